This design comes from an exercise in tuning for small area and a short achievable clock period on the open sky130 flow, not from production work.
In this exercise RTL edits were held to simulation tests only and were not proved equivalent to the original.
Order is by start time. A run may have started before the one above it ended, and the first run may already hold edits.
Some runs may be left out. An edit can pass the tests and still lose a function that they never use.

==> flow/run.sh <==
#!/bin/bash
# synth_recipe.tcl (not shown) runs the flow's synth.tcl, then flattens the netlist and writes it again
# the make line also repeats each setting of config.mk as NAME=value (left out here)
make -C /OpenROAD-flow-scripts/flow DESIGN_CONFIG=/design/flow/config.mk WORK_HOME=/design/flow/orfs CLKGATE_MAP_FILE= SYNTH_SCRIPT=/design/flow/synth_recipe.tcl finish
==> flow/config.mk <==
export PLATFORM = sky130hd
export DESIGN_NAME = infoled_core
export DESIGN_NICKNAME = infoled_core
export VERILOG_FILES = /design/flow/design.v
export SDC_FILE = /design/flow/constraint.sdc
export NUM_CORES = 4
export LEC_CHECK = 0
export ABC_AREA = 1
export CAP_MARGIN = 20
export CORE_MARGIN = 2
export CORE_UTILIZATION = 55
export SLEW_MARGIN = 20
==> flow/design.v <==
module infoled_frame_encoder (
    input  wire [15:0] payload,
    output wire [1:0]  checksum,
    output wire [45:0] frame
);
    localparam [9:0] PREAMBLE = 10'h136;    
    assign checksum = payload[1:0]   ^ payload[3:2]   ^ payload[5:4]   ^ payload[7:6]
                    ^ payload[9:8]   ^ payload[11:10] ^ payload[13:12] ^ payload[15:14];
    genvar i;
    assign frame[9:0] = PREAMBLE;
    generate
        for (i = 0; i < 2; i = i + 1) begin : g_ck
            assign frame[10 + 2*i] =  checksum[i];
            assign frame[11 + 2*i] = ~checksum[i];
        end
        for (i = 0; i < 16; i = i + 1) begin : g_pl
            assign frame[14 + 2*i] =  payload[i];
            assign frame[15 + 2*i] = ~payload[i];
        end
    endgenerate
endmodule
module infoled_pattern_clock (
    input  wire [1:0]  pattern,
    input  wire [31:0] elapsed,
    output reg  [7:0]  brightness,
    output reg         calib_active,
    output reg  [3:0]  calib_index,
    output reg         frame_active,
    output reg  [5:0]  frame_index
);
    localparam [31:0] SLOT             = 32'd8333;
    localparam [31:0] CALIB_W          = 32'd83330;
    localparam [31:0] BURST_END        = 32'd466648;
    localparam [31:0] PERIOD_CONSTANT  = 32'd383318;
    localparam [31:0] PERIOD_FASTBLINK = 32'd1000000;
    localparam [31:0] PERIOD_SLOWBLINK = 32'd2000000;
    localparam [31:0] PERIOD_BREATHING = 32'd2000000;
    localparam [31:0] HALF_BREATHING   = 32'd1000000;
    localparam [31:0] QUARTER_BREATHING = 32'd500000;
    wire [31:0] t_const = elapsed % PERIOD_CONSTANT;
    wire [31:0] t_fast  = elapsed % PERIOD_FASTBLINK;
    wire [31:0] t_slow  = elapsed % PERIOD_SLOWBLINK;
    wire [31:0] t_breat = elapsed % PERIOD_BREATHING;
    wire [31:0] br_rise = ((32'd255 * t_breat) / HALF_BREATHING) / 32'd2;
    wire [31:0] br_fall = ((32'd255 * (PERIOD_BREATHING - t_breat)) / HALF_BREATHING) / 32'd2;
    wire [7:0]  br      = (t_breat < HALF_BREATHING) ? br_rise[7:0] : br_fall[7:0];
    wire [31:0] u_breat = (t_breat + QUARTER_BREATHING) % HALF_BREATHING;
    reg  [31:0] s;
    reg         burst_on;
    wire [31:0] const_index = t_const / SLOT;
    wire [31:0] burst_calib_index = s / SLOT;
    wire [31:0] burst_frame_index = (s - CALIB_W) / SLOT;
    always @* begin
        s        = 32'd0;
        burst_on = 1'b0;
        case (pattern)
            2'b01: begin s = t_fast;  burst_on = (t_fast < PERIOD_FASTBLINK / 2); end
            2'b10: begin s = t_slow;  burst_on = (t_slow < PERIOD_SLOWBLINK / 2); end
            2'b11: begin s = u_breat; burst_on = 1'b1; end
            default: begin s = 32'd0; burst_on = 1'b0; end
        endcase
    end
    always @* begin
        brightness   = 8'd0;
        calib_active = 1'b0;
        calib_index  = 4'd0;
        frame_active = 1'b0;
        frame_index  = 6'd0;
        if (pattern == 2'b00) begin
            brightness   = 8'd255;
            frame_active = 1'b1;
            frame_index  = const_index[5:0];
        end else begin
            if (pattern == 2'b11)
                brightness = br;
            else
                brightness = burst_on ? 8'd255 : 8'd0;
            if (burst_on) begin
                if (s < CALIB_W) begin
                    calib_active = 1'b1;
                    calib_index  = burst_calib_index[3:0];
                end else if (s < BURST_END) begin
                    frame_active = 1'b1;
                    frame_index  = burst_frame_index[5:0];
                end
            end
        end
    end
endmodule
module infoled_core (
    input  wire        clk,
    input  wire        rst,
    input  wire [31:0] now_us,
    input  wire        cmd_valid,
    input  wire [18:0] cmd_word,
    input  wire [5:0]  sym_rd_addr,
    output wire        out_symbol_value,
    output wire [7:0]  out_brightness,
    output wire        out_flatten,
    output wire [7:0]  ri_brightness,
    output wire        ri_calib_active,
    output wire [3:0]  ri_calib_index,
    output wire        ri_frame_active,
    output wire [5:0]  ri_frame_index,
    output wire [1:0]  checksum,
    output wire [15:0] payload_q,
    output wire [31:0] epoch_q,
    output wire [4:0]  status,
    output wire        sym_rd_data,
    output wire        sym_rd_valid
);
    localparam [2:0] OP_NOP        = 3'b000;
    localparam [2:0] OP_LOAD       = 3'b001;
    localparam [2:0] OP_SELECT     = 3'b010;
    localparam [2:0] OP_ENABLE     = 3'b011;
    localparam [2:0] OP_DISABLE    = 3'b100;
    localparam [2:0] OP_CLEAR_ERR  = 3'b101;
    reg [15:0] payload;
    reg [1:0]  pattern;
    reg        en;
    reg [31:0] epoch;
    reg        err_busy;
    reg        err_illegal;
    wire [2:0]  op   = cmd_word[18:16];
    wire [15:0] data = cmd_word[15:0];
    always @(posedge clk) begin
        if (rst) begin
            payload     <= 16'h0000;
            pattern     <= 2'b00;
            en          <= 1'b0;
            epoch       <= 32'd0;
            err_busy    <= 1'b0;
            err_illegal <= 1'b0;
        end else if (cmd_valid) begin
            case (op)
                OP_NOP: ;
                OP_LOAD: begin
                    if (!en) payload  <= data;
                    else     err_busy <= 1'b1;
                end
                OP_SELECT: begin
                    if (!en) pattern  <= data[1:0];
                    else     err_busy <= 1'b1;
                end
                OP_ENABLE: begin
                    en    <= 1'b1;
                    epoch <= now_us;
                end
                OP_DISABLE:   en <= 1'b0;
                OP_CLEAR_ERR: begin
                    err_busy    <= 1'b0;
                    err_illegal <= 1'b0;
                end
                default: err_illegal <= 1'b1;
            endcase
        end
    end
    wire [45:0] frame;
    infoled_frame_encoder u_enc (
        .payload  (payload),
        .checksum (checksum),
        .frame    (frame)
    );
    wire [31:0] elapsed = now_us - epoch;
    wire [7:0]  tick_brightness;
    wire        tick_calib_active;
    wire [3:0]  tick_calib_index;
    wire        tick_frame_active;
    wire [5:0]  tick_frame_index;
    infoled_pattern_clock u_clk (
        .pattern      (pattern),
        .elapsed      (elapsed),
        .brightness   (tick_brightness),
        .calib_active (tick_calib_active),
        .calib_index  (tick_calib_index),
        .frame_active (tick_frame_active),
        .frame_index  (tick_frame_index)
    );
    assign ri_brightness   = en ? tick_brightness   : 8'd0;
    assign ri_calib_active = en ? tick_calib_active : 1'b0;
    assign ri_calib_index  = en ? tick_calib_index  : 4'd0;
    assign ri_frame_active = en ? tick_frame_active : 1'b0;
    assign ri_frame_index  = en ? tick_frame_index  : 6'd0;
    wire frame_sym = (ri_frame_index < 6'd46) ? frame[ri_frame_index] : 1'b0;
    assign out_symbol_value = ri_calib_active ? ri_calib_index[0] :
                              ri_frame_active ? frame_sym : 1'b0;
    assign out_brightness   = ri_brightness;
    assign out_flatten      = ~(ri_calib_active | ri_frame_active);
    assign sym_rd_valid = (sym_rd_addr < 6'd46);
    assign sym_rd_data  = sym_rd_valid ? frame[sym_rd_addr] : 1'b0;
    assign payload_q = payload;
    assign epoch_q   = epoch;
    assign status    = {pattern, err_illegal, err_busy, en};
endmodule
==> flow/constraint.sdc <==
create_clock -name core_clock -period 200.0 [get_ports {clk}]
set_input_delay 40.0000 -clock core_clock [delete_from_list [all_inputs] [get_ports {clk}]]
set_output_delay 40.0000 -clock core_clock [all_outputs]
set_load 0.01 [all_outputs]
==> results of run 1 <==
[per-stage QoR]
stage	hold slack (ns)	setup slack [ns]	area, µm²
after floorplan	0.438	72.75	123000
after global placement	0.465	48.84	124000
after detailed placement	0.471	49.52	124000
after CTS	0.485	49.26	125000
after global routing	0.510	39.44	125000
final	0.485	48.62	125000
[worst max-delay path: cells and delay by family]
family | cells | cell delay [ns]
buffers and inverters | 38 | 8.64
xor gates and xnor gates | 13 | 4.60
adders and majority gates | 5 | 1.49
and+or+nand+nor | 250 | 46.64
AOI/OAI and AO/OA | 42 | 9.76
[registers in the layout, summed over array words and instances, names as in the netlist]
signal       flops
en               1
epoch           32
err_busy         1
err_illegal      1
pattern          2
payload         16
[layer usage]
| layer | global-route usage (%) | part of all wire [%] | routed length, µm | vias to the layer above |
|---|---|---|---|---|
| met2 | 54.8 | 43 | 176000 | 4502 |
| met4 | 9.75 | 3.2 | 13000 | 2 |
| li1 | - | - | - | 70900 |
| met5 | 0 | 0.0083 | 34 | - |
| met3 | 2.79 | 6.6 | 26800 | 632 |
| met1 | 48.5 | 47 | 191000 | 62700 |
[kinds of logic (layout without fill, tap and decap cells)]
logic type | after synthesis | count (layout) | share of synthesized area (%)
DFF | 53 | 53 | 0.861
muxes | 6 | 6 | 0.0508
and+or+nand+nor | 15400 | 15400 | 62.4
buffers and inverters | 3929 | 3750 | 14.9
AOI/OAI and AO/OA | 1768 | 1768 | 8.71
adders and majority gates | 451 | 451 | 6.14
xor gates and xnor gates | 916 | 916 | 6.93
[final timing paths]
kind | start | end | slack (ns) | depth (start not counted)
setup / recovery | now_us[0] | out_symbol_value | 48.62 | 348
hold / removal | epoch[17] | epoch[17] | 0.49 | 2
setup reg to reg | en | payload[3] | 198.20 | 6
hold reg to reg | epoch[17] | epoch[17] | 0.49 | 2
[cells in the mapped netlist, types with 48 or more instances]
library cell	number	area [µm²]
nand2_2	1376	8610
buf_2	52	260
nand3b_1	129	968
buf_6	84	946
buf_8	80	1200
nand3_2	297	2970
a21oi_2	48	420
inv_1	2917	10900
nand2_4	586	6600
clkinv_1	91	342
o21ai_1	130	651
a21oi_1	575	2880
nand3_1	2383	11900
o21bai_1	72	541
xor2_2	55	895
nor2_1	2094	7860
xnor2_1	124	1090
o21ai_2	55	482
nor4_1	73	457
fa_1	256	5120
nand4_1	624	3900
dfxtp_1	53	1060
nor3_1	301	1510
nor2_2	350	2190
nand2_1	6814	25600
inv_2	409	1540
ha_1	194	2430
nor2_4	118	1330
xor2_1	729	6380
o21ai_0	523	2620
[cell type report]
type,instances,share of cell area [%]
flip-flops and latches,53,0.851
clock inverters,3,0.0231
inverters,3539,11.2
multi-input cells,18600,83.3
clock buffers,5,0.100
repair buffers,203,1.52
well taps,2975,2.99
==> results_dict.tcl, run 1 <==
set metrics [dict create \
    rsz0062_at_grt "no" \
    cp_max_fo 38 \
    ys_seq_elements 53 \
    async_reset_ff_share_pct 0 \
    slowest_delay_ns 0.96 \
    synth_cell_types 126 \
    drv_slew 0 \
    final_cell_mix "nand2_1 (6812), inv_1 (2914), nand3_1 (2381)" \
    multiInputGateArea_mm2 0.104 \
    dr_total_vias 139000 \
    cp.arrival_ns 111.38 \
    cts_tree "built" \
    fillCellCount 24400 \
    crit_slowest_cell "o21ai_0" \
    max_clock_freq_ghz 0.00661 \
    boundaryPins 147 \
    drt_iter0_drc 12100 \
    via_per_inst 5.47 \
    ant_nets 0 \
    dr.pass1.iters 10 \
    crit_required_ns 160.00 \
    place_inst 25300 \
    finalHoldViolations 0 \
    antenna_found_initial 2 \
    wl_per_cell_um 16.1 \
    overflow 0 \
    fin_skew_ns 0.0138 \
    period_minus_slack_ns 151.38 \
    relSlewSlack_pct 20.8 \
    hp-class "reg2reg" \
    die_w_um 477 \
    dp_hpwl_mm 345 \
    status "complete, no violations" \
    cts_htree_levels 2 \
    die_h_um 477 \
    wl_mm 407 \
    place.gp.congestion 1.01 \
    drive_above_1_share_pct 16.9 \
    grt_start_max_net_pins 64 \
    utilization_pct 56.0 \
    fin_cells 25400 \
    portBuffers 146 \
    nNetsFinal 22900 \
    grt_pass1_vias 125000 \
    syn-cell-area_mm2 0.123 \
    crit_path_end_kind "output pin" \
    coreArea_mm2 0.223 \
    postCtsSetupRepairBufs 0 \
    die_area_mm2 0.228 \
    ys_warn_count 2 \
    crit_path_frequent_cell "nand2_1" \
    drc_errors 0 \
    critPathLaunchType "primary input" \
    clk_pin_slew_ns 0.09 \
    synth_fp_nets 23100 \
    cts_made_buffers 5 \
    timing_worst_setup_path_type "in2out" \
    start_util_pct 55.4 \
    cts_hold_buf 0 \
    finalSetupTns_ns 0 \
    setup_viol 0 \
    cts_resized 0 \
    clockRootBuffer "clkbuf_16" \
    cts_sinks 53 \
    area_growth_pct 1.18 \
    postSynthAreaPerCell_um2 5.46 \
    worst_pin_slew_ns 1.17 \
    antennaDiodeCount 0 \
    rows 173 \
    grt_pass1_wl_mm 657 \
    synth_seq_area_share_pct 0.861 \
    maxCapViolations 0 \
    cts_buffer_depth 2 \
    fin_crit_sh_pct 75.7 \
    synth_edf_count 0 \
    final_common_cell "nand2_1" \
    synthFlopType "dfxtp_1" \
    synthCells 22600 \
    clk_latency_ns 0.34 \
    regArea_mm2 0.00106 \
    grt_use_total_pct 34.2 \
]
Power of run 1 is not shown: default switching activity piles up to over one toggle a cycle in this logic, so the estimate is an artifact.
==> inputs of run 2 (changes only) <==
==> flow/design.v (replaced) <==
module infoled_frame_encoder (
    input  wire [15:0] payload,
    output wire [1:0]  checksum,
    output wire [45:0] frame
);
    localparam [9:0] PREAMBLE = 10'h136;    
    assign checksum = payload[1:0]   ^ payload[3:2]   ^ payload[5:4]   ^ payload[7:6]
                    ^ payload[9:8]   ^ payload[11:10] ^ payload[13:12] ^ payload[15:14];
    genvar i;
    assign frame[9:0] = PREAMBLE;
    generate
        for (i = 0; i < 2; i = i + 1) begin : g_ck
            assign frame[10 + 2*i] =  checksum[i];
            assign frame[11 + 2*i] = ~checksum[i];
        end
        for (i = 0; i < 16; i = i + 1) begin : g_pl
            assign frame[14 + 2*i] =  payload[i];
            assign frame[15 + 2*i] = ~payload[i];
        end
    endgenerate
endmodule
module infoled_pattern_clock (
    input  wire [31:0] now_us,
    input  wire [31:0] epoch,
    input  wire [1:0]  pattern,
    output wire        on1,
    output wire        h,
    output wire        inb,
    output wire        cal,
    output wire [7:0]  q,
    output wire [5:0]  fi,
    output wire [5:0]  idx0,
    output wire [6:0]  br
);
    wire n0 = ~epoch[0];
    wire n1 = ~epoch[1];
    wire n2 = ~epoch[2];
    wire n3 = ~epoch[3];
    wire n4 = ~epoch[4];
    wire n5 = ~epoch[5];
    wire n6 = ~epoch[6];
    wire n7 = ~epoch[7];
    wire n8 = ~epoch[8];
    wire n9 = ~epoch[9];
    wire n10 = ~epoch[10];
    wire n11 = ~epoch[11];
    wire n12 = ~epoch[12];
    wire n13 = ~epoch[13];
    wire n14 = ~epoch[14];
    wire n15 = ~epoch[15];
    wire n16 = ~epoch[16];
    wire n17 = ~epoch[17];
    wire n18 = ~epoch[18];
    wire n19 = ~epoch[19];
    wire n20 = ~epoch[20];
    wire n21 = ~epoch[21];
    wire n22 = ~epoch[22];
    wire n23 = ~epoch[23];
    wire n24 = ~epoch[24];
    wire n25 = ~epoch[25];
    wire n26 = ~epoch[26];
    wire n27 = ~epoch[27];
    wire n28 = ~epoch[28];
    wire n29 = ~epoch[29];
    wire n30 = ~epoch[30];
    wire n31 = ~epoch[31];
    wire n32 = now_us[0] ^ n0;
    wire n33 = ~n32;
    wire n34 = now_us[0] | n0;
    wire n35, n36;
    infoled_fa u35 (.a(now_us[1]), .b(n1), .c(n34), .s(n35), .co(n36));
    wire n37, n38;
    infoled_fa u37 (.a(now_us[2]), .b(n2), .c(n36), .s(n37), .co(n38));
    wire n39, n40;
    infoled_fa u39 (.a(now_us[3]), .b(n3), .c(n38), .s(n39), .co(n40));
    wire n41, n42;
    infoled_fa u41 (.a(now_us[4]), .b(n4), .c(n40), .s(n41), .co(n42));
    wire n43, n44;
    infoled_fa u43 (.a(now_us[5]), .b(n5), .c(n42), .s(n43), .co(n44));
    wire n45, n46;
    infoled_fa u45 (.a(now_us[6]), .b(n6), .c(n44), .s(n45), .co(n46));
    wire n47, n48;
    infoled_fa u47 (.a(now_us[7]), .b(n7), .c(n46), .s(n47), .co(n48));
    wire n49, n50;
    infoled_fa u49 (.a(now_us[8]), .b(n8), .c(n48), .s(n49), .co(n50));
    wire n51, n52;
    infoled_fa u51 (.a(now_us[9]), .b(n9), .c(n50), .s(n51), .co(n52));
    wire n53, n54;
    infoled_fa u53 (.a(now_us[10]), .b(n10), .c(n52), .s(n53), .co(n54));
    wire n55, n56;
    infoled_fa u55 (.a(now_us[11]), .b(n11), .c(n54), .s(n55), .co(n56));
    wire n57, n58;
    infoled_fa u57 (.a(now_us[12]), .b(n12), .c(n56), .s(n57), .co(n58));
    wire n59, n60;
    infoled_fa u59 (.a(now_us[13]), .b(n13), .c(n58), .s(n59), .co(n60));
    wire n61, n62;
    infoled_fa u61 (.a(now_us[14]), .b(n14), .c(n60), .s(n61), .co(n62));
    wire n63, n64;
    infoled_fa u63 (.a(now_us[15]), .b(n15), .c(n62), .s(n63), .co(n64));
    wire n65, n66;
    infoled_fa u65 (.a(now_us[16]), .b(n16), .c(n64), .s(n65), .co(n66));
    wire n67, n68;
    infoled_fa u67 (.a(now_us[17]), .b(n17), .c(n66), .s(n67), .co(n68));
    wire n69, n70;
    infoled_fa u69 (.a(now_us[18]), .b(n18), .c(n68), .s(n69), .co(n70));
    wire n71, n72;
    infoled_fa u71 (.a(now_us[19]), .b(n19), .c(n70), .s(n71), .co(n72));
    wire n73, n74;
    infoled_fa u73 (.a(now_us[20]), .b(n20), .c(n72), .s(n73), .co(n74));
    wire n75, n76;
    infoled_fa u75 (.a(now_us[21]), .b(n21), .c(n74), .s(n75), .co(n76));
    wire n77, n78;
    infoled_fa u77 (.a(now_us[22]), .b(n22), .c(n76), .s(n77), .co(n78));
    wire n79, n80;
    infoled_fa u79 (.a(now_us[23]), .b(n23), .c(n78), .s(n79), .co(n80));
    wire n81, n82;
    infoled_fa u81 (.a(now_us[24]), .b(n24), .c(n80), .s(n81), .co(n82));
    wire n83, n84;
    infoled_fa u83 (.a(now_us[25]), .b(n25), .c(n82), .s(n83), .co(n84));
    wire n85, n86;
    infoled_fa u85 (.a(now_us[26]), .b(n26), .c(n84), .s(n85), .co(n86));
    wire n87, n88;
    infoled_fa u87 (.a(now_us[27]), .b(n27), .c(n86), .s(n87), .co(n88));
    wire n89, n90;
    infoled_fa u89 (.a(now_us[28]), .b(n28), .c(n88), .s(n89), .co(n90));
    wire n91, n92;
    infoled_fa u91 (.a(now_us[29]), .b(n29), .c(n90), .s(n91), .co(n92));
    wire n93, n94;
    infoled_fa u93 (.a(now_us[30]), .b(n30), .c(n92), .s(n93), .co(n94));
    wire n95, n96;
    infoled_fa u95 (.a(now_us[31]), .b(n31), .c(n94), .s(n95), .co(n96));
    wire n97 = ~n81;
    wire n98 = ~n83;
    wire n99 = ~n85;
    wire n100 = ~n91;
    wire n101 = ~n93;
    wire n102, n103;
    infoled_fa u102 (.a(n47), .b(n97), .c(n98), .s(n102), .co(n103));
    wire n104, n105;
    infoled_fa u104 (.a(n87), .b(n100), .c(n101), .s(n104), .co(n105));
    wire n106, n107;
    infoled_fa u106 (.a(n49), .b(n99), .c(n89), .s(n106), .co(n107));
    wire n108, n109;
    infoled_fa u108 (.a(n51), .b(n79), .c(n87), .s(n108), .co(n109));
    wire n110, n111;
    infoled_fa u110 (.a(n53), .b(n79), .c(n98), .s(n110), .co(n111));
    wire n112, n113;
    infoled_fa u112 (.a(n55), .b(n79), .c(n97), .s(n112), .co(n113));
    wire n114, n115;
    infoled_fa u114 (.a(n98), .b(n99), .c(n100), .s(n114), .co(n115));
    wire n116, n117;
    infoled_fa u116 (.a(n57), .b(n99), .c(n87), .s(n116), .co(n117));
    wire n118 = n100 ^ n101;
    wire n119 = ~n118;
    wire n120 = n100 | n101;
    wire n121, n122;
    infoled_fa u121 (.a(n59), .b(n79), .c(n97), .s(n121), .co(n122));
    wire n123, n124;
    infoled_fa u123 (.a(n89), .b(n100), .c(n101), .s(n123), .co(n124));
    wire n125, n126;
    infoled_fa u125 (.a(n61), .b(n79), .c(n98), .s(n125), .co(n126));
    wire n127 = n87 ^ n101;
    wire n128 = ~n127;
    wire n129 = n87 | n101;
    wire n130, n131;
    infoled_fa u130 (.a(n63), .b(n79), .c(n97), .s(n130), .co(n131));
    wire n132, n133;
    infoled_fa u132 (.a(n98), .b(n99), .c(n89), .s(n132), .co(n133));
    wire n134 = n101 ^ n95;
    wire n135 = ~n134;
    wire n136 = n101 | n95;
    wire n137, n138;
    infoled_fa u137 (.a(n65), .b(n79), .c(n99), .s(n137), .co(n138));
    wire n139, n140;
    infoled_fa u139 (.a(n67), .b(n97), .c(n98), .s(n139), .co(n140));
    wire n141, n142;
    infoled_fa u141 (.a(n87), .b(n89), .c(n101), .s(n141), .co(n142));
    wire n143, n144;
    infoled_fa u143 (.a(n69), .b(n79), .c(n98), .s(n143), .co(n144));
    wire n145, n146;
    infoled_fa u145 (.a(n99), .b(n89), .c(n95), .s(n145), .co(n146));
    wire n147, n148;
    infoled_fa u147 (.a(n73), .b(n97), .c(n100), .s(n147), .co(n148));
    wire n149, n150;
    infoled_fa u149 (.a(n102), .b(n104), .c(n95), .s(n149), .co(n150));
    wire n151, n152;
    infoled_fa u151 (.a(n103), .b(n105), .c(n106), .s(n151), .co(n152));
    wire n153, n154;
    infoled_fa u153 (.a(n107), .b(n108), .c(n100), .s(n153), .co(n154));
    wire n155, n156;
    infoled_fa u155 (.a(n109), .b(n110), .c(n89), .s(n155), .co(n156));
    wire n157, n158;
    infoled_fa u157 (.a(n111), .b(n112), .c(n114), .s(n157), .co(n158));
    wire n159, n160;
    infoled_fa u159 (.a(n113), .b(n115), .c(n116), .s(n159), .co(n160));
    wire n161, n162;
    infoled_fa u161 (.a(n117), .b(n120), .c(n121), .s(n161), .co(n162));
    wire n163, n164;
    infoled_fa u163 (.a(n122), .b(n124), .c(n125), .s(n163), .co(n164));
    wire n165, n166;
    infoled_fa u165 (.a(n126), .b(n129), .c(n130), .s(n165), .co(n166));
    wire n167, n168;
    infoled_fa u167 (.a(n131), .b(n133), .c(n136), .s(n167), .co(n168));
    wire n169, n170;
    infoled_fa u169 (.a(n138), .b(n105), .c(n139), .s(n169), .co(n170));
    wire n171, n172;
    infoled_fa u171 (.a(n140), .b(n142), .c(n143), .s(n171), .co(n172));
    wire n173, n174;
    infoled_fa u173 (.a(n144), .b(n146), .c(n71), .s(n173), .co(n174));
    wire n175, n176;
    infoled_fa u175 (.a(n150), .b(n151), .c(n95), .s(n175), .co(n176));
    wire n177, n178;
    infoled_fa u177 (.a(n152), .b(n153), .c(n95), .s(n177), .co(n178));
    wire n179, n180;
    infoled_fa u179 (.a(n158), .b(n159), .c(n119), .s(n179), .co(n180));
    wire n181, n182;
    infoled_fa u181 (.a(n160), .b(n161), .c(n123), .s(n181), .co(n182));
    wire n183, n184;
    infoled_fa u183 (.a(n162), .b(n163), .c(n128), .s(n183), .co(n184));
    wire n185, n186;
    infoled_fa u185 (.a(n164), .b(n165), .c(n132), .s(n185), .co(n186));
    wire n187, n188;
    infoled_fa u187 (.a(n166), .b(n167), .c(n137), .s(n187), .co(n188));
    wire n189, n190;
    infoled_fa u189 (.a(n168), .b(n169), .c(n141), .s(n189), .co(n190));
    wire n191, n192;
    infoled_fa u191 (.a(n170), .b(n171), .c(n145), .s(n191), .co(n192));
    wire n193, n194;
    infoled_fa u193 (.a(n172), .b(n173), .c(n99), .s(n193), .co(n194));
    wire n195, n196;
    infoled_fa u195 (.a(n174), .b(n147), .c(n95), .s(n195), .co(n196));
    wire n197, n198;
    infoled_fa u197 (.a(n178), .b(n154), .c(n155), .s(n197), .co(n198));
    wire n199, n200;
    infoled_fa u199 (.a(n180), .b(n181), .c(n95), .s(n199), .co(n200));
    wire n201, n202;
    infoled_fa u201 (.a(n184), .b(n185), .c(n135), .s(n201), .co(n202));
    wire n203, n204;
    infoled_fa u203 (.a(n186), .b(n187), .c(n104), .s(n203), .co(n204));
    wire n205, n206;
    infoled_fa u205 (.a(n188), .b(n189), .c(n95), .s(n205), .co(n206));
    wire n207, n208;
    infoled_fa u207 (.a(n196), .b(n148), .c(n75), .s(n207), .co(n208));
    wire n209, n210;
    infoled_fa u209 (.a(n198), .b(n156), .c(n157), .s(n209), .co(n210));
    wire n211, n212;
    infoled_fa u211 (.a(n200), .b(n182), .c(n183), .s(n211), .co(n212));
    wire n213, n214;
    infoled_fa u213 (.a(n206), .b(n190), .c(n191), .s(n213), .co(n214));
    wire n215, n216;
    infoled_fa u215 (.a(n214), .b(n192), .c(n193), .s(n215), .co(n216));
    wire n217, n218;
    infoled_fa u217 (.a(n216), .b(n194), .c(n195), .s(n217), .co(n218));
    wire n219, n220;
    infoled_ha u219 (.a(n176), .b(n177), .s(n219), .co(n220));
    wire n221, n222;
    infoled_ha u221 (.a(n197), .b(n220), .s(n221), .co(n222));
    wire n223, n224;
    infoled_ha u223 (.a(n209), .b(n222), .s(n223), .co(n224));
    wire n225, n226;
    infoled_fa u225 (.a(n210), .b(n179), .c(n224), .s(n225), .co(n226));
    wire n227, n228;
    infoled_ha u227 (.a(n199), .b(n226), .s(n227), .co(n228));
    wire n229, n230;
    infoled_ha u229 (.a(n211), .b(n228), .s(n229), .co(n230));
    wire n231, n232;
    infoled_fa u231 (.a(n212), .b(n201), .c(n230), .s(n231), .co(n232));
    wire n233, n234;
    infoled_fa u233 (.a(n202), .b(n203), .c(n232), .s(n233), .co(n234));
    wire n235, n236;
    infoled_fa u235 (.a(n204), .b(n205), .c(n234), .s(n235), .co(n236));
    wire n237, n238;
    infoled_ha u237 (.a(n213), .b(n236), .s(n237), .co(n238));
    wire n239, n240;
    infoled_ha u239 (.a(n215), .b(n238), .s(n239), .co(n240));
    wire n241, n242;
    infoled_ha u241 (.a(n217), .b(n240), .s(n241), .co(n242));
    wire n243, n244;
    infoled_fa u243 (.a(n218), .b(n207), .c(n242), .s(n243), .co(n244));
    wire n245, n246;
    infoled_fa u245 (.a(n208), .b(n77), .c(n244), .s(n245), .co(n246));
    wire n247 = ~n149;
    wire n248 = ~n175;
    wire n249 = ~n219;
    wire n250 = ~n221;
    wire n251 = n250 & n249;
    wire n252 = ~n223;
    wire n253 = n252 & n251;
    wire n254 = ~n225;
    wire n255 = n254 | n253;
    wire n256 = ~n227;
    wire n257 = n256 & n255;
    wire n258 = ~n229;
    wire n259 = n258 & n257;
    wire n260 = ~n231;
    wire n261 = n260 & n259;
    wire n262 = ~n233;
    wire n263 = n262 & n261;
    wire n264 = ~n235;
    wire n265 = n264 | n263;
    wire n266 = ~n237;
    wire n267 = n266 & n265;
    wire n268 = ~n239;
    wire n269 = n268 | n267;
    wire n270 = ~n241;
    wire n271 = n270 | n269;
    wire n272 = ~n243;
    wire n273 = n272 | n271;
    wire n274 = ~n245;
    wire n275 = n274 | n273;
    wire n276 = ~n246;
    wire n277 = n276 & n275;
    wire n278 = ~n277;
    wire n279 = n219 ^ n278;
    wire n280 = n278 & n249;
    wire n281 = n221 ^ n280;
    wire n282 = n278 & n251;
    wire n283 = n223 ^ n282;
    wire n284 = ~n253;
    wire n285 = n278 & n284;
    wire n286 = n225 ^ n285;
    wire n287 = n278 & n255;
    wire n288 = n227 ^ n287;
    wire n289 = n278 & n257;
    wire n290 = n229 ^ n289;
    wire n291 = n278 & n259;
    wire n292 = n231 ^ n291;
    wire n293 = n278 & n261;
    wire n294 = n233 ^ n293;
    wire n295 = ~n263;
    wire n296 = n278 & n295;
    wire n297 = n235 ^ n296;
    wire n298 = n278 & n265;
    wire n299 = n237 ^ n298;
    wire n300 = ~n267;
    wire n301 = n278 & n300;
    wire n302 = n239 ^ n301;
    wire n303 = ~n269;
    wire n304 = n278 & n303;
    wire n305 = n241 ^ n304;
    wire n306 = ~n271;
    wire n307 = n278 & n306;
    wire n308 = n243 ^ n307;
    wire n309 = ~n273;
    wire n310 = n278 & n309;
    wire n311 = n245 ^ n310;
    wire n312 = n278 & n275;
    wire n313 = n246 ^ n312;
    wire n314 = ~n279;
    wire n315 = n314 & n248;
    wire n316 = ~n281;
    wire n317 = n316 & n315;
    wire n318 = ~n283;
    wire n319 = n318 | n317;
    wire n320 = ~n286;
    wire n321 = n320 & n319;
    wire n322 = ~n288;
    wire n323 = n322 & n321;
    wire n324 = ~n290;
    wire n325 = n324 & n323;
    wire n326 = ~n292;
    wire n327 = n326 & n325;
    wire n328 = ~n294;
    wire n329 = n328 | n327;
    wire n330 = ~n297;
    wire n331 = n330 & n329;
    wire n332 = ~n299;
    wire n333 = n332 | n331;
    wire n334 = ~n302;
    wire n335 = n334 | n333;
    wire n336 = ~n305;
    wire n337 = n336 | n335;
    wire n338 = ~n308;
    wire n339 = n338 | n337;
    wire n340 = ~n311;
    wire n341 = n340 & n339;
    wire n342 = ~n341;
    wire n343 = n175 ^ n342;
    wire n344 = n342 & n248;
    wire n345 = n279 ^ n344;
    wire n346 = n342 & n315;
    wire n347 = n281 ^ n346;
    wire n348 = ~n317;
    wire n349 = n342 & n348;
    wire n350 = n283 ^ n349;
    wire n351 = n342 & n319;
    wire n352 = n286 ^ n351;
    wire n353 = n342 & n321;
    wire n354 = n288 ^ n353;
    wire n355 = n342 & n323;
    wire n356 = n290 ^ n355;
    wire n357 = n342 & n325;
    wire n358 = n292 ^ n357;
    wire n359 = ~n327;
    wire n360 = n342 & n359;
    wire n361 = n294 ^ n360;
    wire n362 = n342 & n329;
    wire n363 = n297 ^ n362;
    wire n364 = ~n331;
    wire n365 = n342 & n364;
    wire n366 = n299 ^ n365;
    wire n367 = ~n333;
    wire n368 = n342 & n367;
    wire n369 = n302 ^ n368;
    wire n370 = ~n335;
    wire n371 = n342 & n370;
    wire n372 = n305 ^ n371;
    wire n373 = ~n337;
    wire n374 = n342 & n373;
    wire n375 = n308 ^ n374;
    wire n376 = n342 & n339;
    wire n377 = n311 ^ n376;
    wire n378 = ~n343;
    wire n379 = n378 & n247;
    wire n380 = ~n345;
    wire n381 = n380 & n379;
    wire n382 = ~n347;
    wire n383 = n382 | n381;
    wire n384 = ~n350;
    wire n385 = n384 & n383;
    wire n386 = ~n352;
    wire n387 = n386 & n385;
    wire n388 = ~n354;
    wire n389 = n388 & n387;
    wire n390 = ~n356;
    wire n391 = n390 & n389;
    wire n392 = ~n358;
    wire n393 = n392 | n391;
    wire n394 = ~n361;
    wire n395 = n394 & n393;
    wire n396 = ~n363;
    wire n397 = n396 | n395;
    wire n398 = ~n366;
    wire n399 = n398 | n397;
    wire n400 = ~n369;
    wire n401 = n400 | n399;
    wire n402 = ~n372;
    wire n403 = n402 | n401;
    wire n404 = ~n375;
    wire n405 = n404 & n403;
    wire n406 = ~n405;
    wire n407 = n149 ^ n406;
    wire n408 = n406 & n247;
    wire n409 = n343 ^ n408;
    wire n410 = n406 & n379;
    wire n411 = n345 ^ n410;
    wire n412 = ~n381;
    wire n413 = n406 & n412;
    wire n414 = n347 ^ n413;
    wire n415 = n406 & n383;
    wire n416 = n350 ^ n415;
    wire n417 = n406 & n385;
    wire n418 = n352 ^ n417;
    wire n419 = n406 & n387;
    wire n420 = n354 ^ n419;
    wire n421 = n406 & n389;
    wire n422 = n356 ^ n421;
    wire n423 = ~n391;
    wire n424 = n406 & n423;
    wire n425 = n358 ^ n424;
    wire n426 = n406 & n393;
    wire n427 = n361 ^ n426;
    wire n428 = ~n395;
    wire n429 = n406 & n428;
    wire n430 = n363 ^ n429;
    wire n431 = ~n397;
    wire n432 = n406 & n431;
    wire n433 = n366 ^ n432;
    wire n434 = ~n399;
    wire n435 = n406 & n434;
    wire n436 = n369 ^ n435;
    wire n437 = ~n401;
    wire n438 = n406 & n437;
    wire n439 = n372 ^ n438;
    wire n440 = n406 & n403;
    wire n441 = n375 ^ n440;
    wire n442 = ~n43;
    wire n443 = ~n45;
    wire n444 = ~n407;
    wire n445 = n444 & n443;
    wire n446 = ~n409;
    wire n447 = n446 & n445;
    wire n448 = ~n411;
    wire n449 = n448 | n447;
    wire n450 = ~n414;
    wire n451 = n450 & n449;
    wire n452 = ~n416;
    wire n453 = n452 & n451;
    wire n454 = ~n418;
    wire n455 = n454 & n453;
    wire n456 = ~n420;
    wire n457 = n456 & n455;
    wire n458 = ~n422;
    wire n459 = n458 | n457;
    wire n460 = ~n425;
    wire n461 = n460 & n459;
    wire n462 = ~n427;
    wire n463 = n462 | n461;
    wire n464 = ~n430;
    wire n465 = n464 | n463;
    wire n466 = ~n433;
    wire n467 = n466 | n465;
    wire n468 = ~n436;
    wire n469 = n468 | n467;
    wire n470 = ~n439;
    wire n471 = n470 & n469;
    wire n472 = ~n471;
    wire n473 = n45 ^ n472;
    wire n474 = n472 & n443;
    wire n475 = n407 ^ n474;
    wire n476 = n472 & n445;
    wire n477 = n409 ^ n476;
    wire n478 = ~n447;
    wire n479 = n472 & n478;
    wire n480 = n411 ^ n479;
    wire n481 = n472 & n449;
    wire n482 = n414 ^ n481;
    wire n483 = n472 & n451;
    wire n484 = n416 ^ n483;
    wire n485 = n472 & n453;
    wire n486 = n418 ^ n485;
    wire n487 = n472 & n455;
    wire n488 = n420 ^ n487;
    wire n489 = ~n457;
    wire n490 = n472 & n489;
    wire n491 = n422 ^ n490;
    wire n492 = n472 & n459;
    wire n493 = n425 ^ n492;
    wire n494 = ~n461;
    wire n495 = n472 & n494;
    wire n496 = n427 ^ n495;
    wire n497 = ~n463;
    wire n498 = n472 & n497;
    wire n499 = n430 ^ n498;
    wire n500 = ~n465;
    wire n501 = n472 & n500;
    wire n502 = n433 ^ n501;
    wire n503 = ~n467;
    wire n504 = n472 & n503;
    wire n505 = n436 ^ n504;
    wire n506 = n472 & n469;
    wire n507 = n439 ^ n506;
    wire n508 = ~n473;
    wire n509 = n508 & n442;
    wire n510 = ~n475;
    wire n511 = n510 & n509;
    wire n512 = ~n477;
    wire n513 = n512 | n511;
    wire n514 = ~n480;
    wire n515 = n514 & n513;
    wire n516 = ~n482;
    wire n517 = n516 & n515;
    wire n518 = ~n484;
    wire n519 = n518 & n517;
    wire n520 = ~n486;
    wire n521 = n520 & n519;
    wire n522 = ~n488;
    wire n523 = n522 | n521;
    wire n524 = ~n491;
    wire n525 = n524 & n523;
    wire n526 = ~n493;
    wire n527 = n526 | n525;
    wire n528 = ~n496;
    wire n529 = n528 | n527;
    wire n530 = ~n499;
    wire n531 = n530 | n529;
    wire n532 = ~n502;
    wire n533 = n532 | n531;
    wire n534 = ~n505;
    wire n535 = n534 & n533;
    wire n536 = ~n535;
    wire n537 = ~n536;
    wire n538 = ~n537;
    wire n539, n540;
    infoled_fa u539 (.a(n473), .b(n538), .c(n43), .s(n539), .co(n540));
    wire n541, n542;
    infoled_fa u541 (.a(n475), .b(n538), .c(n540), .s(n541), .co(n542));
    wire n543, n544;
    infoled_fa u543 (.a(n477), .b(n537), .c(n542), .s(n543), .co(n544));
    wire n545, n546;
    infoled_fa u545 (.a(n480), .b(n538), .c(n544), .s(n545), .co(n546));
    wire n547, n548;
    infoled_fa u547 (.a(n482), .b(n538), .c(n546), .s(n547), .co(n548));
    wire n549, n550;
    infoled_fa u549 (.a(n484), .b(n538), .c(n548), .s(n549), .co(n550));
    wire n551, n552;
    infoled_fa u551 (.a(n486), .b(n538), .c(n550), .s(n551), .co(n552));
    wire n553, n554;
    infoled_fa u553 (.a(n488), .b(n537), .c(n552), .s(n553), .co(n554));
    wire n555, n556;
    infoled_fa u555 (.a(n491), .b(n538), .c(n554), .s(n555), .co(n556));
    wire n557, n558;
    infoled_fa u557 (.a(n493), .b(n537), .c(n556), .s(n557), .co(n558));
    wire n559, n560;
    infoled_fa u559 (.a(n496), .b(n537), .c(n558), .s(n559), .co(n560));
    wire n561, n562;
    infoled_fa u561 (.a(n499), .b(n537), .c(n560), .s(n561), .co(n562));
    wire n563, n564;
    infoled_fa u563 (.a(n502), .b(n537), .c(n562), .s(n563), .co(n564));
    wire n565, n566;
    infoled_fa u565 (.a(n505), .b(n538), .c(n564), .s(n565), .co(n566));
    wire n567 = pattern[0] & pattern[1];
    wire n568 = ~pattern[0];
    wire n569 = ~pattern[1];
    wire n570 = n568 & n569;
    wire n571 = n568 & pattern[1];
    wire n572 = n567 ? n442 : n43;
    wire n573 = n567 ? n539 : n473;
    wire n574 = n567 ? n541 : n475;
    wire n575 = n567 ? n543 : n477;
    wire n576 = n567 ? n545 : n480;
    wire n577 = n567 ? n547 : n482;
    wire n578 = n567 ? n549 : n484;
    wire n579 = n567 ? n551 : n486;
    wire n580 = n567 ? n553 : n488;
    wire n581 = n567 ? n555 : n491;
    wire n582 = n567 ? n557 : n493;
    wire n583 = n567 ? n559 : n496;
    wire n584 = n567 ? n561 : n499;
    wire n585 = n567 ? n563 : n502;
    wire n586 = n567 ? n565 : n505;
    wire n587 = ~n73;
    wire n588 = ~n75;
    wire n589 = ~n77;
    wire n590 = ~n79;
    wire n591, n592;
    infoled_fa u591 (.a(n35), .b(n71), .c(n587), .s(n591), .co(n592));
    wire n593, n594;
    infoled_fa u593 (.a(n589), .b(n83), .c(n85), .s(n593), .co(n594));
    wire n595 = n100 ^ n93;
    wire n596 = ~n595;
    wire n597 = n100 | n93;
    wire n598, n599;
    infoled_fa u598 (.a(n37), .b(n588), .c(n590), .s(n598), .co(n599));
    wire n600, n601;
    infoled_fa u600 (.a(n83), .b(n85), .c(n87), .s(n600), .co(n601));
    wire n602, n603;
    infoled_fa u602 (.a(n39), .b(n71), .c(n97), .s(n602), .co(n603));
    wire n604, n605;
    infoled_fa u604 (.a(n87), .b(n89), .c(n93), .s(n604), .co(n605));
    wire n606, n607;
    infoled_fa u606 (.a(n41), .b(n589), .c(n85), .s(n606), .co(n607));
    wire n608, n609;
    infoled_fa u608 (.a(n43), .b(n71), .c(n589), .s(n608), .co(n609));
    wire n610, n611;
    infoled_fa u610 (.a(n590), .b(n85), .c(n87), .s(n610), .co(n611));
    wire n612, n613;
    infoled_fa u612 (.a(n45), .b(n590), .c(n97), .s(n612), .co(n613));
    wire n614, n615;
    infoled_fa u614 (.a(n83), .b(n87), .c(n89), .s(n614), .co(n615));
    wire n616, n617;
    infoled_fa u616 (.a(n47), .b(n71), .c(n589), .s(n616), .co(n617));
    wire n618, n619;
    infoled_fa u618 (.a(n97), .b(n83), .c(n89), .s(n618), .co(n619));
    wire n620, n621;
    infoled_fa u620 (.a(n49), .b(n590), .c(n83), .s(n620), .co(n621));
    wire n622, n623;
    infoled_fa u622 (.a(n51), .b(n71), .c(n589), .s(n622), .co(n623));
    wire n624, n625;
    infoled_fa u624 (.a(n97), .b(n83), .c(n85), .s(n624), .co(n625));
    wire n626, n627;
    infoled_fa u626 (.a(n53), .b(n71), .c(n587), .s(n626), .co(n627));
    wire n628, n629;
    infoled_fa u628 (.a(n589), .b(n590), .c(n85), .s(n628), .co(n629));
    wire n630, n631;
    infoled_fa u630 (.a(n87), .b(n100), .c(n95), .s(n630), .co(n631));
    wire n632, n633;
    infoled_fa u632 (.a(n55), .b(n587), .c(n588), .s(n632), .co(n633));
    wire n634, n635;
    infoled_fa u634 (.a(n590), .b(n97), .c(n85), .s(n634), .co(n635));
    wire n636, n637;
    infoled_fa u636 (.a(n57), .b(n588), .c(n589), .s(n636), .co(n637));
    wire n638, n639;
    infoled_fa u638 (.a(n97), .b(n87), .c(n89), .s(n638), .co(n639));
    wire n640, n641;
    infoled_fa u640 (.a(n59), .b(n71), .c(n590), .s(n640), .co(n641));
    wire n642, n643;
    infoled_fa u642 (.a(n83), .b(n85), .c(n89), .s(n642), .co(n643));
    wire n644, n645;
    infoled_fa u644 (.a(n61), .b(n589), .c(n97), .s(n644), .co(n645));
    wire n646, n647;
    infoled_fa u646 (.a(n85), .b(n87), .c(n100), .s(n646), .co(n647));
    wire n648, n649;
    infoled_fa u648 (.a(n63), .b(n587), .c(n590), .s(n648), .co(n649));
    wire n650, n651;
    infoled_fa u650 (.a(n65), .b(n587), .c(n588), .s(n650), .co(n651));
    wire n652, n653;
    infoled_fa u652 (.a(n67), .b(n71), .c(n588), .s(n652), .co(n653));
    wire n654, n655;
    infoled_fa u654 (.a(n83), .b(n100), .c(n95), .s(n654), .co(n655));
    wire n656, n657;
    infoled_fa u656 (.a(n591), .b(n593), .c(n596), .s(n656), .co(n657));
    wire n658, n659;
    infoled_fa u658 (.a(n592), .b(n594), .c(n597), .s(n658), .co(n659));
    wire n660, n661;
    infoled_fa u660 (.a(n598), .b(n600), .c(n100), .s(n660), .co(n661));
    wire n662, n663;
    infoled_fa u662 (.a(n599), .b(n601), .c(n602), .s(n662), .co(n663));
    wire n664, n665;
    infoled_fa u664 (.a(n603), .b(n605), .c(n606), .s(n664), .co(n665));
    wire n666, n667;
    infoled_fa u666 (.a(n607), .b(n608), .c(n610), .s(n666), .co(n667));
    wire n668, n669;
    infoled_fa u668 (.a(n609), .b(n611), .c(n612), .s(n668), .co(n669));
    wire n670, n671;
    infoled_fa u670 (.a(n613), .b(n615), .c(n616), .s(n670), .co(n671));
    wire n672, n673;
    infoled_fa u672 (.a(n617), .b(n619), .c(n620), .s(n672), .co(n673));
    wire n674, n675;
    infoled_fa u674 (.a(n621), .b(n622), .c(n624), .s(n674), .co(n675));
    wire n676, n677;
    infoled_fa u676 (.a(n623), .b(n625), .c(n626), .s(n676), .co(n677));
    wire n678, n679;
    infoled_fa u678 (.a(n627), .b(n629), .c(n631), .s(n678), .co(n679));
    wire n680, n681;
    infoled_fa u680 (.a(n632), .b(n634), .c(n604), .s(n680), .co(n681));
    wire n682, n683;
    infoled_fa u682 (.a(n633), .b(n635), .c(n605), .s(n682), .co(n683));
    wire n684, n685;
    infoled_fa u684 (.a(n636), .b(n638), .c(n95), .s(n684), .co(n685));
    wire n686, n687;
    infoled_fa u686 (.a(n637), .b(n639), .c(n640), .s(n686), .co(n687));
    wire n688, n689;
    infoled_fa u688 (.a(n641), .b(n643), .c(n644), .s(n688), .co(n689));
    wire n690, n691;
    infoled_fa u690 (.a(n645), .b(n647), .c(n648), .s(n690), .co(n691));
    wire n692, n693;
    infoled_fa u692 (.a(n649), .b(n650), .c(n618), .s(n692), .co(n693));
    wire n694, n695;
    infoled_fa u694 (.a(n651), .b(n619), .c(n652), .s(n694), .co(n695));
    wire n696, n697;
    infoled_fa u696 (.a(n653), .b(n655), .c(n69), .s(n696), .co(n697));
    wire n698, n699;
    infoled_fa u698 (.a(n657), .b(n658), .c(n660), .s(n698), .co(n699));
    wire n700, n701;
    infoled_fa u700 (.a(n659), .b(n661), .c(n662), .s(n700), .co(n701));
    wire n702, n703;
    infoled_fa u702 (.a(n663), .b(n664), .c(n89), .s(n702), .co(n703));
    wire n704, n705;
    infoled_fa u704 (.a(n665), .b(n666), .c(n100), .s(n704), .co(n705));
    wire n706, n707;
    infoled_fa u706 (.a(n667), .b(n668), .c(n614), .s(n706), .co(n707));
    wire n708, n709;
    infoled_fa u708 (.a(n669), .b(n670), .c(n618), .s(n708), .co(n709));
    wire n710, n711;
    infoled_fa u710 (.a(n671), .b(n672), .c(n100), .s(n710), .co(n711));
    wire n712, n713;
    infoled_fa u712 (.a(n673), .b(n674), .c(n100), .s(n712), .co(n713));
    wire n714, n715;
    infoled_fa u714 (.a(n675), .b(n676), .c(n628), .s(n714), .co(n715));
    wire n716, n717;
    infoled_fa u716 (.a(n677), .b(n678), .c(n680), .s(n716), .co(n717));
    wire n718, n719;
    infoled_fa u718 (.a(n679), .b(n681), .c(n682), .s(n718), .co(n719));
    wire n720, n721;
    infoled_fa u720 (.a(n683), .b(n685), .c(n686), .s(n720), .co(n721));
    wire n722, n723;
    infoled_fa u722 (.a(n687), .b(n688), .c(n646), .s(n722), .co(n723));
    wire n724, n725;
    infoled_fa u724 (.a(n689), .b(n690), .c(n87), .s(n724), .co(n725));
    wire n726, n727;
    infoled_fa u726 (.a(n691), .b(n692), .c(n93), .s(n726), .co(n727));
    wire n728, n729;
    infoled_fa u728 (.a(n693), .b(n694), .c(n654), .s(n728), .co(n729));
    wire n730, n731;
    infoled_fa u730 (.a(n699), .b(n700), .c(n604), .s(n730), .co(n731));
    wire n732, n733;
    infoled_fa u732 (.a(n701), .b(n702), .c(n95), .s(n732), .co(n733));
    wire n734 = n703 ^ n704;
    wire n735 = ~n734;
    wire n736 = n703 | n704;
    wire n737, n738;
    infoled_fa u737 (.a(n707), .b(n708), .c(n100), .s(n737), .co(n738));
    wire n739, n740;
    infoled_fa u739 (.a(n711), .b(n712), .c(n93), .s(n739), .co(n740));
    wire n741, n742;
    infoled_fa u741 (.a(n713), .b(n714), .c(n630), .s(n741), .co(n742));
    wire n743 = n715 ^ n716;
    wire n744 = ~n743;
    wire n745 = n715 | n716;
    wire n746, n747;
    infoled_fa u746 (.a(n717), .b(n718), .c(n684), .s(n746), .co(n747));
    wire n748, n749;
    infoled_fa u748 (.a(n719), .b(n720), .c(n642), .s(n748), .co(n749));
    wire n750 = n721 ^ n722;
    wire n751 = ~n750;
    wire n752 = n721 | n722;
    wire n753, n754;
    infoled_fa u753 (.a(n723), .b(n724), .c(n89), .s(n753), .co(n754));
    wire n755 = n727 ^ n728;
    wire n756 = ~n755;
    wire n757 = n727 | n728;
    wire n758, n759;
    infoled_fa u758 (.a(n729), .b(n695), .c(n696), .s(n758), .co(n759));
    wire n760, n761;
    infoled_fa u760 (.a(n736), .b(n705), .c(n706), .s(n760), .co(n761));
    wire n762, n763;
    infoled_fa u762 (.a(n738), .b(n709), .c(n710), .s(n762), .co(n763));
    wire n764, n765;
    infoled_fa u764 (.a(n747), .b(n748), .c(n100), .s(n764), .co(n765));
    wire n766, n767;
    infoled_fa u766 (.a(n754), .b(n725), .c(n726), .s(n766), .co(n767));
    wire n768, n769;
    infoled_fa u768 (.a(n765), .b(n749), .c(n751), .s(n768), .co(n769));
    wire n770, n771;
    infoled_fa u770 (.a(n769), .b(n752), .c(n753), .s(n770), .co(n771));
    wire n772, n773;
    infoled_ha u772 (.a(n698), .b(n95), .s(n772), .co(n773));
    wire n774, n775;
    infoled_ha u774 (.a(n730), .b(n773), .s(n774), .co(n775));
    wire n776, n777;
    infoled_fa u776 (.a(n731), .b(n732), .c(n775), .s(n776), .co(n777));
    wire n778, n779;
    infoled_fa u778 (.a(n733), .b(n735), .c(n777), .s(n778), .co(n779));
    wire n780, n781;
    infoled_ha u780 (.a(n760), .b(n779), .s(n780), .co(n781));
    wire n782, n783;
    infoled_fa u782 (.a(n761), .b(n737), .c(n781), .s(n782), .co(n783));
    wire n784, n785;
    infoled_ha u784 (.a(n762), .b(n783), .s(n784), .co(n785));
    wire n786, n787;
    infoled_fa u786 (.a(n763), .b(n739), .c(n785), .s(n786), .co(n787));
    wire n788, n789;
    infoled_fa u788 (.a(n740), .b(n741), .c(n787), .s(n788), .co(n789));
    wire n790, n791;
    infoled_fa u790 (.a(n742), .b(n744), .c(n789), .s(n790), .co(n791));
    wire n792, n793;
    infoled_fa u792 (.a(n745), .b(n746), .c(n791), .s(n792), .co(n793));
    wire n794, n795;
    infoled_ha u794 (.a(n764), .b(n793), .s(n794), .co(n795));
    wire n796, n797;
    infoled_ha u796 (.a(n768), .b(n795), .s(n796), .co(n797));
    wire n798, n799;
    infoled_ha u798 (.a(n770), .b(n797), .s(n798), .co(n799));
    wire n800, n801;
    infoled_fa u800 (.a(n771), .b(n766), .c(n799), .s(n800), .co(n801));
    wire n802, n803;
    infoled_fa u802 (.a(n767), .b(n756), .c(n801), .s(n802), .co(n803));
    wire n804, n805;
    infoled_fa u804 (.a(n757), .b(n758), .c(n803), .s(n804), .co(n805));
    wire n806, n807;
    infoled_fa u806 (.a(n759), .b(n697), .c(n805), .s(n806), .co(n807));
    wire n808 = n570 ? n656 : n35;
    wire n809 = n570 ? n772 : n37;
    wire n810 = n570 ? n774 : n39;
    wire n811 = n570 ? n776 : n41;
    wire n812 = n570 ? n778 : n572;
    wire n813 = n570 ? n780 : n573;
    wire n814 = n570 ? n782 : n574;
    wire n815 = n570 ? n784 : n575;
    wire n816 = n570 ? n786 : n576;
    wire n817 = n570 ? n788 : n577;
    wire n818 = n570 ? n790 : n578;
    wire n819 = n570 ? n792 : n579;
    wire n820 = n570 ? n794 : n580;
    wire n821 = n570 ? n796 : n581;
    wire n822 = n570 ? n798 : n582;
    wire n823 = n570 ? n800 : n583;
    wire n824 = n570 ? n802 : n584;
    wire n825 = n570 ? n804 : n585;
    wire n826 = n570 ? n806 : n586;
    wire n827 = n570 & n807;
    wire n828 = ~n33;
    wire n829 = ~n808;
    wire n830 = ~n809;
    wire n831 = ~n810;
    wire n832 = ~n811;
    wire n833 = ~n812;
    wire n834 = ~n813;
    wire n835 = ~n814;
    wire n836 = ~n815;
    wire n837 = n836 & n835;
    wire n838 = ~n816;
    wire n839 = n838 | n837;
    wire n840 = ~n817;
    wire n841 = n840 | n839;
    wire n842 = ~n818;
    wire n843 = n842 & n841;
    wire n844 = ~n819;
    wire n845 = n844 & n843;
    wire n846 = ~n820;
    wire n847 = n846 & n845;
    wire n848 = ~n821;
    wire n849 = n848 | n847;
    wire n850 = ~n822;
    wire n851 = n850 & n849;
    wire n852 = ~n823;
    wire n853 = n852 & n851;
    wire n854 = ~n824;
    wire n855 = n854 & n853;
    wire n856 = ~n825;
    wire n857 = n856 & n855;
    wire n858 = ~n826;
    wire n859 = n858 & n857;
    wire n860 = ~n827;
    wire n861 = n860 | n859;
    wire n862 = ~n861;
    wire n863 = n814 ^ n862;
    wire n864 = n862 & n835;
    wire n865 = n815 ^ n864;
    wire n866 = ~n837;
    wire n867 = n862 & n866;
    wire n868 = n816 ^ n867;
    wire n869 = ~n839;
    wire n870 = n862 & n869;
    wire n871 = n817 ^ n870;
    wire n872 = n862 & n841;
    wire n873 = n818 ^ n872;
    wire n874 = n862 & n843;
    wire n875 = n819 ^ n874;
    wire n876 = n862 & n845;
    wire n877 = n820 ^ n876;
    wire n878 = ~n847;
    wire n879 = n862 & n878;
    wire n880 = n821 ^ n879;
    wire n881 = n862 & n849;
    wire n882 = n822 ^ n881;
    wire n883 = n862 & n851;
    wire n884 = n823 ^ n883;
    wire n885 = n862 & n853;
    wire n886 = n824 ^ n885;
    wire n887 = n862 & n855;
    wire n888 = n825 ^ n887;
    wire n889 = n862 & n857;
    wire n890 = n826 ^ n889;
    wire n891 = ~n859;
    wire n892 = n862 & n891;
    wire n893 = n827 ^ n892;
    wire n894 = ~n863;
    wire n895 = n894 & n834;
    wire n896 = ~n865;
    wire n897 = n896 | n895;
    wire n898 = ~n868;
    wire n899 = n898 | n897;
    wire n900 = ~n871;
    wire n901 = n900 & n899;
    wire n902 = ~n873;
    wire n903 = n902 & n901;
    wire n904 = ~n875;
    wire n905 = n904 & n903;
    wire n906 = ~n877;
    wire n907 = n906 | n905;
    wire n908 = ~n880;
    wire n909 = n908 & n907;
    wire n910 = ~n882;
    wire n911 = n910 & n909;
    wire n912 = ~n884;
    wire n913 = n912 & n911;
    wire n914 = ~n886;
    wire n915 = n914 & n913;
    wire n916 = ~n888;
    wire n917 = n916 & n915;
    wire n918 = ~n890;
    wire n919 = n918 | n917;
    wire n920 = ~n893;
    wire n921 = n920 & n919;
    wire n922 = ~n921;
    wire n923 = n813 ^ n922;
    wire n924 = n922 & n834;
    wire n925 = n863 ^ n924;
    wire n926 = ~n895;
    wire n927 = n922 & n926;
    wire n928 = n865 ^ n927;
    wire n929 = ~n897;
    wire n930 = n922 & n929;
    wire n931 = n868 ^ n930;
    wire n932 = n922 & n899;
    wire n933 = n871 ^ n932;
    wire n934 = n922 & n901;
    wire n935 = n873 ^ n934;
    wire n936 = n922 & n903;
    wire n937 = n875 ^ n936;
    wire n938 = ~n905;
    wire n939 = n922 & n938;
    wire n940 = n877 ^ n939;
    wire n941 = n922 & n907;
    wire n942 = n880 ^ n941;
    wire n943 = n922 & n909;
    wire n944 = n882 ^ n943;
    wire n945 = n922 & n911;
    wire n946 = n884 ^ n945;
    wire n947 = n922 & n913;
    wire n948 = n886 ^ n947;
    wire n949 = n922 & n915;
    wire n950 = n888 ^ n949;
    wire n951 = ~n917;
    wire n952 = n922 & n951;
    wire n953 = n890 ^ n952;
    wire n954 = n922 & n919;
    wire n955 = n893 ^ n954;
    wire n956 = ~n923;
    wire n957 = n956 & n833;
    wire n958 = ~n925;
    wire n959 = n958 | n957;
    wire n960 = ~n928;
    wire n961 = n960 | n959;
    wire n962 = ~n931;
    wire n963 = n962 & n961;
    wire n964 = ~n933;
    wire n965 = n964 & n963;
    wire n966 = ~n935;
    wire n967 = n966 & n965;
    wire n968 = ~n937;
    wire n969 = n968 | n967;
    wire n970 = ~n940;
    wire n971 = n970 & n969;
    wire n972 = ~n942;
    wire n973 = n972 & n971;
    wire n974 = ~n944;
    wire n975 = n974 & n973;
    wire n976 = ~n946;
    wire n977 = n976 & n975;
    wire n978 = ~n948;
    wire n979 = n978 & n977;
    wire n980 = ~n950;
    wire n981 = n980 | n979;
    wire n982 = ~n953;
    wire n983 = n982 & n981;
    wire n984 = ~n983;
    wire n985 = n812 ^ n984;
    wire n986 = n984 & n833;
    wire n987 = n923 ^ n986;
    wire n988 = ~n957;
    wire n989 = n984 & n988;
    wire n990 = n925 ^ n989;
    wire n991 = ~n959;
    wire n992 = n984 & n991;
    wire n993 = n928 ^ n992;
    wire n994 = n984 & n961;
    wire n995 = n931 ^ n994;
    wire n996 = n984 & n963;
    wire n997 = n933 ^ n996;
    wire n998 = n984 & n965;
    wire n999 = n935 ^ n998;
    wire n1000 = ~n967;
    wire n1001 = n984 & n1000;
    wire n1002 = n937 ^ n1001;
    wire n1003 = n984 & n969;
    wire n1004 = n940 ^ n1003;
    wire n1005 = n984 & n971;
    wire n1006 = n942 ^ n1005;
    wire n1007 = n984 & n973;
    wire n1008 = n944 ^ n1007;
    wire n1009 = n984 & n975;
    wire n1010 = n946 ^ n1009;
    wire n1011 = n984 & n977;
    wire n1012 = n948 ^ n1011;
    wire n1013 = ~n979;
    wire n1014 = n984 & n1013;
    wire n1015 = n950 ^ n1014;
    wire n1016 = n984 & n981;
    wire n1017 = n953 ^ n1016;
    wire n1018 = ~n985;
    wire n1019 = n1018 & n832;
    wire n1020 = ~n987;
    wire n1021 = n1020 | n1019;
    wire n1022 = ~n990;
    wire n1023 = n1022 | n1021;
    wire n1024 = ~n993;
    wire n1025 = n1024 & n1023;
    wire n1026 = ~n995;
    wire n1027 = n1026 & n1025;
    wire n1028 = ~n997;
    wire n1029 = n1028 & n1027;
    wire n1030 = ~n999;
    wire n1031 = n1030 | n1029;
    wire n1032 = ~n1002;
    wire n1033 = n1032 & n1031;
    wire n1034 = ~n1004;
    wire n1035 = n1034 & n1033;
    wire n1036 = ~n1006;
    wire n1037 = n1036 & n1035;
    wire n1038 = ~n1008;
    wire n1039 = n1038 & n1037;
    wire n1040 = ~n1010;
    wire n1041 = n1040 & n1039;
    wire n1042 = ~n1012;
    wire n1043 = n1042 | n1041;
    wire n1044 = ~n1015;
    wire n1045 = n1044 & n1043;
    wire n1046 = ~n1045;
    wire n1047 = n811 ^ n1046;
    wire n1048 = n1046 & n832;
    wire n1049 = n985 ^ n1048;
    wire n1050 = ~n1019;
    wire n1051 = n1046 & n1050;
    wire n1052 = n987 ^ n1051;
    wire n1053 = ~n1021;
    wire n1054 = n1046 & n1053;
    wire n1055 = n990 ^ n1054;
    wire n1056 = n1046 & n1023;
    wire n1057 = n993 ^ n1056;
    wire n1058 = n1046 & n1025;
    wire n1059 = n995 ^ n1058;
    wire n1060 = n1046 & n1027;
    wire n1061 = n997 ^ n1060;
    wire n1062 = ~n1029;
    wire n1063 = n1046 & n1062;
    wire n1064 = n999 ^ n1063;
    wire n1065 = n1046 & n1031;
    wire n1066 = n1002 ^ n1065;
    wire n1067 = n1046 & n1033;
    wire n1068 = n1004 ^ n1067;
    wire n1069 = n1046 & n1035;
    wire n1070 = n1006 ^ n1069;
    wire n1071 = n1046 & n1037;
    wire n1072 = n1008 ^ n1071;
    wire n1073 = n1046 & n1039;
    wire n1074 = n1010 ^ n1073;
    wire n1075 = ~n1041;
    wire n1076 = n1046 & n1075;
    wire n1077 = n1012 ^ n1076;
    wire n1078 = n1046 & n1043;
    wire n1079 = n1015 ^ n1078;
    wire n1080 = ~n1047;
    wire n1081 = n1080 & n831;
    wire n1082 = ~n1049;
    wire n1083 = n1082 | n1081;
    wire n1084 = ~n1052;
    wire n1085 = n1084 | n1083;
    wire n1086 = ~n1055;
    wire n1087 = n1086 & n1085;
    wire n1088 = ~n1057;
    wire n1089 = n1088 & n1087;
    wire n1090 = ~n1059;
    wire n1091 = n1090 & n1089;
    wire n1092 = ~n1061;
    wire n1093 = n1092 | n1091;
    wire n1094 = ~n1064;
    wire n1095 = n1094 & n1093;
    wire n1096 = ~n1066;
    wire n1097 = n1096 & n1095;
    wire n1098 = ~n1068;
    wire n1099 = n1098 & n1097;
    wire n1100 = ~n1070;
    wire n1101 = n1100 & n1099;
    wire n1102 = ~n1072;
    wire n1103 = n1102 & n1101;
    wire n1104 = ~n1074;
    wire n1105 = n1104 | n1103;
    wire n1106 = ~n1077;
    wire n1107 = n1106 & n1105;
    wire n1108 = ~n1107;
    wire n1109 = n810 ^ n1108;
    wire n1110 = n1108 & n831;
    wire n1111 = n1047 ^ n1110;
    wire n1112 = ~n1081;
    wire n1113 = n1108 & n1112;
    wire n1114 = n1049 ^ n1113;
    wire n1115 = ~n1083;
    wire n1116 = n1108 & n1115;
    wire n1117 = n1052 ^ n1116;
    wire n1118 = n1108 & n1085;
    wire n1119 = n1055 ^ n1118;
    wire n1120 = n1108 & n1087;
    wire n1121 = n1057 ^ n1120;
    wire n1122 = n1108 & n1089;
    wire n1123 = n1059 ^ n1122;
    wire n1124 = ~n1091;
    wire n1125 = n1108 & n1124;
    wire n1126 = n1061 ^ n1125;
    wire n1127 = n1108 & n1093;
    wire n1128 = n1064 ^ n1127;
    wire n1129 = n1108 & n1095;
    wire n1130 = n1066 ^ n1129;
    wire n1131 = n1108 & n1097;
    wire n1132 = n1068 ^ n1131;
    wire n1133 = n1108 & n1099;
    wire n1134 = n1070 ^ n1133;
    wire n1135 = n1108 & n1101;
    wire n1136 = n1072 ^ n1135;
    wire n1137 = ~n1103;
    wire n1138 = n1108 & n1137;
    wire n1139 = n1074 ^ n1138;
    wire n1140 = n1108 & n1105;
    wire n1141 = n1077 ^ n1140;
    wire n1142 = ~n1109;
    wire n1143 = n1142 & n830;
    wire n1144 = ~n1111;
    wire n1145 = n1144 | n1143;
    wire n1146 = ~n1114;
    wire n1147 = n1146 | n1145;
    wire n1148 = ~n1117;
    wire n1149 = n1148 & n1147;
    wire n1150 = ~n1119;
    wire n1151 = n1150 & n1149;
    wire n1152 = ~n1121;
    wire n1153 = n1152 & n1151;
    wire n1154 = ~n1123;
    wire n1155 = n1154 | n1153;
    wire n1156 = ~n1126;
    wire n1157 = n1156 & n1155;
    wire n1158 = ~n1128;
    wire n1159 = n1158 & n1157;
    wire n1160 = ~n1130;
    wire n1161 = n1160 & n1159;
    wire n1162 = ~n1132;
    wire n1163 = n1162 & n1161;
    wire n1164 = ~n1134;
    wire n1165 = n1164 & n1163;
    wire n1166 = ~n1136;
    wire n1167 = n1166 | n1165;
    wire n1168 = ~n1139;
    wire n1169 = n1168 & n1167;
    wire n1170 = ~n1169;
    wire n1171 = n809 ^ n1170;
    wire n1172 = n1170 & n830;
    wire n1173 = n1109 ^ n1172;
    wire n1174 = ~n1143;
    wire n1175 = n1170 & n1174;
    wire n1176 = n1111 ^ n1175;
    wire n1177 = ~n1145;
    wire n1178 = n1170 & n1177;
    wire n1179 = n1114 ^ n1178;
    wire n1180 = n1170 & n1147;
    wire n1181 = n1117 ^ n1180;
    wire n1182 = n1170 & n1149;
    wire n1183 = n1119 ^ n1182;
    wire n1184 = n1170 & n1151;
    wire n1185 = n1121 ^ n1184;
    wire n1186 = ~n1153;
    wire n1187 = n1170 & n1186;
    wire n1188 = n1123 ^ n1187;
    wire n1189 = n1170 & n1155;
    wire n1190 = n1126 ^ n1189;
    wire n1191 = n1170 & n1157;
    wire n1192 = n1128 ^ n1191;
    wire n1193 = n1170 & n1159;
    wire n1194 = n1130 ^ n1193;
    wire n1195 = n1170 & n1161;
    wire n1196 = n1132 ^ n1195;
    wire n1197 = n1170 & n1163;
    wire n1198 = n1134 ^ n1197;
    wire n1199 = ~n1165;
    wire n1200 = n1170 & n1199;
    wire n1201 = n1136 ^ n1200;
    wire n1202 = n1170 & n1167;
    wire n1203 = n1139 ^ n1202;
    wire n1204 = ~n1171;
    wire n1205 = n1204 & n829;
    wire n1206 = ~n1173;
    wire n1207 = n1206 | n1205;
    wire n1208 = ~n1176;
    wire n1209 = n1208 | n1207;
    wire n1210 = ~n1179;
    wire n1211 = n1210 & n1209;
    wire n1212 = ~n1181;
    wire n1213 = n1212 & n1211;
    wire n1214 = ~n1183;
    wire n1215 = n1214 & n1213;
    wire n1216 = ~n1185;
    wire n1217 = n1216 | n1215;
    wire n1218 = ~n1188;
    wire n1219 = n1218 & n1217;
    wire n1220 = ~n1190;
    wire n1221 = n1220 & n1219;
    wire n1222 = ~n1192;
    wire n1223 = n1222 & n1221;
    wire n1224 = ~n1194;
    wire n1225 = n1224 & n1223;
    wire n1226 = ~n1196;
    wire n1227 = n1226 & n1225;
    wire n1228 = ~n1198;
    wire n1229 = n1228 | n1227;
    wire n1230 = ~n1201;
    wire n1231 = n1230 & n1229;
    wire n1232 = ~n1231;
    wire n1233 = n808 ^ n1232;
    wire n1234 = n1232 & n829;
    wire n1235 = n1171 ^ n1234;
    wire n1236 = ~n1205;
    wire n1237 = n1232 & n1236;
    wire n1238 = n1173 ^ n1237;
    wire n1239 = ~n1207;
    wire n1240 = n1232 & n1239;
    wire n1241 = n1176 ^ n1240;
    wire n1242 = n1232 & n1209;
    wire n1243 = n1179 ^ n1242;
    wire n1244 = n1232 & n1211;
    wire n1245 = n1181 ^ n1244;
    wire n1246 = n1232 & n1213;
    wire n1247 = n1183 ^ n1246;
    wire n1248 = ~n1215;
    wire n1249 = n1232 & n1248;
    wire n1250 = n1185 ^ n1249;
    wire n1251 = n1232 & n1217;
    wire n1252 = n1188 ^ n1251;
    wire n1253 = n1232 & n1219;
    wire n1254 = n1190 ^ n1253;
    wire n1255 = n1232 & n1221;
    wire n1256 = n1192 ^ n1255;
    wire n1257 = n1232 & n1223;
    wire n1258 = n1194 ^ n1257;
    wire n1259 = n1232 & n1225;
    wire n1260 = n1196 ^ n1259;
    wire n1261 = ~n1227;
    wire n1262 = n1232 & n1261;
    wire n1263 = n1198 ^ n1262;
    wire n1264 = n1232 & n1229;
    wire n1265 = n1201 ^ n1264;
    wire n1266 = ~n1233;
    wire n1267 = n1266 & n828;
    wire n1268 = ~n1235;
    wire n1269 = n1268 | n1267;
    wire n1270 = ~n1238;
    wire n1271 = n1270 | n1269;
    wire n1272 = ~n1241;
    wire n1273 = n1272 & n1271;
    wire n1274 = ~n1243;
    wire n1275 = n1274 & n1273;
    wire n1276 = ~n1245;
    wire n1277 = n1276 & n1275;
    wire n1278 = ~n1247;
    wire n1279 = n1278 | n1277;
    wire n1280 = ~n1250;
    wire n1281 = n1280 & n1279;
    wire n1282 = ~n1252;
    wire n1283 = n1282 & n1281;
    wire n1284 = ~n1254;
    wire n1285 = n1284 & n1283;
    wire n1286 = ~n1256;
    wire n1287 = n1286 & n1285;
    wire n1288 = ~n1258;
    wire n1289 = n1288 & n1287;
    wire n1290 = ~n1260;
    wire n1291 = n1290 | n1289;
    wire n1292 = ~n1263;
    wire n1293 = n1292 & n1291;
    wire n1294 = ~n1293;
    wire n1295 = ~n1294;
    wire n1296 = ~n1232;
    wire n1297 = ~n1170;
    wire n1298 = ~n1108;
    wire n1299 = ~n1046;
    wire n1300 = n1299 | n1298;
    wire n1301 = ~n984;
    wire n1302 = n1301 | n1300;
    wire n1303 = ~n922;
    wire n1304 = n1303 & n1302;
    wire n1305 = ~n862;
    wire n1306 = n1305 | n1304;
    wire n1307 = ~n1306;
    wire n1308 = n1108 ^ n1307;
    wire n1309 = ~n1298;
    wire n1310 = n1307 & n1309;
    wire n1311 = n1046 ^ n1310;
    wire n1312 = ~n1300;
    wire n1313 = n1307 & n1312;
    wire n1314 = n984 ^ n1313;
    wire n1315 = n1307 & n1302;
    wire n1316 = n922 ^ n1315;
    wire n1317 = ~n1304;
    wire n1318 = n1307 & n1317;
    wire n1319 = n862 ^ n1318;
    wire n1320 = ~n1308;
    wire n1321 = n1320 | n1297;
    wire n1322 = ~n1311;
    wire n1323 = n1322 | n1321;
    wire n1324 = ~n1314;
    wire n1325 = n1324 & n1323;
    wire n1326 = ~n1316;
    wire n1327 = n1326 | n1325;
    wire n1328 = ~n1319;
    wire n1329 = n1328 & n1327;
    wire n1330 = ~n1329;
    wire n1331 = n1170 ^ n1330;
    wire n1332 = ~n1297;
    wire n1333 = n1330 & n1332;
    wire n1334 = n1308 ^ n1333;
    wire n1335 = ~n1321;
    wire n1336 = n1330 & n1335;
    wire n1337 = n1311 ^ n1336;
    wire n1338 = n1330 & n1323;
    wire n1339 = n1314 ^ n1338;
    wire n1340 = ~n1325;
    wire n1341 = n1330 & n1340;
    wire n1342 = n1316 ^ n1341;
    wire n1343 = n1330 & n1327;
    wire n1344 = n1319 ^ n1343;
    wire n1345 = ~n1331;
    wire n1346 = n1345 | n1296;
    wire n1347 = ~n1334;
    wire n1348 = n1347 | n1346;
    wire n1349 = ~n1337;
    wire n1350 = n1349 & n1348;
    wire n1351 = ~n1339;
    wire n1352 = n1351 | n1350;
    wire n1353 = ~n1342;
    wire n1354 = n1353 & n1352;
    wire n1355 = ~n1354;
    wire n1356 = n1232 ^ n1355;
    wire n1357 = ~n1296;
    wire n1358 = n1355 & n1357;
    wire n1359 = n1331 ^ n1358;
    wire n1360 = ~n1346;
    wire n1361 = n1355 & n1360;
    wire n1362 = n1334 ^ n1361;
    wire n1363 = n1355 & n1348;
    wire n1364 = n1337 ^ n1363;
    wire n1365 = ~n1350;
    wire n1366 = n1355 & n1365;
    wire n1367 = n1339 ^ n1366;
    wire n1368 = n1355 & n1352;
    wire n1369 = n1342 ^ n1368;
    wire n1370 = n1305 & n1304;
    wire n1371 = ~n1370;
    wire n1372 = n1297 & n1296;
    wire n1373 = n1298 | n1372;
    wire n1374 = n1299 & n1373;
    wire n1375 = n1301 & n1374;
    wire n1376 = n1303 & n1375;
    wire n1377 = n1305 & n1376;
    wire n1378 = ~n1377;
    wire n1379 = ~n1378;
    wire n1380 = n1170 ^ n1296;
    wire n1381 = n1298 ^ n1372;
    wire n1382 = n1046 ^ n1373;
    wire n1383 = n984 ^ n1374;
    wire n1384 = ~n1375;
    wire n1385 = ~n1371;
    wire n1386 = n571 & n472;
    wire n1387 = ~n1386;
    wire n1388 = n1385 & n1387;
    wire n1389 = n407 ^ n472;
    wire n1390 = n409 ^ n472;
    wire n1391 = n411 ^ n472;
    wire n1392 = n414 ^ n472;
    wire n1393 = n416 ^ n472;
    wire n1394 = n418 ^ n472;
    wire n1395 = n420 ^ n472;
    wire n1396 = n422 ^ n472;
    wire n1397 = n425 ^ n472;
    wire n1398 = n427 ^ n472;
    wire n1399 = n430 ^ n472;
    wire n1400 = n433 ^ n472;
    wire n1401 = n436 ^ n472;
    wire n1402 = n439 ^ n472;
    wire n1403, n1404;
    infoled_ha u1403 (.a(n1389), .b(n472), .s(n1403), .co(n1404));
    wire n1405, n1406;
    infoled_ha u1405 (.a(n1390), .b(n1404), .s(n1405), .co(n1406));
    wire n1407, n1408;
    infoled_ha u1407 (.a(n1391), .b(n1406), .s(n1407), .co(n1408));
    wire n1409, n1410;
    infoled_fa u1409 (.a(n1392), .b(n472), .c(n1408), .s(n1409), .co(n1410));
    wire n1411, n1412;
    infoled_ha u1411 (.a(n1393), .b(n1410), .s(n1411), .co(n1412));
    wire n1413, n1414;
    infoled_ha u1413 (.a(n1394), .b(n1412), .s(n1413), .co(n1414));
    wire n1415, n1416;
    infoled_ha u1415 (.a(n1395), .b(n1414), .s(n1415), .co(n1416));
    wire n1417, n1418;
    infoled_ha u1417 (.a(n1396), .b(n1416), .s(n1417), .co(n1418));
    wire n1419, n1420;
    infoled_fa u1419 (.a(n1397), .b(n472), .c(n1418), .s(n1419), .co(n1420));
    wire n1421, n1422;
    infoled_ha u1421 (.a(n1398), .b(n1420), .s(n1421), .co(n1422));
    wire n1423, n1424;
    infoled_fa u1423 (.a(n1399), .b(n472), .c(n1422), .s(n1423), .co(n1424));
    wire n1425, n1426;
    infoled_fa u1425 (.a(n1400), .b(n472), .c(n1424), .s(n1425), .co(n1426));
    wire n1427, n1428;
    infoled_fa u1427 (.a(n1401), .b(n472), .c(n1426), .s(n1427), .co(n1428));
    wire n1429, n1430;
    infoled_fa u1429 (.a(n1402), .b(n472), .c(n1428), .s(n1429), .co(n1430));
    wire n1431 = n33 ^ n472;
    wire n1432 = n35 ^ n472;
    wire n1433 = n37 ^ n472;
    wire n1434 = n39 ^ n472;
    wire n1435 = n41 ^ n472;
    wire n1436 = n43 ^ n472;
    wire n1437, n1438;
    infoled_fa u1437 (.a(n1431), .b(n1432), .c(n472), .s(n1437), .co(n1438));
    wire n1439, n1440;
    infoled_fa u1439 (.a(n1431), .b(n1434), .c(n1435), .s(n1439), .co(n1440));
    wire n1441, n1442;
    infoled_fa u1441 (.a(n1431), .b(n1432), .c(n1435), .s(n1441), .co(n1442));
    wire n1443, n1444;
    infoled_fa u1443 (.a(n1432), .b(n1433), .c(n1436), .s(n1443), .co(n1444));
    wire n1445, n1446;
    infoled_fa u1445 (.a(n1403), .b(n1433), .c(n1434), .s(n1445), .co(n1446));
    wire n1447, n1448;
    infoled_fa u1447 (.a(n1403), .b(n1405), .c(n1434), .s(n1447), .co(n1448));
    wire n1449, n1450;
    infoled_fa u1449 (.a(n1405), .b(n1407), .c(n1435), .s(n1449), .co(n1450));
    wire n1451, n1452;
    infoled_fa u1451 (.a(n1407), .b(n1409), .c(n1436), .s(n1451), .co(n1452));
    wire n1453, n1454;
    infoled_fa u1453 (.a(n1403), .b(n1409), .c(n1411), .s(n1453), .co(n1454));
    wire n1455, n1456;
    infoled_fa u1455 (.a(n1403), .b(n1405), .c(n1411), .s(n1455), .co(n1456));
    wire n1457, n1458;
    infoled_fa u1457 (.a(n1405), .b(n1407), .c(n1413), .s(n1457), .co(n1458));
    wire n1459, n1460;
    infoled_fa u1459 (.a(n1407), .b(n1409), .c(n1415), .s(n1459), .co(n1460));
    wire n1461, n1462;
    infoled_fa u1461 (.a(n1409), .b(n1411), .c(n1417), .s(n1461), .co(n1462));
    wire n1463, n1464;
    infoled_fa u1463 (.a(n1411), .b(n1413), .c(n1419), .s(n1463), .co(n1464));
    wire n1465, n1466;
    infoled_fa u1465 (.a(n1413), .b(n1415), .c(n1421), .s(n1465), .co(n1466));
    wire n1467, n1468;
    infoled_fa u1467 (.a(n1415), .b(n1417), .c(n1423), .s(n1467), .co(n1468));
    wire n1469, n1470;
    infoled_fa u1469 (.a(n1417), .b(n1419), .c(n1425), .s(n1469), .co(n1470));
    wire n1471, n1472;
    infoled_fa u1471 (.a(n1419), .b(n1421), .c(n1427), .s(n1471), .co(n1472));
    wire n1473, n1474;
    infoled_fa u1473 (.a(n1438), .b(n1432), .c(n1433), .s(n1473), .co(n1474));
    wire n1475, n1476;
    infoled_fa u1475 (.a(n1440), .b(n1441), .c(n1436), .s(n1475), .co(n1476));
    wire n1477, n1478;
    infoled_fa u1477 (.a(n1442), .b(n1443), .c(n473), .s(n1477), .co(n1478));
    wire n1479, n1480;
    infoled_fa u1479 (.a(n1444), .b(n1445), .c(n473), .s(n1479), .co(n1480));
    wire n1481, n1482;
    infoled_fa u1481 (.a(n1446), .b(n1447), .c(n1435), .s(n1481), .co(n1482));
    wire n1483, n1484;
    infoled_fa u1483 (.a(n1448), .b(n1449), .c(n1436), .s(n1483), .co(n1484));
    wire n1485, n1486;
    infoled_fa u1485 (.a(n1450), .b(n1451), .c(n473), .s(n1485), .co(n1486));
    wire n1487, n1488;
    infoled_fa u1487 (.a(n1452), .b(n1453), .c(n473), .s(n1487), .co(n1488));
    wire n1489, n1490;
    infoled_fa u1489 (.a(n1454), .b(n1455), .c(n1413), .s(n1489), .co(n1490));
    wire n1491, n1492;
    infoled_fa u1491 (.a(n1456), .b(n1457), .c(n1415), .s(n1491), .co(n1492));
    wire n1493, n1494;
    infoled_fa u1493 (.a(n1458), .b(n1459), .c(n1417), .s(n1493), .co(n1494));
    wire n1495, n1496;
    infoled_fa u1495 (.a(n1460), .b(n1461), .c(n1419), .s(n1495), .co(n1496));
    wire n1497, n1498;
    infoled_fa u1497 (.a(n1462), .b(n1463), .c(n1421), .s(n1497), .co(n1498));
    wire n1499, n1500;
    infoled_fa u1499 (.a(n1464), .b(n1465), .c(n1423), .s(n1499), .co(n1500));
    wire n1501, n1502;
    infoled_fa u1501 (.a(n1466), .b(n1467), .c(n1425), .s(n1501), .co(n1502));
    wire n1503, n1504;
    infoled_fa u1503 (.a(n1468), .b(n1469), .c(n1427), .s(n1503), .co(n1504));
    wire n1505, n1506;
    infoled_fa u1505 (.a(n1472), .b(n1421), .c(n1423), .s(n1505), .co(n1506));
    wire n1507, n1508;
    infoled_fa u1507 (.a(n1474), .b(n1433), .c(n1434), .s(n1507), .co(n1508));
    wire n1509, n1510;
    infoled_fa u1509 (.a(n1504), .b(n1470), .c(n1471), .s(n1509), .co(n1510));
    wire n1511, n1512;
    infoled_fa u1511 (.a(n1506), .b(n1423), .c(n1425), .s(n1511), .co(n1512));
    wire n1513, n1514;
    infoled_fa u1513 (.a(n1508), .b(n1439), .c(n472), .s(n1513), .co(n1514));
    wire n1515, n1516;
    infoled_fa u1515 (.a(n1512), .b(n1425), .c(n1427), .s(n1515), .co(n1516));
    wire n1517, n1518;
    infoled_fa u1517 (.a(n1514), .b(n1475), .c(n472), .s(n1517), .co(n1518));
    wire n1519, n1520;
    infoled_fa u1519 (.a(n1518), .b(n1476), .c(n1477), .s(n1519), .co(n1520));
    wire n1521, n1522;
    infoled_fa u1521 (.a(n1520), .b(n1478), .c(n1479), .s(n1521), .co(n1522));
    wire n1523, n1524;
    infoled_fa u1523 (.a(n1522), .b(n1480), .c(n1481), .s(n1523), .co(n1524));
    wire n1525, n1526;
    infoled_fa u1525 (.a(n1524), .b(n1482), .c(n1483), .s(n1525), .co(n1526));
    wire n1527, n1528;
    infoled_fa u1527 (.a(n1526), .b(n1484), .c(n1485), .s(n1527), .co(n1528));
    wire n1529, n1530;
    infoled_fa u1529 (.a(n1528), .b(n1486), .c(n1487), .s(n1529), .co(n1530));
    wire n1531, n1532;
    infoled_fa u1531 (.a(n1530), .b(n1488), .c(n1489), .s(n1531), .co(n1532));
    wire n1533, n1534;
    infoled_fa u1533 (.a(n1532), .b(n1490), .c(n1491), .s(n1533), .co(n1534));
    wire n1535, n1536;
    infoled_fa u1535 (.a(n1534), .b(n1492), .c(n1493), .s(n1535), .co(n1536));
    wire n1537, n1538;
    infoled_fa u1537 (.a(n1536), .b(n1494), .c(n1495), .s(n1537), .co(n1538));
    wire n1539, n1540;
    infoled_fa u1539 (.a(n1538), .b(n1496), .c(n1497), .s(n1539), .co(n1540));
    wire n1541, n1542;
    infoled_fa u1541 (.a(n1540), .b(n1498), .c(n1499), .s(n1541), .co(n1542));
    wire n1543, n1544;
    infoled_fa u1543 (.a(n1542), .b(n1500), .c(n1501), .s(n1543), .co(n1544));
    wire n1545, n1546;
    infoled_fa u1545 (.a(n1544), .b(n1502), .c(n1503), .s(n1545), .co(n1546));
    wire n1547, n1548;
    infoled_ha u1547 (.a(n1431), .b(n472), .s(n1547), .co(n1548));
    wire n1549, n1550;
    infoled_ha u1549 (.a(n1437), .b(n1548), .s(n1549), .co(n1550));
    wire n1551, n1552;
    infoled_ha u1551 (.a(n1473), .b(n1550), .s(n1551), .co(n1552));
    wire n1553, n1554;
    infoled_ha u1553 (.a(n1507), .b(n1552), .s(n1553), .co(n1554));
    wire n1555, n1556;
    infoled_ha u1555 (.a(n1513), .b(n1554), .s(n1555), .co(n1556));
    wire n1557, n1558;
    infoled_ha u1557 (.a(n1517), .b(n1556), .s(n1557), .co(n1558));
    wire n1559, n1560;
    infoled_ha u1559 (.a(n1519), .b(n1558), .s(n1559), .co(n1560));
    wire n1561, n1562;
    infoled_ha u1561 (.a(n1521), .b(n1560), .s(n1561), .co(n1562));
    wire n1563, n1564;
    infoled_ha u1563 (.a(n1523), .b(n1562), .s(n1563), .co(n1564));
    wire n1565, n1566;
    infoled_ha u1565 (.a(n1525), .b(n1564), .s(n1565), .co(n1566));
    wire n1567, n1568;
    infoled_ha u1567 (.a(n1527), .b(n1566), .s(n1567), .co(n1568));
    wire n1569, n1570;
    infoled_ha u1569 (.a(n1529), .b(n1568), .s(n1569), .co(n1570));
    wire n1571, n1572;
    infoled_ha u1571 (.a(n1531), .b(n1570), .s(n1571), .co(n1572));
    wire n1573, n1574;
    infoled_ha u1573 (.a(n1533), .b(n1572), .s(n1573), .co(n1574));
    wire n1575, n1576;
    infoled_ha u1575 (.a(n1535), .b(n1574), .s(n1575), .co(n1576));
    wire n1577, n1578;
    infoled_ha u1577 (.a(n1537), .b(n1576), .s(n1577), .co(n1578));
    wire n1579, n1580;
    infoled_ha u1579 (.a(n1539), .b(n1578), .s(n1579), .co(n1580));
    wire n1581, n1582;
    infoled_ha u1581 (.a(n1541), .b(n1580), .s(n1581), .co(n1582));
    wire n1583, n1584;
    infoled_ha u1583 (.a(n1543), .b(n1582), .s(n1583), .co(n1584));
    wire n1585, n1586;
    infoled_ha u1585 (.a(n1545), .b(n1584), .s(n1585), .co(n1586));
    wire n1587, n1588;
    infoled_fa u1587 (.a(n1546), .b(n1509), .c(n1586), .s(n1587), .co(n1588));
    wire n1589, n1590;
    infoled_fa u1589 (.a(n1510), .b(n1505), .c(n1588), .s(n1589), .co(n1590));
    wire n1591, n1592;
    infoled_ha u1591 (.a(n1511), .b(n1590), .s(n1591), .co(n1592));
    wire n1593, n1594;
    infoled_ha u1593 (.a(n1515), .b(n1592), .s(n1593), .co(n1594));
    wire n1595, n1596;
    infoled_fa u1595 (.a(n1516), .b(n1427), .c(n1594), .s(n1595), .co(n1596));
    wire n1597 = ~n1561;
    wire n1598 = ~n1563;
    wire n1599 = ~n1565;
    wire n1600 = ~n1567;
    wire n1601 = ~n1569;
    wire n1602 = ~n1571;
    wire n1603 = ~n1573;
    wire n1604 = ~n1575;
    wire n1605 = n1604 & n1603;
    wire n1606 = ~n1577;
    wire n1607 = n1606 | n1605;
    wire n1608 = ~n1579;
    wire n1609 = n1608 & n1607;
    wire n1610 = ~n1581;
    wire n1611 = n1610 | n1609;
    wire n1612 = ~n1583;
    wire n1613 = n1612 | n1611;
    wire n1614 = ~n1585;
    wire n1615 = n1614 & n1613;
    wire n1616 = ~n1587;
    wire n1617 = n1616 & n1615;
    wire n1618 = ~n1589;
    wire n1619 = n1618 & n1617;
    wire n1620 = ~n1591;
    wire n1621 = n1620 & n1619;
    wire n1622 = ~n1593;
    wire n1623 = n1622 | n1621;
    wire n1624 = ~n1595;
    wire n1625 = n1624 | n1623;
    wire n1626 = ~n1596;
    wire n1627 = n1626 & n1625;
    wire n1628 = ~n1627;
    wire n1629 = n1573 ^ n1628;
    wire n1630 = n1628 & n1603;
    wire n1631 = n1575 ^ n1630;
    wire n1632 = ~n1605;
    wire n1633 = n1628 & n1632;
    wire n1634 = n1577 ^ n1633;
    wire n1635 = n1628 & n1607;
    wire n1636 = n1579 ^ n1635;
    wire n1637 = ~n1609;
    wire n1638 = n1628 & n1637;
    wire n1639 = n1581 ^ n1638;
    wire n1640 = ~n1611;
    wire n1641 = n1628 & n1640;
    wire n1642 = n1583 ^ n1641;
    wire n1643 = n1628 & n1613;
    wire n1644 = n1585 ^ n1643;
    wire n1645 = n1628 & n1615;
    wire n1646 = n1587 ^ n1645;
    wire n1647 = n1628 & n1617;
    wire n1648 = n1589 ^ n1647;
    wire n1649 = n1628 & n1619;
    wire n1650 = n1591 ^ n1649;
    wire n1651 = ~n1621;
    wire n1652 = n1628 & n1651;
    wire n1653 = n1593 ^ n1652;
    wire n1654 = ~n1623;
    wire n1655 = n1628 & n1654;
    wire n1656 = n1595 ^ n1655;
    wire n1657 = n1628 & n1625;
    wire n1658 = n1596 ^ n1657;
    wire n1659 = ~n1629;
    wire n1660 = n1659 & n1602;
    wire n1661 = ~n1631;
    wire n1662 = n1661 | n1660;
    wire n1663 = ~n1634;
    wire n1664 = n1663 & n1662;
    wire n1665 = ~n1636;
    wire n1666 = n1665 | n1664;
    wire n1667 = ~n1639;
    wire n1668 = n1667 | n1666;
    wire n1669 = ~n1642;
    wire n1670 = n1669 & n1668;
    wire n1671 = ~n1644;
    wire n1672 = n1671 & n1670;
    wire n1673 = ~n1646;
    wire n1674 = n1673 & n1672;
    wire n1675 = ~n1648;
    wire n1676 = n1675 & n1674;
    wire n1677 = ~n1650;
    wire n1678 = n1677 | n1676;
    wire n1679 = ~n1653;
    wire n1680 = n1679 | n1678;
    wire n1681 = ~n1656;
    wire n1682 = n1681 & n1680;
    wire n1683 = ~n1682;
    wire n1684 = n1571 ^ n1683;
    wire n1685 = n1683 & n1602;
    wire n1686 = n1629 ^ n1685;
    wire n1687 = ~n1660;
    wire n1688 = n1683 & n1687;
    wire n1689 = n1631 ^ n1688;
    wire n1690 = n1683 & n1662;
    wire n1691 = n1634 ^ n1690;
    wire n1692 = ~n1664;
    wire n1693 = n1683 & n1692;
    wire n1694 = n1636 ^ n1693;
    wire n1695 = ~n1666;
    wire n1696 = n1683 & n1695;
    wire n1697 = n1639 ^ n1696;
    wire n1698 = n1683 & n1668;
    wire n1699 = n1642 ^ n1698;
    wire n1700 = n1683 & n1670;
    wire n1701 = n1644 ^ n1700;
    wire n1702 = n1683 & n1672;
    wire n1703 = n1646 ^ n1702;
    wire n1704 = n1683 & n1674;
    wire n1705 = n1648 ^ n1704;
    wire n1706 = ~n1676;
    wire n1707 = n1683 & n1706;
    wire n1708 = n1650 ^ n1707;
    wire n1709 = ~n1678;
    wire n1710 = n1683 & n1709;
    wire n1711 = n1653 ^ n1710;
    wire n1712 = n1683 & n1680;
    wire n1713 = n1656 ^ n1712;
    wire n1714 = ~n1684;
    wire n1715 = n1714 & n1601;
    wire n1716 = ~n1686;
    wire n1717 = n1716 | n1715;
    wire n1718 = ~n1689;
    wire n1719 = n1718 & n1717;
    wire n1720 = ~n1691;
    wire n1721 = n1720 | n1719;
    wire n1722 = ~n1694;
    wire n1723 = n1722 | n1721;
    wire n1724 = ~n1697;
    wire n1725 = n1724 & n1723;
    wire n1726 = ~n1699;
    wire n1727 = n1726 & n1725;
    wire n1728 = ~n1701;
    wire n1729 = n1728 & n1727;
    wire n1730 = ~n1703;
    wire n1731 = n1730 & n1729;
    wire n1732 = ~n1705;
    wire n1733 = n1732 | n1731;
    wire n1734 = ~n1708;
    wire n1735 = n1734 | n1733;
    wire n1736 = ~n1711;
    wire n1737 = n1736 & n1735;
    wire n1738 = ~n1737;
    wire n1739 = n1569 ^ n1738;
    wire n1740 = n1738 & n1601;
    wire n1741 = n1684 ^ n1740;
    wire n1742 = ~n1715;
    wire n1743 = n1738 & n1742;
    wire n1744 = n1686 ^ n1743;
    wire n1745 = n1738 & n1717;
    wire n1746 = n1689 ^ n1745;
    wire n1747 = ~n1719;
    wire n1748 = n1738 & n1747;
    wire n1749 = n1691 ^ n1748;
    wire n1750 = ~n1721;
    wire n1751 = n1738 & n1750;
    wire n1752 = n1694 ^ n1751;
    wire n1753 = n1738 & n1723;
    wire n1754 = n1697 ^ n1753;
    wire n1755 = n1738 & n1725;
    wire n1756 = n1699 ^ n1755;
    wire n1757 = n1738 & n1727;
    wire n1758 = n1701 ^ n1757;
    wire n1759 = n1738 & n1729;
    wire n1760 = n1703 ^ n1759;
    wire n1761 = ~n1731;
    wire n1762 = n1738 & n1761;
    wire n1763 = n1705 ^ n1762;
    wire n1764 = ~n1733;
    wire n1765 = n1738 & n1764;
    wire n1766 = n1708 ^ n1765;
    wire n1767 = n1738 & n1735;
    wire n1768 = n1711 ^ n1767;
    wire n1769 = ~n1739;
    wire n1770 = n1769 & n1600;
    wire n1771 = ~n1741;
    wire n1772 = n1771 | n1770;
    wire n1773 = ~n1744;
    wire n1774 = n1773 & n1772;
    wire n1775 = ~n1746;
    wire n1776 = n1775 | n1774;
    wire n1777 = ~n1749;
    wire n1778 = n1777 | n1776;
    wire n1779 = ~n1752;
    wire n1780 = n1779 & n1778;
    wire n1781 = ~n1754;
    wire n1782 = n1781 & n1780;
    wire n1783 = ~n1756;
    wire n1784 = n1783 & n1782;
    wire n1785 = ~n1758;
    wire n1786 = n1785 & n1784;
    wire n1787 = ~n1760;
    wire n1788 = n1787 | n1786;
    wire n1789 = ~n1763;
    wire n1790 = n1789 | n1788;
    wire n1791 = ~n1766;
    wire n1792 = n1791 & n1790;
    wire n1793 = ~n1792;
    wire n1794 = n1567 ^ n1793;
    wire n1795 = n1793 & n1600;
    wire n1796 = n1739 ^ n1795;
    wire n1797 = ~n1770;
    wire n1798 = n1793 & n1797;
    wire n1799 = n1741 ^ n1798;
    wire n1800 = n1793 & n1772;
    wire n1801 = n1744 ^ n1800;
    wire n1802 = ~n1774;
    wire n1803 = n1793 & n1802;
    wire n1804 = n1746 ^ n1803;
    wire n1805 = ~n1776;
    wire n1806 = n1793 & n1805;
    wire n1807 = n1749 ^ n1806;
    wire n1808 = n1793 & n1778;
    wire n1809 = n1752 ^ n1808;
    wire n1810 = n1793 & n1780;
    wire n1811 = n1754 ^ n1810;
    wire n1812 = n1793 & n1782;
    wire n1813 = n1756 ^ n1812;
    wire n1814 = n1793 & n1784;
    wire n1815 = n1758 ^ n1814;
    wire n1816 = ~n1786;
    wire n1817 = n1793 & n1816;
    wire n1818 = n1760 ^ n1817;
    wire n1819 = ~n1788;
    wire n1820 = n1793 & n1819;
    wire n1821 = n1763 ^ n1820;
    wire n1822 = n1793 & n1790;
    wire n1823 = n1766 ^ n1822;
    wire n1824 = ~n1794;
    wire n1825 = n1824 & n1599;
    wire n1826 = ~n1796;
    wire n1827 = n1826 | n1825;
    wire n1828 = ~n1799;
    wire n1829 = n1828 & n1827;
    wire n1830 = ~n1801;
    wire n1831 = n1830 | n1829;
    wire n1832 = ~n1804;
    wire n1833 = n1832 | n1831;
    wire n1834 = ~n1807;
    wire n1835 = n1834 & n1833;
    wire n1836 = ~n1809;
    wire n1837 = n1836 & n1835;
    wire n1838 = ~n1811;
    wire n1839 = n1838 & n1837;
    wire n1840 = ~n1813;
    wire n1841 = n1840 & n1839;
    wire n1842 = ~n1815;
    wire n1843 = n1842 | n1841;
    wire n1844 = ~n1818;
    wire n1845 = n1844 | n1843;
    wire n1846 = ~n1821;
    wire n1847 = n1846 & n1845;
    wire n1848 = ~n1847;
    wire n1849 = n1565 ^ n1848;
    wire n1850 = n1848 & n1599;
    wire n1851 = n1794 ^ n1850;
    wire n1852 = ~n1825;
    wire n1853 = n1848 & n1852;
    wire n1854 = n1796 ^ n1853;
    wire n1855 = n1848 & n1827;
    wire n1856 = n1799 ^ n1855;
    wire n1857 = ~n1829;
    wire n1858 = n1848 & n1857;
    wire n1859 = n1801 ^ n1858;
    wire n1860 = ~n1831;
    wire n1861 = n1848 & n1860;
    wire n1862 = n1804 ^ n1861;
    wire n1863 = n1848 & n1833;
    wire n1864 = n1807 ^ n1863;
    wire n1865 = n1848 & n1835;
    wire n1866 = n1809 ^ n1865;
    wire n1867 = n1848 & n1837;
    wire n1868 = n1811 ^ n1867;
    wire n1869 = n1848 & n1839;
    wire n1870 = n1813 ^ n1869;
    wire n1871 = ~n1841;
    wire n1872 = n1848 & n1871;
    wire n1873 = n1815 ^ n1872;
    wire n1874 = ~n1843;
    wire n1875 = n1848 & n1874;
    wire n1876 = n1818 ^ n1875;
    wire n1877 = n1848 & n1845;
    wire n1878 = n1821 ^ n1877;
    wire n1879 = ~n1849;
    wire n1880 = n1879 & n1598;
    wire n1881 = ~n1851;
    wire n1882 = n1881 | n1880;
    wire n1883 = ~n1854;
    wire n1884 = n1883 & n1882;
    wire n1885 = ~n1856;
    wire n1886 = n1885 | n1884;
    wire n1887 = ~n1859;
    wire n1888 = n1887 | n1886;
    wire n1889 = ~n1862;
    wire n1890 = n1889 & n1888;
    wire n1891 = ~n1864;
    wire n1892 = n1891 & n1890;
    wire n1893 = ~n1866;
    wire n1894 = n1893 & n1892;
    wire n1895 = ~n1868;
    wire n1896 = n1895 & n1894;
    wire n1897 = ~n1870;
    wire n1898 = n1897 | n1896;
    wire n1899 = ~n1873;
    wire n1900 = n1899 | n1898;
    wire n1901 = ~n1876;
    wire n1902 = n1901 & n1900;
    wire n1903 = ~n1902;
    wire n1904 = n1563 ^ n1903;
    wire n1905 = n1903 & n1598;
    wire n1906 = n1849 ^ n1905;
    wire n1907 = ~n1880;
    wire n1908 = n1903 & n1907;
    wire n1909 = n1851 ^ n1908;
    wire n1910 = n1903 & n1882;
    wire n1911 = n1854 ^ n1910;
    wire n1912 = ~n1884;
    wire n1913 = n1903 & n1912;
    wire n1914 = n1856 ^ n1913;
    wire n1915 = ~n1886;
    wire n1916 = n1903 & n1915;
    wire n1917 = n1859 ^ n1916;
    wire n1918 = n1903 & n1888;
    wire n1919 = n1862 ^ n1918;
    wire n1920 = n1903 & n1890;
    wire n1921 = n1864 ^ n1920;
    wire n1922 = n1903 & n1892;
    wire n1923 = n1866 ^ n1922;
    wire n1924 = n1903 & n1894;
    wire n1925 = n1868 ^ n1924;
    wire n1926 = ~n1896;
    wire n1927 = n1903 & n1926;
    wire n1928 = n1870 ^ n1927;
    wire n1929 = ~n1898;
    wire n1930 = n1903 & n1929;
    wire n1931 = n1873 ^ n1930;
    wire n1932 = n1903 & n1900;
    wire n1933 = n1876 ^ n1932;
    wire n1934 = ~n1904;
    wire n1935 = n1934 & n1597;
    wire n1936 = ~n1906;
    wire n1937 = n1936 | n1935;
    wire n1938 = ~n1909;
    wire n1939 = n1938 & n1937;
    wire n1940 = ~n1911;
    wire n1941 = n1940 | n1939;
    wire n1942 = ~n1914;
    wire n1943 = n1942 | n1941;
    wire n1944 = ~n1917;
    wire n1945 = n1944 & n1943;
    wire n1946 = ~n1919;
    wire n1947 = n1946 & n1945;
    wire n1948 = ~n1921;
    wire n1949 = n1948 & n1947;
    wire n1950 = ~n1923;
    wire n1951 = n1950 & n1949;
    wire n1952 = ~n1925;
    wire n1953 = n1952 | n1951;
    wire n1954 = ~n1928;
    wire n1955 = n1954 | n1953;
    wire n1956 = ~n1931;
    wire n1957 = n1956 & n1955;
    wire n1958 = ~n1957;
    assign on1 = n537;
    assign h = n472;
    assign inb = n1388;
    assign cal = n1379;
    assign q = {n862, n922, n984, n1046, n1108, n1170, n1232, n1294};
    assign fi = {n1383, n1382, n1381, n1380, n1296, n1294};
    assign idx0 = {n1367, n1364, n1362, n1359, n1356, n1294};
    assign br = {n1628, n1683, n1738, n1793, n1848, n1903, n1958};
endmodule
module infoled_fa (input wire a, input wire b, input wire c, output wire s, output wire co);
    assign s  = a ^ b ^ c;
    assign co = (a & b) | (a & c) | (b & c);
endmodule
module infoled_ha (input wire a, input wire b, output wire s, output wire co);
    assign s  = a ^ b;
    assign co = a & b;
endmodule
module infoled_core (
    input  wire        clk,
    input  wire        rst,
    input  wire [31:0] now_us,
    input  wire        cmd_valid,
    input  wire [18:0] cmd_word,
    input  wire [5:0]  sym_rd_addr,
    output wire        out_symbol_value,
    output wire [7:0]  out_brightness,
    output wire        out_flatten,
    output wire [7:0]  ri_brightness,
    output wire        ri_calib_active,
    output wire [3:0]  ri_calib_index,
    output wire        ri_frame_active,
    output wire [5:0]  ri_frame_index,
    output wire [1:0]  checksum,
    output wire [15:0] payload_q,
    output wire [31:0] epoch_q,
    output wire [4:0]  status,
    output wire        sym_rd_data,
    output wire        sym_rd_valid
);
    reg [15:0] payload;
    reg [1:0]  pattern;
    reg        en;
    reg [31:0] epoch;
    reg        err_busy;
    reg        err_illegal;
    wire [2:0]  op   = cmd_word[18:16];
    wire [15:0] data = cmd_word[15:0];
    always @(posedge clk) begin
        if (rst) begin
            payload     <= 16'h0000;
            pattern     <= 2'b00;
            en          <= 1'b0;
            epoch       <= 32'd0;
            err_busy    <= 1'b0;
            err_illegal <= 1'b0;
        end else if (cmd_valid) begin
            case (op)
                3'd0: ;
                3'd1: begin
                    if (!en) payload  <= data;
                    else     err_busy <= 1'b1;
                end
                3'd2: begin
                    if (!en) pattern  <= data[1:0];
                    else     err_busy <= 1'b1;
                end
                3'd3: begin
                    en    <= 1'b1;
                    epoch <= now_us;
                end
                3'd4: en <= 1'b0;
                3'd5: begin
                    err_busy    <= 1'b0;
                    err_illegal <= 1'b0;
                end
                default: err_illegal <= 1'b1;
            endcase
        end
    end
    wire [45:0] frame;
    infoled_frame_encoder u_enc (
        .payload  (payload),
        .checksum (checksum),
        .frame    (frame)
    );
    function frame_bit;
        input [5:0]  j;
        input [15:0] pl;
        input [1:0]  ck;
        reg ev, fl;
        begin
            fl = 1'b1;
            case (j[5:1])
                5'd0: ev = 1'b0;
                5'd1: ev = 1'b1;
                5'd2: begin ev = 1'b1; fl = 1'b0; end
                5'd3: begin ev = 1'b0; fl = 1'b0; end
                5'd4: ev = 1'b1;
                5'd5: ev = ck[0];
                5'd6: ev = ck[1];
                5'd7:  ev = pl[0];
                5'd8:  ev = pl[1];
                5'd9:  ev = pl[2];
                5'd10: ev = pl[3];
                5'd11: ev = pl[4];
                5'd12: ev = pl[5];
                5'd13: ev = pl[6];
                5'd14: ev = pl[7];
                5'd15: ev = pl[8];
                5'd16: ev = pl[9];
                5'd17: ev = pl[10];
                5'd18: ev = pl[11];
                5'd19: ev = pl[12];
                5'd20: ev = pl[13];
                5'd21: ev = pl[14];
                default: ev = pl[15];
            endcase
            frame_bit = ev ^ (j[0] & fl);
        end
    endfunction
    wire       on1, h, inb, cal;
    wire [7:0] q;
    wire [5:0] fi, idx0;
    wire [6:0] br;
    infoled_pattern_clock u_clk (
        .now_us  (now_us),
        .epoch   (epoch),
        .pattern (pattern),
        .on1     (on1),
        .h       (h),
        .inb     (inb),
        .cal     (cal),
        .q       (q),
        .fi      (fi),
        .idx0    (idx0),
        .br      (br)
    );
    wire p0 = (pattern == 2'b00);
    reg [7:0] tick_brightness;
    always @* begin
        case (pattern)
            2'b00:   tick_brightness = 8'hff;
            2'b01:   tick_brightness = {8{on1}};
            2'b10:   tick_brightness = {8{~h}};
            default: tick_brightness = {1'b0, br};
        endcase
    end
    wire       tick_ca   = ~p0 & inb & cal;
    wire       tick_fa   = p0 | (inb & ~cal);
    wire [5:0] tick_fidx = p0 ? idx0 : fi;
    wire       fsym      = frame_bit(tick_fidx, payload, checksum);
    assign ri_brightness   = en ? tick_brightness : 8'd0;
    assign ri_calib_active = en & tick_ca;
    assign ri_calib_index  = (en & tick_ca) ? q[3:0] : 4'd0;
    assign ri_frame_active = en & tick_fa;
    assign ri_frame_index  = (en & tick_fa) ? tick_fidx : 6'd0;
    assign out_symbol_value = en & (tick_ca ? q[0] : tick_fa & fsym);
    assign out_brightness   = ri_brightness;
    assign out_flatten      = ~(ri_calib_active | ri_frame_active);
    assign sym_rd_valid = (sym_rd_addr < 6'd46);
    assign sym_rd_data  = sym_rd_valid & frame_bit(sym_rd_addr, payload, checksum);
    assign payload_q = payload;
    assign epoch_q   = epoch;
    assign status    = {pattern, err_illegal, err_busy, en};
endmodule
==> results_dict.tcl, run 2 <==
set metrics [dict create \
    synthCells 2161 \
    antennaDiodeCount 0 \
    coreArea_mm2 0.0279 \
    timing_worst_setup_path_type "in2out" \
    period_minus_slack_ns 124.34 \
    final_common_cell "inv_1" \
    clk_latency_ns 0.30 \
    synth_fp_nets 2547 \
    synthFlopType "dfxtp_1" \
    cts_tree "built" \
    largest_register "epoch" \
    setup_viol 0 \
    synth_seq_area_share_pct 6.78 \
    r2r_setup_slack_ns 197.95 \
    cts_made_buffers 5 \
    portBuffers 146 \
    overflow 0 \
    yosysTopAreaCell "fa_1" \
    worst-r2r-cell-count 5 \
    wl_per_cell_um 14.7 \
    ys_warn_count 1 \
    rows 61 \
    ys_seq_elements 53 \
    relSlewSlack_pct 35.1 \
    yosysTopAreaCellShare_pct 32.2 \
    cts_hold_buf 0 \
    synthTopCellsByArea "fa_1 (32%), inv_1 (12%), nand2_1 (10%), dfxtp_1 (6.8%), ha_1 (5.9%)" \
    grt_use_total_pct 26.6 \
    cts_resized 0 \
    largest_reg_flops 32 \
    area_growth_pct 11.3 \
    postSynthAreaPerCell_um2 7.24 \
    final_cell_mix "inv_1 (490), nand2_1 (435), fa_1 (252)" \
    async_reset_ff_share_pct 0 \
    critPathLaunchType "primary input" \
    drv_slew 0 \
    cp.arrival_ns 84.34 \
    nNetsFinal 2658 \
    min_path_cells 2 \
    crit_slowest_cell "fa_1" \
    drt_iter0_drc 754 \
    fin_skew_ns 0.00672 \
    crit_required_ns 160.00 \
    drive_above_1_share_pct 6.03 \
    syn-cell-area_mm2 0.0157 \
    hold_start "err_illegal" \
    setup.worst_path.start "now_us[0]" \
    fillCellCount 2632 \
    wl_mm 39.1 \
    dp_hpwl_mm 33.8 \
    r2r_start "en" \
    drc_errors 0 \
    postCtsSetupRepairBufs 0 \
    grt_pass1_wl_mm 65.7 \
    die_h_um 173 \
    max_clock_freq_ghz 0.00804 \
    yosysMostFrequentCell "inv_1" \
    fin_crit_sh_pct 62.2 \
    reg2reg_to "payload[0]" \
    regArea_mm2 0.00106 \
    clockRootBuffer "clkbuf_16" \
    hp-class "reg2reg" \
    cp_max_fo 26 \
    finalSetupTns_ns 0 \
    die_area_mm2 0.0298 \
    top_regs "epoch (32), payload (16), pattern (2)" \
    worst_pin_slew_ns 0.973 \
    synth_edf_count 0 \
    dr_total_vias 13500 \
    grt_start_max_net_pins 62 \
    rsz0062_at_grt "no" \
    multiInputGateArea_mm2 0.0123 \
    clk_pin_slew_ns 0.08 \
    finalHoldViolations 0 \
    status "complete, no violations" \
    synth.top_cells.by_count "inv_1 (490), nand2_1 (435), fa_1 (252)" \
    crit_path_end_kind "output pin" \
    start_util_pct 56.0 \
    cts_sinks 53 \
    hold-worst-slack_ns 0.454 \
    cts_buffer_depth 2 \
    min_to "err_illegal" \
    cts_htree_levels 2 \
    synth_cell_types 63 \
    dr.pass1.iters 5 \
    ant_nets 0 \
    grt_pass1_vias 13400 \
    place.gp.congestion 0.925 \
    maxCapViolations 0 \
    via_per_inst 5.08 \
    slowest_delay_ns 0.95 \
    antenna_found_initial 1 \
    boundaryPins 147 \
    die_w_um 173 \
    crit_path_frequent_cell "fa_1" \
]
==> run 2: cell count changes after synthesis, sizes merged, moves of 138 or more <==
cell and change:
inv -2876, o21ai -610, nor3 -311, nand2 -8293, nor2 -2390, nand4 -635, xor2 -705, a21oi -558
nand3b -138, nand3 -2584, buf -264
==> run 2: worst max path at each step <==
stage | end | slack, ns | cells past startpoint
floorplan | ri_brightness[0] | 79.55 | 203
global placement | ri_brightness[0] | 76.78 | 198
detailed placement | out_brightness[0] | 75.83 | 199
CTS | out_brightness[0] | 75.70 | 200
global route | ri_brightness[0] | 72.46 | 199
finish | ri_brightness[0] | 75.66 | 200
==> run 2: metrics by stage <==
step / util (%) / cells / setup WS [ns] / cell area [µm²]
global route: 62.4 / 2651 / 72.46 / 17400
CTS: 62.3 / 2650 / 75.70 / 17400
floorplan: - / 2161 / 79.55 / 15700
detailed placement: 61.8 / 2642 / 75.83 / 17300
global placement: 61.8 / 2642 / 76.78 / 17300
finish: 62.4 / 2651 / 75.66 / 17400
==> run 2: per-layer routing <==
metal,track usage [%],part of all wire [%]
met3,2.20,3.8
met5,0,0.036
met2,45.6,47
met4,6.11,2.0
met1,36.9,47
==> run 2: critical path, delay by kind of cell <==
kind / cells / cell delay [ns]
buffers and inverters: 33 / 3.64
xor gates and xnor gates: 6 / 1.21
AOI/OAI and AO/OA: 14 / 2.21
adders and majority gates: 79 / 28.88
and+or+nand+nor: 68 / 8.36
==> run 2: layout make-up <==
cell class	instances	share of cell area [%]
repair buffers	152	8.72
multi-input cells	1551	70.5
well taps	378	2.71
inverters	509	11.1
clock inverters	3	0.165
flip-flops and latches	53	6.09
clock buffers	5	0.718
==> run 2: cells by family after synthesis <==
logic type	Yosys count	share of synthesized area (%)
AOI/OAI and AO/OA	228	8.20
buffers and inverters	557	14.7
adders and majority gates	326	38.1
DFF	53	6.78
and+or+nand+nor	875	25.2
xor gates and xnor gates	121	6.91
muxes	1	0.0639
Power of run 2 is left out for the same reason.
==> inputs of run 3 (changes only) <==
==> flow/flow/run.sh (new file) <==
#!/bin/bash
set -euo pipefail
export BUFFER_PORTS_ARGS="-buffer_cell sky130_fd_sc_hd__buf_1"
bash standard.sh finish > standard_flow.log 2>&1
==> flow/standard.sh (new file) <==
#!/bin/bash
# synth_recipe.tcl (not shown) runs the flow's synth.tcl, then flattens the netlist and writes it again
# the make line also repeats each setting of config.mk as NAME=value (left out here)
make -C /OpenROAD-flow-scripts/flow DESIGN_CONFIG=/design/flow/config.mk WORK_HOME=/design/flow/orfs CLKGATE_MAP_FILE= SYNTH_SCRIPT=/design/flow/synth_recipe.tcl "${@:-finish}"
removed: flow/run.sh
==> results_dict.tcl, run 3 <==
set metrics [dict create \
    status "complete, no violations" \
    largest_reg_flops 32 \
    clockRootBuffer "clkbuf_16" \
    ys_warn_count 1 \
    path_buf_inv 31 \
    top_regs "epoch (32), payload (16), pattern (2)" \
    dr.pass1.iters 5 \
    grt_start_max_net_pins 62 \
    fin_ws_ns 76.51 \
    fillCellCount 2730 \
    cp_top_family "adder cells" \
    grt_use_total_pct 26.0 \
    period_minus_slack_ns 123.49 \
    die_area_mm2 0.0298 \
    synthFlopType "dfxtp_1" \
    nNetsFinal 2657 \
    dp_hpwl_mm 33.0 \
    min_path_cells 2 \
    synth_fp_nets 2547 \
    portBuffers 146 \
    die_h_um 173 \
    relSlewSlack_pct 33.9 \
    boundaryPins 147 \
    grt_pass1_wl_mm 64.1 \
    ant_nets 0 \
    syn-cell-area_mm2 0.0157 \
    overflow 0 \
    area_growth_pct 5.45 \
    hp-class "reg2reg" \
    synth_seq_area_share_pct 6.78 \
    multiInputGateArea_mm2 0.0123 \
    fin_skew_ns 0.00322 \
    crit_cells 199 \
    wl_mm 38.1 \
    max_clock_freq_ghz 0.00810 \
    cts_made_buffers 5 \
    via_per_inst 5.04 \
    setup_viol 0 \
    antennaDiodeCount 0 \
    worst-r2r-cell-count 5 \
    cts_sinks 53 \
    drc_errors 0 \
    postCtsSetupRepairBufs 0 \
    pre_cts_ws_ns 76.53 \
    wl_per_cell_um 14.4 \
    drv_slew 0 \
    critPathLaunchType "primary input" \
    yosysTopAreaCell "fa_1" \
    worst_pin_slew_ns 0.992 \
    dr_total_vias 13300 \
    crit_path_end_kind "output pin" \
    cts_resized 0 \
    async_reset_ff_share_pct 0 \
    largest_register "epoch" \
    final_common_cell "inv_1" \
    cp.arrival_ns 83.49 \
    synth.top_cells.by_count "inv_1 (490), nand2_1 (435), fa_1 (252)" \
    cp_max_fo 26 \
    fin_crit_sh_pct 61.7 \
    dpl_cell_area_mm2 0.0163 \
    crit_required_ns 160.00 \
    coreArea_mm2 0.0279 \
    grt_pass1_vias 13100 \
    postSynthAreaPerCell_um2 7.24 \
    yosysMostFrequentCell "inv_1" \
    ys_seq_elements 53 \
    regArea_mm2 0.00106 \
    synthTopCellsByArea "fa_1 (32%), inv_1 (12%), nand2_1 (10%), dfxtp_1 (6.8%), ha_1 (5.9%)" \
    cts_buffer_depth 2 \
    start_util_pct 56.0 \
    synth_cell_types 63 \
    antenna_found_initial 0 \
    finalHoldViolations 0 \
    crit_path_frequent_cell "fa_1" \
    die_w_um 173 \
    cts_tree "built" \
    rsz0062_at_grt "no" \
    maxCapViolations 0 \
    r2r_setup_slack_ns 198.06 \
    yosysTopAreaCellShare_pct 32.2 \
    clk_pin_slew_ns 0.08 \
    finalInstanceArea_mm2 0.0165 \
    place.gp.congestion 0.899 \
    timing_worst_setup_path_type "in2out" \
    final_cell_mix "inv_1 (490), nand2_1 (435), fa_1 (252)" \
    drt_iter0_drc 844 \
    synth_edf_count 0 \
    synthCells 2161 \
    crit_slowest_cell "fa_1" \
    cts_hold_buf 0 \
    drive_above_1_share_pct 5.99 \
    rows 61 \
    finalSetupTns_ns 0 \
    cts_htree_levels 2 \
    slowest_delay_ns 0.94 \
    clk_latency_ns 0.30 \
]
[run 3: cell counts after synthesis]
Identical to the previous run, type by type.
[run 3: cell type report]
cell class              count  share of cell area, %
inverters                 509                   11.7
well taps                 378                   2.86
clock buffers               5                  0.758
multi-input cells        1551                   74.5
clock inverters             3                  0.174
flip-flops and latches     53                   6.43
repair buffers            151                   3.62
[run 3: worst reg2reg max path, stage by stage (launching register included)]
cell and delay [ns]:
dfxtp_1 0.61, nor2_1 0.13, nand3_1 0.50, inv_1 0.37, nor2_1 0.18, nor2_1 0.06
[run 3: final timing paths]
path | startpoint | to
max | now_us[0] | ri_brightness[0]
min reg2reg | err_illegal | err_illegal
min | err_illegal | err_illegal
max reg2reg | en | payload[8]
[run 3: cell families (layout without fill, tap and decap cells)]
logic type               after synthesis  after routing  synth area share (%)
adder cells (fa/ha/maj)              326            326                  38.1
multiplexers                           1              1                0.0639
buffers and inverters                557            668                  14.7
XOR/XNOR                             121            121                  6.91
flip-flops                            53             53                  6.78
AND/OR/NAND/NOR                      875            875                  25.2
AO/OA/AOI/OAI                        228            228                  8.20
[run 3: through the flow]
| step | util, % | hold slack (ns) | instances |
|---|---|---|---|
| after floorplan | - | 0.426 | 2161 |
| after global placement | 58.5 | 0.439 | 2641 |
| after detailed placement | 58.5 | 0.447 | 2641 |
| after CTS | 59.0 | 0.460 | 2649 |
| after global routing | 59.1 | 0.512 | 2650 |
| final | 59.1 | 0.458 | 2650 |
[run 3: layer usage]
metal / track usage (%) / routed length, µm / vias up / share of wire, %
met3: 1.69 / 1390 / 43 / 3.6
met5: 0 / 0 / - / 0
li1: - / - / 6733 / -
met2: 44.6 / 17700 / 307 / 46
met4: 6.00 / 824 / 0 / 2.2
met1: 36.3 / 18200 / 6263 / 48
Power of run 3 is left out for the same reason.
--- run 4: outline of the changes from run 3 ---
flow/design.v: 2158 -> 1655 lines; modules unchanged: 4
  infoled_pattern_clock: edited, 1981 -> 1478 lines, shown in part
==> module infoled_pattern_clock as of run 4, first 59 of 1478 lines <==
module infoled_pattern_clock (
    input  wire [31:0] now_us,
    input  wire [31:0] epoch,
    input  wire [1:0]  pattern,
    output wire        on1,
    output wire        h,
    output wire        inb,
    output wire        cal,
    output wire [7:0]  q,
    output wire [5:0]  fi,
    output wire [5:0]  idx0,
    output wire [6:0]  br
);
    wire n0 = ~epoch[0];
    wire n1 = ~epoch[1];
    wire n2 = ~epoch[2];
    wire n3 = ~epoch[3];
    wire n4 = ~epoch[4];
    wire n5 = ~epoch[5];
    wire n6 = ~epoch[6];
    wire n7 = ~epoch[7];
    wire n8 = ~epoch[8];
    wire n9 = ~epoch[9];
    wire n10 = ~epoch[10];
    wire n11 = ~epoch[11];
    wire n12 = ~epoch[12];
    wire n13 = ~epoch[13];
    wire n14 = ~epoch[14];
    wire n15 = ~epoch[15];
    wire n16 = ~epoch[16];
    wire n17 = ~epoch[17];
    wire n18 = ~epoch[18];
    wire n19 = ~epoch[19];
    wire n20 = ~epoch[20];
    wire n21 = ~epoch[21];
    wire n22 = ~epoch[22];
    wire n23 = ~epoch[23];
    wire n24 = ~epoch[24];
    wire n25 = ~epoch[25];
    wire n26 = ~epoch[26];
    wire n27 = ~epoch[27];
    wire n28 = ~epoch[28];
    wire n29 = ~epoch[29];
    wire n30 = ~epoch[30];
    wire n31 = ~epoch[31];
    wire n32 = now_us[0] ^ n0;
    wire n33 = ~n32;
    wire n34 = now_us[0] | n0;
    wire n35, n36;
    infoled_fa u35 (.a(now_us[1]), .b(n1), .c(n34), .s(n35), .co(n36));
    wire n37, n38;
    infoled_fa u37 (.a(now_us[2]), .b(n2), .c(n36), .s(n37), .co(n38));
    wire n39, n40;
    infoled_fa u39 (.a(now_us[3]), .b(n3), .c(n38), .s(n39), .co(n40));
    wire n41, n42;
    infoled_fa u41 (.a(now_us[4]), .b(n4), .c(n40), .s(n41), .co(n42));
    wire n43, n44;
    infoled_fa u43 (.a(now_us[5]), .b(n5), .c(n42), .s(n43), .co(n44));
    wire n45, n46;
==> results_dict.tcl, run 4 <==
set metrics [dict create \
    fin_ws_ns 79.39 \
    drive_above_1_share_pct 3.68 \
    clk_latency_ns 0.30 \
    rsz0062_at_grt "no" \
    top_regs "epoch (32), payload (16), pattern (2)" \
    hp-class "reg2reg" \
    cp.arrival_ns 80.61 \
    largest_register "epoch" \
    drt_iter0_drc 580 \
    fillCellCount 2272 \
    fin_skew_ns 0.00458 \
    async_reset_ff_share_pct 0 \
    synth.top_cells.by_count "inv_1 (457), fa_1 (287), nand2_1 (210)" \
    synth_fp_nets 2060 \
    routed.top_layer "met4" \
    cts_resized 0 \
    antenna_found_initial 0 \
    clockRootBuffer "clkbuf_16" \
    crit_required_ns 160.00 \
    setup.worst_path.start "now_us[0]" \
    finalSetupTns_ns 0 \
    drc_errors 0 \
    pre_cts_ws_ns 79.47 \
    maxCapViolations 0 \
    cts_tree "built" \
    cp-endpoint "out_symbol_value" \
    synthCells 1644 \
    ys_warn_count 1 \
    worst-r2r-cell-count 5 \
    synth_cell_types 53 \
    r2r_setup_slack_ns 198.22 \
    cts_buffer_depth 2 \
    postCtsSetupRepairBufs 0 \
    wl_met2_mm 15.5 \
    status "complete, no violations" \
    final_cell_mix "inv_1 (457), fa_1 (287), nand2_1 (210)" \
    portBuffers 146 \
    synthFlopType "dfxtp_1" \
    coreArea_mm2 0.0241 \
    die_w_um 160 \
    drv_slew 0 \
    yosysMostFrequentCell "inv_1" \
    critPathLaunchType "primary input" \
    r2r_start "en" \
    grt_pass1_vias 11100 \
    grt_use_total_pct 27.6 \
    clk_pin_slew_ns 0.07 \
    multiInputGateArea_mm2 0.0104 \
    relSlewSlack_pct 42.6 \
    finalHoldViolations 0 \
    place.gp.congestion 0.907 \
    slowest_delay_ns 0.89 \
    worst_pin_slew_ns 0.861 \
    wl_mm 33.6 \
    period_minus_slack_ns 120.61 \
    crit_path_end_kind "output pin" \
    reg2reg_to "payload[13]" \
    grt_start_max_net_pins 62 \
    synthTopCellsByArea "fa_1 (43%), inv_1 (13%), dfxtp_1 (7.9%), ha_1 (6.4%), nand2_1 (5.9%)" \
    overflow 0 \
    largest_reg_flops 32 \
    area_growth_pct 7.38 \
    met1_length_mm 15.6 \
    start_util_pct 55.7 \
    cts_htree_levels 2 \
    via_per_inst 5.13 \
    syn-cell-area_mm2 0.0134 \
    crit_slowest_cell "fa_1" \
    ant_nets 0 \
    ys_seq_elements 53 \
    utilization_pct 59.8 \
    nNetsFinal 2181 \
    die_h_um 160 \
    postSynthAreaPerCell_um2 8.16 \
    final_common_cell "inv_1" \
    timing_worst_setup_path_type "in2out" \
    cts_sinks 53 \
    crit_path_frequent_cell "fa_1" \
    grt_pass1_wl_mm 56.1 \
    cts_made_buffers 5 \
    synth_edf_count 0 \
    boundaryPins 147 \
    dr.pass1.iters 5 \
    wl_per_cell_um 16.1 \
    rows 57 \
    cp_max_fo 27 \
    die_area_mm2 0.0257 \
    yosysTopAreaCell "fa_1" \
    synth_seq_area_share_pct 7.91 \
    wl_met3_mm 2.03 \
    dp_hpwl_mm 29.3 \
    antennaDiodeCount 0 \
    setup_viol 0 \
    cts_hold_buf 0 \
    regArea_mm2 0.00106 \
    dr_total_vias 10700 \
    max_clock_freq_ghz 0.00829 \
    fin_crit_sh_pct 60.3 \
    yosysTopAreaCellShare_pct 42.8 \
]
run 4: cell count changes after synthesis, moves of 9 or more:
cell and change:
a21oi_1 -9, buf_6 -10, fa_1 +35, inv_1 -33, nand2_1 -225, nand2_2 -31
nand2_4 -9, nand3_1 -71, nor2_1 -54, xnor2_1 -21, xor2_1 -36
run 4: kinds of logic after synthesis:
family                   Yosys count  synth area share, %
XOR/XNOR                          62                 4.10
AND/OR/NAND/NOR                  459                 15.2
buffers and inverters            500                 14.5
AO/OA/AOI/OAI                    212                 8.80
adder cells (fa/ha/maj)          356                 49.3
multiplexers                       2                0.149
flip-flops                        53                 7.91
run 4: cell type report:
cell class | instances | share of cell area [%]
Multi-Input combinational cell | 1091 | 72.3
Clock buffer | 5 | 0.869
Timing Repair Buffer | 152 | 4.20
Sequential cell | 53 | 7.37
Inverter | 462 | 12.0
Tap cell | 324 | 2.81
Clock inverter | 3 | 0.452
run 4: worst max-delay path, delay by kind of cell:
family	cells	cell delay, ns
simple gates	53	6.05
compound gates	10	1.30
xor+xnor	7	1.56
fa+ha+maj	85	28.61
buf+inv	29	3.00
run 4: how the worst min path moves through the flow:
stage / from / end / slack, ns / depth (start not counted)
CTS: err_illegal / err_illegal / 0.50 / 2
detailed placement: err_illegal / err_illegal / 0.48 / 2
floorplan: err_busy / err_busy / 0.44 / 2
finish: err_illegal / err_illegal / 0.50 / 2
global placement: err_illegal / err_illegal / 0.48 / 2
global route: epoch[23] / epoch[23] / 0.53 / 2
run 4: through the flow:
step	hold slack, ns	cells	cell area (µm²)
5_1_grt	0.532	2090	14400
3_3_place_gp	0.483	2081	14200
2_1_floorplan	0.438	1644	13400
3_5_place_dp	0.482	2081	14200
4_1_cts	0.502	2089	14400
6_report	0.504	2090	14400
run 4: layer usage:
layer	up-vias	GRT usage [%]
met5	-	0
met4	0	4.87
met3	30	4.55
met2	287	45.0
met1	5240	39.7
li1	5170	-
Power of run 4 is left out for the same reason.
==> inputs of run 5 (changes only) <==
--- a/flow/design.v
+++ b/flow/design.v
@@ -21,15 +21,109 @@
 endmodule
-module infoled_pattern_clock (
+module infoled_fa (input wire a, input wire b, input wire c, output wire s, output wire co);
+    assign s  = a ^ b ^ c;
+    assign co = (a & b) | (a & c) | (b & c);
+endmodule
+module infoled_ha (input wire a, input wire b, output wire s, output wire co);
+    assign s  = a ^ b;
+    assign co = a & b;
+endmodule
+module infoled_core (
+    input  wire        clk,
+    input  wire        rst,
     input  wire [31:0] now_us,
-    input  wire [31:0] epoch,
-    input  wire [1:0]  pattern,
-    output wire        on1,
-    output wire        h,
-    output wire        inb,
-    output wire        cal,
-    output wire [7:0]  q,
-    output wire [5:0]  fi,
-    output wire [5:0]  idx0,
-    output wire [6:0]  br
+    input  wire        cmd_valid,
+    input  wire [18:0] cmd_word,
+    input  wire [5:0]  sym_rd_addr,
+    output wire        out_symbol_value,
+    output wire [7:0]  out_brightness,
+    output wire        out_flatten,
+    output wire [7:0]  ri_brightness,
+    output wire        ri_calib_active,
+    output wire [3:0]  ri_calib_index,
+    output wire        ri_frame_active,
+    output wire [5:0]  ri_frame_index,
+    output wire [1:0]  checksum,
+    output wire [15:0] payload_q,
+    output wire [31:0] epoch_q,
+    output wire [4:0]  status,
+    output wire        sym_rd_data,
+    output wire        sym_rd_valid
 );
+    reg [15:0] payload;
+    reg [1:0]  pattern;
+    reg        en;
+    reg [31:0] epoch;
+    reg        err_busy;
+    reg        err_illegal;
+    wire [2:0]  op   = cmd_word[18:16];
+    wire [15:0] data = cmd_word[15:0];
+    always @(posedge clk) begin
+        if (rst) begin
+            payload     <= 16'h0000;
+            pattern     <= 2'b00;
+            en          <= 1'b0;
+            epoch       <= 32'd0;
+            err_busy    <= 1'b0;
+            err_illegal <= 1'b0;
+        end else if (cmd_valid) begin
+            case (op)
+                3'd0: ;
+                3'd1: begin
+                    if (!en) payload  <= data;
+                    else     err_busy <= 1'b1;
+                end
+                3'd2: begin
+                    if (!en) pattern  <= data[1:0];
+                    else     err_busy <= 1'b1;
+                end
+                3'd3: begin
+                    en    <= 1'b1;
+                    epoch <= now_us;
+                end
+                3'd4: en <= 1'b0;
+                3'd5: begin
+                    err_busy    <= 1'b0;
+                    err_illegal <= 1'b0;
+                end
+                default: err_illegal <= 1'b1;
+            endcase
+        end
+    end
+    assign checksum = payload[1:0]   ^ payload[3:2]   ^ payload[5:4]   ^ payload[7:6]
+                    ^ payload[9:8]   ^ payload[11:10] ^ payload[13:12] ^ payload[15:14];
+    function frame_bit;
+        input [5:0]  j;
+        input [15:0] pl;
+        input [1:0]  ck;
+        reg ev, fl;
+        begin
+            fl = 1'b1;
+            case (j[5:1])
+                5'd0: ev = 1'b0;
+                5'd1: ev = 1'b1;
+                5'd2: begin ev = 1'b1; fl = 1'b0; end
+                5'd3: begin ev = 1'b0; fl = 1'b0; end
+                5'd4: ev = 1'b1;
+                5'd5: ev = ck[0];
+                5'd6: ev = ck[1];
+                5'd7:  ev = pl[0];
+                5'd8:  ev = pl[1];
+                5'd9:  ev = pl[2];
+                5'd10: ev = pl[3];
+                5'd11: ev = pl[4];
+                5'd12: ev = pl[5];
+                5'd13: ev = pl[6];
+                5'd14: ev = pl[7];
+                5'd15: ev = pl[8];
+                5'd16: ev = pl[9];
+                5'd17: ev = pl[10];
+                5'd18: ev = pl[11];
+                5'd19: ev = pl[12];
+                5'd20: ev = pl[13];
+                5'd21: ev = pl[14];
+                default: ev = pl[15];
+            endcase
+            frame_bit = ev ^ (j[0] & fl);
+        end
+    endfunction
     wire n0 = ~epoch[0];
@@ -1490,139 +1584,10 @@
     infoled_ha u1454 (.a(n1164), .b(n1453), .s(n1454), .co(n1455));
-    assign on1 = n537;
-    assign h = n472;
-    assign inb = n1125;
-    assign cal = n1116;
-    assign q = {n1030, n1027, n1024, n1021, n1018, n1015, n1013, n1011};
-    assign fi = {n1120, n1119, n1118, n1117, n1033, n1011};
-    assign idx0 = {n1104, n1101, n1099, n1096, n1093, n1011};
-    assign br = {n1454, n1452, n1450, n1448, n1446, n1444, n1442};
-endmodule
-module infoled_fa (input wire a, input wire b, input wire c, output wire s, output wire co);
-    assign s  = a ^ b ^ c;
-    assign co = (a & b) | (a & c) | (b & c);
-endmodule
-module infoled_ha (input wire a, input wire b, output wire s, output wire co);
-    assign s  = a ^ b;
-    assign co = a & b;
-endmodule
-module infoled_core (
-    input  wire        clk,
-    input  wire        rst,
-    input  wire [31:0] now_us,
-    input  wire        cmd_valid,
-    input  wire [18:0] cmd_word,
-    input  wire [5:0]  sym_rd_addr,
-    output wire        out_symbol_value,
-    output wire [7:0]  out_brightness,
-    output wire        out_flatten,
-    output wire [7:0]  ri_brightness,
-    output wire        ri_calib_active,
-    output wire [3:0]  ri_calib_index,
-    output wire        ri_frame_active,
-    output wire [5:0]  ri_frame_index,
-    output wire [1:0]  checksum,
-    output wire [15:0] payload_q,
-    output wire [31:0] epoch_q,
-    output wire [4:0]  status,
-    output wire        sym_rd_data,
-    output wire        sym_rd_valid
-);
-    reg [15:0] payload;
-    reg [1:0]  pattern;
-    reg        en;
-    reg [31:0] epoch;
-    reg        err_busy;
-    reg        err_illegal;
-    wire [2:0]  op   = cmd_word[18:16];
-    wire [15:0] data = cmd_word[15:0];
-    always @(posedge clk) begin
-        if (rst) begin
-            payload     <= 16'h0000;
-            pattern     <= 2'b00;
-            en          <= 1'b0;
-            epoch       <= 32'd0;
-            err_busy    <= 1'b0;
-            err_illegal <= 1'b0;
-        end else if (cmd_valid) begin
-            case (op)
-                3'd0: ;
-                3'd1: begin
-                    if (!en) payload  <= data;
-                    else     err_busy <= 1'b1;
-                end
-                3'd2: begin
-                    if (!en) pattern  <= data[1:0];
-                    else     err_busy <= 1'b1;
-                end
-                3'd3: begin
-                    en    <= 1'b1;
-                    epoch <= now_us;
-                end
-                3'd4: en <= 1'b0;
-                3'd5: begin
-                    err_busy    <= 1'b0;
-                    err_illegal <= 1'b0;
-                end
-                default: err_illegal <= 1'b1;
-            endcase
-        end
-    end
-    wire [45:0] frame;
-    infoled_frame_encoder u_enc (
-        .payload  (payload),
-        .checksum (checksum),
-        .frame    (frame)
-    );
-    function frame_bit;
-        input [5:0]  j;
-        input [15:0] pl;
-        input [1:0]  ck;
-        reg ev, fl;
-        begin
-            fl = 1'b1;
-            case (j[5:1])
-                5'd0: ev = 1'b0;
-                5'd1: ev = 1'b1;
-                5'd2: begin ev = 1'b1; fl = 1'b0; end
-                5'd3: begin ev = 1'b0; fl = 1'b0; end
-                5'd4: ev = 1'b1;
-                5'd5: ev = ck[0];
-                5'd6: ev = ck[1];
-                5'd7:  ev = pl[0];
-                5'd8:  ev = pl[1];
-                5'd9:  ev = pl[2];
-                5'd10: ev = pl[3];
-                5'd11: ev = pl[4];
-                5'd12: ev = pl[5];
-                5'd13: ev = pl[6];
-                5'd14: ev = pl[7];
-                5'd15: ev = pl[8];
-                5'd16: ev = pl[9];
-                5'd17: ev = pl[10];
-                5'd18: ev = pl[11];
-                5'd19: ev = pl[12];
-                5'd20: ev = pl[13];
-                5'd21: ev = pl[14];
-                default: ev = pl[15];
-            endcase
-            frame_bit = ev ^ (j[0] & fl);
-        end
-    endfunction
-    wire       on1, h, inb, cal;
-    wire [7:0] q;
-    wire [5:0] fi, idx0;
-    wire [6:0] br;
-    infoled_pattern_clock u_clk (
-        .now_us  (now_us),
-        .epoch   (epoch),
-        .pattern (pattern),
-        .on1     (on1),
-        .h       (h),
-        .inb     (inb),
-        .cal     (cal),
-        .q       (q),
-        .fi      (fi),
-        .idx0    (idx0),
-        .br      (br)
-    );
+    wire on1 = n537;
+    wire h = n472;
+    wire inb = n1125;
+    wire cal = n1116;
+    wire [7:0] q = {n1030, n1027, n1024, n1021, n1018, n1015, n1013, n1011};
+    wire [5:0] fi = {n1120, n1119, n1118, n1117, n1033, n1011};
+    wire [5:0] idx0 = {n1104, n1101, n1099, n1096, n1093, n1011};
+    wire [6:0] br = {n1454, n1452, n1450, n1448, n1446, n1444, n1442};
     wire p0 = (pattern == 2'b00);
--- a/flow/config.mk
+++ b/flow/config.mk
@@ -12 +12,3 @@
 export SLEW_MARGIN = 20
+export SYNTH_HIERARCHICAL = 1
+export SYNTH_MINIMUM_KEEP_SIZE = 0
==> results_dict.tcl, run 5 <==
set metrics [dict create \
    clockRootBuffer "clkbuf_16" \
    max_clock_freq_ghz 0.00815 \
    period_minus_slack_ns 122.72 \
    wl_per_cell_um 16.8 \
    drive_above_1_share_pct 5.92 \
    top_regs "epoch (32), payload (16), pattern (2)" \
    critPathLaunchType "primary input" \
    ant_nets 0 \
    antennaDiodeCount 0 \
    finalInstanceArea_mm2 0.0137 \
    rows 55 \
    synth_fa_ha_area_share_pct 54.0 \
    cts_buffer_depth 2 \
    timing_worst_setup_path_type "in2out" \
    cp.arrival_ns 82.72 \
    final_cell_mix "fa_1 (299), inv_1 (196), nand2_1 (194)" \
    grt_pass1_vias 10100 \
    synthCells 1415 \
    crit_slowest_cell "fa_1" \
    synth_compound_area_share_pct 8.40 \
    coreArea_mm2 0.0227 \
    wl_mm 30.6 \
    cp_max_fo 38 \
    synth.top_cells.by_count "fa_1 (299), inv_1 (196), nand2_1 (194)" \
    cts_resized 0 \
    grt_start_max_net_pins 64 \
    grt_use_total_pct 26.3 \
    ys_seq_elements 53 \
    crit_required_ns 160.00 \
    overflow 0 \
    antenna_found_initial 0 \
    async_reset_ff_share_pct 0 \
    nNetsFinal 1968 \
    cts_htree_levels 2 \
    dpl_cell_area_mm2 0.0135 \
    finalSetupTns_ns 0 \
    synth_mux_area_share_pct 0.313 \
    boundaryPins 147 \
    synth_edf_count 0 \
    drc_errors 0 \
    crit_path_end_kind "output pin" \
    yosysTopAreaCellShare_pct 46.9 \
    yosys.area_share.simple_pct 17.5 \
    path_buf_inv 17 \
    area_growth_pct 7.00 \
    synth_cell_types 51 \
    die_w_um 156 \
    relSlewSlack_pct 35.1 \
    via_per_inst 5.36 \
    synthXorXnorAreaFrac_pct 3.49 \
    clk_latency_ns 0.30 \
    yosysTopAreaCell "fa_1" \
    synthTopCellsByArea "fa_1 (47%), dfxtp_1 (8.3%), ha_1 (7.1%), inv_1 (5.8%), nand2_1 (5.7%)" \
    die_h_um 156 \
    slowest_delay_ns 0.72 \
    setup_viol 0 \
    largest_register "epoch" \
    status "complete, no violations" \
    clk_pin_slew_ns 0.08 \
    fin_skew_ns 0.00366 \
    final_common_cell "fa_1" \
    cts_sinks 53 \
    worst_pin_slew_ns 0.963 \
    ys_warn_count 7 \
    syn-cell-area_mm2 0.0128 \
    fin_crit_sh_pct 61.4 \
    postCtsSetupRepairBufs 0 \
    synth_comb_area_leader "adder cells" \
    finalHoldViolations 0 \
    rsz0062_at_grt "no" \
    postSynthAreaPerCell_um2 9.03 \
    cts_hold_buf 0 \
    drv_slew 0 \
    dr_total_vias 9760 \
    synth_seq_area_share_pct 8.31 \
    die_area_mm2 0.0245 \
    cts_made_buffers 5 \
    start_util_pct 56.3 \
    dp_hpwl_mm 26.7 \
    hp-class "reg2reg" \
    synthFlopType "dfxtp_1" \
    grt_pass1_wl_mm 50.4 \
    cts_tree "built" \
    synth_fp_nets 1847 \
    portBuffers 146 \
    largest_reg_flops 32 \
    drt_iter0_drc 465 \
    place.gp.congestion 0.897 \
    crit_path_frequent_cell "fa_1" \
    dr.pass1.iters 5 \
    cp_top_family "adder cells" \
    maxCapViolations 0 \
    hold-worst-slack_ns 0.450 \
    yosysMostFrequentCell "fa_1" \
]
## run 5: per-module statistics from Yosys, one instance, submodules excluded
module	flops+latches	times used	area, µm²
infoled_fa	0	299	20.0
infoled_core	53	1	6160
infoled_ha	0	50	12.5
## run 5: logic make-up after synthesis
group	count (synthesis)
compound gates	190
fa+ha+maj	372
mux	4
buf+inv	249
xor+xnor	50
simple gates	497
flops	53
## run 5: metal layers
metal | wire length (µm) | part of all wire [%] | global-route usage [%]
met1 | 14000 | 46 | 37.2
met2 | 14300 | 47 | 43.8
met3 | 1620 | 5.3 | 3.32
met4 | 590 | 1.9 | 6.07
met5 | 0 | 0 | 0
## run 5: final timing paths
kind	start	end	slack [ns]	depth (start not counted)
max	now_us[0]	out_symbol_value	77.28	170
min	err_illegal	err_illegal	0.45	2
max reg2reg	en	payload[2]	198.27	5
min reg2reg	err_illegal	err_illegal	0.45	2
## run 5: worst register-to-register path, stage by stage (launching register included)
cell and delay, ns:
dfxtp_1 0.44, nor4_1 0.34, buf_4 0.23, inv_1 0.27
o21ai_0 0.26, a21oi_1 0.06
## run 5: cell type report
| class | count | area (µm²) |
|---|---|---|
| inverters | 206 | 773 |
| flip-flops and latches | 53 | 1060 |
| clock inverters | 3 | 26.3 |
| well taps | 285 | 357 |
| clock buffers | 5 | 125 |
| fillers | 2070 | 9040 |
| multi-input cells | 1113 | 10700 |
| repair buffers | 157 | 631 |
## run 5: per-stage QoR
stage | instances | util [%] | setup WS, ns
floorplan | 1415 | - | 79.05
global placement | 1814 | 59.5 | 77.97
detailed placement | 1814 | 59.5 | 77.27
CTS | 1822 | 60.2 | 77.22
global route | 1822 | 60.2 | 74.14
finish | 1822 | 60.2 | 77.28
Power of run 5 is left out for the same reason.
==> inputs of run 6 (changes only) <==
==> flow/design.v (replaced) <==
module infoled_frame_encoder (
    input  wire [15:0] payload,
    output wire [1:0]  checksum,
    output wire [45:0] frame
);
    localparam [9:0] PREAMBLE = 10'h136;    
    assign checksum = payload[1:0]   ^ payload[3:2]   ^ payload[5:4]   ^ payload[7:6]
                    ^ payload[9:8]   ^ payload[11:10] ^ payload[13:12] ^ payload[15:14];
    genvar i;
    assign frame[9:0] = PREAMBLE;
    generate
        for (i = 0; i < 2; i = i + 1) begin : g_ck
            assign frame[10 + 2*i] =  checksum[i];
            assign frame[11 + 2*i] = ~checksum[i];
        end
        for (i = 0; i < 16; i = i + 1) begin : g_pl
            assign frame[14 + 2*i] =  payload[i];
            assign frame[15 + 2*i] = ~payload[i];
        end
    endgenerate
endmodule
module infoled_fa (input wire a, input wire b, input wire c, output wire s, output wire co);
    assign s  = a ^ b ^ c;
    assign co = (a & b) | (a & c) | (b & c);
endmodule
module infoled_ha (input wire a, input wire b, output wire s, output wire co);
    assign s  = a ^ b;
    assign co = a & b;
endmodule
module infoled_core (
    input  wire        clk,
    input  wire        rst,
    input  wire [31:0] now_us,
    input  wire        cmd_valid,
    input  wire [18:0] cmd_word,
    input  wire [5:0]  sym_rd_addr,
    output wire        out_symbol_value,
    output wire [7:0]  out_brightness,
    output wire        out_flatten,
    output wire [7:0]  ri_brightness,
    output wire        ri_calib_active,
    output wire [3:0]  ri_calib_index,
    output wire        ri_frame_active,
    output wire [5:0]  ri_frame_index,
    output wire [1:0]  checksum,
    output wire [15:0] payload_q,
    output wire [31:0] epoch_q,
    output wire [4:0]  status,
    output wire        sym_rd_data,
    output wire        sym_rd_valid
);
    reg [15:0] payload;
    reg [1:0]  pattern;
    reg        en;
    reg [31:0] epoch;
    reg        err_busy;
    reg        err_illegal;
    wire [2:0]  op   = cmd_word[18:16];
    wire [15:0] data = cmd_word[15:0];
    always @(posedge clk) begin
        if (rst) begin
            payload     <= 16'h0000;
            pattern     <= 2'b00;
            en          <= 1'b0;
            epoch       <= 32'd0;
            err_busy    <= 1'b0;
            err_illegal <= 1'b0;
        end else if (cmd_valid) begin
            case (op)
                3'd0: ;
                3'd1: begin
                    if (!en) payload  <= data;
                    else     err_busy <= 1'b1;
                end
                3'd2: begin
                    if (!en) pattern  <= data[1:0];
                    else     err_busy <= 1'b1;
                end
                3'd3: begin
                    en    <= 1'b1;
                    epoch <= now_us;
                end
                3'd4: en <= 1'b0;
                3'd5: begin
                    err_busy    <= 1'b0;
                    err_illegal <= 1'b0;
                end
                default: err_illegal <= 1'b1;
            endcase
        end
    end
    assign checksum = payload[1:0]   ^ payload[3:2]   ^ payload[5:4]   ^ payload[7:6]
                    ^ payload[9:8]   ^ payload[11:10] ^ payload[13:12] ^ payload[15:14];
    function frame_bit;
        input [5:0]  j;
        input [15:0] pl;
        input [1:0]  ck;
        reg ev, fl;
        begin
            fl = 1'b1;
            case (j[5:1])
                5'd0: ev = 1'b0;
                5'd1: ev = 1'b1;
                5'd2: begin ev = 1'b1; fl = 1'b0; end
                5'd3: begin ev = 1'b0; fl = 1'b0; end
                5'd4: ev = 1'b1;
                5'd5: ev = ck[0];
                5'd6: ev = ck[1];
                5'd7:  ev = pl[0];
                5'd8:  ev = pl[1];
                5'd9:  ev = pl[2];
                5'd10: ev = pl[3];
                5'd11: ev = pl[4];
                5'd12: ev = pl[5];
                5'd13: ev = pl[6];
                5'd14: ev = pl[7];
                5'd15: ev = pl[8];
                5'd16: ev = pl[9];
                5'd17: ev = pl[10];
                5'd18: ev = pl[11];
                5'd19: ev = pl[12];
                5'd20: ev = pl[13];
                5'd21: ev = pl[14];
                default: ev = pl[15];
            endcase
            frame_bit = ev ^ (j[0] & fl);
        end
    endfunction
    wire n0 = ~epoch[0];
    wire n1 = ~epoch[1];
    wire n2 = ~epoch[2];
    wire n3 = ~epoch[3];
    wire n4 = ~epoch[4];
    wire n5 = ~epoch[5];
    wire n6 = ~epoch[6];
    wire n7 = ~epoch[7];
    wire n8 = ~epoch[8];
    wire n9 = ~epoch[9];
    wire n10 = ~epoch[10];
    wire n11 = ~epoch[11];
    wire n12 = ~epoch[12];
    wire n13 = ~epoch[13];
    wire n14 = ~epoch[14];
    wire n15 = ~epoch[15];
    wire n16 = ~epoch[16];
    wire n17 = ~epoch[17];
    wire n18 = ~epoch[18];
    wire n19 = ~epoch[19];
    wire n20 = ~epoch[20];
    wire n21 = ~epoch[21];
    wire n22 = ~epoch[22];
    wire n23 = ~epoch[23];
    wire n24 = ~epoch[24];
    wire n25 = ~epoch[25];
    wire n26 = ~epoch[26];
    wire n27 = ~epoch[27];
    wire n28 = ~epoch[28];
    wire n29 = ~epoch[29];
    wire n30 = ~epoch[30];
    wire n31 = ~epoch[31];
    wire n32 = now_us[0] ^ n0;
    wire n33 = ~n32;
    wire n34 = now_us[0] | n0;
    wire n35, n36;
    infoled_fa u35 (.a(now_us[1]), .b(n1), .c(n34), .s(n35), .co(n36));
    wire n37, n38;
    infoled_fa u37 (.a(now_us[2]), .b(n2), .c(n36), .s(n37), .co(n38));
    wire n39, n40;
    infoled_fa u39 (.a(now_us[3]), .b(n3), .c(n38), .s(n39), .co(n40));
    wire n41, n42;
    infoled_fa u41 (.a(now_us[4]), .b(n4), .c(n40), .s(n41), .co(n42));
    wire n43, n44;
    infoled_fa u43 (.a(now_us[5]), .b(n5), .c(n42), .s(n43), .co(n44));
    wire n45, n46;
    infoled_fa u45 (.a(now_us[6]), .b(n6), .c(n44), .s(n45), .co(n46));
    wire n47, n48;
    infoled_fa u47 (.a(now_us[7]), .b(n7), .c(n46), .s(n47), .co(n48));
    wire n49, n50;
    infoled_fa u49 (.a(now_us[8]), .b(n8), .c(n48), .s(n49), .co(n50));
    wire n51, n52;
    infoled_fa u51 (.a(now_us[9]), .b(n9), .c(n50), .s(n51), .co(n52));
    wire n53, n54;
    infoled_fa u53 (.a(now_us[10]), .b(n10), .c(n52), .s(n53), .co(n54));
    wire n55, n56;
    infoled_fa u55 (.a(now_us[11]), .b(n11), .c(n54), .s(n55), .co(n56));
    wire n57, n58;
    infoled_fa u57 (.a(now_us[12]), .b(n12), .c(n56), .s(n57), .co(n58));
    wire n59, n60;
    infoled_fa u59 (.a(now_us[13]), .b(n13), .c(n58), .s(n59), .co(n60));
    wire n61, n62;
    infoled_fa u61 (.a(now_us[14]), .b(n14), .c(n60), .s(n61), .co(n62));
    wire n63, n64;
    infoled_fa u63 (.a(now_us[15]), .b(n15), .c(n62), .s(n63), .co(n64));
    wire n65, n66;
    infoled_fa u65 (.a(now_us[16]), .b(n16), .c(n64), .s(n65), .co(n66));
    wire n67, n68;
    infoled_fa u67 (.a(now_us[17]), .b(n17), .c(n66), .s(n67), .co(n68));
    wire n69, n70;
    infoled_fa u69 (.a(now_us[18]), .b(n18), .c(n68), .s(n69), .co(n70));
    wire n71, n72;
    infoled_fa u71 (.a(now_us[19]), .b(n19), .c(n70), .s(n71), .co(n72));
    wire n73, n74;
    infoled_fa u73 (.a(now_us[20]), .b(n20), .c(n72), .s(n73), .co(n74));
    wire n75, n76;
    infoled_fa u75 (.a(now_us[21]), .b(n21), .c(n74), .s(n75), .co(n76));
    wire n77, n78;
    infoled_fa u77 (.a(now_us[22]), .b(n22), .c(n76), .s(n77), .co(n78));
    wire n79, n80;
    infoled_fa u79 (.a(now_us[23]), .b(n23), .c(n78), .s(n79), .co(n80));
    wire n81, n82;
    infoled_fa u81 (.a(now_us[24]), .b(n24), .c(n80), .s(n81), .co(n82));
    wire n83, n84;
    infoled_fa u83 (.a(now_us[25]), .b(n25), .c(n82), .s(n83), .co(n84));
    wire n85, n86;
    infoled_fa u85 (.a(now_us[26]), .b(n26), .c(n84), .s(n85), .co(n86));
    wire n87, n88;
    infoled_fa u87 (.a(now_us[27]), .b(n27), .c(n86), .s(n87), .co(n88));
    wire n89, n90;
    infoled_fa u89 (.a(now_us[28]), .b(n28), .c(n88), .s(n89), .co(n90));
    wire n91, n92;
    infoled_fa u91 (.a(now_us[29]), .b(n29), .c(n90), .s(n91), .co(n92));
    wire n93, n94;
    infoled_fa u93 (.a(now_us[30]), .b(n30), .c(n92), .s(n93), .co(n94));
    wire n95, n96;
    infoled_fa u95 (.a(now_us[31]), .b(n31), .c(n94), .s(n95), .co(n96));
    wire n97 = ~n81;
    wire n98 = ~n83;
    wire n99 = ~n85;
    wire n100 = ~n91;
    wire n101 = ~n93;
    wire n102, n103;
    infoled_fa u102 (.a(n47), .b(n97), .c(n98), .s(n102), .co(n103));
    wire n104, n105;
    infoled_fa u104 (.a(n87), .b(n100), .c(n101), .s(n104), .co(n105));
    wire n106, n107;
    infoled_fa u106 (.a(n49), .b(n99), .c(n89), .s(n106), .co(n107));
    wire n108, n109;
    infoled_fa u108 (.a(n51), .b(n79), .c(n87), .s(n108), .co(n109));
    wire n110, n111;
    infoled_fa u110 (.a(n53), .b(n79), .c(n98), .s(n110), .co(n111));
    wire n112, n113;
    infoled_fa u112 (.a(n55), .b(n79), .c(n97), .s(n112), .co(n113));
    wire n114, n115;
    infoled_fa u114 (.a(n98), .b(n99), .c(n100), .s(n114), .co(n115));
    wire n116, n117;
    infoled_fa u116 (.a(n57), .b(n99), .c(n87), .s(n116), .co(n117));
    wire n118 = n100 ^ n101;
    wire n119 = ~n118;
    wire n120 = n100 | n101;
    wire n121, n122;
    infoled_fa u121 (.a(n59), .b(n79), .c(n97), .s(n121), .co(n122));
    wire n123, n124;
    infoled_fa u123 (.a(n89), .b(n100), .c(n101), .s(n123), .co(n124));
    wire n125, n126;
    infoled_fa u125 (.a(n61), .b(n79), .c(n98), .s(n125), .co(n126));
    wire n127 = n87 ^ n101;
    wire n128 = ~n127;
    wire n129 = n87 | n101;
    wire n130, n131;
    infoled_fa u130 (.a(n63), .b(n79), .c(n97), .s(n130), .co(n131));
    wire n132, n133;
    infoled_fa u132 (.a(n98), .b(n99), .c(n89), .s(n132), .co(n133));
    wire n134 = n101 ^ n95;
    wire n135 = ~n134;
    wire n136 = n101 | n95;
    wire n137, n138;
    infoled_fa u137 (.a(n65), .b(n79), .c(n99), .s(n137), .co(n138));
    wire n139, n140;
    infoled_fa u139 (.a(n67), .b(n97), .c(n98), .s(n139), .co(n140));
    wire n141, n142;
    infoled_fa u141 (.a(n87), .b(n89), .c(n101), .s(n141), .co(n142));
    wire n143, n144;
    infoled_fa u143 (.a(n69), .b(n79), .c(n98), .s(n143), .co(n144));
    wire n145, n146;
    infoled_fa u145 (.a(n99), .b(n89), .c(n95), .s(n145), .co(n146));
    wire n147, n148;
    infoled_fa u147 (.a(n73), .b(n97), .c(n100), .s(n147), .co(n148));
    wire n149, n150;
    infoled_fa u149 (.a(n102), .b(n104), .c(n95), .s(n149), .co(n150));
    wire n151, n152;
    infoled_fa u151 (.a(n103), .b(n105), .c(n106), .s(n151), .co(n152));
    wire n153, n154;
    infoled_fa u153 (.a(n107), .b(n108), .c(n100), .s(n153), .co(n154));
    wire n155, n156;
    infoled_fa u155 (.a(n109), .b(n110), .c(n89), .s(n155), .co(n156));
    wire n157, n158;
    infoled_fa u157 (.a(n111), .b(n112), .c(n114), .s(n157), .co(n158));
    wire n159, n160;
    infoled_fa u159 (.a(n113), .b(n115), .c(n116), .s(n159), .co(n160));
    wire n161, n162;
    infoled_fa u161 (.a(n117), .b(n120), .c(n121), .s(n161), .co(n162));
    wire n163, n164;
    infoled_fa u163 (.a(n122), .b(n124), .c(n125), .s(n163), .co(n164));
    wire n165, n166;
    infoled_fa u165 (.a(n126), .b(n129), .c(n130), .s(n165), .co(n166));
    wire n167, n168;
    infoled_fa u167 (.a(n131), .b(n133), .c(n136), .s(n167), .co(n168));
    wire n169, n170;
    infoled_fa u169 (.a(n138), .b(n105), .c(n139), .s(n169), .co(n170));
    wire n171, n172;
    infoled_fa u171 (.a(n140), .b(n142), .c(n143), .s(n171), .co(n172));
    wire n173, n174;
    infoled_fa u173 (.a(n144), .b(n146), .c(n71), .s(n173), .co(n174));
    wire n175, n176;
    infoled_fa u175 (.a(n150), .b(n151), .c(n95), .s(n175), .co(n176));
    wire n177, n178;
    infoled_fa u177 (.a(n152), .b(n153), .c(n95), .s(n177), .co(n178));
    wire n179, n180;
    infoled_fa u179 (.a(n158), .b(n159), .c(n119), .s(n179), .co(n180));
    wire n181, n182;
    infoled_fa u181 (.a(n160), .b(n161), .c(n123), .s(n181), .co(n182));
    wire n183, n184;
    infoled_fa u183 (.a(n162), .b(n163), .c(n128), .s(n183), .co(n184));
    wire n185, n186;
    infoled_fa u185 (.a(n164), .b(n165), .c(n132), .s(n185), .co(n186));
    wire n187, n188;
    infoled_fa u187 (.a(n166), .b(n167), .c(n137), .s(n187), .co(n188));
    wire n189, n190;
    infoled_fa u189 (.a(n168), .b(n169), .c(n141), .s(n189), .co(n190));
    wire n191, n192;
    infoled_fa u191 (.a(n170), .b(n171), .c(n145), .s(n191), .co(n192));
    wire n193, n194;
    infoled_fa u193 (.a(n172), .b(n173), .c(n99), .s(n193), .co(n194));
    wire n195, n196;
    infoled_fa u195 (.a(n174), .b(n147), .c(n95), .s(n195), .co(n196));
    wire n197, n198;
    infoled_fa u197 (.a(n178), .b(n154), .c(n155), .s(n197), .co(n198));
    wire n199, n200;
    infoled_fa u199 (.a(n180), .b(n181), .c(n95), .s(n199), .co(n200));
    wire n201, n202;
    infoled_fa u201 (.a(n184), .b(n185), .c(n135), .s(n201), .co(n202));
    wire n203, n204;
    infoled_fa u203 (.a(n186), .b(n187), .c(n104), .s(n203), .co(n204));
    wire n205, n206;
    infoled_fa u205 (.a(n188), .b(n189), .c(n95), .s(n205), .co(n206));
    wire n207, n208;
    infoled_fa u207 (.a(n196), .b(n148), .c(n75), .s(n207), .co(n208));
    wire n209, n210;
    infoled_fa u209 (.a(n198), .b(n156), .c(n157), .s(n209), .co(n210));
    wire n211, n212;
    infoled_fa u211 (.a(n200), .b(n182), .c(n183), .s(n211), .co(n212));
    wire n213, n214;
    infoled_fa u213 (.a(n206), .b(n190), .c(n191), .s(n213), .co(n214));
    wire n215, n216;
    infoled_fa u215 (.a(n214), .b(n192), .c(n193), .s(n215), .co(n216));
    wire n217, n218;
    infoled_fa u217 (.a(n216), .b(n194), .c(n195), .s(n217), .co(n218));
    wire n219, n220;
    infoled_ha u219 (.a(n176), .b(n177), .s(n219), .co(n220));
    wire n221, n222;
    infoled_ha u221 (.a(n197), .b(n220), .s(n221), .co(n222));
    wire n223, n224;
    infoled_ha u223 (.a(n209), .b(n222), .s(n223), .co(n224));
    wire n225, n226;
    infoled_fa u225 (.a(n210), .b(n179), .c(n224), .s(n225), .co(n226));
    wire n227, n228;
    infoled_ha u227 (.a(n199), .b(n226), .s(n227), .co(n228));
    wire n229, n230;
    infoled_ha u229 (.a(n211), .b(n228), .s(n229), .co(n230));
    wire n231, n232;
    infoled_fa u231 (.a(n212), .b(n201), .c(n230), .s(n231), .co(n232));
    wire n233, n234;
    infoled_fa u233 (.a(n202), .b(n203), .c(n232), .s(n233), .co(n234));
    wire n235, n236;
    infoled_fa u235 (.a(n204), .b(n205), .c(n234), .s(n235), .co(n236));
    wire n237, n238;
    infoled_ha u237 (.a(n213), .b(n236), .s(n237), .co(n238));
    wire n239, n240;
    infoled_ha u239 (.a(n215), .b(n238), .s(n239), .co(n240));
    wire n241, n242;
    infoled_ha u241 (.a(n217), .b(n240), .s(n241), .co(n242));
    wire n243, n244;
    infoled_fa u243 (.a(n218), .b(n207), .c(n242), .s(n243), .co(n244));
    wire n245, n246;
    infoled_fa u245 (.a(n208), .b(n77), .c(n244), .s(n245), .co(n246));
    wire n247 = ~n149;
    wire n248 = ~n175;
    wire n249 = ~n219;
    wire n250 = ~n221;
    wire n251 = n250 & n249;
    wire n252 = ~n223;
    wire n253 = n252 & n251;
    wire n254 = ~n225;
    wire n255 = n254 | n253;
    wire n256 = ~n227;
    wire n257 = n256 & n255;
    wire n258 = ~n229;
    wire n259 = n258 & n257;
    wire n260 = ~n231;
    wire n261 = n260 & n259;
    wire n262 = ~n233;
    wire n263 = n262 & n261;
    wire n264 = ~n235;
    wire n265 = n264 | n263;
    wire n266 = ~n237;
    wire n267 = n266 & n265;
    wire n268 = ~n239;
    wire n269 = n268 | n267;
    wire n270 = ~n241;
    wire n271 = n270 | n269;
    wire n272 = ~n243;
    wire n273 = n272 | n271;
    wire n274 = ~n245;
    wire n275 = n274 | n273;
    wire n276 = ~n246;
    wire n277 = n276 & n275;
    wire n278 = ~n277;
    wire n279 = n219 ^ n278;
    wire n280 = n278 & n249;
    wire n281 = n221 ^ n280;
    wire n282 = n278 & n251;
    wire n283 = n223 ^ n282;
    wire n284 = ~n253;
    wire n285 = n278 & n284;
    wire n286 = n225 ^ n285;
    wire n287 = n278 & n255;
    wire n288 = n227 ^ n287;
    wire n289 = n278 & n257;
    wire n290 = n229 ^ n289;
    wire n291 = n278 & n259;
    wire n292 = n231 ^ n291;
    wire n293 = n278 & n261;
    wire n294 = n233 ^ n293;
    wire n295 = ~n263;
    wire n296 = n278 & n295;
    wire n297 = n235 ^ n296;
    wire n298 = n278 & n265;
    wire n299 = n237 ^ n298;
    wire n300 = ~n267;
    wire n301 = n278 & n300;
    wire n302 = n239 ^ n301;
    wire n303 = ~n269;
    wire n304 = n278 & n303;
    wire n305 = n241 ^ n304;
    wire n306 = ~n271;
    wire n307 = n278 & n306;
    wire n308 = n243 ^ n307;
    wire n309 = ~n273;
    wire n310 = n278 & n309;
    wire n311 = n245 ^ n310;
    wire n312 = n278 & n275;
    wire n313 = n246 ^ n312;
    wire n314 = ~n279;
    wire n315 = n314 & n248;
    wire n316 = ~n281;
    wire n317 = n316 & n315;
    wire n318 = ~n283;
    wire n319 = n318 | n317;
    wire n320 = ~n286;
    wire n321 = n320 & n319;
    wire n322 = ~n288;
    wire n323 = n322 & n321;
    wire n324 = ~n290;
    wire n325 = n324 & n323;
    wire n326 = ~n292;
    wire n327 = n326 & n325;
    wire n328 = ~n294;
    wire n329 = n328 | n327;
    wire n330 = ~n297;
    wire n331 = n330 & n329;
    wire n332 = ~n299;
    wire n333 = n332 | n331;
    wire n334 = ~n302;
    wire n335 = n334 | n333;
    wire n336 = ~n305;
    wire n337 = n336 | n335;
    wire n338 = ~n308;
    wire n339 = n338 | n337;
    wire n340 = ~n311;
    wire n341 = n340 & n339;
    wire n342 = ~n341;
    wire n343 = n175 ^ n342;
    wire n344 = n342 & n248;
    wire n345 = n279 ^ n344;
    wire n346 = n342 & n315;
    wire n347 = n281 ^ n346;
    wire n348 = ~n317;
    wire n349 = n342 & n348;
    wire n350 = n283 ^ n349;
    wire n351 = n342 & n319;
    wire n352 = n286 ^ n351;
    wire n353 = n342 & n321;
    wire n354 = n288 ^ n353;
    wire n355 = n342 & n323;
    wire n356 = n290 ^ n355;
    wire n357 = n342 & n325;
    wire n358 = n292 ^ n357;
    wire n359 = ~n327;
    wire n360 = n342 & n359;
    wire n361 = n294 ^ n360;
    wire n362 = n342 & n329;
    wire n363 = n297 ^ n362;
    wire n364 = ~n331;
    wire n365 = n342 & n364;
    wire n366 = n299 ^ n365;
    wire n367 = ~n333;
    wire n368 = n342 & n367;
    wire n369 = n302 ^ n368;
    wire n370 = ~n335;
    wire n371 = n342 & n370;
    wire n372 = n305 ^ n371;
    wire n373 = ~n337;
    wire n374 = n342 & n373;
    wire n375 = n308 ^ n374;
    wire n376 = n342 & n339;
    wire n377 = n311 ^ n376;
    wire n378 = ~n343;
    wire n379 = n378 & n247;
    wire n380 = ~n345;
    wire n381 = n380 & n379;
    wire n382 = ~n347;
    wire n383 = n382 | n381;
    wire n384 = ~n350;
    wire n385 = n384 & n383;
    wire n386 = ~n352;
    wire n387 = n386 & n385;
    wire n388 = ~n354;
    wire n389 = n388 & n387;
    wire n390 = ~n356;
    wire n391 = n390 & n389;
    wire n392 = ~n358;
    wire n393 = n392 | n391;
    wire n394 = ~n361;
    wire n395 = n394 & n393;
    wire n396 = ~n363;
    wire n397 = n396 | n395;
    wire n398 = ~n366;
    wire n399 = n398 | n397;
    wire n400 = ~n369;
    wire n401 = n400 | n399;
    wire n402 = ~n372;
    wire n403 = n402 | n401;
    wire n404 = ~n375;
    wire n405 = n404 & n403;
    wire n406 = ~n405;
    wire n407 = n149 ^ n406;
    wire n408 = n406 & n247;
    wire n409 = n343 ^ n408;
    wire n410 = n406 & n379;
    wire n411 = n345 ^ n410;
    wire n412 = ~n381;
    wire n413 = n406 & n412;
    wire n414 = n347 ^ n413;
    wire n415 = n406 & n383;
    wire n416 = n350 ^ n415;
    wire n417 = n406 & n385;
    wire n418 = n352 ^ n417;
    wire n419 = n406 & n387;
    wire n420 = n354 ^ n419;
    wire n421 = n406 & n389;
    wire n422 = n356 ^ n421;
    wire n423 = ~n391;
    wire n424 = n406 & n423;
    wire n425 = n358 ^ n424;
    wire n426 = n406 & n393;
    wire n427 = n361 ^ n426;
    wire n428 = ~n395;
    wire n429 = n406 & n428;
    wire n430 = n363 ^ n429;
    wire n431 = ~n397;
    wire n432 = n406 & n431;
    wire n433 = n366 ^ n432;
    wire n434 = ~n399;
    wire n435 = n406 & n434;
    wire n436 = n369 ^ n435;
    wire n437 = ~n401;
    wire n438 = n406 & n437;
    wire n439 = n372 ^ n438;
    wire n440 = n406 & n403;
    wire n441 = n375 ^ n440;
    wire n442 = ~n43;
    wire n443 = ~n45;
    wire n444 = ~n407;
    wire n445 = n444 & n443;
    wire n446 = ~n409;
    wire n447 = n446 & n445;
    wire n448 = ~n411;
    wire n449 = n448 | n447;
    wire n450 = ~n414;
    wire n451 = n450 & n449;
    wire n452 = ~n416;
    wire n453 = n452 & n451;
    wire n454 = ~n418;
    wire n455 = n454 & n453;
    wire n456 = ~n420;
    wire n457 = n456 & n455;
    wire n458 = ~n422;
    wire n459 = n458 | n457;
    wire n460 = ~n425;
    wire n461 = n460 & n459;
    wire n462 = ~n427;
    wire n463 = n462 | n461;
    wire n464 = ~n430;
    wire n465 = n464 | n463;
    wire n466 = ~n433;
    wire n467 = n466 | n465;
    wire n468 = ~n436;
    wire n469 = n468 | n467;
    wire n470 = ~n439;
    wire n471 = n470 & n469;
    wire n472 = ~n471;
    wire n473 = n45 ^ n472;
    wire n474 = n472 & n443;
    wire n475 = n407 ^ n474;
    wire n476 = n472 & n445;
    wire n477 = n409 ^ n476;
    wire n478 = ~n447;
    wire n479 = n472 & n478;
    wire n480 = n411 ^ n479;
    wire n481 = n472 & n449;
    wire n482 = n414 ^ n481;
    wire n483 = n472 & n451;
    wire n484 = n416 ^ n483;
    wire n485 = n472 & n453;
    wire n486 = n418 ^ n485;
    wire n487 = n472 & n455;
    wire n488 = n420 ^ n487;
    wire n489 = ~n457;
    wire n490 = n472 & n489;
    wire n491 = n422 ^ n490;
    wire n492 = n472 & n459;
    wire n493 = n425 ^ n492;
    wire n494 = ~n461;
    wire n495 = n472 & n494;
    wire n496 = n427 ^ n495;
    wire n497 = ~n463;
    wire n498 = n472 & n497;
    wire n499 = n430 ^ n498;
    wire n500 = ~n465;
    wire n501 = n472 & n500;
    wire n502 = n433 ^ n501;
    wire n503 = ~n467;
    wire n504 = n472 & n503;
    wire n505 = n436 ^ n504;
    wire n506 = n472 & n469;
    wire n507 = n439 ^ n506;
    wire n508 = ~n473;
    wire n509 = n508 & n442;
    wire n510 = ~n475;
    wire n511 = n510 & n509;
    wire n512 = ~n477;
    wire n513 = n512 | n511;
    wire n514 = ~n480;
    wire n515 = n514 & n513;
    wire n516 = ~n482;
    wire n517 = n516 & n515;
    wire n518 = ~n484;
    wire n519 = n518 & n517;
    wire n520 = ~n486;
    wire n521 = n520 & n519;
    wire n522 = ~n488;
    wire n523 = n522 | n521;
    wire n524 = ~n491;
    wire n525 = n524 & n523;
    wire n526 = ~n493;
    wire n527 = n526 | n525;
    wire n528 = ~n496;
    wire n529 = n528 | n527;
    wire n530 = ~n499;
    wire n531 = n530 | n529;
    wire n532 = ~n502;
    wire n533 = n532 | n531;
    wire n534 = ~n505;
    wire n535 = n534 & n533;
    wire n536 = ~n535;
    wire n537 = ~n536;
    wire n538 = pattern[0] & pattern[1];
    wire n539 = ~pattern[0];
    wire n540 = ~pattern[1];
    wire n541 = n539 & n540;
    wire n542 = n539 & pattern[1];
    wire n543 = n538 & n536;
    wire n544 = n43 ^ n543;
    wire n545 = n543 & n442;
    wire n546 = n473 ^ n545;
    wire n547 = n543 & n509;
    wire n548 = n475 ^ n547;
    wire n549 = ~n511;
    wire n550 = n543 & n549;
    wire n551 = n477 ^ n550;
    wire n552 = n543 & n513;
    wire n553 = n480 ^ n552;
    wire n554 = n543 & n515;
    wire n555 = n482 ^ n554;
    wire n556 = n543 & n517;
    wire n557 = n484 ^ n556;
    wire n558 = n543 & n519;
    wire n559 = n486 ^ n558;
    wire n560 = ~n521;
    wire n561 = n543 & n560;
    wire n562 = n488 ^ n561;
    wire n563 = n543 & n523;
    wire n564 = n491 ^ n563;
    wire n565 = ~n525;
    wire n566 = n543 & n565;
    wire n567 = n493 ^ n566;
    wire n568 = ~n527;
    wire n569 = n543 & n568;
    wire n570 = n496 ^ n569;
    wire n571 = ~n529;
    wire n572 = n543 & n571;
    wire n573 = n499 ^ n572;
    wire n574 = ~n531;
    wire n575 = n543 & n574;
    wire n576 = n502 ^ n575;
    wire n577 = n543 & n533;
    wire n578 = n505 ^ n577;
    wire n579 = ~n73;
    wire n580 = ~n75;
    wire n581 = ~n77;
    wire n582 = ~n79;
    wire n583, n584;
    infoled_fa u583 (.a(n35), .b(n71), .c(n579), .s(n583), .co(n584));
    wire n585, n586;
    infoled_fa u585 (.a(n581), .b(n83), .c(n85), .s(n585), .co(n586));
    wire n587 = n100 ^ n93;
    wire n588 = ~n587;
    wire n589 = n100 | n93;
    wire n590, n591;
    infoled_fa u590 (.a(n37), .b(n580), .c(n582), .s(n590), .co(n591));
    wire n592, n593;
    infoled_fa u592 (.a(n83), .b(n85), .c(n87), .s(n592), .co(n593));
    wire n594, n595;
    infoled_fa u594 (.a(n39), .b(n71), .c(n97), .s(n594), .co(n595));
    wire n596, n597;
    infoled_fa u596 (.a(n87), .b(n89), .c(n93), .s(n596), .co(n597));
    wire n598, n599;
    infoled_fa u598 (.a(n41), .b(n581), .c(n85), .s(n598), .co(n599));
    wire n600, n601;
    infoled_fa u600 (.a(n43), .b(n71), .c(n581), .s(n600), .co(n601));
    wire n602, n603;
    infoled_fa u602 (.a(n582), .b(n85), .c(n87), .s(n602), .co(n603));
    wire n604, n605;
    infoled_fa u604 (.a(n45), .b(n582), .c(n97), .s(n604), .co(n605));
    wire n606, n607;
    infoled_fa u606 (.a(n83), .b(n87), .c(n89), .s(n606), .co(n607));
    wire n608, n609;
    infoled_fa u608 (.a(n47), .b(n71), .c(n581), .s(n608), .co(n609));
    wire n610, n611;
    infoled_fa u610 (.a(n97), .b(n83), .c(n89), .s(n610), .co(n611));
    wire n612, n613;
    infoled_fa u612 (.a(n49), .b(n582), .c(n83), .s(n612), .co(n613));
    wire n614, n615;
    infoled_fa u614 (.a(n51), .b(n71), .c(n581), .s(n614), .co(n615));
    wire n616, n617;
    infoled_fa u616 (.a(n97), .b(n83), .c(n85), .s(n616), .co(n617));
    wire n618, n619;
    infoled_fa u618 (.a(n53), .b(n71), .c(n579), .s(n618), .co(n619));
    wire n620, n621;
    infoled_fa u620 (.a(n581), .b(n582), .c(n85), .s(n620), .co(n621));
    wire n622, n623;
    infoled_fa u622 (.a(n87), .b(n100), .c(n95), .s(n622), .co(n623));
    wire n624, n625;
    infoled_fa u624 (.a(n55), .b(n579), .c(n580), .s(n624), .co(n625));
    wire n626, n627;
    infoled_fa u626 (.a(n582), .b(n97), .c(n85), .s(n626), .co(n627));
    wire n628, n629;
    infoled_fa u628 (.a(n57), .b(n580), .c(n581), .s(n628), .co(n629));
    wire n630, n631;
    infoled_fa u630 (.a(n97), .b(n87), .c(n89), .s(n630), .co(n631));
    wire n632, n633;
    infoled_fa u632 (.a(n59), .b(n71), .c(n582), .s(n632), .co(n633));
    wire n634, n635;
    infoled_fa u634 (.a(n83), .b(n85), .c(n89), .s(n634), .co(n635));
    wire n636, n637;
    infoled_fa u636 (.a(n61), .b(n581), .c(n97), .s(n636), .co(n637));
    wire n638, n639;
    infoled_fa u638 (.a(n85), .b(n87), .c(n100), .s(n638), .co(n639));
    wire n640, n641;
    infoled_fa u640 (.a(n63), .b(n579), .c(n582), .s(n640), .co(n641));
    wire n642, n643;
    infoled_fa u642 (.a(n65), .b(n579), .c(n580), .s(n642), .co(n643));
    wire n644, n645;
    infoled_fa u644 (.a(n67), .b(n71), .c(n580), .s(n644), .co(n645));
    wire n646, n647;
    infoled_fa u646 (.a(n83), .b(n100), .c(n95), .s(n646), .co(n647));
    wire n648, n649;
    infoled_fa u648 (.a(n583), .b(n585), .c(n588), .s(n648), .co(n649));
    wire n650, n651;
    infoled_fa u650 (.a(n584), .b(n586), .c(n589), .s(n650), .co(n651));
    wire n652, n653;
    infoled_fa u652 (.a(n590), .b(n592), .c(n100), .s(n652), .co(n653));
    wire n654, n655;
    infoled_fa u654 (.a(n591), .b(n593), .c(n594), .s(n654), .co(n655));
    wire n656, n657;
    infoled_fa u656 (.a(n595), .b(n597), .c(n598), .s(n656), .co(n657));
    wire n658, n659;
    infoled_fa u658 (.a(n599), .b(n600), .c(n602), .s(n658), .co(n659));
    wire n660, n661;
    infoled_fa u660 (.a(n601), .b(n603), .c(n604), .s(n660), .co(n661));
    wire n662, n663;
    infoled_fa u662 (.a(n605), .b(n607), .c(n608), .s(n662), .co(n663));
    wire n664, n665;
    infoled_fa u664 (.a(n609), .b(n611), .c(n612), .s(n664), .co(n665));
    wire n666, n667;
    infoled_fa u666 (.a(n613), .b(n614), .c(n616), .s(n666), .co(n667));
    wire n668, n669;
    infoled_fa u668 (.a(n615), .b(n617), .c(n618), .s(n668), .co(n669));
    wire n670, n671;
    infoled_fa u670 (.a(n619), .b(n621), .c(n623), .s(n670), .co(n671));
    wire n672, n673;
    infoled_fa u672 (.a(n624), .b(n626), .c(n596), .s(n672), .co(n673));
    wire n674, n675;
    infoled_fa u674 (.a(n625), .b(n627), .c(n597), .s(n674), .co(n675));
    wire n676, n677;
    infoled_fa u676 (.a(n628), .b(n630), .c(n95), .s(n676), .co(n677));
    wire n678, n679;
    infoled_fa u678 (.a(n629), .b(n631), .c(n632), .s(n678), .co(n679));
    wire n680, n681;
    infoled_fa u680 (.a(n633), .b(n635), .c(n636), .s(n680), .co(n681));
    wire n682, n683;
    infoled_fa u682 (.a(n637), .b(n639), .c(n640), .s(n682), .co(n683));
    wire n684, n685;
    infoled_fa u684 (.a(n641), .b(n642), .c(n610), .s(n684), .co(n685));
    wire n686, n687;
    infoled_fa u686 (.a(n643), .b(n611), .c(n644), .s(n686), .co(n687));
    wire n688, n689;
    infoled_fa u688 (.a(n645), .b(n647), .c(n69), .s(n688), .co(n689));
    wire n690, n691;
    infoled_fa u690 (.a(n649), .b(n650), .c(n652), .s(n690), .co(n691));
    wire n692, n693;
    infoled_fa u692 (.a(n651), .b(n653), .c(n654), .s(n692), .co(n693));
    wire n694, n695;
    infoled_fa u694 (.a(n655), .b(n656), .c(n89), .s(n694), .co(n695));
    wire n696, n697;
    infoled_fa u696 (.a(n657), .b(n658), .c(n100), .s(n696), .co(n697));
    wire n698, n699;
    infoled_fa u698 (.a(n659), .b(n660), .c(n606), .s(n698), .co(n699));
    wire n700, n701;
    infoled_fa u700 (.a(n661), .b(n662), .c(n610), .s(n700), .co(n701));
    wire n702, n703;
    infoled_fa u702 (.a(n663), .b(n664), .c(n100), .s(n702), .co(n703));
    wire n704, n705;
    infoled_fa u704 (.a(n665), .b(n666), .c(n100), .s(n704), .co(n705));
    wire n706, n707;
    infoled_fa u706 (.a(n667), .b(n668), .c(n620), .s(n706), .co(n707));
    wire n708, n709;
    infoled_fa u708 (.a(n669), .b(n670), .c(n672), .s(n708), .co(n709));
    wire n710, n711;
    infoled_fa u710 (.a(n671), .b(n673), .c(n674), .s(n710), .co(n711));
    wire n712, n713;
    infoled_fa u712 (.a(n675), .b(n677), .c(n678), .s(n712), .co(n713));
    wire n714, n715;
    infoled_fa u714 (.a(n679), .b(n680), .c(n638), .s(n714), .co(n715));
    wire n716, n717;
    infoled_fa u716 (.a(n681), .b(n682), .c(n87), .s(n716), .co(n717));
    wire n718, n719;
    infoled_fa u718 (.a(n683), .b(n684), .c(n93), .s(n718), .co(n719));
    wire n720, n721;
    infoled_fa u720 (.a(n685), .b(n686), .c(n646), .s(n720), .co(n721));
    wire n722, n723;
    infoled_fa u722 (.a(n691), .b(n692), .c(n596), .s(n722), .co(n723));
    wire n724, n725;
    infoled_fa u724 (.a(n693), .b(n694), .c(n95), .s(n724), .co(n725));
    wire n726 = n695 ^ n696;
    wire n727 = ~n726;
    wire n728 = n695 | n696;
    wire n729, n730;
    infoled_fa u729 (.a(n699), .b(n700), .c(n100), .s(n729), .co(n730));
    wire n731, n732;
    infoled_fa u731 (.a(n703), .b(n704), .c(n93), .s(n731), .co(n732));
    wire n733, n734;
    infoled_fa u733 (.a(n705), .b(n706), .c(n622), .s(n733), .co(n734));
    wire n735 = n707 ^ n708;
    wire n736 = ~n735;
    wire n737 = n707 | n708;
    wire n738, n739;
    infoled_fa u738 (.a(n709), .b(n710), .c(n676), .s(n738), .co(n739));
    wire n740, n741;
    infoled_fa u740 (.a(n711), .b(n712), .c(n634), .s(n740), .co(n741));
    wire n742 = n713 ^ n714;
    wire n743 = ~n742;
    wire n744 = n713 | n714;
    wire n745, n746;
    infoled_fa u745 (.a(n715), .b(n716), .c(n89), .s(n745), .co(n746));
    wire n747 = n719 ^ n720;
    wire n748 = ~n747;
    wire n749 = n719 | n720;
    wire n750, n751;
    infoled_fa u750 (.a(n721), .b(n687), .c(n688), .s(n750), .co(n751));
    wire n752, n753;
    infoled_fa u752 (.a(n728), .b(n697), .c(n698), .s(n752), .co(n753));
    wire n754, n755;
    infoled_fa u754 (.a(n730), .b(n701), .c(n702), .s(n754), .co(n755));
    wire n756, n757;
    infoled_fa u756 (.a(n739), .b(n740), .c(n100), .s(n756), .co(n757));
    wire n758, n759;
    infoled_fa u758 (.a(n746), .b(n717), .c(n718), .s(n758), .co(n759));
    wire n760, n761;
    infoled_fa u760 (.a(n757), .b(n741), .c(n743), .s(n760), .co(n761));
    wire n762, n763;
    infoled_fa u762 (.a(n761), .b(n744), .c(n745), .s(n762), .co(n763));
    wire n764, n765;
    infoled_ha u764 (.a(n690), .b(n95), .s(n764), .co(n765));
    wire n766, n767;
    infoled_ha u766 (.a(n722), .b(n765), .s(n766), .co(n767));
    wire n768, n769;
    infoled_fa u768 (.a(n723), .b(n724), .c(n767), .s(n768), .co(n769));
    wire n770, n771;
    infoled_fa u770 (.a(n725), .b(n727), .c(n769), .s(n770), .co(n771));
    wire n772, n773;
    infoled_ha u772 (.a(n752), .b(n771), .s(n772), .co(n773));
    wire n774, n775;
    infoled_fa u774 (.a(n753), .b(n729), .c(n773), .s(n774), .co(n775));
    wire n776, n777;
    infoled_ha u776 (.a(n754), .b(n775), .s(n776), .co(n777));
    wire n778, n779;
    infoled_fa u778 (.a(n755), .b(n731), .c(n777), .s(n778), .co(n779));
    wire n780, n781;
    infoled_fa u780 (.a(n732), .b(n733), .c(n779), .s(n780), .co(n781));
    wire n782, n783;
    infoled_fa u782 (.a(n734), .b(n736), .c(n781), .s(n782), .co(n783));
    wire n784, n785;
    infoled_fa u784 (.a(n737), .b(n738), .c(n783), .s(n784), .co(n785));
    wire n786, n787;
    infoled_ha u786 (.a(n756), .b(n785), .s(n786), .co(n787));
    wire n788, n789;
    infoled_ha u788 (.a(n760), .b(n787), .s(n788), .co(n789));
    wire n790, n791;
    infoled_ha u790 (.a(n762), .b(n789), .s(n790), .co(n791));
    wire n792, n793;
    infoled_fa u792 (.a(n763), .b(n758), .c(n791), .s(n792), .co(n793));
    wire n794, n795;
    infoled_fa u794 (.a(n759), .b(n748), .c(n793), .s(n794), .co(n795));
    wire n796, n797;
    infoled_fa u796 (.a(n749), .b(n750), .c(n795), .s(n796), .co(n797));
    wire n798, n799;
    infoled_fa u798 (.a(n751), .b(n689), .c(n797), .s(n798), .co(n799));
    wire n800 = n541 ? n648 : n35;
    wire n801 = n541 ? n764 : n37;
    wire n802 = n541 ? n766 : n39;
    wire n803 = n541 ? n768 : n41;
    wire n804 = n541 ? n770 : n544;
    wire n805 = n541 ? n772 : n546;
    wire n806 = n541 ? n774 : n548;
    wire n807 = n541 ? n776 : n551;
    wire n808 = n541 ? n778 : n553;
    wire n809 = n541 ? n780 : n555;
    wire n810 = n541 ? n782 : n557;
    wire n811 = n541 ? n784 : n559;
    wire n812 = n541 ? n786 : n562;
    wire n813 = n541 ? n788 : n564;
    wire n814 = n541 ? n790 : n567;
    wire n815 = n541 ? n792 : n570;
    wire n816 = n541 ? n794 : n573;
    wire n817 = n541 ? n796 : n576;
    wire n818 = n541 ? n798 : n578;
    wire n819 = n541 & n799;
    wire n820 = ~n33;
    wire n821 = ~n800;
    wire n822 = ~n801;
    wire n823 = ~n802;
    wire n824 = ~n803;
    wire n825 = ~n804;
    wire n826 = ~n805;
    wire n827 = ~n806;
    wire n828 = ~n807;
    wire n829 = ~n808;
    wire n830 = ~n809;
    wire n831 = ~n810;
    wire n832 = ~n811;
    wire n833, n834;
    infoled_fa u833 (.a(n822), .b(n814), .c(n812), .s(n833), .co(n834));
    wire n835, n836;
    infoled_fa u835 (.a(n823), .b(n815), .c(n813), .s(n835), .co(n836));
    wire n837, n838;
    infoled_fa u837 (.a(n824), .b(n816), .c(n814), .s(n837), .co(n838));
    wire n839, n840;
    infoled_fa u839 (.a(n825), .b(n817), .c(n815), .s(n839), .co(n840));
    wire n841, n842;
    infoled_fa u841 (.a(n826), .b(n818), .c(n816), .s(n841), .co(n842));
    wire n843, n844;
    infoled_fa u843 (.a(n827), .b(n819), .c(n817), .s(n843), .co(n844));
    wire n845, n846;
    infoled_fa u845 (.a(n828), .b(n818), .c(n817), .s(n845), .co(n846));
    wire n847, n848;
    infoled_fa u847 (.a(n829), .b(n819), .c(n818), .s(n847), .co(n848));
    wire n849, n850;
    infoled_fa u849 (.a(n830), .b(n819), .c(n815), .s(n849), .co(n850));
    wire n851, n852;
    infoled_fa u851 (.a(n834), .b(n835), .c(n812), .s(n851), .co(n852));
    wire n853, n854;
    infoled_fa u853 (.a(n836), .b(n837), .c(n813), .s(n853), .co(n854));
    wire n855, n856;
    infoled_fa u855 (.a(n838), .b(n839), .c(n814), .s(n855), .co(n856));
    wire n857, n858;
    infoled_fa u857 (.a(n840), .b(n841), .c(n815), .s(n857), .co(n858));
    wire n859, n860;
    infoled_fa u859 (.a(n842), .b(n843), .c(n816), .s(n859), .co(n860));
    wire n861, n862;
    infoled_fa u861 (.a(n844), .b(n845), .c(n813), .s(n861), .co(n862));
    wire n863, n864;
    infoled_fa u863 (.a(n846), .b(n847), .c(n814), .s(n863), .co(n864));
    wire n865, n866;
    infoled_fa u865 (.a(n850), .b(n831), .c(n816), .s(n865), .co(n866));
    wire n867, n868;
    infoled_fa u867 (.a(n858), .b(n859), .c(n812), .s(n867), .co(n868));
    wire n869, n870;
    infoled_fa u869 (.a(n864), .b(n848), .c(n849), .s(n869), .co(n870));
    wire n871, n872;
    infoled_fa u871 (.a(n866), .b(n832), .c(n817), .s(n871), .co(n872));
    wire n873, n874;
    infoled_fa u873 (.a(n868), .b(n860), .c(n861), .s(n873), .co(n874));
    wire n875, n876;
    infoled_fa u875 (.a(n874), .b(n862), .c(n863), .s(n875), .co(n876));
    wire n877, n878;
    infoled_ha u877 (.a(n820), .b(n812), .s(n877), .co(n878));
    wire n879, n880;
    infoled_fa u879 (.a(n821), .b(n813), .c(n878), .s(n879), .co(n880));
    wire n881, n882;
    infoled_ha u881 (.a(n833), .b(n880), .s(n881), .co(n882));
    wire n883, n884;
    infoled_ha u883 (.a(n851), .b(n882), .s(n883), .co(n884));
    wire n885, n886;
    infoled_fa u885 (.a(n852), .b(n853), .c(n884), .s(n885), .co(n886));
    wire n887, n888;
    infoled_fa u887 (.a(n854), .b(n855), .c(n886), .s(n887), .co(n888));
    wire n889, n890;
    infoled_fa u889 (.a(n856), .b(n857), .c(n888), .s(n889), .co(n890));
    wire n891, n892;
    infoled_ha u891 (.a(n867), .b(n890), .s(n891), .co(n892));
    wire n893, n894;
    infoled_ha u893 (.a(n873), .b(n892), .s(n893), .co(n894));
    wire n895, n896;
    infoled_ha u895 (.a(n875), .b(n894), .s(n895), .co(n896));
    wire n897, n898;
    infoled_fa u897 (.a(n876), .b(n869), .c(n896), .s(n897), .co(n898));
    wire n899, n900;
    infoled_fa u899 (.a(n870), .b(n865), .c(n898), .s(n899), .co(n900));
    wire n901, n902;
    infoled_ha u901 (.a(n871), .b(n900), .s(n901), .co(n902));
    wire n903, n904;
    infoled_fa u903 (.a(n872), .b(n818), .c(n902), .s(n903), .co(n904));
    wire n905, n906;
    infoled_ha u905 (.a(n819), .b(n904), .s(n905), .co(n906));
    wire n907 = ~n877;
    wire n908 = ~n879;
    wire n909 = ~n881;
    wire n910 = ~n883;
    wire n911 = ~n885;
    wire n912 = ~n887;
    wire n913 = ~n889;
    wire n914 = ~n891;
    wire n915 = ~n893;
    wire n916 = ~n895;
    wire n917 = ~n897;
    wire n918 = ~n899;
    wire n919 = ~n901;
    wire n920 = ~n903;
    wire n921 = ~n905;
    wire n922 = n921 & n920;
    wire n923 = ~n906;
    wire n924 = n923 & n922;
    wire n925 = ~n924;
    wire n926 = n908 & n907;
    wire n927 = n909 | n926;
    wire n928 = n910 | n927;
    wire n929 = n911 & n928;
    wire n930 = n912 & n929;
    wire n931 = n913 & n930;
    wire n932 = n914 | n931;
    wire n933 = n915 & n932;
    wire n934 = n916 & n933;
    wire n935 = n917 & n934;
    wire n936 = n918 & n935;
    wire n937 = n919 & n936;
    wire n938 = n920 & n937;
    wire n939 = n921 | n938;
    wire n940 = n923 & n939;
    wire n941 = ~n940;
    wire n942 = n909 & n908;
    wire n943 = n910 | n942;
    wire n944 = n911 | n943;
    wire n945 = n912 & n944;
    wire n946 = n913 & n945;
    wire n947 = n914 & n946;
    wire n948 = n915 | n947;
    wire n949 = n916 & n948;
    wire n950 = n917 & n949;
    wire n951 = n918 & n950;
    wire n952 = n919 & n951;
    wire n953 = n920 | n952;
    wire n954 = n921 | n953;
    wire n955 = n923 & n954;
    wire n956 = ~n955;
    wire n957 = n908 | n907;
    wire n958 = n909 | n957;
    wire n959 = n910 & n958;
    wire n960 = n911 & n959;
    wire n961 = n912 | n960;
    wire n962 = n913 & n961;
    wire n963 = n914 | n962;
    wire n964 = n915 | n963;
    wire n965 = n916 & n964;
    wire n966 = n917 & n965;
    wire n967 = n918 & n966;
    wire n968 = n919 & n967;
    wire n969 = n920 & n968;
    wire n970 = n921 & n969;
    wire n971 = n923 | n970;
    wire n972 = ~n971;
    wire n973 = n910 & n909;
    wire n974 = n911 | n973;
    wire n975 = n912 | n974;
    wire n976 = n913 & n975;
    wire n977 = n914 & n976;
    wire n978 = n915 & n977;
    wire n979 = n916 | n978;
    wire n980 = n917 & n979;
    wire n981 = n918 & n980;
    wire n982 = n919 & n981;
    wire n983 = n920 | n982;
    wire n984 = n921 & n983;
    wire n985 = n923 | n984;
    wire n986 = ~n985;
    wire n987 = ~n941;
    wire n988 = n925 & n987;
    wire n989 = ~n972;
    wire n990 = n956 & n989;
    wire n991 = n988 | n990;
    wire n992 = n991 | n986;
    wire n993 = ~n956;
    wire n994 = n941 & n993;
    wire n995 = n994 | n990;
    wire n996 = ~n986;
    wire n997 = n972 & n996;
    wire n998 = n997 | n986;
    wire n999 = ~n992;
    wire n1000 = ~n995;
    wire n1001 = ~n998;
    wire n1002 = n812 ^ n999;
    wire n1003 = ~n1002;
    wire n1004 = n812 | n999;
    wire n1005, n1006;
    infoled_fa u1005 (.a(n813), .b(n1000), .c(n1004), .s(n1005), .co(n1006));
    wire n1007, n1008;
    infoled_fa u1007 (.a(n814), .b(n1001), .c(n1006), .s(n1007), .co(n1008));
    wire n1009 = n815 ^ n1008;
    wire n1010 = ~n1009;
    wire n1011 = n815 | n1008;
    wire n1012 = n816 ^ n1011;
    wire n1013 = ~n1012;
    wire n1014 = n816 | n1011;
    wire n1015 = n817 ^ n1014;
    wire n1016 = ~n1015;
    wire n1017 = n817 | n1014;
    wire n1018 = n818 ^ n1017;
    wire n1019 = ~n1018;
    wire n1020 = n818 | n1017;
    wire n1021 = n819 ^ n1020;
    wire n1022 = ~n1021;
    wire n1023 = n819 | n1020;
    wire n1024 = ~n1003;
    wire n1025 = ~n1005;
    wire n1026 = ~n1007;
    wire n1027 = ~n1010;
    wire n1028 = ~n1013;
    wire n1029 = n1028 | n1027;
    wire n1030 = ~n1016;
    wire n1031 = n1030 | n1029;
    wire n1032 = ~n1019;
    wire n1033 = n1032 & n1031;
    wire n1034 = ~n1022;
    wire n1035 = n1034 | n1033;
    wire n1036 = ~n1035;
    wire n1037 = n1010 ^ n1036;
    wire n1038 = ~n1027;
    wire n1039 = n1036 & n1038;
    wire n1040 = n1013 ^ n1039;
    wire n1041 = ~n1029;
    wire n1042 = n1036 & n1041;
    wire n1043 = n1016 ^ n1042;
    wire n1044 = n1036 & n1031;
    wire n1045 = n1019 ^ n1044;
    wire n1046 = ~n1033;
    wire n1047 = n1036 & n1046;
    wire n1048 = n1022 ^ n1047;
    wire n1049 = ~n1037;
    wire n1050 = n1049 | n1026;
    wire n1051 = ~n1040;
    wire n1052 = n1051 | n1050;
    wire n1053 = ~n1043;
    wire n1054 = n1053 & n1052;
    wire n1055 = ~n1045;
    wire n1056 = n1055 | n1054;
    wire n1057 = ~n1048;
    wire n1058 = n1057 & n1056;
    wire n1059 = ~n1058;
    wire n1060 = n1007 ^ n1059;
    wire n1061 = ~n1026;
    wire n1062 = n1059 & n1061;
    wire n1063 = n1037 ^ n1062;
    wire n1064 = ~n1050;
    wire n1065 = n1059 & n1064;
    wire n1066 = n1040 ^ n1065;
    wire n1067 = n1059 & n1052;
    wire n1068 = n1043 ^ n1067;
    wire n1069 = ~n1054;
    wire n1070 = n1059 & n1069;
    wire n1071 = n1045 ^ n1070;
    wire n1072 = n1059 & n1056;
    wire n1073 = n1048 ^ n1072;
    wire n1074 = ~n1060;
    wire n1075 = n1074 | n1025;
    wire n1076 = ~n1063;
    wire n1077 = n1076 | n1075;
    wire n1078 = ~n1066;
    wire n1079 = n1078 & n1077;
    wire n1080 = ~n1068;
    wire n1081 = n1080 | n1079;
    wire n1082 = ~n1071;
    wire n1083 = n1082 & n1081;
    wire n1084 = ~n1083;
    wire n1085 = n1005 ^ n1084;
    wire n1086 = ~n1025;
    wire n1087 = n1084 & n1086;
    wire n1088 = n1060 ^ n1087;
    wire n1089 = ~n1075;
    wire n1090 = n1084 & n1089;
    wire n1091 = n1063 ^ n1090;
    wire n1092 = n1084 & n1077;
    wire n1093 = n1066 ^ n1092;
    wire n1094 = ~n1079;
    wire n1095 = n1084 & n1094;
    wire n1096 = n1068 ^ n1095;
    wire n1097 = n1084 & n1081;
    wire n1098 = n1071 ^ n1097;
    wire n1099 = n1034 & n1033;
    wire n1100 = ~n1099;
    wire n1101 = n1026 & n1025;
    wire n1102 = n1027 | n1101;
    wire n1103 = n1028 & n1102;
    wire n1104 = n1030 & n1103;
    wire n1105 = n1032 & n1104;
    wire n1106 = n1034 & n1105;
    wire n1107 = ~n1106;
    wire n1108 = ~n1107;
    wire n1109 = n1007 ^ n1025;
    wire n1110 = n1027 ^ n1101;
    wire n1111 = n1013 ^ n1102;
    wire n1112 = n1016 ^ n1103;
    wire n1113 = ~n1104;
    wire n1114 = ~n1100;
    wire n1115 = n542 & n472;
    wire n1116 = ~n1115;
    wire n1117 = n1114 & n1116;
    wire n1118 = n538 & n537;
    wire n1119 = ~n1118;
    wire n1120 = n1117 & n1119;
    wire n1121 = n407 ^ n472;
    wire n1122 = n409 ^ n472;
    wire n1123 = n411 ^ n472;
    wire n1124 = n414 ^ n472;
    wire n1125 = n416 ^ n472;
    wire n1126 = n418 ^ n472;
    wire n1127 = n420 ^ n472;
    wire n1128 = n422 ^ n472;
    wire n1129 = n425 ^ n472;
    wire n1130 = n427 ^ n472;
    wire n1131 = n430 ^ n472;
    wire n1132 = n433 ^ n472;
    wire n1133 = n436 ^ n472;
    wire n1134 = n439 ^ n472;
    wire n1135, n1136;
    infoled_ha u1135 (.a(n1121), .b(n472), .s(n1135), .co(n1136));
    wire n1137, n1138;
    infoled_ha u1137 (.a(n1122), .b(n1136), .s(n1137), .co(n1138));
    wire n1139, n1140;
    infoled_ha u1139 (.a(n1123), .b(n1138), .s(n1139), .co(n1140));
    wire n1141, n1142;
    infoled_fa u1141 (.a(n1124), .b(n472), .c(n1140), .s(n1141), .co(n1142));
    wire n1143, n1144;
    infoled_ha u1143 (.a(n1125), .b(n1142), .s(n1143), .co(n1144));
    wire n1145, n1146;
    infoled_ha u1145 (.a(n1126), .b(n1144), .s(n1145), .co(n1146));
    wire n1147, n1148;
    infoled_ha u1147 (.a(n1127), .b(n1146), .s(n1147), .co(n1148));
    wire n1149, n1150;
    infoled_ha u1149 (.a(n1128), .b(n1148), .s(n1149), .co(n1150));
    wire n1151, n1152;
    infoled_fa u1151 (.a(n1129), .b(n472), .c(n1150), .s(n1151), .co(n1152));
    wire n1153, n1154;
    infoled_ha u1153 (.a(n1130), .b(n1152), .s(n1153), .co(n1154));
    wire n1155, n1156;
    infoled_fa u1155 (.a(n1131), .b(n472), .c(n1154), .s(n1155), .co(n1156));
    wire n1157, n1158;
    infoled_fa u1157 (.a(n1132), .b(n472), .c(n1156), .s(n1157), .co(n1158));
    wire n1159, n1160;
    infoled_fa u1159 (.a(n1133), .b(n472), .c(n1158), .s(n1159), .co(n1160));
    wire n1161, n1162;
    infoled_fa u1161 (.a(n1134), .b(n472), .c(n1160), .s(n1161), .co(n1162));
    wire n1163 = n33 ^ n472;
    wire n1164 = n35 ^ n472;
    wire n1165 = n37 ^ n472;
    wire n1166 = n39 ^ n472;
    wire n1167 = n41 ^ n472;
    wire n1168 = n43 ^ n472;
    wire n1169, n1170;
    infoled_fa u1169 (.a(n1164), .b(n1163), .c(n472), .s(n1169), .co(n1170));
    wire n1171, n1172;
    infoled_fa u1171 (.a(n1167), .b(n1166), .c(n1163), .s(n1171), .co(n1172));
    wire n1173, n1174;
    infoled_fa u1173 (.a(n1168), .b(n1167), .c(n1164), .s(n1173), .co(n1174));
    wire n1175, n1176;
    infoled_fa u1175 (.a(n473), .b(n1168), .c(n1165), .s(n1175), .co(n1176));
    wire n1177, n1178;
    infoled_fa u1177 (.a(n1147), .b(n1135), .c(n473), .s(n1177), .co(n1178));
    wire n1179, n1180;
    infoled_fa u1179 (.a(n1149), .b(n1137), .c(n1147), .s(n1179), .co(n1180));
    wire n1181, n1182;
    infoled_fa u1181 (.a(n1135), .b(n1167), .c(n1166), .s(n1181), .co(n1182));
    wire n1183, n1184;
    infoled_fa u1183 (.a(n1151), .b(n1139), .c(n1149), .s(n1183), .co(n1184));
    wire n1185, n1186;
    infoled_fa u1185 (.a(n1137), .b(n1168), .c(n1167), .s(n1185), .co(n1186));
    wire n1187, n1188;
    infoled_fa u1187 (.a(n1153), .b(n1141), .c(n1151), .s(n1187), .co(n1188));
    wire n1189, n1190;
    infoled_fa u1189 (.a(n1139), .b(n1147), .c(n473), .s(n1189), .co(n1190));
    wire n1191, n1192;
    infoled_fa u1191 (.a(n1155), .b(n1143), .c(n1153), .s(n1191), .co(n1192));
    wire n1193, n1194;
    infoled_fa u1193 (.a(n1141), .b(n1149), .c(n1135), .s(n1193), .co(n1194));
    wire n1195, n1196;
    infoled_fa u1195 (.a(n1157), .b(n1145), .c(n1155), .s(n1195), .co(n1196));
    wire n1197, n1198;
    infoled_fa u1197 (.a(n1143), .b(n1151), .c(n1137), .s(n1197), .co(n1198));
    wire n1199, n1200;
    infoled_fa u1199 (.a(n1159), .b(n1157), .c(n1145), .s(n1199), .co(n1200));
    wire n1201, n1202;
    infoled_fa u1201 (.a(n1153), .b(n1139), .c(n1137), .s(n1201), .co(n1202));
    wire n1203, n1204;
    infoled_fa u1203 (.a(n1159), .b(n1155), .c(n1141), .s(n1203), .co(n1204));
    wire n1205, n1206;
    infoled_fa u1205 (.a(n1157), .b(n1143), .c(n1141), .s(n1205), .co(n1206));
    wire n1207, n1208;
    infoled_fa u1207 (.a(n1159), .b(n1145), .c(n1143), .s(n1207), .co(n1208));
    wire n1209, n1210;
    infoled_fa u1209 (.a(n1170), .b(n1165), .c(n1164), .s(n1209), .co(n1210));
    wire n1211, n1212;
    infoled_fa u1211 (.a(n1172), .b(n1173), .c(n1163), .s(n1211), .co(n1212));
    wire n1213, n1214;
    infoled_fa u1213 (.a(n1174), .b(n1175), .c(n1164), .s(n1213), .co(n1214));
    wire n1215, n1216;
    infoled_fa u1215 (.a(n1176), .b(n1177), .c(n1166), .s(n1215), .co(n1216));
    wire n1217, n1218;
    infoled_fa u1217 (.a(n1178), .b(n1179), .c(n1181), .s(n1217), .co(n1218));
    wire n1219, n1220;
    infoled_fa u1219 (.a(n1180), .b(n1182), .c(n1183), .s(n1219), .co(n1220));
    wire n1221, n1222;
    infoled_fa u1221 (.a(n1184), .b(n1186), .c(n1187), .s(n1221), .co(n1222));
    wire n1223, n1224;
    infoled_fa u1223 (.a(n1188), .b(n1190), .c(n1191), .s(n1223), .co(n1224));
    wire n1225, n1226;
    infoled_fa u1225 (.a(n1192), .b(n1194), .c(n1195), .s(n1225), .co(n1226));
    wire n1227, n1228;
    infoled_fa u1227 (.a(n1196), .b(n1198), .c(n1199), .s(n1227), .co(n1228));
    wire n1229, n1230;
    infoled_fa u1229 (.a(n1200), .b(n1202), .c(n1203), .s(n1229), .co(n1230));
    wire n1231, n1232;
    infoled_fa u1231 (.a(n1204), .b(n1205), .c(n1149), .s(n1231), .co(n1232));
    wire n1233, n1234;
    infoled_fa u1233 (.a(n1206), .b(n1207), .c(n1151), .s(n1233), .co(n1234));
    wire n1235, n1236;
    infoled_fa u1235 (.a(n1208), .b(n1145), .c(n1153), .s(n1235), .co(n1236));
    wire n1237, n1238;
    infoled_fa u1237 (.a(n1210), .b(n1166), .c(n1165), .s(n1237), .co(n1238));
    wire n1239, n1240;
    infoled_fa u1239 (.a(n1214), .b(n1215), .c(n1165), .s(n1239), .co(n1240));
    wire n1241, n1242;
    infoled_fa u1241 (.a(n1218), .b(n1219), .c(n1185), .s(n1241), .co(n1242));
    wire n1243, n1244;
    infoled_fa u1243 (.a(n1220), .b(n1221), .c(n1189), .s(n1243), .co(n1244));
    wire n1245, n1246;
    infoled_fa u1245 (.a(n1222), .b(n1223), .c(n1193), .s(n1245), .co(n1246));
    wire n1247, n1248;
    infoled_fa u1247 (.a(n1224), .b(n1225), .c(n1197), .s(n1247), .co(n1248));
    wire n1249, n1250;
    infoled_fa u1249 (.a(n1226), .b(n1227), .c(n1201), .s(n1249), .co(n1250));
    wire n1251, n1252;
    infoled_fa u1251 (.a(n1228), .b(n1229), .c(n1139), .s(n1251), .co(n1252));
    wire n1253, n1254;
    infoled_fa u1253 (.a(n1238), .b(n1171), .c(n472), .s(n1253), .co(n1254));
    wire n1255, n1256;
    infoled_fa u1255 (.a(n1240), .b(n1216), .c(n1217), .s(n1255), .co(n1256));
    wire n1257, n1258;
    infoled_fa u1257 (.a(n1242), .b(n1243), .c(n1168), .s(n1257), .co(n1258));
    wire n1259, n1260;
    infoled_fa u1259 (.a(n1244), .b(n1245), .c(n473), .s(n1259), .co(n1260));
    wire n1261, n1262;
    infoled_fa u1261 (.a(n1246), .b(n1247), .c(n1135), .s(n1261), .co(n1262));
    wire n1263, n1264;
    infoled_fa u1263 (.a(n1250), .b(n1251), .c(n1147), .s(n1263), .co(n1264));
    wire n1265, n1266;
    infoled_fa u1265 (.a(n1252), .b(n1230), .c(n1231), .s(n1265), .co(n1266));
    wire n1267, n1268;
    infoled_fa u1267 (.a(n1254), .b(n1211), .c(n472), .s(n1267), .co(n1268));
    wire n1269, n1270;
    infoled_fa u1269 (.a(n1262), .b(n1248), .c(n1249), .s(n1269), .co(n1270));
    wire n1271, n1272;
    infoled_fa u1271 (.a(n1266), .b(n1232), .c(n1233), .s(n1271), .co(n1272));
    wire n1273, n1274;
    infoled_fa u1273 (.a(n1268), .b(n1212), .c(n1213), .s(n1273), .co(n1274));
    wire n1275, n1276;
    infoled_fa u1275 (.a(n1272), .b(n1234), .c(n1235), .s(n1275), .co(n1276));
    wire n1277, n1278;
    infoled_fa u1277 (.a(n1276), .b(n1236), .c(n1155), .s(n1277), .co(n1278));
    wire n1279, n1280;
    infoled_ha u1279 (.a(n1163), .b(n472), .s(n1279), .co(n1280));
    wire n1281, n1282;
    infoled_ha u1281 (.a(n1169), .b(n1280), .s(n1281), .co(n1282));
    wire n1283, n1284;
    infoled_ha u1283 (.a(n1209), .b(n1282), .s(n1283), .co(n1284));
    wire n1285, n1286;
    infoled_ha u1285 (.a(n1237), .b(n1284), .s(n1285), .co(n1286));
    wire n1287, n1288;
    infoled_ha u1287 (.a(n1253), .b(n1286), .s(n1287), .co(n1288));
    wire n1289, n1290;
    infoled_ha u1289 (.a(n1267), .b(n1288), .s(n1289), .co(n1290));
    wire n1291, n1292;
    infoled_ha u1291 (.a(n1273), .b(n1290), .s(n1291), .co(n1292));
    wire n1293, n1294;
    infoled_fa u1293 (.a(n1274), .b(n1239), .c(n1292), .s(n1293), .co(n1294));
    wire n1295, n1296;
    infoled_ha u1295 (.a(n1255), .b(n1294), .s(n1295), .co(n1296));
    wire n1297, n1298;
    infoled_fa u1297 (.a(n1256), .b(n1241), .c(n1296), .s(n1297), .co(n1298));
    wire n1299, n1300;
    infoled_ha u1299 (.a(n1257), .b(n1298), .s(n1299), .co(n1300));
    wire n1301, n1302;
    infoled_fa u1301 (.a(n1258), .b(n1259), .c(n1300), .s(n1301), .co(n1302));
    wire n1303, n1304;
    infoled_fa u1303 (.a(n1260), .b(n1261), .c(n1302), .s(n1303), .co(n1304));
    wire n1305, n1306;
    infoled_ha u1305 (.a(n1269), .b(n1304), .s(n1305), .co(n1306));
    wire n1307, n1308;
    infoled_fa u1307 (.a(n1270), .b(n1263), .c(n1306), .s(n1307), .co(n1308));
    wire n1309, n1310;
    infoled_fa u1309 (.a(n1264), .b(n1265), .c(n1308), .s(n1309), .co(n1310));
    wire n1311, n1312;
    infoled_ha u1311 (.a(n1271), .b(n1310), .s(n1311), .co(n1312));
    wire n1313, n1314;
    infoled_ha u1313 (.a(n1275), .b(n1312), .s(n1313), .co(n1314));
    wire n1315, n1316;
    infoled_ha u1315 (.a(n1277), .b(n1314), .s(n1315), .co(n1316));
    wire n1317, n1318;
    infoled_fa u1317 (.a(n1278), .b(n1157), .c(n1316), .s(n1317), .co(n1318));
    wire n1319, n1320;
    infoled_ha u1319 (.a(n1159), .b(n1318), .s(n1319), .co(n1320));
    wire n1321 = ~n1293;
    wire n1322 = ~n1295;
    wire n1323 = n1322 & n1321;
    wire n1324 = ~n1297;
    wire n1325 = n1324 | n1323;
    wire n1326 = ~n1299;
    wire n1327 = n1326 & n1325;
    wire n1328 = ~n1301;
    wire n1329 = n1328 | n1327;
    wire n1330 = ~n1303;
    wire n1331 = n1330 | n1329;
    wire n1332 = ~n1305;
    wire n1333 = n1332 & n1331;
    wire n1334 = ~n1307;
    wire n1335 = n1334 & n1333;
    wire n1336 = ~n1309;
    wire n1337 = n1336 & n1335;
    wire n1338 = ~n1311;
    wire n1339 = n1338 & n1337;
    wire n1340 = ~n1313;
    wire n1341 = n1340 | n1339;
    wire n1342 = ~n1315;
    wire n1343 = n1342 | n1341;
    wire n1344 = ~n1317;
    wire n1345 = n1344 & n1343;
    wire n1346 = ~n1319;
    wire n1347 = n1346 & n1345;
    wire n1348 = ~n1320;
    wire n1349 = n1348 & n1347;
    wire n1350 = ~n1349;
    wire n1351 = n1324 & n1322;
    wire n1352 = n1326 | n1351;
    wire n1353 = n1328 & n1352;
    wire n1354 = n1330 | n1353;
    wire n1355 = n1332 | n1354;
    wire n1356 = n1334 & n1355;
    wire n1357 = n1336 & n1356;
    wire n1358 = n1338 & n1357;
    wire n1359 = n1340 & n1358;
    wire n1360 = n1342 | n1359;
    wire n1361 = n1344 | n1360;
    wire n1362 = n1346 & n1361;
    wire n1363 = n1348 & n1362;
    wire n1364 = ~n1363;
    wire n1365 = n1322 | n1321;
    wire n1366 = n1324 | n1365;
    wire n1367 = n1326 | n1366;
    wire n1368 = n1328 | n1367;
    wire n1369 = n1330 & n1368;
    wire n1370 = n1332 & n1369;
    wire n1371 = n1334 | n1370;
    wire n1372 = n1336 & n1371;
    wire n1373 = n1338 & n1372;
    wire n1374 = n1340 | n1373;
    wire n1375 = n1342 & n1374;
    wire n1376 = n1344 & n1375;
    wire n1377 = n1346 | n1376;
    wire n1378 = n1348 & n1377;
    wire n1379 = ~n1378;
    wire n1380 = n1326 & n1324;
    wire n1381 = n1328 | n1380;
    wire n1382 = n1330 & n1381;
    wire n1383 = n1332 | n1382;
    wire n1384 = n1334 | n1383;
    wire n1385 = n1336 & n1384;
    wire n1386 = n1338 & n1385;
    wire n1387 = n1340 & n1386;
    wire n1388 = n1342 & n1387;
    wire n1389 = n1344 | n1388;
    wire n1390 = n1346 | n1389;
    wire n1391 = n1348 & n1390;
    wire n1392 = ~n1391;
    wire n1393 = n1324 & n1323;
    wire n1394 = n1326 | n1393;
    wire n1395 = n1328 & n1394;
    wire n1396 = n1330 & n1395;
    wire n1397 = n1332 & n1396;
    wire n1398 = n1334 & n1397;
    wire n1399 = n1336 | n1398;
    wire n1400 = n1338 & n1399;
    wire n1401 = n1340 | n1400;
    wire n1402 = n1342 | n1401;
    wire n1403 = n1344 | n1402;
    wire n1404 = n1346 | n1403;
    wire n1405 = n1348 & n1404;
    wire n1406 = ~n1405;
    wire n1407 = n1324 | n1322;
    wire n1408 = n1326 | n1407;
    wire n1409 = n1328 | n1408;
    wire n1410 = n1330 | n1409;
    wire n1411 = n1332 & n1410;
    wire n1412 = n1334 & n1411;
    wire n1413 = n1336 | n1412;
    wire n1414 = n1338 & n1413;
    wire n1415 = n1340 & n1414;
    wire n1416 = n1342 | n1415;
    wire n1417 = n1344 & n1416;
    wire n1418 = n1346 & n1417;
    wire n1419 = n1348 | n1418;
    wire n1420 = ~n1419;
    wire n1421 = ~n1364;
    wire n1422 = n1350 & n1421;
    wire n1423 = ~n1392;
    wire n1424 = n1379 & n1423;
    wire n1425 = n1422 | n1424;
    wire n1426 = ~n1420;
    wire n1427 = n1406 & n1426;
    wire n1428 = n1425 | n1427;
    wire n1429 = ~n1379;
    wire n1430 = n1364 & n1429;
    wire n1431 = n1430 | n1424;
    wire n1432 = n1431 | n1420;
    wire n1433 = ~n1406;
    wire n1434 = n1392 & n1433;
    wire n1435 = n1434 | n1427;
    wire n1436 = n1435 | n1420;
    wire n1437, n1438;
    infoled_ha u1437 (.a(n1147), .b(n1428), .s(n1437), .co(n1438));
    wire n1439, n1440;
    infoled_fa u1439 (.a(n1149), .b(n1432), .c(n1438), .s(n1439), .co(n1440));
    wire n1441, n1442;
    infoled_fa u1441 (.a(n1151), .b(n1436), .c(n1440), .s(n1441), .co(n1442));
    wire n1443, n1444;
    infoled_ha u1443 (.a(n1153), .b(n1442), .s(n1443), .co(n1444));
    wire n1445, n1446;
    infoled_ha u1445 (.a(n1155), .b(n1444), .s(n1445), .co(n1446));
    wire n1447, n1448;
    infoled_ha u1447 (.a(n1157), .b(n1446), .s(n1447), .co(n1448));
    wire n1449, n1450;
    infoled_ha u1449 (.a(n1159), .b(n1448), .s(n1449), .co(n1450));
    wire on1 = n537;
    wire h = n472;
    wire inb = n1120;
    wire cal = n1108;
    wire [7:0] q = {n1022, n1019, n1016, n1013, n1010, n1007, n1005, n1003};
    wire [5:0] fi = {n1112, n1111, n1110, n1109, n1025, n1003};
    wire [5:0] idx0 = {n1096, n1093, n1091, n1088, n1085, n1003};
    wire [6:0] br = {n1449, n1447, n1445, n1443, n1441, n1439, n1437};
    wire p0 = (pattern == 2'b00);
    reg [7:0] tick_brightness;
    always @* begin
        case (pattern)
            2'b00:   tick_brightness = 8'hff;
            2'b01:   tick_brightness = {8{on1}};
            2'b10:   tick_brightness = {8{~h}};
            default: tick_brightness = {1'b0, br};
        endcase
    end
    wire       tick_ca   = ~p0 & inb & cal;
    wire       tick_fa   = p0 | (inb & ~cal);
    wire [5:0] tick_fidx = p0 ? idx0 : fi;
    wire       fsym      = frame_bit(tick_fidx, payload, checksum);
    assign ri_brightness   = en ? tick_brightness : 8'd0;
    assign ri_calib_active = en & tick_ca;
    assign ri_calib_index  = (en & tick_ca) ? q[3:0] : 4'd0;
    assign ri_frame_active = en & tick_fa;
    assign ri_frame_index  = (en & tick_fa) ? tick_fidx : 6'd0;
    assign out_symbol_value = en & (tick_ca ? q[0] : tick_fa & fsym);
    assign out_brightness   = ri_brightness;
    assign out_flatten      = ~(ri_calib_active | ri_frame_active);
    assign sym_rd_valid = (sym_rd_addr < 6'd46);
    assign sym_rd_data  = sym_rd_valid & frame_bit(sym_rd_addr, payload, checksum);
    assign payload_q = payload;
    assign epoch_q   = epoch;
    assign status    = {pattern, err_illegal, err_busy, en};
endmodule
==> results_dict.tcl, run 6 <==
set metrics [dict create \
    status "complete, no violations" \
    die_area_mm2 0.0243 \
    dr_total_vias 9873 \
    ant_nets 0 \
    area_growth_pct 7.07 \
    synthFlopType "dfxtp_1" \
    largest_register "epoch" \
    yosysTopAreaCell "fa_1" \
    drt_iter0_drc 627 \
    wl_mm 30.7 \
    hp-class "reg2reg" \
    overflow 0 \
    crit_required_ns 160.00 \
    min_path_cells 2 \
    async_reset_ff_share_pct 0 \
    postSynthAreaPerCell_um2 8.93 \
    setup_viol 0 \
    final_common_cell "fa_1" \
    ys_warn_count 7 \
    dr.pass1.iters 5 \
    crit_path_frequent_cell "fa_1" \
    drive_above_1_share_pct 5.97 \
    utilization_pct 59.9 \
    cts_buffer_depth 2 \
    antenna_found_initial 0 \
    clk_pin_slew_ns 0.08 \
    r2r_start "en" \
    fin_skew_ns 0.00917 \
    drc_errors 0 \
    dp_hpwl_mm 26.6 \
    place.gp.congestion 0.910 \
    maxCapViolations 0 \
    synth_fp_nets 1837 \
    start_util_pct 56.0 \
    cts_htree_levels 2 \
    synth_cell_types 52 \
    via_per_inst 5.41 \
    coreArea_mm2 0.0226 \
    min_to "err_illegal" \
    postCtsSetupRepairBufs 0 \
    cts_tree "built" \
    top_regs "epoch (32), payload (16), pattern (2)" \
    multiInputGateArea_mm2 0.0107 \
    drv_slew 0 \
    die_w_um 156 \
    cp_max_fo 13 \
    max_clock_freq_ghz 0.00857 \
    yosysMostFrequentCell "fa_1" \
    synth.top_cells.by_count "fa_1 (285), nand2_1 (204), inv_1 (189)" \
    wl_per_cell_um 16.8 \
    crit_slowest_cell "fa_1" \
    cts_hold_buf 0 \
    clockRootBuffer "clkbuf_16" \
    fin_crit_sh_pct 58.4 \
    slowest_delay_ns 0.76 \
    synthCells 1418 \
    critPathLaunchType "primary input" \
    ys_seq_elements 53 \
    clk_latency_ns 0.30 \
    cts_sinks 53 \
    rsz0062_at_grt "no" \
    hold_start "err_illegal" \
    grt_pass1_vias 10200 \
    largest_reg_flops 32 \
    grt_use_total_pct 26.6 \
    reg2reg_to "payload[11]" \
    die_h_um 156 \
    fillCellCount 2105 \
    syn-cell-area_mm2 0.0127 \
    r2r_setup_slack_ns 198.13 \
    grt_pass1_wl_mm 51.0 \
    grt_start_max_net_pins 66 \
    nNetsFinal 1958 \
    timing_worst_setup_path_type "in2out" \
    finalHoldViolations 0 \
    boundaryPins 147 \
    cts_made_buffers 5 \
    synth_edf_count 0 \
    regArea_mm2 0.00106 \
    yosysTopAreaCellShare_pct 45.0 \
    relSlewSlack_pct 41.3 \
    finalSetupTns_ns 0 \
    rows 55 \
    synth_seq_area_share_pct 8.38 \
    worst-r2r-cell-count 7 \
    final_cell_mix "fa_1 (285), nand2_1 (204), inv_1 (189)" \
    period_minus_slack_ns 116.73 \
    cts_resized 0 \
    synthTopCellsByArea "fa_1 (45%), dfxtp_1 (8.4%), ha_1 (7.3%), nand2_1 (6.0%), inv_1 (5.6%)" \
    cp.arrival_ns 76.73 \
    antennaDiodeCount 0 \
    crit_path_end_kind "output pin" \
    portBuffers 146 \
    worst_pin_slew_ns 0.879 \
]
## run 6: cell count changes after synthesis, moves of 5 or more
cell	previous run	this run
nand2_1	194	204
inv_2	9	4
inv_1	196	189
xnor2_1	16	22
fa_1	299	285
xor2_1	33	39
nand3_1	64	78
## run 6: area by class of cell
cell class,instances,area share [%]
clock buffer,5,0.922
clock inverter,3,0.157
sequential,53,7.82
multi-input combinational,1130,78.5
inverter,193,5.34
timing repair buffer,156,4.59
tap,285,2.63
## run 6: logic make-up after synthesis
kind of cell | Yosys count | share of synthesized area, %
DFF | 53 | 8.38
and+or+nand+nor | 525 | 18.8
adders and majority gates | 359 | 52.3
xor gates and xnor gates | 63 | 4.47
buffers and inverters | 235 | 7.63
muxes | 5 | 0.395
AOI/OAI and AO/OA | 178 | 7.94
## run 6: how the worst max path moves through the flow
stage               from               end  slack [ns]
6_report       now_us[0]  out_symbol_value       83.27
5_1_grt        now_us[0]  out_symbol_value       80.70
4_1_cts        now_us[0]  out_symbol_value       83.29
3_5_place_dp   now_us[0]  out_symbol_value       83.34
3_3_place_gp   now_us[0]  out_symbol_value       84.23
2_1_floorplan  now_us[0]  out_symbol_value       84.29
## run 6: Yosys stat by module, one instance, submodules excluded
module        copies in the design  cells
infoled_ha                      50      1
infoled_core                     1   1083
infoled_fa                     285      1
## run 6: stage by stage
step / instances / worst slack (ns) / instance area, µm² / hold slack [ns]
after detailed placement: 1817 / 83.34 / 13400 / 0.444
after CTS: 1825 / 83.29 / 13600 / 0.458
after global placement: 1817 / 84.23 / 13400 / 0.439
final: 1825 / 83.27 / 13600 / 0.459
after global routing: 1825 / 80.70 / 13600 / 0.500
after floorplan: 1418 / 84.29 / 12700 / 0.426
## run 6: critical path: cells and delay by family
family          cells  cell delay, ns
compound gates      6            0.77
buf+inv            20            2.02
simple gates       62            6.98
xor+xnor            6            1.28
fa+ha+maj          74           25.65
## run 6: per-layer routing
layer | part of all wire (%) | track usage, %
met1 | 47 | 39.5
met2 | 45 | 42.8
met3 | 6.2 | 3.50
met4 | 1.4 | 4.81
met5 | 0 | 0
Power of run 6 is left out for the same reason.
==> inputs of run 7 (changes only) <==
==> flow/design.v (replaced) <==
module infoled_frame_encoder (
    input  wire [15:0] payload,
    output wire [1:0]  checksum,
    output wire [45:0] frame
);
    localparam [9:0] PREAMBLE = 10'h136;    
    assign checksum = payload[1:0]   ^ payload[3:2]   ^ payload[5:4]   ^ payload[7:6]
                    ^ payload[9:8]   ^ payload[11:10] ^ payload[13:12] ^ payload[15:14];
    genvar i;
    assign frame[9:0] = PREAMBLE;
    generate
        for (i = 0; i < 2; i = i + 1) begin : g_ck
            assign frame[10 + 2*i] =  checksum[i];
            assign frame[11 + 2*i] = ~checksum[i];
        end
        for (i = 0; i < 16; i = i + 1) begin : g_pl
            assign frame[14 + 2*i] =  payload[i];
            assign frame[15 + 2*i] = ~payload[i];
        end
    endgenerate
endmodule
module infoled_fa (input wire a, input wire b, input wire c, output wire s, output wire co);
    assign s  = a ^ b ^ c;
    assign co = (a & b) | (a & c) | (b & c);
endmodule
module infoled_ha (input wire a, input wire b, output wire s, output wire co);
    assign s  = a ^ b;
    assign co = a & b;
endmodule
module infoled_core (
    input  wire        clk,
    input  wire        rst,
    input  wire [31:0] now_us,
    input  wire        cmd_valid,
    input  wire [18:0] cmd_word,
    input  wire [5:0]  sym_rd_addr,
    output wire        out_symbol_value,
    output wire [7:0]  out_brightness,
    output wire        out_flatten,
    output wire [7:0]  ri_brightness,
    output wire        ri_calib_active,
    output wire [3:0]  ri_calib_index,
    output wire        ri_frame_active,
    output wire [5:0]  ri_frame_index,
    output wire [1:0]  checksum,
    output wire [15:0] payload_q,
    output wire [31:0] epoch_q,
    output wire [4:0]  status,
    output wire        sym_rd_data,
    output wire        sym_rd_valid
);
    reg [15:0] payload;
    reg [1:0]  pattern;
    reg        en;
    reg [31:0] epoch;
    reg        err_busy;
    reg        err_illegal;
    wire [2:0]  op   = cmd_word[18:16];
    wire [15:0] data = cmd_word[15:0];
    always @(posedge clk) begin
        if (rst) begin
            payload     <= 16'h0000;
            pattern     <= 2'b00;
            en          <= 1'b0;
            epoch       <= 32'd0;
            err_busy    <= 1'b0;
            err_illegal <= 1'b0;
        end else if (cmd_valid) begin
            case (op)
                3'd0: ;
                3'd1: begin
                    if (!en) payload  <= data;
                    else     err_busy <= 1'b1;
                end
                3'd2: begin
                    if (!en) pattern  <= data[1:0];
                    else     err_busy <= 1'b1;
                end
                3'd3: begin
                    en    <= 1'b1;
                    epoch <= now_us;
                end
                3'd4: en <= 1'b0;
                3'd5: begin
                    err_busy    <= 1'b0;
                    err_illegal <= 1'b0;
                end
                default: err_illegal <= 1'b1;
            endcase
        end
    end
    assign checksum = payload[1:0]   ^ payload[3:2]   ^ payload[5:4]   ^ payload[7:6]
                    ^ payload[9:8]   ^ payload[11:10] ^ payload[13:12] ^ payload[15:14];
    function frame_bit;
        input [5:0]  j;
        input [15:0] pl;
        input [1:0]  ck;
        reg ev, fl;
        begin
            fl = 1'b1;
            case (j[5:1])
                5'd0: ev = 1'b0;
                5'd1: ev = 1'b1;
                5'd2: begin ev = 1'b1; fl = 1'b0; end
                5'd3: begin ev = 1'b0; fl = 1'b0; end
                5'd4: ev = 1'b1;
                5'd5: ev = ck[0];
                5'd6: ev = ck[1];
                5'd7:  ev = pl[0];
                5'd8:  ev = pl[1];
                5'd9:  ev = pl[2];
                5'd10: ev = pl[3];
                5'd11: ev = pl[4];
                5'd12: ev = pl[5];
                5'd13: ev = pl[6];
                5'd14: ev = pl[7];
                5'd15: ev = pl[8];
                5'd16: ev = pl[9];
                5'd17: ev = pl[10];
                5'd18: ev = pl[11];
                5'd19: ev = pl[12];
                5'd20: ev = pl[13];
                5'd21: ev = pl[14];
                default: ev = pl[15];
            endcase
            frame_bit = ev ^ (j[0] & fl);
        end
    endfunction
    wire n0 = ~epoch[0];
    wire n1 = ~epoch[1];
    wire n2 = ~epoch[2];
    wire n3 = ~epoch[3];
    wire n4 = ~epoch[4];
    wire n5 = ~epoch[5];
    wire n6 = ~epoch[6];
    wire n7 = ~epoch[7];
    wire n8 = ~epoch[8];
    wire n9 = ~epoch[9];
    wire n10 = ~epoch[10];
    wire n11 = ~epoch[11];
    wire n12 = ~epoch[12];
    wire n13 = ~epoch[13];
    wire n14 = ~epoch[14];
    wire n15 = ~epoch[15];
    wire n16 = ~epoch[16];
    wire n17 = ~epoch[17];
    wire n18 = ~epoch[18];
    wire n19 = ~epoch[19];
    wire n20 = ~epoch[20];
    wire n21 = ~epoch[21];
    wire n22 = ~epoch[22];
    wire n23 = ~epoch[23];
    wire n24 = ~epoch[24];
    wire n25 = ~epoch[25];
    wire n26 = ~epoch[26];
    wire n27 = ~epoch[27];
    wire n28 = ~epoch[28];
    wire n29 = ~epoch[29];
    wire n30 = ~epoch[30];
    wire n31 = ~epoch[31];
    wire n32 = now_us[0] ^ n0;
    wire n33 = ~n32;
    wire n34 = now_us[0] | n0;
    wire n35, n36;
    infoled_fa u35 (.a(now_us[1]), .b(n1), .c(n34), .s(n35), .co(n36));
    wire n37, n38;
    infoled_fa u37 (.a(now_us[2]), .b(n2), .c(n36), .s(n37), .co(n38));
    wire n39, n40;
    infoled_fa u39 (.a(now_us[3]), .b(n3), .c(n38), .s(n39), .co(n40));
    wire n41, n42;
    infoled_fa u41 (.a(now_us[4]), .b(n4), .c(n40), .s(n41), .co(n42));
    wire n43, n44;
    infoled_fa u43 (.a(now_us[5]), .b(n5), .c(n42), .s(n43), .co(n44));
    wire n45, n46;
    infoled_fa u45 (.a(now_us[6]), .b(n6), .c(n44), .s(n45), .co(n46));
    wire n47, n48;
    infoled_fa u47 (.a(now_us[7]), .b(n7), .c(n46), .s(n47), .co(n48));
    wire n49, n50;
    infoled_fa u49 (.a(now_us[8]), .b(n8), .c(n48), .s(n49), .co(n50));
    wire n51, n52;
    infoled_fa u51 (.a(now_us[9]), .b(n9), .c(n50), .s(n51), .co(n52));
    wire n53, n54;
    infoled_fa u53 (.a(now_us[10]), .b(n10), .c(n52), .s(n53), .co(n54));
    wire n55, n56;
    infoled_fa u55 (.a(now_us[11]), .b(n11), .c(n54), .s(n55), .co(n56));
    wire n57, n58;
    infoled_fa u57 (.a(now_us[12]), .b(n12), .c(n56), .s(n57), .co(n58));
    wire n59, n60;
    infoled_fa u59 (.a(now_us[13]), .b(n13), .c(n58), .s(n59), .co(n60));
    wire n61, n62;
    infoled_fa u61 (.a(now_us[14]), .b(n14), .c(n60), .s(n61), .co(n62));
    wire n63, n64;
    infoled_fa u63 (.a(now_us[15]), .b(n15), .c(n62), .s(n63), .co(n64));
    wire n65, n66;
    infoled_fa u65 (.a(now_us[16]), .b(n16), .c(n64), .s(n65), .co(n66));
    wire n67, n68;
    infoled_fa u67 (.a(now_us[17]), .b(n17), .c(n66), .s(n67), .co(n68));
    wire n69, n70;
    infoled_fa u69 (.a(now_us[18]), .b(n18), .c(n68), .s(n69), .co(n70));
    wire n71, n72;
    infoled_fa u71 (.a(now_us[19]), .b(n19), .c(n70), .s(n71), .co(n72));
    wire n73, n74;
    infoled_fa u73 (.a(now_us[20]), .b(n20), .c(n72), .s(n73), .co(n74));
    wire n75, n76;
    infoled_fa u75 (.a(now_us[21]), .b(n21), .c(n74), .s(n75), .co(n76));
    wire n77, n78;
    infoled_fa u77 (.a(now_us[22]), .b(n22), .c(n76), .s(n77), .co(n78));
    wire n79, n80;
    infoled_fa u79 (.a(now_us[23]), .b(n23), .c(n78), .s(n79), .co(n80));
    wire n81, n82;
    infoled_fa u81 (.a(now_us[24]), .b(n24), .c(n80), .s(n81), .co(n82));
    wire n83, n84;
    infoled_fa u83 (.a(now_us[25]), .b(n25), .c(n82), .s(n83), .co(n84));
    wire n85, n86;
    infoled_fa u85 (.a(now_us[26]), .b(n26), .c(n84), .s(n85), .co(n86));
    wire n87, n88;
    infoled_fa u87 (.a(now_us[27]), .b(n27), .c(n86), .s(n87), .co(n88));
    wire n89, n90;
    infoled_fa u89 (.a(now_us[28]), .b(n28), .c(n88), .s(n89), .co(n90));
    wire n91, n92;
    infoled_fa u91 (.a(now_us[29]), .b(n29), .c(n90), .s(n91), .co(n92));
    wire n93, n94;
    infoled_fa u93 (.a(now_us[30]), .b(n30), .c(n92), .s(n93), .co(n94));
    wire n95, n96;
    infoled_fa u95 (.a(now_us[31]), .b(n31), .c(n94), .s(n95), .co(n96));
    wire n97 = ~n79;
    wire n98 = ~n81;
    wire n99 = ~n83;
    wire n100 = ~n85;
    wire n101 = ~n87;
    wire n102 = ~n89;
    wire n103 = ~n91;
    wire n104 = ~n93;
    wire n105 = ~n95;
    wire n106, n107;
    infoled_fa u106 (.a(n47), .b(n99), .c(n100), .s(n106), .co(n107));
    wire n108, n109;
    infoled_fa u108 (.a(n87), .b(n89), .c(n103), .s(n108), .co(n109));
    wire n110, n111;
    infoled_fa u110 (.a(n51), .b(n97), .c(n87), .s(n110), .co(n111));
    wire n112, n113;
    infoled_fa u112 (.a(n53), .b(n98), .c(n83), .s(n112), .co(n113));
    wire n114 = n55 ^ n91;
    wire n115 = ~n114;
    wire n116 = n55 | n91;
    wire n117, n118;
    infoled_fa u117 (.a(n57), .b(n97), .c(n99), .s(n117), .co(n118));
    wire n119, n120;
    infoled_fa u119 (.a(n100), .b(n87), .c(n93), .s(n119), .co(n120));
    wire n121, n122;
    infoled_fa u121 (.a(n59), .b(n98), .c(n89), .s(n121), .co(n122));
    wire n123, n124;
    infoled_fa u123 (.a(n61), .b(n83), .c(n87), .s(n123), .co(n124));
    wire n125, n126;
    infoled_fa u125 (.a(n65), .b(n83), .c(n85), .s(n125), .co(n126));
    wire n127, n128;
    infoled_fa u127 (.a(n69), .b(n98), .c(n87), .s(n127), .co(n128));
    wire n129, n130;
    infoled_fa u129 (.a(n71), .b(n79), .c(n99), .s(n129), .co(n130));
    wire n131, n132;
    infoled_fa u131 (.a(n73), .b(n81), .c(n85), .s(n131), .co(n132));
    wire n133 = n75 ^ n102;
    wire n134 = ~n133;
    wire n135 = n75 | n102;
    wire n136, n137;
    infoled_fa u136 (.a(n106), .b(n108), .c(n104), .s(n136), .co(n137));
    wire n138, n139;
    infoled_fa u138 (.a(n107), .b(n109), .c(n49), .s(n138), .co(n139));
    wire n140 = n110 ^ n103;
    wire n141 = ~n140;
    wire n142 = n110 | n103;
    wire n143, n144;
    infoled_fa u143 (.a(n111), .b(n112), .c(n100), .s(n143), .co(n144));
    wire n145, n146;
    infoled_fa u145 (.a(n116), .b(n117), .c(n119), .s(n145), .co(n146));
    wire n147, n148;
    infoled_fa u147 (.a(n118), .b(n120), .c(n121), .s(n147), .co(n148));
    wire n149, n150;
    infoled_fa u149 (.a(n122), .b(n123), .c(n103), .s(n149), .co(n150));
    wire n151, n152;
    infoled_fa u151 (.a(n125), .b(n101), .c(n103), .s(n151), .co(n152));
    wire n153, n154;
    infoled_fa u153 (.a(n126), .b(n67), .c(n97), .s(n153), .co(n154));
    wire n155, n156;
    infoled_fa u155 (.a(n128), .b(n129), .c(n89), .s(n155), .co(n156));
    wire n157, n158;
    infoled_fa u157 (.a(n130), .b(n131), .c(n103), .s(n157), .co(n158));
    wire n159 = n135 ^ n77;
    wire n160 = ~n159;
    wire n161 = n135 | n77;
    wire n162, n163;
    infoled_fa u162 (.a(n137), .b(n138), .c(n105), .s(n162), .co(n163));
    wire n164, n165;
    infoled_fa u164 (.a(n144), .b(n113), .c(n115), .s(n164), .co(n165));
    wire n166, n167;
    infoled_fa u166 (.a(n146), .b(n147), .c(n95), .s(n166), .co(n167));
    wire n168 = n148 ^ n149;
    wire n169 = ~n168;
    wire n170 = n148 | n149;
    wire n171, n172;
    infoled_fa u171 (.a(n150), .b(n124), .c(n63), .s(n171), .co(n172));
    wire n173, n174;
    infoled_fa u173 (.a(n154), .b(n127), .c(n104), .s(n173), .co(n174));
    wire n175 = n156 ^ n157;
    wire n176 = ~n175;
    wire n177 = n156 | n157;
    wire n178, n179;
    infoled_fa u178 (.a(n158), .b(n132), .c(n134), .s(n178), .co(n179));
    wire n180, n181;
    infoled_fa u180 (.a(n163), .b(n139), .c(n141), .s(n180), .co(n181));
    wire n182, n183;
    infoled_fa u182 (.a(n174), .b(n155), .c(n105), .s(n182), .co(n183));
    wire n184, n185;
    infoled_fa u184 (.a(n181), .b(n142), .c(n143), .s(n184), .co(n185));
    wire n186, n187;
    infoled_ha u186 (.a(n185), .b(n164), .s(n186), .co(n187));
    wire n188, n189;
    infoled_fa u188 (.a(n165), .b(n145), .c(n187), .s(n188), .co(n189));
    wire n190 = n166 ^ n189;
    wire n191 = ~n190;
    wire n192 = n166 | n189;
    wire n193, n194;
    infoled_fa u193 (.a(n167), .b(n169), .c(n192), .s(n193), .co(n194));
    wire n195, n196;
    infoled_fa u195 (.a(n170), .b(n171), .c(n194), .s(n195), .co(n196));
    wire n197, n198;
    infoled_fa u197 (.a(n172), .b(n151), .c(n196), .s(n197), .co(n198));
    wire n199, n200;
    infoled_fa u199 (.a(n152), .b(n153), .c(n198), .s(n199), .co(n200));
    wire n201, n202;
    infoled_ha u201 (.a(n173), .b(n200), .s(n201), .co(n202));
    wire n203, n204;
    infoled_ha u203 (.a(n182), .b(n202), .s(n203), .co(n204));
    wire n205, n206;
    infoled_fa u205 (.a(n183), .b(n176), .c(n204), .s(n205), .co(n206));
    wire n207, n208;
    infoled_fa u207 (.a(n177), .b(n178), .c(n206), .s(n207), .co(n208));
    wire n209, n210;
    infoled_fa u209 (.a(n179), .b(n160), .c(n208), .s(n209), .co(n210));
    wire n211 = n161 ^ n210;
    wire n212 = ~n211;
    wire n213 = n161 | n210;
    wire n214 = ~n136;
    wire n215 = ~n162;
    wire n216 = ~n180;
    wire n217 = ~n184;
    wire n218 = n217 & n216;
    wire n219 = ~n186;
    wire n220 = n219 & n218;
    wire n221 = ~n188;
    wire n222 = n221 | n220;
    wire n223 = ~n191;
    wire n224 = n223 & n222;
    wire n225 = ~n193;
    wire n226 = n225 & n224;
    wire n227 = ~n195;
    wire n228 = n227 & n226;
    wire n229 = ~n197;
    wire n230 = n229 & n228;
    wire n231 = ~n199;
    wire n232 = n231 | n230;
    wire n233 = ~n201;
    wire n234 = n233 & n232;
    wire n235 = ~n203;
    wire n236 = n235 | n234;
    wire n237 = ~n205;
    wire n238 = n237 | n236;
    wire n239 = ~n207;
    wire n240 = n239 | n238;
    wire n241 = ~n209;
    wire n242 = n241 | n240;
    wire n243 = ~n212;
    wire n244 = n243 & n242;
    wire n245 = ~n244;
    wire n246 = n180 ^ n245;
    wire n247 = n245 & n216;
    wire n248 = n184 ^ n247;
    wire n249 = n245 & n218;
    wire n250 = n186 ^ n249;
    wire n251 = ~n220;
    wire n252 = n245 & n251;
    wire n253 = n188 ^ n252;
    wire n254 = n245 & n222;
    wire n255 = n191 ^ n254;
    wire n256 = n245 & n224;
    wire n257 = n193 ^ n256;
    wire n258 = n245 & n226;
    wire n259 = n195 ^ n258;
    wire n260 = n245 & n228;
    wire n261 = n197 ^ n260;
    wire n262 = ~n230;
    wire n263 = n245 & n262;
    wire n264 = n199 ^ n263;
    wire n265 = n245 & n232;
    wire n266 = n201 ^ n265;
    wire n267 = ~n234;
    wire n268 = n245 & n267;
    wire n269 = n203 ^ n268;
    wire n270 = ~n236;
    wire n271 = n245 & n270;
    wire n272 = n205 ^ n271;
    wire n273 = ~n238;
    wire n274 = n245 & n273;
    wire n275 = n207 ^ n274;
    wire n276 = ~n240;
    wire n277 = n245 & n276;
    wire n278 = n209 ^ n277;
    wire n279 = n245 & n242;
    wire n280 = n212 ^ n279;
    wire n281 = ~n246;
    wire n282 = n281 & n215;
    wire n283 = ~n248;
    wire n284 = n283 & n282;
    wire n285 = ~n250;
    wire n286 = n285 | n284;
    wire n287 = ~n253;
    wire n288 = n287 & n286;
    wire n289 = ~n255;
    wire n290 = n289 & n288;
    wire n291 = ~n257;
    wire n292 = n291 & n290;
    wire n293 = ~n259;
    wire n294 = n293 & n292;
    wire n295 = ~n261;
    wire n296 = n295 | n294;
    wire n297 = ~n264;
    wire n298 = n297 & n296;
    wire n299 = ~n266;
    wire n300 = n299 | n298;
    wire n301 = ~n269;
    wire n302 = n301 | n300;
    wire n303 = ~n272;
    wire n304 = n303 | n302;
    wire n305 = ~n275;
    wire n306 = n305 | n304;
    wire n307 = ~n278;
    wire n308 = n307 & n306;
    wire n309 = ~n308;
    wire n310 = n162 ^ n309;
    wire n311 = n309 & n215;
    wire n312 = n246 ^ n311;
    wire n313 = n309 & n282;
    wire n314 = n248 ^ n313;
    wire n315 = ~n284;
    wire n316 = n309 & n315;
    wire n317 = n250 ^ n316;
    wire n318 = n309 & n286;
    wire n319 = n253 ^ n318;
    wire n320 = n309 & n288;
    wire n321 = n255 ^ n320;
    wire n322 = n309 & n290;
    wire n323 = n257 ^ n322;
    wire n324 = n309 & n292;
    wire n325 = n259 ^ n324;
    wire n326 = ~n294;
    wire n327 = n309 & n326;
    wire n328 = n261 ^ n327;
    wire n329 = n309 & n296;
    wire n330 = n264 ^ n329;
    wire n331 = ~n298;
    wire n332 = n309 & n331;
    wire n333 = n266 ^ n332;
    wire n334 = ~n300;
    wire n335 = n309 & n334;
    wire n336 = n269 ^ n335;
    wire n337 = ~n302;
    wire n338 = n309 & n337;
    wire n339 = n272 ^ n338;
    wire n340 = ~n304;
    wire n341 = n309 & n340;
    wire n342 = n275 ^ n341;
    wire n343 = n309 & n306;
    wire n344 = n278 ^ n343;
    wire n345 = ~n310;
    wire n346 = n345 & n214;
    wire n347 = ~n312;
    wire n348 = n347 & n346;
    wire n349 = ~n314;
    wire n350 = n349 | n348;
    wire n351 = ~n317;
    wire n352 = n351 & n350;
    wire n353 = ~n319;
    wire n354 = n353 & n352;
    wire n355 = ~n321;
    wire n356 = n355 & n354;
    wire n357 = ~n323;
    wire n358 = n357 & n356;
    wire n359 = ~n325;
    wire n360 = n359 | n358;
    wire n361 = ~n328;
    wire n362 = n361 & n360;
    wire n363 = ~n330;
    wire n364 = n363 | n362;
    wire n365 = ~n333;
    wire n366 = n365 | n364;
    wire n367 = ~n336;
    wire n368 = n367 | n366;
    wire n369 = ~n339;
    wire n370 = n369 | n368;
    wire n371 = ~n342;
    wire n372 = n371 & n370;
    wire n373 = ~n372;
    wire n374 = n136 ^ n373;
    wire n375 = n373 & n214;
    wire n376 = n310 ^ n375;
    wire n377 = n373 & n346;
    wire n378 = n312 ^ n377;
    wire n379 = ~n348;
    wire n380 = n373 & n379;
    wire n381 = n314 ^ n380;
    wire n382 = n373 & n350;
    wire n383 = n317 ^ n382;
    wire n384 = n373 & n352;
    wire n385 = n319 ^ n384;
    wire n386 = n373 & n354;
    wire n387 = n321 ^ n386;
    wire n388 = n373 & n356;
    wire n389 = n323 ^ n388;
    wire n390 = ~n358;
    wire n391 = n373 & n390;
    wire n392 = n325 ^ n391;
    wire n393 = n373 & n360;
    wire n394 = n328 ^ n393;
    wire n395 = ~n362;
    wire n396 = n373 & n395;
    wire n397 = n330 ^ n396;
    wire n398 = ~n364;
    wire n399 = n373 & n398;
    wire n400 = n333 ^ n399;
    wire n401 = ~n366;
    wire n402 = n373 & n401;
    wire n403 = n336 ^ n402;
    wire n404 = ~n368;
    wire n405 = n373 & n404;
    wire n406 = n339 ^ n405;
    wire n407 = n373 & n370;
    wire n408 = n342 ^ n407;
    wire n409 = ~n43;
    wire n410 = ~n45;
    wire n411 = ~n374;
    wire n412 = n411 & n410;
    wire n413 = ~n376;
    wire n414 = n413 & n412;
    wire n415 = ~n378;
    wire n416 = n415 | n414;
    wire n417 = ~n381;
    wire n418 = n417 & n416;
    wire n419 = ~n383;
    wire n420 = n419 & n418;
    wire n421 = ~n385;
    wire n422 = n421 & n420;
    wire n423 = ~n387;
    wire n424 = n423 & n422;
    wire n425 = ~n389;
    wire n426 = n425 | n424;
    wire n427 = ~n392;
    wire n428 = n427 & n426;
    wire n429 = ~n394;
    wire n430 = n429 | n428;
    wire n431 = ~n397;
    wire n432 = n431 | n430;
    wire n433 = ~n400;
    wire n434 = n433 | n432;
    wire n435 = ~n403;
    wire n436 = n435 | n434;
    wire n437 = ~n406;
    wire n438 = n437 & n436;
    wire n439 = ~n438;
    wire n440 = n45 ^ n439;
    wire n441 = n439 & n410;
    wire n442 = n374 ^ n441;
    wire n443 = n439 & n412;
    wire n444 = n376 ^ n443;
    wire n445 = ~n414;
    wire n446 = n439 & n445;
    wire n447 = n378 ^ n446;
    wire n448 = n439 & n416;
    wire n449 = n381 ^ n448;
    wire n450 = n439 & n418;
    wire n451 = n383 ^ n450;
    wire n452 = n439 & n420;
    wire n453 = n385 ^ n452;
    wire n454 = n439 & n422;
    wire n455 = n387 ^ n454;
    wire n456 = ~n424;
    wire n457 = n439 & n456;
    wire n458 = n389 ^ n457;
    wire n459 = n439 & n426;
    wire n460 = n392 ^ n459;
    wire n461 = ~n428;
    wire n462 = n439 & n461;
    wire n463 = n394 ^ n462;
    wire n464 = ~n430;
    wire n465 = n439 & n464;
    wire n466 = n397 ^ n465;
    wire n467 = ~n432;
    wire n468 = n439 & n467;
    wire n469 = n400 ^ n468;
    wire n470 = ~n434;
    wire n471 = n439 & n470;
    wire n472 = n403 ^ n471;
    wire n473 = n439 & n436;
    wire n474 = n406 ^ n473;
    wire n475 = ~n440;
    wire n476 = n475 & n409;
    wire n477 = ~n442;
    wire n478 = n477 & n476;
    wire n479 = ~n444;
    wire n480 = n479 | n478;
    wire n481 = ~n447;
    wire n482 = n481 & n480;
    wire n483 = ~n449;
    wire n484 = n483 & n482;
    wire n485 = ~n451;
    wire n486 = n485 & n484;
    wire n487 = ~n453;
    wire n488 = n487 & n486;
    wire n489 = ~n455;
    wire n490 = n489 | n488;
    wire n491 = ~n458;
    wire n492 = n491 & n490;
    wire n493 = ~n460;
    wire n494 = n493 | n492;
    wire n495 = ~n463;
    wire n496 = n495 | n494;
    wire n497 = ~n466;
    wire n498 = n497 | n496;
    wire n499 = ~n469;
    wire n500 = n499 | n498;
    wire n501 = ~n472;
    wire n502 = n501 & n500;
    wire n503 = ~n502;
    wire n504 = ~n503;
    wire n505 = pattern[0] & pattern[1];
    wire n506 = ~pattern[0];
    wire n507 = ~pattern[1];
    wire n508 = n506 & n507;
    wire n509 = n506 & pattern[1];
    wire n510 = n505 & n503;
    wire n511 = n43 ^ n510;
    wire n512 = n510 & n409;
    wire n513 = n440 ^ n512;
    wire n514 = n510 & n476;
    wire n515 = n442 ^ n514;
    wire n516 = ~n478;
    wire n517 = n510 & n516;
    wire n518 = n444 ^ n517;
    wire n519 = n510 & n480;
    wire n520 = n447 ^ n519;
    wire n521 = n510 & n482;
    wire n522 = n449 ^ n521;
    wire n523 = n510 & n484;
    wire n524 = n451 ^ n523;
    wire n525 = n510 & n486;
    wire n526 = n453 ^ n525;
    wire n527 = ~n488;
    wire n528 = n510 & n527;
    wire n529 = n455 ^ n528;
    wire n530 = n510 & n490;
    wire n531 = n458 ^ n530;
    wire n532 = ~n492;
    wire n533 = n510 & n532;
    wire n534 = n460 ^ n533;
    wire n535 = ~n494;
    wire n536 = n510 & n535;
    wire n537 = n463 ^ n536;
    wire n538 = ~n496;
    wire n539 = n510 & n538;
    wire n540 = n466 ^ n539;
    wire n541 = ~n498;
    wire n542 = n510 & n541;
    wire n543 = n469 ^ n542;
    wire n544 = n510 & n500;
    wire n545 = n472 ^ n544;
    wire n546 = ~n71;
    wire n547 = ~n73;
    wire n548 = ~n75;
    wire n549 = ~n77;
    wire n550, n551;
    infoled_fa u550 (.a(n35), .b(n71), .c(n547), .s(n550), .co(n551));
    wire n552, n553;
    infoled_fa u552 (.a(n549), .b(n100), .c(n93), .s(n552), .co(n553));
    wire n554, n555;
    infoled_fa u554 (.a(n37), .b(n548), .c(n97), .s(n554), .co(n555));
    wire n556, n557;
    infoled_fa u556 (.a(n39), .b(n71), .c(n98), .s(n556), .co(n557));
    wire n558, n559;
    infoled_fa u558 (.a(n100), .b(n102), .c(n93), .s(n558), .co(n559));
    wire n560, n561;
    infoled_fa u560 (.a(n41), .b(n77), .c(n99), .s(n560), .co(n561));
    wire n562, n563;
    infoled_fa u562 (.a(n101), .b(n103), .c(n95), .s(n562), .co(n563));
    wire n564, n565;
    infoled_fa u564 (.a(n43), .b(n71), .c(n79), .s(n564), .co(n565));
    wire n566, n567;
    infoled_fa u566 (.a(n45), .b(n77), .c(n81), .s(n566), .co(n567));
    wire n568 = n85 ^ n103;
    wire n569 = ~n568;
    wire n570 = n85 | n103;
    wire n571, n572;
    infoled_fa u571 (.a(n47), .b(n71), .c(n79), .s(n571), .co(n572));
    wire n573 = n83 ^ n87;
    wire n574 = ~n573;
    wire n575 = n83 | n87;
    wire n576, n577;
    infoled_fa u576 (.a(n49), .b(n77), .c(n81), .s(n576), .co(n577));
    wire n578, n579;
    infoled_fa u578 (.a(n51), .b(n546), .c(n79), .s(n578), .co(n579));
    wire n580, n581;
    infoled_fa u580 (.a(n83), .b(n100), .c(n91), .s(n580), .co(n581));
    wire n582, n583;
    infoled_fa u582 (.a(n53), .b(n73), .c(n81), .s(n582), .co(n583));
    wire n584, n585;
    infoled_fa u584 (.a(n55), .b(n71), .c(n75), .s(n584), .co(n585));
    wire n586, n587;
    infoled_fa u586 (.a(n77), .b(n83), .c(n102), .s(n586), .co(n587));
    wire n588, n589;
    infoled_fa u588 (.a(n57), .b(n547), .c(n79), .s(n588), .co(n589));
    wire n590, n591;
    infoled_fa u590 (.a(n100), .b(n103), .c(n95), .s(n590), .co(n591));
    wire n592, n593;
    infoled_fa u592 (.a(n59), .b(n71), .c(n548), .s(n592), .co(n593));
    wire n594, n595;
    infoled_fa u594 (.a(n77), .b(n81), .c(n101), .s(n594), .co(n595));
    wire n596, n597;
    infoled_fa u596 (.a(n61), .b(n79), .c(n83), .s(n596), .co(n597));
    wire n598, n599;
    infoled_fa u598 (.a(n63), .b(n73), .c(n549), .s(n598), .co(n599));
    wire n600, n601;
    infoled_fa u600 (.a(n81), .b(n85), .c(n103), .s(n600), .co(n601));
    wire n602, n603;
    infoled_fa u602 (.a(n65), .b(n75), .c(n97), .s(n602), .co(n603));
    wire n604, n605;
    infoled_fa u604 (.a(n83), .b(n87), .c(n93), .s(n604), .co(n605));
    wire n606, n607;
    infoled_fa u606 (.a(n67), .b(n71), .c(n547), .s(n606), .co(n607));
    wire n608, n609;
    infoled_fa u608 (.a(n98), .b(n89), .c(n95), .s(n608), .co(n609));
    wire n610, n611;
    infoled_fa u610 (.a(n69), .b(n548), .c(n99), .s(n610), .co(n611));
    wire n612 = n550 ^ n552;
    wire n613 = ~n612;
    wire n614 = n550 | n552;
    wire n615, n616;
    infoled_fa u615 (.a(n551), .b(n553), .c(n554), .s(n615), .co(n616));
    wire n617, n618;
    infoled_fa u617 (.a(n555), .b(n556), .c(n558), .s(n617), .co(n618));
    wire n619, n620;
    infoled_fa u619 (.a(n557), .b(n559), .c(n560), .s(n619), .co(n620));
    wire n621, n622;
    infoled_fa u621 (.a(n561), .b(n563), .c(n564), .s(n621), .co(n622));
    wire n623, n624;
    infoled_fa u623 (.a(n565), .b(n566), .c(n569), .s(n623), .co(n624));
    wire n625, n626;
    infoled_fa u625 (.a(n567), .b(n570), .c(n571), .s(n625), .co(n626));
    wire n627, n628;
    infoled_fa u627 (.a(n572), .b(n575), .c(n576), .s(n627), .co(n628));
    wire n629, n630;
    infoled_fa u629 (.a(n577), .b(n578), .c(n580), .s(n629), .co(n630));
    wire n631, n632;
    infoled_fa u631 (.a(n579), .b(n581), .c(n582), .s(n631), .co(n632));
    wire n633, n634;
    infoled_fa u633 (.a(n583), .b(n584), .c(n586), .s(n633), .co(n634));
    wire n635, n636;
    infoled_fa u635 (.a(n585), .b(n587), .c(n588), .s(n635), .co(n636));
    wire n637, n638;
    infoled_fa u637 (.a(n589), .b(n591), .c(n592), .s(n637), .co(n638));
    wire n639, n640;
    infoled_fa u639 (.a(n593), .b(n595), .c(n596), .s(n639), .co(n640));
    wire n641, n642;
    infoled_fa u641 (.a(n597), .b(n598), .c(n600), .s(n641), .co(n642));
    wire n643, n644;
    infoled_fa u643 (.a(n599), .b(n601), .c(n602), .s(n643), .co(n644));
    wire n645, n646;
    infoled_fa u645 (.a(n603), .b(n605), .c(n606), .s(n645), .co(n646));
    wire n647, n648;
    infoled_fa u647 (.a(n607), .b(n609), .c(n610), .s(n647), .co(n648));
    wire n649, n650;
    infoled_fa u649 (.a(n614), .b(n615), .c(n101), .s(n649), .co(n650));
    wire n651, n652;
    infoled_fa u651 (.a(n618), .b(n619), .c(n562), .s(n651), .co(n652));
    wire n653, n654;
    infoled_fa u653 (.a(n620), .b(n621), .c(n102), .s(n653), .co(n654));
    wire n655, n656;
    infoled_fa u655 (.a(n624), .b(n625), .c(n574), .s(n655), .co(n656));
    wire n657, n658;
    infoled_fa u657 (.a(n626), .b(n627), .c(n89), .s(n657), .co(n658));
    wire n659, n660;
    infoled_fa u659 (.a(n628), .b(n629), .c(n93), .s(n659), .co(n660));
    wire n661, n662;
    infoled_fa u661 (.a(n630), .b(n631), .c(n101), .s(n661), .co(n662));
    wire n663, n664;
    infoled_fa u663 (.a(n632), .b(n633), .c(n93), .s(n663), .co(n664));
    wire n665, n666;
    infoled_fa u665 (.a(n634), .b(n635), .c(n590), .s(n665), .co(n666));
    wire n667, n668;
    infoled_fa u667 (.a(n636), .b(n637), .c(n594), .s(n667), .co(n668));
    wire n669, n670;
    infoled_fa u669 (.a(n638), .b(n639), .c(n102), .s(n669), .co(n670));
    wire n671 = n640 ^ n641;
    wire n672 = ~n671;
    wire n673 = n640 | n641;
    wire n674, n675;
    infoled_fa u674 (.a(n642), .b(n643), .c(n604), .s(n674), .co(n675));
    wire n676, n677;
    infoled_fa u676 (.a(n644), .b(n645), .c(n608), .s(n676), .co(n677));
    wire n678, n679;
    infoled_fa u678 (.a(n646), .b(n647), .c(n91), .s(n678), .co(n679));
    wire n680 = n648 ^ n611;
    wire n681 = ~n680;
    wire n682 = n648 | n611;
    wire n683, n684;
    infoled_fa u683 (.a(n650), .b(n616), .c(n617), .s(n683), .co(n684));
    wire n685 = n652 ^ n653;
    wire n686 = ~n685;
    wire n687 = n652 | n653;
    wire n688, n689;
    infoled_fa u688 (.a(n654), .b(n622), .c(n623), .s(n688), .co(n689));
    wire n690 = n656 ^ n657;
    wire n691 = ~n690;
    wire n692 = n656 | n657;
    wire n693, n694;
    infoled_fa u693 (.a(n660), .b(n661), .c(n95), .s(n693), .co(n694));
    wire n695 = n664 ^ n665;
    wire n696 = ~n695;
    wire n697 = n664 | n665;
    wire n698 = n666 ^ n667;
    wire n699 = ~n698;
    wire n700 = n666 | n667;
    wire n701 = n668 ^ n669;
    wire n702 = ~n701;
    wire n703 = n668 | n669;
    wire n704 = n677 ^ n678;
    wire n705 = ~n704;
    wire n706 = n677 | n678;
    wire n707 = n684 ^ n651;
    wire n708 = ~n707;
    wire n709 = n684 | n651;
    wire n710, n711;
    infoled_fa u710 (.a(n692), .b(n658), .c(n659), .s(n710), .co(n711));
    wire n712, n713;
    infoled_fa u712 (.a(n694), .b(n662), .c(n663), .s(n712), .co(n713));
    wire n714, n715;
    infoled_fa u714 (.a(n703), .b(n670), .c(n672), .s(n714), .co(n715));
    wire n716, n717;
    infoled_fa u716 (.a(n706), .b(n679), .c(n681), .s(n716), .co(n717));
    wire n718, n719;
    infoled_fa u718 (.a(n715), .b(n673), .c(n674), .s(n718), .co(n719));
    wire n720 = n717 ^ n682;
    wire n721 = ~n720;
    wire n722 = n717 | n682;
    wire n723, n724;
    infoled_fa u723 (.a(n719), .b(n675), .c(n676), .s(n723), .co(n724));
    wire n725, n726;
    infoled_ha u725 (.a(n649), .b(n95), .s(n725), .co(n726));
    wire n727, n728;
    infoled_ha u727 (.a(n683), .b(n726), .s(n727), .co(n728));
    wire n729, n730;
    infoled_ha u729 (.a(n708), .b(n728), .s(n729), .co(n730));
    wire n731, n732;
    infoled_fa u731 (.a(n709), .b(n686), .c(n730), .s(n731), .co(n732));
    wire n733, n734;
    infoled_fa u733 (.a(n687), .b(n688), .c(n732), .s(n733), .co(n734));
    wire n735, n736;
    infoled_fa u735 (.a(n689), .b(n655), .c(n734), .s(n735), .co(n736));
    wire n737, n738;
    infoled_ha u737 (.a(n691), .b(n736), .s(n737), .co(n738));
    wire n739, n740;
    infoled_ha u739 (.a(n710), .b(n738), .s(n739), .co(n740));
    wire n741, n742;
    infoled_fa u741 (.a(n711), .b(n693), .c(n740), .s(n741), .co(n742));
    wire n743, n744;
    infoled_ha u743 (.a(n712), .b(n742), .s(n743), .co(n744));
    wire n745, n746;
    infoled_fa u745 (.a(n713), .b(n696), .c(n744), .s(n745), .co(n746));
    wire n747, n748;
    infoled_fa u747 (.a(n697), .b(n699), .c(n746), .s(n747), .co(n748));
    wire n749, n750;
    infoled_fa u749 (.a(n700), .b(n702), .c(n748), .s(n749), .co(n750));
    wire n751, n752;
    infoled_ha u751 (.a(n714), .b(n750), .s(n751), .co(n752));
    wire n753, n754;
    infoled_ha u753 (.a(n718), .b(n752), .s(n753), .co(n754));
    wire n755, n756;
    infoled_ha u755 (.a(n723), .b(n754), .s(n755), .co(n756));
    wire n757, n758;
    infoled_fa u757 (.a(n724), .b(n705), .c(n756), .s(n757), .co(n758));
    wire n759, n760;
    infoled_ha u759 (.a(n716), .b(n758), .s(n759), .co(n760));
    wire n761, n762;
    infoled_ha u761 (.a(n721), .b(n760), .s(n761), .co(n762));
    wire n763 = n508 ? n613 : n35;
    wire n764 = n508 ? n725 : n37;
    wire n765 = n508 ? n727 : n39;
    wire n766 = n508 ? n729 : n41;
    wire n767 = n508 ? n731 : n511;
    wire n768 = n508 ? n733 : n513;
    wire n769 = n508 ? n735 : n515;
    wire n770 = n508 ? n737 : n518;
    wire n771 = n508 ? n739 : n520;
    wire n772 = n508 ? n741 : n522;
    wire n773 = n508 ? n743 : n524;
    wire n774 = n508 ? n745 : n526;
    wire n775 = n508 ? n747 : n529;
    wire n776 = n508 ? n749 : n531;
    wire n777 = n508 ? n751 : n534;
    wire n778 = n508 ? n753 : n537;
    wire n779 = n508 ? n755 : n540;
    wire n780 = n508 ? n757 : n543;
    wire n781 = n508 ? n759 : n545;
    wire n782 = n508 & n761;
    wire n783 = ~n33;
    wire n784 = ~n763;
    wire n785 = ~n764;
    wire n786 = ~n765;
    wire n787 = ~n766;
    wire n788 = ~n767;
    wire n789 = ~n768;
    wire n790 = ~n769;
    wire n791 = ~n770;
    wire n792 = ~n771;
    wire n793 = ~n772;
    wire n794 = ~n773;
    wire n795 = ~n774;
    wire n796, n797;
    infoled_fa u796 (.a(n785), .b(n777), .c(n775), .s(n796), .co(n797));
    wire n798, n799;
    infoled_fa u798 (.a(n786), .b(n778), .c(n776), .s(n798), .co(n799));
    wire n800, n801;
    infoled_fa u800 (.a(n787), .b(n779), .c(n777), .s(n800), .co(n801));
    wire n802, n803;
    infoled_fa u802 (.a(n788), .b(n780), .c(n778), .s(n802), .co(n803));
    wire n804, n805;
    infoled_fa u804 (.a(n789), .b(n781), .c(n779), .s(n804), .co(n805));
    wire n806, n807;
    infoled_fa u806 (.a(n790), .b(n782), .c(n780), .s(n806), .co(n807));
    wire n808, n809;
    infoled_fa u808 (.a(n791), .b(n781), .c(n780), .s(n808), .co(n809));
    wire n810, n811;
    infoled_fa u810 (.a(n792), .b(n782), .c(n781), .s(n810), .co(n811));
    wire n812, n813;
    infoled_fa u812 (.a(n793), .b(n782), .c(n778), .s(n812), .co(n813));
    wire n814, n815;
    infoled_fa u814 (.a(n797), .b(n798), .c(n775), .s(n814), .co(n815));
    wire n816, n817;
    infoled_fa u816 (.a(n799), .b(n800), .c(n776), .s(n816), .co(n817));
    wire n818, n819;
    infoled_fa u818 (.a(n801), .b(n802), .c(n777), .s(n818), .co(n819));
    wire n820, n821;
    infoled_fa u820 (.a(n803), .b(n804), .c(n778), .s(n820), .co(n821));
    wire n822, n823;
    infoled_fa u822 (.a(n805), .b(n806), .c(n779), .s(n822), .co(n823));
    wire n824, n825;
    infoled_fa u824 (.a(n807), .b(n808), .c(n776), .s(n824), .co(n825));
    wire n826, n827;
    infoled_fa u826 (.a(n809), .b(n810), .c(n777), .s(n826), .co(n827));
    wire n828, n829;
    infoled_fa u828 (.a(n813), .b(n794), .c(n779), .s(n828), .co(n829));
    wire n830, n831;
    infoled_fa u830 (.a(n821), .b(n822), .c(n775), .s(n830), .co(n831));
    wire n832, n833;
    infoled_fa u832 (.a(n827), .b(n811), .c(n812), .s(n832), .co(n833));
    wire n834, n835;
    infoled_fa u834 (.a(n829), .b(n795), .c(n780), .s(n834), .co(n835));
    wire n836, n837;
    infoled_fa u836 (.a(n831), .b(n823), .c(n824), .s(n836), .co(n837));
    wire n838, n839;
    infoled_fa u838 (.a(n837), .b(n825), .c(n826), .s(n838), .co(n839));
    wire n840, n841;
    infoled_ha u840 (.a(n783), .b(n775), .s(n840), .co(n841));
    wire n842, n843;
    infoled_fa u842 (.a(n784), .b(n776), .c(n841), .s(n842), .co(n843));
    wire n844, n845;
    infoled_ha u844 (.a(n796), .b(n843), .s(n844), .co(n845));
    wire n846, n847;
    infoled_ha u846 (.a(n814), .b(n845), .s(n846), .co(n847));
    wire n848, n849;
    infoled_fa u848 (.a(n815), .b(n816), .c(n847), .s(n848), .co(n849));
    wire n850, n851;
    infoled_fa u850 (.a(n817), .b(n818), .c(n849), .s(n850), .co(n851));
    wire n852, n853;
    infoled_fa u852 (.a(n819), .b(n820), .c(n851), .s(n852), .co(n853));
    wire n854, n855;
    infoled_ha u854 (.a(n830), .b(n853), .s(n854), .co(n855));
    wire n856, n857;
    infoled_ha u856 (.a(n836), .b(n855), .s(n856), .co(n857));
    wire n858, n859;
    infoled_ha u858 (.a(n838), .b(n857), .s(n858), .co(n859));
    wire n860, n861;
    infoled_fa u860 (.a(n839), .b(n832), .c(n859), .s(n860), .co(n861));
    wire n862, n863;
    infoled_fa u862 (.a(n833), .b(n828), .c(n861), .s(n862), .co(n863));
    wire n864, n865;
    infoled_ha u864 (.a(n834), .b(n863), .s(n864), .co(n865));
    wire n866, n867;
    infoled_fa u866 (.a(n835), .b(n781), .c(n865), .s(n866), .co(n867));
    wire n868, n869;
    infoled_ha u868 (.a(n782), .b(n867), .s(n868), .co(n869));
    wire n870 = ~n840;
    wire n871 = ~n842;
    wire n872 = ~n844;
    wire n873 = ~n846;
    wire n874 = ~n848;
    wire n875 = ~n850;
    wire n876 = ~n852;
    wire n877 = ~n854;
    wire n878 = ~n856;
    wire n879 = ~n858;
    wire n880 = ~n860;
    wire n881 = ~n862;
    wire n882 = ~n864;
    wire n883 = ~n866;
    wire n884 = ~n868;
    wire n885 = n884 & n883;
    wire n886 = ~n869;
    wire n887 = n886 & n885;
    wire n888 = ~n887;
    wire n889 = n871 & n870;
    wire n890 = n872 | n889;
    wire n891 = n873 | n890;
    wire n892 = n874 & n891;
    wire n893 = n875 & n892;
    wire n894 = n876 & n893;
    wire n895 = n877 | n894;
    wire n896 = n878 & n895;
    wire n897 = n879 & n896;
    wire n898 = n880 & n897;
    wire n899 = n881 & n898;
    wire n900 = n882 & n899;
    wire n901 = n883 & n900;
    wire n902 = n884 | n901;
    wire n903 = n886 & n902;
    wire n904 = ~n903;
    wire n905 = n872 & n871;
    wire n906 = n873 | n905;
    wire n907 = n874 | n906;
    wire n908 = n875 & n907;
    wire n909 = n876 & n908;
    wire n910 = n877 & n909;
    wire n911 = n878 | n910;
    wire n912 = n879 & n911;
    wire n913 = n880 & n912;
    wire n914 = n881 & n913;
    wire n915 = n882 & n914;
    wire n916 = n883 | n915;
    wire n917 = n884 | n916;
    wire n918 = n886 & n917;
    wire n919 = ~n918;
    wire n920 = n871 | n870;
    wire n921 = n872 | n920;
    wire n922 = n873 & n921;
    wire n923 = n874 & n922;
    wire n924 = n875 | n923;
    wire n925 = n876 & n924;
    wire n926 = n877 | n925;
    wire n927 = n878 | n926;
    wire n928 = n879 & n927;
    wire n929 = n880 & n928;
    wire n930 = n881 & n929;
    wire n931 = n882 & n930;
    wire n932 = n883 & n931;
    wire n933 = n884 & n932;
    wire n934 = n886 | n933;
    wire n935 = ~n934;
    wire n936 = n873 & n872;
    wire n937 = n874 | n936;
    wire n938 = n875 | n937;
    wire n939 = n876 & n938;
    wire n940 = n877 & n939;
    wire n941 = n878 & n940;
    wire n942 = n879 | n941;
    wire n943 = n880 & n942;
    wire n944 = n881 & n943;
    wire n945 = n882 & n944;
    wire n946 = n883 | n945;
    wire n947 = n884 & n946;
    wire n948 = n886 | n947;
    wire n949 = ~n948;
    wire n950 = ~n904;
    wire n951 = n888 & n950;
    wire n952 = ~n935;
    wire n953 = n919 & n952;
    wire n954 = n951 | n953;
    wire n955 = n954 | n949;
    wire n956 = ~n919;
    wire n957 = n904 & n956;
    wire n958 = n957 | n953;
    wire n959 = ~n949;
    wire n960 = n935 & n959;
    wire n961 = n960 | n949;
    wire n962 = ~n955;
    wire n963 = ~n958;
    wire n964 = ~n961;
    wire n965 = n775 ^ n962;
    wire n966 = ~n965;
    wire n967 = n775 | n962;
    wire n968, n969;
    infoled_fa u968 (.a(n776), .b(n963), .c(n967), .s(n968), .co(n969));
    wire n970, n971;
    infoled_fa u970 (.a(n777), .b(n964), .c(n969), .s(n970), .co(n971));
    wire n972 = n778 ^ n971;
    wire n973 = ~n972;
    wire n974 = n778 | n971;
    wire n975 = n779 ^ n974;
    wire n976 = ~n975;
    wire n977 = n779 | n974;
    wire n978 = n780 ^ n977;
    wire n979 = ~n978;
    wire n980 = n780 | n977;
    wire n981 = n781 ^ n980;
    wire n982 = ~n981;
    wire n983 = n781 | n980;
    wire n984 = n782 ^ n983;
    wire n985 = ~n984;
    wire n986 = n782 | n983;
    wire n987 = ~n966;
    wire n988 = ~n968;
    wire n989 = ~n970;
    wire n990 = ~n973;
    wire n991 = ~n976;
    wire n992 = n991 | n990;
    wire n993 = ~n979;
    wire n994 = n993 | n992;
    wire n995 = ~n982;
    wire n996 = n995 & n994;
    wire n997 = ~n985;
    wire n998 = n997 | n996;
    wire n999 = ~n998;
    wire n1000 = n973 ^ n999;
    wire n1001 = ~n990;
    wire n1002 = n999 & n1001;
    wire n1003 = n976 ^ n1002;
    wire n1004 = ~n992;
    wire n1005 = n999 & n1004;
    wire n1006 = n979 ^ n1005;
    wire n1007 = n999 & n994;
    wire n1008 = n982 ^ n1007;
    wire n1009 = ~n996;
    wire n1010 = n999 & n1009;
    wire n1011 = n985 ^ n1010;
    wire n1012 = ~n1000;
    wire n1013 = n1012 | n989;
    wire n1014 = ~n1003;
    wire n1015 = n1014 | n1013;
    wire n1016 = ~n1006;
    wire n1017 = n1016 & n1015;
    wire n1018 = ~n1008;
    wire n1019 = n1018 | n1017;
    wire n1020 = ~n1011;
    wire n1021 = n1020 & n1019;
    wire n1022 = ~n1021;
    wire n1023 = n970 ^ n1022;
    wire n1024 = ~n989;
    wire n1025 = n1022 & n1024;
    wire n1026 = n1000 ^ n1025;
    wire n1027 = ~n1013;
    wire n1028 = n1022 & n1027;
    wire n1029 = n1003 ^ n1028;
    wire n1030 = n1022 & n1015;
    wire n1031 = n1006 ^ n1030;
    wire n1032 = ~n1017;
    wire n1033 = n1022 & n1032;
    wire n1034 = n1008 ^ n1033;
    wire n1035 = n1022 & n1019;
    wire n1036 = n1011 ^ n1035;
    wire n1037 = ~n1023;
    wire n1038 = n1037 | n988;
    wire n1039 = ~n1026;
    wire n1040 = n1039 | n1038;
    wire n1041 = ~n1029;
    wire n1042 = n1041 & n1040;
    wire n1043 = ~n1031;
    wire n1044 = n1043 | n1042;
    wire n1045 = ~n1034;
    wire n1046 = n1045 & n1044;
    wire n1047 = ~n1046;
    wire n1048 = n968 ^ n1047;
    wire n1049 = ~n988;
    wire n1050 = n1047 & n1049;
    wire n1051 = n1023 ^ n1050;
    wire n1052 = ~n1038;
    wire n1053 = n1047 & n1052;
    wire n1054 = n1026 ^ n1053;
    wire n1055 = n1047 & n1040;
    wire n1056 = n1029 ^ n1055;
    wire n1057 = ~n1042;
    wire n1058 = n1047 & n1057;
    wire n1059 = n1031 ^ n1058;
    wire n1060 = n1047 & n1044;
    wire n1061 = n1034 ^ n1060;
    wire n1062 = n997 & n996;
    wire n1063 = ~n1062;
    wire n1064 = n989 & n988;
    wire n1065 = n990 | n1064;
    wire n1066 = n991 & n1065;
    wire n1067 = n993 & n1066;
    wire n1068 = n995 & n1067;
    wire n1069 = n997 & n1068;
    wire n1070 = ~n1069;
    wire n1071 = ~n1070;
    wire n1072 = n970 ^ n988;
    wire n1073 = n990 ^ n1064;
    wire n1074 = n976 ^ n1065;
    wire n1075 = n979 ^ n1066;
    wire n1076 = ~n1067;
    wire n1077 = ~n1063;
    wire n1078 = n509 & n439;
    wire n1079 = ~n1078;
    wire n1080 = n1077 & n1079;
    wire n1081 = n505 & n504;
    wire n1082 = ~n1081;
    wire n1083 = n1080 & n1082;
    wire n1084 = n374 ^ n439;
    wire n1085 = n376 ^ n439;
    wire n1086 = n378 ^ n439;
    wire n1087 = n381 ^ n439;
    wire n1088 = n383 ^ n439;
    wire n1089 = n385 ^ n439;
    wire n1090 = n387 ^ n439;
    wire n1091 = n389 ^ n439;
    wire n1092 = n392 ^ n439;
    wire n1093 = n394 ^ n439;
    wire n1094 = n397 ^ n439;
    wire n1095 = n400 ^ n439;
    wire n1096 = n403 ^ n439;
    wire n1097 = n406 ^ n439;
    wire n1098, n1099;
    infoled_ha u1098 (.a(n1084), .b(n439), .s(n1098), .co(n1099));
    wire n1100, n1101;
    infoled_ha u1100 (.a(n1085), .b(n1099), .s(n1100), .co(n1101));
    wire n1102, n1103;
    infoled_ha u1102 (.a(n1086), .b(n1101), .s(n1102), .co(n1103));
    wire n1104, n1105;
    infoled_fa u1104 (.a(n1087), .b(n439), .c(n1103), .s(n1104), .co(n1105));
    wire n1106, n1107;
    infoled_ha u1106 (.a(n1088), .b(n1105), .s(n1106), .co(n1107));
    wire n1108, n1109;
    infoled_ha u1108 (.a(n1089), .b(n1107), .s(n1108), .co(n1109));
    wire n1110, n1111;
    infoled_ha u1110 (.a(n1090), .b(n1109), .s(n1110), .co(n1111));
    wire n1112, n1113;
    infoled_ha u1112 (.a(n1091), .b(n1111), .s(n1112), .co(n1113));
    wire n1114, n1115;
    infoled_fa u1114 (.a(n1092), .b(n439), .c(n1113), .s(n1114), .co(n1115));
    wire n1116, n1117;
    infoled_ha u1116 (.a(n1093), .b(n1115), .s(n1116), .co(n1117));
    wire n1118, n1119;
    infoled_fa u1118 (.a(n1094), .b(n439), .c(n1117), .s(n1118), .co(n1119));
    wire n1120, n1121;
    infoled_fa u1120 (.a(n1095), .b(n439), .c(n1119), .s(n1120), .co(n1121));
    wire n1122, n1123;
    infoled_fa u1122 (.a(n1096), .b(n439), .c(n1121), .s(n1122), .co(n1123));
    wire n1124, n1125;
    infoled_fa u1124 (.a(n1097), .b(n439), .c(n1123), .s(n1124), .co(n1125));
    wire n1126 = n33 ^ n439;
    wire n1127 = n35 ^ n439;
    wire n1128 = n37 ^ n439;
    wire n1129 = n39 ^ n439;
    wire n1130 = n41 ^ n439;
    wire n1131 = n43 ^ n439;
    wire n1132, n1133;
    infoled_fa u1132 (.a(n1127), .b(n1126), .c(n439), .s(n1132), .co(n1133));
    wire n1134, n1135;
    infoled_fa u1134 (.a(n1130), .b(n1129), .c(n1126), .s(n1134), .co(n1135));
    wire n1136, n1137;
    infoled_fa u1136 (.a(n1131), .b(n1130), .c(n1127), .s(n1136), .co(n1137));
    wire n1138, n1139;
    infoled_fa u1138 (.a(n440), .b(n1131), .c(n1128), .s(n1138), .co(n1139));
    wire n1140, n1141;
    infoled_fa u1140 (.a(n1110), .b(n1098), .c(n440), .s(n1140), .co(n1141));
    wire n1142, n1143;
    infoled_fa u1142 (.a(n1112), .b(n1100), .c(n1110), .s(n1142), .co(n1143));
    wire n1144, n1145;
    infoled_fa u1144 (.a(n1098), .b(n1130), .c(n1129), .s(n1144), .co(n1145));
    wire n1146, n1147;
    infoled_fa u1146 (.a(n1114), .b(n1102), .c(n1112), .s(n1146), .co(n1147));
    wire n1148, n1149;
    infoled_fa u1148 (.a(n1100), .b(n1131), .c(n1130), .s(n1148), .co(n1149));
    wire n1150, n1151;
    infoled_fa u1150 (.a(n1116), .b(n1104), .c(n1114), .s(n1150), .co(n1151));
    wire n1152, n1153;
    infoled_fa u1152 (.a(n1102), .b(n1110), .c(n440), .s(n1152), .co(n1153));
    wire n1154, n1155;
    infoled_fa u1154 (.a(n1118), .b(n1106), .c(n1116), .s(n1154), .co(n1155));
    wire n1156, n1157;
    infoled_fa u1156 (.a(n1104), .b(n1112), .c(n1098), .s(n1156), .co(n1157));
    wire n1158, n1159;
    infoled_fa u1158 (.a(n1120), .b(n1108), .c(n1118), .s(n1158), .co(n1159));
    wire n1160, n1161;
    infoled_fa u1160 (.a(n1106), .b(n1114), .c(n1100), .s(n1160), .co(n1161));
    wire n1162, n1163;
    infoled_fa u1162 (.a(n1122), .b(n1120), .c(n1108), .s(n1162), .co(n1163));
    wire n1164, n1165;
    infoled_fa u1164 (.a(n1116), .b(n1102), .c(n1100), .s(n1164), .co(n1165));
    wire n1166, n1167;
    infoled_fa u1166 (.a(n1122), .b(n1118), .c(n1104), .s(n1166), .co(n1167));
    wire n1168, n1169;
    infoled_fa u1168 (.a(n1120), .b(n1106), .c(n1104), .s(n1168), .co(n1169));
    wire n1170, n1171;
    infoled_fa u1170 (.a(n1122), .b(n1108), .c(n1106), .s(n1170), .co(n1171));
    wire n1172, n1173;
    infoled_fa u1172 (.a(n1133), .b(n1128), .c(n1127), .s(n1172), .co(n1173));
    wire n1174, n1175;
    infoled_fa u1174 (.a(n1135), .b(n1136), .c(n1126), .s(n1174), .co(n1175));
    wire n1176, n1177;
    infoled_fa u1176 (.a(n1137), .b(n1138), .c(n1127), .s(n1176), .co(n1177));
    wire n1178, n1179;
    infoled_fa u1178 (.a(n1139), .b(n1140), .c(n1129), .s(n1178), .co(n1179));
    wire n1180, n1181;
    infoled_fa u1180 (.a(n1141), .b(n1142), .c(n1144), .s(n1180), .co(n1181));
    wire n1182, n1183;
    infoled_fa u1182 (.a(n1143), .b(n1145), .c(n1146), .s(n1182), .co(n1183));
    wire n1184, n1185;
    infoled_fa u1184 (.a(n1147), .b(n1149), .c(n1150), .s(n1184), .co(n1185));
    wire n1186, n1187;
    infoled_fa u1186 (.a(n1151), .b(n1153), .c(n1154), .s(n1186), .co(n1187));
    wire n1188, n1189;
    infoled_fa u1188 (.a(n1155), .b(n1157), .c(n1158), .s(n1188), .co(n1189));
    wire n1190, n1191;
    infoled_fa u1190 (.a(n1159), .b(n1161), .c(n1162), .s(n1190), .co(n1191));
    wire n1192, n1193;
    infoled_fa u1192 (.a(n1163), .b(n1165), .c(n1166), .s(n1192), .co(n1193));
    wire n1194, n1195;
    infoled_fa u1194 (.a(n1167), .b(n1168), .c(n1112), .s(n1194), .co(n1195));
    wire n1196, n1197;
    infoled_fa u1196 (.a(n1169), .b(n1170), .c(n1114), .s(n1196), .co(n1197));
    wire n1198, n1199;
    infoled_fa u1198 (.a(n1171), .b(n1108), .c(n1116), .s(n1198), .co(n1199));
    wire n1200, n1201;
    infoled_fa u1200 (.a(n1173), .b(n1129), .c(n1128), .s(n1200), .co(n1201));
    wire n1202, n1203;
    infoled_fa u1202 (.a(n1177), .b(n1178), .c(n1128), .s(n1202), .co(n1203));
    wire n1204, n1205;
    infoled_fa u1204 (.a(n1181), .b(n1182), .c(n1148), .s(n1204), .co(n1205));
    wire n1206, n1207;
    infoled_fa u1206 (.a(n1183), .b(n1184), .c(n1152), .s(n1206), .co(n1207));
    wire n1208, n1209;
    infoled_fa u1208 (.a(n1185), .b(n1186), .c(n1156), .s(n1208), .co(n1209));
    wire n1210, n1211;
    infoled_fa u1210 (.a(n1187), .b(n1188), .c(n1160), .s(n1210), .co(n1211));
    wire n1212, n1213;
    infoled_fa u1212 (.a(n1189), .b(n1190), .c(n1164), .s(n1212), .co(n1213));
    wire n1214, n1215;
    infoled_fa u1214 (.a(n1191), .b(n1192), .c(n1102), .s(n1214), .co(n1215));
    wire n1216, n1217;
    infoled_fa u1216 (.a(n1201), .b(n1134), .c(n439), .s(n1216), .co(n1217));
    wire n1218, n1219;
    infoled_fa u1218 (.a(n1203), .b(n1179), .c(n1180), .s(n1218), .co(n1219));
    wire n1220, n1221;
    infoled_fa u1220 (.a(n1205), .b(n1206), .c(n1131), .s(n1220), .co(n1221));
    wire n1222, n1223;
    infoled_fa u1222 (.a(n1207), .b(n1208), .c(n440), .s(n1222), .co(n1223));
    wire n1224, n1225;
    infoled_fa u1224 (.a(n1209), .b(n1210), .c(n1098), .s(n1224), .co(n1225));
    wire n1226, n1227;
    infoled_fa u1226 (.a(n1213), .b(n1214), .c(n1110), .s(n1226), .co(n1227));
    wire n1228, n1229;
    infoled_fa u1228 (.a(n1215), .b(n1193), .c(n1194), .s(n1228), .co(n1229));
    wire n1230, n1231;
    infoled_fa u1230 (.a(n1217), .b(n1174), .c(n439), .s(n1230), .co(n1231));
    wire n1232, n1233;
    infoled_fa u1232 (.a(n1225), .b(n1211), .c(n1212), .s(n1232), .co(n1233));
    wire n1234, n1235;
    infoled_fa u1234 (.a(n1229), .b(n1195), .c(n1196), .s(n1234), .co(n1235));
    wire n1236, n1237;
    infoled_fa u1236 (.a(n1231), .b(n1175), .c(n1176), .s(n1236), .co(n1237));
    wire n1238, n1239;
    infoled_fa u1238 (.a(n1235), .b(n1197), .c(n1198), .s(n1238), .co(n1239));
    wire n1240, n1241;
    infoled_fa u1240 (.a(n1239), .b(n1199), .c(n1118), .s(n1240), .co(n1241));
    wire n1242, n1243;
    infoled_ha u1242 (.a(n1126), .b(n439), .s(n1242), .co(n1243));
    wire n1244, n1245;
    infoled_ha u1244 (.a(n1132), .b(n1243), .s(n1244), .co(n1245));
    wire n1246, n1247;
    infoled_ha u1246 (.a(n1172), .b(n1245), .s(n1246), .co(n1247));
    wire n1248, n1249;
    infoled_ha u1248 (.a(n1200), .b(n1247), .s(n1248), .co(n1249));
    wire n1250, n1251;
    infoled_ha u1250 (.a(n1216), .b(n1249), .s(n1250), .co(n1251));
    wire n1252, n1253;
    infoled_ha u1252 (.a(n1230), .b(n1251), .s(n1252), .co(n1253));
    wire n1254, n1255;
    infoled_ha u1254 (.a(n1236), .b(n1253), .s(n1254), .co(n1255));
    wire n1256, n1257;
    infoled_fa u1256 (.a(n1237), .b(n1202), .c(n1255), .s(n1256), .co(n1257));
    wire n1258, n1259;
    infoled_ha u1258 (.a(n1218), .b(n1257), .s(n1258), .co(n1259));
    wire n1260, n1261;
    infoled_fa u1260 (.a(n1219), .b(n1204), .c(n1259), .s(n1260), .co(n1261));
    wire n1262, n1263;
    infoled_ha u1262 (.a(n1220), .b(n1261), .s(n1262), .co(n1263));
    wire n1264, n1265;
    infoled_fa u1264 (.a(n1221), .b(n1222), .c(n1263), .s(n1264), .co(n1265));
    wire n1266, n1267;
    infoled_fa u1266 (.a(n1223), .b(n1224), .c(n1265), .s(n1266), .co(n1267));
    wire n1268, n1269;
    infoled_ha u1268 (.a(n1232), .b(n1267), .s(n1268), .co(n1269));
    wire n1270, n1271;
    infoled_fa u1270 (.a(n1233), .b(n1226), .c(n1269), .s(n1270), .co(n1271));
    wire n1272, n1273;
    infoled_fa u1272 (.a(n1227), .b(n1228), .c(n1271), .s(n1272), .co(n1273));
    wire n1274, n1275;
    infoled_ha u1274 (.a(n1234), .b(n1273), .s(n1274), .co(n1275));
    wire n1276, n1277;
    infoled_ha u1276 (.a(n1238), .b(n1275), .s(n1276), .co(n1277));
    wire n1278, n1279;
    infoled_ha u1278 (.a(n1240), .b(n1277), .s(n1278), .co(n1279));
    wire n1280, n1281;
    infoled_fa u1280 (.a(n1241), .b(n1120), .c(n1279), .s(n1280), .co(n1281));
    wire n1282, n1283;
    infoled_ha u1282 (.a(n1122), .b(n1281), .s(n1282), .co(n1283));
    wire n1284 = ~n1256;
    wire n1285 = ~n1258;
    wire n1286 = n1285 & n1284;
    wire n1287 = ~n1260;
    wire n1288 = n1287 | n1286;
    wire n1289 = ~n1262;
    wire n1290 = n1289 & n1288;
    wire n1291 = ~n1264;
    wire n1292 = n1291 | n1290;
    wire n1293 = ~n1266;
    wire n1294 = n1293 | n1292;
    wire n1295 = ~n1268;
    wire n1296 = n1295 & n1294;
    wire n1297 = ~n1270;
    wire n1298 = n1297 & n1296;
    wire n1299 = ~n1272;
    wire n1300 = n1299 & n1298;
    wire n1301 = ~n1274;
    wire n1302 = n1301 & n1300;
    wire n1303 = ~n1276;
    wire n1304 = n1303 | n1302;
    wire n1305 = ~n1278;
    wire n1306 = n1305 | n1304;
    wire n1307 = ~n1280;
    wire n1308 = n1307 & n1306;
    wire n1309 = ~n1282;
    wire n1310 = n1309 & n1308;
    wire n1311 = ~n1283;
    wire n1312 = n1311 & n1310;
    wire n1313 = ~n1312;
    wire n1314 = n1287 & n1285;
    wire n1315 = n1289 | n1314;
    wire n1316 = n1291 & n1315;
    wire n1317 = n1293 | n1316;
    wire n1318 = n1295 | n1317;
    wire n1319 = n1297 & n1318;
    wire n1320 = n1299 & n1319;
    wire n1321 = n1301 & n1320;
    wire n1322 = n1303 & n1321;
    wire n1323 = n1305 | n1322;
    wire n1324 = n1307 | n1323;
    wire n1325 = n1309 & n1324;
    wire n1326 = n1311 & n1325;
    wire n1327 = ~n1326;
    wire n1328 = n1285 | n1284;
    wire n1329 = n1287 | n1328;
    wire n1330 = n1289 | n1329;
    wire n1331 = n1291 | n1330;
    wire n1332 = n1293 & n1331;
    wire n1333 = n1295 & n1332;
    wire n1334 = n1297 | n1333;
    wire n1335 = n1299 & n1334;
    wire n1336 = n1301 & n1335;
    wire n1337 = n1303 | n1336;
    wire n1338 = n1305 & n1337;
    wire n1339 = n1307 & n1338;
    wire n1340 = n1309 | n1339;
    wire n1341 = n1311 & n1340;
    wire n1342 = ~n1341;
    wire n1343 = n1289 & n1287;
    wire n1344 = n1291 | n1343;
    wire n1345 = n1293 & n1344;
    wire n1346 = n1295 | n1345;
    wire n1347 = n1297 | n1346;
    wire n1348 = n1299 & n1347;
    wire n1349 = n1301 & n1348;
    wire n1350 = n1303 & n1349;
    wire n1351 = n1305 & n1350;
    wire n1352 = n1307 | n1351;
    wire n1353 = n1309 | n1352;
    wire n1354 = n1311 & n1353;
    wire n1355 = ~n1354;
    wire n1356 = n1287 & n1286;
    wire n1357 = n1289 | n1356;
    wire n1358 = n1291 & n1357;
    wire n1359 = n1293 & n1358;
    wire n1360 = n1295 & n1359;
    wire n1361 = n1297 & n1360;
    wire n1362 = n1299 | n1361;
    wire n1363 = n1301 & n1362;
    wire n1364 = n1303 | n1363;
    wire n1365 = n1305 | n1364;
    wire n1366 = n1307 | n1365;
    wire n1367 = n1309 | n1366;
    wire n1368 = n1311 & n1367;
    wire n1369 = ~n1368;
    wire n1370 = n1287 | n1285;
    wire n1371 = n1289 | n1370;
    wire n1372 = n1291 | n1371;
    wire n1373 = n1293 | n1372;
    wire n1374 = n1295 & n1373;
    wire n1375 = n1297 & n1374;
    wire n1376 = n1299 | n1375;
    wire n1377 = n1301 & n1376;
    wire n1378 = n1303 & n1377;
    wire n1379 = n1305 | n1378;
    wire n1380 = n1307 & n1379;
    wire n1381 = n1309 & n1380;
    wire n1382 = n1311 | n1381;
    wire n1383 = ~n1382;
    wire n1384 = ~n1327;
    wire n1385 = n1313 & n1384;
    wire n1386 = ~n1355;
    wire n1387 = n1342 & n1386;
    wire n1388 = n1385 | n1387;
    wire n1389 = ~n1383;
    wire n1390 = n1369 & n1389;
    wire n1391 = n1388 | n1390;
    wire n1392 = ~n1342;
    wire n1393 = n1327 & n1392;
    wire n1394 = n1393 | n1387;
    wire n1395 = n1394 | n1383;
    wire n1396 = ~n1369;
    wire n1397 = n1355 & n1396;
    wire n1398 = n1397 | n1390;
    wire n1399 = n1398 | n1383;
    wire n1400, n1401;
    infoled_ha u1400 (.a(n1110), .b(n1391), .s(n1400), .co(n1401));
    wire n1402, n1403;
    infoled_fa u1402 (.a(n1112), .b(n1395), .c(n1401), .s(n1402), .co(n1403));
    wire n1404, n1405;
    infoled_fa u1404 (.a(n1114), .b(n1399), .c(n1403), .s(n1404), .co(n1405));
    wire n1406, n1407;
    infoled_ha u1406 (.a(n1116), .b(n1405), .s(n1406), .co(n1407));
    wire n1408, n1409;
    infoled_ha u1408 (.a(n1118), .b(n1407), .s(n1408), .co(n1409));
    wire n1410, n1411;
    infoled_ha u1410 (.a(n1120), .b(n1409), .s(n1410), .co(n1411));
    wire n1412, n1413;
    infoled_ha u1412 (.a(n1122), .b(n1411), .s(n1412), .co(n1413));
    wire on1 = n504;
    wire h = n439;
    wire inb = n1083;
    wire cal = n1071;
    wire [7:0] q = {n985, n982, n979, n976, n973, n970, n968, n966};
    wire [5:0] fi = {n1075, n1074, n1073, n1072, n988, n966};
    wire [5:0] idx0 = {n1059, n1056, n1054, n1051, n1048, n966};
    wire [6:0] br = {n1412, n1410, n1408, n1406, n1404, n1402, n1400};
    wire p0 = (pattern == 2'b00);
    reg [7:0] tick_brightness;
    always @* begin
        case (pattern)
            2'b00:   tick_brightness = 8'hff;
            2'b01:   tick_brightness = {8{on1}};
            2'b10:   tick_brightness = {8{~h}};
            default: tick_brightness = {1'b0, br};
        endcase
    end
    wire       tick_ca   = ~p0 & inb & cal;
    wire       tick_fa   = p0 | (inb & ~cal);
    wire [5:0] tick_fidx = p0 ? idx0 : fi;
    wire       fsym      = frame_bit(tick_fidx, payload, checksum);
    assign ri_brightness   = en ? tick_brightness : 8'd0;
    assign ri_calib_active = en & tick_ca;
    assign ri_calib_index  = (en & tick_ca) ? q[3:0] : 4'd0;
    assign ri_frame_active = en & tick_fa;
    assign ri_frame_index  = (en & tick_fa) ? tick_fidx : 6'd0;
    assign out_symbol_value = en & (tick_ca ? q[0] : tick_fa & fsym);
    assign out_brightness   = ri_brightness;
    assign out_flatten      = ~(ri_calib_active | ri_frame_active);
    assign sym_rd_valid = (sym_rd_addr < 6'd46);
    assign sym_rd_data  = sym_rd_valid & frame_bit(sym_rd_addr, payload, checksum);
    assign payload_q = payload;
    assign epoch_q   = epoch;
    assign status    = {pattern, err_illegal, err_busy, en};
endmodule
==> results_dict.tcl, run 7 <==
set metrics [dict create \
    die_h_um 152 \
    postCtsSetupRepairBufs 0 \
    hold-worst-slack_ns 0.467 \
    yosysTopAreaCellShare_pct 40.6 \
    drv_slew 0 \
    synth.top_cells.by_count "fa_1 (246), inv_1 (225), nand2_1 (210)" \
    place.gp.congestion 0.933 \
    antennaDiodeCount 0 \
    grt_pass1_wl_mm 49.7 \
    critPathLaunchType "primary input" \
    clk_latency_ns 0.30 \
    grt_pass1_vias 10100 \
    grt_start_max_net_pins 64 \
    maxCapViolations 0 \
    largest_register "epoch" \
    clockRootBuffer "clkbuf_16" \
    fillCellCount 2023 \
    timing_worst_setup_path_type "in2out" \
    cp_max_fo 41 \
    synth_seq_area_share_pct 8.76 \
    synth_cell_types 49 \
    cts_sinks 53 \
    cts_tree "built" \
    clk_pin_slew_ns 0.08 \
    start_util_pct 55.7 \
    cts_hold_buf 0 \
    finalHoldViolations 0 \
    period_minus_slack_ns 117.25 \
    slowest_delay_ns 0.58 \
    top_regs "epoch (32), payload (16), pattern (2)" \
    drt_iter0_drc 631 \
    final_common_cell "fa_1" \
    cts_htree_levels 2 \
    synthTopCellsByArea "fa_1 (41%), dfxtp_1 (8.8%), ha_1 (8.7%), inv_1 (7.0%), nand2_1 (6.5%)" \
    dp_hpwl_mm 25.5 \
    rsz0062_at_grt "no" \
    dr_total_vias 9621 \
    ant_nets 0 \
    nNetsFinal 1931 \
    place_inst 1814 \
    fin_skew_ns 0.00893 \
    hp-class "reg2reg" \
    max_clock_freq_ghz 0.00853 \
    yosysMostFrequentCell "fa_1" \
    antenna_found_initial 0 \
    async_reset_ff_share_pct 0 \
    boundaryPins 147 \
    synthFlopType "dfxtp_1" \
    relSlewSlack_pct 49.7 \
    crit_path_end_kind "output pin" \
    coreArea_mm2 0.0218 \
    final_cell_mix "fa_1 (246), inv_1 (225), nand2_1 (210)" \
    ys_warn_count 7 \
    crit_path_frequent_cell "fa_1" \
    fin_crit_sh_pct 58.6 \
    cts_buffer_depth 2 \
    ys_seq_elements 53 \
    rows 54 \
    die_area_mm2 0.0232 \
    dr.pass1.iters 5 \
    synth_edf_count 0 \
    overflow 0 \
    cts_resized 0 \
    die_w_um 152 \
    status "complete, no violations" \
    crit_slowest_cell "fa_1" \
    drive_above_1_share_pct 5.84 \
    synthCells 1420 \
    setup_viol 0 \
    largest_reg_flops 32 \
    fin_cells 1822 \
    wl_per_cell_um 15.9 \
    finalSetupTns_ns 0 \
    portBuffers 146 \
    postSynthAreaPerCell_um2 8.53 \
    cts_made_buffers 5 \
    r2r_setup_slack_ns 198.41 \
    wl_mm 29.0 \
    yosysTopAreaCell "fa_1" \
    synth_fp_nets 1810 \
    via_per_inst 5.28 \
    cp.arrival_ns 77.25 \
    drc_errors 0 \
    syn-cell-area_mm2 0.0121 \
    crit_required_ns 160.00 \
    worst_pin_slew_ns 0.754 \
    grt_use_total_pct 26.2 \
    area_growth_pct 7.16 \
]
run 7: changes by cell type after synthesis, sizes merged, moves of 3 or more:
cell,change
nand4,+5
nor2,-10
clkinv,+3
o22ai,+3
fa,-39
a21oi,+4
nand2,+7
ha,+10
o21ai,-3
nand3,-7
inv,+41
run 7: area by class of cell:
class / instances / area (µm²) / area share [%]
inverter: 237 / 890 / 6.85
clock buffer: 5 / 125 / 0.964
tap: 280 / 350 / 2.70
clock inverter: 3 / 25.0 / 0.193
multi-input combinational: 1092 / 9940 / 76.6
sequential: 53 / 1060 / 8.17
timing repair buffer: 152 / 593 / 4.57
run 7: critical path: cells and delay by family:
kind | cells | cell delay, ns
XOR/XNOR | 6 | 1.44
AND/OR/NAND/NOR | 64 | 7.29
adder cells (fa/ha/maj) | 73 | 25.52
buffers and inverters | 22 | 2.50
AO/OA/AOI/OAI | 4 | 0.45
run 7: per-layer routing:
layer	up-vias	track usage [%]	share of wire [%]
met1	4621	38.3	47
met3	19	3.58	6.4
met2	272	43.3	46
met4	0	3.75	0.86
met5	-	0	0
li1	4709	-	-
run 7: per-stage QoR:
step	area, µm²	util (%)	setup slack (ns)
after CTS	13000	59.7	82.76
after detailed placement	12800	59.0	82.82
after floorplan	12100	-	84.09
after global routing	13000	59.7	80.25
final	13000	59.7	82.75
after global placement	12800	59.0	83.63
run 7: logic make-up (layout without fill, tap and decap cells):
family          count (synthesis)  count (layout)  synth area share, %
compound gates                179             179                 8.18
xor+xnor                       59              59                 4.39
fa+ha+maj                     330             330                 49.3
buf+inv                       275             397                 9.23
flops                          53              53                 8.76
mux                             4               4                0.361
simple gates                  520             520                 19.8
run 7: per-module statistics from Yosys (local to each module, per instance):
| module | cell area, µm² | flip-flops and latches | copies in the design |
|---|---|---|---|
| infoled_core | 6580 | 53 | 1 |
| infoled_fa | 20.0 | 0 | 246 |
| infoled_ha | 12.5 | 0 | 49 |
run 7: path summary, 6_finish.rpt:
check,to,cells after the start,from
max,out_symbol_value,169,now_us[0]
min,err_illegal,2,err_illegal
max reg2reg,payload[9],5,en
min reg2reg,err_illegal,2,err_illegal
Power of run 7 is left out for the same reason.
==> run 8: too many edits to list; what changed since run 7 <==
flow/design.v: 1578 -> 1684 lines; modules unchanged: 3
  infoled_core: edited, 1549 -> 1655 lines, shown in part
==> module infoled_core, changes in run 8, first 45 of 2709 lines <==
@@ -155,3 +155,3 @@
     wire n55, n56;
-    infoled_fa u55 (.a(now_us[11]), .b(n11), .c(n54), .s(n55), .co(n56));
+    infoled_ha u55 (.a(now_us[11]), .b(n11), .s(n55), .co(n56));
     wire n57, n58;
@@ -176,1347 +176,1453 @@
     infoled_fa u75 (.a(now_us[21]), .b(n21), .c(n74), .s(n75), .co(n76));
-    wire n77, n78;
-    infoled_fa u77 (.a(now_us[22]), .b(n22), .c(n76), .s(n77), .co(n78));
-    wire n79, n80;
-    infoled_fa u79 (.a(now_us[23]), .b(n23), .c(n78), .s(n79), .co(n80));
-    wire n81, n82;
-    infoled_fa u81 (.a(now_us[24]), .b(n24), .c(n80), .s(n81), .co(n82));
-    wire n83, n84;
-    infoled_fa u83 (.a(now_us[25]), .b(n25), .c(n82), .s(n83), .co(n84));
-    wire n85, n86;
-    infoled_fa u85 (.a(now_us[26]), .b(n26), .c(n84), .s(n85), .co(n86));
-    wire n87, n88;
-    infoled_fa u87 (.a(now_us[27]), .b(n27), .c(n86), .s(n87), .co(n88));
-    wire n89, n90;
-    infoled_fa u89 (.a(now_us[28]), .b(n28), .c(n88), .s(n89), .co(n90));
-    wire n91, n92;
-    infoled_fa u91 (.a(now_us[29]), .b(n29), .c(n90), .s(n91), .co(n92));
-    wire n93, n94;
-    infoled_fa u93 (.a(now_us[30]), .b(n30), .c(n92), .s(n93), .co(n94));
-    wire n95, n96;
-    infoled_fa u95 (.a(now_us[31]), .b(n31), .c(n94), .s(n95), .co(n96));
-    wire n97 = ~n79;
-    wire n98 = ~n81;
-    wire n99 = ~n83;
-    wire n100 = ~n85;
-    wire n101 = ~n87;
-    wire n102 = ~n89;
-    wire n103 = ~n91;
-    wire n104 = ~n93;
-    wire n105 = ~n95;
-    wire n106, n107;
-    infoled_fa u106 (.a(n47), .b(n99), .c(n100), .s(n106), .co(n107));
-    wire n108, n109;
-    infoled_fa u108 (.a(n87), .b(n89), .c(n103), .s(n108), .co(n109));
+    wire n77 = n55 ^ n54;
+    wire n78 = n54 & n55;
+    wire n79 = n57 ^ n78;
+    wire n80 = n55 & n57;
+    wire n81 = n54 & n80;
==> results_dict.tcl, run 8 <==
set metrics [dict create \
    status "complete, no violations" \
    yosysTopAreaCellShare_pct 38.2 \
    async_reset_ff_share_pct 0 \
    nNetsFinal 2057 \
    synth_seq_area_share_pct 8.38 \
    worst_pin_slew_ns 0.976 \
    grt_start_max_net_pins 66 \
    place.gp.congestion 0.948 \
    clockRootBuffer "clkbuf_16" \
    clk_pin_slew_ns 0.07 \
    postCtsSetupRepairBufs 0 \
    critPathLaunchType "primary input" \
    fin_crit_sh_pct 54.6 \
    coreArea_mm2 0.0226 \
    crit_path_frequent_cell "fa_1" \
    largest_register "epoch" \
    relSlewSlack_pct 34.5 \
    cts_sinks 53 \
    synth_edf_count 0 \
    r2r_start "en" \
    drive_above_1_share_pct 4.92 \
    wl_mm 30.7 \
    wl_per_cell_um 15.7 \
    max_clock_freq_ghz 0.00916 \
    finalSetupTns_ns 0 \
    hp-class "reg2reg" \
    overflow 0 \
    final_common_cell "nand2_1" \
    worst-r2r-cell-count 7 \
    postSynthAreaPerCell_um2 8.18 \
    cts_hold_buf 0 \
    fin_skew_ns 0.00648 \
    dr.pass1.iters 6 \
    dr_total_vias 10400 \
    finalHoldViolations 0 \
    synthFlopType "dfxtp_1" \
    r2r_setup_slack_ns 197.95 \
    via_per_inst 5.33 \
    crit_path_end_kind "output pin" \
    fillCellCount 2095 \
    cts_made_buffers 5 \
    die_w_um 156 \
    dp_hpwl_mm 26.6 \
    die_area_mm2 0.0243 \
    cts_resized 0 \
    boundaryPins 147 \
    drv_slew 0 \
    die_h_um 156 \
    syn-cell-area_mm2 0.0127 \
    final_cell_mix "nand2_1 (257), inv_1 (246), fa_1 (242)" \
    cts_tree "built" \
    yosysMostFrequentCell "nand2_1" \
    grt_pass1_wl_mm 50.8 \
    setup_viol 0 \
    cts_htree_levels 2 \
    cp_max_fo 42 \
    maxCapViolations 0 \
    portBuffers 146 \
    crit_slowest_cell "fa_1" \
    cts_buffer_depth 2 \
    synth_cell_types 52 \
    setup.worst_path.start "now_us[0]" \
    synthCells 1549 \
    synth_fp_nets 1941 \
    ys_warn_count 7 \
    yosysTopAreaCell "fa_1" \
    rsz0062_at_grt "no" \
    reg2reg_to "payload[9]" \
    drt_iter0_drc 469 \
    ant_nets 0 \
    grt_pass1_vias 10400 \
    cp.arrival_ns 69.11 \
    drc_errors 0 \
    start_util_pct 55.9 \
    period_minus_slack_ns 109.11 \
    synth.top_cells.by_count "nand2_1 (257), inv_1 (246), fa_1 (242)" \
    area_growth_pct 6.84 \
    cp-endpoint "out_symbol_value" \
    synthTopCellsByArea "fa_1 (38%), ha_1 (8.9%), dfxtp_1 (8.4%), nand2_1 (7.6%), inv_1 (7.3%)" \
    rows 55 \
    grt_use_total_pct 26.2 \
    slowest_delay_ns 0.55 \
    ys_seq_elements 53 \
    antenna_found_initial 0 \
    top_regs "epoch (32), payload (16), pattern (2)" \
    crit_required_ns 160.00 \
    clk_latency_ns 0.30 \
    largest_reg_flops 32 \
    timing_worst_setup_path_type "in2out" \
    antennaDiodeCount 0 \
]
-- run 8: cell families (layout without fill, tap and decap cells) --
| logic type | count (synthesis) | after routing | share of synthesized area [%] |
|---|---|---|---|
| flops | 53 | 53 | 8.38 |
| xor+xnor | 74 | 74 | 5.18 |
| fa+ha+maj | 332 | 332 | 47.1 |
| buf+inv | 300 | 417 | 9.64 |
| compound gates | 176 | 176 | 7.71 |
| mux | 3 | 3 | 0.237 |
| simple gates | 611 | 611 | 21.7 |
-- run 8: stage by stage --
| stage | cell area, µm² | worst slack, ns | utilization, % | hold WS [ns] | cells |
|---|---|---|---|---|---|
| after floorplan | 12700 | 93.70 | - | 0.426 | 1549 |
| final | 13500 | 90.89 | 59.8 | 0.463 | 1951 |
| after detailed placement | 13400 | 91.02 | 59.0 | 0.454 | 1943 |
| after CTS | 13500 | 90.98 | 59.7 | 0.467 | 1951 |
| after global placement | 13400 | 91.67 | 59.0 | 0.445 | 1943 |
| after global routing | 13500 | 88.19 | 59.8 | 0.489 | 1951 |
-- run 8: Yosys stat by module (local to each module, per instance) --
| module | cells | area, µm² | flip-flops and latches | copies in the design |
|---|---|---|---|---|
| infoled_core | 1256 | 7180 | 53 | 1 |
| infoled_fa | 1 | 20.0 | 0 | 242 |
| infoled_ha | 1 | 12.5 | 0 | 51 |
-- run 8: how the worst min path moves through the flow --
stage | slack (ns) | end | start | cells after the start
2_1_floorplan | 0.43 | err_illegal | err_illegal | 2
3_3_place_gp | 0.45 | err_illegal | err_illegal | 2
3_5_place_dp | 0.45 | err_illegal | err_illegal | 2
4_1_cts | 0.47 | err_illegal | err_illegal | 2
5_1_grt | 0.49 | err_illegal | err_illegal | 2
6_report | 0.46 | err_illegal | err_illegal | 2
-- run 8: routing by layer --
layer | wire (µm) | GRT usage [%] | up-vias
met1 | 14100 | 36.2 | 4978
met4 | 742 | 6.99 | 0
met2 | 14400 | 44.2 | 283
met3 | 1390 | 2.92 | 49
li1 | - | - | 5094
met5 | 0 | 0 | -
-- run 8: worst max-delay path, delay by kind of cell --
| family | cells | cell delay (ns) |
|---|---|---|
| buffers and inverters | 26 | 2.21 |
| xor gates and xnor gates | 4 | 1.03 |
| and+or+nand+nor | 77 | 8.90 |
| adders and majority gates | 45 | 15.47 |
| AOI/OAI and AO/OA | 7 | 1.49 |
-- run 8: cell type report --
| cell class | instances | area [µm²] | share of cell area (%) |
|---|---|---|---|
| Clock inverter | 3 | 43.8 | 0.324 |
| Inverter | 259 | 972 | 7.18 |
| Tap cell | 285 | 357 | 2.63 |
| Multi-Input combinational cell | 1196 | 10400 | 76.8 |
| Sequential cell | 53 | 1060 | 7.84 |
| Clock buffer | 5 | 125 | 0.924 |
| Timing Repair Buffer | 150 | 578 | 4.27 |
Power of run 8 is left out for the same reason.
==> inputs of run 9 (changes only) <==
--- a/flow/config.mk
+++ b/flow/config.mk
@@ -11,2 +11,3 @@
 export CORE_UTILIZATION = 55
+export CTS_BUF_LIST = sky130_fd_sc_hd__clkbuf_8
 export SLEW_MARGIN = 20
==> results_dict.tcl, run 9 <==
set metrics [dict create \
    status "complete, no violations" \
    r2r_setup_slack_ns 197.96 \
    min_path_cells 2 \
    worst_pin_slew_ns 0.978 \
    crit_path_frequent_cell "fa_1" \
    async_reset_ff_share_pct 0 \
    synth.top_cells.by_count "nand2_1 (257), inv_1 (246), fa_1 (242)" \
    top_usage_layer "met2" \
    synth_seq_area_share_pct 8.38 \
    synthTopCellsByArea "fa_1 (38%), ha_1 (8.9%), dfxtp_1 (8.4%), nand2_1 (7.6%), inv_1 (7.3%)" \
    portBuffers 146 \
    antenna_found_initial 0 \
    cts_tree "built" \
    largest_reg_flops 32 \
    synth_compound_area_share_pct 7.71 \
    regArea_mm2 0.00106 \
    r2r_start "en" \
    postSynthAreaPerCell_um2 8.18 \
    largest_register "epoch" \
    drv_slew 0 \
    ys_warn_count 7 \
    finalHoldViolations 0 \
    start_util_pct 55.9 \
    yosysTopAreaCell "fa_1" \
    synth_fp_nets 1941 \
    relSlewSlack_pct 34.3 \
    rows 55 \
    worst-r2r-cell-count 7 \
    overflow 0 \
    hold_start "err_illegal" \
    cp.arrival_ns 69.12 \
    crit_required_ns 160.00 \
    cts_resized 0 \
    postCtsSetupRepairBufs 0 \
    final_cell_mix "nand2_1 (257), inv_1 (246), fa_1 (242)" \
    dr_total_vias 10400 \
    grt_pass1_wl_mm 50.8 \
    maxCapViolations 0 \
    drt_iter0_drc 483 \
    multiInputGateArea_mm2 0.0104 \
    finalSetupTns_ns 0 \
    cts_sinks 53 \
    coreArea_mm2 0.0226 \
    fin_crit_sh_pct 54.6 \
    cts_htree_levels 2 \
    die_area_mm2 0.0243 \
    final_common_cell "nand2_1" \
    via_per_inst 5.33 \
    fillCellCount 2105 \
    timing_worst_setup_path_type "in2out" \
    cp_max_fo 42 \
    max_clock_freq_ghz 0.00916 \
    ys_seq_elements 53 \
    grt_start_max_net_pins 66 \
    cts_made_buffers 5 \
    synth_fa_ha_area_share_pct 47.1 \
    clk_latency_ns 0.32 \
    yosysMostFrequentCell "nand2_1" \
    synthFlopType "dfxtp_1" \
    fin_skew_ns 0.00910 \
    grt_use_total_pct 26.2 \
    synth_cell_types 52 \
    finalInstanceArea_mm2 0.0135 \
    cts_hold_buf 0 \
    use_met3_pct 2.83 \
    place.gp.congestion 0.948 \
    period_minus_slack_ns 109.12 \
    grt_pass1_vias 10400 \
    hp-class "reg2reg" \
    critPathLaunchType "primary input" \
    drc_errors 0 \
    area_growth_pct 6.40 \
    synthXorXnorAreaFrac_pct 5.18 \
    synth_mux_area_share_pct 0.237 \
    syn-cell-area_mm2 0.0127 \
    yosysTopAreaCellShare_pct 38.2 \
    crit_path_end_kind "output pin" \
    boundaryPins 147 \
    met1_usage_pct 36.2 \
    dr.pass1.iters 5 \
    die_w_um 156 \
    min_to "err_illegal" \
    top_regs "epoch (32), payload (16), pattern (2)" \
    use_met2_pct 44.1 \
    wl_mm 30.7 \
    synth_comb_area_leader "adder cells" \
    rsz0062_at_grt "no" \
    clockRootBuffer "clkbuf_8" \
    dp_hpwl_mm 26.6 \
    synthCells 1549 \
    setup_viol 0 \
    synth_edf_count 0 \
    drive_above_1_share_pct 4.92 \
    wl_per_cell_um 15.7 \
    ant_nets 0 \
    reg2reg_to "payload[9]" \
    antennaDiodeCount 0 \
    dpl_cell_area_mm2 0.0134 \
    yosys.area_share.simple_pct 21.7 \
    crit_slowest_cell "fa_1" \
    nNetsFinal 2057 \
    die_h_um 156 \
    slowest_delay_ns 0.55 \
    clk_pin_slew_ns 0.10 \
    cts_buffer_depth 2 \
]
run 9: cell counts after synthesis:
Identical to the previous run, type by type.
run 9: layer usage:
metal,vias up,wire length [µm]
met3,56,1390
met4,0,803
li1,5088,-
met5,-,0
met2,269,14400
met1,4987,14100
run 9: logic make-up after synthesis:
kind of cell	count (synthesis)
AOI/OAI and AO/OA	176
xor gates and xnor gates	74
adders and majority gates	332
buffers and inverters	300
DFF	53
muxes	3
and+or+nand+nor	611
run 9: per-stage QoR:
| step | std cells | setup WS, ns | util [%] | hold slack (ns) |
|---|---|---|---|---|
| 6_report | 1951 | 90.88 | 59.5 | 0.467 |
| 5_1_grt | 1951 | 88.19 | 59.5 | 0.495 |
| 4_1_cts | 1951 | 90.98 | 59.5 | 0.472 |
| 3_5_place_dp | 1943 | 91.02 | 59.0 | 0.454 |
| 3_3_place_gp | 1943 | 91.67 | 59.0 | 0.445 |
| 2_1_floorplan | 1549 | 93.70 | - | 0.426 |
run 9: worst max-delay path: cells and delay by family:
kind,cells,cell delay (ns)
AOI/OAI and AO/OA,7,1.48
xor gates and xnor gates,4,1.03
buffers and inverters,26,2.22
adders and majority gates,45,15.45
and+or+nand+nor,77,8.91
run 9: worst max-delay path by stage:
stage	startpoint	endpoint	slack, ns	cells after the start
after global routing	now_us[0]	out_symbol_value	88.19	159
after global placement	now_us[0]	out_symbol_value	91.67	158
final	now_us[0]	out_symbol_value	90.88	159
after detailed placement	now_us[0]	out_symbol_value	91.02	159
after floorplan	now_us[0]	out_symbol_value	93.70	162
after CTS	now_us[0]	out_symbol_value	90.98	159
run 9: layout make-up:
class	instances	area share [%]
multi-input combinational	1196	77.1
clock inverter	3	0.325
inverter	259	7.21
timing repair buffer	150	4.29
sequential	53	7.87
clock buffer	5	0.511
tap	285	2.65
run 9: modules after synthesis, one instance, submodules excluded:
| module | cells inside | times used |
|---|---|---|
| infoled_core | 1256 | 1 |
| infoled_ha | 1 | 51 |
| infoled_fa | 1 | 242 |
Power of run 9 is left out for the same reason.
==> inputs of run 10 (changes only) <==
--- a/flow/config.mk
+++ b/flow/config.mk
@@ -10,3 +10,3 @@
 export CORE_MARGIN = 2
-export CORE_UTILIZATION = 55
+export CORE_UTILIZATION = 80
 export CTS_BUF_LIST = sky130_fd_sc_hd__clkbuf_8
==> results_dict.tcl, run 10 <==
set metrics [dict create \
    timing_worst_setup_path_type "in2out" \
    portBuffers 146 \
    clockRootBuffer "clkbuf_8" \
    postSynthAreaPerCell_um2 8.18 \
    crit_slowest_cell "fa_1" \
    cts_sinks 53 \
    cp_max_fo 42 \
    antenna_found_initial 1 \
    cp_top_family "adder cells" \
    path_buf_inv 27 \
    finalHoldViolations 0 \
    place.gp.congestion 0.978 \
    rows 45 \
    synthFlopType "dfxtp_1" \
    status "complete, no violations" \
    cts_hold_buf 0 \
    final_common_cell "nand2_1" \
    top_regs "epoch (32), payload (16), pattern (2)" \
    fin_skew_ns 0.00365 \
    overflow 0 \
    async_reset_ff_share_pct 0 \
    slowest_delay_ns 0.52 \
    rsz0062_at_grt "no" \
    crit_required_ns 160.00 \
    cts_buffer_depth 2 \
    cts_tree "built" \
    crit_path_end_kind "output pin" \
    wl_mm 35.8 \
    synth_fp_nets 1941 \
    wl_per_cell_um 19.1 \
    die_w_um 130 \
    drc_errors 0 \
    setup_viol 0 \
    syn-cell-area_mm2 0.0127 \
    ys_warn_count 7 \
    fin_crit_sh_pct 55.0 \
    synth_cell_types 52 \
    finalSetupTns_ns 0 \
    boundaryPins 147 \
    worst_pin_slew_ns 1.01 \
    cts_made_buffers 5 \
    die_area_mm2 0.0169 \
    relSlewSlack_pct 32.5 \
    largest_reg_flops 32 \
    yosysMostFrequentCell "nand2_1" \
    pre_cts_ws_ns 90.45 \
    grt_pass1_vias 11800 \
    crit_path_frequent_cell "fa_1" \
    hp-class "reg2reg" \
    clk_pin_slew_ns 0.10 \
    cts_resized 0 \
    drt_iter0_drc 1326 \
    area_growth_pct 5.47 \
    fin_ws_ns 89.95 \
    cts_htree_levels 2 \
    dr_total_vias 11600 \
    critPathLaunchType "primary input" \
    via_per_inst 6.17 \
    ys_seq_elements 53 \
    synthCells 1549 \
    dp_hpwl_mm 29.5 \
    yosysTopAreaCell "fa_1" \
    synth_edf_count 0 \
    maxCapViolations 0 \
    dr.pass1.iters 6 \
    r2r_setup_slack_ns 197.88 \
    clk_latency_ns 0.32 \
    fillCellCount 842 \
    grt_pass1_wl_mm 57.0 \
    start_util_pct 82.7 \
    grt_use_total_pct 43.9 \
    yosysTopAreaCellShare_pct 38.2 \
    nNetsFinal 2056 \
    synthTopCellsByArea "fa_1 (38%), ha_1 (8.9%), dfxtp_1 (8.4%), nand2_1 (7.6%), inv_1 (7.3%)" \
    drv_slew 0 \
    synth.top_cells.by_count "nand2_1 (257), inv_1 (246), fa_1 (242)" \
    die_h_um 130 \
    ant_nets 0 \
    postCtsSetupRepairBufs 0 \
    period_minus_slack_ns 110.05 \
    max_clock_freq_ghz 0.00909 \
    final_cell_mix "nand2_1 (257), inv_1 (246), fa_1 (242)" \
    coreArea_mm2 0.0153 \
    largest_register "epoch" \
    grt_start_max_net_pins 66 \
    drive_above_1_share_pct 4.86 \
    cp.arrival_ns 70.05 \
    synth_seq_area_share_pct 8.38 \
]
## run 10: path summary, 6_finish.rpt
check / to / cells past startpoint / from
max reg2reg: payload[13] / 7 / en
min: err_illegal / 2 / err_illegal
min reg2reg: err_illegal / 2 / err_illegal
max: out_symbol_value / 161 / now_us[0]
## run 10: worst reg2reg max path, cell delays in order (launching register included)
cell	delay, ns
dfxtp_1	0.48
nor2_1	0.16
inv_1	0.08
nor3_1	0.20
buf_4	0.24
clkinv_1	0.43
o21ai_0	0.34
a21oi_1	0.06
## run 10: modules after synthesis (local to each module, per instance)
module        cell area [µm²]  copies in the design
infoled_core             7180                     1
infoled_fa               20.0                   242
infoled_ha               12.5                    51
## run 10: logic make-up (layout without fill, tap and decap cells)
group	Yosys count	count (layout)	synth area share, %
compound gates	176	176	7.71
xor+xnor	74	74	5.18
fa+ha+maj	332	332	47.1
buf+inv	300	416	9.64
flops	53	53	8.38
mux	3	3	0.237
other cells	0	1	0
simple gates	611	611	21.7
## run 10: per-layer routing
metal | share of wire [%] | global-route usage [%] | up-vias
met4 | 6.3 | 24.4 | 0
met3 | 10 | 11.5 | 219
met5 | 0 | 0 | -
met1 | 36 | 52.8 | 5447
met2 | 48 | 72.6 | 816
li1 | - | - | 5093
## run 10: cell type report
type / instances / area [µm²] / share of cell area, %
antenna: 1 / 2.50 / 0.0187
sequential: 53 / 1060 / 7.94
multi-input combinational: 1196 / 10400 / 77.8
inverter: 259 / 972 / 7.28
clock buffer: 5 / 68.8 / 0.515
timing repair buffer: 149 / 583 / 4.36
tap: 211 / 264 / 1.98
clock inverter: 3 / 18.8 / 0.140
## run 10: through the flow
| stage | hold WS [ns] | util (%) | instances | cell area, µm² |
|---|---|---|---|---|
| floorplan | 0.426 | - | 1549 | 12700 |
| global placement | 0.439 | 86.5 | 1867 | 13300 |
| detailed placement | 0.451 | 86.5 | 1867 | 13300 |
| CTS | 0.465 | 87.1 | 1875 | 13300 |
| global route | 0.478 | 87.2 | 1876 | 13400 |
| finish | 0.466 | 87.2 | 1877 | 13400 |
Power of run 10 is left out for the same reason.
==> inputs of run 11 (changes only) <==
--- a/flow/config.mk
+++ b/flow/config.mk
@@ -10,3 +10,3 @@
 export CORE_MARGIN = 2
-export CORE_UTILIZATION = 80
+export CORE_UTILIZATION = 70
 export CTS_BUF_LIST = sky130_fd_sc_hd__clkbuf_8
==> results_dict.tcl, run 11 <==
set metrics [dict create \
    status "complete, no violations" \
    top_usage_layer "met2" \
    crit_path_frequent_cell "fa_1" \
    hp-class "reg2reg" \
    cp.arrival_ns 69.21 \
    synth_seq_area_share_pct 8.38 \
    drc_errors 0 \
    postCtsSetupRepairBufs 0 \
    area_growth_pct 5.59 \
    maxCapViolations 0 \
    cp_max_fo 42 \
    portBuffers 146 \
    nNetsFinal 2055 \
    die_w_um 139 \
    ant_nets 0 \
    critPathLaunchType "primary input" \
    dr.pass1.iters 5 \
    worst_pin_slew_ns 1.00 \
    fin_crit_sh_pct 54.6 \
    syn-cell-area_mm2 0.0127 \
    largest_register "epoch" \
    grt_use_total_pct 31.5 \
    die_area_mm2 0.0192 \
    final_cell_mix "nand2_1 (257), inv_1 (245), fa_1 (242)" \
    crit_path_end_kind "output pin" \
    antenna_found_initial 0 \
    die_h_um 139 \
    synthCells 1549 \
    drv_slew 0 \
    yosysTopAreaCell "fa_1" \
    cts_buffer_depth 2 \
    final_common_cell "nand2_1" \
    use_met2_pct 51.0 \
    slowest_delay_ns 0.59 \
    path_buf_inv 26 \
    clockRootBuffer "clkbuf_8" \
    cts_made_buffers 5 \
    synth_cell_types 52 \
    max_clock_freq_ghz 0.00916 \
    finalInstanceArea_mm2 0.0134 \
    cts_hold_buf 0 \
    use_met3_pct 4.61 \
    finalHoldViolations 0 \
    crit_required_ns 160.00 \
    largest_reg_flops 32 \
    fillCellCount 1463 \
    cts_sinks 53 \
    clk_latency_ns 0.32 \
    overflow 0 \
    antennaDiodeCount 0 \
    drt_iter0_drc 705 \
    cts_resized 0 \
    synth_fp_nets 1941 \
    yosysTopAreaCellShare_pct 38.2 \
    rows 49 \
    drive_above_1_share_pct 4.87 \
    fin_skew_ns 0.00887 \
    coreArea_mm2 0.0178 \
    grt_start_max_net_pins 66 \
    synthTopCellsByArea "fa_1 (38%), ha_1 (8.9%), dfxtp_1 (8.4%), nand2_1 (7.6%), inv_1 (7.3%)" \
    start_util_pct 71.0 \
    boundaryPins 147 \
    wl_mm 29.4 \
    ys_warn_count 7 \
    synth.top_cells.by_count "nand2_1 (257), inv_1 (246), fa_1 (242)" \
    top_regs "epoch (32), payload (16), pattern (2)" \
    postSynthAreaPerCell_um2 8.18 \
    fin_cells 1893 \
    timing_worst_setup_path_type "in2out" \
    dp_hpwl_mm 25.5 \
    cp_top_family "adder cells" \
    r2r_start "en" \
    place.gp.congestion 0.982 \
    met1_usage_pct 43.0 \
    synth_edf_count 0 \
    setup.worst_path.start "now_us[0]" \
    grt_pass1_vias 10600 \
    wl_per_cell_um 15.6 \
    finalSetupTns_ns 0 \
    cts_htree_levels 2 \
    dr_total_vias 10500 \
    via_per_inst 5.56 \
    yosysMostFrequentCell "nand2_1" \
    setup_viol 0 \
    rsz0062_at_grt "no" \
    period_minus_slack_ns 109.21 \
    async_reset_ff_share_pct 0 \
    synthFlopType "dfxtp_1" \
    clk_pin_slew_ns 0.10 \
    ys_seq_elements 53 \
    dpl_cell_area_mm2 0.0133 \
    crit_slowest_cell "fa_1" \
    hold_start "err_illegal" \
    grt_pass1_wl_mm 49.4 \
    cts_tree "built" \
    place_inst 1885 \
    relSlewSlack_pct 32.7 \
]
run 11: cell count changes in the layout (fill, tap and decap cells not counted), sizes merged:
cell   previous run  this run
buf             149       148
diode             1         0
run 11: path summary, 6_finish.rpt:
| kind | endpoint | slack, ns | depth (start not counted) |
|---|---|---|---|
| worst min register to register | err_illegal | 0.46 | 2 |
| worst min-delay path | err_illegal | 0.46 | 2 |
| worst max register to register | payload[13] | 198.05 | 7 |
| worst max-delay path | out_symbol_value | 90.79 | 159 |
run 11: cell families after synthesis:
| group | after synthesis | synth area share (%) |
|---|---|---|
| DFF | 53 | 8.38 |
| buffers and inverters | 300 | 9.64 |
| adders and majority gates | 332 | 47.1 |
| xor gates and xnor gates | 74 | 5.18 |
| AOI/OAI and AO/OA | 176 | 7.71 |
| and+or+nand+nor | 611 | 21.7 |
| muxes | 3 | 0.237 |
run 11: layout make-up:
class | instances | area, µm² | area share [%]
repair buffers | 148 | 563 | 4.21
inverters | 259 | 972 | 7.27
clock buffers | 5 | 68.8 | 0.515
flip-flops and latches | 53 | 1060 | 7.93
multi-input cells | 1196 | 10400 | 77.7
clock inverters | 3 | 26.3 | 0.196
well taps | 229 | 287 | 2.14
run 11: worst reg2reg max path: cells and delay by family (launching register included):
family                 cells  cell delay (ns)
buffers and inverters      3             0.68
DFF                        1             0.45
AOI/OAI and AO/OA          2             0.40
and+or+nand+nor            2             0.33
run 11: Yosys stat by module, one instance, submodules excluded:
module,flops+latches,area (µm²),cells
infoled_core,53,7180,1256
infoled_fa,0,20.0,1
infoled_ha,0,12.5,1
run 11: through the flow:
step / hold WS (ns) / setup slack [ns] / util, %
2_1_floorplan: 0.426 / 93.70 / -
4_1_cts: 0.462 / 90.90 / 74.9
6_report: 0.458 / 90.79 / 75.0
3_3_place_gp: 0.437 / 91.89 / 74.4
3_5_place_dp: 0.446 / 90.96 / 74.4
5_1_grt: 0.500 / 88.01 / 75.0
run 11: layer usage:
metal,up-vias,part of all wire [%]
li1,5095,-
met1,4973,43
met2,389,46
met3,75,6.9
met4,0,4.1
met5,-,0
Power of run 11 is left out for the same reason.
==> inputs of run 12 (changes only) <==
--- a/flow/config.mk
+++ b/flow/config.mk
@@ -12,2 +12,3 @@
 export CTS_BUF_LIST = sky130_fd_sc_hd__clkbuf_8
+export GPL_TIMING_DRIVEN = 1
 export SLEW_MARGIN = 20
==> results_dict.tcl, run 12 <==
set metrics [dict create \
    status "complete, no violations" \
    crit_path_end_kind "output pin" \
    fin_skew_ns 0.00887 \
    final_cell_mix "nand2_1 (257), inv_1 (245), fa_1 (242)" \
    grt_pass1_vias 10600 \
    yosysMostFrequentCell "nand2_1" \
    fillCellCount 1463 \
    dpl_cell_area_mm2 0.0133 \
    hold_start "err_illegal" \
    synth_cell_types 52 \
    cts_htree_levels 2 \
    setup_viol 0 \
    drv_slew 0 \
    slowest_delay_ns 0.59 \
    yosysTopAreaCellShare_pct 38.2 \
    postSynthAreaPerCell_um2 8.18 \
    ys_warn_count 7 \
    r2r_setup_slack_ns 198.05 \
    dr_total_vias 10500 \
    largest_reg_flops 32 \
    critPathLaunchType "primary input" \
    async_reset_ff_share_pct 0 \
    synth_mux_area_share_pct 0.237 \
    synth_compound_area_share_pct 7.71 \
    die_area_mm2 0.0192 \
    postCtsSetupRepairBufs 0 \
    crit_required_ns 160.00 \
    nNetsFinal 2055 \
    coreArea_mm2 0.0178 \
    finalHoldViolations 0 \
    synthCells 1549 \
    drt_iter0_drc 705 \
    cts_tree "built" \
    clockRootBuffer "clkbuf_8" \
    final_common_cell "nand2_1" \
    rsz0062_at_grt "no" \
    cts_hold_buf 0 \
    synth.top_cells.by_count "nand2_1 (257), inv_1 (246), fa_1 (242)" \
    min_to "err_illegal" \
    crit_slowest_cell "fa_1" \
    utilization_pct 75.0 \
    grt_pass1_wl_mm 49.4 \
    yosys.area_share.simple_pct 21.7 \
    ys_seq_elements 53 \
    wl_per_cell_um 15.6 \
    place.gp.congestion 0.982 \
    cts_sinks 53 \
    via_per_inst 5.56 \
    dp_hpwl_mm 25.5 \
    area_growth_pct 5.59 \
    dr.pass1.iters 5 \
    yosysTopAreaCell "fa_1" \
    synthTopCellsByArea "fa_1 (38%), ha_1 (8.9%), dfxtp_1 (8.4%), nand2_1 (7.6%), inv_1 (7.3%)" \
    crit_path_frequent_cell "fa_1" \
    cts_buffer_depth 2 \
    reg2reg_to "payload[13]" \
    hp-class "reg2reg" \
    grt_start_max_net_pins 66 \
    top_regs "epoch (32), payload (16), pattern (2)" \
    synth_fp_nets 1941 \
    r2r_start "en" \
    synthFlopType "dfxtp_1" \
    min_path_cells 2 \
    max_clock_freq_ghz 0.00916 \
    portBuffers 146 \
    synth_fa_ha_area_share_pct 47.1 \
    rows 49 \
    synthXorXnorAreaFrac_pct 5.18 \
    drive_above_1_share_pct 4.87 \
    drc_errors 0 \
    worst_pin_slew_ns 1.00 \
    clk_pin_slew_ns 0.10 \
    synth_comb_area_leader "adder cells" \
    grt_use_total_pct 31.5 \
    worst-r2r-cell-count 7 \
    clk_latency_ns 0.32 \
    synth_edf_count 0 \
    period_minus_slack_ns 109.21 \
    die_h_um 139 \
    antenna_found_initial 0 \
    synth_seq_area_share_pct 8.38 \
    finalSetupTns_ns 0 \
    cp.arrival_ns 69.21 \
    cts_resized 0 \
    die_w_um 139 \
    boundaryPins 147 \
    maxCapViolations 0 \
    syn-cell-area_mm2 0.0127 \
    cts_made_buffers 5 \
    largest_register "epoch" \
    relSlewSlack_pct 32.7 \
    wl_mm 29.4 \
    timing_worst_setup_path_type "in2out" \
    start_util_pct 71.0 \
    ant_nets 0 \
    cp_max_fo 42 \
    overflow 0 \
    fin_crit_sh_pct 54.6 \
    antennaDiodeCount 0 \
    finalInstanceArea_mm2 0.0134 \
]
==> run 12: cell counts after synthesis <==
Identical to the previous run, type by type.
==> run 12: kinds of logic (layout without fill, tap and decap cells) <==
group / after synthesis / count (layout)
AND/OR/NAND/NOR: 611 / 611
adder cells (fa/ha/maj): 332 / 332
buffers and inverters: 300 / 415
AO/OA/AOI/OAI: 176 / 176
XOR/XNOR: 74 / 74
flip-flops: 53 / 53
multiplexers: 3 / 3
==> run 12: area by class of cell <==
cell class | instances | area (µm²) | area share, %
multi-input combinational | 1196 | 10400 | 77.7
sequential | 53 | 1060 | 7.93
inverter | 259 | 972 | 7.27
timing repair buffer | 148 | 563 | 4.21
tap | 229 | 287 | 2.14
clock buffer | 5 | 68.8 | 0.515
clock inverter | 3 | 26.3 | 0.196
==> run 12: Yosys stat by module (local to each module, per instance) <==
| module | area, µm² | flip-flops and latches | cells inside |
|---|---|---|---|
| infoled_fa | 20.0 | 0 | 1 |
| infoled_ha | 12.5 | 0 | 1 |
| infoled_core | 7180 | 53 | 1256 |
==> run 12: worst max-delay path by stage <==
stage	from	to	slack [ns]	cells after the start
final	now_us[0]	out_symbol_value	90.79	159
after global routing	now_us[0]	out_symbol_value	88.01	160
after CTS	now_us[0]	out_symbol_value	90.90	160
after detailed placement	now_us[0]	out_symbol_value	90.96	160
after global placement	now_us[0]	out_symbol_value	91.89	159
after floorplan	now_us[0]	out_symbol_value	93.70	162
==> run 12: per-stage QoR <==
| step | hold slack (ns) | cells | setup WS, ns |
|---|---|---|---|
| after floorplan | 0.426 | 1549 | 93.70 |
| final | 0.458 | 1893 | 90.79 |
| after CTS | 0.462 | 1893 | 90.90 |
| after global routing | 0.500 | 1893 | 88.01 |
| after global placement | 0.437 | 1885 | 91.89 |
| after detailed placement | 0.446 | 1885 | 90.96 |
==> run 12: routing by layer <==
layer | up-vias | part of all wire (%) | global-route usage (%)
li1 | 5095 | - | -
met1 | 4973 | 43 | 43.0
met2 | 389 | 46 | 51.0
met3 | 75 | 6.9 | 4.61
met4 | 0 | 4.1 | 13.1
met5 | - | 0 | 0
==> run 12: critical path: cells and delay by family <==
family	cells	cell delay (ns)
AOI/OAI and AO/OA	7	1.44
adders and majority gates	44	15.40
buffers and inverters	26	2.30
xor gates and xnor gates	4	1.02
and+or+nand+nor	78	9.03
Power of run 12 is left out for the same reason.
==> inputs of run 13 (changes only) <==
--- a/flow/config.mk
+++ b/flow/config.mk
@@ -12,3 +12,3 @@
 export CTS_BUF_LIST = sky130_fd_sc_hd__clkbuf_8
-export GPL_TIMING_DRIVEN = 1
+export PLACE_DENSITY = 0.85
 export SLEW_MARGIN = 20
==> results_dict.tcl, run 13 <==
set metrics [dict create \
    fin_crit_sh_pct 54.6 \
    yosysTopAreaCellShare_pct 38.2 \
    utilization_pct 75.0 \
    grt_pass1_vias 11100 \
    yosysTopAreaCell "fa_1" \
    grt_start_max_net_pins 66 \
    cts_htree_levels 2 \
    crit_path_frequent_cell "fa_1" \
    path_buf_inv 26 \
    yosys.area_share.simple_pct 21.7 \
    rsz0062_at_grt "no" \
    antenna_found_initial 0 \
    hold-worst-slack_ns 0.470 \
    status "complete, no violations" \
    final_cell_mix "nand2_1 (257), inv_1 (246), fa_1 (242)" \
    die_area_mm2 0.0192 \
    place.gp.congestion 0.965 \
    drc_errors 0 \
    clockRootBuffer "clkbuf_8" \
    maxCapViolations 0 \
    postSynthAreaPerCell_um2 8.18 \
    synthCells 1549 \
    grt_use_total_pct 33.0 \
    die_h_um 139 \
    crit_required_ns 160.00 \
    slowest_delay_ns 0.56 \
    crit_path_end_kind "output pin" \
    synthXorXnorAreaFrac_pct 5.18 \
    boundaryPins 147 \
    max_clock_freq_ghz 0.00916 \
    fin_ws_ns 90.80 \
    cts_tree "built" \
    syn-cell-area_mm2 0.0127 \
    area_growth_pct 5.62 \
    synthFlopType "dfxtp_1" \
    clk_pin_slew_ns 0.11 \
    ant_nets 0 \
    wl_mm 30.7 \
    timing_worst_setup_path_type "in2out" \
    cts_buffer_depth 2 \
    setup_viol 0 \
    synth_edf_count 0 \
    top_regs "epoch (32), payload (16), pattern (2)" \
    drive_above_1_share_pct 4.86 \
    antennaDiodeCount 0 \
    synth_fp_nets 1941 \
    postCtsSetupRepairBufs 0 \
    relSlewSlack_pct 35.4 \
    synth_mux_area_share_pct 0.237 \
    cp.arrival_ns 69.20 \
    async_reset_ff_share_pct 0 \
    cts_made_buffers 5 \
    finalHoldViolations 0 \
    grt_pass1_wl_mm 52.0 \
    synthTopCellsByArea "fa_1 (38%), ha_1 (8.9%), dfxtp_1 (8.4%), nand2_1 (7.6%), inv_1 (7.3%)" \
    cts_resized 0 \
    die_w_um 139 \
    hp-class "reg2reg" \
    largest_register "epoch" \
    worst_pin_slew_ns 0.963 \
    critPathLaunchType "primary input" \
    synth_compound_area_share_pct 7.71 \
    cp_max_fo 42 \
    drv_slew 0 \
    drt_iter0_drc 702 \
    cts_sinks 53 \
    synth_cell_types 52 \
    cts_hold_buf 0 \
    start_util_pct 71.0 \
    synth.top_cells.by_count "nand2_1 (257), inv_1 (246), fa_1 (242)" \
    via_per_inst 5.65 \
    clk_latency_ns 0.33 \
    coreArea_mm2 0.0178 \
    ys_warn_count 7 \
    overflow 0 \
    rows 49 \
    final_common_cell "nand2_1" \
    wl_per_cell_um 16.2 \
    fin_skew_ns 0.00682 \
    pre_cts_ws_ns 90.98 \
    nNetsFinal 2056 \
    portBuffers 146 \
    finalSetupTns_ns 0 \
    cp_top_family "adder cells" \
    dr.pass1.iters 5 \
    period_minus_slack_ns 109.20 \
    yosysMostFrequentCell "nand2_1" \
    synth_comb_area_leader "adder cells" \
    synth_seq_area_share_pct 8.38 \
    dr_total_vias 10700 \
    largest_reg_flops 32 \
    dp_hpwl_mm 26.5 \
    ys_seq_elements 53 \
    crit_slowest_cell "fa_1" \
    synth_fa_ha_area_share_pct 47.1 \
]
run 13: cell counts after synthesis:
No cell type changed its count.
run 13: tightest hold or removal path, delay by kind of cell (launching register included):
family / cells / cell delay [ns]
AOI/OAI and AO/OA: 1 / 0.05
buffers and inverters: 1 / 0.05
DFF: 1 / 0.33
run 13: per-layer routing:
layer | part of all wire, % | routed length, µm | track usage (%)
met1 | 42 | 12700 | 43.0
met2 | 48 | 14900 | 56.1
met3 | 6.4 | 1980 | 5.40
met4 | 3.6 | 1100 | 12.2
met5 | 0 | 0 | 0
run 13: path summary, 6_finish.rpt:
check / from / endpoint / slack [ns] / depth (start not counted)
hold / removal: err_illegal / err_illegal / 0.47 / 2
hold reg to reg: err_illegal / err_illegal / 0.47 / 2
setup / recovery: now_us[0] / out_symbol_value / 90.80 / 158
setup reg to reg: en / payload[9] / 198.04 / 7
run 13: layout make-up:
class	instances	area (µm²)
fillers	1360	4460
well taps	229	287
multi-input cells	1196	10400
flip-flops and latches	53	1060
clock buffers	5	68.8
clock inverters	3	22.5
repair buffers	149	571
inverters	259	972
run 13: kinds of logic after synthesis:
family | Yosys count
buffers and inverters | 300
XOR/XNOR | 74
multiplexers | 3
AO/OA/AOI/OAI | 176
flip-flops | 53
AND/OR/NAND/NOR | 611
adder cells (fa/ha/maj) | 332
run 13: through the flow:
stage / cell area (µm²) / std cells
floorplan: 12700 / 1549
global route: 13400 / 1894
global placement: 13300 / 1886
detailed placement: 13300 / 1886
finish: 13400 / 1894
CTS: 13400 / 1894
run 13: modules after synthesis, one instance, submodules excluded:
module        area [µm²]  flops+latches  times used
infoled_fa          20.0              0         242
infoled_ha          12.5              0          51
infoled_core        7180             53           1
Power of run 13 is left out for the same reason.

## port drivers added, routing unchanged
How much do the figures lean on ideal ports? The routed layouts below were timed once more, with nothing changed but the port constraints. Step 1, drivers: a clkbuf_16 drives clk and a buf_2 each remaining input, both assumed. Step 2 adds t to the input delays and takes it off the output delays; t is the mean of the earliest and latest rising clock arrival at the registers after step 1. Input paths then give back, and output paths get back, about the clock's delay inside the block. a / b / c = ideal ports / drivers / drivers and shift; a / b = the first two.
run | t (ns) | setup slack, ns | slew at the worst register clock pin (ns) | cell pins on the clock port's net
run 1 | 0.388 | 48.620 / 48.591 / 48.591 | 0.09 / 0.09 | 1
run 2 | 0.340 | 75.656 / 75.630 / 75.630 | 0.08 / 0.08 | 1
run 3 | 0.330 | 76.508 / 76.479 / 76.479 | 0.08 / 0.08 | 1
run 4 | 0.332 | 79.388 / 79.367 / 79.367 | 0.07 / 0.07 | 1
run 5 | 0.336 | 77.284 / 77.263 / 77.263 | 0.08 / 0.08 | 1
run 6 | 0.327 | 83.268 / 83.237 / 83.237 | 0.08 / 0.08 | 1
run 7 | 0.330 | 82.751 / 82.731 / 82.731 | 0.08 / 0.08 | 1
run 8 | 0.333 | 90.888 / 90.866 / 90.866 | 0.08 / 0.08 | 1
run 9 | 0.352 | 90.879 / 90.857 / 90.857 | 0.11 / 0.11 | 1
run 10 | 0.351 | 89.950 / 89.930 / 89.930 | 0.10 / 0.10 | 1
run 11 | 0.355 | 90.794 / 90.774 / 90.774 | 0.11 / 0.11 | 1
run 12 | 0.355 | 90.794 / 90.774 / 90.774 | 0.11 / 0.11 | 1
run 13 | 0.359 | 90.797 / 90.766 / 90.766 | 0.12 / 0.12 | 1
After both steps every run listed still meets setup and hold.
